Background: an optimization exercise with open tools, aiming at small area, a short achievable clock period and few clock cycles per item. Do not read the settings as production practice. Where RTL was checked, it was by simulation tests only, not by an equivalence proof against the original. Runs are listed by start time; runs that overlapped did not see each other's results, and the first one shown may already differ from the original design. The series may have gaps, and a smaller design here may also do less where the tests do not look. Only the layout flow was run in runs 2 and 3; the RTL was not checked for function there. Power and IR drop assume default switching activity.

$ cat config.mk
export PLATFORM = sky130hd
export DESIGN_NAME = armax_decrypt
export DESIGN_NICKNAME = armax_decrypt
export VERILOG_FILES = /design/flow/design.v
export SDC_FILE = /design/flow/constraint.sdc
export NUM_CORES = 4
export LEC_CHECK = 0
export CAP_MARGIN = 20
export CORE_MARGIN = 2
export CORE_UTILIZATION = 40
export PLACE_DENSITY = 0.6
export SLEW_MARGIN = 20
$ cat constraint.sdc
create_clock -name core_clock -period 10.0 [get_ports {clk}]
set_input_delay 2.0000 -clock core_clock [delete_from_list [all_inputs] [get_ports {clk}]]
set_output_delay 2.0000 -clock core_clock [all_outputs]
set_load 0.01 [all_outputs]
$ cat design.v
module armax_octet_mask (
    input  wire [31:0] x,
    input  wire [31:0] y,
    output wire [31:0] m
);
    reg [31:0] t0;
    reg [31:0] t1;
    reg [31:0] t2;
    reg [31:0] t3;
    reg [31:0] t4;
    reg [31:0] t5;
    reg [31:0] t6;
    reg [31:0] t7;
    always @(*) begin
        case (x[29:24])
            6'd0: t0 = 32'h01010400;
            6'd1: t0 = 32'h00000000;
            6'd2: t0 = 32'h00010000;
            6'd3: t0 = 32'h01010404;
            6'd4: t0 = 32'h01010004;
            6'd5: t0 = 32'h00010404;
            6'd6: t0 = 32'h00000004;
            6'd7: t0 = 32'h00010000;
            6'd8: t0 = 32'h00000400;
            6'd9: t0 = 32'h01010400;
            6'd10: t0 = 32'h01010404;
            6'd11: t0 = 32'h00000400;
            6'd12: t0 = 32'h01000404;
            6'd13: t0 = 32'h01010004;
            6'd14: t0 = 32'h01000000;
            6'd15: t0 = 32'h00000004;
            6'd16: t0 = 32'h00000404;
            6'd17: t0 = 32'h01000400;
            6'd18: t0 = 32'h01000400;
            6'd19: t0 = 32'h00010400;
            6'd20: t0 = 32'h00010400;
            6'd21: t0 = 32'h01010000;
            6'd22: t0 = 32'h01010000;
            6'd23: t0 = 32'h01000404;
            6'd24: t0 = 32'h00010004;
            6'd25: t0 = 32'h01000004;
            6'd26: t0 = 32'h01000004;
            6'd27: t0 = 32'h00010004;
            6'd28: t0 = 32'h00000000;
            6'd29: t0 = 32'h00000404;
            6'd30: t0 = 32'h00010404;
            6'd31: t0 = 32'h01000000;
            6'd32: t0 = 32'h00010000;
            6'd33: t0 = 32'h01010404;
            6'd34: t0 = 32'h00000004;
            6'd35: t0 = 32'h01010000;
            6'd36: t0 = 32'h01010400;
            6'd37: t0 = 32'h01000000;
            6'd38: t0 = 32'h01000000;
            6'd39: t0 = 32'h00000400;
            6'd40: t0 = 32'h01010004;
            6'd41: t0 = 32'h00010000;
            6'd42: t0 = 32'h00010400;
            6'd43: t0 = 32'h01000004;
            6'd44: t0 = 32'h00000400;
            6'd45: t0 = 32'h00000004;
            6'd46: t0 = 32'h01000404;
            6'd47: t0 = 32'h00010404;
            6'd48: t0 = 32'h01010404;
            6'd49: t0 = 32'h00010004;
            6'd50: t0 = 32'h01010000;
            6'd51: t0 = 32'h01000404;
            6'd52: t0 = 32'h01000004;
            6'd53: t0 = 32'h00000404;
            6'd54: t0 = 32'h00010404;
            6'd55: t0 = 32'h01010400;
            6'd56: t0 = 32'h00000404;
            6'd57: t0 = 32'h01000400;
            6'd58: t0 = 32'h01000400;
            6'd59: t0 = 32'h00000000;
            6'd60: t0 = 32'h00010004;
            6'd61: t0 = 32'h00010400;
            6'd62: t0 = 32'h00000000;
            default: t0 = 32'h01010004;
        endcase
    end
    always @(*) begin
        case (y[29:24])
            6'd0: t1 = 32'h80108020;
            6'd1: t1 = 32'h80008000;
            6'd2: t1 = 32'h00008000;
            6'd3: t1 = 32'h00108020;
            6'd4: t1 = 32'h00100000;
            6'd5: t1 = 32'h00000020;
            6'd6: t1 = 32'h80100020;
            6'd7: t1 = 32'h80008020;
            6'd8: t1 = 32'h80000020;
            6'd9: t1 = 32'h80108020;
            6'd10: t1 = 32'h80108000;
            6'd11: t1 = 32'h80000000;
            6'd12: t1 = 32'h80008000;
            6'd13: t1 = 32'h00100000;
            6'd14: t1 = 32'h00000020;
            6'd15: t1 = 32'h80100020;
            6'd16: t1 = 32'h00108000;
            6'd17: t1 = 32'h00100020;
            6'd18: t1 = 32'h80008020;
            6'd19: t1 = 32'h00000000;
            6'd20: t1 = 32'h80000000;
            6'd21: t1 = 32'h00008000;
            6'd22: t1 = 32'h00108020;
            6'd23: t1 = 32'h80100000;
            6'd24: t1 = 32'h00100020;
            6'd25: t1 = 32'h80000020;
            6'd26: t1 = 32'h00000000;
            6'd27: t1 = 32'h00108000;
            6'd28: t1 = 32'h00008020;
            6'd29: t1 = 32'h80108000;
            6'd30: t1 = 32'h80100000;
            6'd31: t1 = 32'h00008020;
            6'd32: t1 = 32'h00000000;
            6'd33: t1 = 32'h00108020;
            6'd34: t1 = 32'h80100020;
            6'd35: t1 = 32'h00100000;
            6'd36: t1 = 32'h80008020;
            6'd37: t1 = 32'h80100000;
            6'd38: t1 = 32'h80108000;
            6'd39: t1 = 32'h00008000;
            6'd40: t1 = 32'h80100000;
            6'd41: t1 = 32'h80008000;
            6'd42: t1 = 32'h00000020;
            6'd43: t1 = 32'h80108020;
            6'd44: t1 = 32'h00108020;
            6'd45: t1 = 32'h00000020;
            6'd46: t1 = 32'h00008000;
            6'd47: t1 = 32'h80000000;
            6'd48: t1 = 32'h00008020;
            6'd49: t1 = 32'h80108000;
            6'd50: t1 = 32'h00100000;
            6'd51: t1 = 32'h80000020;
            6'd52: t1 = 32'h00100020;
            6'd53: t1 = 32'h80008020;
            6'd54: t1 = 32'h80000020;
            6'd55: t1 = 32'h00100020;
            6'd56: t1 = 32'h00108000;
            6'd57: t1 = 32'h00000000;
            6'd58: t1 = 32'h80008000;
            6'd59: t1 = 32'h00008020;
            6'd60: t1 = 32'h80000000;
            6'd61: t1 = 32'h80100020;
            6'd62: t1 = 32'h80108020;
            default: t1 = 32'h00108000;
        endcase
    end
    always @(*) begin
        case (x[21:16])
            6'd0: t2 = 32'h00000208;
            6'd1: t2 = 32'h08020200;
            6'd2: t2 = 32'h00000000;
            6'd3: t2 = 32'h08020008;
            6'd4: t2 = 32'h08000200;
            6'd5: t2 = 32'h00000000;
            6'd6: t2 = 32'h00020208;
            6'd7: t2 = 32'h08000200;
            6'd8: t2 = 32'h00020008;
            6'd9: t2 = 32'h08000008;
            6'd10: t2 = 32'h08000008;
            6'd11: t2 = 32'h00020000;
            6'd12: t2 = 32'h08020208;
            6'd13: t2 = 32'h00020008;
            6'd14: t2 = 32'h08020000;
            6'd15: t2 = 32'h00000208;
            6'd16: t2 = 32'h08000000;
            6'd17: t2 = 32'h00000008;
            6'd18: t2 = 32'h08020200;
            6'd19: t2 = 32'h00000200;
            6'd20: t2 = 32'h00020200;
            6'd21: t2 = 32'h08020000;
            6'd22: t2 = 32'h08020008;
            6'd23: t2 = 32'h00020208;
            6'd24: t2 = 32'h08000208;
            6'd25: t2 = 32'h00020200;
            6'd26: t2 = 32'h00020000;
            6'd27: t2 = 32'h08000208;
            6'd28: t2 = 32'h00000008;
            6'd29: t2 = 32'h08020208;
            6'd30: t2 = 32'h00000200;
            6'd31: t2 = 32'h08000000;
            6'd32: t2 = 32'h08020200;
            6'd33: t2 = 32'h08000000;
            6'd34: t2 = 32'h00020008;
            6'd35: t2 = 32'h00000208;
            6'd36: t2 = 32'h00020000;
            6'd37: t2 = 32'h08020200;
            6'd38: t2 = 32'h08000200;
            6'd39: t2 = 32'h00000000;
            6'd40: t2 = 32'h00000200;
            6'd41: t2 = 32'h00020008;
            6'd42: t2 = 32'h08020208;
            6'd43: t2 = 32'h08000200;
            6'd44: t2 = 32'h08000008;
            6'd45: t2 = 32'h00000200;
            6'd46: t2 = 32'h00000000;
            6'd47: t2 = 32'h08020008;
            6'd48: t2 = 32'h08000208;
            6'd49: t2 = 32'h00020000;
            6'd50: t2 = 32'h08000000;
            6'd51: t2 = 32'h08020208;
            6'd52: t2 = 32'h00000008;
            6'd53: t2 = 32'h00020208;
            6'd54: t2 = 32'h00020200;
            6'd55: t2 = 32'h08000008;
            6'd56: t2 = 32'h08020000;
            6'd57: t2 = 32'h08000208;
            6'd58: t2 = 32'h00000208;
            6'd59: t2 = 32'h08020000;
            6'd60: t2 = 32'h00020208;
            6'd61: t2 = 32'h00000008;
            6'd62: t2 = 32'h08020008;
            default: t2 = 32'h00020200;
        endcase
    end
    always @(*) begin
        case (y[21:16])
            6'd0: t3 = 32'h00802001;
            6'd1: t3 = 32'h00002081;
            6'd2: t3 = 32'h00002081;
            6'd3: t3 = 32'h00000080;
            6'd4: t3 = 32'h00802080;
            6'd5: t3 = 32'h00800081;
            6'd6: t3 = 32'h00800001;
            6'd7: t3 = 32'h00002001;
            6'd8: t3 = 32'h00000000;
            6'd9: t3 = 32'h00802000;
            6'd10: t3 = 32'h00802000;
            6'd11: t3 = 32'h00802081;
            6'd12: t3 = 32'h00000081;
            6'd13: t3 = 32'h00000000;
            6'd14: t3 = 32'h00800080;
            6'd15: t3 = 32'h00800001;
            6'd16: t3 = 32'h00000001;
            6'd17: t3 = 32'h00002000;
            6'd18: t3 = 32'h00800000;
            6'd19: t3 = 32'h00802001;
            6'd20: t3 = 32'h00000080;
            6'd21: t3 = 32'h00800000;
            6'd22: t3 = 32'h00002001;
            6'd23: t3 = 32'h00002080;
            6'd24: t3 = 32'h00800081;
            6'd25: t3 = 32'h00000001;
            6'd26: t3 = 32'h00002080;
            6'd27: t3 = 32'h00800080;
            6'd28: t3 = 32'h00002000;
            6'd29: t3 = 32'h00802080;
            6'd30: t3 = 32'h00802081;
            6'd31: t3 = 32'h00000081;
            6'd32: t3 = 32'h00800080;
            6'd33: t3 = 32'h00800001;
            6'd34: t3 = 32'h00802000;
            6'd35: t3 = 32'h00802081;
            6'd36: t3 = 32'h00000081;
            6'd37: t3 = 32'h00000000;
            6'd38: t3 = 32'h00000000;
            6'd39: t3 = 32'h00802000;
            6'd40: t3 = 32'h00002080;
            6'd41: t3 = 32'h00800080;
            6'd42: t3 = 32'h00800081;
            6'd43: t3 = 32'h00000001;
            6'd44: t3 = 32'h00802001;
            6'd45: t3 = 32'h00002081;
            6'd46: t3 = 32'h00002081;
            6'd47: t3 = 32'h00000080;
            6'd48: t3 = 32'h00802081;
            6'd49: t3 = 32'h00000081;
            6'd50: t3 = 32'h00000001;
            6'd51: t3 = 32'h00002000;
            6'd52: t3 = 32'h00800001;
            6'd53: t3 = 32'h00002001;
            6'd54: t3 = 32'h00802080;
            6'd55: t3 = 32'h00800081;
            6'd56: t3 = 32'h00002001;
            6'd57: t3 = 32'h00002080;
            6'd58: t3 = 32'h00800000;
            6'd59: t3 = 32'h00802001;
            6'd60: t3 = 32'h00000080;
            6'd61: t3 = 32'h00800000;
            6'd62: t3 = 32'h00002000;
            default: t3 = 32'h00802080;
        endcase
    end
    always @(*) begin
        case (x[13:8])
            6'd0: t4 = 32'h00000100;
            6'd1: t4 = 32'h02080100;
            6'd2: t4 = 32'h02080000;
            6'd3: t4 = 32'h42000100;
            6'd4: t4 = 32'h00080000;
            6'd5: t4 = 32'h00000100;
            6'd6: t4 = 32'h40000000;
            6'd7: t4 = 32'h02080000;
            6'd8: t4 = 32'h40080100;
            6'd9: t4 = 32'h00080000;
            6'd10: t4 = 32'h02000100;
            6'd11: t4 = 32'h40080100;
            6'd12: t4 = 32'h42000100;
            6'd13: t4 = 32'h42080000;
            6'd14: t4 = 32'h00080100;
            6'd15: t4 = 32'h40000000;
            6'd16: t4 = 32'h02000000;
            6'd17: t4 = 32'h40080000;
            6'd18: t4 = 32'h40080000;
            6'd19: t4 = 32'h00000000;
            6'd20: t4 = 32'h40000100;
            6'd21: t4 = 32'h42080100;
            6'd22: t4 = 32'h42080100;
            6'd23: t4 = 32'h02000100;
            6'd24: t4 = 32'h42080000;
            6'd25: t4 = 32'h40000100;
            6'd26: t4 = 32'h00000000;
            6'd27: t4 = 32'h42000000;
            6'd28: t4 = 32'h02080100;
            6'd29: t4 = 32'h02000000;
            6'd30: t4 = 32'h42000000;
            6'd31: t4 = 32'h00080100;
            6'd32: t4 = 32'h00080000;
            6'd33: t4 = 32'h42000100;
            6'd34: t4 = 32'h00000100;
            6'd35: t4 = 32'h02000000;
            6'd36: t4 = 32'h40000000;
            6'd37: t4 = 32'h02080000;
            6'd38: t4 = 32'h42000100;
            6'd39: t4 = 32'h40080100;
            6'd40: t4 = 32'h02000100;
            6'd41: t4 = 32'h40000000;
            6'd42: t4 = 32'h42080000;
            6'd43: t4 = 32'h02080100;
            6'd44: t4 = 32'h40080100;
            6'd45: t4 = 32'h00000100;
            6'd46: t4 = 32'h02000000;
            6'd47: t4 = 32'h42080000;
            6'd48: t4 = 32'h42080100;
            6'd49: t4 = 32'h00080100;
            6'd50: t4 = 32'h42000000;
            6'd51: t4 = 32'h42080100;
            6'd52: t4 = 32'h02080000;
            6'd53: t4 = 32'h00000000;
            6'd54: t4 = 32'h40080000;
            6'd55: t4 = 32'h42000000;
            6'd56: t4 = 32'h00080100;
            6'd57: t4 = 32'h02000100;
            6'd58: t4 = 32'h40000100;
            6'd59: t4 = 32'h00080000;
            6'd60: t4 = 32'h00000000;
            6'd61: t4 = 32'h40080000;
            6'd62: t4 = 32'h02080100;
            default: t4 = 32'h40000100;
        endcase
    end
    always @(*) begin
        case (y[13:8])
            6'd0: t5 = 32'h20000010;
            6'd1: t5 = 32'h20400000;
            6'd2: t5 = 32'h00004000;
            6'd3: t5 = 32'h20404010;
            6'd4: t5 = 32'h20400000;
            6'd5: t5 = 32'h00000010;
            6'd6: t5 = 32'h20404010;
            6'd7: t5 = 32'h00400000;
            6'd8: t5 = 32'h20004000;
            6'd9: t5 = 32'h00404010;
            6'd10: t5 = 32'h00400000;
            6'd11: t5 = 32'h20000010;
            6'd12: t5 = 32'h00400010;
            6'd13: t5 = 32'h20004000;
            6'd14: t5 = 32'h20000000;
            6'd15: t5 = 32'h00004010;
            6'd16: t5 = 32'h00000000;
            6'd17: t5 = 32'h00400010;
            6'd18: t5 = 32'h20004010;
            6'd19: t5 = 32'h00004000;
            6'd20: t5 = 32'h00404000;
            6'd21: t5 = 32'h20004010;
            6'd22: t5 = 32'h00000010;
            6'd23: t5 = 32'h20400010;
            6'd24: t5 = 32'h20400010;
            6'd25: t5 = 32'h00000000;
            6'd26: t5 = 32'h00404010;
            6'd27: t5 = 32'h20404000;
            6'd28: t5 = 32'h00004010;
            6'd29: t5 = 32'h00404000;
            6'd30: t5 = 32'h20404000;
            6'd31: t5 = 32'h20000000;
            6'd32: t5 = 32'h20004000;
            6'd33: t5 = 32'h00000010;
            6'd34: t5 = 32'h20400010;
            6'd35: t5 = 32'h00404000;
            6'd36: t5 = 32'h20404010;
            6'd37: t5 = 32'h00400000;
            6'd38: t5 = 32'h00004010;
            6'd39: t5 = 32'h20000010;
            6'd40: t5 = 32'h00400000;
            6'd41: t5 = 32'h20004000;
            6'd42: t5 = 32'h20000000;
            6'd43: t5 = 32'h00004010;
            6'd44: t5 = 32'h20000010;
            6'd45: t5 = 32'h20404010;
            6'd46: t5 = 32'h00404000;
            6'd47: t5 = 32'h20400000;
            6'd48: t5 = 32'h00404010;
            6'd49: t5 = 32'h20404000;
            6'd50: t5 = 32'h00000000;
            6'd51: t5 = 32'h20400010;
            6'd52: t5 = 32'h00000010;
            6'd53: t5 = 32'h00004000;
            6'd54: t5 = 32'h20400000;
            6'd55: t5 = 32'h00404010;
            6'd56: t5 = 32'h00004000;
            6'd57: t5 = 32'h00400010;
            6'd58: t5 = 32'h20004010;
            6'd59: t5 = 32'h00000000;
            6'd60: t5 = 32'h20404000;
            6'd61: t5 = 32'h20000000;
            6'd62: t5 = 32'h00400010;
            default: t5 = 32'h20004010;
        endcase
    end
    always @(*) begin
        case (x[5:0])
            6'd0: t6 = 32'h00200000;
            6'd1: t6 = 32'h04200002;
            6'd2: t6 = 32'h04000802;
            6'd3: t6 = 32'h00000000;
            6'd4: t6 = 32'h00000800;
            6'd5: t6 = 32'h04000802;
            6'd6: t6 = 32'h00200802;
            6'd7: t6 = 32'h04200800;
            6'd8: t6 = 32'h04200802;
            6'd9: t6 = 32'h00200000;
            6'd10: t6 = 32'h00000000;
            6'd11: t6 = 32'h04000002;
            6'd12: t6 = 32'h00000002;
            6'd13: t6 = 32'h04000000;
            6'd14: t6 = 32'h04200002;
            6'd15: t6 = 32'h00000802;
            6'd16: t6 = 32'h04000800;
            6'd17: t6 = 32'h00200802;
            6'd18: t6 = 32'h00200002;
            6'd19: t6 = 32'h04000800;
            6'd20: t6 = 32'h04000002;
            6'd21: t6 = 32'h04200000;
            6'd22: t6 = 32'h04200800;
            6'd23: t6 = 32'h00200002;
            6'd24: t6 = 32'h04200000;
            6'd25: t6 = 32'h00000800;
            6'd26: t6 = 32'h00000802;
            6'd27: t6 = 32'h04200802;
            6'd28: t6 = 32'h00200800;
            6'd29: t6 = 32'h00000002;
            6'd30: t6 = 32'h04000000;
            6'd31: t6 = 32'h00200800;
            6'd32: t6 = 32'h04000000;
            6'd33: t6 = 32'h00200800;
            6'd34: t6 = 32'h00200000;
            6'd35: t6 = 32'h04000802;
            6'd36: t6 = 32'h04000802;
            6'd37: t6 = 32'h04200002;
            6'd38: t6 = 32'h04200002;
            6'd39: t6 = 32'h00000002;
            6'd40: t6 = 32'h00200002;
            6'd41: t6 = 32'h04000000;
            6'd42: t6 = 32'h04000800;
            6'd43: t6 = 32'h00200000;
            6'd44: t6 = 32'h04200800;
            6'd45: t6 = 32'h00000802;
            6'd46: t6 = 32'h00200802;
            6'd47: t6 = 32'h04200800;
            6'd48: t6 = 32'h00000802;
            6'd49: t6 = 32'h04000002;
            6'd50: t6 = 32'h04200802;
            6'd51: t6 = 32'h04200000;
            6'd52: t6 = 32'h00200800;
            6'd53: t6 = 32'h00000000;
            6'd54: t6 = 32'h00000002;
            6'd55: t6 = 32'h04200802;
            6'd56: t6 = 32'h00000000;
            6'd57: t6 = 32'h00200802;
            6'd58: t6 = 32'h04200000;
            6'd59: t6 = 32'h00000800;
            6'd60: t6 = 32'h04000002;
            6'd61: t6 = 32'h04000800;
            6'd62: t6 = 32'h00000800;
            default: t6 = 32'h00200002;
        endcase
    end
    always @(*) begin
        case (y[5:0])
            6'd0: t7 = 32'h10001040;
            6'd1: t7 = 32'h00001000;
            6'd2: t7 = 32'h00040000;
            6'd3: t7 = 32'h10041040;
            6'd4: t7 = 32'h10000000;
            6'd5: t7 = 32'h10001040;
            6'd6: t7 = 32'h00000040;
            6'd7: t7 = 32'h10000000;
            6'd8: t7 = 32'h00040040;
            6'd9: t7 = 32'h10040000;
            6'd10: t7 = 32'h10041040;
            6'd11: t7 = 32'h00041000;
            6'd12: t7 = 32'h10041000;
            6'd13: t7 = 32'h00041040;
            6'd14: t7 = 32'h00001000;
            6'd15: t7 = 32'h00000040;
            6'd16: t7 = 32'h10040000;
            6'd17: t7 = 32'h10000040;
            6'd18: t7 = 32'h10001000;
            6'd19: t7 = 32'h00001040;
            6'd20: t7 = 32'h00041000;
            6'd21: t7 = 32'h00040040;
            6'd22: t7 = 32'h10040040;
            6'd23: t7 = 32'h10041000;
            6'd24: t7 = 32'h00001040;
            6'd25: t7 = 32'h00000000;
            6'd26: t7 = 32'h00000000;
            6'd27: t7 = 32'h10040040;
            6'd28: t7 = 32'h10000040;
            6'd29: t7 = 32'h10001000;
            6'd30: t7 = 32'h00041040;
            6'd31: t7 = 32'h00040000;
            6'd32: t7 = 32'h00041040;
            6'd33: t7 = 32'h00040000;
            6'd34: t7 = 32'h10041000;
            6'd35: t7 = 32'h00001000;
            6'd36: t7 = 32'h00000040;
            6'd37: t7 = 32'h10040040;
            6'd38: t7 = 32'h00001000;
            6'd39: t7 = 32'h00041040;
            6'd40: t7 = 32'h10001000;
            6'd41: t7 = 32'h00000040;
            6'd42: t7 = 32'h10000040;
            6'd43: t7 = 32'h10040000;
            6'd44: t7 = 32'h10040040;
            6'd45: t7 = 32'h10000000;
            6'd46: t7 = 32'h00040000;
            6'd47: t7 = 32'h10001040;
            6'd48: t7 = 32'h00000000;
            6'd49: t7 = 32'h10041040;
            6'd50: t7 = 32'h00040040;
            6'd51: t7 = 32'h10000040;
            6'd52: t7 = 32'h10040000;
            6'd53: t7 = 32'h10001000;
            6'd54: t7 = 32'h10001040;
            6'd55: t7 = 32'h00000000;
            6'd56: t7 = 32'h10041040;
            6'd57: t7 = 32'h00041000;
            6'd58: t7 = 32'h00041000;
            6'd59: t7 = 32'h00001040;
            6'd60: t7 = 32'h00001040;
            6'd61: t7 = 32'h00040040;
            6'd62: t7 = 32'h10000000;
            default: t7 = 32'h10041000;
        endcase
    end
    assign m = t0 ^ t2 ^ t4 ^ t6 ^ t1 ^ t3 ^ t5 ^ t7;
endmodule
module armax_sched_rom (
    input  wire [4:0]  idx,
    output reg  [31:0] word
);
    always @(*) begin
        case (idx)
            5'd0: word = 32'h21323E26;
            5'd1: word = 32'h3105192B;
            5'd2: word = 32'h0E243331;
            5'd3: word = 32'h2F0C2F17;
            5'd4: word = 32'h132B0F33;
            5'd5: word = 32'h2402182B;
            5'd6: word = 32'h25111D1F;
            5'd7: word = 32'h39181F36;
            5'd8: word = 32'h130A2B29;
            5'd9: word = 32'h03392B1E;
            5'd10: word = 32'h2A3C3D35;
            5'd11: word = 32'h3010122B;
            5'd12: word = 32'h29001D0A;
            5'd13: word = 32'h26273F32;
            5'd14: word = 32'h09252E2D;
            5'd15: word = 32'h083A071F;
            5'd16: word = 32'h35390512;
            5'd17: word = 32'h14203F37;
            5'd18: word = 32'h28130A2F;
            5'd19: word = 32'h03311D1F;
            5'd20: word = 32'h002C3F33;
            5'd21: word = 32'h132E323C;
            5'd22: word = 32'h2A281138;
            5'd23: word = 32'h0C051B37;
            5'd24: word = 32'h34052C27;
            5'd25: word = 32'h202E1D3A;
            5'd26: word = 32'h07121F2D;
            5'd27: word = 32'h0D28333C;
            5'd28: word = 32'h160B3138;
            5'd29: word = 32'h3214273B;
            5'd30: word = 32'h02150B1F;
            default: word = 32'h020B3E3C;
        endcase
    end
endmodule
module armax_un1 (
    input  wire [31:0] a_in,
    input  wire [31:0] v_in,
    output wire [31:0] a_out,
    output wire [31:0] v_out
);
    wire [31:0] v0, t1, a1, w1, v1, t2, a2, w2, v2, t3, a3, w3, v3;
    wire [31:0] t4, a4, w4, v4, t5, b5;
    assign v0 = {v_in[27:0], v_in[31:28]};       
    assign t1 = (a_in ^ v0) & 32'hF0F0F0F0;
    assign a1 = a_in ^ t1;
    assign w1 = v0 ^ t1;
    assign v1 = {w1[19:0], w1[31:20]};           
    assign t2 = (a1 ^ v1) & 32'hFFFF0000;
    assign a2 = a1 ^ t2;
    assign w2 = v1 ^ t2;
    assign v2 = {w2[17:0], w2[31:18]};           
    assign t3 = (a2 ^ v2) & 32'h33333333;
    assign a3 = a2 ^ t3;
    assign w3 = v2 ^ t3;
    assign v3 = {w3[5:0], w3[31:6]};             
    assign t4 = (a3 ^ v3) & 32'h00FF00FF;
    assign a4 = a3 ^ t4;
    assign w4 = v3 ^ t4;
    assign v4 = {w4[22:0], w4[31:23]};           
    assign t5    = (a4 ^ v4) & 32'hAAAAAAAA;
    assign b5    = a4 ^ t5;
    assign a_out = {b5[30:0], b5[31]};           
    assign v_out = v4 ^ t5;
endmodule
module armax_un2 (
    input  wire [31:0] a_in,
    input  wire [31:0] v_in,
    output wire [31:0] a_out,
    output wire [31:0] v_out
);
    wire [31:0] v0, t1, v1, b1, a1, t2, v2, b2, a2, t3, v3, b3, a3;
    wire [31:0] t4, v4, b4, a4, t5, b5;
    assign v0 = {v_in[0], v_in[31:1]};           
    assign t1 = (a_in ^ v0) & 32'hAAAAAAAA;
    assign v1 = v0 ^ t1;
    assign b1 = a_in ^ t1;
    assign a1 = {b1[8:0], b1[31:9]};             
    assign t2 = (a1 ^ v1) & 32'h00FF00FF;
    assign v2 = v1 ^ t2;
    assign b2 = a1 ^ t2;
    assign a2 = {b2[25:0], b2[31:26]};           
    assign t3 = (a2 ^ v2) & 32'h33333333;
    assign v3 = v2 ^ t3;
    assign b3 = a2 ^ t3;
    assign a3 = {b3[13:0], b3[31:14]};           
    assign t4 = (a3 ^ v3) & 32'hFFFF0000;
    assign v4 = v3 ^ t4;
    assign b4 = a3 ^ t4;
    assign a4 = {b4[11:0], b4[31:12]};           
    assign t5    = (a4 ^ v4) & 32'hF0F0F0F0;
    assign v_out = v4 ^ t5;
    assign b5    = a4 ^ t5;
    assign a_out = {b5[3:0], b5[31:4]};          
endmodule
module armax_decrypt (
    input  wire        clk,
    input  wire        rst,
    input  wire        in_valid,
    output wire        in_ready,
    input  wire [31:0] in_addr,
    input  wire [31:0] in_val,
    output wire        out_valid,
    input  wire        out_ready,
    output wire [31:0] out_addr,
    output wire [31:0] out_val
);
    localparam [1:0] S_IDLE = 2'd0,
                     S_RUN  = 2'd1,
                     S_DONE = 2'd2;
    reg  [1:0]  state;
    reg  [3:0]  hr;         
    reg  [31:0] a, v;
    wire [31:0] in_a_sw = {in_addr[7:0], in_addr[15:8], in_addr[23:16], in_addr[31:24]};
    wire [31:0] in_v_sw = {in_val[7:0],  in_val[15:8],  in_val[23:16],  in_val[31:24]};
    wire [31:0] un1_a, un1_v;
    armax_un1 u_un1 (
        .a_in (in_a_sw), .v_in (in_v_sw),
        .a_out(un1_a),   .v_out(un1_v)
    );
    wire [31:0] k0, k1;
    armax_sched_rom u_k0 (.idx({hr, 1'b0}), .word(k0));
    armax_sched_rom u_k1 (.idx({hr, 1'b1}), .word(k1));
    wire [31:0] src   = hr[0] ? a : v;                  
    wire [31:0] src_r = {src[3:0], src[31:4]};           
    wire [31:0] mask;
    armax_octet_mask u_f (
        .x(src_r ^ k0),
        .y(src   ^ k1),
        .m(mask)
    );
    wire [31:0] un2_a, un2_v;
    armax_un2 u_un2 (
        .a_in (a),     .v_in (v),
        .a_out(un2_a), .v_out(un2_v)
    );
    assign out_addr  = {un2_v[7:0], un2_v[15:8], un2_v[23:16], un2_v[31:24]};
    assign out_val   = {un2_a[7:0], un2_a[15:8], un2_a[23:16], un2_a[31:24]};
    assign out_valid = (state == S_DONE);
    assign in_ready  = (state == S_IDLE);
    always @(posedge clk) begin
        if (rst) begin
            state <= S_IDLE;
            hr    <= 4'd0;
        end else begin
            case (state)
                S_IDLE: begin
                    if (in_valid) begin
                        a     <= un1_a;
                        v     <= un1_v;
                        hr    <= 4'd0;
                        state <= S_RUN;
                    end
                end
                S_RUN: begin
                    if (hr[0])
                        v <= v ^ mask;
                    else
                        a <= a ^ mask;
                    hr <= hr + 4'd1;
                    if (hr == 4'd15)
                        state <= S_DONE;
                end
                S_DONE: begin
                    if (out_ready)
                        state <= S_IDLE;
                end
                default: state <= S_IDLE;
            endcase
        end
    end
endmodule
$ cat run.sh
#!/bin/bash
# synth_recipe.tcl (not shown) runs the flow's synth.tcl, then flattens the netlist and writes it again
# the make line also repeats each setting of config.mk as NAME=value (left out here)
make -C /OpenROAD-flow-scripts/flow DESIGN_CONFIG=/design/flow/config.mk WORK_HOME=/design/flow/orfs CLKGATE_MAP_FILE= SYNTH_SCRIPT=/design/flow/synth_recipe.tcl finish
==> flow_results.xml, run 1 <==
<?xml version="1.0" encoding="UTF-8"?>
<metrics>
  <group name="worst_setup_path">
    <metric name="timing.critical_path.required" unit="ns">10.33</metric>
    <metric name="crit_slowest_cell" unit="">inv_1</metric>
    <metric name="crit_arrival" unit="ns">5.40</metric>
    <metric name="path_buf_inv" unit="">2</metric>
    <metric name="cpPeakStageDelay" unit="ns">0.85</metric>
    <metric name="path_max_fanout" unit="">29</metric>
    <metric name="crit_path_end_kind" unit="">register</metric>
    <metric name="critPathTopFamily" unit="">compound AO/OA/AOI/OAI gates</metric>
    <metric name="setup.worst_path.start_class" unit="">input pin</metric>
    <metric name="path_class" unit="">input pin to register</metric>
    <metric name="crit_path_cell_trace" unit="">clkdlybuf4s50_1 &gt; o21bai_1 &gt; a22o_1 &gt; nand2_1 &gt; inv_1 &gt; nor2_1 &gt; a221o_1</metric>
  </group>
  <group name="drt">
    <metric name="per_cell_via_count_in_the_routed_design" unit="">5.97</metric>
    <metric name="wl_met2" unit="mm">18.2</metric>
    <metric name="route.detailed.drc" unit="">0</metric>
    <metric name="wire_per_inst" unit="um">19.4</metric>
    <metric name="firstDrtPassIters" unit="">5</metric>
    <metric name="drtIter0Drc" unit="">1262</metric>
    <metric name="dr_wl_met3" unit="mm">2.23</metric>
    <metric name="m1WireLength" unit="mm">19.1</metric>
    <metric name="top_signal_layer_used" unit="">met4</metric>
    <metric name="number_of_vias_after_detailed_routing" unit="">12500</metric>
    <metric name="wirelength" unit="mm">40.6</metric>
    <metric name="drtAntennaViolNets" unit="">0</metric>
  </group>
  <group name="synth">
    <metric name="synth_area" unit="um^2">13100</metric>
    <metric name="synth-main-ff-cell" unit="">edfxtp_1</metric>
    <metric name="ys_async_sr_fraction" unit="%">0</metric>
    <metric name="yosys_warnings" unit="">3</metric>
    <metric name="ys_types" unit="">90</metric>
    <metric name="synth_nets" unit="">1757</metric>
    <metric name="cell_type_with_the_highest_aggregate_area_in_the_netlist" unit="">edfxtp_1</metric>
    <metric name="postSynthAreaPerCell" unit="um^2">8.09</metric>
    <metric name="post-synth-top-area-fraction" unit="%">14.7</metric>
    <metric name="synth.area.top_cells" unit="">edfxtp_1, dfxtp_1, ha_1, mux2i_1, nand2_1</metric>
    <metric name="yosysSeqAreaShare" unit="%">22.9</metric>
    <metric name="synthesis.instances" unit="">1620</metric>
    <metric name="synth_edf_count" unit="">64</metric>
    <metric name="synth.ff_latch_count" unit="">118</metric>
  </group>
  <group name="clock_network">
    <metric name="hold_fix_buffer_count_after_cts" unit="">0</metric>
    <metric name="h-tree-depth" unit="">4</metric>
    <metric name="cts-buffers-inserted" unit="">17</metric>
    <metric name="clock_transition_time_at_the_flip_flop_clock_pins_of_the_worst_setup_and_hold_paths" unit="ns">0.06</metric>
    <metric name="cts_root_buffer" unit="">clkbuf_16</metric>
    <metric name="cts.repair.resized" unit="">0</metric>
    <metric name="tritoncts_clock_tree" unit="">built</metric>
    <metric name="clockBufferDepth" unit="">2</metric>
    <metric name="cts_setup_buffers" unit="">0</metric>
    <metric name="worst_skew_pair.late_latency" unit="ns">0.45</metric>
    <metric name="numClockSinks" unit="">118</metric>
  </group>
  <group name="place">
    <metric name="gpl.final_weighted_congestion" unit="">0.943</metric>
    <metric name="detailed_place_hpwl" unit="mm">29.0</metric>
    <metric name="detailedPlace.worstSlack" unit="ns">4.56</metric>
    <metric name="port_buffers" unit="">133</metric>
  </group>
  <group name="timing">
    <metric name="max_freq" unit="GHz">0.197</metric>
    <metric name="period_needed" unit="ns">5.07</metric>
    <metric name="setup_ws" unit="ns">4.93</metric>
    <metric name="skew" unit="ns">0.0110</metric>
    <metric name="setup_total_negative_slack" unit="ns">0</metric>
    <metric name="worst_pin_slew" unit="ns">1.09</metric>
    <metric name="timing.final.max_slew_violations" unit="">0</metric>
    <metric name="rsz_0062_raised_after_global_routing" unit="">false</metric>
    <metric name="fin_crit_sh" unit="%">50.7</metric>
    <metric name="finalSetupViolations" unit="">0</metric>
    <metric name="finalHoldViolations" unit="">0</metric>
    <metric name="max_slew_headroom_at_the_worst_pin" unit="%">27.4</metric>
    <metric name="holdWs" unit="ns">0.686</metric>
  </group>
  <group name="final_layout">
    <metric name="drive_above_1_share" unit="%">8.61</metric>
    <metric name="finish.net_count" unit="">1773</metric>
    <metric name="final.fill_count" unit="">3216</metric>
    <metric name="area.growth.synth_to_final" unit="%">15.8</metric>
    <metric name="num_antenna_cells" unit="">0</metric>
  </group>
  <group name="pwr">
    <metric name="worst_ir_drop_vdd" unit="mV">0.118</metric>
    <metric name="power_leakage" unit="nW">5.67</metric>
    <metric name="post-layout-total-power" unit="mW">2.79</metric>
    <metric name="pwr_density_cell" unit="nW/um^2">184</metric>
  </group>
  <group name="global_route">
    <metric name="grt_start_max_net_pins" unit="">72</metric>
    <metric name="globalRouteTotalUtil" unit="%">23.5</metric>
    <metric name="grt_first_pass_wirelength" unit="mm">63.7</metric>
    <metric name="vias_in_the_first_global_route" unit="">11500</metric>
    <metric name="antenna_found_initial" unit="">0</metric>
    <metric name="grt-ovfl-total" unit="">0</metric>
  </group>
  <group name="status">
    <metric name="outcome" unit="">complete, no violations</metric>
  </group>
  <group name="floorplan">
    <metric name="fp.dieArea" unit="um^2">34200</metric>
    <metric name="dieHeight" unit="um">185</metric>
    <metric name="floorplan.core_area" unit="um^2">32400</metric>
    <metric name="placementRows" unit="">66</metric>
    <metric name="floorplan.initialDensity" unit="%">40.5</metric>
    <metric name="io_pins" unit="">134</metric>
    <metric name="die_x" unit="um">185</metric>
  </group>
  <group name="hold_path">
    <metric name="hold_path.class" unit="">register to register</metric>
  </group>
  <group name="flow_run">
    <metric name="drv.max_cap_violation_count" unit="">0</metric>
  </group>
</metrics>
## cells in the final DEF (no fill, tap or decap), types with 27 or more instances in the layout
cell | netlist | layout
nand2_1 | 153 | 153
a31oi_1 | 27 | 27
o21ai_0 | 108 | 108
a211oi_1 | 33 | 32
o211ai_1 | 34 | 34
mux2i_1 | 75 | 75
xor2_1 | 40 | 39
a21oi_1 | 62 | 62
inv_1 | 45 | 45
xnor2_1 | 65 | 63
ha_1 | 69 | 69
nand3_1 | 46 | 46
dfxtp_1 | 54 | 53
clkdlybuf4s50_1 | 0 | 133
nor3_1 | 54 | 54
nor2_1 | 136 | 136
edfxtp_1 | 64 | 64
buf_4 | 4 | 29
## power breakdown
| group | internal, mW | total [mW] | switching [mW] |
|---|---|---|---|
| combinational | 0.610 | 1.51 | 0.899 |
| clock | 0.378 | 0.646 | 0.269 |
| sequential | 0.571 | 0.632 | 0.0608 |
## metrics by stage
step,instances,utilization (%),instance area [um^2]
final,2091,46.9,15200
after global routing,2091,46.9,15200
after CTS,2090,46.8,15100
after detailed placement,2058,44.9,14500
after global placement,2058,44.9,14500
after floorplan,1620,-,13100
## synth_stat cells (12+ instances only)
cell type	instances
nand3_1	46
or3_1	12
xnor2_1	65
a31oi_1	27
o21ai_0	108
mux2_2	14
xor2_1	40
mux2i_1	75
inv_1	45
and3_1	14
edfxtp_1	64
a211oi_1	33
dfxtp_1	54
nor2b_1	15
buf_2	24
o211ai_1	34
a21boi_0	14
nor3_1	54
o2111ai_1	13
o31ai_1	22
a21oi_1	62
nor2_1	136
clkbuf_1	131
ha_1	69
nand4_1	12
nand2_1	153
## state kept, by name, summed over array words and instances (netlist names)
register and cells:
a 32, hr 4, k0 24, k1 24, state 2, v 32
## tightest hold or removal path: stages (launching register included)
cell	delay [ns]
dfxtp_1	0.36
a31oi_1	0.21
nor2_1	0.07
## kinds of logic after synthesis
| group | synth area share [%] |
|---|---|
| XOR/XNOR | 10.0 |
| multiplexers | 9.62 |
| flip-flops | 22.9 |
| AO/OA/AOI/OAI | 26.8 |
| adder cells (fa/ha/maj) | 6.59 |
| buffers and inverters | 6.82 |
| AND/OR/NAND/NOR | 17.2 |
## metal layers
metal	vias up	global-route usage, %
li1	6024	-
met2	365	36.5
met1	6050	32.7
met3	54	4.42
met5	-	0
met4	0	8.06
## final cells by class
type	count	area (um^2)	area share, %
tap	442	553	3.64
multi-input combinational	1286	9270	61.1
clock inverter	13	129	0.849
clock buffer	19	475	3.13
timing repair buffer	163	1560	10.3
inverter	50	188	1.24
sequential	118	3010	19.8
## worst paths after layout
path	from	to	slack [ns]	cells after the start
max	in_valid	k0[19]	4.93	7
min	hr[3]	state[1]	0.69	2
min reg2reg	hr[3]	state[1]	0.69	2
max reg2reg	hr[0]	a[5]	5.16	11
Testbench counts, summed over its fixed seeds: cycles 57,600, items 3,200.
==> run 2, diff against run 1 <==
--- a/design.v
+++ b/design.v
@@ -670,68 +670,282 @@
     output wire [31:0] out_addr,
     output wire [31:0] out_val
 );
-    localparam [1:0] S_IDLE = 2'd0,
-                     S_RUN  = 2'd1,
-                     S_DONE = 2'd2;
-    reg  [1:0]  state;
-    reg  [3:0]  hr;         
-    reg  [31:0] a, v;
+    localparam [31:0] SCHED_0 = 32'h21323E26;
+    localparam [31:0] SCHED_1 = 32'h3105192B;
+    localparam [31:0] SCHED_2 = 32'h0E243331;
+    localparam [31:0] SCHED_3 = 32'h2F0C2F17;
+    localparam [31:0] SCHED_4 = 32'h132B0F33;
+    localparam [31:0] SCHED_5 = 32'h2402182B;
+    localparam [31:0] SCHED_6 = 32'h25111D1F;
+    localparam [31:0] SCHED_7 = 32'h39181F36;
+    localparam [31:0] SCHED_8 = 32'h130A2B29;
+    localparam [31:0] SCHED_9 = 32'h03392B1E;
+    localparam [31:0] SCHED_10 = 32'h2A3C3D35;
+    localparam [31:0] SCHED_11 = 32'h3010122B;
+    localparam [31:0] SCHED_12 = 32'h29001D0A;
+    localparam [31:0] SCHED_13 = 32'h26273F32;
+    localparam [31:0] SCHED_14 = 32'h09252E2D;
+    localparam [31:0] SCHED_15 = 32'h083A071F;
+    localparam [31:0] SCHED_16 = 32'h35390512;
+    localparam [31:0] SCHED_17 = 32'h14203F37;
+    localparam [31:0] SCHED_18 = 32'h28130A2F;
+    localparam [31:0] SCHED_19 = 32'h03311D1F;
+    localparam [31:0] SCHED_20 = 32'h002C3F33;
+    localparam [31:0] SCHED_21 = 32'h132E323C;
+    localparam [31:0] SCHED_22 = 32'h2A281138;
+    localparam [31:0] SCHED_23 = 32'h0C051B37;
+    localparam [31:0] SCHED_24 = 32'h34052C27;
+    localparam [31:0] SCHED_25 = 32'h202E1D3A;
+    localparam [31:0] SCHED_26 = 32'h07121F2D;
+    localparam [31:0] SCHED_27 = 32'h0D28333C;
+    localparam [31:0] SCHED_28 = 32'h160B3138;
+    localparam [31:0] SCHED_29 = 32'h3214273B;
+    localparam [31:0] SCHED_30 = 32'h02150B1F;
+    localparam [31:0] SCHED_31 = 32'h020B3E3C;
     wire [31:0] in_a_sw = {in_addr[7:0], in_addr[15:8], in_addr[23:16], in_addr[31:24]};
     wire [31:0] in_v_sw = {in_val[7:0],  in_val[15:8],  in_val[23:16],  in_val[31:24]};
-    wire [31:0] un1_a, un1_v;
-    armax_un1 u_un1 (
-        .a_in (in_a_sw), .v_in (in_v_sw),
-        .a_out(un1_a),   .v_out(un1_v)
-    );
-    wire [31:0] k0, k1;
-    armax_sched_rom u_k0 (.idx({hr, 1'b0}), .word(k0));
-    armax_sched_rom u_k1 (.idx({hr, 1'b1}), .word(k1));
-    wire [31:0] src   = hr[0] ? a : v;                  
-    wire [31:0] src_r = {src[3:0], src[31:4]};           
-    wire [31:0] mask;
-    armax_octet_mask u_f (
-        .x(src_r ^ k0),
-        .y(src   ^ k1),
-        .m(mask)
-    );
-    wire [31:0] un2_a, un2_v;
-    armax_un2 u_un2 (
-        .a_in (a),     .v_in (v),
-        .a_out(un2_a), .v_out(un2_v)
-    );
-    assign out_addr  = {un2_v[7:0], un2_v[15:8], un2_v[23:16], un2_v[31:24]};
-    assign out_val   = {un2_a[7:0], un2_a[15:8], un2_a[23:16], un2_a[31:24]};
-    assign out_valid = (state == S_DONE);
-    assign in_ready  = (state == S_IDLE);
+    wire [31:0] a0, v0;
+    armax_un1 u_un1 (.a_in(in_a_sw), .v_in(in_v_sw), .a_out(a0), .v_out(v0));
+    reg         s_valid;    
+    reg         o_valid;    
+    wire        adv = ~s_valid;                  
+    wire        o_ld = ~o_valid | out_ready;     
+    assign in_ready = adv;
+    reg [31:0] a_r0, v_r0;
+    reg        vld_r0;
+    always @(posedge clk) begin
+        if (rst)      vld_r0 <= 1'b0;
+        else if (adv) vld_r0 <= in_valid;
+        if (adv) begin
+            a_r0 <= a0;
+            v_r0 <= v0;
+        end
+    end
+    wire [31:0] m_h1, a_h1;
+    armax_octet_mask u_f1 (.x({v_r0[3:0], v_r0[31:4]} ^ SCHED_0), .y(v_r0 ^ SCHED_1), .m(m_h1));
+    assign a_h1 = a_r0 ^ m_h1;
+    reg [31:0] a_r1, v_r1;
+    reg        vld_r1;
+    always @(posedge clk) begin
+        if (rst)      vld_r1 <= 1'b0;
+        else if (adv) vld_r1 <= vld_r0;
+        if (adv) begin
+            a_r1 <= a_h1;
+            v_r1 <= v_r0;
+        end
+    end
+    wire [31:0] m_h2, v_h2;
+    armax_octet_mask u_f2 (.x({a_r1[3:0], a_r1[31:4]} ^ SCHED_2), .y(a_r1 ^ SCHED_3), .m(m_h2));
+    assign v_h2 = v_r1 ^ m_h2;
+    reg [31:0] a_r2, v_r2;
+    reg        vld_r2;
+    always @(posedge clk) begin
+        if (rst)      vld_r2 <= 1'b0;
+        else if (adv) vld_r2 <= vld_r1;
+        if (adv) begin
+            a_r2 <= a_r1;
+            v_r2 <= v_h2;
+        end
+    end
+    wire [31:0] m_h3, a_h3;
+    armax_octet_mask u_f3 (.x({v_r2[3:0], v_r2[31:4]} ^ SCHED_4), .y(v_r2 ^ SCHED_5), .m(m_h3));
+    assign a_h3 = a_r2 ^ m_h3;
+    reg [31:0] a_r3, v_r3;
+    reg        vld_r3;
+    always @(posedge clk) begin
+        if (rst)      vld_r3 <= 1'b0;
+        else if (adv) vld_r3 <= vld_r2;
+        if (adv) begin
+            a_r3 <= a_h3;
+            v_r3 <= v_r2;
+        end
+    end
+    wire [31:0] m_h4, v_h4;
+    armax_octet_mask u_f4 (.x({a_r3[3:0], a_r3[31:4]} ^ SCHED_6), .y(a_r3 ^ SCHED_7), .m(m_h4));
+    assign v_h4 = v_r3 ^ m_h4;
+    reg [31:0] a_r4, v_r4;
+    reg        vld_r4;
+    always @(posedge clk) begin
+        if (rst)      vld_r4 <= 1'b0;
+        else if (adv) vld_r4 <= vld_r3;
+        if (adv) begin
+            a_r4 <= a_r3;
+            v_r4 <= v_h4;
+        end
+    end
+    wire [31:0] m_h5, a_h5;
+    armax_octet_mask u_f5 (.x({v_r4[3:0], v_r4[31:4]} ^ SCHED_8), .y(v_r4 ^ SCHED_9), .m(m_h5));
+    assign a_h5 = a_r4 ^ m_h5;
+    reg [31:0] a_r5, v_r5;
+    reg        vld_r5;
+    always @(posedge clk) begin
+        if (rst)      vld_r5 <= 1'b0;
+        else if (adv) vld_r5 <= vld_r4;
+        if (adv) begin
+            a_r5 <= a_h5;
+            v_r5 <= v_r4;
+        end
+    end
+    wire [31:0] m_h6, v_h6;
+    armax_octet_mask u_f6 (.x({a_r5[3:0], a_r5[31:4]} ^ SCHED_10), .y(a_r5 ^ SCHED_11), .m(m_h6));
+    assign v_h6 = v_r5 ^ m_h6;
+    reg [31:0] a_r6, v_r6;
+    reg        vld_r6;
+    always @(posedge clk) begin
+        if (rst)      vld_r6 <= 1'b0;
+        else if (adv) vld_r6 <= vld_r5;
+        if (adv) begin
+            a_r6 <= a_r5;
+            v_r6 <= v_h6;
+        end
+    end
+    wire [31:0] m_h7, a_h7;
+    armax_octet_mask u_f7 (.x({v_r6[3:0], v_r6[31:4]} ^ SCHED_12), .y(v_r6 ^ SCHED_13), .m(m_h7));
+    assign a_h7 = a_r6 ^ m_h7;
+    reg [31:0] a_r7, v_r7;
+    reg        vld_r7;
+    always @(posedge clk) begin
+        if (rst)      vld_r7 <= 1'b0;
+        else if (adv) vld_r7 <= vld_r6;
+        if (adv) begin
+            a_r7 <= a_h7;
+            v_r7 <= v_r6;
+        end
+    end
+    wire [31:0] m_h8, v_h8;
+    armax_octet_mask u_f8 (.x({a_r7[3:0], a_r7[31:4]} ^ SCHED_14), .y(a_r7 ^ SCHED_15), .m(m_h8));
+    assign v_h8 = v_r7 ^ m_h8;
+    reg [31:0] a_r8, v_r8;
+    reg        vld_r8;
+    always @(posedge clk) begin
+        if (rst)      vld_r8 <= 1'b0;
+        else if (adv) vld_r8 <= vld_r7;
+        if (adv) begin
+            a_r8 <= a_r7;
+            v_r8 <= v_h8;
+        end
+    end
+    wire [31:0] m_h9, a_h9;
+    armax_octet_mask u_f9 (.x({v_r8[3:0], v_r8[31:4]} ^ SCHED_16), .y(v_r8 ^ SCHED_17), .m(m_h9));
+    assign a_h9 = a_r8 ^ m_h9;
+    reg [31:0] a_r9, v_r9;
+    reg        vld_r9;
+    always @(posedge clk) begin
+        if (rst)      vld_r9 <= 1'b0;
+        else if (adv) vld_r9 <= vld_r8;
+        if (adv) begin
+            a_r9 <= a_h9;
+            v_r9 <= v_r8;
+        end
+    end
+    wire [31:0] m_h10, v_h10;
+    armax_octet_mask u_f10 (.x({a_r9[3:0], a_r9[31:4]} ^ SCHED_18), .y(a_r9 ^ SCHED_19), .m(m_h10));
+    assign v_h10 = v_r9 ^ m_h10;
+    reg [31:0] a_r10, v_r10;
+    reg        vld_r10;
+    always @(posedge clk) begin
+        if (rst)      vld_r10 <= 1'b0;
+        else if (adv) vld_r10 <= vld_r9;
+        if (adv) begin
+            a_r10 <= a_r9;
+            v_r10 <= v_h10;
+        end
+    end
+    wire [31:0] m_h11, a_h11;
+    armax_octet_mask u_f11 (.x({v_r10[3:0], v_r10[31:4]} ^ SCHED_20), .y(v_r10 ^ SCHED_21), .m(m_h11));
+    assign a_h11 = a_r10 ^ m_h11;
+    reg [31:0] a_r11, v_r11;
+    reg        vld_r11;
+    always @(posedge clk) begin
+        if (rst)      vld_r11 <= 1'b0;
+        else if (adv) vld_r11 <= vld_r10;
+        if (adv) begin
+            a_r11 <= a_h11;
+            v_r11 <= v_r10;
+        end
+    end
+    wire [31:0] m_h12, v_h12;
+    armax_octet_mask u_f12 (.x({a_r11[3:0], a_r11[31:4]} ^ SCHED_22), .y(a_r11 ^ SCHED_23), .m(m_h12));
+    assign v_h12 = v_r11 ^ m_h12;
+    reg [31:0] a_r12, v_r12;
+    reg        vld_r12;
+    always @(posedge clk) begin
+        if (rst)      vld_r12 <= 1'b0;
+        else if (adv) vld_r12 <= vld_r11;
+        if (adv) begin
+            a_r12 <= a_r11;
+            v_r12 <= v_h12;
+        end
+    end
+    wire [31:0] m_h13, a_h13;
+    armax_octet_mask u_f13 (.x({v_r12[3:0], v_r12[31:4]} ^ SCHED_24), .y(v_r12 ^ SCHED_25), .m(m_h13));
+    assign a_h13 = a_r12 ^ m_h13;
+    reg [31:0] a_r13, v_r13;
+    reg        vld_r13;
+    always @(posedge clk) begin
+        if (rst)      vld_r13 <= 1'b0;
+        else if (adv) vld_r13 <= vld_r12;
+        if (adv) begin
+            a_r13 <= a_h13;
+            v_r13 <= v_r12;
+        end
+    end
+    wire [31:0] m_h14, v_h14;
+    armax_octet_mask u_f14 (.x({a_r13[3:0], a_r13[31:4]} ^ SCHED_26), .y(a_r13 ^ SCHED_27), .m(m_h14));
+    assign v_h14 = v_r13 ^ m_h14;
+    reg [31:0] a_r14, v_r14;
+    reg        vld_r14;
+    always @(posedge clk) begin
+        if (rst)      vld_r14 <= 1'b0;
+        else if (adv) vld_r14 <= vld_r13;
+        if (adv) begin
+            a_r14 <= a_r13;
+            v_r14 <= v_h14;
+        end
+    end
+    wire [31:0] m_h15, a_h15;
+    armax_octet_mask u_f15 (.x({v_r14[3:0], v_r14[31:4]} ^ SCHED_28), .y(v_r14 ^ SCHED_29), .m(m_h15));
+    assign a_h15 = a_r14 ^ m_h15;
+    reg [31:0] a_r15, v_r15;
+    reg        vld_r15;
+    always @(posedge clk) begin
+        if (rst)      vld_r15 <= 1'b0;
+        else if (adv) vld_r15 <= vld_r14;
+        if (adv) begin
+            a_r15 <= a_h15;
+            v_r15 <= v_r14;
+        end
+    end
+    wire [31:0] m_h16, v_h16;
+    armax_octet_mask u_f16 (.x({a_r15[3:0], a_r15[31:4]} ^ SCHED_30), .y(a_r15 ^ SCHED_31), .m(m_h16));
+    assign v_h16 = v_r15 ^ m_h16;
+    reg [31:0] a_o, v_o, a_s, v_s;
     always @(posedge clk) begin
         if (rst) begin
-            state <= S_IDLE;
-            hr    <= 4'd0;
+            o_valid <= 1'b0;
+            s_valid <= 1'b0;
+        end else if (s_valid) begin
+            if (o_ld) begin
+                o_valid <= 1'b1;
+                s_valid <= 1'b0;
+            end
+        end else if (o_ld) begin
+            o_valid <= vld_r15;
         end else begin
-            case (state)
-                S_IDLE: begin
-                    if (in_valid) begin
-                        a     <= un1_a;
-                        v     <= un1_v;
-                        hr    <= 4'd0;
-                        state <= S_RUN;
-                    end
-                end
-                S_RUN: begin
-                    if (hr[0])
-                        v <= v ^ mask;
-                    else
-                        a <= a ^ mask;
-                    hr <= hr + 4'd1;
-                    if (hr == 4'd15)
-                        state <= S_DONE;
-                end
-                S_DONE: begin
-                    if (out_ready)
-                        state <= S_IDLE;
-                end
-                default: state <= S_IDLE;
-            endcase
+            s_valid <= vld_r15;
+        end
+        if (o_ld) begin
+            a_o <= s_valid ? a_s : a_r15;
+            v_o <= s_valid ? v_s : v_h16;
+        end
+        if (adv) begin
+            a_s <= a_r15;
+            v_s <= v_h16;
         end
     end
+    wire [31:0] un2_a, un2_v;
+    armax_un2 u_un2 (.a_in(a_o), .v_in(v_o), .a_out(un2_a), .v_out(un2_v));
+    assign out_addr  = {un2_v[7:0], un2_v[15:8], un2_v[23:16], un2_v[31:24]};
+    assign out_val   = {un2_a[7:0], un2_a[15:8], un2_a[23:16], un2_a[31:24]};
+    assign out_valid = o_valid;
 endmodule
==> flow/run.sh (new file) <==
#!/bin/bash
# Own layout flow: the standard ORFS flow, except that synthesis maps
# the logic with flow/abc_map.script (instead of ORFS's abc_speed/abc_area
# script) and does not extract half/full adders (ADDER_MAP_FILE empty).
# Registers, their names and cell types are as in the standard synthesis.
set -euo pipefail
here=$(pwd)
export MY_ABC_SCRIPT="$here/flow/abc_map.script"
sed -e "s#SYNTH_SCRIPT=[^ ]*#SYNTH_SCRIPT=$here/flow/my_synth.tcl ADDER_MAP_FILE=#" standard.sh > own_standard.sh
grep -q "my_synth.tcl ADDER_MAP_FILE=" own_standard.sh
bash own_standard.sh synth > synth.log 2>&1
bash own_standard.sh finish > layout.log 2>&1
test -s out/final.def
==> flow/abc_map.script (new file) <==
strash
&get -n
&fraig -x
&put
dc2
strash
&get -n
&dch -f
&nf -R 1000
&put
buffer -c
topo
stime -c
upsize -c
dnsize -c
==> flow/my_synth.tcl (new file) <==
proc synth {args} { yosys synth -nofsm -noshare {*}$args }
# Technology mapping with this flow's own ABC script (flow/abc_map.script)
# in place of ORFS's abc_area/abc_speed scripts.
if {[info exists ::env(MY_ABC_SCRIPT)] && $::env(MY_ABC_SCRIPT) ne ""} {
  proc abc {args} {
    set i [lsearch -exact $args -script]
    if {$i >= 0} { lset args [expr {$i + 1}] $::env(MY_ABC_SCRIPT) }
    puts "abc with script $::env(MY_ABC_SCRIPT)"
    yosys abc {*}$args
  }
}
source $::env(SCRIPTS_DIR)/synth.tcl
# left out here: clear keep_hierarchy, flatten, clean up, hide names made inside functions, write 1_2_yosys.v
==> standard.sh (new file) <==
#!/bin/bash
# synth_recipe.tcl (not shown) runs the flow's synth.tcl, then flattens the netlist and writes it again
# the make line also repeats each setting of config.mk as NAME=value (left out here)
make -C /OpenROAD-flow-scripts/flow DESIGN_CONFIG=/design/flow/config.mk WORK_HOME=/design/flow/orfs CLKGATE_MAP_FILE= SYNTH_SCRIPT=/design/flow/synth_recipe.tcl "${@:-finish}"
removed: run.sh
==> flow_results.xml, run 2 <==
<?xml version="1.0" encoding="UTF-8"?>
<metrics>
  <group name="synth">
    <metric name="fraction_of_synthesized_cell_area_in_xor_and_xnor_cells" unit="%">7.56</metric>
    <metric name="synth-main-ff-cell" unit="">edfxtp_1</metric>
    <metric name="synth.ff_latch_count" unit="">1178</metric>
    <metric name="synth_area" unit="um^2">89600</metric>
    <metric name="post-synth-top-area-fraction" unit="%">36.5</metric>
    <metric name="yosysSeqAreaShare" unit="%">38.5</metric>
    <metric name="synthesized_area_fraction_occupied_by_ao_oa_aoi_and_oai_cells" unit="%">26.9</metric>
    <metric name="postSynthAreaPerCell" unit="um^2">7.93</metric>
    <metric name="synthSimpleGateAreaFrac" unit="%">21.5</metric>
    <metric name="synth_nets" unit="">11400</metric>
    <metric name="cell_type_with_the_highest_aggregate_area_in_the_netlist" unit="">edfxtp_1</metric>
    <metric name="main_combinational_cell_family_by_area_after_synthesis" unit="">compound AO/OA/AOI/OAI gates</metric>
    <metric name="synth_edf_count" unit="">1088</metric>
    <metric name="synth_common_cells" unit="">nand2_1, nor2_1, a21oi_1</metric>
    <metric name="synthesis.instances" unit="">11300</metric>
    <metric name="synth.area.top_cells" unit="">edfxtp_1, a21oi_1, o21ai_0, nand2_1, nor2_1</metric>
    <metric name="yosys_warnings" unit="">2</metric>
    <metric name="synth-adder-area-share" unit="%">0</metric>
    <metric name="synth.area.mux_share" unit="%">0.821</metric>
    <metric name="ys_async_sr_fraction" unit="%">0</metric>
    <metric name="library_cell_with_the_highest_instance_count_after_synthesis" unit="">nand2_1</metric>
    <metric name="ys_types" unit="">92</metric>
  </group>
  <group name="clock_network">
    <metric name="numClockSinks" unit="">1178</metric>
    <metric name="worst_skew_pair.late_latency" unit="ns">0.84</metric>
    <metric name="cts_setup_buffers" unit="">0</metric>
    <metric name="cts_root_buffer" unit="">clkbuf_16</metric>
    <metric name="clock_transition_time_at_the_flip_flop_clock_pins_of_the_worst_setup_and_hold_paths" unit="ns">0.06</metric>
    <metric name="hold_fix_buffer_count_after_cts" unit="">0</metric>
    <metric name="cts-buffers-inserted" unit="">145</metric>
    <metric name="clockBufferDepth" unit="">3</metric>
    <metric name="h-tree-depth" unit="">4</metric>
    <metric name="tritoncts_clock_tree" unit="">built</metric>
    <metric name="cts.repair.resized" unit="">0</metric>
  </group>
  <group name="timing">
    <metric name="max_slew_headroom_at_the_worst_pin" unit="%">28.3</metric>
    <metric name="fin_crit_sh" unit="%">45.7</metric>
    <metric name="finalHoldViolations" unit="">0</metric>
    <metric name="finalSetupViolations" unit="">0</metric>
    <metric name="worst_pin_slew" unit="ns">1.08</metric>
    <metric name="skew" unit="ns">0.0720</metric>
    <metric name="rsz_0062_raised_after_global_routing" unit="">false</metric>
    <metric name="holdWs" unit="ns">0.454</metric>
    <metric name="period_needed" unit="ns">4.57</metric>
    <metric name="setup_total_negative_slack" unit="ns">0</metric>
    <metric name="max_freq" unit="GHz">0.219</metric>
    <metric name="timing.final.max_slew_violations" unit="">0</metric>
  </group>
  <group name="worst_setup_path">
    <metric name="crit_slowest_cell" unit="">dfxtp_4</metric>
    <metric name="crit_path_cell_trace" unit="">clkinv_16 &gt; clkdlybuf4s50_1</metric>
    <metric name="cpPeakStageDelay" unit="ns">0.64</metric>
    <metric name="setup.worst_path.start_class" unit="">register</metric>
    <metric name="crit_arrival" unit="ns">2.57</metric>
    <metric name="worst_r2r_path_depth" unit="">14</metric>
    <metric name="timing.critical_path.required" unit="ns">8.00</metric>
    <metric name="path_class" unit="">register to output pin</metric>
    <metric name="crit_path_end_kind" unit="">output pin</metric>
    <metric name="path_max_fanout" unit="">111</metric>
  </group>
  <group name="floorplan">
    <metric name="die_x" unit="um">477</metric>
    <metric name="io_pins" unit="">134</metric>
    <metric name="fp.dieArea" unit="um^2">228000</metric>
    <metric name="floorplan.initialDensity" unit="%">40.3</metric>
    <metric name="floorplan.core_area" unit="um^2">223000</metric>
    <metric name="dieHeight" unit="um">477</metric>
    <metric name="placementRows" unit="">173</metric>
  </group>
  <group name="final_layout">
    <metric name="finalInstanceArea" unit="um^2">96300</metric>
    <metric name="mostFrequentLayoutCell" unit="">nand2_1</metric>
    <metric name="drive_above_1_share" unit="%">3.99</metric>
    <metric name="area.growth.synth_to_final" unit="%">7.44</metric>
    <metric name="most-common-layout-cells" unit="">nand2_1, nor2_1, a21oi_1, o21ai_0, edfxtp_1</metric>
    <metric name="finish.net_count" unit="">10700</metric>
  </group>
  <group name="hold_path">
    <metric name="hold_path_cells" unit="">0</metric>
    <metric name="hold_path.class" unit="">register to register</metric>
  </group>
  <group name="drt">
    <metric name="per_cell_via_count_in_the_routed_design" unit="">6.11</metric>
    <metric name="number_of_vias_after_detailed_routing" unit="">84000</metric>
    <metric name="drtIter0Drc" unit="">10300</metric>
    <metric name="wire_per_inst" unit="um">21.5</metric>
    <metric name="firstDrtPassIters" unit="">7</metric>
    <metric name="route.detailed.drc" unit="">0</metric>
    <metric name="wirelength" unit="mm">296</metric>
    <metric name="drtAntennaViolNets" unit="">0</metric>
  </group>
  <group name="flow_run">
    <metric name="drv.max_cap_violation_count" unit="">0</metric>
  </group>
  <group name="global_route">
    <metric name="grt_first_pass_wirelength" unit="mm">449</metric>
    <metric name="antenna_found_initial" unit="">3</metric>
    <metric name="globalRouteTotalUtil" unit="%">24.7</metric>
    <metric name="grt_start_max_net_pins" unit="">180</metric>
    <metric name="vias_in_the_first_global_route" unit="">75200</metric>
    <metric name="grt-ovfl-total" unit="">0</metric>
  </group>
  <group name="place">
    <metric name="port_buffers" unit="">133</metric>
    <metric name="gpl.final_weighted_congestion" unit="">0.932</metric>
    <metric name="placement.cell_area" unit="um^2">91200</metric>
    <metric name="detailed_place_hpwl" unit="mm">216</metric>
  </group>
  <group name="status">
    <metric name="outcome" unit="">complete, no violations</metric>
  </group>
</metrics>
[run 2: cell type report]
| type | count | area [um^2] |
|---|---|---|
| Antenna cell | 3 | 7.51 |
| Clock buffer | 170 | 3800 |
| Clock inverter | 101 | 1240 |
| Fill cell | 22000 | 126000 |
| Inverter | 151 | 593 |
| Multi-Input combinational cell | 9015 | 50900 |
| Sequential cell | 1178 | 34500 |
| Tap cell | 2975 | 3720 |
| Timing Repair Buffer | 153 | 1530 |
[run 2: worst max-delay path: cells and delay by family, from the launching register on]
family,cells,cell delay [ns]
buffers and inverters,2,1.02
DFF,1,0.64
[run 2: layer usage]
| layer | up-vias | track usage, % | routed length (um) |
|---|---|---|---|
| li1 | 40000 | - | - |
| met1 | 39700 | 32.4 | 125000 |
| met4 | 2 | 11.4 | 14900 |
| met3 | 576 | 3.00 | 18000 |
| met5 | - | 0 | 15 |
| met2 | 3698 | 40.5 | 138000 |
[run 2: path summary, 6_finish.rpt]
kind	start	endpoint	slack, ns
min reg2reg	v_r6[23]	v_r7[23]	0.45
min	v_r6[23]	v_r7[23]	0.45
max reg2reg	a_r5[8]	u_f7.t2[3]	6.04
max	s_valid	in_ready	5.43
[run 2: per-stage QoR]
stage / utilization, % / setup WS (ns) / cells
floorplan: - / 1.93 / 11300
global placement: 41.0 / 5.94 / 13500
detailed placement: 41.0 / 6.16 / 13500
CTS: 43.3 / 5.34 / 13700
global route: 43.3 / 5.34 / 13700
finish: 43.3 / 5.43 / 13700
[run 2: cell families after synthesis]
| kind of cell | Yosys count |
|---|---|
| compound gates | 3969 |
| xor+xnor | 773 |
| buf+inv | 1115 |
| flops | 1178 |
| mux | 68 |
| simple gates | 4205 |
Power of run 2 is not shown: the default activity estimate is doubtful for this run.
==> run 3, diff against run 2 <==
--- a/flow/run.sh
+++ b/flow/run.sh
@@ -5,7 +5,7 @@
 # Registers, their names and cell types are as in the standard synthesis.
 set -euo pipefail
 here=$(pwd)
-export MY_ABC_SCRIPT="$here/flow/abc_map.script"
+export MY_ABC_SCRIPT=
 sed -e "s#SYNTH_SCRIPT=[^ ]*#SYNTH_SCRIPT=$here/flow/my_synth.tcl ADDER_MAP_FILE=#" standard.sh > own_standard.sh
 grep -q "my_synth.tcl ADDER_MAP_FILE=" own_standard.sh
 bash own_standard.sh synth > synth.log 2>&1
removed: flow/abc_map.script
==> flow_results.xml, run 3 <==
<?xml version="1.0" encoding="UTF-8"?>
<metrics>
  <group name="synth">
    <metric name="synth_edf_count" unit="">1088</metric>
    <metric name="synth_common_cells" unit="">a21oi_1, nand2_1, o21ai_0</metric>
    <metric name="synth-main-ff-cell" unit="">edfxtp_1</metric>
    <metric name="synthesis.instances" unit="">14700</metric>
    <metric name="library_cell_with_the_highest_instance_count_after_synthesis" unit="">a21oi_1</metric>
    <metric name="ys_types" unit="">111</metric>
    <metric name="synth_area" unit="um^2">109000</metric>
    <metric name="post-synth-top-area-fraction" unit="%">30.0</metric>
    <metric name="synth.area.top_cells" unit="">edfxtp_1, a21oi_1, o21ai_0, nand2_1, nor2_1</metric>
    <metric name="yosysSeqAreaShare" unit="%">31.6</metric>
    <metric name="postSynthAreaPerCell" unit="um^2">7.44</metric>
    <metric name="synth.ff_latch_count" unit="">1178</metric>
    <metric name="yosys_warnings" unit="">2</metric>
    <metric name="cell_type_with_the_highest_aggregate_area_in_the_netlist" unit="">edfxtp_1</metric>
    <metric name="ys_async_sr_fraction" unit="%">0</metric>
    <metric name="synth_nets" unit="">14700</metric>
  </group>
  <group name="drt">
    <metric name="firstDrtPassIters" unit="">6</metric>
    <metric name="drtAntennaViolNets" unit="">0</metric>
    <metric name="number_of_vias_after_detailed_routing" unit="">104000</metric>
    <metric name="wire_per_inst" unit="um">19.1</metric>
    <metric name="per_cell_via_count_in_the_routed_design" unit="">6.07</metric>
    <metric name="wirelength" unit="mm">327</metric>
    <metric name="drtIter0Drc" unit="">11900</metric>
    <metric name="route.detailed.drc" unit="">0</metric>
  </group>
  <group name="clock_network">
    <metric name="h-tree-depth" unit="">4</metric>
    <metric name="cts_root_buffer" unit="">clkbuf_16</metric>
    <metric name="hold_fix_buffer_count_after_cts" unit="">0</metric>
    <metric name="cts_setup_buffers" unit="">0</metric>
    <metric name="cts-buffers-inserted" unit="">150</metric>
    <metric name="cts.repair.resized" unit="">0</metric>
    <metric name="clockBufferDepth" unit="">4</metric>
    <metric name="worst_skew_pair.late_latency" unit="ns">0.87</metric>
    <metric name="clock_transition_time_at_the_flip_flop_clock_pins_of_the_worst_setup_and_hold_paths" unit="ns">0.06</metric>
    <metric name="tritoncts_clock_tree" unit="">built</metric>
    <metric name="numClockSinks" unit="">1178</metric>
  </group>
  <group name="global_route">
    <metric name="grt_start_max_net_pins" unit="">83</metric>
    <metric name="globalRouteTotalUtil" unit="%">22.3</metric>
    <metric name="vias_in_the_first_global_route" unit="">88300</metric>
    <metric name="antenna_found_initial" unit="">2</metric>
    <metric name="grt-ovfl-total" unit="">0</metric>
    <metric name="grt_first_pass_wirelength" unit="mm">512</metric>
  </group>
  <group name="worst_setup_path">
    <metric name="ff2ff_setup_slack" unit="ns">5.29</metric>
    <metric name="cpPeakStageDelay" unit="ns">1.08</metric>
    <metric name="critPathTopFamily" unit="">flip-flops</metric>
    <metric name="timing.critical_path.required" unit="ns">8.00</metric>
    <metric name="worstReg2RegEnd" unit="">v_r0[18]</metric>
    <metric name="worstSetupPathDepth" unit="">2</metric>
    <metric name="rr_startpoint" unit="">s_valid</metric>
    <metric name="worst_r2r_path_depth" unit="">5</metric>
    <metric name="crit_path_cell_trace" unit="">inv_8 &gt; clkdlybuf4s50_1</metric>
    <metric name="path_max_fanout" unit="">65</metric>
    <metric name="setup.worst_path.start_class" unit="">register</metric>
    <metric name="path_class" unit="">register to output pin</metric>
    <metric name="crit_slowest_cell" unit="">dfxtp_4</metric>
    <metric name="crit_arrival" unit="ns">2.98</metric>
    <metric name="path_buf_inv" unit="">2</metric>
    <metric name="startpoint" unit="">s_valid</metric>
    <metric name="crit_path_end_kind" unit="">output pin</metric>
  </group>
  <group name="floorplan">
    <metric name="die_x" unit="um">526</metric>
    <metric name="fp.dieArea" unit="um^2">277000</metric>
    <metric name="floorplan.core_area" unit="um^2">271000</metric>
    <metric name="placementRows" unit="">191</metric>
    <metric name="dieHeight" unit="um">526</metric>
    <metric name="floorplan.initialDensity" unit="%">40.2</metric>
    <metric name="io_pins" unit="">134</metric>
  </group>
  <group name="timing">
    <metric name="period_needed" unit="ns">4.98</metric>
    <metric name="finalSetupViolations" unit="">0</metric>
    <metric name="fin_crit_sh" unit="%">49.8</metric>
    <metric name="worst_pin_slew" unit="ns">1.12</metric>
    <metric name="setup_total_negative_slack" unit="ns">0</metric>
    <metric name="timing.final.max_slew_violations" unit="">0</metric>
    <metric name="finalHoldViolations" unit="">0</metric>
    <metric name="max_freq" unit="GHz">0.201</metric>
    <metric name="setup_ws" unit="ns">5.02</metric>
    <metric name="rsz_0062_raised_after_global_routing" unit="">false</metric>
    <metric name="holdWs" unit="ns">0.470</metric>
    <metric name="skew" unit="ns">0.0876</metric>
    <metric name="max_slew_headroom_at_the_worst_pin" unit="%">24.8</metric>
  </group>
  <group name="place">
    <metric name="port_buffers" unit="">133</metric>
    <metric name="detailed_place_hpwl" unit="mm">216</metric>
    <metric name="detailedPlace.worstSlack" unit="ns">5.20</metric>
    <metric name="placement.cell_area" unit="um^2">110000</metric>
    <metric name="gpl.final_weighted_congestion" unit="">0.859</metric>
  </group>
  <group name="flow_run">
    <metric name="drv.max_cap_violation_count" unit="">0</metric>
  </group>
  <group name="final_layout">
    <metric name="drive_above_1_share" unit="%">4.84</metric>
    <metric name="final.fill_count" unit="">27500</metric>
    <metric name="area.growth.synth_to_final" unit="%">5.73</metric>
    <metric name="finish.net_count" unit="">13500</metric>
    <metric name="most-common-layout-cells" unit="">a21oi_1, nand2_1, o21ai_0, nor2_1, edfxtp_1</metric>
    <metric name="mostFrequentLayoutCell" unit="">a21oi_1</metric>
    <metric name="finalInstanceArea" unit="um^2">115000</metric>
  </group>
  <group name="hold_path">
    <metric name="holdPathEnd" unit="">a_s[22]</metric>
    <metric name="hp-start" unit="">a_s[22]</metric>
    <metric name="hold_path.class" unit="">register to register</metric>
    <metric name="hold_path_cells" unit="">1</metric>
  </group>
  <group name="status">
    <metric name="outcome" unit="">complete, no violations</metric>
  </group>
</metrics>
-- run 3: cell count changes after synthesis, moves of 132 or more --
cell / change
a221oi_1: +132
xor2_1: +142
a21oi_1: +371
nor2_1: +190
clkbuf_1: +489
buf_1: +270
o21ai_0: +344
nand2_1: +215
-- run 3: metal layers --
| metal | GRT usage [%] | up-vias | share of wire [%] |
|---|---|---|---|
| met4 | 6.86 | 0 | 3.1 |
| met5 | 0 | - | 0 |
| li1 | - | 51700 | - |
| met3 | 1.92 | 372 | 5.0 |
| met2 | 35.7 | 3147 | 46 |
| met1 | 31.7 | 48900 | 45 |
-- run 3: cells by family after synthesis --
| kind of cell | Yosys count | synth area share (%) |
|---|---|---|
| fa+ha+maj | 11 | 0.101 |
| buf+inv | 2073 | 7.26 |
| mux | 195 | 2.00 |
| compound gates | 5571 | 32.0 |
| simple gates | 4669 | 19.3 |
| xor+xnor | 962 | 7.74 |
| flops | 1178 | 31.6 |
-- run 3: worst max-delay path by stage --
stage / end / slack (ns)
2_1_floorplan: in_ready / 0.56
3_5_place_dp: a_r0[8] / 5.20
5_1_grt: in_ready / 4.85
6_report: in_ready / 5.02
4_1_cts: in_ready / 4.90
3_3_place_gp: v_r0[15] / 5.30
-- run 3: cell type report --
type                            count  area (um^2)  share of cell area [%]
Timing Repair Buffer              410         3430                    2.98
Tap cell                         3570         4470                    3.87
Clock buffer                      166         3890                    3.37
Clock inverter                    100         1120                   0.976
Antenna cell                        5         12.5                  0.0109
Sequential cell                  1178        34500                    29.9
Inverter                          323         1220                    1.06
Multi-Input combinational cell  11400        66700                    57.8
-- run 3: metrics by stage --
| stage | std cells | utilization [%] |
|---|---|---|
| after global routing | 17200 | 42.5 |
| after floorplan | 14700 | - |
| after detailed placement | 16900 | 40.7 |
| after global placement | 16900 | 40.7 |
| final | 17200 | 42.5 |
| after CTS | 17200 | 42.5 |
-- run 3: worst register-to-register path, delay by kind of cell (launching register included) --
| kind | cells | cell delay, ns |
|---|---|---|
| flip-flops | 1 | 0.67 |
| buffers and inverters | 5 | 3.64 |
Power of run 3 is not shown: the default activity estimate is doubtful for this run.
==> run 4, diff against run 3 <==
==> design.v (replaced) <==
module armax_sb0 (input wire [5:0] i, output wire [3:0] o);
    wire new_n11, new_n12, new_n13, new_n14, new_n15, new_n16, new_n17, new_n18, new_n19, new_n20, new_n21, new_n22, new_n23, new_n24, new_n25, new_n26, new_n27, new_n28, new_n29, new_n30, new_n31, new_n32, new_n33, new_n34, new_n35, new_n36, new_n37, new_n38, new_n39, new_n40, new_n41, new_n42, new_n43, new_n44, new_n45, new_n46, new_n47, new_n49, new_n50, new_n51, new_n52, new_n53, new_n54, new_n55, new_n56, new_n57, new_n58, new_n59, new_n60, new_n61, new_n62, new_n63, new_n64, new_n65, new_n66, new_n67, new_n68, new_n69, new_n70, new_n71, new_n72, new_n73, new_n74, new_n75, new_n76, new_n77, new_n79, new_n80, new_n81, new_n82, new_n83, new_n84, new_n85, new_n86, new_n87, new_n88, new_n89, new_n90, new_n91, new_n92, new_n93, new_n94, new_n95, new_n97, new_n98, new_n99, new_n100, new_n101, new_n102, new_n103, new_n104, new_n105, new_n106, new_n107, new_n108;
    assign new_n11 = (~i[0] & ~i[2]);
    assign new_n12 = (i[0] & i[1]);
    assign new_n13 = (i[2] & ~new_n12);
    assign new_n14 = (~i[2] & new_n12);
    assign new_n15 = (~new_n13 & ~new_n14);
    assign new_n16 = (~i[3] & ~new_n15);
    assign new_n17 = (~i[0] & ~i[1]);
    assign new_n18 = (~new_n12 & ~new_n17);
    assign new_n19 = (~i[2] & new_n18);
    assign new_n20 = (~i[3] & new_n19);
    assign new_n21 = (~i[0] & i[1]);
    assign new_n22 = (new_n20 & ~new_n21);
    assign new_n23 = (~new_n16 & ~new_n22);
    assign new_n24 = (i[3] & new_n15);
    assign new_n25 = (new_n12 & new_n24);
    assign new_n26 = (~new_n17 & ~new_n25);
    assign new_n27 = (new_n23 & new_n26);
    assign new_n28 = (~new_n11 & ~new_n27);
    assign new_n29 = (i[4] & ~new_n20);
    assign new_n30 = (~new_n28 & new_n29);
    assign new_n31 = (i[0] & ~i[1]);
    assign new_n32 = (i[3] & ~new_n31);
    assign new_n33 = (~new_n19 & new_n32);
    assign new_n34 = (~new_n28 & new_n33);
    assign new_n35 = (new_n15 & ~new_n32);
    assign new_n36 = (~i[4] & ~new_n35);
    assign new_n37 = (~new_n34 & new_n36);
    assign new_n38 = (~new_n30 & ~new_n37);
    assign new_n39 = (~i[5] & ~new_n38);
    assign new_n40 = (i[4] & new_n27);
    assign new_n41 = (i[2] & new_n17);
    assign new_n42 = (~new_n19 & ~new_n41);
    assign new_n43 = (i[3] & new_n42);
    assign new_n44 = (~i[4] & ~new_n20);
    assign new_n45 = (~new_n43 & new_n44);
    assign new_n46 = (i[5] & ~new_n45);
    assign new_n47 = (~new_n40 & new_n46);
    assign o[0] = ~((~new_n39 & ~new_n47));
    assign new_n49 = (i[2] & ~new_n18);
    assign new_n50 = (~new_n21 & ~new_n49);
    assign new_n51 = (~i[3] & ~new_n22);
    assign new_n52 = (new_n50 & new_n51);
    assign new_n53 = (i[2] & ~new_n17);
    assign new_n54 = (i[3] & ~new_n53);
    assign new_n55 = (~i[4] & ~new_n54);
    assign new_n56 = (~new_n52 & new_n55);
    assign new_n57 = (i[3] & ~new_n28);
    assign new_n58 = (i[2] & new_n57);
    assign new_n59 = (new_n15 & ~new_n17);
    assign new_n60 = (~i[3] & ~new_n21);
    assign new_n61 = (~new_n53 & new_n60);
    assign new_n62 = (~new_n59 & ~new_n61);
    assign new_n63 = (~i[3] & ~new_n62);
    assign new_n64 = (i[4] & ~new_n63);
    assign new_n65 = (~new_n58 & new_n64);
    assign new_n66 = (~new_n56 & ~new_n65);
    assign new_n67 = (~i[5] & ~new_n66);
    assign new_n68 = (~new_n49 & new_n51);
    assign new_n69 = (i[3] & new_n50);
    assign new_n70 = (~i[4] & ~new_n69);
    assign new_n71 = (~new_n68 & new_n70);
    assign new_n72 = (~i[3] & ~new_n42);
    assign new_n73 = (~new_n11 & new_n32);
    assign new_n74 = (i[4] & ~new_n73);
    assign new_n75 = (~new_n72 & new_n74);
    assign new_n76 = (i[5] & ~new_n75);
    assign new_n77 = (~new_n71 & new_n76);
    assign o[1] = (~new_n67 & ~new_n77);
    assign new_n79 = (i[4] & ~new_n22);
    assign new_n80 = (new_n23 & ~new_n34);
    assign new_n81 = (new_n79 & ~new_n80);
    assign new_n82 = (~new_n15 & ~new_n21);
    assign new_n83 = (~i[3] & ~new_n82);
    assign new_n84 = (~new_n23 & new_n83);
    assign new_n85 = (~i[4] & ~new_n33);
    assign new_n86 = (~new_n84 & new_n85);
    assign new_n87 = (~new_n81 & ~new_n86);
    assign new_n88 = (~i[5] & ~new_n87);
    assign new_n89 = (~new_n13 & new_n74);
    assign new_n90 = (~new_n81 & ~new_n89);
    assign new_n91 = (~new_n83 & ~new_n90);
    assign new_n92 = (~i[4] & ~new_n61);
    assign new_n93 = (~new_n24 & new_n92);
    assign new_n94 = (i[5] & ~new_n93);
    assign new_n95 = (~new_n91 & new_n94);
    assign o[2] = ~((~new_n88 & ~new_n95));
    assign new_n97 = (~new_n19 & ~new_n53);
    assign new_n98 = (~i[4] & ~new_n57);
    assign new_n99 = (~new_n97 & new_n98);
    assign new_n100 = (i[4] & new_n58);
    assign new_n101 = (new_n97 & ~new_n98);
    assign new_n102 = (~new_n100 & ~new_n101);
    assign new_n103 = (~new_n99 & new_n102);
    assign new_n104 = (~i[5] & ~new_n103);
    assign new_n105 = (~i[4] & ~new_n80);
    assign new_n106 = (~new_n62 & new_n79);
    assign new_n107 = (i[5] & ~new_n106);
    assign new_n108 = (~new_n105 & new_n107);
    assign o[3] = (~new_n104 & ~new_n108);
endmodule
module armax_sb1 (input wire [5:0] i, output wire [3:0] o);
    wire new_n11, new_n12, new_n13, new_n14, new_n15, new_n16, new_n17, new_n18, new_n19, new_n20, new_n21, new_n22, new_n23, new_n24, new_n25, new_n26, new_n27, new_n28, new_n29, new_n30, new_n31, new_n32, new_n33, new_n34, new_n35, new_n36, new_n37, new_n38, new_n39, new_n41, new_n42, new_n43, new_n44, new_n45, new_n46, new_n47, new_n48, new_n49, new_n50, new_n51, new_n52, new_n53, new_n54, new_n55, new_n56, new_n57, new_n58, new_n59, new_n60, new_n61, new_n62, new_n63, new_n64, new_n65, new_n66, new_n67, new_n68, new_n69, new_n71, new_n72, new_n73, new_n74, new_n75, new_n76, new_n77, new_n78, new_n79, new_n80, new_n81, new_n82, new_n83, new_n84, new_n85, new_n86, new_n87, new_n88, new_n89, new_n91, new_n92, new_n93, new_n94, new_n95, new_n96, new_n97, new_n98, new_n99, new_n100, new_n101, new_n102, new_n103, new_n104, new_n105, new_n106, new_n107, new_n108;
    assign new_n11 = (~i[0] & ~i[1]);
    assign new_n12 = (i[0] & i[1]);
    assign new_n13 = (~new_n11 & ~new_n12);
    assign new_n14 = (~i[2] & new_n13);
    assign new_n15 = (i[2] & ~new_n13);
    assign new_n16 = (~new_n14 & ~new_n15);
    assign new_n17 = (~i[3] & new_n16);
    assign new_n18 = (i[1] & ~i[2]);
    assign new_n19 = (~i[1] & i[2]);
    assign new_n20 = (~new_n18 & ~new_n19);
    assign new_n21 = (~i[1] & ~i[3]);
    assign new_n22 = (new_n20 & ~new_n21);
    assign new_n23 = (~i[4] & ~new_n22);
    assign new_n24 = (~new_n17 & new_n23);
    assign new_n25 = (~i[1] & ~i[2]);
    assign new_n26 = (~new_n13 & ~new_n18);
    assign new_n27 = (~new_n25 & ~new_n26);
    assign new_n28 = (i[3] & ~new_n27);
    assign new_n29 = (~i[3] & ~new_n19);
    assign new_n30 = (new_n13 & new_n29);
    assign new_n31 = (i[4] & ~new_n30);
    assign new_n32 = (~new_n28 & new_n31);
    assign new_n33 = (~new_n24 & ~new_n32);
    assign new_n34 = (~i[5] & ~new_n33);
    assign new_n35 = (i[3] & new_n26);
    assign new_n36 = (i[4] & ~new_n14);
    assign new_n37 = (~new_n35 & new_n36);
    assign new_n38 = (i[5] & ~new_n37);
    assign new_n39 = (~new_n24 & new_n38);
    assign o[0] = (~new_n34 & ~new_n39);
    assign new_n41 = (~i[1] & ~new_n16);
    assign new_n42 = (~i[3] & ~new_n13);
    assign new_n43 = (new_n41 & ~new_n42);
    assign new_n44 = (~new_n14 & ~new_n42);
    assign new_n45 = (~new_n41 & ~new_n44);
    assign new_n46 = (~i[4] & ~new_n45);
    assign new_n47 = (~new_n43 & new_n46);
    assign new_n48 = (~new_n12 & ~new_n19);
    assign new_n49 = (i[0] & new_n13);
    assign new_n50 = (~i[3] & ~new_n49);
    assign new_n51 = (~new_n48 & ~new_n50);
    assign new_n52 = (new_n48 & new_n50);
    assign new_n53 = (i[4] & ~new_n52);
    assign new_n54 = (~new_n51 & new_n53);
    assign new_n55 = (~i[5] & ~new_n54);
    assign new_n56 = (~new_n47 & new_n55);
    assign new_n57 = (i[3] & new_n16);
    assign new_n58 = (~i[3] & new_n20);
    assign new_n59 = (~new_n57 & ~new_n58);
    assign new_n60 = (i[1] & ~new_n59);
    assign new_n61 = (~i[4] & ~new_n41);
    assign new_n62 = (~new_n60 & new_n61);
    assign new_n63 = (i[3] & ~new_n19);
    assign new_n64 = (~new_n49 & new_n63);
    assign new_n65 = (~new_n15 & new_n21);
    assign new_n66 = (i[4] & ~new_n65);
    assign new_n67 = (~new_n64 & new_n66);
    assign new_n68 = (i[5] & ~new_n67);
    assign new_n69 = (~new_n62 & new_n68);
    assign o[1] = ~((~new_n56 & ~new_n69));
    assign new_n71 = (i[0] & i[2]);
    assign new_n72 = (~new_n14 & ~new_n71);
    assign new_n73 = (~i[3] & new_n72);
    assign new_n74 = (i[3] & ~new_n72);
    assign new_n75 = (~i[4] & ~new_n74);
    assign new_n76 = (~new_n73 & new_n75);
    assign new_n77 = (i[4] & new_n59);
    assign new_n78 = (~new_n76 & ~new_n77);
    assign new_n79 = (~i[5] & ~new_n78);
    assign new_n80 = (~new_n18 & ~new_n41);
    assign new_n81 = (i[3] & ~new_n80);
    assign new_n82 = (i[4] & ~new_n17);
    assign new_n83 = (~new_n81 & new_n82);
    assign new_n84 = (i[3] & new_n13);
    assign new_n85 = (~new_n18 & new_n42);
    assign new_n86 = (~new_n84 & ~new_n85);
    assign new_n87 = (new_n75 & new_n86);
    assign new_n88 = (i[5] & ~new_n87);
    assign new_n89 = (~new_n83 & new_n88);
    assign o[2] = (~new_n79 & ~new_n89);
    assign new_n91 = (~new_n12 & ~new_n25);
    assign new_n92 = (i[3] & ~new_n91);
    assign new_n93 = (~i[4] & ~new_n92);
    assign new_n94 = (~new_n58 & new_n93);
    assign new_n95 = (~new_n81 & new_n94);
    assign new_n96 = (~new_n16 & new_n50);
    assign new_n97 = (~new_n18 & new_n84);
    assign new_n98 = (i[4] & ~new_n97);
    assign new_n99 = (~new_n96 & new_n98);
    assign new_n100 = (~i[5] & ~new_n99);
    assign new_n101 = (~new_n95 & new_n100);
    assign new_n102 = (~new_n85 & ~new_n92);
    assign new_n103 = (~new_n96 & new_n102);
    assign new_n104 = (i[4] & ~new_n103);
    assign new_n105 = (~i[3] & new_n91);
    assign new_n106 = (new_n93 & ~new_n105);
    assign new_n107 = (i[5] & ~new_n106);
    assign new_n108 = (~new_n104 & new_n107);
    assign o[3] = ~((~new_n101 & ~new_n108));
endmodule
module armax_sb2 (input wire [5:0] i, output wire [3:0] o);
    wire new_n11, new_n12, new_n13, new_n14, new_n15, new_n16, new_n17, new_n18, new_n19, new_n20, new_n21, new_n22, new_n23, new_n24, new_n25, new_n26, new_n27, new_n28, new_n29, new_n30, new_n31, new_n32, new_n33, new_n34, new_n35, new_n36, new_n37, new_n38, new_n39, new_n40, new_n41, new_n42, new_n43, new_n44, new_n45, new_n46, new_n47, new_n48, new_n49, new_n50, new_n51, new_n52, new_n53, new_n54, new_n55, new_n56, new_n57, new_n58, new_n59, new_n60, new_n61, new_n62, new_n63, new_n64, new_n65, new_n67, new_n68, new_n69, new_n70, new_n71, new_n72, new_n73, new_n74, new_n75, new_n76, new_n77, new_n78, new_n79, new_n80, new_n81, new_n83, new_n84, new_n85, new_n86, new_n87, new_n88, new_n89, new_n90, new_n91, new_n92, new_n93, new_n94, new_n95, new_n97, new_n98, new_n99, new_n100, new_n101, new_n102, new_n103, new_n104, new_n105, new_n106;
    assign new_n11 = (i[1] & ~i[2]);
    assign new_n12 = (~i[1] & i[2]);
    assign new_n13 = (~new_n11 & ~new_n12);
    assign new_n14 = (i[0] & ~new_n13);
    assign new_n15 = (~i[0] & new_n13);
    assign new_n16 = (~new_n14 & ~new_n15);
    assign new_n17 = (i[1] & ~i[3]);
    assign new_n18 = (i[0] & new_n17);
    assign new_n19 = (~new_n16 & ~new_n18);
    assign new_n20 = (i[0] & ~i[1]);
    assign new_n21 = (~i[3] & ~new_n14);
    assign new_n22 = (new_n20 & new_n21);
    assign new_n23 = (~i[4] & ~new_n22);
    assign new_n24 = (~i[3] & ~new_n20);
    assign new_n25 = (~new_n11 & new_n24);
    assign new_n26 = (new_n23 & ~new_n25);
    assign new_n27 = (~new_n19 & new_n26);
    assign new_n28 = (~i[0] & i[1]);
    assign new_n29 = (~new_n20 & ~new_n28);
    assign new_n30 = (new_n21 & ~new_n29);
    assign new_n31 = (~i[0] & i[2]);
    assign new_n32 = (i[3] & ~new_n31);
    assign new_n33 = (new_n29 & new_n32);
    assign new_n34 = (i[4] & ~new_n33);
    assign new_n35 = (~new_n30 & new_n34);
    assign new_n36 = (~new_n27 & ~new_n35);
    assign new_n37 = (i[5] & ~new_n36);
    assign new_n38 = (i[0] & ~i[2]);
    assign new_n39 = (~i[1] & i[3]);
    assign new_n40 = (~new_n17 & ~new_n39);
    assign new_n41 = (new_n38 & new_n40);
    assign new_n42 = (~new_n38 & new_n39);
    assign new_n43 = (i[2] & new_n17);
    assign new_n44 = (~new_n42 & ~new_n43);
    assign new_n45 = (~new_n41 & new_n44);
    assign new_n46 = (i[4] & ~new_n45);
    assign new_n47 = (i[1] & i[3]);
    assign new_n48 = (~new_n12 & ~new_n47);
    assign new_n49 = (new_n31 & new_n40);
    assign new_n50 = (~new_n31 & ~new_n40);
    assign new_n51 = (~new_n49 & ~new_n50);
    assign new_n52 = (new_n28 & new_n51);
    assign new_n53 = (~i[2] & i[3]);
    assign new_n54 = (i[0] & ~new_n17);
    assign new_n55 = (~new_n53 & new_n54);
    assign new_n56 = (~new_n12 & ~new_n55);
    assign new_n57 = (~new_n52 & new_n56);
    assign new_n58 = (~new_n48 & new_n57);
    assign new_n59 = (~i[2] & ~new_n28);
    assign new_n60 = (~i[3] & ~new_n59);
    assign new_n61 = (~new_n15 & new_n60);
    assign new_n62 = (new_n23 & ~new_n61);
    assign new_n63 = (~new_n58 & new_n62);
    assign new_n64 = (~new_n46 & ~new_n63);
    assign new_n65 = (~i[5] & ~new_n64);
    assign o[0] = ~((~new_n37 & ~new_n65));
    assign new_n67 = (i[2] & new_n29);
    assign new_n68 = (new_n26 & ~new_n67);
    assign new_n69 = (i[4] & new_n51);
    assign new_n70 = (~new_n58 & new_n69);
    assign new_n71 = (~new_n68 & ~new_n70);
    assign new_n72 = (~i[5] & ~new_n71);
    assign new_n73 = (i[0] & new_n48);
    assign new_n74 = (new_n32 & ~new_n73);
    assign new_n75 = (new_n68 & new_n74);
    assign new_n76 = (i[3] & i[4]);
    assign new_n77 = (new_n16 & new_n76);
    assign new_n78 = (~i[3] & ~new_n16);
    assign new_n79 = (i[5] & ~new_n78);
    assign new_n80 = (~new_n77 & new_n79);
    assign new_n81 = (~new_n75 & new_n80);
    assign o[1] = (~new_n72 & ~new_n81);
    assign new_n83 = (~new_n29 & new_n32);
    assign new_n84 = (i[4] & ~new_n83);
    assign new_n85 = (~new_n60 & new_n84);
    assign new_n86 = (i[1] & ~new_n16);
    assign new_n87 = (~new_n42 & ~new_n86);
    assign new_n88 = (new_n23 & new_n87);
    assign new_n89 = (~new_n85 & ~new_n88);
    assign new_n90 = (~i[5] & ~new_n89);
    assign new_n91 = (~new_n18 & new_n88);
    assign new_n92 = (new_n24 & ~new_n86);
    assign new_n93 = (new_n84 & ~new_n92);
    assign new_n94 = (i[5] & ~new_n93);
    assign new_n95 = (~new_n91 & new_n94);
    assign o[2] = (~new_n90 & ~new_n95);
    assign new_n97 = (i[4] & new_n57);
    assign new_n98 = (~i[4] & new_n51);
    assign new_n99 = (i[5] & ~new_n98);
    assign new_n100 = (~new_n97 & new_n99);
    assign new_n101 = (~i[0] & ~new_n48);
    assign new_n102 = (~new_n73 & ~new_n101);
    assign new_n103 = (i[4] & new_n102);
    assign new_n104 = (~i[4] & ~new_n102);
    assign new_n105 = (~i[5] & ~new_n104);
    assign new_n106 = (~new_n103 & new_n105);
    assign o[3] = (~new_n100 & ~new_n106);
endmodule
module armax_sb3 (input wire [5:0] i, output wire [3:0] o);
    wire new_n11, new_n12, new_n13, new_n14, new_n15, new_n16, new_n17, new_n18, new_n19, new_n20, new_n21, new_n22, new_n23, new_n24, new_n25, new_n26, new_n27, new_n28, new_n29, new_n30, new_n31, new_n32, new_n33, new_n34, new_n35, new_n36, new_n37, new_n38, new_n39, new_n40, new_n41, new_n42, new_n43, new_n44, new_n45, new_n46, new_n47, new_n48, new_n49, new_n50, new_n52, new_n53, new_n54, new_n55, new_n56, new_n57, new_n58, new_n59, new_n60, new_n61, new_n62, new_n63, new_n64, new_n65, new_n66, new_n67, new_n68, new_n69, new_n70, new_n71, new_n72, new_n74, new_n75, new_n76, new_n77, new_n78, new_n79, new_n80, new_n81, new_n82, new_n83, new_n84, new_n85, new_n86, new_n87, new_n88, new_n89, new_n90, new_n91, new_n92, new_n93, new_n94, new_n95, new_n96, new_n97, new_n98, new_n99, new_n100, new_n101, new_n103, new_n104, new_n105, new_n106, new_n107, new_n108, new_n109, new_n110, new_n111, new_n112, new_n113, new_n114, new_n115, new_n116, new_n117, new_n118, new_n119;
    assign new_n11 = (~i[0] & ~i[1]);
    assign new_n12 = (i[0] & i[1]);
    assign new_n13 = (~new_n11 & ~new_n12);
    assign new_n14 = (~i[2] & ~new_n13);
    assign new_n15 = (i[2] & new_n13);
    assign new_n16 = (~new_n14 & ~new_n15);
    assign new_n17 = (~i[3] & ~new_n16);
    assign new_n18 = (i[1] & new_n17);
    assign new_n19 = (~i[3] & ~new_n14);
    assign new_n20 = (~new_n18 & new_n19);
    assign new_n21 = (i[1] & ~i[2]);
    assign new_n22 = (~i[1] & i[2]);
    assign new_n23 = (~new_n21 & ~new_n22);
    assign new_n24 = (i[3] & ~new_n23);
    assign new_n25 = (i[4] & ~new_n24);
    assign new_n26 = (~new_n20 & new_n25);
    assign new_n27 = (~new_n13 & new_n24);
    assign new_n28 = (i[2] & ~new_n13);
    assign new_n29 = (i[3] & ~new_n28);
    assign new_n30 = (~i[0] & i[2]);
    assign new_n31 = (~i[1] & new_n30);
    assign new_n32 = (i[0] & ~i[2]);
    assign new_n33 = (i[1] & new_n32);
    assign new_n34 = (~new_n31 & ~new_n33);
    assign new_n35 = (~new_n29 & new_n34);
    assign new_n36 = (~new_n27 & ~new_n35);
    assign new_n37 = (~i[4] & ~new_n36);
    assign new_n38 = (~i[5] & ~new_n37);
    assign new_n39 = (~new_n26 & new_n38);
    assign new_n40 = (i[3] & ~new_n14);
    assign new_n41 = (i[4] & ~new_n40);
    assign new_n42 = (~new_n18 & new_n41);
    assign new_n43 = (~new_n31 & ~new_n32);
    assign new_n44 = (i[3] & new_n13);
    assign new_n45 = (new_n43 & ~new_n44);
    assign new_n46 = (~new_n43 & new_n44);
    assign new_n47 = (~i[4] & ~new_n46);
    assign new_n48 = (~new_n45 & new_n47);
    assign new_n49 = (i[5] & ~new_n48);
    assign new_n50 = (~new_n42 & new_n49);
    assign o[0] = (~new_n39 & ~new_n50);
    assign new_n52 = (~i[3] & ~new_n28);
    assign new_n53 = (i[3] & ~new_n21);
    assign new_n54 = (~new_n43 & new_n53);
    assign new_n55 = (~new_n52 & ~new_n54);
    assign new_n56 = (i[4] & ~new_n55);
    assign new_n57 = (new_n23 & ~new_n32);
    assign new_n58 = (~new_n44 & ~new_n57);
    assign new_n59 = (new_n44 & new_n57);
    assign new_n60 = (~i[4] & ~new_n59);
    assign new_n61 = (~new_n58 & new_n60);
    assign new_n62 = (~new_n56 & ~new_n61);
    assign new_n63 = (~i[5] & ~new_n62);
    assign new_n64 = (~i[4] & ~new_n27);
    assign new_n65 = (new_n19 & new_n35);
    assign new_n66 = (new_n64 & ~new_n65);
    assign new_n67 = (new_n29 & ~new_n46);
    assign new_n68 = (~i[3] & ~new_n23);
    assign new_n69 = (i[4] & ~new_n68);
    assign new_n70 = (~new_n67 & new_n69);
    assign new_n71 = (i[5] & ~new_n70);
    assign new_n72 = (~new_n66 & new_n71);
    assign o[1] = (~new_n63 & ~new_n72);
    assign new_n74 = (i[1] & ~new_n30);
    assign new_n75 = (~new_n32 & ~new_n74);
    assign new_n76 = (i[3] & new_n75);
    assign new_n77 = (~i[3] & new_n74);
    assign new_n78 = (~i[4] & ~new_n77);
    assign new_n79 = (~new_n76 & new_n78);
    assign new_n80 = (i[3] & ~new_n13);
    assign new_n81 = (~new_n30 & new_n80);
    assign new_n82 = (~new_n46 & ~new_n81);
    assign new_n83 = (i[4] & ~new_n59);
    assign new_n84 = (~new_n17 & new_n83);
    assign new_n85 = (new_n82 & new_n84);
    assign new_n86 = (~new_n79 & ~new_n85);
    assign new_n87 = (i[5] & ~new_n86);
    assign new_n88 = (~new_n33 & ~new_n80);
    assign new_n89 = (~new_n11 & ~new_n68);
    assign new_n90 = (new_n88 & ~new_n89);
    assign new_n91 = (new_n82 & ~new_n90);
    assign new_n92 = (i[4] & ~new_n91);
    assign new_n93 = (i[2] & ~new_n12);
    assign new_n94 = (~new_n80 & new_n93);
    assign new_n95 = (~i[4] & ~new_n81);
    assign new_n96 = (~new_n94 & new_n95);
    assign new_n97 = (~new_n64 & ~new_n96);
    assign new_n98 = (~new_n15 & new_n88);
    assign new_n99 = (~new_n97 & ~new_n98);
    assign new_n100 = (~new_n92 & ~new_n99);
    assign new_n101 = (~i[5] & ~new_n100);
    assign o[2] = (~new_n87 & ~new_n101);
    assign new_n103 = (i[3] & ~new_n16);
    assign new_n104 = (~new_n23 & new_n52);
    assign new_n105 = (~new_n103 & ~new_n104);
    assign new_n106 = (i[4] & ~new_n105);
    assign new_n107 = (~i[1] & new_n76);
    assign new_n108 = (~i[3] & ~new_n75);
    assign new_n109 = (~i[4] & ~new_n108);
    assign new_n110 = (~new_n107 & new_n109);
    assign new_n111 = (~i[5] & ~new_n110);
    assign new_n112 = (~new_n106 & new_n111);
    assign new_n113 = (new_n52 & ~new_n57);
    assign new_n114 = (i[0] & i[2]);
    assign new_n115 = (new_n53 & ~new_n114);
    assign new_n116 = (i[4] & ~new_n115);
    assign new_n117 = (~new_n113 & new_n116);
    assign new_n118 = (i[5] & ~new_n96);
    assign new_n119 = (~new_n117 & new_n118);
    assign o[3] = (~new_n112 & ~new_n119);
endmodule
module armax_sb4 (input wire [5:0] i, output wire [3:0] o);
    wire new_n11, new_n12, new_n13, new_n14, new_n15, new_n16, new_n17, new_n18, new_n19, new_n20, new_n21, new_n22, new_n23, new_n24, new_n25, new_n26, new_n27, new_n28, new_n29, new_n30, new_n31, new_n32, new_n33, new_n34, new_n35, new_n36, new_n37, new_n38, new_n39, new_n40, new_n41, new_n42, new_n43, new_n44, new_n45, new_n46, new_n47, new_n48, new_n49, new_n50, new_n51, new_n52, new_n53, new_n54, new_n55, new_n56, new_n57, new_n59, new_n60, new_n61, new_n62, new_n63, new_n64, new_n65, new_n66, new_n67, new_n68, new_n69, new_n70, new_n71, new_n72, new_n73, new_n74, new_n75, new_n76, new_n78, new_n79, new_n80, new_n81, new_n82, new_n83, new_n84, new_n85, new_n86, new_n87, new_n88, new_n89, new_n90, new_n91, new_n92, new_n93, new_n94, new_n95, new_n96, new_n97, new_n98, new_n99, new_n100, new_n101, new_n102, new_n104, new_n105, new_n106, new_n107, new_n108, new_n109, new_n110, new_n111, new_n112, new_n113, new_n114, new_n115;
    assign new_n11 = (i[1] & i[2]);
    assign new_n12 = (~i[1] & ~i[2]);
    assign new_n13 = (~new_n11 & ~new_n12);
    assign new_n14 = (i[0] & ~new_n13);
    assign new_n15 = (~i[0] & new_n13);
    assign new_n16 = (~new_n14 & ~new_n15);
    assign new_n17 = (i[3] & ~new_n16);
    assign new_n18 = (i[1] & ~i[2]);
    assign new_n19 = (~i[0] & new_n18);
    assign new_n20 = (i[0] & i[2]);
    assign new_n21 = (~new_n19 & ~new_n20);
    assign new_n22 = (~i[3] & ~new_n21);
    assign new_n23 = (~new_n17 & ~new_n22);
    assign new_n24 = (i[4] & new_n23);
    assign new_n25 = (~i[3] & new_n16);
    assign new_n26 = (~new_n21 & ~new_n25);
    assign new_n27 = (new_n21 & new_n25);
    assign new_n28 = (~new_n26 & ~new_n27);
    assign new_n29 = (i[4] & ~new_n28);
    assign new_n30 = (~new_n24 & ~new_n29);
    assign new_n31 = (i[2] & ~i[3]);
    assign new_n32 = (i[2] & ~new_n23);
    assign new_n33 = (~new_n31 & ~new_n32);
    assign new_n34 = (~new_n30 & new_n33);
    assign new_n35 = (~i[0] & i[1]);
    assign new_n36 = (~new_n14 & ~new_n35);
    assign new_n37 = (i[3] & ~new_n36);
    assign new_n38 = (i[0] & ~new_n37);
    assign new_n39 = (~new_n26 & new_n38);
    assign new_n40 = (~i[3] & ~new_n12);
    assign new_n41 = (~i[0] & ~new_n40);
    assign new_n42 = (~i[4] & ~new_n41);
    assign new_n43 = (~new_n39 & new_n42);
    assign new_n44 = (~i[5] & ~new_n43);
    assign new_n45 = (~new_n34 & new_n44);
    assign new_n46 = (~i[3] & ~new_n36);
    assign new_n47 = (i[3] & new_n36);
    assign new_n48 = (~i[4] & ~new_n47);
    assign new_n49 = (~new_n46 & new_n48);
    assign new_n50 = (i[3] & new_n13);
    assign new_n51 = (~new_n31 & ~new_n50);
    assign new_n52 = (i[0] & new_n51);
    assign new_n53 = (i[4] & ~new_n52);
    assign new_n54 = (~new_n12 & ~new_n37);
    assign new_n55 = (new_n53 & new_n54);
    assign new_n56 = (i[5] & ~new_n55);
    assign new_n57 = (~new_n49 & new_n56);
    assign o[0] = ~((~new_n45 & ~new_n57));
    assign new_n59 = (~new_n12 & new_n17);
    assign new_n60 = (~new_n25 & ~new_n59);
    assign new_n61 = (~i[4] & ~new_n60);
    assign new_n62 = (i[0] & ~i[1]);
    assign new_n63 = (~new_n35 & ~new_n62);
    assign new_n64 = (~i[3] & ~new_n63);
    assign new_n65 = (i[4] & ~new_n64);
    assign new_n66 = (i[3] & ~new_n18);
    assign new_n67 = (new_n63 & new_n66);
    assign new_n68 = (new_n65 & ~new_n67);
    assign new_n69 = (~new_n61 & ~new_n68);
    assign new_n70 = (~i[5] & ~new_n69);
    assign new_n71 = (~new_n40 & ~new_n62);
    assign new_n72 = (~new_n66 & new_n71);
    assign new_n73 = (~new_n32 & ~new_n72);
    assign new_n74 = (~i[4] & ~new_n73);
    assign new_n75 = (i[5] & ~new_n24);
    assign new_n76 = (~new_n74 & new_n75);
    assign o[1] = (~new_n70 & ~new_n76);
    assign new_n78 = (i[2] & i[3]);
    assign new_n79 = (new_n15 & ~new_n78);
    assign new_n80 = (new_n53 & ~new_n79);
    assign new_n81 = (~i[3] & new_n52);
    assign new_n82 = (~new_n26 & ~new_n78);
    assign new_n83 = (~new_n81 & new_n82);
    assign new_n84 = (i[3] & new_n11);
    assign new_n85 = (~i[4] & ~new_n84);
    assign new_n86 = (~new_n83 & new_n85);
    assign new_n87 = (~new_n80 & ~new_n86);
    assign new_n88 = (~i[5] & ~new_n87);
    assign new_n89 = (~i[2] & i[3]);
    assign new_n90 = (~i[0] & ~new_n11);
    assign new_n91 = (~new_n89 & new_n90);
    assign new_n92 = (i[0] & ~new_n84);
    assign new_n93 = (~new_n39 & new_n92);
    assign new_n94 = (~new_n91 & ~new_n93);
    assign new_n95 = (~i[4] & ~new_n94);
    assign new_n96 = (new_n37 & ~new_n59);
    assign new_n97 = (~new_n18 & ~new_n63);
    assign new_n98 = (~i[3] & ~new_n97);
    assign new_n99 = (i[4] & ~new_n98);
    assign new_n100 = (~new_n96 & new_n99);
    assign new_n101 = (i[5] & ~new_n100);
    assign new_n102 = (~new_n95 & new_n101);
    assign o[2] = ~((~new_n88 & ~new_n102));
    assign new_n104 = (~i[0] & ~new_n51);
    assign new_n105 = (~new_n14 & ~new_n104);
    assign new_n106 = (~i[4] & ~new_n105);
    assign new_n107 = (~new_n29 & ~new_n106);
    assign new_n108 = (i[5] & ~new_n107);
    assign new_n109 = (new_n28 & ~new_n59);
    assign new_n110 = (new_n65 & ~new_n109);
    assign new_n111 = (i[1] & ~new_n19);
    assign new_n112 = (~new_n60 & new_n111);
    assign new_n113 = (new_n48 & ~new_n112);
    assign new_n114 = (~i[5] & ~new_n113);
    assign new_n115 = (~new_n110 & new_n114);
    assign o[3] = ~((~new_n108 & ~new_n115));
endmodule
module armax_sb5 (input wire [5:0] i, output wire [3:0] o);
    wire new_n11, new_n12, new_n13, new_n14, new_n15, new_n16, new_n17, new_n18, new_n19, new_n20, new_n21, new_n22, new_n23, new_n24, new_n25, new_n26, new_n27, new_n28, new_n29, new_n30, new_n31, new_n32, new_n33, new_n34, new_n35, new_n36, new_n37, new_n38, new_n39, new_n40, new_n41, new_n42, new_n43, new_n44, new_n45, new_n46, new_n47, new_n48, new_n49, new_n50, new_n51, new_n52, new_n53, new_n55, new_n56, new_n57, new_n58, new_n59, new_n60, new_n61, new_n62, new_n63, new_n64, new_n65, new_n66, new_n67, new_n68, new_n69, new_n70, new_n71, new_n72, new_n73, new_n74, new_n75, new_n76, new_n77, new_n78, new_n79, new_n80, new_n82, new_n83, new_n84, new_n85, new_n86, new_n87, new_n88, new_n89, new_n90, new_n91, new_n92, new_n93, new_n94, new_n95, new_n96, new_n97, new_n98, new_n99, new_n101, new_n102, new_n103, new_n104, new_n105, new_n106, new_n107, new_n108, new_n109, new_n110, new_n111, new_n112, new_n113;
    assign new_n11 = (~i[1] & i[2]);
    assign new_n12 = (i[1] & ~i[2]);
    assign new_n13 = (~new_n11 & ~new_n12);
    assign new_n14 = (i[0] & ~new_n13);
    assign new_n15 = (~i[0] & new_n11);
    assign new_n16 = (i[0] & new_n13);
    assign new_n17 = (~new_n15 & ~new_n16);
    assign new_n18 = (i[3] & ~new_n17);
    assign new_n19 = (~i[1] & i[3]);
    assign new_n20 = (~new_n18 & ~new_n19);
    assign new_n21 = (new_n14 & new_n20);
    assign new_n22 = (i[0] & ~i[1]);
    assign new_n23 = (i[3] & ~new_n22);
    assign new_n24 = (new_n13 & ~new_n23);
    assign new_n25 = (~i[0] & new_n24);
    assign new_n26 = (~i[4] & ~new_n25);
    assign new_n27 = (~new_n18 & new_n26);
    assign new_n28 = (~new_n21 & new_n27);
    assign new_n29 = (i[0] & i[2]);
    assign new_n30 = (~i[0] & new_n12);
    assign new_n31 = (~new_n29 & ~new_n30);
    assign new_n32 = (~i[3] & ~new_n31);
    assign new_n33 = (~i[0] & i[1]);
    assign new_n34 = (~new_n22 & ~new_n33);
    assign new_n35 = (~i[3] & ~new_n34);
    assign new_n36 = (i[4] & ~new_n35);
    assign new_n37 = (~new_n12 & ~new_n19);
    assign new_n38 = (~i[0] & ~new_n37);
    assign new_n39 = (new_n36 & ~new_n38);
    assign new_n40 = (~new_n32 & new_n39);
    assign new_n41 = (~new_n28 & ~new_n40);
    assign new_n42 = (~i[5] & ~new_n41);
    assign new_n43 = (~i[3] & new_n17);
    assign new_n44 = (~new_n33 & new_n43);
    assign new_n45 = (i[3] & ~new_n11);
    assign new_n46 = (~new_n14 & new_n45);
    assign new_n47 = (~i[4] & ~new_n46);
    assign new_n48 = (~new_n44 & new_n47);
    assign new_n49 = (i[3] & ~new_n33);
    assign new_n50 = (~new_n16 & new_n49);
    assign new_n51 = (new_n36 & ~new_n50);
    assign new_n52 = (i[5] & ~new_n51);
    assign new_n53 = (~new_n48 & new_n52);
    assign o[0] = (~new_n42 & ~new_n53);
    assign new_n55 = (i[0] & new_n37);
    assign new_n56 = (i[1] & ~i[3]);
    assign new_n57 = (i[2] & ~new_n19);
    assign new_n58 = (~new_n56 & ~new_n57);
    assign new_n59 = (~i[0] & new_n58);
    assign new_n60 = (~new_n55 & ~new_n59);
    assign new_n61 = (i[4] & ~new_n60);
    assign new_n62 = (~i[0] & ~new_n13);
    assign new_n63 = (~i[2] & new_n22);
    assign new_n64 = (~new_n56 & ~new_n63);
    assign new_n65 = (~new_n62 & new_n64);
    assign new_n66 = (new_n45 & new_n65);
    assign new_n67 = (i[4] & ~new_n32);
    assign new_n68 = (~new_n66 & new_n67);
    assign new_n69 = (~new_n61 & ~new_n68);
    assign new_n70 = (new_n13 & ~new_n69);
    assign new_n71 = (~new_n15 & ~new_n20);
    assign new_n72 = (~new_n29 & new_n56);
    assign new_n73 = (~i[4] & ~new_n72);
    assign new_n74 = (~new_n71 & new_n73);
    assign new_n75 = (~new_n70 & ~new_n74);
    assign new_n76 = (~i[5] & ~new_n75);
    assign new_n77 = (~i[4] & ~new_n38);
    assign new_n78 = (~new_n55 & new_n77);
    assign new_n79 = (i[5] & ~new_n78);
    assign new_n80 = (~new_n61 & new_n79);
    assign o[1] = (~new_n76 & ~new_n80);
    assign new_n82 = (~i[0] & ~i[1]);
    assign new_n83 = (new_n31 & ~new_n82);
    assign new_n84 = (~i[4] & new_n83);
    assign new_n85 = (~new_n74 & ~new_n84);
    assign new_n86 = (~new_n65 & ~new_n85);
    assign new_n87 = (i[4] & ~new_n18);
    assign new_n88 = (~new_n43 & new_n87);
    assign new_n89 = (~new_n86 & ~new_n88);
    assign new_n90 = (~i[5] & ~new_n89);
    assign new_n91 = (~new_n24 & ~new_n58);
    assign new_n92 = (~new_n85 & ~new_n91);
    assign new_n93 = (~new_n51 & ~new_n87);
    assign new_n94 = (i[0] & new_n23);
    assign new_n95 = (~new_n11 & ~new_n38);
    assign new_n96 = (~new_n94 & new_n95);
    assign new_n97 = (~new_n93 & ~new_n96);
    assign new_n98 = (i[5] & ~new_n97);
    assign new_n99 = (~new_n92 & new_n98);
    assign o[2] = ~((~new_n90 & ~new_n99));
    assign new_n101 = (~new_n30 & ~new_n32);
    assign new_n102 = (~new_n18 & new_n101);
    assign new_n103 = (~i[4] & ~new_n102);
    assign new_n104 = (new_n31 & new_n45);
    assign new_n105 = (~new_n103 & new_n104);
    assign new_n106 = (~i[4] & ~new_n22);
    assign new_n107 = (~new_n83 & ~new_n106);
    assign new_n108 = (~new_n84 & ~new_n107);
    assign new_n109 = (~i[3] & ~new_n108);
    assign new_n110 = (i[5] & ~new_n109);
    assign new_n111 = (~new_n105 & new_n110);
    assign new_n112 = (~i[5] & ~new_n68);
    assign new_n113 = (~new_n103 & new_n112);
    assign o[3] = ~((~new_n111 & ~new_n113));
endmodule
module armax_sb6 (input wire [5:0] i, output wire [3:0] o);
    wire new_n11, new_n12, new_n13, new_n14, new_n15, new_n16, new_n17, new_n18, new_n19, new_n20, new_n21, new_n22, new_n23, new_n24, new_n25, new_n26, new_n27, new_n28, new_n29, new_n30, new_n31, new_n32, new_n33, new_n34, new_n35, new_n36, new_n37, new_n38, new_n39, new_n40, new_n41, new_n42, new_n43, new_n44, new_n45, new_n46, new_n47, new_n48, new_n49, new_n50, new_n52, new_n53, new_n54, new_n55, new_n56, new_n57, new_n58, new_n59, new_n60, new_n61, new_n62, new_n63, new_n64, new_n65, new_n66, new_n67, new_n68, new_n69, new_n71, new_n72, new_n73, new_n74, new_n75, new_n76, new_n77, new_n78, new_n79, new_n80, new_n81, new_n82, new_n83, new_n84, new_n85, new_n86, new_n88, new_n89, new_n90, new_n91, new_n92, new_n93, new_n94, new_n95, new_n96, new_n97, new_n98, new_n99, new_n100, new_n101, new_n102, new_n103, new_n104;
    assign new_n11 = (i[1] & i[2]);
    assign new_n12 = (~i[0] & ~i[1]);
    assign new_n13 = (i[0] & i[1]);
    assign new_n14 = (~new_n12 & ~new_n13);
    assign new_n15 = (i[3] & new_n14);
    assign new_n16 = (~new_n11 & new_n15);
    assign new_n17 = (~i[3] & ~new_n14);
    assign new_n18 = (~i[4] & ~new_n17);
    assign new_n19 = (~new_n16 & new_n18);
    assign new_n20 = (~i[2] & new_n14);
    assign new_n21 = (i[2] & ~new_n14);
    assign new_n22 = (~new_n20 & ~new_n21);
    assign new_n23 = (~i[3] & new_n22);
    assign new_n24 = (~i[1] & ~i[2]);
    assign new_n25 = (~new_n11 & ~new_n24);
    assign new_n26 = (~new_n12 & new_n25);
    assign new_n27 = (i[3] & ~new_n26);
    assign new_n28 = (i[4] & ~new_n27);
    assign new_n29 = (~new_n23 & new_n28);
    assign new_n30 = (~new_n19 & ~new_n29);
    assign new_n31 = (~i[5] & ~new_n30);
    assign new_n32 = (~i[0] & ~i[3]);
    assign new_n33 = (~i[0] & i[1]);
    assign new_n34 = (~new_n22 & ~new_n33);
    assign new_n35 = (new_n32 & new_n34);
    assign new_n36 = (~new_n32 & ~new_n34);
    assign new_n37 = (i[4] & ~new_n36);
    assign new_n38 = (~new_n35 & new_n37);
    assign new_n39 = (~i[3] & ~new_n12);
    assign new_n40 = (i[3] & ~new_n22);
    assign new_n41 = (~i[2] & ~new_n33);
    assign new_n42 = (i[2] & new_n33);
    assign new_n43 = (~new_n41 & ~new_n42);
    assign new_n44 = (~new_n27 & ~new_n43);
    assign new_n45 = (~new_n40 & ~new_n44);
    assign new_n46 = (~new_n39 & ~new_n45);
    assign new_n47 = (~i[4] & ~new_n20);
    assign new_n48 = (~new_n46 & new_n47);
    assign new_n49 = (~new_n38 & ~new_n48);
    assign new_n50 = (i[5] & ~new_n49);
    assign o[0] = ~((~new_n31 & ~new_n50));
    assign new_n52 = (new_n39 & ~new_n41);
    assign new_n53 = (~new_n39 & new_n41);
    assign new_n54 = (~new_n52 & ~new_n53);
    assign new_n55 = (~i[4] & ~new_n54);
    assign new_n56 = (i[0] & ~new_n11);
    assign new_n57 = (~new_n42 & ~new_n56);
    assign new_n58 = (~i[3] & new_n57);
    assign new_n59 = (i[3] & ~new_n57);
    assign new_n60 = (i[4] & ~new_n59);
    assign new_n61 = (~new_n58 & new_n60);
    assign new_n62 = (~new_n55 & ~new_n61);
    assign new_n63 = (i[5] & ~new_n62);
    assign new_n64 = (~new_n11 & ~new_n45);
    assign new_n65 = (~i[4] & ~new_n59);
    assign new_n66 = (~new_n64 & new_n65);
    assign new_n67 = (i[4] & ~new_n45);
    assign new_n68 = (~i[5] & ~new_n67);
    assign new_n69 = (~new_n66 & new_n68);
    assign o[1] = (~new_n63 & ~new_n69);
    assign new_n71 = (~i[3] & new_n54);
    assign new_n72 = (~new_n12 & ~new_n22);
    assign new_n73 = (~new_n71 & ~new_n72);
    assign new_n74 = (new_n71 & new_n72);
    assign new_n75 = (i[4] & ~new_n74);
    assign new_n76 = (~new_n73 & new_n75);
    assign new_n77 = (~new_n19 & ~new_n76);
    assign new_n78 = (i[5] & ~new_n77);
    assign new_n79 = (new_n17 & ~new_n72);
    assign new_n80 = (~new_n15 & ~new_n79);
    assign new_n81 = (i[4] & ~new_n80);
    assign new_n82 = (i[3] & new_n43);
    assign new_n83 = (~new_n25 & ~new_n82);
    assign new_n84 = (~i[4] & ~new_n83);
    assign new_n85 = (~i[5] & ~new_n84);
    assign new_n86 = (~new_n81 & new_n85);
    assign o[2] = ~((~new_n78 & ~new_n86));
    assign new_n88 = (~i[3] & ~new_n72);
    assign new_n89 = (~new_n40 & ~new_n88);
    assign new_n90 = (i[2] & new_n56);
    assign new_n91 = (~new_n89 & ~new_n90);
    assign new_n92 = (~i[4] & ~new_n91);
    assign new_n93 = (i[4] & ~new_n82);
    assign new_n94 = (~new_n72 & new_n93);
    assign new_n95 = (~i[5] & ~new_n94);
    assign new_n96 = (~new_n92 & new_n95);
    assign new_n97 = (~new_n13 & new_n88);
    assign new_n98 = (~new_n11 & ~new_n41);
    assign new_n99 = (i[3] & ~new_n98);
    assign new_n100 = (i[4] & ~new_n99);
    assign new_n101 = (~new_n97 & new_n100);
    assign new_n102 = (~i[4] & ~new_n89);
    assign new_n103 = (i[5] & ~new_n102);
    assign new_n104 = (~new_n101 & new_n103);
    assign o[3] = (~new_n96 & ~new_n104);
endmodule
module armax_sb7 (input wire [5:0] i, output wire [3:0] o);
    wire new_n11, new_n12, new_n13, new_n14, new_n15, new_n16, new_n17, new_n18, new_n19, new_n20, new_n21, new_n22, new_n23, new_n24, new_n25, new_n26, new_n27, new_n28, new_n29, new_n30, new_n31, new_n32, new_n33, new_n34, new_n35, new_n36, new_n37, new_n38, new_n39, new_n40, new_n41, new_n42, new_n43, new_n44, new_n45, new_n46, new_n47, new_n49, new_n50, new_n51, new_n52, new_n53, new_n54, new_n55, new_n56, new_n57, new_n58, new_n59, new_n60, new_n61, new_n62, new_n63, new_n64, new_n65, new_n66, new_n67, new_n68, new_n69, new_n70, new_n71, new_n72, new_n73, new_n74, new_n75, new_n76, new_n77, new_n79, new_n80, new_n81, new_n82, new_n83, new_n84, new_n85, new_n86, new_n87, new_n88, new_n89, new_n90, new_n91, new_n92, new_n93, new_n94, new_n95, new_n97, new_n98, new_n99, new_n100, new_n101, new_n102, new_n103, new_n104, new_n105, new_n106, new_n107, new_n108, new_n109, new_n110, new_n111, new_n112, new_n113, new_n114, new_n115;
    assign new_n11 = (~i[1] & ~i[3]);
    assign new_n12 = (i[1] & ~i[2]);
    assign new_n13 = (~new_n11 & ~new_n12);
    assign new_n14 = (~i[0] & new_n13);
    assign new_n15 = (i[0] & ~new_n13);
    assign new_n16 = (i[4] & ~new_n15);
    assign new_n17 = (~new_n14 & new_n16);
    assign new_n18 = (~i[0] & i[2]);
    assign new_n19 = (i[0] & ~i[2]);
    assign new_n20 = (~new_n18 & ~new_n19);
    assign new_n21 = (i[1] & ~i[3]);
    assign new_n22 = (~new_n20 & new_n21);
    assign new_n23 = (new_n20 & ~new_n21);
    assign new_n24 = (~i[4] & ~new_n23);
    assign new_n25 = (~new_n22 & new_n24);
    assign new_n26 = (~i[5] & ~new_n25);
    assign new_n27 = (~new_n17 & new_n26);
    assign new_n28 = (~i[0] & i[1]);
    assign new_n29 = (~i[3] & ~new_n28);
    assign new_n30 = (~new_n19 & new_n29);
    assign new_n31 = (i[1] & i[2]);
    assign new_n32 = (i[0] & ~i[1]);
    assign new_n33 = (~new_n28 & ~new_n32);
    assign new_n34 = (~i[2] & ~new_n33);
    assign new_n35 = (~new_n31 & ~new_n34);
    assign new_n36 = (i[3] & ~new_n35);
    assign new_n37 = (~new_n30 & ~new_n36);
    assign new_n38 = (i[4] & ~new_n37);
    assign new_n39 = (i[0] & new_n31);
    assign new_n40 = (~i[1] & new_n18);
    assign new_n41 = (~new_n34 & ~new_n40);
    assign new_n42 = (~new_n39 & new_n41);
    assign new_n43 = (i[3] & ~new_n42);
    assign new_n44 = (~i[4] & ~new_n30);
    assign new_n45 = (~new_n43 & new_n44);
    assign new_n46 = (i[5] & ~new_n45);
    assign new_n47 = (~new_n38 & new_n46);
    assign o[0] = ~((~new_n27 & ~new_n47));
    assign new_n49 = (~i[1] & ~i[2]);
    assign new_n50 = (~i[0] & ~i[2]);
    assign new_n51 = (~new_n33 & ~new_n50);
    assign new_n52 = (~new_n49 & ~new_n51);
    assign new_n53 = (i[3] & ~new_n52);
    assign new_n54 = (new_n42 & new_n53);
    assign new_n55 = (~i[3] & new_n52);
    assign new_n56 = (i[4] & ~new_n55);
    assign new_n57 = (~new_n54 & new_n56);
    assign new_n58 = (~new_n20 & ~new_n49);
    assign new_n59 = (i[3] & new_n58);
    assign new_n60 = (~i[4] & ~new_n59);
    assign new_n61 = (i[2] & ~new_n32);
    assign new_n62 = (new_n29 & ~new_n61);
    assign new_n63 = (new_n20 & ~new_n33);
    assign new_n64 = (i[3] & new_n63);
    assign new_n65 = (~new_n62 & ~new_n64);
    assign new_n66 = (new_n60 & new_n65);
    assign new_n67 = (~i[5] & ~new_n66);
    assign new_n68 = (~new_n57 & new_n67);
    assign new_n69 = (~i[3] & ~new_n51);
    assign new_n70 = (i[2] & new_n53);
    assign new_n71 = (~new_n69 & ~new_n70);
    assign new_n72 = (i[4] & ~new_n71);
    assign new_n73 = (new_n20 & new_n33);
    assign new_n74 = (~i[4] & ~new_n21);
    assign new_n75 = (~new_n73 & new_n74);
    assign new_n76 = (i[5] & ~new_n75);
    assign new_n77 = (~new_n72 & new_n76);
    assign o[1] = ~((~new_n68 & ~new_n77));
    assign new_n79 = (~i[3] & new_n41);
    assign new_n80 = (~new_n59 & ~new_n79);
    assign new_n81 = (i[4] & ~new_n80);
    assign new_n82 = (~i[3] & ~new_n58);
    assign new_n83 = (new_n60 & ~new_n82);
    assign new_n84 = (i[5] & ~new_n83);
    assign new_n85 = (~new_n81 & new_n84);
    assign new_n86 = (~i[3] & new_n35);
    assign new_n87 = (i[1] & ~new_n50);
    assign new_n88 = (~new_n86 & new_n87);
    assign new_n89 = (new_n11 & ~new_n19);
    assign new_n90 = (i[4] & ~new_n89);
    assign new_n91 = (~new_n88 & new_n90);
    assign new_n92 = (~new_n11 & ~new_n31);
    assign new_n93 = (~i[4] & ~new_n92);
    assign new_n94 = (~i[5] & ~new_n93);
    assign new_n95 = (~new_n91 & new_n94);
    assign o[2] = ~((~new_n85 & ~new_n95));
    assign new_n97 = (new_n35 & ~new_n49);
    assign new_n98 = (i[3] & new_n97);
    assign new_n99 = (~i[3] & ~new_n97);
    assign new_n100 = (i[4] & ~new_n99);
    assign new_n101 = (~new_n98 & new_n100);
    assign new_n102 = (i[3] & ~new_n41);
    assign new_n103 = (new_n44 & ~new_n86);
    assign new_n104 = (~new_n102 & new_n103);
    assign new_n105 = (~i[5] & ~new_n104);
    assign new_n106 = (~new_n101 & new_n105);
    assign new_n107 = (~new_n32 & new_n82);
    assign new_n108 = (~new_n102 & ~new_n107);
    assign new_n109 = (~new_n98 & new_n108);
    assign new_n110 = (i[4] & ~new_n109);
    assign new_n111 = (i[3] & new_n33);
    assign new_n112 = (~i[4] & ~new_n63);
    assign new_n113 = (~new_n111 & new_n112);
    assign new_n114 = (i[5] & ~new_n113);
    assign new_n115 = (~new_n110 & new_n114);
    assign o[3] = ~((~new_n106 & ~new_n115));
endmodule
module armax_un1 (
    input  wire [31:0] a_in,
    input  wire [31:0] v_in,
    output wire [31:0] a_out,
    output wire [31:0] v_out
);
    wire [31:0] v0, t1, a1, w1, v1, t2, a2, w2, v2, t3, a3, w3, v3;
    wire [31:0] t4, a4, w4, v4, t5, b5;
    assign v0 = {v_in[27:0], v_in[31:28]};       
    assign t1 = (a_in ^ v0) & 32'hF0F0F0F0;
    assign a1 = a_in ^ t1;
    assign w1 = v0 ^ t1;
    assign v1 = {w1[19:0], w1[31:20]};           
    assign t2 = (a1 ^ v1) & 32'hFFFF0000;
    assign a2 = a1 ^ t2;
    assign w2 = v1 ^ t2;
    assign v2 = {w2[17:0], w2[31:18]};           
    assign t3 = (a2 ^ v2) & 32'h33333333;
    assign a3 = a2 ^ t3;
    assign w3 = v2 ^ t3;
    assign v3 = {w3[5:0], w3[31:6]};             
    assign t4 = (a3 ^ v3) & 32'h00FF00FF;
    assign a4 = a3 ^ t4;
    assign w4 = v3 ^ t4;
    assign v4 = {w4[22:0], w4[31:23]};           
    assign t5    = (a4 ^ v4) & 32'hAAAAAAAA;
    assign b5    = a4 ^ t5;
    assign a_out = {b5[30:0], b5[31]};           
    assign v_out = v4 ^ t5;
endmodule
module armax_un2 (
    input  wire [31:0] a_in,
    input  wire [31:0] v_in,
    output wire [31:0] a_out,
    output wire [31:0] v_out
);
    wire [31:0] v0, t1, v1, b1, a1, t2, v2, b2, a2, t3, v3, b3, a3;
    wire [31:0] t4, v4, b4, a4, t5, b5;
    assign v0 = {v_in[0], v_in[31:1]};           
    assign t1 = (a_in ^ v0) & 32'hAAAAAAAA;
    assign v1 = v0 ^ t1;
    assign b1 = a_in ^ t1;
    assign a1 = {b1[8:0], b1[31:9]};             
    assign t2 = (a1 ^ v1) & 32'h00FF00FF;
    assign v2 = v1 ^ t2;
    assign b2 = a1 ^ t2;
    assign a2 = {b2[25:0], b2[31:26]};           
    assign t3 = (a2 ^ v2) & 32'h33333333;
    assign v3 = v2 ^ t3;
    assign b3 = a2 ^ t3;
    assign a3 = {b3[13:0], b3[31:14]};           
    assign t4 = (a3 ^ v3) & 32'hFFFF0000;
    assign v4 = v3 ^ t4;
    assign b4 = a3 ^ t4;
    assign a4 = {b4[11:0], b4[31:12]};           
    assign t5    = (a4 ^ v4) & 32'hF0F0F0F0;
    assign v_out = v4 ^ t5;
    assign b5    = a4 ^ t5;
    assign a_out = {b5[3:0], b5[31:4]};          
endmodule
module armax_decrypt (
    input  wire        clk,
    input  wire        rst,
    input  wire        in_valid,
    output wire        in_ready,
    input  wire [31:0] in_addr,
    input  wire [31:0] in_val,
    output wire        out_valid,
    input  wire        out_ready,
    output wire [31:0] out_addr,
    output wire [31:0] out_val
);
    wire [31:0] in_a_sw = {in_addr[7:0], in_addr[15:8], in_addr[23:16], in_addr[31:24]};
    wire [31:0] in_v_sw = {in_val[7:0],  in_val[15:8],  in_val[23:16],  in_val[31:24]};
    wire [31:0] a0, v0;
    armax_un1 u_un1 (.a_in(in_a_sw), .v_in(in_v_sw), .a_out(a0), .v_out(v0));
    reg         s_valid;    
    reg         o_valid;    
    reg         o_empty;    
    reg         in_rdy;     
    wire        adv = ~s_valid;                  
    wire        o_ld = o_empty | out_ready;      
    assign in_ready = in_rdy;
    wire        s_nxt;      
    reg [31:0] a_r0, v_r0;
    reg        vld_r0;
    reg        en_r0;     
    wire       vld_r0_nxt = adv ? in_valid : vld_r0;
    always @(posedge clk) begin
        if (rst) begin
            vld_r0 <= 1'b0;
            en_r0  <= 1'b1;
        end else begin
            vld_r0 <= vld_r0_nxt;
            en_r0  <= ~s_nxt | ~vld_r0_nxt;
        end
        if (en_r0) begin
            a_r0 <= a0;
            v_r0 <= v0;
        end
    end
    wire [31:0] m_h1, a_h1;
    armax_sb0 u_h1_s0 (.i({v_r0[1], v_r0[0], v_r0[31], v_r0[30], v_r0[29], v_r0[28]} ^ 6'h21), .o({m_h1[24], m_h1[16], m_h1[10], m_h1[2]}));
    armax_sb1 u_h1_s1 (.i({v_r0[29], v_r0[28], v_r0[27], v_r0[26], v_r0[25], v_r0[24]} ^ 6'h31), .o({m_h1[31], m_h1[20], m_h1[15], m_h1[5]}));
    armax_sb2 u_h1_s2 (.i({v_r0[25], v_r0[24], v_r0[23], v_r0[22], v_r0[21], v_r0[20]} ^ 6'h32), .o({m_h1[27], m_h1[17], m_h1[9], m_h1[3]}));
    armax_sb3 u_h1_s3 (.i({v_r0[21], v_r0[20], v_r0[19], v_r0[18], v_r0[17], v_r0[16]} ^ 6'h05), .o({m_h1[23], m_h1[13], m_h1[7], m_h1[0]}));
    armax_sb4 u_h1_s4 (.i({v_r0[17], v_r0[16], v_r0[15], v_r0[14], v_r0[13], v_r0[12]} ^ 6'h3e), .o({m_h1[30], m_h1[25], m_h1[19], m_h1[8]}));
    armax_sb5 u_h1_s5 (.i({v_r0[13], v_r0[12], v_r0[11], v_r0[10], v_r0[9], v_r0[8]} ^ 6'h19), .o({m_h1[29], m_h1[22], m_h1[14], m_h1[4]}));
    armax_sb6 u_h1_s6 (.i({v_r0[9], v_r0[8], v_r0[7], v_r0[6], v_r0[5], v_r0[4]} ^ 6'h26), .o({m_h1[26], m_h1[21], m_h1[11], m_h1[1]}));
    armax_sb7 u_h1_s7 (.i({v_r0[5], v_r0[4], v_r0[3], v_r0[2], v_r0[1], v_r0[0]} ^ 6'h2b), .o({m_h1[28], m_h1[18], m_h1[12], m_h1[6]}));
    assign a_h1 = a_r0 ^ m_h1;
    reg [31:0] a_r1, v_r1;
    reg        vld_r1;
    reg        en_r1;     
    wire       vld_r1_nxt = adv ? vld_r0 : vld_r1;
    always @(posedge clk) begin
        if (rst) begin
            vld_r1 <= 1'b0;
            en_r1  <= 1'b1;
        end else begin
            vld_r1 <= vld_r1_nxt;
            en_r1  <= ~s_nxt | ~vld_r1_nxt;
        end
        if (en_r1) begin
            a_r1 <= a_h1;
            v_r1 <= v_r0;
        end
    end
    wire [31:0] m_h2, v_h2;
    armax_sb0 u_h2_s0 (.i({a_r1[1], a_r1[0], a_r1[31], a_r1[30], a_r1[29], a_r1[28]} ^ 6'h0e), .o({m_h2[24], m_h2[16], m_h2[10], m_h2[2]}));
    armax_sb1 u_h2_s1 (.i({a_r1[29], a_r1[28], a_r1[27], a_r1[26], a_r1[25], a_r1[24]} ^ 6'h2f), .o({m_h2[31], m_h2[20], m_h2[15], m_h2[5]}));
    armax_sb2 u_h2_s2 (.i({a_r1[25], a_r1[24], a_r1[23], a_r1[22], a_r1[21], a_r1[20]} ^ 6'h24), .o({m_h2[27], m_h2[17], m_h2[9], m_h2[3]}));
    armax_sb3 u_h2_s3 (.i({a_r1[21], a_r1[20], a_r1[19], a_r1[18], a_r1[17], a_r1[16]} ^ 6'h0c), .o({m_h2[23], m_h2[13], m_h2[7], m_h2[0]}));
    armax_sb4 u_h2_s4 (.i({a_r1[17], a_r1[16], a_r1[15], a_r1[14], a_r1[13], a_r1[12]} ^ 6'h33), .o({m_h2[30], m_h2[25], m_h2[19], m_h2[8]}));
    armax_sb5 u_h2_s5 (.i({a_r1[13], a_r1[12], a_r1[11], a_r1[10], a_r1[9], a_r1[8]} ^ 6'h2f), .o({m_h2[29], m_h2[22], m_h2[14], m_h2[4]}));
    armax_sb6 u_h2_s6 (.i({a_r1[9], a_r1[8], a_r1[7], a_r1[6], a_r1[5], a_r1[4]} ^ 6'h31), .o({m_h2[26], m_h2[21], m_h2[11], m_h2[1]}));
    armax_sb7 u_h2_s7 (.i({a_r1[5], a_r1[4], a_r1[3], a_r1[2], a_r1[1], a_r1[0]} ^ 6'h17), .o({m_h2[28], m_h2[18], m_h2[12], m_h2[6]}));
    assign v_h2 = v_r1 ^ m_h2;
    reg [31:0] a_r2, v_r2;
    reg        vld_r2;
    reg        en_r2;     
    wire       vld_r2_nxt = adv ? vld_r1 : vld_r2;
    always @(posedge clk) begin
        if (rst) begin
            vld_r2 <= 1'b0;
            en_r2  <= 1'b1;
        end else begin
            vld_r2 <= vld_r2_nxt;
            en_r2  <= ~s_nxt | ~vld_r2_nxt;
        end
        if (en_r2) begin
            a_r2 <= a_r1;
            v_r2 <= v_h2;
        end
    end
    wire [31:0] m_h3, a_h3;
    armax_sb0 u_h3_s0 (.i({v_r2[1], v_r2[0], v_r2[31], v_r2[30], v_r2[29], v_r2[28]} ^ 6'h13), .o({m_h3[24], m_h3[16], m_h3[10], m_h3[2]}));
    armax_sb1 u_h3_s1 (.i({v_r2[29], v_r2[28], v_r2[27], v_r2[26], v_r2[25], v_r2[24]} ^ 6'h24), .o({m_h3[31], m_h3[20], m_h3[15], m_h3[5]}));
    armax_sb2 u_h3_s2 (.i({v_r2[25], v_r2[24], v_r2[23], v_r2[22], v_r2[21], v_r2[20]} ^ 6'h2b), .o({m_h3[27], m_h3[17], m_h3[9], m_h3[3]}));
    armax_sb3 u_h3_s3 (.i({v_r2[21], v_r2[20], v_r2[19], v_r2[18], v_r2[17], v_r2[16]} ^ 6'h02), .o({m_h3[23], m_h3[13], m_h3[7], m_h3[0]}));
    armax_sb4 u_h3_s4 (.i({v_r2[17], v_r2[16], v_r2[15], v_r2[14], v_r2[13], v_r2[12]} ^ 6'h0f), .o({m_h3[30], m_h3[25], m_h3[19], m_h3[8]}));
    armax_sb5 u_h3_s5 (.i({v_r2[13], v_r2[12], v_r2[11], v_r2[10], v_r2[9], v_r2[8]} ^ 6'h18), .o({m_h3[29], m_h3[22], m_h3[14], m_h3[4]}));
    armax_sb6 u_h3_s6 (.i({v_r2[9], v_r2[8], v_r2[7], v_r2[6], v_r2[5], v_r2[4]} ^ 6'h33), .o({m_h3[26], m_h3[21], m_h3[11], m_h3[1]}));
    armax_sb7 u_h3_s7 (.i({v_r2[5], v_r2[4], v_r2[3], v_r2[2], v_r2[1], v_r2[0]} ^ 6'h2b), .o({m_h3[28], m_h3[18], m_h3[12], m_h3[6]}));
    assign a_h3 = a_r2 ^ m_h3;
    reg [31:0] a_r3, v_r3;
    reg        vld_r3;
    reg        en_r3;     
    wire       vld_r3_nxt = adv ? vld_r2 : vld_r3;
    always @(posedge clk) begin
        if (rst) begin
            vld_r3 <= 1'b0;
            en_r3  <= 1'b1;
        end else begin
            vld_r3 <= vld_r3_nxt;
            en_r3  <= ~s_nxt | ~vld_r3_nxt;
        end
        if (en_r3) begin
            a_r3 <= a_h3;
            v_r3 <= v_r2;
        end
    end
    wire [31:0] m_h4, v_h4;
    armax_sb0 u_h4_s0 (.i({a_r3[1], a_r3[0], a_r3[31], a_r3[30], a_r3[29], a_r3[28]} ^ 6'h25), .o({m_h4[24], m_h4[16], m_h4[10], m_h4[2]}));
    armax_sb1 u_h4_s1 (.i({a_r3[29], a_r3[28], a_r3[27], a_r3[26], a_r3[25], a_r3[24]} ^ 6'h39), .o({m_h4[31], m_h4[20], m_h4[15], m_h4[5]}));
    armax_sb2 u_h4_s2 (.i({a_r3[25], a_r3[24], a_r3[23], a_r3[22], a_r3[21], a_r3[20]} ^ 6'h11), .o({m_h4[27], m_h4[17], m_h4[9], m_h4[3]}));
    armax_sb3 u_h4_s3 (.i({a_r3[21], a_r3[20], a_r3[19], a_r3[18], a_r3[17], a_r3[16]} ^ 6'h18), .o({m_h4[23], m_h4[13], m_h4[7], m_h4[0]}));
    armax_sb4 u_h4_s4 (.i({a_r3[17], a_r3[16], a_r3[15], a_r3[14], a_r3[13], a_r3[12]} ^ 6'h1d), .o({m_h4[30], m_h4[25], m_h4[19], m_h4[8]}));
    armax_sb5 u_h4_s5 (.i({a_r3[13], a_r3[12], a_r3[11], a_r3[10], a_r3[9], a_r3[8]} ^ 6'h1f), .o({m_h4[29], m_h4[22], m_h4[14], m_h4[4]}));
    armax_sb6 u_h4_s6 (.i({a_r3[9], a_r3[8], a_r3[7], a_r3[6], a_r3[5], a_r3[4]} ^ 6'h1f), .o({m_h4[26], m_h4[21], m_h4[11], m_h4[1]}));
    armax_sb7 u_h4_s7 (.i({a_r3[5], a_r3[4], a_r3[3], a_r3[2], a_r3[1], a_r3[0]} ^ 6'h36), .o({m_h4[28], m_h4[18], m_h4[12], m_h4[6]}));
    assign v_h4 = v_r3 ^ m_h4;
    reg [31:0] a_r4, v_r4;
    reg        vld_r4;
    reg        en_r4;     
    wire       vld_r4_nxt = adv ? vld_r3 : vld_r4;
    always @(posedge clk) begin
        if (rst) begin
            vld_r4 <= 1'b0;
            en_r4  <= 1'b1;
        end else begin
            vld_r4 <= vld_r4_nxt;
            en_r4  <= ~s_nxt | ~vld_r4_nxt;
        end
        if (en_r4) begin
            a_r4 <= a_r3;
            v_r4 <= v_h4;
        end
    end
    wire [31:0] m_h5, a_h5;
    armax_sb0 u_h5_s0 (.i({v_r4[1], v_r4[0], v_r4[31], v_r4[30], v_r4[29], v_r4[28]} ^ 6'h13), .o({m_h5[24], m_h5[16], m_h5[10], m_h5[2]}));
    armax_sb1 u_h5_s1 (.i({v_r4[29], v_r4[28], v_r4[27], v_r4[26], v_r4[25], v_r4[24]} ^ 6'h03), .o({m_h5[31], m_h5[20], m_h5[15], m_h5[5]}));
    armax_sb2 u_h5_s2 (.i({v_r4[25], v_r4[24], v_r4[23], v_r4[22], v_r4[21], v_r4[20]} ^ 6'h0a), .o({m_h5[27], m_h5[17], m_h5[9], m_h5[3]}));
    armax_sb3 u_h5_s3 (.i({v_r4[21], v_r4[20], v_r4[19], v_r4[18], v_r4[17], v_r4[16]} ^ 6'h39), .o({m_h5[23], m_h5[13], m_h5[7], m_h5[0]}));
    armax_sb4 u_h5_s4 (.i({v_r4[17], v_r4[16], v_r4[15], v_r4[14], v_r4[13], v_r4[12]} ^ 6'h2b), .o({m_h5[30], m_h5[25], m_h5[19], m_h5[8]}));
    armax_sb5 u_h5_s5 (.i({v_r4[13], v_r4[12], v_r4[11], v_r4[10], v_r4[9], v_r4[8]} ^ 6'h2b), .o({m_h5[29], m_h5[22], m_h5[14], m_h5[4]}));
    armax_sb6 u_h5_s6 (.i({v_r4[9], v_r4[8], v_r4[7], v_r4[6], v_r4[5], v_r4[4]} ^ 6'h29), .o({m_h5[26], m_h5[21], m_h5[11], m_h5[1]}));
    armax_sb7 u_h5_s7 (.i({v_r4[5], v_r4[4], v_r4[3], v_r4[2], v_r4[1], v_r4[0]} ^ 6'h1e), .o({m_h5[28], m_h5[18], m_h5[12], m_h5[6]}));
    assign a_h5 = a_r4 ^ m_h5;
    reg [31:0] a_r5, v_r5;
    reg        vld_r5;
    reg        en_r5;     
    wire       vld_r5_nxt = adv ? vld_r4 : vld_r5;
    always @(posedge clk) begin
        if (rst) begin
            vld_r5 <= 1'b0;
            en_r5  <= 1'b1;
        end else begin
            vld_r5 <= vld_r5_nxt;
            en_r5  <= ~s_nxt | ~vld_r5_nxt;
        end
        if (en_r5) begin
            a_r5 <= a_h5;
            v_r5 <= v_r4;
        end
    end
    wire [31:0] m_h6, v_h6;
    armax_sb0 u_h6_s0 (.i({a_r5[1], a_r5[0], a_r5[31], a_r5[30], a_r5[29], a_r5[28]} ^ 6'h2a), .o({m_h6[24], m_h6[16], m_h6[10], m_h6[2]}));
    armax_sb1 u_h6_s1 (.i({a_r5[29], a_r5[28], a_r5[27], a_r5[26], a_r5[25], a_r5[24]} ^ 6'h30), .o({m_h6[31], m_h6[20], m_h6[15], m_h6[5]}));
    armax_sb2 u_h6_s2 (.i({a_r5[25], a_r5[24], a_r5[23], a_r5[22], a_r5[21], a_r5[20]} ^ 6'h3c), .o({m_h6[27], m_h6[17], m_h6[9], m_h6[3]}));
    armax_sb3 u_h6_s3 (.i({a_r5[21], a_r5[20], a_r5[19], a_r5[18], a_r5[17], a_r5[16]} ^ 6'h10), .o({m_h6[23], m_h6[13], m_h6[7], m_h6[0]}));
    armax_sb4 u_h6_s4 (.i({a_r5[17], a_r5[16], a_r5[15], a_r5[14], a_r5[13], a_r5[12]} ^ 6'h3d), .o({m_h6[30], m_h6[25], m_h6[19], m_h6[8]}));
    armax_sb5 u_h6_s5 (.i({a_r5[13], a_r5[12], a_r5[11], a_r5[10], a_r5[9], a_r5[8]} ^ 6'h12), .o({m_h6[29], m_h6[22], m_h6[14], m_h6[4]}));
    armax_sb6 u_h6_s6 (.i({a_r5[9], a_r5[8], a_r5[7], a_r5[6], a_r5[5], a_r5[4]} ^ 6'h35), .o({m_h6[26], m_h6[21], m_h6[11], m_h6[1]}));
    armax_sb7 u_h6_s7 (.i({a_r5[5], a_r5[4], a_r5[3], a_r5[2], a_r5[1], a_r5[0]} ^ 6'h2b), .o({m_h6[28], m_h6[18], m_h6[12], m_h6[6]}));
    assign v_h6 = v_r5 ^ m_h6;
    reg [31:0] a_r6, v_r6;
    reg        vld_r6;
    reg        en_r6;     
    wire       vld_r6_nxt = adv ? vld_r5 : vld_r6;
    always @(posedge clk) begin
        if (rst) begin
            vld_r6 <= 1'b0;
            en_r6  <= 1'b1;
        end else begin
            vld_r6 <= vld_r6_nxt;
            en_r6  <= ~s_nxt | ~vld_r6_nxt;
        end
        if (en_r6) begin
            a_r6 <= a_r5;
            v_r6 <= v_h6;
        end
    end
    wire [31:0] m_h7, a_h7;
    armax_sb0 u_h7_s0 (.i({v_r6[1], v_r6[0], v_r6[31], v_r6[30], v_r6[29], v_r6[28]} ^ 6'h29), .o({m_h7[24], m_h7[16], m_h7[10], m_h7[2]}));
    armax_sb1 u_h7_s1 (.i({v_r6[29], v_r6[28], v_r6[27], v_r6[26], v_r6[25], v_r6[24]} ^ 6'h26), .o({m_h7[31], m_h7[20], m_h7[15], m_h7[5]}));
    armax_sb2 u_h7_s2 (.i({v_r6[25], v_r6[24], v_r6[23], v_r6[22], v_r6[21], v_r6[20]} ^ 6'h00), .o({m_h7[27], m_h7[17], m_h7[9], m_h7[3]}));
    armax_sb3 u_h7_s3 (.i({v_r6[21], v_r6[20], v_r6[19], v_r6[18], v_r6[17], v_r6[16]} ^ 6'h27), .o({m_h7[23], m_h7[13], m_h7[7], m_h7[0]}));
    armax_sb4 u_h7_s4 (.i({v_r6[17], v_r6[16], v_r6[15], v_r6[14], v_r6[13], v_r6[12]} ^ 6'h1d), .o({m_h7[30], m_h7[25], m_h7[19], m_h7[8]}));
    armax_sb5 u_h7_s5 (.i({v_r6[13], v_r6[12], v_r6[11], v_r6[10], v_r6[9], v_r6[8]} ^ 6'h3f), .o({m_h7[29], m_h7[22], m_h7[14], m_h7[4]}));
    armax_sb6 u_h7_s6 (.i({v_r6[9], v_r6[8], v_r6[7], v_r6[6], v_r6[5], v_r6[4]} ^ 6'h0a), .o({m_h7[26], m_h7[21], m_h7[11], m_h7[1]}));
    armax_sb7 u_h7_s7 (.i({v_r6[5], v_r6[4], v_r6[3], v_r6[2], v_r6[1], v_r6[0]} ^ 6'h32), .o({m_h7[28], m_h7[18], m_h7[12], m_h7[6]}));
    assign a_h7 = a_r6 ^ m_h7;
    reg [31:0] a_r7, v_r7;
    reg        vld_r7;
    reg        en_r7;     
    wire       vld_r7_nxt = adv ? vld_r6 : vld_r7;
    always @(posedge clk) begin
        if (rst) begin
            vld_r7 <= 1'b0;
            en_r7  <= 1'b1;
        end else begin
            vld_r7 <= vld_r7_nxt;
            en_r7  <= ~s_nxt | ~vld_r7_nxt;
        end
        if (en_r7) begin
            a_r7 <= a_h7;
            v_r7 <= v_r6;
        end
    end
    wire [31:0] m_h8, v_h8;
    armax_sb0 u_h8_s0 (.i({a_r7[1], a_r7[0], a_r7[31], a_r7[30], a_r7[29], a_r7[28]} ^ 6'h09), .o({m_h8[24], m_h8[16], m_h8[10], m_h8[2]}));
    armax_sb1 u_h8_s1 (.i({a_r7[29], a_r7[28], a_r7[27], a_r7[26], a_r7[25], a_r7[24]} ^ 6'h08), .o({m_h8[31], m_h8[20], m_h8[15], m_h8[5]}));
    armax_sb2 u_h8_s2 (.i({a_r7[25], a_r7[24], a_r7[23], a_r7[22], a_r7[21], a_r7[20]} ^ 6'h25), .o({m_h8[27], m_h8[17], m_h8[9], m_h8[3]}));
    armax_sb3 u_h8_s3 (.i({a_r7[21], a_r7[20], a_r7[19], a_r7[18], a_r7[17], a_r7[16]} ^ 6'h3a), .o({m_h8[23], m_h8[13], m_h8[7], m_h8[0]}));
    armax_sb4 u_h8_s4 (.i({a_r7[17], a_r7[16], a_r7[15], a_r7[14], a_r7[13], a_r7[12]} ^ 6'h2e), .o({m_h8[30], m_h8[25], m_h8[19], m_h8[8]}));
    armax_sb5 u_h8_s5 (.i({a_r7[13], a_r7[12], a_r7[11], a_r7[10], a_r7[9], a_r7[8]} ^ 6'h07), .o({m_h8[29], m_h8[22], m_h8[14], m_h8[4]}));
    armax_sb6 u_h8_s6 (.i({a_r7[9], a_r7[8], a_r7[7], a_r7[6], a_r7[5], a_r7[4]} ^ 6'h2d), .o({m_h8[26], m_h8[21], m_h8[11], m_h8[1]}));
    armax_sb7 u_h8_s7 (.i({a_r7[5], a_r7[4], a_r7[3], a_r7[2], a_r7[1], a_r7[0]} ^ 6'h1f), .o({m_h8[28], m_h8[18], m_h8[12], m_h8[6]}));
    assign v_h8 = v_r7 ^ m_h8;
    reg [31:0] a_r8, v_r8;
    reg        vld_r8;
    reg        en_r8;     
    wire       vld_r8_nxt = adv ? vld_r7 : vld_r8;
    always @(posedge clk) begin
        if (rst) begin
            vld_r8 <= 1'b0;
            en_r8  <= 1'b1;
        end else begin
            vld_r8 <= vld_r8_nxt;
            en_r8  <= ~s_nxt | ~vld_r8_nxt;
        end
        if (en_r8) begin
            a_r8 <= a_r7;
            v_r8 <= v_h8;
        end
    end
    wire [31:0] m_h9, a_h9;
    armax_sb0 u_h9_s0 (.i({v_r8[1], v_r8[0], v_r8[31], v_r8[30], v_r8[29], v_r8[28]} ^ 6'h35), .o({m_h9[24], m_h9[16], m_h9[10], m_h9[2]}));
    armax_sb1 u_h9_s1 (.i({v_r8[29], v_r8[28], v_r8[27], v_r8[26], v_r8[25], v_r8[24]} ^ 6'h14), .o({m_h9[31], m_h9[20], m_h9[15], m_h9[5]}));
    armax_sb2 u_h9_s2 (.i({v_r8[25], v_r8[24], v_r8[23], v_r8[22], v_r8[21], v_r8[20]} ^ 6'h39), .o({m_h9[27], m_h9[17], m_h9[9], m_h9[3]}));
    armax_sb3 u_h9_s3 (.i({v_r8[21], v_r8[20], v_r8[19], v_r8[18], v_r8[17], v_r8[16]} ^ 6'h20), .o({m_h9[23], m_h9[13], m_h9[7], m_h9[0]}));
    armax_sb4 u_h9_s4 (.i({v_r8[17], v_r8[16], v_r8[15], v_r8[14], v_r8[13], v_r8[12]} ^ 6'h05), .o({m_h9[30], m_h9[25], m_h9[19], m_h9[8]}));
    armax_sb5 u_h9_s5 (.i({v_r8[13], v_r8[12], v_r8[11], v_r8[10], v_r8[9], v_r8[8]} ^ 6'h3f), .o({m_h9[29], m_h9[22], m_h9[14], m_h9[4]}));
    armax_sb6 u_h9_s6 (.i({v_r8[9], v_r8[8], v_r8[7], v_r8[6], v_r8[5], v_r8[4]} ^ 6'h12), .o({m_h9[26], m_h9[21], m_h9[11], m_h9[1]}));
    armax_sb7 u_h9_s7 (.i({v_r8[5], v_r8[4], v_r8[3], v_r8[2], v_r8[1], v_r8[0]} ^ 6'h37), .o({m_h9[28], m_h9[18], m_h9[12], m_h9[6]}));
    assign a_h9 = a_r8 ^ m_h9;
    reg [31:0] a_r9, v_r9;
    reg        vld_r9;
    reg        en_r9;     
    wire       vld_r9_nxt = adv ? vld_r8 : vld_r9;
    always @(posedge clk) begin
        if (rst) begin
            vld_r9 <= 1'b0;
            en_r9  <= 1'b1;
        end else begin
            vld_r9 <= vld_r9_nxt;
            en_r9  <= ~s_nxt | ~vld_r9_nxt;
        end
        if (en_r9) begin
            a_r9 <= a_h9;
            v_r9 <= v_r8;
        end
    end
    wire [31:0] m_h10, v_h10;
    armax_sb0 u_h10_s0 (.i({a_r9[1], a_r9[0], a_r9[31], a_r9[30], a_r9[29], a_r9[28]} ^ 6'h28), .o({m_h10[24], m_h10[16], m_h10[10], m_h10[2]}));
    armax_sb1 u_h10_s1 (.i({a_r9[29], a_r9[28], a_r9[27], a_r9[26], a_r9[25], a_r9[24]} ^ 6'h03), .o({m_h10[31], m_h10[20], m_h10[15], m_h10[5]}));
    armax_sb2 u_h10_s2 (.i({a_r9[25], a_r9[24], a_r9[23], a_r9[22], a_r9[21], a_r9[20]} ^ 6'h13), .o({m_h10[27], m_h10[17], m_h10[9], m_h10[3]}));
    armax_sb3 u_h10_s3 (.i({a_r9[21], a_r9[20], a_r9[19], a_r9[18], a_r9[17], a_r9[16]} ^ 6'h31), .o({m_h10[23], m_h10[13], m_h10[7], m_h10[0]}));
    armax_sb4 u_h10_s4 (.i({a_r9[17], a_r9[16], a_r9[15], a_r9[14], a_r9[13], a_r9[12]} ^ 6'h0a), .o({m_h10[30], m_h10[25], m_h10[19], m_h10[8]}));
    armax_sb5 u_h10_s5 (.i({a_r9[13], a_r9[12], a_r9[11], a_r9[10], a_r9[9], a_r9[8]} ^ 6'h1d), .o({m_h10[29], m_h10[22], m_h10[14], m_h10[4]}));
    armax_sb6 u_h10_s6 (.i({a_r9[9], a_r9[8], a_r9[7], a_r9[6], a_r9[5], a_r9[4]} ^ 6'h2f), .o({m_h10[26], m_h10[21], m_h10[11], m_h10[1]}));
    armax_sb7 u_h10_s7 (.i({a_r9[5], a_r9[4], a_r9[3], a_r9[2], a_r9[1], a_r9[0]} ^ 6'h1f), .o({m_h10[28], m_h10[18], m_h10[12], m_h10[6]}));
    assign v_h10 = v_r9 ^ m_h10;
    reg [31:0] a_r10, v_r10;
    reg        vld_r10;
    reg        en_r10;     
    wire       vld_r10_nxt = adv ? vld_r9 : vld_r10;
    always @(posedge clk) begin
        if (rst) begin
            vld_r10 <= 1'b0;
            en_r10  <= 1'b1;
        end else begin
            vld_r10 <= vld_r10_nxt;
            en_r10  <= ~s_nxt | ~vld_r10_nxt;
        end
        if (en_r10) begin
            a_r10 <= a_r9;
            v_r10 <= v_h10;
        end
    end
    wire [31:0] m_h11, a_h11;
    armax_sb0 u_h11_s0 (.i({v_r10[1], v_r10[0], v_r10[31], v_r10[30], v_r10[29], v_r10[28]} ^ 6'h00), .o({m_h11[24], m_h11[16], m_h11[10], m_h11[2]}));
    armax_sb1 u_h11_s1 (.i({v_r10[29], v_r10[28], v_r10[27], v_r10[26], v_r10[25], v_r10[24]} ^ 6'h13), .o({m_h11[31], m_h11[20], m_h11[15], m_h11[5]}));
    armax_sb2 u_h11_s2 (.i({v_r10[25], v_r10[24], v_r10[23], v_r10[22], v_r10[21], v_r10[20]} ^ 6'h2c), .o({m_h11[27], m_h11[17], m_h11[9], m_h11[3]}));
    armax_sb3 u_h11_s3 (.i({v_r10[21], v_r10[20], v_r10[19], v_r10[18], v_r10[17], v_r10[16]} ^ 6'h2e), .o({m_h11[23], m_h11[13], m_h11[7], m_h11[0]}));
    armax_sb4 u_h11_s4 (.i({v_r10[17], v_r10[16], v_r10[15], v_r10[14], v_r10[13], v_r10[12]} ^ 6'h3f), .o({m_h11[30], m_h11[25], m_h11[19], m_h11[8]}));
    armax_sb5 u_h11_s5 (.i({v_r10[13], v_r10[12], v_r10[11], v_r10[10], v_r10[9], v_r10[8]} ^ 6'h32), .o({m_h11[29], m_h11[22], m_h11[14], m_h11[4]}));
    armax_sb6 u_h11_s6 (.i({v_r10[9], v_r10[8], v_r10[7], v_r10[6], v_r10[5], v_r10[4]} ^ 6'h33), .o({m_h11[26], m_h11[21], m_h11[11], m_h11[1]}));
    armax_sb7 u_h11_s7 (.i({v_r10[5], v_r10[4], v_r10[3], v_r10[2], v_r10[1], v_r10[0]} ^ 6'h3c), .o({m_h11[28], m_h11[18], m_h11[12], m_h11[6]}));
    assign a_h11 = a_r10 ^ m_h11;
    reg [31:0] a_r11, v_r11;
    reg        vld_r11;
    reg        en_r11;     
    wire       vld_r11_nxt = adv ? vld_r10 : vld_r11;
    always @(posedge clk) begin
        if (rst) begin
            vld_r11 <= 1'b0;
            en_r11  <= 1'b1;
        end else begin
            vld_r11 <= vld_r11_nxt;
            en_r11  <= ~s_nxt | ~vld_r11_nxt;
        end
        if (en_r11) begin
            a_r11 <= a_h11;
            v_r11 <= v_r10;
        end
    end
    wire [31:0] m_h12, v_h12;
    armax_sb0 u_h12_s0 (.i({a_r11[1], a_r11[0], a_r11[31], a_r11[30], a_r11[29], a_r11[28]} ^ 6'h2a), .o({m_h12[24], m_h12[16], m_h12[10], m_h12[2]}));
    armax_sb1 u_h12_s1 (.i({a_r11[29], a_r11[28], a_r11[27], a_r11[26], a_r11[25], a_r11[24]} ^ 6'h0c), .o({m_h12[31], m_h12[20], m_h12[15], m_h12[5]}));
    armax_sb2 u_h12_s2 (.i({a_r11[25], a_r11[24], a_r11[23], a_r11[22], a_r11[21], a_r11[20]} ^ 6'h28), .o({m_h12[27], m_h12[17], m_h12[9], m_h12[3]}));
    armax_sb3 u_h12_s3 (.i({a_r11[21], a_r11[20], a_r11[19], a_r11[18], a_r11[17], a_r11[16]} ^ 6'h05), .o({m_h12[23], m_h12[13], m_h12[7], m_h12[0]}));
    armax_sb4 u_h12_s4 (.i({a_r11[17], a_r11[16], a_r11[15], a_r11[14], a_r11[13], a_r11[12]} ^ 6'h11), .o({m_h12[30], m_h12[25], m_h12[19], m_h12[8]}));
    armax_sb5 u_h12_s5 (.i({a_r11[13], a_r11[12], a_r11[11], a_r11[10], a_r11[9], a_r11[8]} ^ 6'h1b), .o({m_h12[29], m_h12[22], m_h12[14], m_h12[4]}));
    armax_sb6 u_h12_s6 (.i({a_r11[9], a_r11[8], a_r11[7], a_r11[6], a_r11[5], a_r11[4]} ^ 6'h38), .o({m_h12[26], m_h12[21], m_h12[11], m_h12[1]}));
    armax_sb7 u_h12_s7 (.i({a_r11[5], a_r11[4], a_r11[3], a_r11[2], a_r11[1], a_r11[0]} ^ 6'h37), .o({m_h12[28], m_h12[18], m_h12[12], m_h12[6]}));
    assign v_h12 = v_r11 ^ m_h12;
    reg [31:0] a_r12, v_r12;
    reg        vld_r12;
    reg        en_r12;     
    wire       vld_r12_nxt = adv ? vld_r11 : vld_r12;
    always @(posedge clk) begin
        if (rst) begin
            vld_r12 <= 1'b0;
            en_r12  <= 1'b1;
        end else begin
            vld_r12 <= vld_r12_nxt;
            en_r12  <= ~s_nxt | ~vld_r12_nxt;
        end
        if (en_r12) begin
            a_r12 <= a_r11;
            v_r12 <= v_h12;
        end
    end
    wire [31:0] m_h13, a_h13;
    armax_sb0 u_h13_s0 (.i({v_r12[1], v_r12[0], v_r12[31], v_r12[30], v_r12[29], v_r12[28]} ^ 6'h34), .o({m_h13[24], m_h13[16], m_h13[10], m_h13[2]}));
    armax_sb1 u_h13_s1 (.i({v_r12[29], v_r12[28], v_r12[27], v_r12[26], v_r12[25], v_r12[24]} ^ 6'h20), .o({m_h13[31], m_h13[20], m_h13[15], m_h13[5]}));
    armax_sb2 u_h13_s2 (.i({v_r12[25], v_r12[24], v_r12[23], v_r12[22], v_r12[21], v_r12[20]} ^ 6'h05), .o({m_h13[27], m_h13[17], m_h13[9], m_h13[3]}));
    armax_sb3 u_h13_s3 (.i({v_r12[21], v_r12[20], v_r12[19], v_r12[18], v_r12[17], v_r12[16]} ^ 6'h2e), .o({m_h13[23], m_h13[13], m_h13[7], m_h13[0]}));
    armax_sb4 u_h13_s4 (.i({v_r12[17], v_r12[16], v_r12[15], v_r12[14], v_r12[13], v_r12[12]} ^ 6'h2c), .o({m_h13[30], m_h13[25], m_h13[19], m_h13[8]}));
    armax_sb5 u_h13_s5 (.i({v_r12[13], v_r12[12], v_r12[11], v_r12[10], v_r12[9], v_r12[8]} ^ 6'h1d), .o({m_h13[29], m_h13[22], m_h13[14], m_h13[4]}));
    armax_sb6 u_h13_s6 (.i({v_r12[9], v_r12[8], v_r12[7], v_r12[6], v_r12[5], v_r12[4]} ^ 6'h27), .o({m_h13[26], m_h13[21], m_h13[11], m_h13[1]}));
    armax_sb7 u_h13_s7 (.i({v_r12[5], v_r12[4], v_r12[3], v_r12[2], v_r12[1], v_r12[0]} ^ 6'h3a), .o({m_h13[28], m_h13[18], m_h13[12], m_h13[6]}));
    assign a_h13 = a_r12 ^ m_h13;
    reg [31:0] a_r13, v_r13;
    reg        vld_r13;
    reg        en_r13;     
    wire       vld_r13_nxt = adv ? vld_r12 : vld_r13;
    always @(posedge clk) begin
        if (rst) begin
            vld_r13 <= 1'b0;
            en_r13  <= 1'b1;
        end else begin
            vld_r13 <= vld_r13_nxt;
            en_r13  <= ~s_nxt | ~vld_r13_nxt;
        end
        if (en_r13) begin
            a_r13 <= a_h13;
            v_r13 <= v_r12;
        end
    end
    wire [31:0] m_h14, v_h14;
    armax_sb0 u_h14_s0 (.i({a_r13[1], a_r13[0], a_r13[31], a_r13[30], a_r13[29], a_r13[28]} ^ 6'h07), .o({m_h14[24], m_h14[16], m_h14[10], m_h14[2]}));
    armax_sb1 u_h14_s1 (.i({a_r13[29], a_r13[28], a_r13[27], a_r13[26], a_r13[25], a_r13[24]} ^ 6'h0d), .o({m_h14[31], m_h14[20], m_h14[15], m_h14[5]}));
    armax_sb2 u_h14_s2 (.i({a_r13[25], a_r13[24], a_r13[23], a_r13[22], a_r13[21], a_r13[20]} ^ 6'h12), .o({m_h14[27], m_h14[17], m_h14[9], m_h14[3]}));
    armax_sb3 u_h14_s3 (.i({a_r13[21], a_r13[20], a_r13[19], a_r13[18], a_r13[17], a_r13[16]} ^ 6'h28), .o({m_h14[23], m_h14[13], m_h14[7], m_h14[0]}));
    armax_sb4 u_h14_s4 (.i({a_r13[17], a_r13[16], a_r13[15], a_r13[14], a_r13[13], a_r13[12]} ^ 6'h1f), .o({m_h14[30], m_h14[25], m_h14[19], m_h14[8]}));
    armax_sb5 u_h14_s5 (.i({a_r13[13], a_r13[12], a_r13[11], a_r13[10], a_r13[9], a_r13[8]} ^ 6'h33), .o({m_h14[29], m_h14[22], m_h14[14], m_h14[4]}));
    armax_sb6 u_h14_s6 (.i({a_r13[9], a_r13[8], a_r13[7], a_r13[6], a_r13[5], a_r13[4]} ^ 6'h2d), .o({m_h14[26], m_h14[21], m_h14[11], m_h14[1]}));
    armax_sb7 u_h14_s7 (.i({a_r13[5], a_r13[4], a_r13[3], a_r13[2], a_r13[1], a_r13[0]} ^ 6'h3c), .o({m_h14[28], m_h14[18], m_h14[12], m_h14[6]}));
    assign v_h14 = v_r13 ^ m_h14;
    reg [31:0] a_r14, v_r14;
    reg        vld_r14;
    reg        en_r14;     
    wire       vld_r14_nxt = adv ? vld_r13 : vld_r14;
    always @(posedge clk) begin
        if (rst) begin
            vld_r14 <= 1'b0;
            en_r14  <= 1'b1;
        end else begin
            vld_r14 <= vld_r14_nxt;
            en_r14  <= ~s_nxt | ~vld_r14_nxt;
        end
        if (en_r14) begin
            a_r14 <= a_r13;
            v_r14 <= v_h14;
        end
    end
    wire [31:0] m_h15, a_h15;
    armax_sb0 u_h15_s0 (.i({v_r14[1], v_r14[0], v_r14[31], v_r14[30], v_r14[29], v_r14[28]} ^ 6'h16), .o({m_h15[24], m_h15[16], m_h15[10], m_h15[2]}));
    armax_sb1 u_h15_s1 (.i({v_r14[29], v_r14[28], v_r14[27], v_r14[26], v_r14[25], v_r14[24]} ^ 6'h32), .o({m_h15[31], m_h15[20], m_h15[15], m_h15[5]}));
    armax_sb2 u_h15_s2 (.i({v_r14[25], v_r14[24], v_r14[23], v_r14[22], v_r14[21], v_r14[20]} ^ 6'h0b), .o({m_h15[27], m_h15[17], m_h15[9], m_h15[3]}));
    armax_sb3 u_h15_s3 (.i({v_r14[21], v_r14[20], v_r14[19], v_r14[18], v_r14[17], v_r14[16]} ^ 6'h14), .o({m_h15[23], m_h15[13], m_h15[7], m_h15[0]}));
    armax_sb4 u_h15_s4 (.i({v_r14[17], v_r14[16], v_r14[15], v_r14[14], v_r14[13], v_r14[12]} ^ 6'h31), .o({m_h15[30], m_h15[25], m_h15[19], m_h15[8]}));
    armax_sb5 u_h15_s5 (.i({v_r14[13], v_r14[12], v_r14[11], v_r14[10], v_r14[9], v_r14[8]} ^ 6'h27), .o({m_h15[29], m_h15[22], m_h15[14], m_h15[4]}));
    armax_sb6 u_h15_s6 (.i({v_r14[9], v_r14[8], v_r14[7], v_r14[6], v_r14[5], v_r14[4]} ^ 6'h38), .o({m_h15[26], m_h15[21], m_h15[11], m_h15[1]}));
    armax_sb7 u_h15_s7 (.i({v_r14[5], v_r14[4], v_r14[3], v_r14[2], v_r14[1], v_r14[0]} ^ 6'h3b), .o({m_h15[28], m_h15[18], m_h15[12], m_h15[6]}));
    assign a_h15 = a_r14 ^ m_h15;
    reg [31:0] a_r15, v_r15;
    reg        vld_r15;
    reg        en_r15;     
    wire       vld_r15_nxt = adv ? vld_r14 : vld_r15;
    always @(posedge clk) begin
        if (rst) begin
            vld_r15 <= 1'b0;
            en_r15  <= 1'b1;
        end else begin
            vld_r15 <= vld_r15_nxt;
            en_r15  <= ~s_nxt | ~vld_r15_nxt;
        end
        if (en_r15) begin
            a_r15 <= a_h15;
            v_r15 <= v_r14;
        end
    end
    wire [31:0] m_h16, v_h16;
    armax_sb0 u_h16_s0 (.i({a_r15[1], a_r15[0], a_r15[31], a_r15[30], a_r15[29], a_r15[28]} ^ 6'h02), .o({m_h16[24], m_h16[16], m_h16[10], m_h16[2]}));
    armax_sb1 u_h16_s1 (.i({a_r15[29], a_r15[28], a_r15[27], a_r15[26], a_r15[25], a_r15[24]} ^ 6'h02), .o({m_h16[31], m_h16[20], m_h16[15], m_h16[5]}));
    armax_sb2 u_h16_s2 (.i({a_r15[25], a_r15[24], a_r15[23], a_r15[22], a_r15[21], a_r15[20]} ^ 6'h15), .o({m_h16[27], m_h16[17], m_h16[9], m_h16[3]}));
    armax_sb3 u_h16_s3 (.i({a_r15[21], a_r15[20], a_r15[19], a_r15[18], a_r15[17], a_r15[16]} ^ 6'h0b), .o({m_h16[23], m_h16[13], m_h16[7], m_h16[0]}));
    armax_sb4 u_h16_s4 (.i({a_r15[17], a_r15[16], a_r15[15], a_r15[14], a_r15[13], a_r15[12]} ^ 6'h0b), .o({m_h16[30], m_h16[25], m_h16[19], m_h16[8]}));
    armax_sb5 u_h16_s5 (.i({a_r15[13], a_r15[12], a_r15[11], a_r15[10], a_r15[9], a_r15[8]} ^ 6'h3e), .o({m_h16[29], m_h16[22], m_h16[14], m_h16[4]}));
    armax_sb6 u_h16_s6 (.i({a_r15[9], a_r15[8], a_r15[7], a_r15[6], a_r15[5], a_r15[4]} ^ 6'h1f), .o({m_h16[26], m_h16[21], m_h16[11], m_h16[1]}));
    armax_sb7 u_h16_s7 (.i({a_r15[5], a_r15[4], a_r15[3], a_r15[2], a_r15[1], a_r15[0]} ^ 6'h3c), .o({m_h16[28], m_h16[18], m_h16[12], m_h16[6]}));
    assign v_h16 = v_r15 ^ m_h16;
    reg [31:0] a_o, v_o, a_s, v_s;
    assign s_nxt = ~o_ld & (s_valid | vld_r15);
    wire o_nxt = ~o_ld | s_valid | vld_r15;
    always @(posedge clk) begin
        if (rst) begin
            o_valid <= 1'b0;
            o_empty <= 1'b1;
            s_valid <= 1'b0;
            in_rdy  <= 1'b1;
        end else begin
            o_valid <= o_nxt;
            o_empty <= ~o_nxt;
            s_valid <= s_nxt;
            in_rdy  <= ~s_nxt;
        end
        if (o_ld) begin
            a_o <= s_valid ? a_s : a_r15;
            v_o <= s_valid ? v_s : v_h16;
        end
        if (adv) begin
            a_s <= a_r15;
            v_s <= v_h16;
        end
    end
    wire [31:0] un2_a, un2_v;
    armax_un2 u_un2 (.a_in(a_o), .v_in(v_o), .a_out(un2_a), .v_out(un2_v));
    assign out_addr  = {un2_v[7:0], un2_v[15:8], un2_v[23:16], un2_v[31:24]};
    assign out_val   = {un2_a[7:0], un2_a[15:8], un2_a[23:16], un2_a[31:24]};
    assign out_valid = o_valid;
endmodule
==> flow/run.sh (replaced) <==
#!/bin/bash
# Own layout flow: the standard ORFS flow (standard.sh), except that
#  - synthesis maps the logic with flow/abc_map.script instead of ORFS's
#    abc_speed/abc_area script, and extracts no half/full adders
#    (ADDER_MAP_FILE empty); registers, their names and cell types are those
#    of the standard synthesis;
#  - the port buffers are sky130_fd_sc_hd__buf_2 (ORFS otherwise picks a
#    delay buffer, clkdlybuf4s50_1).
# Each step's full log is in orfs/logs/; make's output is in synth.log and
# layout.log here.
set -euo pipefail
here=$(pwd)
export MY_ABC_SCRIPT="$here/flow/abc_map.script"
extra="SYNTH_SCRIPT=$here/flow/my_synth.tcl ADDER_MAP_FILE= 'BUFFER_PORTS_ARGS=-buffer_cell sky130_fd_sc_hd__buf_2'"
sed -e "s#SYNTH_SCRIPT=[^ ]*#$extra#" standard.sh > own_standard.sh
grep -q "my_synth.tcl ADDER_MAP_FILE=" own_standard.sh
bash own_standard.sh synth > synth.log 2>&1
bash own_standard.sh finish > layout.log 2>&1
test -s out/final.def
==> flow/abc_map.script (new file) <==
strash
&get -n
&fraig -x
&put
dc2
strash
&get -n
&dch -f
&nf -R 1000
&put
buffer -c
topo
stime -c
upsize -c
dnsize -c
==> flow_results.xml, run 4 <==
<?xml version="1.0" encoding="UTF-8"?>
<metrics>
  <group name="drt">
    <metric name="route.detailed.drc" unit="">0</metric>
    <metric name="firstDrtPassIters" unit="">6</metric>
    <metric name="drtAntennaViolNets" unit="">0</metric>
    <metric name="wire_per_inst" unit="um">20.3</metric>
    <metric name="per_cell_via_count_in_the_routed_design" unit="">5.96</metric>
    <metric name="wirelength" unit="mm">269</metric>
    <metric name="drtIter0Drc" unit="">8663</metric>
    <metric name="number_of_vias_after_detailed_routing" unit="">79100</metric>
  </group>
  <group name="worst_setup_path">
    <metric name="timing.critical_path.required" unit="ns">8.00</metric>
    <metric name="path_max_fanout" unit="">1</metric>
    <metric name="ff2ff_setup_slack" unit="ns">6.61</metric>
    <metric name="crit_arrival" unit="ns">1.60</metric>
    <metric name="crit_slowest_cell" unit="">edfxtp_1</metric>
    <metric name="path_buf_inv" unit="">1</metric>
    <metric name="setup.worst_path.start_class" unit="">register</metric>
    <metric name="cpPeakStageDelay" unit="ns">0.56</metric>
    <metric name="crit_path_cell_trace" unit="">buf_2</metric>
    <metric name="path_class" unit="">register to output pin</metric>
    <metric name="crit_path_end_kind" unit="">output pin</metric>
    <metric name="critPathTopFamily" unit="">flip-flops</metric>
  </group>
  <group name="floorplan">
    <metric name="floorplan.core_area" unit="um^2">218000</metric>
    <metric name="placementRows" unit="">171</metric>
    <metric name="die_x" unit="um">472</metric>
    <metric name="dieHeight" unit="um">472</metric>
    <metric name="floorplan.initialDensity" unit="%">40.3</metric>
    <metric name="fp.dieArea" unit="um^2">223000</metric>
    <metric name="io_pins" unit="">134</metric>
  </group>
  <group name="timing">
    <metric name="period_needed" unit="ns">3.60</metric>
    <metric name="finalHoldViolations" unit="">0</metric>
    <metric name="holdWs" unit="ns">0.454</metric>
    <metric name="timing.final.max_slew_violations" unit="">0</metric>
    <metric name="max_freq" unit="GHz">0.278</metric>
    <metric name="fin_crit_sh" unit="%">36.0</metric>
    <metric name="skew" unit="ns">0.0678</metric>
    <metric name="rsz_0062_raised_after_global_routing" unit="">false</metric>
    <metric name="worst_pin_slew" unit="ns">1.25</metric>
    <metric name="max_slew_headroom_at_the_worst_pin" unit="%">15.6</metric>
    <metric name="finalSetupViolations" unit="">0</metric>
    <metric name="setup_total_negative_slack" unit="ns">0</metric>
  </group>
  <group name="final_layout">
    <metric name="most-common-layout-cells" unit="">nand2_1, nor2_1, edfxtp_1, o21ai_0, a21oi_1</metric>
    <metric name="area.growth.synth_to_final" unit="%">6.94</metric>
    <metric name="finish.net_count" unit="">10400</metric>
    <metric name="drive_above_1_share" unit="%">5.64</metric>
    <metric name="mostFrequentLayoutCell" unit="">nand2_1</metric>
  </group>
  <group name="global_route">
    <metric name="grt-ovfl-total" unit="">0</metric>
    <metric name="globalRouteTotalUtil" unit="%">23.1</metric>
    <metric name="grt_start_max_net_pins" unit="">68</metric>
    <metric name="antenna_found_initial" unit="">3</metric>
    <metric name="grt_first_pass_wirelength" unit="mm">411</metric>
    <metric name="vias_in_the_first_global_route" unit="">71700</metric>
  </group>
  <group name="clock_network">
    <metric name="numClockSinks" unit="">1188</metric>
    <metric name="hold_fix_buffer_count_after_cts" unit="">0</metric>
    <metric name="h-tree-depth" unit="">4</metric>
    <metric name="clockBufferDepth" unit="">3</metric>
    <metric name="cts_root_buffer" unit="">clkbuf_16</metric>
    <metric name="worst_skew_pair.late_latency" unit="ns">0.84</metric>
    <metric name="cts-buffers-inserted" unit="">140</metric>
    <metric name="tritoncts_clock_tree" unit="">built</metric>
    <metric name="cts_setup_buffers" unit="">0</metric>
    <metric name="clock_transition_time_at_the_flip_flop_clock_pins_of_the_worst_setup_and_hold_paths" unit="ns">0.06</metric>
    <metric name="cts.repair.resized" unit="">0</metric>
  </group>
  <group name="synth">
    <metric name="yosys_warnings" unit="">1</metric>
    <metric name="library_cell_with_the_highest_instance_count_after_synthesis" unit="">nand2_1</metric>
    <metric name="ys_types" unit="">87</metric>
    <metric name="synthesis.instances" unit="">10900</metric>
    <metric name="yosysSeqAreaShare" unit="%">39.6</metric>
    <metric name="synth-main-ff-cell" unit="">edfxtp_1</metric>
    <metric name="synth.area.top_cells" unit="">edfxtp_1, o21ai_0, nand2_1, a21oi_1, nor2_1</metric>
    <metric name="ys_async_sr_fraction" unit="%">0</metric>
    <metric name="cell_type_with_the_highest_aggregate_area_in_the_netlist" unit="">edfxtp_1</metric>
    <metric name="synth_common_cells" unit="">nand2_1, nor2_1, edfxtp_1</metric>
    <metric name="synth.ff_latch_count" unit="">1188</metric>
    <metric name="synth_area" unit="um^2">87700</metric>
    <metric name="postSynthAreaPerCell" unit="um^2">8.07</metric>
    <metric name="synth_nets" unit="">10900</metric>
    <metric name="synth_edf_count" unit="">1088</metric>
    <metric name="post-synth-top-area-fraction" unit="%">37.3</metric>
  </group>
  <group name="place">
    <metric name="gpl.final_weighted_congestion" unit="">0.939</metric>
    <metric name="port_buffers" unit="">133</metric>
    <metric name="detailed_place_hpwl" unit="mm">197</metric>
  </group>
  <group name="status">
    <metric name="outcome" unit="">complete, no violations</metric>
  </group>
  <group name="hold_path">
    <metric name="hold_path.class" unit="">register to register</metric>
  </group>
  <group name="flow_run">
    <metric name="drv.max_cap_violation_count" unit="">0</metric>
  </group>
</metrics>
## run 4: cells by family (layout without fill, tap and decap cells)
logic type	count (synthesis)	in the layout	share of synthesized area [%]
buffers and inverters	1102	658	4.78
xor gates and xnor gates	879	879	8.78
muxes	72	72	0.874
other	0	4	0
DFF	1188	1188	39.6
AOI/OAI and AO/OA	3536	3536	24.8
and+or+nand+nor	4085	4085	21.2
## run 4: metrics by stage
stage	util, %	instances	worst slack, ns	instance area [um^2]
finish	43.1	13300	6.40	93700
global route	43.1	13300	6.25	93700
CTS	43.1	13300	6.35	93700
global placement	40.9	13000	5.94	89000
detailed placement	40.9	13000	6.00	89000
floorplan	-	10900	6.39	87700
## run 4: final cells by class
class | count | area [um^2]
clock inverters | 87 | 1070
flip-flops and latches | 1188 | 34700
inverters | 208 | 781
clock buffers | 169 | 3700
multi-input cells | 8572 | 48800
diodes | 4 | 10.0
well taps | 2854 | 3570
fillers | 21000 | 124000
repair buffers | 194 | 1120
## run 4: worst paths after layout
path | start | cells past startpoint | endpoint
setup / recovery | v_o[17] | 1 | out_addr[4]
hold / removal | a_r1[17] | 0 | a_r2[17]
setup reg to reg | a_r7[28] | 11 | v_r8[2]
hold reg to reg | a_r1[17] | 0 | a_r2[17]
## run 4: per-layer routing
layer	GRT usage (%)	wire length [um]
met1	28.3	108000
met2	40.0	131000
met3	2.52	14900
met4	12.4	15100
met5	0	0
Testbench counts for the RTL of run 4, summed over its fixed seeds: cycles 3,336, items 3,200.
Power of run 4 is not shown: the default activity estimate is doubtful for this run.
==> run 5, diff against run 4 <==
--- a/config.mk
+++ b/config.mk
@@ -7,6 +7,6 @@
 export LEC_CHECK = 0
 export CAP_MARGIN = 20
 export CORE_MARGIN = 2
-export CORE_UTILIZATION = 40
-export PLACE_DENSITY = 0.6
+export CORE_UTILIZATION = 65
+export PLACE_DENSITY = 0.75
 export SLEW_MARGIN = 20
==> flow_results.xml, run 5 <==
<?xml version="1.0" encoding="UTF-8"?>
<metrics>
  <group name="status">
    <metric name="outcome" unit="">complete, no violations</metric>
  </group>
  <group name="floorplan">
    <metric name="dieHeight" unit="um">371</metric>
    <metric name="io_pins" unit="">134</metric>
    <metric name="floorplan.core_area" unit="um^2">134000</metric>
    <metric name="floorplan.initialDensity" unit="%">65.6</metric>
    <metric name="die_x" unit="um">371</metric>
    <metric name="fp.dieArea" unit="um^2">138000</metric>
    <metric name="placementRows" unit="">134</metric>
  </group>
  <group name="synth">
    <metric name="synth_common_cells" unit="">nand2_1, nor2_1, edfxtp_1</metric>
    <metric name="synth.ff_latch_count" unit="">1188</metric>
    <metric name="yosysSeqAreaShare" unit="%">39.6</metric>
    <metric name="synth.area.top_cells" unit="">edfxtp_1, o21ai_0, nand2_1, a21oi_1, nor2_1</metric>
    <metric name="synthesis.instances" unit="">10900</metric>
    <metric name="ys_types" unit="">87</metric>
    <metric name="yosys_warnings" unit="">1</metric>
    <metric name="ys_async_sr_fraction" unit="%">0</metric>
    <metric name="synth-main-ff-cell" unit="">edfxtp_1</metric>
    <metric name="synth_edf_count" unit="">1088</metric>
    <metric name="synth_nets" unit="">10900</metric>
    <metric name="postSynthAreaPerCell" unit="um^2">8.07</metric>
    <metric name="library_cell_with_the_highest_instance_count_after_synthesis" unit="">nand2_1</metric>
    <metric name="cell_type_with_the_highest_aggregate_area_in_the_netlist" unit="">edfxtp_1</metric>
    <metric name="synth_area" unit="um^2">87700</metric>
    <metric name="post-synth-top-area-fraction" unit="%">37.3</metric>
  </group>
  <group name="global_route">
    <metric name="grt_first_pass_wirelength" unit="mm">387</metric>
    <metric name="vias_in_the_first_global_route" unit="">71200</metric>
    <metric name="globalRouteTotalUtil" unit="%">34.8</metric>
    <metric name="grt_start_max_net_pins" unit="">76</metric>
    <metric name="antenna_found_initial" unit="">4</metric>
    <metric name="grt-ovfl-total" unit="">0</metric>
  </group>
  <group name="clock_network">
    <metric name="hold_fix_buffer_count_after_cts" unit="">0</metric>
    <metric name="clock_transition_time_at_the_flip_flop_clock_pins_of_the_worst_setup_and_hold_paths" unit="ns">0.06</metric>
    <metric name="clockBufferDepth" unit="">3</metric>
    <metric name="cts_root_buffer" unit="">clkbuf_16</metric>
    <metric name="cts_setup_buffers" unit="">0</metric>
    <metric name="tritoncts_clock_tree" unit="">built</metric>
    <metric name="numClockSinks" unit="">1188</metric>
    <metric name="cts.repair.resized" unit="">0</metric>
    <metric name="h-tree-depth" unit="">4</metric>
    <metric name="worst_skew_pair.late_latency" unit="ns">0.78</metric>
    <metric name="cts-buffers-inserted" unit="">135</metric>
  </group>
  <group name="worst_setup_path">
    <metric name="crit_path_cell_trace" unit="">buf_2</metric>
    <metric name="ff2ff_setup_slack" unit="ns">6.58</metric>
    <metric name="crit_path_end_kind" unit="">output pin</metric>
    <metric name="worst_r2r_path_depth" unit="">13</metric>
    <metric name="path_max_fanout" unit="">1</metric>
    <metric name="rr_startpoint" unit="">a_r15[28]</metric>
    <metric name="worstSetupPathDepth" unit="">1</metric>
    <metric name="worstReg2RegEnd" unit="">v_o[16]</metric>
    <metric name="path_buf_inv" unit="">1</metric>
    <metric name="cpPeakStageDelay" unit="ns">0.48</metric>
    <metric name="crit_arrival" unit="ns">1.43</metric>
    <metric name="setup.worst_path.start_class" unit="">register</metric>
    <metric name="path_class" unit="">register to output pin</metric>
    <metric name="timing.critical_path.required" unit="ns">8.00</metric>
    <metric name="critPathTopFamily" unit="">flip-flops</metric>
    <metric name="crit_slowest_cell" unit="">edfxtp_1</metric>
  </group>
  <group name="timing">
    <metric name="finalSetupViolations" unit="">0</metric>
    <metric name="skew" unit="ns">0.0309</metric>
    <metric name="max_freq" unit="GHz">0.291</metric>
    <metric name="timing.final.max_slew_violations" unit="">0</metric>
    <metric name="max_slew_headroom_at_the_worst_pin" unit="%">28.6</metric>
    <metric name="fin_crit_sh" unit="%">34.3</metric>
    <metric name="setup_total_negative_slack" unit="ns">0</metric>
    <metric name="rsz_0062_raised_after_global_routing" unit="">false</metric>
    <metric name="holdWs" unit="ns">0.464</metric>
    <metric name="period_needed" unit="ns">3.43</metric>
    <metric name="worst_pin_slew" unit="ns">1.04</metric>
    <metric name="finalHoldViolations" unit="">0</metric>
  </group>
  <group name="flow_run">
    <metric name="drv.max_cap_violation_count" unit="">0</metric>
  </group>
  <group name="final_layout">
    <metric name="num_antenna_cells" unit="">0</metric>
    <metric name="final_core_util" unit="%">68.7</metric>
    <metric name="final.fill_count" unit="">10700</metric>
    <metric name="drive_above_1_share" unit="%">5.25</metric>
    <metric name="most-common-layout-cells" unit="">nand2_1, nor2_1, edfxtp_1, o21ai_0, a21oi_1</metric>
    <metric name="finish.net_count" unit="">10300</metric>
    <metric name="area.growth.synth_to_final" unit="%">4.72</metric>
    <metric name="mostFrequentLayoutCell" unit="">nand2_1</metric>
  </group>
  <group name="drt">
    <metric name="dr_wl_met3" unit="mm">24.2</metric>
    <metric name="drtAntennaViolNets" unit="">0</metric>
    <metric name="route.detailed.drc" unit="">0</metric>
    <metric name="top_signal_layer_used" unit="">met5</metric>
    <metric name="firstDrtPassIters" unit="">8</metric>
    <metric name="m1WireLength" unit="mm">103</metric>
    <metric name="drtIter0Drc" unit="">11200</metric>
    <metric name="wirelength" unit="mm">248</metric>
    <metric name="wl_met2" unit="mm">111</metric>
    <metric name="per_cell_via_count_in_the_routed_design" unit="">6.66</metric>
    <metric name="number_of_vias_after_detailed_routing" unit="">80900</metric>
    <metric name="wire_per_inst" unit="um">20.4</metric>
  </group>
  <group name="place">
    <metric name="gpl.final_weighted_congestion" unit="">0.972</metric>
    <metric name="detailed_place_hpwl" unit="mm">177</metric>
    <metric name="port_buffers" unit="">133</metric>
  </group>
  <group name="hold_path">
    <metric name="holdPathEnd" unit="">v_s[2]</metric>
    <metric name="hold_path_cells" unit="">2</metric>
    <metric name="hp-start" unit="">v_s[2]</metric>
    <metric name="hold_path.class" unit="">register to register</metric>
  </group>
</metrics>
run 5: cell counts after synthesis:
Identical to the previous run, type by type.
run 5: cells by family (layout without fill, tap and decap cells):
kind of cell,after synthesis,after routing,synth area share (%)
XOR/XNOR,879,879,8.78
AO/OA/AOI/OAI,3536,3536,24.8
AND/OR/NAND/NOR,4085,4085,21.2
multiplexers,72,72,0.874
buffers and inverters,1102,618,4.78
flip-flops,1188,1188,39.6
run 5: per-stage QoR:
| stage | cell area, um^2 | worst slack, ns | std cells |
|---|---|---|---|
| after floorplan | 87700 | 6.39 | 10900 |
| after global placement | 87400 | 6.58 | 11900 |
| after detailed placement | 87400 | 6.55 | 11900 |
| after CTS | 91800 | 6.52 | 12100 |
| after global routing | 91800 | 6.25 | 12100 |
| final | 91800 | 6.57 | 12100 |
run 5: area by class of cell:
type / instances / area [um^2] / area share (%)
tap: 1768 / 2210 / 2.41
clock inverter: 74 / 736 / 0.801
multi-input combinational: 8572 / 48800 / 53.2
timing repair buffer: 169 / 936 / 1.02
inverter: 208 / 781 / 0.851
sequential: 1188 / 34700 / 37.8
clock buffer: 167 / 3630 / 3.96
run 5: worst max path at each step:
stage	start	endpoint
final	v_o[13]	out_val[2]
after global routing	a_r15[28]	v_o[16]
after CTS	v_o[20]	out_addr[28]
after detailed placement	out_ready	s_valid
after global placement	out_ready	en_r8
after floorplan	out_ready	en_r10
run 5: metal layers:
| metal | GRT usage (%) | vias to the layer above |
|---|---|---|
| li1 | - | 38200 |
| met1 | 49.6 | 37500 |
| met2 | 54.0 | 4625 |
| met3 | 4.87 | 566 |
| met4 | 13.0 | 2 |
| met5 | 0 | - |
Power of run 5 is not shown: the default activity estimate is doubtful for this run.
==> run 6, diff against run 5 <==
--- a/design.v
+++ b/design.v
@@ -922,6 +922,16 @@
     wire        o_ld = o_empty | out_ready;      
     assign in_ready = in_rdy;
     wire        s_nxt;      
+    wire [31:0] m_h1, a_h1;
+    armax_sb0 u_h1_s0 (.i({v0[1], v0[0], v0[31], v0[30], v0[29], v0[28]} ^ 6'h21), .o({m_h1[24], m_h1[16], m_h1[10], m_h1[2]}));
+    armax_sb1 u_h1_s1 (.i({v0[29], v0[28], v0[27], v0[26], v0[25], v0[24]} ^ 6'h31), .o({m_h1[31], m_h1[20], m_h1[15], m_h1[5]}));
+    armax_sb2 u_h1_s2 (.i({v0[25], v0[24], v0[23], v0[22], v0[21], v0[20]} ^ 6'h32), .o({m_h1[27], m_h1[17], m_h1[9], m_h1[3]}));
+    armax_sb3 u_h1_s3 (.i({v0[21], v0[20], v0[19], v0[18], v0[17], v0[16]} ^ 6'h05), .o({m_h1[23], m_h1[13], m_h1[7], m_h1[0]}));
+    armax_sb4 u_h1_s4 (.i({v0[17], v0[16], v0[15], v0[14], v0[13], v0[12]} ^ 6'h3e), .o({m_h1[30], m_h1[25], m_h1[19], m_h1[8]}));
+    armax_sb5 u_h1_s5 (.i({v0[13], v0[12], v0[11], v0[10], v0[9], v0[8]} ^ 6'h19), .o({m_h1[29], m_h1[22], m_h1[14], m_h1[4]}));
+    armax_sb6 u_h1_s6 (.i({v0[9], v0[8], v0[7], v0[6], v0[5], v0[4]} ^ 6'h26), .o({m_h1[26], m_h1[21], m_h1[11], m_h1[1]}));
+    armax_sb7 u_h1_s7 (.i({v0[5], v0[4], v0[3], v0[2], v0[1], v0[0]} ^ 6'h2b), .o({m_h1[28], m_h1[18], m_h1[12], m_h1[6]}));
+    assign a_h1 = a0 ^ m_h1;
     reg [31:0] a_r0, v_r0;
     reg        vld_r0;
     reg        en_r0;     
@@ -935,20 +945,20 @@
             en_r0  <= ~s_nxt | ~vld_r0_nxt;
         end
         if (en_r0) begin
-            a_r0 <= a0;
+            a_r0 <= a_h1;
             v_r0 <= v0;
         end
     end
-    wire [31:0] m_h1, a_h1;
-    armax_sb0 u_h1_s0 (.i({v_r0[1], v_r0[0], v_r0[31], v_r0[30], v_r0[29], v_r0[28]} ^ 6'h21), .o({m_h1[24], m_h1[16], m_h1[10], m_h1[2]}));
-    armax_sb1 u_h1_s1 (.i({v_r0[29], v_r0[28], v_r0[27], v_r0[26], v_r0[25], v_r0[24]} ^ 6'h31), .o({m_h1[31], m_h1[20], m_h1[15], m_h1[5]}));
-    armax_sb2 u_h1_s2 (.i({v_r0[25], v_r0[24], v_r0[23], v_r0[22], v_r0[21], v_r0[20]} ^ 6'h32), .o({m_h1[27], m_h1[17], m_h1[9], m_h1[3]}));
-    armax_sb3 u_h1_s3 (.i({v_r0[21], v_r0[20], v_r0[19], v_r0[18], v_r0[17], v_r0[16]} ^ 6'h05), .o({m_h1[23], m_h1[13], m_h1[7], m_h1[0]}));
-    armax_sb4 u_h1_s4 (.i({v_r0[17], v_r0[16], v_r0[15], v_r0[14], v_r0[13], v_r0[12]} ^ 6'h3e), .o({m_h1[30], m_h1[25], m_h1[19], m_h1[8]}));
-    armax_sb5 u_h1_s5 (.i({v_r0[13], v_r0[12], v_r0[11], v_r0[10], v_r0[9], v_r0[8]} ^ 6'h19), .o({m_h1[29], m_h1[22], m_h1[14], m_h1[4]}));
-    armax_sb6 u_h1_s6 (.i({v_r0[9], v_r0[8], v_r0[7], v_r0[6], v_r0[5], v_r0[4]} ^ 6'h26), .o({m_h1[26], m_h1[21], m_h1[11], m_h1[1]}));
-    armax_sb7 u_h1_s7 (.i({v_r0[5], v_r0[4], v_r0[3], v_r0[2], v_r0[1], v_r0[0]} ^ 6'h2b), .o({m_h1[28], m_h1[18], m_h1[12], m_h1[6]}));
-    assign a_h1 = a_r0 ^ m_h1;
+    wire [31:0] m_h2, v_h2;
+    armax_sb0 u_h2_s0 (.i({a_r0[1], a_r0[0], a_r0[31], a_r0[30], a_r0[29], a_r0[28]} ^ 6'h0e), .o({m_h2[24], m_h2[16], m_h2[10], m_h2[2]}));
+    armax_sb1 u_h2_s1 (.i({a_r0[29], a_r0[28], a_r0[27], a_r0[26], a_r0[25], a_r0[24]} ^ 6'h2f), .o({m_h2[31], m_h2[20], m_h2[15], m_h2[5]}));
+    armax_sb2 u_h2_s2 (.i({a_r0[25], a_r0[24], a_r0[23], a_r0[22], a_r0[21], a_r0[20]} ^ 6'h24), .o({m_h2[27], m_h2[17], m_h2[9], m_h2[3]}));
+    armax_sb3 u_h2_s3 (.i({a_r0[21], a_r0[20], a_r0[19], a_r0[18], a_r0[17], a_r0[16]} ^ 6'h0c), .o({m_h2[23], m_h2[13], m_h2[7], m_h2[0]}));
+    armax_sb4 u_h2_s4 (.i({a_r0[17], a_r0[16], a_r0[15], a_r0[14], a_r0[13], a_r0[12]} ^ 6'h33), .o({m_h2[30], m_h2[25], m_h2[19], m_h2[8]}));
+    armax_sb5 u_h2_s5 (.i({a_r0[13], a_r0[12], a_r0[11], a_r0[10], a_r0[9], a_r0[8]} ^ 6'h2f), .o({m_h2[29], m_h2[22], m_h2[14], m_h2[4]}));
+    armax_sb6 u_h2_s6 (.i({a_r0[9], a_r0[8], a_r0[7], a_r0[6], a_r0[5], a_r0[4]} ^ 6'h31), .o({m_h2[26], m_h2[21], m_h2[11], m_h2[1]}));
+    armax_sb7 u_h2_s7 (.i({a_r0[5], a_r0[4], a_r0[3], a_r0[2], a_r0[1], a_r0[0]} ^ 6'h17), .o({m_h2[28], m_h2[18], m_h2[12], m_h2[6]}));
+    assign v_h2 = v_r0 ^ m_h2;
     reg [31:0] a_r1, v_r1;
     reg        vld_r1;
     reg        en_r1;     
@@ -962,20 +972,20 @@
             en_r1  <= ~s_nxt | ~vld_r1_nxt;
         end
         if (en_r1) begin
-            a_r1 <= a_h1;
-            v_r1 <= v_r0;
+            a_r1 <= a_r0;
+            v_r1 <= v_h2;
         end
     end
-    wire [31:0] m_h2, v_h2;
-    armax_sb0 u_h2_s0 (.i({a_r1[1], a_r1[0], a_r1[31], a_r1[30], a_r1[29], a_r1[28]} ^ 6'h0e), .o({m_h2[24], m_h2[16], m_h2[10], m_h2[2]}));
-    armax_sb1 u_h2_s1 (.i({a_r1[29], a_r1[28], a_r1[27], a_r1[26], a_r1[25], a_r1[24]} ^ 6'h2f), .o({m_h2[31], m_h2[20], m_h2[15], m_h2[5]}));
-    armax_sb2 u_h2_s2 (.i({a_r1[25], a_r1[24], a_r1[23], a_r1[22], a_r1[21], a_r1[20]} ^ 6'h24), .o({m_h2[27], m_h2[17], m_h2[9], m_h2[3]}));
-    armax_sb3 u_h2_s3 (.i({a_r1[21], a_r1[20], a_r1[19], a_r1[18], a_r1[17], a_r1[16]} ^ 6'h0c), .o({m_h2[23], m_h2[13], m_h2[7], m_h2[0]}));
-    armax_sb4 u_h2_s4 (.i({a_r1[17], a_r1[16], a_r1[15], a_r1[14], a_r1[13], a_r1[12]} ^ 6'h33), .o({m_h2[30], m_h2[25], m_h2[19], m_h2[8]}));
-    armax_sb5 u_h2_s5 (.i({a_r1[13], a_r1[12], a_r1[11], a_r1[10], a_r1[9], a_r1[8]} ^ 6'h2f), .o({m_h2[29], m_h2[22], m_h2[14], m_h2[4]}));
-    armax_sb6 u_h2_s6 (.i({a_r1[9], a_r1[8], a_r1[7], a_r1[6], a_r1[5], a_r1[4]} ^ 6'h31), .o({m_h2[26], m_h2[21], m_h2[11], m_h2[1]}));
-    armax_sb7 u_h2_s7 (.i({a_r1[5], a_r1[4], a_r1[3], a_r1[2], a_r1[1], a_r1[0]} ^ 6'h17), .o({m_h2[28], m_h2[18], m_h2[12], m_h2[6]}));
-    assign v_h2 = v_r1 ^ m_h2;
+    wire [31:0] m_h3, a_h3;
+    armax_sb0 u_h3_s0 (.i({v_r1[1], v_r1[0], v_r1[31], v_r1[30], v_r1[29], v_r1[28]} ^ 6'h13), .o({m_h3[24], m_h3[16], m_h3[10], m_h3[2]}));
+    armax_sb1 u_h3_s1 (.i({v_r1[29], v_r1[28], v_r1[27], v_r1[26], v_r1[25], v_r1[24]} ^ 6'h24), .o({m_h3[31], m_h3[20], m_h3[15], m_h3[5]}));
+    armax_sb2 u_h3_s2 (.i({v_r1[25], v_r1[24], v_r1[23], v_r1[22], v_r1[21], v_r1[20]} ^ 6'h2b), .o({m_h3[27], m_h3[17], m_h3[9], m_h3[3]}));
+    armax_sb3 u_h3_s3 (.i({v_r1[21], v_r1[20], v_r1[19], v_r1[18], v_r1[17], v_r1[16]} ^ 6'h02), .o({m_h3[23], m_h3[13], m_h3[7], m_h3[0]}));
+    armax_sb4 u_h3_s4 (.i({v_r1[17], v_r1[16], v_r1[15], v_r1[14], v_r1[13], v_r1[12]} ^ 6'h0f), .o({m_h3[30], m_h3[25], m_h3[19], m_h3[8]}));
+    armax_sb5 u_h3_s5 (.i({v_r1[13], v_r1[12], v_r1[11], v_r1[10], v_r1[9], v_r1[8]} ^ 6'h18), .o({m_h3[29], m_h3[22], m_h3[14], m_h3[4]}));
+    armax_sb6 u_h3_s6 (.i({v_r1[9], v_r1[8], v_r1[7], v_r1[6], v_r1[5], v_r1[4]} ^ 6'h33), .o({m_h3[26], m_h3[21], m_h3[11], m_h3[1]}));
+    armax_sb7 u_h3_s7 (.i({v_r1[5], v_r1[4], v_r1[3], v_r1[2], v_r1[1], v_r1[0]} ^ 6'h2b), .o({m_h3[28], m_h3[18], m_h3[12], m_h3[6]}));
+    assign a_h3 = a_r1 ^ m_h3;
     reg [31:0] a_r2, v_r2;
     reg        vld_r2;
     reg        en_r2;     
@@ -989,20 +999,20 @@
             en_r2  <= ~s_nxt | ~vld_r2_nxt;
         end
         if (en_r2) begin
-            a_r2 <= a_r1;
-            v_r2 <= v_h2;
+            a_r2 <= a_h3;
+            v_r2 <= v_r1;
         end
     end
-    wire [31:0] m_h3, a_h3;
-    armax_sb0 u_h3_s0 (.i({v_r2[1], v_r2[0], v_r2[31], v_r2[30], v_r2[29], v_r2[28]} ^ 6'h13), .o({m_h3[24], m_h3[16], m_h3[10], m_h3[2]}));
-    armax_sb1 u_h3_s1 (.i({v_r2[29], v_r2[28], v_r2[27], v_r2[26], v_r2[25], v_r2[24]} ^ 6'h24), .o({m_h3[31], m_h3[20], m_h3[15], m_h3[5]}));
-    armax_sb2 u_h3_s2 (.i({v_r2[25], v_r2[24], v_r2[23], v_r2[22], v_r2[21], v_r2[20]} ^ 6'h2b), .o({m_h3[27], m_h3[17], m_h3[9], m_h3[3]}));
-    armax_sb3 u_h3_s3 (.i({v_r2[21], v_r2[20], v_r2[19], v_r2[18], v_r2[17], v_r2[16]} ^ 6'h02), .o({m_h3[23], m_h3[13], m_h3[7], m_h3[0]}));
-    armax_sb4 u_h3_s4 (.i({v_r2[17], v_r2[16], v_r2[15], v_r2[14], v_r2[13], v_r2[12]} ^ 6'h0f), .o({m_h3[30], m_h3[25], m_h3[19], m_h3[8]}));
-    armax_sb5 u_h3_s5 (.i({v_r2[13], v_r2[12], v_r2[11], v_r2[10], v_r2[9], v_r2[8]} ^ 6'h18), .o({m_h3[29], m_h3[22], m_h3[14], m_h3[4]}));
-    armax_sb6 u_h3_s6 (.i({v_r2[9], v_r2[8], v_r2[7], v_r2[6], v_r2[5], v_r2[4]} ^ 6'h33), .o({m_h3[26], m_h3[21], m_h3[11], m_h3[1]}));
-    armax_sb7 u_h3_s7 (.i({v_r2[5], v_r2[4], v_r2[3], v_r2[2], v_r2[1], v_r2[0]} ^ 6'h2b), .o({m_h3[28], m_h3[18], m_h3[12], m_h3[6]}));
-    assign a_h3 = a_r2 ^ m_h3;
+    wire [31:0] m_h4, v_h4;
+    armax_sb0 u_h4_s0 (.i({a_r2[1], a_r2[0], a_r2[31], a_r2[30], a_r2[29], a_r2[28]} ^ 6'h25), .o({m_h4[24], m_h4[16], m_h4[10], m_h4[2]}));
+    armax_sb1 u_h4_s1 (.i({a_r2[29], a_r2[28], a_r2[27], a_r2[26], a_r2[25], a_r2[24]} ^ 6'h39), .o({m_h4[31], m_h4[20], m_h4[15], m_h4[5]}));
+    armax_sb2 u_h4_s2 (.i({a_r2[25], a_r2[24], a_r2[23], a_r2[22], a_r2[21], a_r2[20]} ^ 6'h11), .o({m_h4[27], m_h4[17], m_h4[9], m_h4[3]}));
+    armax_sb3 u_h4_s3 (.i({a_r2[21], a_r2[20], a_r2[19], a_r2[18], a_r2[17], a_r2[16]} ^ 6'h18), .o({m_h4[23], m_h4[13], m_h4[7], m_h4[0]}));
+    armax_sb4 u_h4_s4 (.i({a_r2[17], a_r2[16], a_r2[15], a_r2[14], a_r2[13], a_r2[12]} ^ 6'h1d), .o({m_h4[30], m_h4[25], m_h4[19], m_h4[8]}));
+    armax_sb5 u_h4_s5 (.i({a_r2[13], a_r2[12], a_r2[11], a_r2[10], a_r2[9], a_r2[8]} ^ 6'h1f), .o({m_h4[29], m_h4[22], m_h4[14], m_h4[4]}));
+    armax_sb6 u_h4_s6 (.i({a_r2[9], a_r2[8], a_r2[7], a_r2[6], a_r2[5], a_r2[4]} ^ 6'h1f), .o({m_h4[26], m_h4[21], m_h4[11], m_h4[1]}));
+    armax_sb7 u_h4_s7 (.i({a_r2[5], a_r2[4], a_r2[3], a_r2[2], a_r2[1], a_r2[0]} ^ 6'h36), .o({m_h4[28], m_h4[18], m_h4[12], m_h4[6]}));
+    assign v_h4 = v_r2 ^ m_h4;
     reg [31:0] a_r3, v_r3;
     reg        vld_r3;
     reg        en_r3;     
@@ -1016,20 +1026,20 @@
             en_r3  <= ~s_nxt | ~vld_r3_nxt;
         end
         if (en_r3) begin
-            a_r3 <= a_h3;
-            v_r3 <= v_r2;
+            a_r3 <= a_r2;
+            v_r3 <= v_h4;
         end
     end
-    wire [31:0] m_h4, v_h4;
-    armax_sb0 u_h4_s0 (.i({a_r3[1], a_r3[0], a_r3[31], a_r3[30], a_r3[29], a_r3[28]} ^ 6'h25), .o({m_h4[24], m_h4[16], m_h4[10], m_h4[2]}));
-    armax_sb1 u_h4_s1 (.i({a_r3[29], a_r3[28], a_r3[27], a_r3[26], a_r3[25], a_r3[24]} ^ 6'h39), .o({m_h4[31], m_h4[20], m_h4[15], m_h4[5]}));
-    armax_sb2 u_h4_s2 (.i({a_r3[25], a_r3[24], a_r3[23], a_r3[22], a_r3[21], a_r3[20]} ^ 6'h11), .o({m_h4[27], m_h4[17], m_h4[9], m_h4[3]}));
-    armax_sb3 u_h4_s3 (.i({a_r3[21], a_r3[20], a_r3[19], a_r3[18], a_r3[17], a_r3[16]} ^ 6'h18), .o({m_h4[23], m_h4[13], m_h4[7], m_h4[0]}));
-    armax_sb4 u_h4_s4 (.i({a_r3[17], a_r3[16], a_r3[15], a_r3[14], a_r3[13], a_r3[12]} ^ 6'h1d), .o({m_h4[30], m_h4[25], m_h4[19], m_h4[8]}));
-    armax_sb5 u_h4_s5 (.i({a_r3[13], a_r3[12], a_r3[11], a_r3[10], a_r3[9], a_r3[8]} ^ 6'h1f), .o({m_h4[29], m_h4[22], m_h4[14], m_h4[4]}));
-    armax_sb6 u_h4_s6 (.i({a_r3[9], a_r3[8], a_r3[7], a_r3[6], a_r3[5], a_r3[4]} ^ 6'h1f), .o({m_h4[26], m_h4[21], m_h4[11], m_h4[1]}));
-    armax_sb7 u_h4_s7 (.i({a_r3[5], a_r3[4], a_r3[3], a_r3[2], a_r3[1], a_r3[0]} ^ 6'h36), .o({m_h4[28], m_h4[18], m_h4[12], m_h4[6]}));
-    assign v_h4 = v_r3 ^ m_h4;
+    wire [31:0] m_h5, a_h5;
+    armax_sb0 u_h5_s0 (.i({v_r3[1], v_r3[0], v_r3[31], v_r3[30], v_r3[29], v_r3[28]} ^ 6'h13), .o({m_h5[24], m_h5[16], m_h5[10], m_h5[2]}));
+    armax_sb1 u_h5_s1 (.i({v_r3[29], v_r3[28], v_r3[27], v_r3[26], v_r3[25], v_r3[24]} ^ 6'h03), .o({m_h5[31], m_h5[20], m_h5[15], m_h5[5]}));
+    armax_sb2 u_h5_s2 (.i({v_r3[25], v_r3[24], v_r3[23], v_r3[22], v_r3[21], v_r3[20]} ^ 6'h0a), .o({m_h5[27], m_h5[17], m_h5[9], m_h5[3]}));
+    armax_sb3 u_h5_s3 (.i({v_r3[21], v_r3[20], v_r3[19], v_r3[18], v_r3[17], v_r3[16]} ^ 6'h39), .o({m_h5[23], m_h5[13], m_h5[7], m_h5[0]}));
+    armax_sb4 u_h5_s4 (.i({v_r3[17], v_r3[16], v_r3[15], v_r3[14], v_r3[13], v_r3[12]} ^ 6'h2b), .o({m_h5[30], m_h5[25], m_h5[19], m_h5[8]}));
+    armax_sb5 u_h5_s5 (.i({v_r3[13], v_r3[12], v_r3[11], v_r3[10], v_r3[9], v_r3[8]} ^ 6'h2b), .o({m_h5[29], m_h5[22], m_h5[14], m_h5[4]}));
+    armax_sb6 u_h5_s6 (.i({v_r3[9], v_r3[8], v_r3[7], v_r3[6], v_r3[5], v_r3[4]} ^ 6'h29), .o({m_h5[26], m_h5[21], m_h5[11], m_h5[1]}));
+    armax_sb7 u_h5_s7 (.i({v_r3[5], v_r3[4], v_r3[3], v_r3[2], v_r3[1], v_r3[0]} ^ 6'h1e), .o({m_h5[28], m_h5[18], m_h5[12], m_h5[6]}));
+    assign a_h5 = a_r3 ^ m_h5;
     reg [31:0] a_r4, v_r4;
     reg        vld_r4;
     reg        en_r4;     
@@ -1043,20 +1053,20 @@
             en_r4  <= ~s_nxt | ~vld_r4_nxt;
         end
         if (en_r4) begin
-            a_r4 <= a_r3;
-            v_r4 <= v_h4;
+            a_r4 <= a_h5;
+            v_r4 <= v_r3;
         end
     end
-    wire [31:0] m_h5, a_h5;
-    armax_sb0 u_h5_s0 (.i({v_r4[1], v_r4[0], v_r4[31], v_r4[30], v_r4[29], v_r4[28]} ^ 6'h13), .o({m_h5[24], m_h5[16], m_h5[10], m_h5[2]}));
-    armax_sb1 u_h5_s1 (.i({v_r4[29], v_r4[28], v_r4[27], v_r4[26], v_r4[25], v_r4[24]} ^ 6'h03), .o({m_h5[31], m_h5[20], m_h5[15], m_h5[5]}));
-    armax_sb2 u_h5_s2 (.i({v_r4[25], v_r4[24], v_r4[23], v_r4[22], v_r4[21], v_r4[20]} ^ 6'h0a), .o({m_h5[27], m_h5[17], m_h5[9], m_h5[3]}));
-    armax_sb3 u_h5_s3 (.i({v_r4[21], v_r4[20], v_r4[19], v_r4[18], v_r4[17], v_r4[16]} ^ 6'h39), .o({m_h5[23], m_h5[13], m_h5[7], m_h5[0]}));
-    armax_sb4 u_h5_s4 (.i({v_r4[17], v_r4[16], v_r4[15], v_r4[14], v_r4[13], v_r4[12]} ^ 6'h2b), .o({m_h5[30], m_h5[25], m_h5[19], m_h5[8]}));
-    armax_sb5 u_h5_s5 (.i({v_r4[13], v_r4[12], v_r4[11], v_r4[10], v_r4[9], v_r4[8]} ^ 6'h2b), .o({m_h5[29], m_h5[22], m_h5[14], m_h5[4]}));
-    armax_sb6 u_h5_s6 (.i({v_r4[9], v_r4[8], v_r4[7], v_r4[6], v_r4[5], v_r4[4]} ^ 6'h29), .o({m_h5[26], m_h5[21], m_h5[11], m_h5[1]}));
-    armax_sb7 u_h5_s7 (.i({v_r4[5], v_r4[4], v_r4[3], v_r4[2], v_r4[1], v_r4[0]} ^ 6'h1e), .o({m_h5[28], m_h5[18], m_h5[12], m_h5[6]}));
-    assign a_h5 = a_r4 ^ m_h5;
+    wire [31:0] m_h6, v_h6;
+    armax_sb0 u_h6_s0 (.i({a_r4[1], a_r4[0], a_r4[31], a_r4[30], a_r4[29], a_r4[28]} ^ 6'h2a), .o({m_h6[24], m_h6[16], m_h6[10], m_h6[2]}));
+    armax_sb1 u_h6_s1 (.i({a_r4[29], a_r4[28], a_r4[27], a_r4[26], a_r4[25], a_r4[24]} ^ 6'h30), .o({m_h6[31], m_h6[20], m_h6[15], m_h6[5]}));
+    armax_sb2 u_h6_s2 (.i({a_r4[25], a_r4[24], a_r4[23], a_r4[22], a_r4[21], a_r4[20]} ^ 6'h3c), .o({m_h6[27], m_h6[17], m_h6[9], m_h6[3]}));
+    armax_sb3 u_h6_s3 (.i({a_r4[21], a_r4[20], a_r4[19], a_r4[18], a_r4[17], a_r4[16]} ^ 6'h10), .o({m_h6[23], m_h6[13], m_h6[7], m_h6[0]}));
+    armax_sb4 u_h6_s4 (.i({a_r4[17], a_r4[16], a_r4[15], a_r4[14], a_r4[13], a_r4[12]} ^ 6'h3d), .o({m_h6[30], m_h6[25], m_h6[19], m_h6[8]}));
+    armax_sb5 u_h6_s5 (.i({a_r4[13], a_r4[12], a_r4[11], a_r4[10], a_r4[9], a_r4[8]} ^ 6'h12), .o({m_h6[29], m_h6[22], m_h6[14], m_h6[4]}));
+    armax_sb6 u_h6_s6 (.i({a_r4[9], a_r4[8], a_r4[7], a_r4[6], a_r4[5], a_r4[4]} ^ 6'h35), .o({m_h6[26], m_h6[21], m_h6[11], m_h6[1]}));
+    armax_sb7 u_h6_s7 (.i({a_r4[5], a_r4[4], a_r4[3], a_r4[2], a_r4[1], a_r4[0]} ^ 6'h2b), .o({m_h6[28], m_h6[18], m_h6[12], m_h6[6]}));
+    assign v_h6 = v_r4 ^ m_h6;
     reg [31:0] a_r5, v_r5;
     reg        vld_r5;
     reg        en_r5;     
@@ -1070,20 +1080,20 @@
             en_r5  <= ~s_nxt | ~vld_r5_nxt;
         end
         if (en_r5) begin
-            a_r5 <= a_h5;
-            v_r5 <= v_r4;
+            a_r5 <= a_r4;
+            v_r5 <= v_h6;
         end
     end
-    wire [31:0] m_h6, v_h6;
-    armax_sb0 u_h6_s0 (.i({a_r5[1], a_r5[0], a_r5[31], a_r5[30], a_r5[29], a_r5[28]} ^ 6'h2a), .o({m_h6[24], m_h6[16], m_h6[10], m_h6[2]}));
-    armax_sb1 u_h6_s1 (.i({a_r5[29], a_r5[28], a_r5[27], a_r5[26], a_r5[25], a_r5[24]} ^ 6'h30), .o({m_h6[31], m_h6[20], m_h6[15], m_h6[5]}));
-    armax_sb2 u_h6_s2 (.i({a_r5[25], a_r5[24], a_r5[23], a_r5[22], a_r5[21], a_r5[20]} ^ 6'h3c), .o({m_h6[27], m_h6[17], m_h6[9], m_h6[3]}));
-    armax_sb3 u_h6_s3 (.i({a_r5[21], a_r5[20], a_r5[19], a_r5[18], a_r5[17], a_r5[16]} ^ 6'h10), .o({m_h6[23], m_h6[13], m_h6[7], m_h6[0]}));
-    armax_sb4 u_h6_s4 (.i({a_r5[17], a_r5[16], a_r5[15], a_r5[14], a_r5[13], a_r5[12]} ^ 6'h3d), .o({m_h6[30], m_h6[25], m_h6[19], m_h6[8]}));
-    armax_sb5 u_h6_s5 (.i({a_r5[13], a_r5[12], a_r5[11], a_r5[10], a_r5[9], a_r5[8]} ^ 6'h12), .o({m_h6[29], m_h6[22], m_h6[14], m_h6[4]}));
-    armax_sb6 u_h6_s6 (.i({a_r5[9], a_r5[8], a_r5[7], a_r5[6], a_r5[5], a_r5[4]} ^ 6'h35), .o({m_h6[26], m_h6[21], m_h6[11], m_h6[1]}));
-    armax_sb7 u_h6_s7 (.i({a_r5[5], a_r5[4], a_r5[3], a_r5[2], a_r5[1], a_r5[0]} ^ 6'h2b), .o({m_h6[28], m_h6[18], m_h6[12], m_h6[6]}));
-    assign v_h6 = v_r5 ^ m_h6;
+    wire [31:0] m_h7, a_h7;
+    armax_sb0 u_h7_s0 (.i({v_r5[1], v_r5[0], v_r5[31], v_r5[30], v_r5[29], v_r5[28]} ^ 6'h29), .o({m_h7[24], m_h7[16], m_h7[10], m_h7[2]}));
+    armax_sb1 u_h7_s1 (.i({v_r5[29], v_r5[28], v_r5[27], v_r5[26], v_r5[25], v_r5[24]} ^ 6'h26), .o({m_h7[31], m_h7[20], m_h7[15], m_h7[5]}));
+    armax_sb2 u_h7_s2 (.i({v_r5[25], v_r5[24], v_r5[23], v_r5[22], v_r5[21], v_r5[20]} ^ 6'h00), .o({m_h7[27], m_h7[17], m_h7[9], m_h7[3]}));
+    armax_sb3 u_h7_s3 (.i({v_r5[21], v_r5[20], v_r5[19], v_r5[18], v_r5[17], v_r5[16]} ^ 6'h27), .o({m_h7[23], m_h7[13], m_h7[7], m_h7[0]}));
+    armax_sb4 u_h7_s4 (.i({v_r5[17], v_r5[16], v_r5[15], v_r5[14], v_r5[13], v_r5[12]} ^ 6'h1d), .o({m_h7[30], m_h7[25], m_h7[19], m_h7[8]}));
+    armax_sb5 u_h7_s5 (.i({v_r5[13], v_r5[12], v_r5[11], v_r5[10], v_r5[9], v_r5[8]} ^ 6'h3f), .o({m_h7[29], m_h7[22], m_h7[14], m_h7[4]}));
+    armax_sb6 u_h7_s6 (.i({v_r5[9], v_r5[8], v_r5[7], v_r5[6], v_r5[5], v_r5[4]} ^ 6'h0a), .o({m_h7[26], m_h7[21], m_h7[11], m_h7[1]}));
+    armax_sb7 u_h7_s7 (.i({v_r5[5], v_r5[4], v_r5[3], v_r5[2], v_r5[1], v_r5[0]} ^ 6'h32), .o({m_h7[28], m_h7[18], m_h7[12], m_h7[6]}));
+    assign a_h7 = a_r5 ^ m_h7;
     reg [31:0] a_r6, v_r6;
     reg        vld_r6;
     reg        en_r6;     
@@ -1097,20 +1107,20 @@
             en_r6  <= ~s_nxt | ~vld_r6_nxt;
         end
         if (en_r6) begin
-            a_r6 <= a_r5;
-            v_r6 <= v_h6;
+            a_r6 <= a_h7;
+            v_r6 <= v_r5;
         end
     end
-    wire [31:0] m_h7, a_h7;
-    armax_sb0 u_h7_s0 (.i({v_r6[1], v_r6[0], v_r6[31], v_r6[30], v_r6[29], v_r6[28]} ^ 6'h29), .o({m_h7[24], m_h7[16], m_h7[10], m_h7[2]}));
-    armax_sb1 u_h7_s1 (.i({v_r6[29], v_r6[28], v_r6[27], v_r6[26], v_r6[25], v_r6[24]} ^ 6'h26), .o({m_h7[31], m_h7[20], m_h7[15], m_h7[5]}));
-    armax_sb2 u_h7_s2 (.i({v_r6[25], v_r6[24], v_r6[23], v_r6[22], v_r6[21], v_r6[20]} ^ 6'h00), .o({m_h7[27], m_h7[17], m_h7[9], m_h7[3]}));
-    armax_sb3 u_h7_s3 (.i({v_r6[21], v_r6[20], v_r6[19], v_r6[18], v_r6[17], v_r6[16]} ^ 6'h27), .o({m_h7[23], m_h7[13], m_h7[7], m_h7[0]}));
-    armax_sb4 u_h7_s4 (.i({v_r6[17], v_r6[16], v_r6[15], v_r6[14], v_r6[13], v_r6[12]} ^ 6'h1d), .o({m_h7[30], m_h7[25], m_h7[19], m_h7[8]}));
-    armax_sb5 u_h7_s5 (.i({v_r6[13], v_r6[12], v_r6[11], v_r6[10], v_r6[9], v_r6[8]} ^ 6'h3f), .o({m_h7[29], m_h7[22], m_h7[14], m_h7[4]}));
-    armax_sb6 u_h7_s6 (.i({v_r6[9], v_r6[8], v_r6[7], v_r6[6], v_r6[5], v_r6[4]} ^ 6'h0a), .o({m_h7[26], m_h7[21], m_h7[11], m_h7[1]}));
-    armax_sb7 u_h7_s7 (.i({v_r6[5], v_r6[4], v_r6[3], v_r6[2], v_r6[1], v_r6[0]} ^ 6'h32), .o({m_h7[28], m_h7[18], m_h7[12], m_h7[6]}));
-    assign a_h7 = a_r6 ^ m_h7;
+    wire [31:0] m_h8, v_h8;
+    armax_sb0 u_h8_s0 (.i({a_r6[1], a_r6[0], a_r6[31], a_r6[30], a_r6[29], a_r6[28]} ^ 6'h09), .o({m_h8[24], m_h8[16], m_h8[10], m_h8[2]}));
+    armax_sb1 u_h8_s1 (.i({a_r6[29], a_r6[28], a_r6[27], a_r6[26], a_r6[25], a_r6[24]} ^ 6'h08), .o({m_h8[31], m_h8[20], m_h8[15], m_h8[5]}));
+    armax_sb2 u_h8_s2 (.i({a_r6[25], a_r6[24], a_r6[23], a_r6[22], a_r6[21], a_r6[20]} ^ 6'h25), .o({m_h8[27], m_h8[17], m_h8[9], m_h8[3]}));
+    armax_sb3 u_h8_s3 (.i({a_r6[21], a_r6[20], a_r6[19], a_r6[18], a_r6[17], a_r6[16]} ^ 6'h3a), .o({m_h8[23], m_h8[13], m_h8[7], m_h8[0]}));
+    armax_sb4 u_h8_s4 (.i({a_r6[17], a_r6[16], a_r6[15], a_r6[14], a_r6[13], a_r6[12]} ^ 6'h2e), .o({m_h8[30], m_h8[25], m_h8[19], m_h8[8]}));
+    armax_sb5 u_h8_s5 (.i({a_r6[13], a_r6[12], a_r6[11], a_r6[10], a_r6[9], a_r6[8]} ^ 6'h07), .o({m_h8[29], m_h8[22], m_h8[14], m_h8[4]}));
+    armax_sb6 u_h8_s6 (.i({a_r6[9], a_r6[8], a_r6[7], a_r6[6], a_r6[5], a_r6[4]} ^ 6'h2d), .o({m_h8[26], m_h8[21], m_h8[11], m_h8[1]}));
+    armax_sb7 u_h8_s7 (.i({a_r6[5], a_r6[4], a_r6[3], a_r6[2], a_r6[1], a_r6[0]} ^ 6'h1f), .o({m_h8[28], m_h8[18], m_h8[12], m_h8[6]}));
+    assign v_h8 = v_r6 ^ m_h8;
     reg [31:0] a_r7, v_r7;
     reg        vld_r7;
     reg        en_r7;     
@@ -1124,20 +1134,20 @@
             en_r7  <= ~s_nxt | ~vld_r7_nxt;
         end
         if (en_r7) begin
-            a_r7 <= a_h7;
-            v_r7 <= v_r6;
+            a_r7 <= a_r6;
+            v_r7 <= v_h8;
         end
     end
-    wire [31:0] m_h8, v_h8;
-    armax_sb0 u_h8_s0 (.i({a_r7[1], a_r7[0], a_r7[31], a_r7[30], a_r7[29], a_r7[28]} ^ 6'h09), .o({m_h8[24], m_h8[16], m_h8[10], m_h8[2]}));
-    armax_sb1 u_h8_s1 (.i({a_r7[29], a_r7[28], a_r7[27], a_r7[26], a_r7[25], a_r7[24]} ^ 6'h08), .o({m_h8[31], m_h8[20], m_h8[15], m_h8[5]}));
-    armax_sb2 u_h8_s2 (.i({a_r7[25], a_r7[24], a_r7[23], a_r7[22], a_r7[21], a_r7[20]} ^ 6'h25), .o({m_h8[27], m_h8[17], m_h8[9], m_h8[3]}));
-    armax_sb3 u_h8_s3 (.i({a_r7[21], a_r7[20], a_r7[19], a_r7[18], a_r7[17], a_r7[16]} ^ 6'h3a), .o({m_h8[23], m_h8[13], m_h8[7], m_h8[0]}));
-    armax_sb4 u_h8_s4 (.i({a_r7[17], a_r7[16], a_r7[15], a_r7[14], a_r7[13], a_r7[12]} ^ 6'h2e), .o({m_h8[30], m_h8[25], m_h8[19], m_h8[8]}));
-    armax_sb5 u_h8_s5 (.i({a_r7[13], a_r7[12], a_r7[11], a_r7[10], a_r7[9], a_r7[8]} ^ 6'h07), .o({m_h8[29], m_h8[22], m_h8[14], m_h8[4]}));
-    armax_sb6 u_h8_s6 (.i({a_r7[9], a_r7[8], a_r7[7], a_r7[6], a_r7[5], a_r7[4]} ^ 6'h2d), .o({m_h8[26], m_h8[21], m_h8[11], m_h8[1]}));
-    armax_sb7 u_h8_s7 (.i({a_r7[5], a_r7[4], a_r7[3], a_r7[2], a_r7[1], a_r7[0]} ^ 6'h1f), .o({m_h8[28], m_h8[18], m_h8[12], m_h8[6]}));
-    assign v_h8 = v_r7 ^ m_h8;
+    wire [31:0] m_h9, a_h9;
+    armax_sb0 u_h9_s0 (.i({v_r7[1], v_r7[0], v_r7[31], v_r7[30], v_r7[29], v_r7[28]} ^ 6'h35), .o({m_h9[24], m_h9[16], m_h9[10], m_h9[2]}));
+    armax_sb1 u_h9_s1 (.i({v_r7[29], v_r7[28], v_r7[27], v_r7[26], v_r7[25], v_r7[24]} ^ 6'h14), .o({m_h9[31], m_h9[20], m_h9[15], m_h9[5]}));
+    armax_sb2 u_h9_s2 (.i({v_r7[25], v_r7[24], v_r7[23], v_r7[22], v_r7[21], v_r7[20]} ^ 6'h39), .o({m_h9[27], m_h9[17], m_h9[9], m_h9[3]}));
+    armax_sb3 u_h9_s3 (.i({v_r7[21], v_r7[20], v_r7[19], v_r7[18], v_r7[17], v_r7[16]} ^ 6'h20), .o({m_h9[23], m_h9[13], m_h9[7], m_h9[0]}));
+    armax_sb4 u_h9_s4 (.i({v_r7[17], v_r7[16], v_r7[15], v_r7[14], v_r7[13], v_r7[12]} ^ 6'h05), .o({m_h9[30], m_h9[25], m_h9[19], m_h9[8]}));
+    armax_sb5 u_h9_s5 (.i({v_r7[13], v_r7[12], v_r7[11], v_r7[10], v_r7[9], v_r7[8]} ^ 6'h3f), .o({m_h9[29], m_h9[22], m_h9[14], m_h9[4]}));
+    armax_sb6 u_h9_s6 (.i({v_r7[9], v_r7[8], v_r7[7], v_r7[6], v_r7[5], v_r7[4]} ^ 6'h12), .o({m_h9[26], m_h9[21], m_h9[11], m_h9[1]}));
+    armax_sb7 u_h9_s7 (.i({v_r7[5], v_r7[4], v_r7[3], v_r7[2], v_r7[1], v_r7[0]} ^ 6'h37), .o({m_h9[28], m_h9[18], m_h9[12], m_h9[6]}));
+    assign a_h9 = a_r7 ^ m_h9;
     reg [31:0] a_r8, v_r8;
     reg        vld_r8;
     reg        en_r8;     
@@ -1151,20 +1161,20 @@
             en_r8  <= ~s_nxt | ~vld_r8_nxt;
         end
         if (en_r8) begin
-            a_r8 <= a_r7;
-            v_r8 <= v_h8;
+            a_r8 <= a_h9;
+            v_r8 <= v_r7;
         end
     end
-    wire [31:0] m_h9, a_h9;
-    armax_sb0 u_h9_s0 (.i({v_r8[1], v_r8[0], v_r8[31], v_r8[30], v_r8[29], v_r8[28]} ^ 6'h35), .o({m_h9[24], m_h9[16], m_h9[10], m_h9[2]}));
-    armax_sb1 u_h9_s1 (.i({v_r8[29], v_r8[28], v_r8[27], v_r8[26], v_r8[25], v_r8[24]} ^ 6'h14), .o({m_h9[31], m_h9[20], m_h9[15], m_h9[5]}));
-    armax_sb2 u_h9_s2 (.i({v_r8[25], v_r8[24], v_r8[23], v_r8[22], v_r8[21], v_r8[20]} ^ 6'h39), .o({m_h9[27], m_h9[17], m_h9[9], m_h9[3]}));
-    armax_sb3 u_h9_s3 (.i({v_r8[21], v_r8[20], v_r8[19], v_r8[18], v_r8[17], v_r8[16]} ^ 6'h20), .o({m_h9[23], m_h9[13], m_h9[7], m_h9[0]}));
-    armax_sb4 u_h9_s4 (.i({v_r8[17], v_r8[16], v_r8[15], v_r8[14], v_r8[13], v_r8[12]} ^ 6'h05), .o({m_h9[30], m_h9[25], m_h9[19], m_h9[8]}));
-    armax_sb5 u_h9_s5 (.i({v_r8[13], v_r8[12], v_r8[11], v_r8[10], v_r8[9], v_r8[8]} ^ 6'h3f), .o({m_h9[29], m_h9[22], m_h9[14], m_h9[4]}));
-    armax_sb6 u_h9_s6 (.i({v_r8[9], v_r8[8], v_r8[7], v_r8[6], v_r8[5], v_r8[4]} ^ 6'h12), .o({m_h9[26], m_h9[21], m_h9[11], m_h9[1]}));
-    armax_sb7 u_h9_s7 (.i({v_r8[5], v_r8[4], v_r8[3], v_r8[2], v_r8[1], v_r8[0]} ^ 6'h37), .o({m_h9[28], m_h9[18], m_h9[12], m_h9[6]}));
-    assign a_h9 = a_r8 ^ m_h9;
+    wire [31:0] m_h10, v_h10;
+    armax_sb0 u_h10_s0 (.i({a_r8[1], a_r8[0], a_r8[31], a_r8[30], a_r8[29], a_r8[28]} ^ 6'h28), .o({m_h10[24], m_h10[16], m_h10[10], m_h10[2]}));
+    armax_sb1 u_h10_s1 (.i({a_r8[29], a_r8[28], a_r8[27], a_r8[26], a_r8[25], a_r8[24]} ^ 6'h03), .o({m_h10[31], m_h10[20], m_h10[15], m_h10[5]}));
+    armax_sb2 u_h10_s2 (.i({a_r8[25], a_r8[24], a_r8[23], a_r8[22], a_r8[21], a_r8[20]} ^ 6'h13), .o({m_h10[27], m_h10[17], m_h10[9], m_h10[3]}));
+    armax_sb3 u_h10_s3 (.i({a_r8[21], a_r8[20], a_r8[19], a_r8[18], a_r8[17], a_r8[16]} ^ 6'h31), .o({m_h10[23], m_h10[13], m_h10[7], m_h10[0]}));
+    armax_sb4 u_h10_s4 (.i({a_r8[17], a_r8[16], a_r8[15], a_r8[14], a_r8[13], a_r8[12]} ^ 6'h0a), .o({m_h10[30], m_h10[25], m_h10[19], m_h10[8]}));
+    armax_sb5 u_h10_s5 (.i({a_r8[13], a_r8[12], a_r8[11], a_r8[10], a_r8[9], a_r8[8]} ^ 6'h1d), .o({m_h10[29], m_h10[22], m_h10[14], m_h10[4]}));
+    armax_sb6 u_h10_s6 (.i({a_r8[9], a_r8[8], a_r8[7], a_r8[6], a_r8[5], a_r8[4]} ^ 6'h2f), .o({m_h10[26], m_h10[21], m_h10[11], m_h10[1]}));
+    armax_sb7 u_h10_s7 (.i({a_r8[5], a_r8[4], a_r8[3], a_r8[2], a_r8[1], a_r8[0]} ^ 6'h1f), .o({m_h10[28], m_h10[18], m_h10[12], m_h10[6]}));
+    assign v_h10 = v_r8 ^ m_h10;
     reg [31:0] a_r9, v_r9;
     reg        vld_r9;
     reg        en_r9;     
@@ -1178,20 +1188,20 @@
             en_r9  <= ~s_nxt | ~vld_r9_nxt;
         end
         if (en_r9) begin
-            a_r9 <= a_h9;
-            v_r9 <= v_r8;
+            a_r9 <= a_r8;
+            v_r9 <= v_h10;
         end
     end
-    wire [31:0] m_h10, v_h10;
-    armax_sb0 u_h10_s0 (.i({a_r9[1], a_r9[0], a_r9[31], a_r9[30], a_r9[29], a_r9[28]} ^ 6'h28), .o({m_h10[24], m_h10[16], m_h10[10], m_h10[2]}));
-    armax_sb1 u_h10_s1 (.i({a_r9[29], a_r9[28], a_r9[27], a_r9[26], a_r9[25], a_r9[24]} ^ 6'h03), .o({m_h10[31], m_h10[20], m_h10[15], m_h10[5]}));
-    armax_sb2 u_h10_s2 (.i({a_r9[25], a_r9[24], a_r9[23], a_r9[22], a_r9[21], a_r9[20]} ^ 6'h13), .o({m_h10[27], m_h10[17], m_h10[9], m_h10[3]}));
-    armax_sb3 u_h10_s3 (.i({a_r9[21], a_r9[20], a_r9[19], a_r9[18], a_r9[17], a_r9[16]} ^ 6'h31), .o({m_h10[23], m_h10[13], m_h10[7], m_h10[0]}));
-    armax_sb4 u_h10_s4 (.i({a_r9[17], a_r9[16], a_r9[15], a_r9[14], a_r9[13], a_r9[12]} ^ 6'h0a), .o({m_h10[30], m_h10[25], m_h10[19], m_h10[8]}));
-    armax_sb5 u_h10_s5 (.i({a_r9[13], a_r9[12], a_r9[11], a_r9[10], a_r9[9], a_r9[8]} ^ 6'h1d), .o({m_h10[29], m_h10[22], m_h10[14], m_h10[4]}));
-    armax_sb6 u_h10_s6 (.i({a_r9[9], a_r9[8], a_r9[7], a_r9[6], a_r9[5], a_r9[4]} ^ 6'h2f), .o({m_h10[26], m_h10[21], m_h10[11], m_h10[1]}));
-    armax_sb7 u_h10_s7 (.i({a_r9[5], a_r9[4], a_r9[3], a_r9[2], a_r9[1], a_r9[0]} ^ 6'h1f), .o({m_h10[28], m_h10[18], m_h10[12], m_h10[6]}));
-    assign v_h10 = v_r9 ^ m_h10;
+    wire [31:0] m_h11, a_h11;
+    armax_sb0 u_h11_s0 (.i({v_r9[1], v_r9[0], v_r9[31], v_r9[30], v_r9[29], v_r9[28]} ^ 6'h00), .o({m_h11[24], m_h11[16], m_h11[10], m_h11[2]}));
+    armax_sb1 u_h11_s1 (.i({v_r9[29], v_r9[28], v_r9[27], v_r9[26], v_r9[25], v_r9[24]} ^ 6'h13), .o({m_h11[31], m_h11[20], m_h11[15], m_h11[5]}));
+    armax_sb2 u_h11_s2 (.i({v_r9[25], v_r9[24], v_r9[23], v_r9[22], v_r9[21], v_r9[20]} ^ 6'h2c), .o({m_h11[27], m_h11[17], m_h11[9], m_h11[3]}));
+    armax_sb3 u_h11_s3 (.i({v_r9[21], v_r9[20], v_r9[19], v_r9[18], v_r9[17], v_r9[16]} ^ 6'h2e), .o({m_h11[23], m_h11[13], m_h11[7], m_h11[0]}));
+    armax_sb4 u_h11_s4 (.i({v_r9[17], v_r9[16], v_r9[15], v_r9[14], v_r9[13], v_r9[12]} ^ 6'h3f), .o({m_h11[30], m_h11[25], m_h11[19], m_h11[8]}));
+    armax_sb5 u_h11_s5 (.i({v_r9[13], v_r9[12], v_r9[11], v_r9[10], v_r9[9], v_r9[8]} ^ 6'h32), .o({m_h11[29], m_h11[22], m_h11[14], m_h11[4]}));
+    armax_sb6 u_h11_s6 (.i({v_r9[9], v_r9[8], v_r9[7], v_r9[6], v_r9[5], v_r9[4]} ^ 6'h33), .o({m_h11[26], m_h11[21], m_h11[11], m_h11[1]}));
+    armax_sb7 u_h11_s7 (.i({v_r9[5], v_r9[4], v_r9[3], v_r9[2], v_r9[1], v_r9[0]} ^ 6'h3c), .o({m_h11[28], m_h11[18], m_h11[12], m_h11[6]}));
+    assign a_h11 = a_r9 ^ m_h11;
     reg [31:0] a_r10, v_r10;
     reg        vld_r10;
     reg        en_r10;     
@@ -1205,20 +1215,20 @@
             en_r10  <= ~s_nxt | ~vld_r10_nxt;
         end
         if (en_r10) begin
-            a_r10 <= a_r9;
-            v_r10 <= v_h10;
+            a_r10 <= a_h11;
+            v_r10 <= v_r9;
         end
     end
-    wire [31:0] m_h11, a_h11;
-    armax_sb0 u_h11_s0 (.i({v_r10[1], v_r10[0], v_r10[31], v_r10[30], v_r10[29], v_r10[28]} ^ 6'h00), .o({m_h11[24], m_h11[16], m_h11[10], m_h11[2]}));
-    armax_sb1 u_h11_s1 (.i({v_r10[29], v_r10[28], v_r10[27], v_r10[26], v_r10[25], v_r10[24]} ^ 6'h13), .o({m_h11[31], m_h11[20], m_h11[15], m_h11[5]}));
-    armax_sb2 u_h11_s2 (.i({v_r10[25], v_r10[24], v_r10[23], v_r10[22], v_r10[21], v_r10[20]} ^ 6'h2c), .o({m_h11[27], m_h11[17], m_h11[9], m_h11[3]}));
-    armax_sb3 u_h11_s3 (.i({v_r10[21], v_r10[20], v_r10[19], v_r10[18], v_r10[17], v_r10[16]} ^ 6'h2e), .o({m_h11[23], m_h11[13], m_h11[7], m_h11[0]}));
-    armax_sb4 u_h11_s4 (.i({v_r10[17], v_r10[16], v_r10[15], v_r10[14], v_r10[13], v_r10[12]} ^ 6'h3f), .o({m_h11[30], m_h11[25], m_h11[19], m_h11[8]}));
-    armax_sb5 u_h11_s5 (.i({v_r10[13], v_r10[12], v_r10[11], v_r10[10], v_r10[9], v_r10[8]} ^ 6'h32), .o({m_h11[29], m_h11[22], m_h11[14], m_h11[4]}));
-    armax_sb6 u_h11_s6 (.i({v_r10[9], v_r10[8], v_r10[7], v_r10[6], v_r10[5], v_r10[4]} ^ 6'h33), .o({m_h11[26], m_h11[21], m_h11[11], m_h11[1]}));
-    armax_sb7 u_h11_s7 (.i({v_r10[5], v_r10[4], v_r10[3], v_r10[2], v_r10[1], v_r10[0]} ^ 6'h3c), .o({m_h11[28], m_h11[18], m_h11[12], m_h11[6]}));
-    assign a_h11 = a_r10 ^ m_h11;
+    wire [31:0] m_h12, v_h12;
+    armax_sb0 u_h12_s0 (.i({a_r10[1], a_r10[0], a_r10[31], a_r10[30], a_r10[29], a_r10[28]} ^ 6'h2a), .o({m_h12[24], m_h12[16], m_h12[10], m_h12[2]}));
+    armax_sb1 u_h12_s1 (.i({a_r10[29], a_r10[28], a_r10[27], a_r10[26], a_r10[25], a_r10[24]} ^ 6'h0c), .o({m_h12[31], m_h12[20], m_h12[15], m_h12[5]}));
+    armax_sb2 u_h12_s2 (.i({a_r10[25], a_r10[24], a_r10[23], a_r10[22], a_r10[21], a_r10[20]} ^ 6'h28), .o({m_h12[27], m_h12[17], m_h12[9], m_h12[3]}));
+    armax_sb3 u_h12_s3 (.i({a_r10[21], a_r10[20], a_r10[19], a_r10[18], a_r10[17], a_r10[16]} ^ 6'h05), .o({m_h12[23], m_h12[13], m_h12[7], m_h12[0]}));
+    armax_sb4 u_h12_s4 (.i({a_r10[17], a_r10[16], a_r10[15], a_r10[14], a_r10[13], a_r10[12]} ^ 6'h11), .o({m_h12[30], m_h12[25], m_h12[19], m_h12[8]}));
+    armax_sb5 u_h12_s5 (.i({a_r10[13], a_r10[12], a_r10[11], a_r10[10], a_r10[9], a_r10[8]} ^ 6'h1b), .o({m_h12[29], m_h12[22], m_h12[14], m_h12[4]}));
+    armax_sb6 u_h12_s6 (.i({a_r10[9], a_r10[8], a_r10[7], a_r10[6], a_r10[5], a_r10[4]} ^ 6'h38), .o({m_h12[26], m_h12[21], m_h12[11], m_h12[1]}));
+    armax_sb7 u_h12_s7 (.i({a_r10[5], a_r10[4], a_r10[3], a_r10[2], a_r10[1], a_r10[0]} ^ 6'h37), .o({m_h12[28], m_h12[18], m_h12[12], m_h12[6]}));
+    assign v_h12 = v_r10 ^ m_h12;
     reg [31:0] a_r11, v_r11;
     reg        vld_r11;
     reg        en_r11;     
@@ -1232,20 +1242,20 @@
             en_r11  <= ~s_nxt | ~vld_r11_nxt;
         end
         if (en_r11) begin
-            a_r11 <= a_h11;
-            v_r11 <= v_r10;
+            a_r11 <= a_r10;
+            v_r11 <= v_h12;
         end
     end
-    wire [31:0] m_h12, v_h12;
-    armax_sb0 u_h12_s0 (.i({a_r11[1], a_r11[0], a_r11[31], a_r11[30], a_r11[29], a_r11[28]} ^ 6'h2a), .o({m_h12[24], m_h12[16], m_h12[10], m_h12[2]}));
-    armax_sb1 u_h12_s1 (.i({a_r11[29], a_r11[28], a_r11[27], a_r11[26], a_r11[25], a_r11[24]} ^ 6'h0c), .o({m_h12[31], m_h12[20], m_h12[15], m_h12[5]}));
-    armax_sb2 u_h12_s2 (.i({a_r11[25], a_r11[24], a_r11[23], a_r11[22], a_r11[21], a_r11[20]} ^ 6'h28), .o({m_h12[27], m_h12[17], m_h12[9], m_h12[3]}));
-    armax_sb3 u_h12_s3 (.i({a_r11[21], a_r11[20], a_r11[19], a_r11[18], a_r11[17], a_r11[16]} ^ 6'h05), .o({m_h12[23], m_h12[13], m_h12[7], m_h12[0]}));
-    armax_sb4 u_h12_s4 (.i({a_r11[17], a_r11[16], a_r11[15], a_r11[14], a_r11[13], a_r11[12]} ^ 6'h11), .o({m_h12[30], m_h12[25], m_h12[19], m_h12[8]}));
-    armax_sb5 u_h12_s5 (.i({a_r11[13], a_r11[12], a_r11[11], a_r11[10], a_r11[9], a_r11[8]} ^ 6'h1b), .o({m_h12[29], m_h12[22], m_h12[14], m_h12[4]}));
-    armax_sb6 u_h12_s6 (.i({a_r11[9], a_r11[8], a_r11[7], a_r11[6], a_r11[5], a_r11[4]} ^ 6'h38), .o({m_h12[26], m_h12[21], m_h12[11], m_h12[1]}));
-    armax_sb7 u_h12_s7 (.i({a_r11[5], a_r11[4], a_r11[3], a_r11[2], a_r11[1], a_r11[0]} ^ 6'h37), .o({m_h12[28], m_h12[18], m_h12[12], m_h12[6]}));
-    assign v_h12 = v_r11 ^ m_h12;
+    wire [31:0] m_h13, a_h13;
+    armax_sb0 u_h13_s0 (.i({v_r11[1], v_r11[0], v_r11[31], v_r11[30], v_r11[29], v_r11[28]} ^ 6'h34), .o({m_h13[24], m_h13[16], m_h13[10], m_h13[2]}));
+    armax_sb1 u_h13_s1 (.i({v_r11[29], v_r11[28], v_r11[27], v_r11[26], v_r11[25], v_r11[24]} ^ 6'h20), .o({m_h13[31], m_h13[20], m_h13[15], m_h13[5]}));
+    armax_sb2 u_h13_s2 (.i({v_r11[25], v_r11[24], v_r11[23], v_r11[22], v_r11[21], v_r11[20]} ^ 6'h05), .o({m_h13[27], m_h13[17], m_h13[9], m_h13[3]}));
+    armax_sb3 u_h13_s3 (.i({v_r11[21], v_r11[20], v_r11[19], v_r11[18], v_r11[17], v_r11[16]} ^ 6'h2e), .o({m_h13[23], m_h13[13], m_h13[7], m_h13[0]}));
+    armax_sb4 u_h13_s4 (.i({v_r11[17], v_r11[16], v_r11[15], v_r11[14], v_r11[13], v_r11[12]} ^ 6'h2c), .o({m_h13[30], m_h13[25], m_h13[19], m_h13[8]}));
+    armax_sb5 u_h13_s5 (.i({v_r11[13], v_r11[12], v_r11[11], v_r11[10], v_r11[9], v_r11[8]} ^ 6'h1d), .o({m_h13[29], m_h13[22], m_h13[14], m_h13[4]}));
+    armax_sb6 u_h13_s6 (.i({v_r11[9], v_r11[8], v_r11[7], v_r11[6], v_r11[5], v_r11[4]} ^ 6'h27), .o({m_h13[26], m_h13[21], m_h13[11], m_h13[1]}));
+    armax_sb7 u_h13_s7 (.i({v_r11[5], v_r11[4], v_r11[3], v_r11[2], v_r11[1], v_r11[0]} ^ 6'h3a), .o({m_h13[28], m_h13[18], m_h13[12], m_h13[6]}));
+    assign a_h13 = a_r11 ^ m_h13;
     reg [31:0] a_r12, v_r12;
     reg        vld_r12;
     reg        en_r12;     
@@ -1259,20 +1269,20 @@
             en_r12  <= ~s_nxt | ~vld_r12_nxt;
         end
         if (en_r12) begin
-            a_r12 <= a_r11;
-            v_r12 <= v_h12;
+            a_r12 <= a_h13;
+            v_r12 <= v_r11;
         end
     end
-    wire [31:0] m_h13, a_h13;
-    armax_sb0 u_h13_s0 (.i({v_r12[1], v_r12[0], v_r12[31], v_r12[30], v_r12[29], v_r12[28]} ^ 6'h34), .o({m_h13[24], m_h13[16], m_h13[10], m_h13[2]}));
-    armax_sb1 u_h13_s1 (.i({v_r12[29], v_r12[28], v_r12[27], v_r12[26], v_r12[25], v_r12[24]} ^ 6'h20), .o({m_h13[31], m_h13[20], m_h13[15], m_h13[5]}));
-    armax_sb2 u_h13_s2 (.i({v_r12[25], v_r12[24], v_r12[23], v_r12[22], v_r12[21], v_r12[20]} ^ 6'h05), .o({m_h13[27], m_h13[17], m_h13[9], m_h13[3]}));
-    armax_sb3 u_h13_s3 (.i({v_r12[21], v_r12[20], v_r12[19], v_r12[18], v_r12[17], v_r12[16]} ^ 6'h2e), .o({m_h13[23], m_h13[13], m_h13[7], m_h13[0]}));
-    armax_sb4 u_h13_s4 (.i({v_r12[17], v_r12[16], v_r12[15], v_r12[14], v_r12[13], v_r12[12]} ^ 6'h2c), .o({m_h13[30], m_h13[25], m_h13[19], m_h13[8]}));
-    armax_sb5 u_h13_s5 (.i({v_r12[13], v_r12[12], v_r12[11], v_r12[10], v_r12[9], v_r12[8]} ^ 6'h1d), .o({m_h13[29], m_h13[22], m_h13[14], m_h13[4]}));
-    armax_sb6 u_h13_s6 (.i({v_r12[9], v_r12[8], v_r12[7], v_r12[6], v_r12[5], v_r12[4]} ^ 6'h27), .o({m_h13[26], m_h13[21], m_h13[11], m_h13[1]}));
-    armax_sb7 u_h13_s7 (.i({v_r12[5], v_r12[4], v_r12[3], v_r12[2], v_r12[1], v_r12[0]} ^ 6'h3a), .o({m_h13[28], m_h13[18], m_h13[12], m_h13[6]}));
-    assign a_h13 = a_r12 ^ m_h13;
+    wire [31:0] m_h14, v_h14;
+    armax_sb0 u_h14_s0 (.i({a_r12[1], a_r12[0], a_r12[31], a_r12[30], a_r12[29], a_r12[28]} ^ 6'h07), .o({m_h14[24], m_h14[16], m_h14[10], m_h14[2]}));
+    armax_sb1 u_h14_s1 (.i({a_r12[29], a_r12[28], a_r12[27], a_r12[26], a_r12[25], a_r12[24]} ^ 6'h0d), .o({m_h14[31], m_h14[20], m_h14[15], m_h14[5]}));
+    armax_sb2 u_h14_s2 (.i({a_r12[25], a_r12[24], a_r12[23], a_r12[22], a_r12[21], a_r12[20]} ^ 6'h12), .o({m_h14[27], m_h14[17], m_h14[9], m_h14[3]}));
+    armax_sb3 u_h14_s3 (.i({a_r12[21], a_r12[20], a_r12[19], a_r12[18], a_r12[17], a_r12[16]} ^ 6'h28), .o({m_h14[23], m_h14[13], m_h14[7], m_h14[0]}));
+    armax_sb4 u_h14_s4 (.i({a_r12[17], a_r12[16], a_r12[15], a_r12[14], a_r12[13], a_r12[12]} ^ 6'h1f), .o({m_h14[30], m_h14[25], m_h14[19], m_h14[8]}));
+    armax_sb5 u_h14_s5 (.i({a_r12[13], a_r12[12], a_r12[11], a_r12[10], a_r12[9], a_r12[8]} ^ 6'h33), .o({m_h14[29], m_h14[22], m_h14[14], m_h14[4]}));
+    armax_sb6 u_h14_s6 (.i({a_r12[9], a_r12[8], a_r12[7], a_r12[6], a_r12[5], a_r12[4]} ^ 6'h2d), .o({m_h14[26], m_h14[21], m_h14[11], m_h14[1]}));
+    armax_sb7 u_h14_s7 (.i({a_r12[5], a_r12[4], a_r12[3], a_r12[2], a_r12[1], a_r12[0]} ^ 6'h3c), .o({m_h14[28], m_h14[18], m_h14[12], m_h14[6]}));
+    assign v_h14 = v_r12 ^ m_h14;
     reg [31:0] a_r13, v_r13;
     reg        vld_r13;
     reg        en_r13;     
@@ -1286,20 +1296,20 @@
             en_r13  <= ~s_nxt | ~vld_r13_nxt;
         end
         if (en_r13) begin
-            a_r13 <= a_h13;
-            v_r13 <= v_r12;
+            a_r13 <= a_r12;
+            v_r13 <= v_h14;
         end
     end
-    wire [31:0] m_h14, v_h14;
-    armax_sb0 u_h14_s0 (.i({a_r13[1], a_r13[0], a_r13[31], a_r13[30], a_r13[29], a_r13[28]} ^ 6'h07), .o({m_h14[24], m_h14[16], m_h14[10], m_h14[2]}));
-    armax_sb1 u_h14_s1 (.i({a_r13[29], a_r13[28], a_r13[27], a_r13[26], a_r13[25], a_r13[24]} ^ 6'h0d), .o({m_h14[31], m_h14[20], m_h14[15], m_h14[5]}));
-    armax_sb2 u_h14_s2 (.i({a_r13[25], a_r13[24], a_r13[23], a_r13[22], a_r13[21], a_r13[20]} ^ 6'h12), .o({m_h14[27], m_h14[17], m_h14[9], m_h14[3]}));
-    armax_sb3 u_h14_s3 (.i({a_r13[21], a_r13[20], a_r13[19], a_r13[18], a_r13[17], a_r13[16]} ^ 6'h28), .o({m_h14[23], m_h14[13], m_h14[7], m_h14[0]}));
-    armax_sb4 u_h14_s4 (.i({a_r13[17], a_r13[16], a_r13[15], a_r13[14], a_r13[13], a_r13[12]} ^ 6'h1f), .o({m_h14[30], m_h14[25], m_h14[19], m_h14[8]}));
-    armax_sb5 u_h14_s5 (.i({a_r13[13], a_r13[12], a_r13[11], a_r13[10], a_r13[9], a_r13[8]} ^ 6'h33), .o({m_h14[29], m_h14[22], m_h14[14], m_h14[4]}));
-    armax_sb6 u_h14_s6 (.i({a_r13[9], a_r13[8], a_r13[7], a_r13[6], a_r13[5], a_r13[4]} ^ 6'h2d), .o({m_h14[26], m_h14[21], m_h14[11], m_h14[1]}));
-    armax_sb7 u_h14_s7 (.i({a_r13[5], a_r13[4], a_r13[3], a_r13[2], a_r13[1], a_r13[0]} ^ 6'h3c), .o({m_h14[28], m_h14[18], m_h14[12], m_h14[6]}));
-    assign v_h14 = v_r13 ^ m_h14;
+    wire [31:0] m_h15, a_h15;
+    armax_sb0 u_h15_s0 (.i({v_r13[1], v_r13[0], v_r13[31], v_r13[30], v_r13[29], v_r13[28]} ^ 6'h16), .o({m_h15[24], m_h15[16], m_h15[10], m_h15[2]}));
+    armax_sb1 u_h15_s1 (.i({v_r13[29], v_r13[28], v_r13[27], v_r13[26], v_r13[25], v_r13[24]} ^ 6'h32), .o({m_h15[31], m_h15[20], m_h15[15], m_h15[5]}));
+    armax_sb2 u_h15_s2 (.i({v_r13[25], v_r13[24], v_r13[23], v_r13[22], v_r13[21], v_r13[20]} ^ 6'h0b), .o({m_h15[27], m_h15[17], m_h15[9], m_h15[3]}));
+    armax_sb3 u_h15_s3 (.i({v_r13[21], v_r13[20], v_r13[19], v_r13[18], v_r13[17], v_r13[16]} ^ 6'h14), .o({m_h15[23], m_h15[13], m_h15[7], m_h15[0]}));
+    armax_sb4 u_h15_s4 (.i({v_r13[17], v_r13[16], v_r13[15], v_r13[14], v_r13[13], v_r13[12]} ^ 6'h31), .o({m_h15[30], m_h15[25], m_h15[19], m_h15[8]}));
+    armax_sb5 u_h15_s5 (.i({v_r13[13], v_r13[12], v_r13[11], v_r13[10], v_r13[9], v_r13[8]} ^ 6'h27), .o({m_h15[29], m_h15[22], m_h15[14], m_h15[4]}));
+    armax_sb6 u_h15_s6 (.i({v_r13[9], v_r13[8], v_r13[7], v_r13[6], v_r13[5], v_r13[4]} ^ 6'h38), .o({m_h15[26], m_h15[21], m_h15[11], m_h15[1]}));
+    armax_sb7 u_h15_s7 (.i({v_r13[5], v_r13[4], v_r13[3], v_r13[2], v_r13[1], v_r13[0]} ^ 6'h3b), .o({m_h15[28], m_h15[18], m_h15[12], m_h15[6]}));
+    assign a_h15 = a_r13 ^ m_h15;
     reg [31:0] a_r14, v_r14;
     reg        vld_r14;
     reg        en_r14;     
@@ -1313,50 +1323,23 @@
             en_r14  <= ~s_nxt | ~vld_r14_nxt;
         end
         if (en_r14) begin
-            a_r14 <= a_r13;
-            v_r14 <= v_h14;
-        end
-    end
-    wire [31:0] m_h15, a_h15;
-    armax_sb0 u_h15_s0 (.i({v_r14[1], v_r14[0], v_r14[31], v_r14[30], v_r14[29], v_r14[28]} ^ 6'h16), .o({m_h15[24], m_h15[16], m_h15[10], m_h15[2]}));
-    armax_sb1 u_h15_s1 (.i({v_r14[29], v_r14[28], v_r14[27], v_r14[26], v_r14[25], v_r14[24]} ^ 6'h32), .o({m_h15[31], m_h15[20], m_h15[15], m_h15[5]}));
-    armax_sb2 u_h15_s2 (.i({v_r14[25], v_r14[24], v_r14[23], v_r14[22], v_r14[21], v_r14[20]} ^ 6'h0b), .o({m_h15[27], m_h15[17], m_h15[9], m_h15[3]}));
-    armax_sb3 u_h15_s3 (.i({v_r14[21], v_r14[20], v_r14[19], v_r14[18], v_r14[17], v_r14[16]} ^ 6'h14), .o({m_h15[23], m_h15[13], m_h15[7], m_h15[0]}));
-    armax_sb4 u_h15_s4 (.i({v_r14[17], v_r14[16], v_r14[15], v_r14[14], v_r14[13], v_r14[12]} ^ 6'h31), .o({m_h15[30], m_h15[25], m_h15[19], m_h15[8]}));
-    armax_sb5 u_h15_s5 (.i({v_r14[13], v_r14[12], v_r14[11], v_r14[10], v_r14[9], v_r14[8]} ^ 6'h27), .o({m_h15[29], m_h15[22], m_h15[14], m_h15[4]}));
-    armax_sb6 u_h15_s6 (.i({v_r14[9], v_r14[8], v_r14[7], v_r14[6], v_r14[5], v_r14[4]} ^ 6'h38), .o({m_h15[26], m_h15[21], m_h15[11], m_h15[1]}));
-    armax_sb7 u_h15_s7 (.i({v_r14[5], v_r14[4], v_r14[3], v_r14[2], v_r14[1], v_r14[0]} ^ 6'h3b), .o({m_h15[28], m_h15[18], m_h15[12], m_h15[6]}));
-    assign a_h15 = a_r14 ^ m_h15;
-    reg [31:0] a_r15, v_r15;
-    reg        vld_r15;
-    reg        en_r15;     
-    wire       vld_r15_nxt = adv ? vld_r14 : vld_r15;
-    always @(posedge clk) begin
-        if (rst) begin
-            vld_r15 <= 1'b0;
-            en_r15  <= 1'b1;
-        end else begin
-            vld_r15 <= vld_r15_nxt;
-            en_r15  <= ~s_nxt | ~vld_r15_nxt;
-        end
-        if (en_r15) begin
-            a_r15 <= a_h15;
-            v_r15 <= v_r14;
+            a_r14 <= a_h15;
+            v_r14 <= v_r13;
         end
     end
     wire [31:0] m_h16, v_h16;
-    armax_sb0 u_h16_s0 (.i({a_r15[1], a_r15[0], a_r15[31], a_r15[30], a_r15[29], a_r15[28]} ^ 6'h02), .o({m_h16[24], m_h16[16], m_h16[10], m_h16[2]}));
-    armax_sb1 u_h16_s1 (.i({a_r15[29], a_r15[28], a_r15[27], a_r15[26], a_r15[25], a_r15[24]} ^ 6'h02), .o({m_h16[31], m_h16[20], m_h16[15], m_h16[5]}));
-    armax_sb2 u_h16_s2 (.i({a_r15[25], a_r15[24], a_r15[23], a_r15[22], a_r15[21], a_r15[20]} ^ 6'h15), .o({m_h16[27], m_h16[17], m_h16[9], m_h16[3]}));
-    armax_sb3 u_h16_s3 (.i({a_r15[21], a_r15[20], a_r15[19], a_r15[18], a_r15[17], a_r15[16]} ^ 6'h0b), .o({m_h16[23], m_h16[13], m_h16[7], m_h16[0]}));
-    armax_sb4 u_h16_s4 (.i({a_r15[17], a_r15[16], a_r15[15], a_r15[14], a_r15[13], a_r15[12]} ^ 6'h0b), .o({m_h16[30], m_h16[25], m_h16[19], m_h16[8]}));
-    armax_sb5 u_h16_s5 (.i({a_r15[13], a_r15[12], a_r15[11], a_r15[10], a_r15[9], a_r15[8]} ^ 6'h3e), .o({m_h16[29], m_h16[22], m_h16[14], m_h16[4]}));
-    armax_sb6 u_h16_s6 (.i({a_r15[9], a_r15[8], a_r15[7], a_r15[6], a_r15[5], a_r15[4]} ^ 6'h1f), .o({m_h16[26], m_h16[21], m_h16[11], m_h16[1]}));
-    armax_sb7 u_h16_s7 (.i({a_r15[5], a_r15[4], a_r15[3], a_r15[2], a_r15[1], a_r15[0]} ^ 6'h3c), .o({m_h16[28], m_h16[18], m_h16[12], m_h16[6]}));
-    assign v_h16 = v_r15 ^ m_h16;
+    armax_sb0 u_h16_s0 (.i({a_r14[1], a_r14[0], a_r14[31], a_r14[30], a_r14[29], a_r14[28]} ^ 6'h02), .o({m_h16[24], m_h16[16], m_h16[10], m_h16[2]}));
+    armax_sb1 u_h16_s1 (.i({a_r14[29], a_r14[28], a_r14[27], a_r14[26], a_r14[25], a_r14[24]} ^ 6'h02), .o({m_h16[31], m_h16[20], m_h16[15], m_h16[5]}));
+    armax_sb2 u_h16_s2 (.i({a_r14[25], a_r14[24], a_r14[23], a_r14[22], a_r14[21], a_r14[20]} ^ 6'h15), .o({m_h16[27], m_h16[17], m_h16[9], m_h16[3]}));
+    armax_sb3 u_h16_s3 (.i({a_r14[21], a_r14[20], a_r14[19], a_r14[18], a_r14[17], a_r14[16]} ^ 6'h0b), .o({m_h16[23], m_h16[13], m_h16[7], m_h16[0]}));
+    armax_sb4 u_h16_s4 (.i({a_r14[17], a_r14[16], a_r14[15], a_r14[14], a_r14[13], a_r14[12]} ^ 6'h0b), .o({m_h16[30], m_h16[25], m_h16[19], m_h16[8]}));
+    armax_sb5 u_h16_s5 (.i({a_r14[13], a_r14[12], a_r14[11], a_r14[10], a_r14[9], a_r14[8]} ^ 6'h3e), .o({m_h16[29], m_h16[22], m_h16[14], m_h16[4]}));
+    armax_sb6 u_h16_s6 (.i({a_r14[9], a_r14[8], a_r14[7], a_r14[6], a_r14[5], a_r14[4]} ^ 6'h1f), .o({m_h16[26], m_h16[21], m_h16[11], m_h16[1]}));
+    armax_sb7 u_h16_s7 (.i({a_r14[5], a_r14[4], a_r14[3], a_r14[2], a_r14[1], a_r14[0]} ^ 6'h3c), .o({m_h16[28], m_h16[18], m_h16[12], m_h16[6]}));
+    assign v_h16 = v_r14 ^ m_h16;
     reg [31:0] a_o, v_o, a_s, v_s;
-    assign s_nxt = ~o_ld & (s_valid | vld_r15);
-    wire o_nxt = ~o_ld | s_valid | vld_r15;
+    assign s_nxt = ~o_ld & (s_valid | vld_r14);
+    wire o_nxt = ~o_ld | s_valid | vld_r14;
     always @(posedge clk) begin
         if (rst) begin
             o_valid <= 1'b0;
@@ -1370,11 +1353,11 @@
             in_rdy  <= ~s_nxt;
         end
         if (o_ld) begin
-            a_o <= s_valid ? a_s : a_r15;
+            a_o <= s_valid ? a_s : a_r14;
             v_o <= s_valid ? v_s : v_h16;
         end
         if (adv) begin
-            a_s <= a_r15;
+            a_s <= a_r14;
             v_s <= v_h16;
         end
     end
==> flow_results.xml, run 6 <==
<?xml version="1.0" encoding="UTF-8"?>
<metrics>
  <group name="synth">
    <metric name="synth_edf_count" unit="">1024</metric>
    <metric name="cell_type_with_the_highest_aggregate_area_in_the_netlist" unit="">edfxtp_1</metric>
    <metric name="yosys_warnings" unit="">1</metric>
    <metric name="synth_nets" unit="">10800</metric>
    <metric name="synth_common_cells" unit="">nand2_1, nor2_1, edfxtp_1</metric>
    <metric name="synth.area.top_cells" unit="">edfxtp_1, nand2_1, a21oi_1, o21ai_0, nor2_1</metric>
    <metric name="library_cell_with_the_highest_instance_count_after_synthesis" unit="">nand2_1</metric>
    <metric name="synthesis.instances" unit="">10700</metric>
    <metric name="ys_async_sr_fraction" unit="%">0</metric>
    <metric name="synth_area" unit="um^2">85300</metric>
    <metric name="synth.ff_latch_count" unit="">1122</metric>
    <metric name="post-synth-top-area-fraction" unit="%">36.0</metric>
    <metric name="synth-main-ff-cell" unit="">edfxtp_1</metric>
    <metric name="ys_types" unit="">91</metric>
    <metric name="postSynthAreaPerCell" unit="um^2">7.95</metric>
    <metric name="yosysSeqAreaShare" unit="%">38.3</metric>
  </group>
  <group name="floorplan">
    <metric name="floorplan.core_area" unit="um^2">130000</metric>
    <metric name="die_x" unit="um">366</metric>
    <metric name="floorplan.initialDensity" unit="%">65.7</metric>
    <metric name="dieHeight" unit="um">366</metric>
    <metric name="placementRows" unit="">132</metric>
    <metric name="fp.dieArea" unit="um^2">134000</metric>
    <metric name="io_pins" unit="">134</metric>
  </group>
  <group name="timing">
    <metric name="worst_pin_slew" unit="ns">1.13</metric>
    <metric name="period_needed" unit="ns">3.72</metric>
    <metric name="timing.final.max_slew_violations" unit="">0</metric>
    <metric name="rsz_0062_raised_after_global_routing" unit="">false</metric>
    <metric name="max_slew_headroom_at_the_worst_pin" unit="%">24.9</metric>
    <metric name="max_freq" unit="GHz">0.269</metric>
    <metric name="finalHoldViolations" unit="">0</metric>
    <metric name="fin_crit_sh" unit="%">37.2</metric>
    <metric name="finalSetupViolations" unit="">0</metric>
    <metric name="setup_total_negative_slack" unit="ns">0</metric>
    <metric name="skew" unit="ns">0.0393</metric>
  </group>
  <group name="worst_setup_path">
    <metric name="setup.worst_path.start_class" unit="">input pin</metric>
    <metric name="crit_arrival" unit="ns">4.22</metric>
    <metric name="rr_startpoint" unit="">a_r14[28]</metric>
    <metric name="worstReg2RegEnd" unit="">v_o[16]</metric>
    <metric name="path_class" unit="">input pin to register</metric>
    <metric name="path_max_fanout" unit="">23</metric>
    <metric name="crit_path_end_kind" unit="">register</metric>
    <metric name="ff2ff_setup_slack" unit="ns">6.47</metric>
    <metric name="worst_r2r_path_depth" unit="">15</metric>
    <metric name="timing.critical_path.required" unit="ns">10.50</metric>
  </group>
  <group name="final_layout">
    <metric name="most-common-layout-cells" unit="">nand2_1, nor2_1, edfxtp_1, a21oi_1, o21ai_0</metric>
    <metric name="multi_input_comb_area" unit="um^2">48500</metric>
    <metric name="final.fill_count" unit="">10500</metric>
    <metric name="finish.net_count" unit="">10200</metric>
    <metric name="mostFrequentLayoutCell" unit="">nand2_1</metric>
    <metric name="area.growth.synth_to_final" unit="%">4.71</metric>
    <metric name="seq_area" unit="um^2">32700</metric>
    <metric name="drive_above_1_share" unit="%">5.11</metric>
  </group>
  <group name="drt">
    <metric name="m1WireLength" unit="mm">100</metric>
    <metric name="wire_per_inst" unit="um">20.4</metric>
    <metric name="dr_wl_met3" unit="mm">24.6</metric>
    <metric name="wirelength" unit="mm">244</metric>
    <metric name="top_signal_layer_used" unit="">met5</metric>
    <metric name="drtAntennaViolNets" unit="">0</metric>
    <metric name="drtIter0Drc" unit="">11000</metric>
    <metric name="route.detailed.drc" unit="">0</metric>
    <metric name="per_cell_via_count_in_the_routed_design" unit="">6.69</metric>
    <metric name="number_of_vias_after_detailed_routing" unit="">80300</metric>
    <metric name="firstDrtPassIters" unit="">8</metric>
    <metric name="wl_met2" unit="mm">110</metric>
  </group>
  <group name="global_route">
    <metric name="grt-ovfl-total" unit="">0</metric>
    <metric name="grt_first_pass_wirelength" unit="mm">383</metric>
    <metric name="vias_in_the_first_global_route" unit="">71000</metric>
    <metric name="grt_start_max_net_pins" unit="">90</metric>
    <metric name="globalRouteTotalUtil" unit="%">34.8</metric>
    <metric name="antenna_found_initial" unit="">7</metric>
  </group>
  <group name="clock_network">
    <metric name="cts-buffers-inserted" unit="">120</metric>
    <metric name="tritoncts_clock_tree" unit="">built</metric>
    <metric name="worst_skew_pair.late_latency" unit="ns">0.77</metric>
    <metric name="cts_root_buffer" unit="">clkbuf_16</metric>
    <metric name="cts.repair.resized" unit="">0</metric>
    <metric name="clockBufferDepth" unit="">3</metric>
    <metric name="hold_fix_buffer_count_after_cts" unit="">0</metric>
    <metric name="cts_setup_buffers" unit="">0</metric>
    <metric name="numClockSinks" unit="">1122</metric>
    <metric name="h-tree-depth" unit="">3</metric>
    <metric name="clock_transition_time_at_the_flip_flop_clock_pins_of_the_worst_setup_and_hold_paths" unit="ns">0.07</metric>
  </group>
  <group name="place">
    <metric name="gpl.final_weighted_congestion" unit="">0.972</metric>
    <metric name="detailed_place_hpwl" unit="mm">173</metric>
    <metric name="port_buffers" unit="">133</metric>
  </group>
  <group name="hold_path">
    <metric name="hold_path.class" unit="">register to register</metric>
    <metric name="hp-start" unit="">a_s[9]</metric>
    <metric name="holdPathEnd" unit="">a_s[9]</metric>
    <metric name="hold_path_cells" unit="">2</metric>
  </group>
  <group name="flow_run">
    <metric name="drv.max_cap_violation_count" unit="">0</metric>
  </group>
  <group name="status">
    <metric name="outcome" unit="">complete, no violations</metric>
  </group>
</metrics>
[run 6: logic make-up (layout without fill, tap and decap cells)]
logic type,Yosys count,in the layout,synth area share (%)
AO/OA/AOI/OAI,3588,3588,25.8
other,0,3,0
AND/OR/NAND/NOR,4009,4009,21.3
adder cells (fa/ha/maj),1,1,0.0117
buffers and inverters,1078,608,4.78
flip-flops,1122,1122,38.3
multiplexers,69,69,0.876
XOR/XNOR,863,863,8.86
[run 6: final cells by class]
class | instances | share of cell area, %
flip-flops and latches | 1122 | 36.6
diodes | 3 | 0.00840
multi-input cells | 8530 | 54.3
clock inverters | 75 | 1.03
clock buffers | 151 | 3.63
repair buffers | 163 | 0.997
well taps | 1742 | 2.44
inverters | 219 | 0.920
[run 6: worst max-delay path by stage]
stage | from | endpoint | slack [ns] | cells past startpoint
3_5_place_dp | in_addr[31] | a_r0[16] | 5.56 | 13
4_1_cts | in_addr[31] | a_r0[16] | 6.36 | 13
6_report | in_addr[31] | a_r0[16] | 6.28 | 13
3_3_place_gp | in_addr[3] | a_r0[22] | 5.53 | 12
2_1_floorplan | in_addr[3] | a_r0[22] | 6.04 | 12
5_1_grt | in_addr[31] | a_r0[16] | 6.00 | 13
[run 6: worst max-delay path, stage by stage]
cell     delay, ns
buf_2         0.33
nor2b_1       0.13
xnor2_1       0.39
nor2_1        0.08
nor2_1        0.16
a31oi_1       0.14
nor3_1        0.24
nor2_1        0.09
nor2_1        0.15
nor2_1        0.07
o21ai_0       0.14
o21ai_0       0.11
xor2_1        0.17
[run 6: per-layer routing]
layer	GRT usage (%)	vias up
li1	-	37800
met1	49.4	37200
met2	54.3	4641
met3	4.97	623
met4	12.6	6
met5	0	-
[run 6: through the flow]
step	util [%]	worst slack (ns)	std cells	area [um^2]	hold WS [ns]
2_1_floorplan	-	6.04	10700	85300	0.421
3_3_place_gp	65.6	5.53	11800	85200	0.448
3_5_place_dp	65.6	5.56	11800	85200	0.453
4_1_cts	68.8	6.36	12000	89300	0.466
5_1_grt	68.8	6.00	12000	89300	0.482
6_report	68.8	6.28	12000	89300	0.466
Testbench counts for the RTL of run 6, summed over its fixed seeds: cycles 3,328, items 3,200.
Power of run 6 is not shown: default switching activity piles up to over one toggle a cycle in this logic, so the estimate is an artifact.
==> run 7, diff against run 6 <==
==> design.v: back to that of run 4 <==
--- a/flow/run.sh
+++ b/flow/run.sh
@@ -4,6 +4,8 @@
 #    abc_speed/abc_area script, and extracts no half/full adders
 #    (ADDER_MAP_FILE empty); registers, their names and cell types are those
 #    of the standard synthesis;
+#  - repair_timing aims for 6.7 ns of setup slack (SETUP_SLACK_MARGIN),
+#    so that it sizes the gates of the longest paths;
 #  - the port buffers are sky130_fd_sc_hd__buf_2 (ORFS otherwise picks a
 #    delay buffer, clkdlybuf4s50_1).
 # Each step's full log is in orfs/logs/; make's output is in synth.log and
@@ -11,7 +13,7 @@
 set -euo pipefail
 here=$(pwd)
 export MY_ABC_SCRIPT="$here/flow/abc_map.script"
-extra="SYNTH_SCRIPT=$here/flow/my_synth.tcl ADDER_MAP_FILE= 'BUFFER_PORTS_ARGS=-buffer_cell sky130_fd_sc_hd__buf_2'"
+extra="SYNTH_SCRIPT=$here/flow/my_synth.tcl ADDER_MAP_FILE= 'BUFFER_PORTS_ARGS=-buffer_cell sky130_fd_sc_hd__buf_2' SETUP_SLACK_MARGIN=6.7"
 sed -e "s#SYNTH_SCRIPT=[^ ]*#$extra#" standard.sh > own_standard.sh
 grep -q "my_synth.tcl ADDER_MAP_FILE=" own_standard.sh
 bash own_standard.sh synth > synth.log 2>&1
==> flow_results.xml, run 7 <==
<?xml version="1.0" encoding="UTF-8"?>
<metrics>
  <group name="timing">
    <metric name="timing.final.max_slew_violations" unit="">0</metric>
    <metric name="finalHoldViolations" unit="">0</metric>
    <metric name="setup_total_negative_slack" unit="ns">0</metric>
    <metric name="fin_crit_sh" unit="%">34.6</metric>
    <metric name="period_needed" unit="ns">3.46</metric>
    <metric name="rsz_0062_raised_after_global_routing" unit="">true</metric>
    <metric name="max_freq" unit="GHz">0.289</metric>
    <metric name="worst_pin_slew" unit="ns">1.14</metric>
    <metric name="finalSetupViolations" unit="">0</metric>
    <metric name="skew" unit="ns">0.0236</metric>
    <metric name="max_slew_headroom_at_the_worst_pin" unit="%">21.8</metric>
  </group>
  <group name="synth">
    <metric name="synth_edf_count" unit="">1088</metric>
    <metric name="synthesis.instances" unit="">10900</metric>
    <metric name="synth-main-ff-cell" unit="">edfxtp_1</metric>
    <metric name="synth.ff_latch_count" unit="">1188</metric>
    <metric name="yosysSeqAreaShare" unit="%">39.6</metric>
    <metric name="postSynthAreaPerCell" unit="um^2">8.07</metric>
    <metric name="ys_types" unit="">87</metric>
    <metric name="synth_nets" unit="">10900</metric>
    <metric name="synth.area.top_cells" unit="">edfxtp_1, o21ai_0, nand2_1, a21oi_1, nor2_1</metric>
    <metric name="library_cell_with_the_highest_instance_count_after_synthesis" unit="">nand2_1</metric>
    <metric name="yosys_warnings" unit="">1</metric>
    <metric name="synth_common_cells" unit="">nand2_1, nor2_1, edfxtp_1</metric>
    <metric name="synth_area" unit="um^2">87700</metric>
    <metric name="post-synth-top-area-fraction" unit="%">37.3</metric>
    <metric name="ys_async_sr_fraction" unit="%">0</metric>
    <metric name="cell_type_with_the_highest_aggregate_area_in_the_netlist" unit="">edfxtp_1</metric>
  </group>
  <group name="hold_path">
    <metric name="hold_path.class" unit="">register to register</metric>
    <metric name="hold_path_cells" unit="">2</metric>
    <metric name="holdPathEnd" unit="">v_s[18]</metric>
    <metric name="hp-start" unit="">v_s[18]</metric>
  </group>
  <group name="worst_setup_path">
    <metric name="crit_arrival" unit="ns">1.46</metric>
    <metric name="setup.worst_path.start_class" unit="">register</metric>
    <metric name="crit_slowest_cell" unit="">edfxtp_1</metric>
    <metric name="worstReg2RegEnd" unit="">a_r7[16]</metric>
    <metric name="rr_startpoint" unit="">v_r6[28]</metric>
    <metric name="path_class" unit="">register to output pin</metric>
    <metric name="path_buf_inv" unit="">1</metric>
    <metric name="timing.critical_path.required" unit="ns">8.00</metric>
    <metric name="worst_r2r_path_depth" unit="">15</metric>
    <metric name="crit_path_cell_trace" unit="">buf_6</metric>
    <metric name="critPathTopFamily" unit="">flip-flops</metric>
    <metric name="cpPeakStageDelay" unit="ns">0.49</metric>
    <metric name="ff2ff_setup_slack" unit="ns">6.82</metric>
    <metric name="path_max_fanout" unit="">1</metric>
    <metric name="crit_path_end_kind" unit="">output pin</metric>
  </group>
  <group name="global_route">
    <metric name="vias_in_the_first_global_route" unit="">71300</metric>
    <metric name="globalRouteTotalUtil" unit="%">34.6</metric>
    <metric name="grt-ovfl-total" unit="">0</metric>
    <metric name="antenna_found_initial" unit="">5</metric>
    <metric name="grt_first_pass_wirelength" unit="mm">385</metric>
    <metric name="grt_start_max_net_pins" unit="">96</metric>
  </group>
  <group name="place">
    <metric name="port_buffers" unit="">133</metric>
    <metric name="gpl.final_weighted_congestion" unit="">0.990</metric>
    <metric name="detailed_place_hpwl" unit="mm">176</metric>
  </group>
  <group name="floorplan">
    <metric name="dieHeight" unit="um">371</metric>
    <metric name="die_x" unit="um">371</metric>
    <metric name="placementRows" unit="">134</metric>
    <metric name="io_pins" unit="">134</metric>
    <metric name="floorplan.initialDensity" unit="%">65.6</metric>
    <metric name="fp.dieArea" unit="um^2">138000</metric>
    <metric name="floorplan.core_area" unit="um^2">134000</metric>
  </group>
  <group name="clock_network">
    <metric name="hold_fix_buffer_count_after_cts" unit="">0</metric>
    <metric name="tritoncts_clock_tree" unit="">built</metric>
    <metric name="clock_transition_time_at_the_flip_flop_clock_pins_of_the_worst_setup_and_hold_paths" unit="ns">0.06</metric>
    <metric name="numClockSinks" unit="">1188</metric>
    <metric name="h-tree-depth" unit="">4</metric>
    <metric name="cts_root_buffer" unit="">clkbuf_16</metric>
    <metric name="clockBufferDepth" unit="">3</metric>
    <metric name="cts-buffers-inserted" unit="">137</metric>
    <metric name="worst_skew_pair.late_latency" unit="ns">0.78</metric>
  </group>
  <group name="final_layout">
    <metric name="finish.net_count" unit="">10500</metric>
    <metric name="drive_above_1_share" unit="%">6.47</metric>
    <metric name="mostFrequentLayoutCell" unit="">nand2_1</metric>
    <metric name="final.fill_count" unit="">10700</metric>
    <metric name="area.growth.synth_to_final" unit="%">6.03</metric>
    <metric name="multi_input_comb_area" unit="um^2">48800</metric>
    <metric name="seq_area" unit="um^2">34700</metric>
    <metric name="most-common-layout-cells" unit="">nand2_1, nor2_1, edfxtp_1, o21ai_0, a21oi_1</metric>
  </group>
  <group name="drt">
    <metric name="firstDrtPassIters" unit="">7</metric>
    <metric name="wirelength" unit="mm">250</metric>
    <metric name="route.detailed.drc" unit="">0</metric>
    <metric name="per_cell_via_count_in_the_routed_design" unit="">6.68</metric>
    <metric name="number_of_vias_after_detailed_routing" unit="">81900</metric>
    <metric name="drtIter0Drc" unit="">10500</metric>
    <metric name="drtAntennaViolNets" unit="">0</metric>
    <metric name="wire_per_inst" unit="um">20.4</metric>
  </group>
  <group name="status">
    <metric name="outcome" unit="">complete, no violations</metric>
  </group>
  <group name="flow_run">
    <metric name="drv.max_cap_violation_count" unit="">0</metric>
  </group>
</metrics>
## run 7: cell count changes after synthesis, moves of 14 or more
cell	delta
clkbuf_1	+27
nor2b_1	+29
nor2_1	+66
o311ai_0	+14
nand2_1	-20
o21ai_1	-52
o21ai_0	+51
edfxtp_1	+64
a21oi_1	-51
o21a_1	+15
## run 7: worst max path at each step
| stage | endpoint | slack [ns] | start | cells after the start |
|---|---|---|---|---|
| floorplan | en_r10 | 6.77 | out_ready | 4 |
| global placement | en_r1 | 6.34 | out_ready | 4 |
| detailed placement | en_r7 | 6.32 | out_ready | 4 |
| CTS | out_val[18] | 6.50 | v_o[15] | 1 |
| global route | out_val[18] | 6.51 | v_o[15] | 1 |
| finish | out_addr[4] | 6.54 | v_o[17] | 1 |
## run 7: layer usage
layer  part of all wire (%)  track usage, %  up-vias
met5                  0.016               0        -
met4                    4.1            13.8        6
met3                     10            5.71      683
met2                     45            53.3     4687
met1                     41            48.7    38100
li1                       -               -    38400
## run 7: cell type report
cell class | instances | area share, %
Antenna cell | 2 | 0.00538
Clock buffer | 165 | 3.97
Clock inverter | 89 | 1.00
Inverter | 208 | 0.840
Multi-Input combinational cell | 8572 | 52.5
Sequential cell | 1188 | 37.3
Tap cell | 1768 | 2.38
Timing Repair Buffer | 280 | 1.95
## run 7: logic make-up (layout without fill, tap and decap cells)
| kind of cell | count (synthesis) | count (layout) | synth area share [%] |
|---|---|---|---|
| AND/OR/NAND/NOR | 4085 | 4085 | 21.2 |
| AO/OA/AOI/OAI | 3536 | 3536 | 24.8 |
| buffers and inverters | 1102 | 742 | 4.78 |
| other | 0 | 2 | 0 |
| XOR/XNOR | 879 | 879 | 8.78 |
| flip-flops | 1188 | 1188 | 39.6 |
| multiplexers | 72 | 72 | 0.874 |
## run 7: repair_timing
action                     4_1_cts  5_1_grt
cloned                           0        0
setup buffers                    0      111
setup endpoints to repair       65      117
resized for setup                2       13
## run 7: stage by stage
step	instances	setup WS [ns]	hold slack (ns)	area [um^2]	utilization [%]
global placement	11900	6.34	0.447	87400	65.4
finish	12300	6.54	0.468	93000	69.6
floorplan	10900	6.77	0.421	87700	-
detailed placement	11900	6.32	0.457	87400	65.4
global route	12300	6.51	0.485	92900	69.6
CTS	12200	6.50	0.469	92100	68.9
Testbench counts for the RTL of run 7, summed over its fixed seeds: cycles 3,336, items 3,200.
Power of run 7 is left out for the same reason.
==> run 8, diff against run 7 <==
--- a/config.mk
+++ b/config.mk
@@ -7,6 +7,6 @@
 export LEC_CHECK = 0
 export CAP_MARGIN = 20
 export CORE_MARGIN = 2
-export CORE_UTILIZATION = 65
-export PLACE_DENSITY = 0.75
+export CORE_UTILIZATION = 78
+export PLACE_DENSITY = 0.86
 export SLEW_MARGIN = 20
==> flow_results.xml, run 8 <==
<?xml version="1.0" encoding="UTF-8"?>
<metrics>
  <group name="status">
    <metric name="outcome" unit="">complete, no violations</metric>
  </group>
  <group name="worst_setup_path">
    <metric name="ff2ff_setup_slack" unit="ns">6.84</metric>
    <metric name="rr_startpoint" unit="">a_r7[12]</metric>
    <metric name="timing.critical_path.required" unit="ns">8.00</metric>
    <metric name="worst_r2r_path_depth" unit="">10</metric>
    <metric name="crit_slowest_cell" unit="">edfxtp_1</metric>
    <metric name="worstReg2RegEnd" unit="">v_r8[25]</metric>
    <metric name="cpPeakStageDelay" unit="ns">0.46</metric>
    <metric name="crit_path_cell_trace" unit="">buf_2</metric>
    <metric name="path_buf_inv" unit="">1</metric>
    <metric name="path_max_fanout" unit="">1</metric>
    <metric name="crit_path_end_kind" unit="">output pin</metric>
    <metric name="setup.worst_path.start_class" unit="">register</metric>
    <metric name="crit_arrival" unit="ns">1.39</metric>
    <metric name="critPathTopFamily" unit="">flip-flops</metric>
    <metric name="path_class" unit="">register to output pin</metric>
  </group>
  <group name="drt">
    <metric name="route.detailed.drc" unit="">0</metric>
    <metric name="drtIter0Drc" unit="">14900</metric>
    <metric name="per_cell_via_count_in_the_routed_design" unit="">7.10</metric>
    <metric name="firstDrtPassIters" unit="">12</metric>
    <metric name="drtAntennaViolNets" unit="">0</metric>
    <metric name="number_of_vias_after_detailed_routing" unit="">84900</metric>
    <metric name="wirelength" unit="mm">256</metric>
    <metric name="wire_per_inst" unit="um">21.4</metric>
  </group>
  <group name="clock_network">
    <metric name="clockBufferDepth" unit="">3</metric>
    <metric name="worst_skew_pair.late_latency" unit="ns">0.76</metric>
    <metric name="cts-buffers-inserted" unit="">121</metric>
    <metric name="tritoncts_clock_tree" unit="">built</metric>
    <metric name="h-tree-depth" unit="">3</metric>
    <metric name="cts_root_buffer" unit="">clkbuf_16</metric>
    <metric name="numClockSinks" unit="">1188</metric>
    <metric name="clock_transition_time_at_the_flip_flop_clock_pins_of_the_worst_setup_and_hold_paths" unit="ns">0.07</metric>
  </group>
  <group name="place">
    <metric name="detailed_place_hpwl" unit="mm">173</metric>
    <metric name="gpl.final_weighted_congestion" unit="">0.992</metric>
    <metric name="detailedPlace.worstSlack" unit="ns">6.38</metric>
    <metric name="port_buffers" unit="">133</metric>
  </group>
  <group name="synth">
    <metric name="synth_edf_count" unit="">1088</metric>
    <metric name="cell_type_with_the_highest_aggregate_area_in_the_netlist" unit="">edfxtp_1</metric>
    <metric name="synth_common_cells" unit="">nand2_1, nor2_1, edfxtp_1</metric>
    <metric name="synth-main-ff-cell" unit="">edfxtp_1</metric>
    <metric name="ys_types" unit="">87</metric>
    <metric name="synth.area.top_cells" unit="">edfxtp_1, o21ai_0, nand2_1, a21oi_1, nor2_1</metric>
    <metric name="yosys_warnings" unit="">1</metric>
    <metric name="yosysSeqAreaShare" unit="%">39.6</metric>
    <metric name="ys_async_sr_fraction" unit="%">0</metric>
    <metric name="synth_area" unit="um^2">87700</metric>
    <metric name="post-synth-top-area-fraction" unit="%">37.3</metric>
    <metric name="synth.ff_latch_count" unit="">1188</metric>
    <metric name="library_cell_with_the_highest_instance_count_after_synthesis" unit="">nand2_1</metric>
    <metric name="synth_nets" unit="">10900</metric>
    <metric name="postSynthAreaPerCell" unit="um^2">8.07</metric>
    <metric name="synthesis.instances" unit="">10900</metric>
  </group>
  <group name="global_route">
    <metric name="grt_start_max_net_pins" unit="">100</metric>
    <metric name="globalRouteTotalUtil" unit="%">42.0</metric>
    <metric name="vias_in_the_first_global_route" unit="">75700</metric>
    <metric name="grt-ovfl-total" unit="">0</metric>
    <metric name="grt_first_pass_wirelength" unit="mm">398</metric>
    <metric name="antenna_found_initial" unit="">1</metric>
  </group>
  <group name="final_layout">
    <metric name="area.growth.synth_to_final" unit="%">5.10</metric>
    <metric name="finish.net_count" unit="">10400</metric>
    <metric name="mostFrequentLayoutCell" unit="">nand2_1</metric>
    <metric name="most-common-layout-cells" unit="">nand2_1, nor2_1, edfxtp_1, o21ai_0, a21oi_1</metric>
    <metric name="drive_above_1_share" unit="%">6.25</metric>
  </group>
  <group name="timing">
    <metric name="worst_pin_slew" unit="ns">1.17</metric>
    <metric name="finalHoldViolations" unit="">0</metric>
    <metric name="skew" unit="ns">0.0312</metric>
    <metric name="max_freq" unit="GHz">0.295</metric>
    <metric name="rsz_0062_raised_after_global_routing" unit="">true</metric>
    <metric name="fin_crit_sh" unit="%">33.9</metric>
    <metric name="timing.final.max_slew_violations" unit="">0</metric>
    <metric name="finalSetupViolations" unit="">0</metric>
    <metric name="setup_ws" unit="ns">6.61</metric>
    <metric name="setup_total_negative_slack" unit="ns">0</metric>
    <metric name="max_slew_headroom_at_the_worst_pin" unit="%">22.1</metric>
    <metric name="period_needed" unit="ns">3.39</metric>
  </group>
  <group name="hold_path">
    <metric name="holdPathEnd" unit="">v_s[15]</metric>
    <metric name="hold_path.class" unit="">register to register</metric>
    <metric name="hp-start" unit="">v_s[15]</metric>
    <metric name="hold_path_cells" unit="">2</metric>
  </group>
  <group name="flow_run">
    <metric name="drv.max_cap_violation_count" unit="">0</metric>
  </group>
  <group name="floorplan">
    <metric name="floorplan.core_area" unit="um^2">111000</metric>
    <metric name="floorplan.initialDensity" unit="%">78.9</metric>
    <metric name="die_x" unit="um">339</metric>
    <metric name="placementRows" unit="">122</metric>
    <metric name="dieHeight" unit="um">339</metric>
    <metric name="fp.dieArea" unit="um^2">115000</metric>
    <metric name="io_pins" unit="">134</metric>
  </group>
</metrics>
==> run 8: changes by cell type in the layout (fill, tap and decap cells not counted), sizes merged <==
cell | previous run | this run
diode | 2 | 1
clkinv | 63 | 54
inv | 211 | 208
buf | 275 | 272
clkbuf | 170 | 155
==> run 8: cell type report <==
class / count / area [um^2]
multi-input combinational: 8572 / 48900
sequential: 1188 / 34700
inverter: 208 / 781
clock buffer: 148 / 3310
clock inverter: 77 / 840
tap: 1488 / 1860
timing repair buffer: 279 / 1790
fill: 6941 / 19000
antenna: 1 / 2.50
==> run 8: through the flow <==
step | cells | hold WS, ns | instance area (um^2) | utilization, %
floorplan | 10900 | 0.421 | 87700 | -
global placement | 11600 | 0.444 | 87100 | 78.4
detailed placement | 11600 | 0.457 | 87100 | 78.4
CTS | 11900 | 0.469 | 91300 | 82.1
global route | 12000 | 0.488 | 92100 | 82.9
finish | 12000 | 0.473 | 92100 | 82.9
==> run 8: worst max path at each step <==
stage,start,endpoint,slack (ns),cells past startpoint
floorplan,out_ready,en_r10,6.77,4
CTS,v_o[24],out_val[28],6.60,1
global placement,out_ready,en_r1,6.45,4
detailed placement,out_ready,en_r14,6.38,4
finish,v_o[24],out_val[28],6.61,1
global route,a_r11[29],v_r12[16],6.62,14
==> run 8: tightest hold or removal path: stages (launching register included) <==
cell	delay [ns]
dfxtp_1	0.31
nand2_1	0.04
o21ai_0	0.08
==> run 8: layer usage <==
layer | part of all wire [%] | global-route usage [%] | vias to the layer above
li1 | - | - | 38300
met5 | 0 | 0 | -
met1 | 37 | 57.0 | 38600
met4 | 5.6 | 19.7 | 0
met3 | 13 | 7.57 | 1236
met2 | 45 | 65.9 | 6744
==> run 8: kinds of logic after synthesis <==
logic type	synth area share (%)
mux	0.874
compound gates	24.8
flops	39.6
buf+inv	4.78
simple gates	21.2
xor+xnor	8.78
==> run 8: what timing repair did <==
item                                    in CTS  in global routing
pin swaps                                    0                  0
endpoints found under the setup margin      28                104
setup buffers                                0                109
cloned                                       0                  0
hold buffers                                 0                  0
gates resized for setup                      3                 12
Power of run 8 is left out for the same reason.
==> run 9, diff against run 8 <==
--- a/config.mk
+++ b/config.mk
@@ -8,5 +8,6 @@
 export CAP_MARGIN = 20
 export CORE_MARGIN = 2
 export CORE_UTILIZATION = 78
+export CTS_BUF_LIST = sky130_fd_sc_hd__clkbuf_8
 export PLACE_DENSITY = 0.86
 export SLEW_MARGIN = 20
==> flow_results.xml, run 9 <==
<?xml version="1.0" encoding="UTF-8"?>
<metrics>
  <group name="synth">
    <metric name="yosysSeqAreaShare" unit="%">39.6</metric>
    <metric name="ys_types" unit="">87</metric>
    <metric name="synth_area" unit="um^2">87700</metric>
    <metric name="synthesis.instances" unit="">10900</metric>
    <metric name="synth_nets" unit="">10900</metric>
    <metric name="yosys_warnings" unit="">1</metric>
    <metric name="synth.ff_latch_count" unit="">1188</metric>
    <metric name="synth_common_cells" unit="">nand2_1, nor2_1, edfxtp_1</metric>
    <metric name="synth.area.top_cells" unit="">edfxtp_1, o21ai_0, nand2_1, a21oi_1, nor2_1</metric>
    <metric name="synth_edf_count" unit="">1088</metric>
    <metric name="synth-main-ff-cell" unit="">edfxtp_1</metric>
    <metric name="cell_type_with_the_highest_aggregate_area_in_the_netlist" unit="">edfxtp_1</metric>
    <metric name="postSynthAreaPerCell" unit="um^2">8.07</metric>
    <metric name="library_cell_with_the_highest_instance_count_after_synthesis" unit="">nand2_1</metric>
    <metric name="ys_async_sr_fraction" unit="%">0</metric>
    <metric name="post-synth-top-area-fraction" unit="%">37.3</metric>
  </group>
  <group name="floorplan">
    <metric name="floorplan.core_area" unit="um^2">111000</metric>
    <metric name="io_pins" unit="">134</metric>
    <metric name="floorplan.initialDensity" unit="%">78.9</metric>
    <metric name="fp.dieArea" unit="um^2">115000</metric>
    <metric name="die_x" unit="um">339</metric>
    <metric name="dieHeight" unit="um">339</metric>
    <metric name="placementRows" unit="">122</metric>
  </group>
  <group name="drt">
    <metric name="route.detailed.drc" unit="">0</metric>
    <metric name="wire_per_inst" unit="um">21.0</metric>
    <metric name="number_of_vias_after_detailed_routing" unit="">85100</metric>
    <metric name="drtIter0Drc" unit="">15100</metric>
    <metric name="per_cell_via_count_in_the_routed_design" unit="">7.03</metric>
    <metric name="firstDrtPassIters" unit="">13</metric>
    <metric name="wirelength" unit="mm">254</metric>
    <metric name="drtAntennaViolNets" unit="">0</metric>
  </group>
  <group name="worst_setup_path">
    <metric name="crit_arrival" unit="ns">1.54</metric>
    <metric name="critPathTopFamily" unit="">flip-flops</metric>
    <metric name="cpPeakStageDelay" unit="ns">0.46</metric>
    <metric name="path_class" unit="">register to output pin</metric>
    <metric name="crit_path_end_kind" unit="">output pin</metric>
    <metric name="crit_path_cell_trace" unit="">buf_2</metric>
    <metric name="setup.worst_path.start_class" unit="">register</metric>
    <metric name="crit_slowest_cell" unit="">edfxtp_1</metric>
    <metric name="path_buf_inv" unit="">1</metric>
    <metric name="path_max_fanout" unit="">1</metric>
    <metric name="timing.critical_path.required" unit="ns">8.00</metric>
  </group>
  <group name="final_layout">
    <metric name="multi_input_comb_area" unit="um^2">48900</metric>
    <metric name="drive_above_1_share" unit="%">7.01</metric>
    <metric name="most-common-layout-cells" unit="">nand2_1, nor2_1, edfxtp_1, o21ai_0, a21oi_1</metric>
    <metric name="seq_area" unit="um^2">34700</metric>
    <metric name="area.growth.synth_to_final" unit="%">5.15</metric>
    <metric name="finish.net_count" unit="">10500</metric>
    <metric name="final.fill_count" unit="">6949</metric>
    <metric name="mostFrequentLayoutCell" unit="">nand2_1</metric>
  </group>
  <group name="place">
    <metric name="gpl.final_weighted_congestion" unit="">0.992</metric>
    <metric name="detailed_place_hpwl" unit="mm">173</metric>
    <metric name="port_buffers" unit="">133</metric>
  </group>
  <group name="clock_network">
    <metric name="clockBufferDepth" unit="">3</metric>
    <metric name="clock_transition_time_at_the_flip_flop_clock_pins_of_the_worst_setup_and_hold_paths" unit="ns">0.06</metric>
    <metric name="h-tree-depth" unit="">4</metric>
    <metric name="tritoncts_clock_tree" unit="">built</metric>
    <metric name="hold_fix_buffer_count_after_cts" unit="">0</metric>
    <metric name="cts-buffers-inserted" unit="">196</metric>
    <metric name="worst_skew_pair.late_latency" unit="ns">0.93</metric>
    <metric name="numClockSinks" unit="">1188</metric>
    <metric name="cts_root_buffer" unit="">clkbuf_8</metric>
  </group>
  <group name="global_route">
    <metric name="vias_in_the_first_global_route" unit="">75600</metric>
    <metric name="globalRouteTotalUtil" unit="%">41.8</metric>
    <metric name="grt_start_max_net_pins" unit="">100</metric>
    <metric name="grt_first_pass_wirelength" unit="mm">395</metric>
    <metric name="grt-ovfl-total" unit="">0</metric>
    <metric name="antenna_found_initial" unit="">2</metric>
  </group>
  <group name="timing">
    <metric name="max_freq" unit="GHz">0.282</metric>
    <metric name="worst_pin_slew" unit="ns">1.14</metric>
    <metric name="rsz_0062_raised_after_global_routing" unit="">true</metric>
    <metric name="finalSetupViolations" unit="">0</metric>
    <metric name="max_slew_headroom_at_the_worst_pin" unit="%">23.9</metric>
    <metric name="setup_total_negative_slack" unit="ns">0</metric>
    <metric name="finalHoldViolations" unit="">0</metric>
    <metric name="timing.final.max_slew_violations" unit="">0</metric>
    <metric name="fin_crit_sh" unit="%">35.4</metric>
    <metric name="period_needed" unit="ns">3.54</metric>
    <metric name="skew" unit="ns">0.0400</metric>
  </group>
  <group name="status">
    <metric name="outcome" unit="">complete, no violations</metric>
  </group>
  <group name="flow_run">
    <metric name="drv.max_cap_violation_count" unit="">0</metric>
  </group>
  <group name="hold_path">
    <metric name="hold_path.class" unit="">register to register</metric>
  </group>
</metrics>
run 9: cell counts after synthesis:
No cell type changed its count.
run 9: through the flow:
stage | setup slack [ns] | area, um^2 | util [%] | hold WS [ns] | cells
after floorplan | 6.77 | 87700 | - | 0.421 | 10900
after global placement | 6.45 | 87100 | 78.4 | 0.444 | 11600
after detailed placement | 6.38 | 87100 | 78.4 | 0.457 | 11600
after CTS | 6.42 | 91300 | 82.2 | 0.474 | 12000
after global routing | 6.46 | 92200 | 82.9 | 0.492 | 12100
final | 6.46 | 92200 | 82.9 | 0.474 | 12100
run 9: worst paths after layout:
path,startpoint,to,slack [ns],depth (start not counted)
setup / recovery,v_o[24],out_val[28],6.46,1
hold / removal,v_s[22],v_s[22],0.47,2
setup reg to reg,a_r15[16],v_o[0],6.69,10
hold reg to reg,v_s[22],v_s[22],0.47,2
run 9: cell families (layout without fill, tap and decap cells):
logic type,after synthesis,in the layout,share of synthesized area (%)
compound gates,3536,3536,24.8
mux,72,72,0.874
xor+xnor,879,879,8.78
other cells,0,5,0
flops,1188,1188,39.6
buf+inv,1102,842,4.78
simple gates,4085,4085,21.2
run 9: repair_timing:
| action | CTS | global route |
|---|---|---|
| gates resized for setup | 5 | 15 |
| setup endpoints to repair | 67 | 114 |
| setup buffers | 1 | 104 |
run 9: cell type report:
class / count / area share [%]
multi-input combinational: 8572 / 53.0
antenna: 5 / 0.0136
timing repair buffer: 276 / 1.93
clock inverter: 148 / 1.40
sequential: 1188 / 37.6
inverter: 208 / 0.847
tap: 1488 / 2.02
clock buffer: 210 / 3.14
run 9: layer usage:
layer | up-vias | wire length, um | track usage, %
met3 | 1225 | 33300 | 7.63
met1 | 38700 | 92200 | 56.7
met4 | 2 | 14200 | 20.7
met2 | 6674 | 114000 | 64.9
li1 | 38500 | - | -
met5 | - | 18 | 0
Power of run 9 is left out for the same reason.
==> run 10, diff against run 9 <==
--- a/flow/run.sh
+++ b/flow/run.sh
@@ -1,7 +1,8 @@
 #!/bin/bash
 # Own layout flow: the standard ORFS flow (standard.sh), except that
 #  - synthesis maps the logic with flow/abc_map.script instead of ORFS's
-#    abc_speed/abc_area script, and extracts no half/full adders
+#    abc_speed/abc_area script (delay-oriented &nf mapping, no ABC buffering
+#    or sizing; OpenROAD sizes the gates later), and extracts no half/full adders
 #    (ADDER_MAP_FILE empty); registers, their names and cell types are those
 #    of the standard synthesis;
 #  - repair_timing aims for 6.7 ns of setup slack (SETUP_SLACK_MARGIN),
==> flow/abc_map.script (replaced) <==
strash
&get -n
&fraig -x
&put
dc2
strash
&get -n
&dch -f
&nf -D 1000
&put
--- a/config.mk
+++ b/config.mk
@@ -8,6 +8,5 @@
 export CAP_MARGIN = 20
 export CORE_MARGIN = 2
 export CORE_UTILIZATION = 78
-export CTS_BUF_LIST = sky130_fd_sc_hd__clkbuf_8
 export PLACE_DENSITY = 0.86
 export SLEW_MARGIN = 20
==> flow_results.xml, run 10 <==
<?xml version="1.0" encoding="UTF-8"?>
<metrics>
  <group name="synth">
    <metric name="synth_common_cells" unit="">nand2_1, nor2_1, edfxtp_1</metric>
    <metric name="synthSimpleGateAreaFrac" unit="%">21.2</metric>
    <metric name="synth_edf_count" unit="">1088</metric>
    <metric name="synth.area.mux_share" unit="%">0.889</metric>
    <metric name="synth_nets" unit="">10100</metric>
    <metric name="synth-main-ff-cell" unit="">edfxtp_1</metric>
    <metric name="synth.ff_latch_count" unit="">1188</metric>
    <metric name="synthesis.instances" unit="">10100</metric>
    <metric name="post-synth-top-area-fraction" unit="%">38.3</metric>
    <metric name="cell_type_with_the_highest_aggregate_area_in_the_netlist" unit="">edfxtp_1</metric>
    <metric name="synth_area" unit="um^2">85300</metric>
    <metric name="ys_async_sr_fraction" unit="%">0</metric>
    <metric name="synth.area.top_cells" unit="">edfxtp_1, o21ai_0, a21oi_1, nand2_1, nor2_1</metric>
    <metric name="main_combinational_cell_family_by_area_after_synthesis" unit="">compound AO/OA/AOI/OAI gates</metric>
    <metric name="yosys_warnings" unit="">1</metric>
    <metric name="postSynthAreaPerCell" unit="um^2">8.48</metric>
    <metric name="library_cell_with_the_highest_instance_count_after_synthesis" unit="">nand2_1</metric>
    <metric name="ys_types" unit="">75</metric>
    <metric name="synth-adder-area-share" unit="%">0</metric>
    <metric name="synthesized_area_fraction_occupied_by_ao_oa_aoi_and_oai_cells" unit="%">26.1</metric>
    <metric name="yosysSeqAreaShare" unit="%">40.7</metric>
    <metric name="fraction_of_synthesized_cell_area_in_xor_and_xnor_cells" unit="%">9.52</metric>
  </group>
  <group name="global_route">
    <metric name="globalRouteTotalUtil" unit="%">43.6</metric>
    <metric name="vias_in_the_first_global_route" unit="">76000</metric>
    <metric name="grt-ovfl-total" unit="">0</metric>
    <metric name="antenna_found_initial" unit="">3</metric>
    <metric name="grt_start_max_net_pins" unit="">91</metric>
    <metric name="grt_first_pass_wirelength" unit="mm">398</metric>
  </group>
  <group name="floorplan">
    <metric name="io_pins" unit="">134</metric>
    <metric name="dieHeight" unit="um">335</metric>
    <metric name="floorplan.initialDensity" unit="%">78.4</metric>
    <metric name="die_x" unit="um">335</metric>
    <metric name="placementRows" unit="">121</metric>
    <metric name="fp.dieArea" unit="um^2">112000</metric>
    <metric name="floorplan.core_area" unit="um^2">109000</metric>
  </group>
  <group name="clock_network">
    <metric name="h-tree-depth" unit="">4</metric>
    <metric name="hold_fix_buffer_count_after_cts" unit="">0</metric>
    <metric name="clockBufferDepth" unit="">3</metric>
    <metric name="numClockSinks" unit="">1188</metric>
    <metric name="tritoncts_clock_tree" unit="">built</metric>
    <metric name="clock_transition_time_at_the_flip_flop_clock_pins_of_the_worst_setup_and_hold_paths" unit="ns">0.06</metric>
    <metric name="cts_root_buffer" unit="">clkbuf_16</metric>
    <metric name="worst_skew_pair.late_latency" unit="ns">0.78</metric>
    <metric name="cts-buffers-inserted" unit="">130</metric>
  </group>
  <group name="place">
    <metric name="gpl.final_weighted_congestion" unit="">1.01</metric>
    <metric name="detailed_place_hpwl" unit="mm">173</metric>
    <metric name="port_buffers" unit="">133</metric>
  </group>
  <group name="worst_setup_path">
    <metric name="worst_r2r_path_depth" unit="">8</metric>
    <metric name="path_buf_inv" unit="">1</metric>
    <metric name="cpPeakStageDelay" unit="ns">0.41</metric>
    <metric name="crit_path_cell_trace" unit="">buf_2</metric>
    <metric name="timing.critical_path.required" unit="ns">8.00</metric>
    <metric name="crit_arrival" unit="ns">1.35</metric>
    <metric name="setup.worst_path.start_class" unit="">register</metric>
    <metric name="critPathTopFamily" unit="">flip-flops</metric>
    <metric name="ff2ff_setup_slack" unit="ns">6.77</metric>
    <metric name="rr_startpoint" unit="">v_r14[4]</metric>
    <metric name="crit_slowest_cell" unit="">edfxtp_1</metric>
    <metric name="path_class" unit="">register to output pin</metric>
    <metric name="path_max_fanout" unit="">1</metric>
    <metric name="crit_path_end_kind" unit="">output pin</metric>
    <metric name="worstReg2RegEnd" unit="">a_r15[1]</metric>
  </group>
  <group name="timing">
    <metric name="skew" unit="ns">0.0250</metric>
    <metric name="period_needed" unit="ns">3.35</metric>
    <metric name="finalSetupViolations" unit="">0</metric>
    <metric name="fin_crit_sh" unit="%">33.5</metric>
    <metric name="max_slew_headroom_at_the_worst_pin" unit="%">25.7</metric>
    <metric name="rsz_0062_raised_after_global_routing" unit="">true</metric>
    <metric name="timing.final.max_slew_violations" unit="">0</metric>
    <metric name="setup_total_negative_slack" unit="ns">0</metric>
    <metric name="max_freq" unit="GHz">0.298</metric>
    <metric name="finalHoldViolations" unit="">0</metric>
    <metric name="worst_pin_slew" unit="ns">1.12</metric>
  </group>
  <group name="hold_path">
    <metric name="holdPathEnd" unit="">a_s[27]</metric>
    <metric name="hold_path.class" unit="">register to register</metric>
    <metric name="hp-start" unit="">a_s[27]</metric>
    <metric name="hold_path_cells" unit="">1</metric>
  </group>
  <group name="drt">
    <metric name="number_of_vias_after_detailed_routing" unit="">84900</metric>
    <metric name="drtAntennaViolNets" unit="">0</metric>
    <metric name="route.detailed.drc" unit="">0</metric>
    <metric name="wirelength" unit="mm">254</metric>
    <metric name="drtIter0Drc" unit="">14600</metric>
    <metric name="per_cell_via_count_in_the_routed_design" unit="">7.22</metric>
    <metric name="wire_per_inst" unit="um">21.6</metric>
    <metric name="firstDrtPassIters" unit="">12</metric>
  </group>
  <group name="final_layout">
    <metric name="drive_above_1_share" unit="%">4.04</metric>
    <metric name="num_antenna_cells" unit="">0</metric>
    <metric name="most-common-layout-cells" unit="">nand2_1, nor2_1, edfxtp_1, o21ai_0, a21oi_1</metric>
    <metric name="area.growth.synth_to_final" unit="%">8.20</metric>
    <metric name="finish.net_count" unit="">10300</metric>
    <metric name="mostFrequentLayoutCell" unit="">nand2_1</metric>
  </group>
  <group name="flow_run">
    <metric name="drv.max_cap_violation_count" unit="">0</metric>
  </group>
  <group name="status">
    <metric name="outcome" unit="">complete, no violations</metric>
  </group>
</metrics>
-- run 10: cell types whose count changed after synthesis, sizes merged, moves of 33 or more --
cell / before / now
xor2: 399 / 432
clkbuf: 837 / 0
o21ai: 1056 / 1002
clkinv: 7 / 227
buf: 57 / 127
inv: 201 / 0
nor2: 1233 / 1156
nand2: 1357 / 1236
-- run 10: metal layers --
| layer | GRT usage [%] | part of all wire, % | vias to the layer above |
|---|---|---|---|
| li1 | - | - | 38200 |
| met1 | 58.2 | 36 | 38500 |
| met2 | 68.8 | 45 | 6892 |
| met3 | 8.74 | 13 | 1298 |
| met4 | 20.6 | 5.5 | 6 |
| met5 | 0 | 0.013 | - |
-- run 10: area by class of cell --
type	count	area (um^2)
Clock buffer	169	3710
Tap cell	1414	1770
Sequential cell	1188	34700
Clock inverter	68	862
Fill cell	6216	16400
Inverter	227	856
Multi-Input combinational cell	8511	49300
Timing Repair Buffer	183	1060
-- run 10: logic make-up (layout without fill, tap and decap cells) --
| logic type | Yosys count | count (layout) |
|---|---|---|
| mux | 71 | 71 |
| flops | 1188 | 1188 |
| xor+xnor | 924 | 924 |
| simple gates | 3931 | 3931 |
| buf+inv | 354 | 647 |
| compound gates | 3585 | 3585 |
-- run 10: what timing repair did --
item                       4_1_cts  5_1_grt
setup buffers                    0       16
setup endpoints to repair       48       80
gates resized for setup          2        9
-- run 10: worst max path at each step --
stage	from	endpoint	slack (ns)	depth (start not counted)
CTS	v_o[24]	out_val[28]	6.64	1
finish	v_o[24]	out_val[28]	6.65	1
global placement	out_ready	en_r0	6.60	5
global route	a_r11[28]	v_r12[16]	6.62	9
detailed placement	out_ready	en_r4	6.52	5
floorplan	out_ready	in_rdy	6.96	2
-- run 10: per-stage QoR --
step / area [um^2] / utilization (%) / setup slack [ns] / instances / hold slack [ns]
6_report: 92300 / 84.9 / 6.65 / 11800 / 0.464
2_1_floorplan: 85300 / - / 6.96 / 10100 / 0.427
3_3_place_gp: 87500 / 80.5 / 6.60 / 11500 / 0.442
4_1_cts: 92100 / 84.7 / 6.64 / 11700 / 0.467
3_5_place_dp: 87500 / 80.5 / 6.52 / 11500 / 0.454
5_1_grt: 92300 / 84.9 / 6.62 / 11800 / 0.480
-- run 10: worst register-to-register path, stage by stage, from the launching register on --
cell and delay [ns]:
edfxtp_1 0.77, xnor2_1 0.63, xor2_1 0.30, nor2_1 0.09, a21oi_1 0.29, o221ai_1 0.15
a21boi_0 0.17, o21ai_0 0.39, xor2_1 0.15
Power of run 10 is left out for the same reason.
==> run 11, diff against run 10 <==
--- a/design.v
+++ b/design.v
@@ -1,104 +1,102 @@
 module armax_sb0 (input wire [5:0] i, output wire [3:0] o);
-    wire new_n11, new_n12, new_n13, new_n14, new_n15, new_n16, new_n17, new_n18, new_n19, new_n20, new_n21, new_n22, new_n23, new_n24, new_n25, new_n26, new_n27, new_n28, new_n29, new_n30, new_n31, new_n32, new_n33, new_n34, new_n35, new_n36, new_n37, new_n38, new_n39, new_n40, new_n41, new_n42, new_n43, new_n44, new_n45, new_n46, new_n47, new_n49, new_n50, new_n51, new_n52, new_n53, new_n54, new_n55, new_n56, new_n57, new_n58, new_n59, new_n60, new_n61, new_n62, new_n63, new_n64, new_n65, new_n66, new_n67, new_n68, new_n69, new_n70, new_n71, new_n72, new_n73, new_n74, new_n75, new_n76, new_n77, new_n79, new_n80, new_n81, new_n82, new_n83, new_n84, new_n85, new_n86, new_n87, new_n88, new_n89, new_n90, new_n91, new_n92, new_n93, new_n94, new_n95, new_n97, new_n98, new_n99, new_n100, new_n101, new_n102, new_n103, new_n104, new_n105, new_n106, new_n107, new_n108;
-    assign new_n11 = (~i[0] & ~i[2]);
+    wire new_n11, new_n12, new_n13, new_n14, new_n15, new_n16, new_n17, new_n18, new_n19, new_n20, new_n21, new_n22, new_n23, new_n24, new_n25, new_n26, new_n27, new_n28, new_n29, new_n30, new_n31, new_n32, new_n33, new_n34, new_n35, new_n36, new_n37, new_n38, new_n39, new_n40, new_n41, new_n42, new_n43, new_n44, new_n45, new_n46, new_n47, new_n48, new_n49, new_n50, new_n51, new_n52, new_n53, new_n54, new_n55, new_n56, new_n57, new_n58, new_n59, new_n60, new_n61, new_n63, new_n64, new_n65, new_n66, new_n67, new_n68, new_n69, new_n70, new_n71, new_n72, new_n73, new_n74, new_n75, new_n76, new_n77, new_n78, new_n79, new_n81, new_n82, new_n83, new_n84, new_n85, new_n86, new_n87, new_n88, new_n89, new_n90, new_n91, new_n92, new_n93, new_n94, new_n96, new_n97, new_n98, new_n99, new_n100, new_n101, new_n102, new_n103, new_n104, new_n105, new_n106;
+    assign new_n11 = (i[1] & i[3]);
     assign new_n12 = (i[0] & i[1]);
     assign new_n13 = (i[2] & ~new_n12);
     assign new_n14 = (~i[2] & new_n12);
     assign new_n15 = (~new_n13 & ~new_n14);
-    assign new_n16 = (~i[3] & ~new_n15);
-    assign new_n17 = (~i[0] & ~i[1]);
-    assign new_n18 = (~new_n12 & ~new_n17);
-    assign new_n19 = (~i[2] & new_n18);
-    assign new_n20 = (~i[3] & new_n19);
-    assign new_n21 = (~i[0] & i[1]);
-    assign new_n22 = (new_n20 & ~new_n21);
-    assign new_n23 = (~new_n16 & ~new_n22);
-    assign new_n24 = (i[3] & new_n15);
-    assign new_n25 = (new_n12 & new_n24);
-    assign new_n26 = (~new_n17 & ~new_n25);
-    assign new_n27 = (new_n23 & new_n26);
-    assign new_n28 = (~new_n11 & ~new_n27);
-    assign new_n29 = (i[4] & ~new_n20);
-    assign new_n30 = (~new_n28 & new_n29);
-    assign new_n31 = (i[0] & ~i[1]);
-    assign new_n32 = (i[3] & ~new_n31);
-    assign new_n33 = (~new_n19 & new_n32);
-    assign new_n34 = (~new_n28 & new_n33);
-    assign new_n35 = (new_n15 & ~new_n32);
-    assign new_n36 = (~i[4] & ~new_n35);
-    assign new_n37 = (~new_n34 & new_n36);
-    assign new_n38 = (~new_n30 & ~new_n37);
-    assign new_n39 = (~i[5] & ~new_n38);
-    assign new_n40 = (i[4] & new_n27);
-    assign new_n41 = (i[2] & new_n17);
-    assign new_n42 = (~new_n19 & ~new_n41);
-    assign new_n43 = (i[3] & new_n42);
-    assign new_n44 = (~i[4] & ~new_n20);
-    assign new_n45 = (~new_n43 & new_n44);
-    assign new_n46 = (i[5] & ~new_n45);
-    assign new_n47 = (~new_n40 & new_n46);
-    assign o[0] = ~((~new_n39 & ~new_n47));
-    assign new_n49 = (i[2] & ~new_n18);
-    assign new_n50 = (~new_n21 & ~new_n49);
-    assign new_n51 = (~i[3] & ~new_n22);
-    assign new_n52 = (new_n50 & new_n51);
-    assign new_n53 = (i[2] & ~new_n17);
-    assign new_n54 = (i[3] & ~new_n53);
-    assign new_n55 = (~i[4] & ~new_n54);
-    assign new_n56 = (~new_n52 & new_n55);
-    assign new_n57 = (i[3] & ~new_n28);
-    assign new_n58 = (i[2] & new_n57);
-    assign new_n59 = (new_n15 & ~new_n17);
-    assign new_n60 = (~i[3] & ~new_n21);
-    assign new_n61 = (~new_n53 & new_n60);
-    assign new_n62 = (~new_n59 & ~new_n61);
-    assign new_n63 = (~i[3] & ~new_n62);
-    assign new_n64 = (i[4] & ~new_n63);
-    assign new_n65 = (~new_n58 & new_n64);
-    assign new_n66 = (~new_n56 & ~new_n65);
-    assign new_n67 = (~i[5] & ~new_n66);
-    assign new_n68 = (~new_n49 & new_n51);
-    assign new_n69 = (i[3] & new_n50);
-    assign new_n70 = (~i[4] & ~new_n69);
-    assign new_n71 = (~new_n68 & new_n70);
-    assign new_n72 = (~i[3] & ~new_n42);
-    assign new_n73 = (~new_n11 & new_n32);
-    assign new_n74 = (i[4] & ~new_n73);
-    assign new_n75 = (~new_n72 & new_n74);
-    assign new_n76 = (i[5] & ~new_n75);
-    assign new_n77 = (~new_n71 & new_n76);
-    assign o[1] = (~new_n67 & ~new_n77);
-    assign new_n79 = (i[4] & ~new_n22);
-    assign new_n80 = (new_n23 & ~new_n34);
-    assign new_n81 = (new_n79 & ~new_n80);
-    assign new_n82 = (~new_n15 & ~new_n21);
-    assign new_n83 = (~i[3] & ~new_n82);
-    assign new_n84 = (~new_n23 & new_n83);
-    assign new_n85 = (~i[4] & ~new_n33);
-    assign new_n86 = (~new_n84 & new_n85);
-    assign new_n87 = (~new_n81 & ~new_n86);
-    assign new_n88 = (~i[5] & ~new_n87);
-    assign new_n89 = (~new_n13 & new_n74);
-    assign new_n90 = (~new_n81 & ~new_n89);
-    assign new_n91 = (~new_n83 & ~new_n90);
-    assign new_n92 = (~i[4] & ~new_n61);
-    assign new_n93 = (~new_n24 & new_n92);
-    assign new_n94 = (i[5] & ~new_n93);
-    assign new_n95 = (~new_n91 & new_n94);
-    assign o[2] = ~((~new_n88 & ~new_n95));
-    assign new_n97 = (~new_n19 & ~new_n53);
-    assign new_n98 = (~i[4] & ~new_n57);
-    assign new_n99 = (~new_n97 & new_n98);
-    assign new_n100 = (i[4] & new_n58);
-    assign new_n101 = (new_n97 & ~new_n98);
-    assign new_n102 = (~new_n100 & ~new_n101);
-    assign new_n103 = (~new_n99 & new_n102);
-    assign new_n104 = (~i[5] & ~new_n103);
-    assign new_n105 = (~i[4] & ~new_n80);
-    assign new_n106 = (~new_n62 & new_n79);
-    assign new_n107 = (i[5] & ~new_n106);
-    assign new_n108 = (~new_n105 & new_n107);
-    assign o[3] = (~new_n104 & ~new_n108);
+    assign new_n16 = (~new_n11 & new_n15);
+    assign new_n17 = (i[1] & new_n13);
+    assign new_n18 = (~i[0] & ~i[1]);
+    assign new_n19 = (~new_n12 & ~new_n18);
+    assign new_n20 = (i[3] & ~new_n19);
+    assign new_n21 = (~new_n17 & ~new_n20);
+    assign new_n22 = (~i[0] & new_n11);
+    assign new_n23 = (~i[2] & i[3]);
+    assign new_n24 = (~new_n14 & ~new_n23);
+    assign new_n25 = (~new_n22 & new_n24);
+    assign new_n26 = (~new_n21 & ~new_n25);
+    assign new_n27 = (~i[4] & ~new_n26);
+    assign new_n28 = (~new_n16 & new_n27);
+    assign new_n29 = (i[2] & new_n18);
+    assign new_n30 = (i[0] & i[2]);
+    assign new_n31 = (i[1] & new_n30);
+    assign new_n32 = (i[3] & new_n31);
+    assign new_n33 = (i[4] & ~new_n32);
+    assign new_n34 = (~new_n29 & new_n33);
+    assign new_n35 = (~i[3] & new_n19);
+    assign new_n36 = (~i[3] & ~new_n15);
+    assign new_n37 = (~new_n35 & ~new_n36);
+    assign new_n38 = (new_n34 & new_n37);
+    assign new_n39 = (~new_n28 & ~new_n38);
+    assign new_n40 = (~i[5] & ~new_n39);
+    assign new_n41 = (~i[1] & ~i[2]);
+    assign new_n42 = (~i[2] & new_n35);
+    assign new_n43 = (i[0] & new_n42);
+    assign new_n44 = (new_n21 & ~new_n43);
+    assign new_n45 = (~new_n30 & new_n44);
+    assign new_n46 = (~new_n13 & ~new_n45);
+    assign new_n47 = (~new_n35 & ~new_n46);
+    assign new_n48 = (~new_n41 & ~new_n47);
+    assign new_n49 = (~i[3] & ~new_n48);
+    assign new_n50 = (i[3] & new_n18);
+    assign new_n51 = (new_n33 & ~new_n50);
+    assign new_n52 = (i[2] & new_n35);
+    assign new_n53 = (new_n51 & ~new_n52);
+    assign new_n54 = (~new_n49 & new_n53);
+    assign new_n55 = (~i[4] & ~new_n42);
+    assign new_n56 = (~i[2] & new_n19);
+    assign new_n57 = (i[3] & ~new_n29);
+    assign new_n58 = (~new_n56 & new_n57);
+    assign new_n59 = (new_n55 & ~new_n58);
+    assign new_n60 = (i[5] & ~new_n59);
+    assign new_n61 = (~new_n54 & new_n60);
+    assign o[0] = ~((~new_n40 & ~new_n61));
+    assign new_n63 = (i[2] & ~new_n19);
+    assign new_n64 = (~new_n22 & ~new_n63);
+    assign new_n65 = (~new_n43 & new_n64);
+    assign new_n66 = (~i[4] & ~new_n65);
+    assign new_n67 = (new_n11 & ~new_n15);
+    assign new_n68 = (~new_n42 & ~new_n67);
+    assign new_n69 = (new_n34 & new_n68);
+    assign new_n70 = (i[5] & ~new_n69);
+    assign new_n71 = (~new_n66 & new_n70);
+    assign new_n72 = (~new_n23 & ~new_n52);
+    assign new_n73 = (new_n51 & new_n72);
+    assign new_n74 = (i[0] & new_n35);
+    assign new_n75 = (i[2] & ~new_n50);
+    assign new_n76 = (~new_n74 & new_n75);
+    assign new_n77 = (new_n55 & ~new_n76);
+    assign new_n78 = (~i[5] & ~new_n77);
+    assign new_n79 = (~new_n73 & new_n78);
+    assign o[1] = (~new_n71 & ~new_n79);
+    assign new_n81 = (~i[4] & ~new_n44);
+    assign new_n82 = (i[4] & ~new_n36);
+    assign new_n83 = (~new_n26 & new_n82);
+    assign new_n84 = (~i[5] & ~new_n83);
+    assign new_n85 = (~new_n81 & new_n84);
+    assign new_n86 = (new_n15 & ~new_n48);
+    assign new_n87 = (~i[4] & ~new_n32);
+    assign new_n88 = (~new_n49 & new_n87);
+    assign new_n89 = (~new_n86 & new_n88);
+    assign new_n90 = (~i[1] & new_n36);
+    assign new_n91 = (new_n25 & ~new_n90);
+    assign new_n92 = (i[4] & ~new_n91);
+    assign new_n93 = (i[5] & ~new_n92);
+    assign new_n94 = (~new_n89 & new_n93);
+    assign o[2] = ~((~new_n85 & ~new_n94));
+    assign new_n96 = (i[4] & ~new_n31);
+    assign new_n97 = (~new_n45 & new_n96);
+    assign new_n98 = (~new_n36 & ~new_n43);
+    assign new_n99 = (new_n27 & new_n98);
+    assign new_n100 = (i[5] & ~new_n99);
+    assign new_n101 = (~new_n97 & new_n100);
+    assign new_n102 = (~i[4] & ~new_n47);
+    assign new_n103 = (~new_n56 & new_n96);
+    assign new_n104 = (~new_n52 & new_n103);
+    assign new_n105 = (~i[5] & ~new_n104);
+    assign new_n106 = (~new_n102 & new_n105);
+    assign o[3] = ~((~new_n101 & ~new_n106));
 endmodule
 module armax_sb1 (input wire [5:0] i, output wire [3:0] o);
     wire new_n11, new_n12, new_n13, new_n14, new_n15, new_n16, new_n17, new_n18, new_n19, new_n20, new_n21, new_n22, new_n23, new_n24, new_n25, new_n26, new_n27, new_n28, new_n29, new_n30, new_n31, new_n32, new_n33, new_n34, new_n35, new_n36, new_n37, new_n38, new_n39, new_n41, new_n42, new_n43, new_n44, new_n45, new_n46, new_n47, new_n48, new_n49, new_n50, new_n51, new_n52, new_n53, new_n54, new_n55, new_n56, new_n57, new_n58, new_n59, new_n60, new_n61, new_n62, new_n63, new_n64, new_n65, new_n66, new_n67, new_n68, new_n69, new_n71, new_n72, new_n73, new_n74, new_n75, new_n76, new_n77, new_n78, new_n79, new_n80, new_n81, new_n82, new_n83, new_n84, new_n85, new_n86, new_n87, new_n88, new_n89, new_n91, new_n92, new_n93, new_n94, new_n95, new_n96, new_n97, new_n98, new_n99, new_n100, new_n101, new_n102, new_n103, new_n104, new_n105, new_n106, new_n107, new_n108;
@@ -203,217 +201,206 @@
     assign o[3] = ~((~new_n101 & ~new_n108));
 endmodule
 module armax_sb2 (input wire [5:0] i, output wire [3:0] o);
-    wire new_n11, new_n12, new_n13, new_n14, new_n15, new_n16, new_n17, new_n18, new_n19, new_n20, new_n21, new_n22, new_n23, new_n24, new_n25, new_n26, new_n27, new_n28, new_n29, new_n30, new_n31, new_n32, new_n33, new_n34, new_n35, new_n36, new_n37, new_n38, new_n39, new_n40, new_n41, new_n42, new_n43, new_n44, new_n45, new_n46, new_n47, new_n48, new_n49, new_n50, new_n51, new_n52, new_n53, new_n54, new_n55, new_n56, new_n57, new_n58, new_n59, new_n60, new_n61, new_n62, new_n63, new_n64, new_n65, new_n67, new_n68, new_n69, new_n70, new_n71, new_n72, new_n73, new_n74, new_n75, new_n76, new_n77, new_n78, new_n79, new_n80, new_n81, new_n83, new_n84, new_n85, new_n86, new_n87, new_n88, new_n89, new_n90, new_n91, new_n92, new_n93, new_n94, new_n95, new_n97, new_n98, new_n99, new_n100, new_n101, new_n102, new_n103, new_n104, new_n105, new_n106;
-    assign new_n11 = (i[1] & ~i[2]);
-    assign new_n12 = (~i[1] & i[2]);
+    wire new_n11, new_n12, new_n13, new_n14, new_n15, new_n16, new_n17, new_n18, new_n19, new_n20, new_n21, new_n22, new_n23, new_n24, new_n25, new_n26, new_n27, new_n28, new_n29, new_n30, new_n31, new_n32, new_n33, new_n34, new_n35, new_n36, new_n37, new_n38, new_n39, new_n40, new_n41, new_n42, new_n43, new_n44, new_n45, new_n46, new_n47, new_n48, new_n49, new_n50, new_n52, new_n53, new_n54, new_n55, new_n56, new_n57, new_n58, new_n59, new_n60, new_n61, new_n62, new_n63, new_n64, new_n65, new_n66, new_n67, new_n68, new_n69, new_n70, new_n71, new_n72, new_n73, new_n74, new_n75, new_n77, new_n78, new_n79, new_n80, new_n81, new_n82, new_n83, new_n84, new_n85, new_n86, new_n87, new_n88, new_n89, new_n90, new_n91, new_n92, new_n94, new_n95, new_n96, new_n97, new_n98, new_n99, new_n100, new_n101, new_n102, new_n103, new_n104, new_n105, new_n106, new_n107;
+    assign new_n11 = (i[0] & ~i[1]);
+    assign new_n12 = (~i[0] & i[1]);
     assign new_n13 = (~new_n11 & ~new_n12);
-    assign new_n14 = (i[0] & ~new_n13);
-    assign new_n15 = (~i[0] & new_n13);
-    assign new_n16 = (~new_n14 & ~new_n15);
-    assign new_n17 = (i[1] & ~i[3]);
-    assign new_n18 = (i[0] & new_n17);
-    assign new_n19 = (~new_n16 & ~new_n18);
-    assign new_n20 = (i[0] & ~i[1]);
-    assign new_n21 = (~i[3] & ~new_n14);
-    assign new_n22 = (new_n20 & new_n21);
-    assign new_n23 = (~i[4] & ~new_n22);
-    assign new_n24 = (~i[3] & ~new_n20);
-    assign new_n25 = (~new_n11 & new_n24);
-    assign new_n26 = (new_n23 & ~new_n25);
-    assign new_n27 = (~new_n19 & new_n26);
-    assign new_n28 = (~i[0] & i[1]);
-    assign new_n29 = (~new_n20 & ~new_n28);
-    assign new_n30 = (new_n21 & ~new_n29);
-    assign new_n31 = (~i[0] & i[2]);
-    assign new_n32 = (i[3] & ~new_n31);
-    assign new_n33 = (new_n29 & new_n32);
-    assign new_n34 = (i[4] & ~new_n33);
-    assign new_n35 = (~new_n30 & new_n34);
-    assign new_n36 = (~new_n27 & ~new_n35);
-    assign new_n37 = (i[5] & ~new_n36);
-    assign new_n38 = (i[0] & ~i[2]);
-    assign new_n39 = (~i[1] & i[3]);
-    assign new_n40 = (~new_n17 & ~new_n39);
-    assign new_n41 = (new_n38 & new_n40);
-    assign new_n42 = (~new_n38 & new_n39);
-    assign new_n43 = (i[2] & new_n17);
-    assign new_n44 = (~new_n42 & ~new_n43);
-    assign new_n45 = (~new_n41 & new_n44);
+    assign new_n14 = (~i[2] & new_n13);
+    assign new_n15 = (~i[0] & i[2]);
+    assign new_n16 = (i[1] & new_n15);
+    assign new_n17 = (~new_n14 & ~new_n16);
+    assign new_n18 = (~i[3] & new_n17);
+    assign new_n19 = (i[1] & i[3]);
+    assign new_n20 = (~new_n17 & new_n19);
+    assign new_n21 = (~i[4] & ~new_n20);
+    assign new_n22 = (~new_n18 & new_n21);
+    assign new_n23 = (i[0] & ~i[2]);
+    assign new_n24 = (~i[1] & i[3]);
+    assign new_n25 = (~new_n23 & new_n24);
+    assign new_n26 = (new_n23 & ~new_n24);
+    assign new_n27 = (~new_n25 & ~new_n26);
+    assign new_n28 = (i[3] & new_n27);
+    assign new_n29 = (i[1] & i[2]);
+    assign new_n30 = (new_n27 & ~new_n29);
+    assign new_n31 = (i[1] & ~i[2]);
+    assign new_n32 = (~i[3] & new_n31);
+    assign new_n33 = (i[4] & ~new_n32);
+    assign new_n34 = (~new_n30 & new_n33);
+    assign new_n35 = (~new_n28 & new_n34);
+    assign new_n36 = (~new_n22 & ~new_n35);
+    assign new_n37 = (~i[5] & ~new_n36);
+    assign new_n38 = (i[2] & ~new_n13);
+    assign new_n39 = (~new_n14 & ~new_n38);
+    assign new_n40 = (i[3] & new_n39);
+    assign new_n41 = (~i[4] & ~new_n32);
+    assign new_n42 = (~new_n40 & new_n41);
+    assign new_n43 = (~i[3] & new_n13);
+    assign new_n44 = (i[3] & ~new_n13);
+    assign new_n45 = (~i[1] & i[2]);
     assign new_n46 = (i[4] & ~new_n45);
-    assign new_n47 = (i[1] & i[3]);
-    assign new_n48 = (~new_n12 & ~new_n47);
-    assign new_n49 = (new_n31 & new_n40);
-    assign new_n50 = (~new_n31 & ~new_n40);
-    assign new_n51 = (~new_n49 & ~new_n50);
-    assign new_n52 = (new_n28 & new_n51);
-    assign new_n53 = (~i[2] & i[3]);
-    assign new_n54 = (i[0] & ~new_n17);
-    assign new_n55 = (~new_n53 & new_n54);
-    assign new_n56 = (~new_n12 & ~new_n55);
-    assign new_n57 = (~new_n52 & new_n56);
-    assign new_n58 = (~new_n48 & new_n57);
-    assign new_n59 = (~i[2] & ~new_n28);
-    assign new_n60 = (~i[3] & ~new_n59);
-    assign new_n61 = (~new_n15 & new_n60);
-    assign new_n62 = (new_n23 & ~new_n61);
-    assign new_n63 = (~new_n58 & new_n62);
-    assign new_n64 = (~new_n46 & ~new_n63);
+    assign new_n47 = (~new_n44 & new_n46);
+    assign new_n48 = (~new_n43 & new_n47);
+    assign new_n49 = (i[5] & ~new_n48);
+    assign new_n50 = (~new_n42 & new_n49);
+    assign o[0] = ~((~new_n37 & ~new_n50));
+    assign new_n52 = (~i[1] & ~i[2]);
+    assign new_n53 = (~new_n38 & ~new_n52);
+    assign new_n54 = (~i[3] & ~new_n53);
+    assign new_n55 = (i[3] & new_n53);
+    assign new_n56 = (~new_n54 & ~new_n55);
+    assign new_n57 = (~new_n20 & ~new_n56);
+    assign new_n58 = (i[4] & ~new_n57);
+    assign new_n59 = (i[0] & i[2]);
+    assign new_n60 = (~new_n45 & ~new_n59);
+    assign new_n61 = (~new_n54 & new_n60);
+    assign new_n62 = (i[2] & new_n11);
+    assign new_n63 = (~i[4] & ~new_n62);
+    assign new_n64 = (~new_n61 & new_n63);
     assign new_n65 = (~i[5] & ~new_n64);
-    assign o[0] = ~((~new_n37 & ~new_n65));
-    assign new_n67 = (i[2] & new_n29);
-    assign new_n68 = (new_n26 & ~new_n67);
-    assign new_n69 = (i[4] & new_n51);
-    assign new_n70 = (~new_n58 & new_n69);
-    assign new_n71 = (~new_n68 & ~new_n70);
-    assign new_n72 = (~i[5] & ~new_n71);
-    assign new_n73 = (i[0] & new_n48);
-    assign new_n74 = (new_n32 & ~new_n73);
-    assign new_n75 = (new_n68 & new_n74);
-    assign new_n76 = (i[3] & i[4]);
-    assign new_n77 = (new_n16 & new_n76);
-    assign new_n78 = (~i[3] & ~new_n16);
-    assign new_n79 = (i[5] & ~new_n78);
-    assign new_n80 = (~new_n77 & new_n79);
-    assign new_n81 = (~new_n75 & new_n80);
-    assign o[1] = (~new_n72 & ~new_n81);
-    assign new_n83 = (~new_n29 & new_n32);
-    assign new_n84 = (i[4] & ~new_n83);
-    assign new_n85 = (~new_n60 & new_n84);
-    assign new_n86 = (i[1] & ~new_n16);
-    assign new_n87 = (~new_n42 & ~new_n86);
-    assign new_n88 = (new_n23 & new_n87);
-    assign new_n89 = (~new_n85 & ~new_n88);
-    assign new_n90 = (~i[5] & ~new_n89);
-    assign new_n91 = (~new_n18 & new_n88);
-    assign new_n92 = (new_n24 & ~new_n86);
-    assign new_n93 = (new_n84 & ~new_n92);
-    assign new_n94 = (i[5] & ~new_n93);
-    assign new_n95 = (~new_n91 & new_n94);
-    assign o[2] = (~new_n90 & ~new_n95);
-    assign new_n97 = (i[4] & new_n57);
-    assign new_n98 = (~i[4] & new_n51);
-    assign new_n99 = (i[5] & ~new_n98);
-    assign new_n100 = (~new_n97 & new_n99);
-    assign new_n101 = (~i[0] & ~new_n48);
-    assign new_n102 = (~new_n73 & ~new_n101);
-    assign new_n103 = (i[4] & new_n102);
-    assign new_n104 = (~i[4] & ~new_n102);
-    assign new_n105 = (~i[5] & ~new_n104);
-    assign new_n106 = (~new_n103 & new_n105);
-    assign o[3] = (~new_n100 & ~new_n106);
+    assign new_n66 = (~new_n58 & new_n65);
+    assign new_n67 = (i[4] & new_n40);
+    assign new_n68 = (~new_n12 & new_n39);
+    assign new_n69 = (~i[4] & ~new_n16);
+    assign new_n70 = (i[3] & new_n69);
+    assign new_n71 = (~new_n68 & new_n70);
+    assign new_n72 = (~i[3] & ~new_n39);
+    assign new_n73 = (i[5] & ~new_n72);
+    assign new_n74 = (~new_n71 & new_n73);
+    assign new_n75 = (~new_n67 & new_n74);
+    assign o[1] = (~new_n66 & ~new_n75);
+    assign new_n77 = (~new_n11 & ~new_n15);
+    assign new_n78 = (new_n28 & new_n77);
+    assign new_n79 = (i[4] & ~new_n59);
+    assign new_n80 = (~new_n30 & ~new_n79);
+    assign new_n81 = (~new_n78 & new_n80);
+    assign new_n82 = (new_n30 & new_n79);
+    assign new_n83 = (i[5] & ~new_n82);
+    assign new_n84 = (~new_n81 & new_n83);
+    assign new_n85 = (~new_n13 & ~new_n15);
+    assign new_n86 = (~new_n54 & new_n85);
+    assign new_n87 = (i[2] & ~i[3]);
+    assign new_n88 = (i[4] & ~new_n87);
+    assign new_n89 = (~new_n86 & new_n88);
+    assign new_n90 = (new_n27 & new_n69);
+    assign new_n91 = (~i[5] & ~new_n90);
+    assign new_n92 = (~new_n89 & new_n91);
+    assign o[2] = ~((~new_n84 & ~new_n92));
+    assign new_n94 = (~new_n19 & ~new_n45);
+    assign new_n95 = (~i[0] & ~i[4]);
+    assign new_n96 = (i[0] & i[4]);
+    assign new_n97 = (~new_n95 & ~new_n96);
+    assign new_n98 = (new_n94 & new_n97);
+    assign new_n99 = (~new_n94 & ~new_n97);
+    assign new_n100 = (~i[5] & ~new_n99);
+    assign new_n101 = (~new_n98 & new_n100);
+    assign new_n102 = (~new_n28 & ~new_n77);
+    assign new_n103 = (i[4] & ~new_n78);
+    assign new_n104 = (~new_n102 & new_n103);
+    assign new_n105 = (~i[4] & ~new_n56);
+    assign new_n106 = (i[5] & ~new_n105);
+    assign new_n107 = (~new_n104 & new_n106);
+    assign o[3] = (~new_n101 & ~new_n107);
 endmodule
 module armax_sb3 (input wire [5:0] i, output wire [3:0] o);
-    wire new_n11, new_n12, new_n13, new_n14, new_n15, new_n16, new_n17, new_n18, new_n19, new_n20, new_n21, new_n22, new_n23, new_n24, new_n25, new_n26, new_n27, new_n28, new_n29, new_n30, new_n31, new_n32, new_n33, new_n34, new_n35, new_n36, new_n37, new_n38, new_n39, new_n40, new_n41, new_n42, new_n43, new_n44, new_n45, new_n46, new_n47, new_n48, new_n49, new_n50, new_n52, new_n53, new_n54, new_n55, new_n56, new_n57, new_n58, new_n59, new_n60, new_n61, new_n62, new_n63, new_n64, new_n65, new_n66, new_n67, new_n68, new_n69, new_n70, new_n71, new_n72, new_n74, new_n75, new_n76, new_n77, new_n78, new_n79, new_n80, new_n81, new_n82, new_n83, new_n84, new_n85, new_n86, new_n87, new_n88, new_n89, new_n90, new_n91, new_n92, new_n93, new_n94, new_n95, new_n96, new_n97, new_n98, new_n99, new_n100, new_n101, new_n103, new_n104, new_n105, new_n106, new_n107, new_n108, new_n109, new_n110, new_n111, new_n112, new_n113, new_n114, new_n115, new_n116, new_n117, new_n118, new_n119;
+    wire new_n11, new_n12, new_n13, new_n14, new_n15, new_n16, new_n17, new_n18, new_n19, new_n20, new_n21, new_n22, new_n23, new_n24, new_n25, new_n26, new_n27, new_n28, new_n29, new_n30, new_n31, new_n32, new_n33, new_n34, new_n35, new_n36, new_n37, new_n38, new_n39, new_n40, new_n41, new_n42, new_n43, new_n44, new_n45, new_n46, new_n47, new_n48, new_n49, new_n50, new_n51, new_n52, new_n53, new_n55, new_n56, new_n57, new_n58, new_n59, new_n60, new_n61, new_n62, new_n63, new_n64, new_n65, new_n66, new_n67, new_n68, new_n69, new_n70, new_n72, new_n73, new_n74, new_n75, new_n76, new_n77, new_n78, new_n79, new_n80, new_n81, new_n82, new_n83, new_n84, new_n85, new_n86, new_n87, new_n88, new_n89, new_n90, new_n91, new_n92, new_n93, new_n94, new_n95, new_n96, new_n98, new_n99, new_n100, new_n101, new_n102, new_n103, new_n104, new_n105, new_n106, new_n107;
     assign new_n11 = (~i[0] & ~i[1]);
     assign new_n12 = (i[0] & i[1]);
     assign new_n13 = (~new_n11 & ~new_n12);
     assign new_n14 = (~i[2] & ~new_n13);
-    assign new_n15 = (i[2] & new_n13);
-    assign new_n16 = (~new_n14 & ~new_n15);
-    assign new_n17 = (~i[3] & ~new_n16);
-    assign new_n18 = (i[1] & new_n17);
-    assign new_n19 = (~i[3] & ~new_n14);
+    assign new_n15 = (i[3] & ~new_n14);
+    assign new_n16 = (i[0] & ~i[2]);
+    assign new_n17 = (~i[0] & i[2]);
+    assign new_n18 = (~new_n16 & ~new_n17);
+    assign new_n19 = (i[1] & ~i[3]);
     assign new_n20 = (~new_n18 & new_n19);
-    assign new_n21 = (i[1] & ~i[2]);
-    assign new_n22 = (~i[1] & i[2]);
-    assign new_n23 = (~new_n21 & ~new_n22);
-    assign new_n24 = (i[3] & ~new_n23);
-    assign new_n25 = (i[4] & ~new_n24);
-    assign new_n26 = (~new_n20 & new_n25);
-    assign new_n27 = (~new_n13 & new_n24);
-    assign new_n28 = (i[2] & ~new_n13);
-    assign new_n29 = (i[3] & ~new_n28);
-    assign new_n30 = (~i[0] & i[2]);
-    assign new_n31 = (~i[1] & new_n30);
-    assign new_n32 = (i[0] & ~i[2]);
-    assign new_n33 = (i[1] & new_n32);
-    assign new_n34 = (~new_n31 & ~new_n33);
-    assign new_n35 = (~new_n29 & new_n34);
-    assign new_n36 = (~new_n27 & ~new_n35);
-    assign new_n37 = (~i[4] & ~new_n36);
-    assign new_n38 = (~i[5] & ~new_n37);
-    assign new_n39 = (~new_n26 & new_n38);
-    assign new_n40 = (i[3] & ~new_n14);
-    assign new_n41 = (i[4] & ~new_n40);
-    assign new_n42 = (~new_n18 & new_n41);
-    assign new_n43 = (~new_n31 & ~new_n32);
+    assign new_n21 = (~new_n15 & ~new_n20);
+    assign new_n22 = (~new_n14 & new_n21);
+    assign new_n23 = (~i[1] & ~i[2]);
+    assign new_n24 = (i[1] & i[2]);
+    assign new_n25 = (~new_n23 & ~new_n24);
+    assign new_n26 = (i[3] & new_n25);
+    assign new_n27 = (i[4] & ~new_n26);
+    assign new_n28 = (~new_n22 & new_n27);
+    assign new_n29 = (~new_n16 & ~new_n25);
+    assign new_n30 = (i[2] & ~new_n13);
+    assign new_n31 = (~i[2] & new_n13);
+    assign new_n32 = (~new_n30 & ~new_n31);
+    assign new_n33 = (i[3] & new_n32);
+    assign new_n34 = (~i[4] & ~new_n33);
+    assign new_n35 = (new_n29 & new_n34);
+    assign new_n36 = (~i[3] & ~new_n11);
+    assign new_n37 = (~new_n14 & new_n36);
+    assign new_n38 = (~new_n18 & new_n26);
+    assign new_n39 = (~new_n37 & ~new_n38);
+    assign new_n40 = (~i[4] & ~new_n39);
+    assign new_n41 = (~new_n35 & ~new_n40);
+    assign new_n42 = (~new_n28 & new_n41);
+    assign new_n43 = (~i[5] & ~new_n42);
     assign new_n44 = (i[3] & new_n13);
-    assign new_n45 = (new_n43 & ~new_n44);
-    assign new_n46 = (~new_n43 & new_n44);
-    assign new_n47 = (~i[4] & ~new_n46);
-    assign new_n48 = (~new_n45 & new_n47);
-    assign new_n49 = (i[5] & ~new_n48);
-    assign new_n50 = (~new_n42 & new_n49);
-    assign o[0] = (~new_n39 & ~new_n50);
-    assign new_n52 = (~i[3] & ~new_n28);
-    assign new_n53 = (i[3] & ~new_n21);
-    assign new_n54 = (~new_n43 & new_n53);
-    assign new_n55 = (~new_n52 & ~new_n54);
-    assign new_n56 = (i[4] & ~new_n55);
-    assign new_n57 = (new_n23 & ~new_n32);
-    assign new_n58 = (~new_n44 & ~new_n57);
-    assign new_n59 = (new_n44 & new_n57);
-    assign new_n60 = (~i[4] & ~new_n59);
-    assign new_n61 = (~new_n58 & new_n60);
-    assign new_n62 = (~new_n56 & ~new_n61);
-    assign new_n63 = (~i[5] & ~new_n62);
-    assign new_n64 = (~i[4] & ~new_n27);
-    assign new_n65 = (new_n19 & new_n35);
-    assign new_n66 = (new_n64 & ~new_n65);
-    assign new_n67 = (new_n29 & ~new_n46);
-    assign new_n68 = (~i[3] & ~new_n23);
-    assign new_n69 = (i[4] & ~new_n68);
-    assign new_n70 = (~new_n67 & new_n69);
-    assign new_n71 = (i[5] & ~new_n70);
-    assign new_n72 = (~new_n66 & new_n71);
-    assign o[1] = (~new_n63 & ~new_n72);
-    assign new_n74 = (i[1] & ~new_n30);
-    assign new_n75 = (~new_n32 & ~new_n74);
-    assign new_n76 = (i[3] & new_n75);
-    assign new_n77 = (~i[3] & new_n74);
-    assign new_n78 = (~i[4] & ~new_n77);
-    assign new_n79 = (~new_n76 & new_n78);
-    assign new_n80 = (i[3] & ~new_n13);
-    assign new_n81 = (~new_n30 & new_n80);
-    assign new_n82 = (~new_n46 & ~new_n81);
-    assign new_n83 = (i[4] & ~new_n59);
-    assign new_n84 = (~new_n17 & new_n83);
-    assign new_n85 = (new_n82 & new_n84);
-    assign new_n86 = (~new_n79 & ~new_n85);
-    assign new_n87 = (i[5] & ~new_n86);
-    assign new_n88 = (~new_n33 & ~new_n80);
-    assign new_n89 = (~new_n11 & ~new_n68);
-    assign new_n90 = (new_n88 & ~new_n89);
-    assign new_n91 = (new_n82 & ~new_n90);
-    assign new_n92 = (i[4] & ~new_n91);
-    assign new_n93 = (i[2] & ~new_n12);
-    assign new_n94 = (~new_n80 & new_n93);
-    assign new_n95 = (~i[4] & ~new_n81);
-    assign new_n96 = (~new_n94 & new_n95);
-    assign new_n97 = (~new_n64 & ~new_n96);
-    assign new_n98 = (~new_n15 & new_n88);
-    assign new_n99 = (~new_n97 & ~new_n98);
-    assign new_n100 = (~new_n92 & ~new_n99);
-    assign new_n101 = (~i[5] & ~new_n100);
-    assign o[2] = (~new_n87 & ~new_n101);
-    assign new_n103 = (i[3] & ~new_n16);
-    assign new_n104 = (~new_n23 & new_n52);
-    assign new_n105 = (~new_n103 & ~new_n104);
-    assign new_n106 = (i[4] & ~new_n105);
-    assign new_n107 = (~i[1] & new_n76);
-    assign new_n108 = (~i[3] & ~new_n75);
-    assign new_n109 = (~i[4] & ~new_n108);
-    assign new_n110 = (~new_n107 & new_n109);
-    assign new_n111 = (~i[5] & ~new_n110);
-    assign new_n112 = (~new_n106 & new_n111);
-    assign new_n113 = (new_n52 & ~new_n57);
-    assign new_n114 = (i[0] & i[2]);
-    assign new_n115 = (new_n53 & ~new_n114);
-    assign new_n116 = (i[4] & ~new_n115);
-    assign new_n117 = (~new_n113 & new_n116);
-    assign new_n118 = (i[5] & ~new_n96);
-    assign new_n119 = (~new_n117 & new_n118);
-    assign o[3] = (~new_n112 & ~new_n119);
+    assign new_n45 = (~new_n29 & ~new_n44);
+    assign new_n46 = (new_n17 & new_n44);
+    assign new_n47 = (~new_n45 & ~new_n46);
+    assign new_n48 = (~new_n18 & ~new_n47);
+    assign new_n49 = (~i[4] & ~new_n26);
+    assign new_n50 = (~new_n48 & new_n49);
+    assign new_n51 = (i[4] & ~new_n21);
+    assign new_n52 = (i[5] & ~new_n51);
+    assign new_n53 = (~new_n50 & new_n52);
+    assign o[0] = ~((~new_n43 & ~new_n53));
+    assign new_n55 = (~new_n24 & new_n36);
+    assign new_n56 = (~new_n23 & new_n55);
+    assign new_n57 = (~new_n33 & ~new_n56);
+    assign new_n58 = (i[4] & ~new_n57);
+    assign new_n59 = (~i[3] & ~new_n30);
+    assign new_n60 = (~i[1] & i[3]);
+    assign new_n61 = (~new_n18 & new_n60);
+    assign new_n62 = (i[4] & ~new_n61);
+    assign new_n63 = (~new_n59 & new_n62);
+    assign new_n64 = (~i[0] & new_n63);
+    assign new_n65 = (~new_n40 & ~new_n64);
+    assign new_n66 = (~new_n58 & new_n65);
+    assign new_n67 = (i[5] & ~new_n66);
+    assign new_n68 = (~i[4] & ~new_n47);
+    assign new_n69 = (~i[5] & ~new_n63);
+    assign new_n70 = (~new_n68 & new_n69);
+    assign o[1] = (~new_n67 & ~new_n70);
+    assign new_n72 = (~new_n12 & ~new_n23);
+    assign new_n73 = (i[3] & ~new_n72);
+    assign new_n74 = (i[4] & ~new_n73);
+    assign new_n75 = (~new_n26 & new_n32);
+    assign new_n76 = (new_n74 & ~new_n75);
+    assign new_n77 = (i[2] & ~new_n12);
+    assign new_n78 = (~new_n11 & ~new_n77);
+    assign new_n79 = (~i[3] & new_n78);
+    assign new_n80 = (i[1] & new_n79);
+    assign new_n81 = (i[3] & ~new_n78);
+    assign new_n82 = (~i[4] & ~new_n81);
+    assign new_n83 = (~new_n80 & new_n82);
+    assign new_n84 = (~new_n76 & ~new_n83);
+    assign new_n85 = (i[5] & ~new_n84);
+    assign new_n86 = (~new_n17 & ~new_n23);
+    assign new_n87 = (i[3] & ~new_n86);
+    assign new_n88 = (~new_n55 & ~new_n87);
+    assign new_n89 = (new_n21 & new_n88);
+    assign new_n90 = (~new_n31 & ~new_n89);
+    assign new_n91 = (~i[4] & ~new_n90);
+    assign new_n92 = (~i[3] & ~new_n24);
+    assign new_n93 = (~new_n16 & new_n92);
+    assign new_n94 = (new_n74 & ~new_n93);
+    assign new_n95 = (~i[5] & ~new_n94);
+    assign new_n96 = (~new_n91 & new_n95);
+    assign o[2] = (~new_n85 & ~new_n96);
+    assign new_n98 = (~i[1] & new_n81);
+    assign new_n99 = (~new_n79 & ~new_n98);
+    assign new_n100 = (i[2] & new_n99);
+    assign new_n101 = (new_n34 & ~new_n100);
+    assign new_n102 = (i[4] & new_n88);
+    assign new_n103 = (i[5] & ~new_n102);
+    assign new_n104 = (~new_n101 & new_n103);
+    assign new_n105 = (~i[4] & new_n99);
+    assign new_n106 = (~i[5] & ~new_n58);
+    assign new_n107 = (~new_n105 & new_n106);
+    assign o[3] = (~new_n104 & ~new_n107);
 endmodule
 module armax_sb4 (input wire [5:0] i, output wire [3:0] o);
     wire new_n11, new_n12, new_n13, new_n14, new_n15, new_n16, new_n17, new_n18, new_n19, new_n20, new_n21, new_n22, new_n23, new_n24, new_n25, new_n26, new_n27, new_n28, new_n29, new_n30, new_n31, new_n32, new_n33, new_n34, new_n35, new_n36, new_n37, new_n38, new_n39, new_n40, new_n41, new_n42, new_n43, new_n44, new_n45, new_n46, new_n47, new_n48, new_n49, new_n50, new_n51, new_n52, new_n53, new_n54, new_n55, new_n56, new_n57, new_n59, new_n60, new_n61, new_n62, new_n63, new_n64, new_n65, new_n66, new_n67, new_n68, new_n69, new_n70, new_n71, new_n72, new_n73, new_n74, new_n75, new_n76, new_n78, new_n79, new_n80, new_n81, new_n82, new_n83, new_n84, new_n85, new_n86, new_n87, new_n88, new_n89, new_n90, new_n91, new_n92, new_n93, new_n94, new_n95, new_n96, new_n97, new_n98, new_n99, new_n100, new_n101, new_n102, new_n104, new_n105, new_n106, new_n107, new_n108, new_n109, new_n110, new_n111, new_n112, new_n113, new_n114, new_n115;
@@ -525,111 +512,112 @@
     assign o[3] = ~((~new_n108 & ~new_n115));
 endmodule
 module armax_sb5 (input wire [5:0] i, output wire [3:0] o);
-    wire new_n11, new_n12, new_n13, new_n14, new_n15, new_n16, new_n17, new_n18, new_n19, new_n20, new_n21, new_n22, new_n23, new_n24, new_n25, new_n26, new_n27, new_n28, new_n29, new_n30, new_n31, new_n32, new_n33, new_n34, new_n35, new_n36, new_n37, new_n38, new_n39, new_n40, new_n41, new_n42, new_n43, new_n44, new_n45, new_n46, new_n47, new_n48, new_n49, new_n50, new_n51, new_n52, new_n53, new_n55, new_n56, new_n57, new_n58, new_n59, new_n60, new_n61, new_n62, new_n63, new_n64, new_n65, new_n66, new_n67, new_n68, new_n69, new_n70, new_n71, new_n72, new_n73, new_n74, new_n75, new_n76, new_n77, new_n78, new_n79, new_n80, new_n82, new_n83, new_n84, new_n85, new_n86, new_n87, new_n88, new_n89, new_n90, new_n91, new_n92, new_n93, new_n94, new_n95, new_n96, new_n97, new_n98, new_n99, new_n101, new_n102, new_n103, new_n104, new_n105, new_n106, new_n107, new_n108, new_n109, new_n110, new_n111, new_n112, new_n113;
-    assign new_n11 = (~i[1] & i[2]);
-    assign new_n12 = (i[1] & ~i[2]);
+    wire new_n11, new_n12, new_n13, new_n14, new_n15, new_n16, new_n17, new_n18, new_n19, new_n20, new_n21, new_n22, new_n23, new_n24, new_n25, new_n26, new_n27, new_n28, new_n29, new_n30, new_n31, new_n32, new_n33, new_n34, new_n35, new_n36, new_n37, new_n38, new_n39, new_n40, new_n41, new_n42, new_n43, new_n44, new_n45, new_n46, new_n47, new_n48, new_n49, new_n50, new_n51, new_n52, new_n53, new_n54, new_n56, new_n57, new_n58, new_n59, new_n60, new_n61, new_n62, new_n63, new_n64, new_n65, new_n66, new_n67, new_n68, new_n69, new_n70, new_n71, new_n72, new_n73, new_n74, new_n75, new_n76, new_n77, new_n78, new_n79, new_n81, new_n82, new_n83, new_n84, new_n85, new_n86, new_n87, new_n88, new_n89, new_n90, new_n91, new_n92, new_n93, new_n94, new_n95, new_n96, new_n97, new_n98, new_n99, new_n101, new_n102, new_n103, new_n104, new_n105, new_n106, new_n107, new_n108, new_n109, new_n110, new_n111, new_n112, new_n113, new_n114;
+    assign new_n11 = (~i[0] & i[1]);
+    assign new_n12 = (i[0] & ~i[1]);
     assign new_n13 = (~new_n11 & ~new_n12);
-    assign new_n14 = (i[0] & ~new_n13);
-    assign new_n15 = (~i[0] & new_n11);
-    assign new_n16 = (i[0] & new_n13);
-    assign new_n17 = (~new_n15 & ~new_n16);
-    assign new_n18 = (i[3] & ~new_n17);
-    assign new_n19 = (~i[1] & i[3]);
-    assign new_n20 = (~new_n18 & ~new_n19);
-    assign new_n21 = (new_n14 & new_n20);
-    assign new_n22 = (i[0] & ~i[1]);
-    assign new_n23 = (i[3] & ~new_n22);
-    assign new_n24 = (new_n13 & ~new_n23);
-    assign new_n25 = (~i[0] & new_n24);
-    assign new_n26 = (~i[4] & ~new_n25);
-    assign new_n27 = (~new_n18 & new_n26);
-    assign new_n28 = (~new_n21 & new_n27);
-    assign new_n29 = (i[0] & i[2]);
-    assign new_n30 = (~i[0] & new_n12);
-    assign new_n31 = (~new_n29 & ~new_n30);
-    assign new_n32 = (~i[3] & ~new_n31);
-    assign new_n33 = (~i[0] & i[1]);
-    assign new_n34 = (~new_n22 & ~new_n33);
-    assign new_n35 = (~i[3] & ~new_n34);
-    assign new_n36 = (i[4] & ~new_n35);
-    assign new_n37 = (~new_n12 & ~new_n19);
+    assign new_n14 = (i[2] & new_n13);
+    assign new_n15 = (~i[2] & ~new_n13);
+    assign new_n16 = (~new_n14 & ~new_n15);
+    assign new_n17 = (i[0] & i[2]);
+    assign new_n18 = (~i[1] & ~i[2]);
+    assign new_n19 = (i[0] & new_n18);
+    assign new_n20 = (i[1] & ~i[2]);
+    assign new_n21 = (~i[1] & i[2]);
+    assign new_n22 = (~new_n20 & ~new_n21);
+    assign new_n23 = (~new_n19 & new_n22);
+    assign new_n24 = (~new_n17 & ~new_n23);
+    assign new_n25 = (i[3] & ~new_n24);
+    assign new_n26 = (new_n16 & ~new_n25);
+    assign new_n27 = (~new_n14 & ~new_n19);
+    assign new_n28 = (i[3] & ~new_n27);
+    assign new_n29 = (~i[4] & ~new_n28);
+    assign new_n30 = (~new_n26 & new_n29);
+    assign new_n31 = (~i[0] & new_n20);
+    assign new_n32 = (~new_n17 & ~new_n31);
+    assign new_n33 = (~i[3] & ~new_n32);
+    assign new_n34 = (i[4] & ~new_n33);
+    assign new_n35 = (i[1] & i[2]);
+    assign new_n36 = (i[3] & ~new_n35);
+    assign new_n37 = (~new_n20 & ~new_n36);
     assign new_n38 = (~i[0] & ~new_n37);
-    assign new_n39 = (new_n36 & ~new_n38);
-    assign new_n40 = (~new_n32 & new_n39);
-    assign new_n41 = (~new_n28 & ~new_n40);
-    assign new_n42 = (~i[5] & ~new_n41);
-    assign new_n43 = (~i[3] & new_n17);
-    assign new_n44 = (~new_n33 & new_n43);
-    assign new_n45 = (i[3] & ~new_n11);
-    assign new_n46 = (~new_n14 & new_n45);
-    assign new_n47 = (~i[4] & ~new_n46);
-    assign new_n48 = (~new_n44 & new_n47);
-    assign new_n49 = (i[3] & ~new_n33);
-    assign new_n50 = (~new_n16 & new_n49);
-    assign new_n51 = (new_n36 & ~new_n50);
-    assign new_n52 = (i[5] & ~new_n51);
-    assign new_n53 = (~new_n48 & new_n52);
-    assign o[0] = (~new_n42 & ~new_n53);
-    assign new_n55 = (i[0] & new_n37);
-    assign new_n56 = (i[1] & ~i[3]);
-    assign new_n57 = (i[2] & ~new_n19);
-    assign new_n58 = (~new_n56 & ~new_n57);
-    assign new_n59 = (~i[0] & new_n58);
-    assign new_n60 = (~new_n55 & ~new_n59);
-    assign new_n61 = (i[4] & ~new_n60);
-    assign new_n62 = (~i[0] & ~new_n13);
-    assign new_n63 = (~i[2] & new_n22);
-    assign new_n64 = (~new_n56 & ~new_n63);
-    assign new_n65 = (~new_n62 & new_n64);
-    assign new_n66 = (new_n45 & new_n65);
-    assign new_n67 = (i[4] & ~new_n32);
-    assign new_n68 = (~new_n66 & new_n67);
-    assign new_n69 = (~new_n61 & ~new_n68);
-    assign new_n70 = (new_n13 & ~new_n69);
-    assign new_n71 = (~new_n15 & ~new_n20);
-    assign new_n72 = (~new_n29 & new_n56);
-    assign new_n73 = (~i[4] & ~new_n72);
-    assign new_n74 = (~new_n71 & new_n73);
-    assign new_n75 = (~new_n70 & ~new_n74);
-    assign new_n76 = (~i[5] & ~new_n75);
-    assign new_n77 = (~i[4] & ~new_n38);
-    assign new_n78 = (~new_n55 & new_n77);
-    assign new_n79 = (i[5] & ~new_n78);
-    assign new_n80 = (~new_n61 & new_n79);
-    assign o[1] = (~new_n76 & ~new_n80);
-    assign new_n82 = (~i[0] & ~i[1]);
-    assign new_n83 = (new_n31 & ~new_n82);
-    assign new_n84 = (~i[4] & new_n83);
-    assign new_n85 = (~new_n74 & ~new_n84);
-    assign new_n86 = (~new_n65 & ~new_n85);
-    assign new_n87 = (i[4] & ~new_n18);
-    assign new_n88 = (~new_n43 & new_n87);
+    assign new_n39 = (~i[3] & ~new_n13);
+    assign new_n40 = (~new_n38 & ~new_n39);
+    assign new_n41 = (new_n34 & new_n40);
+    assign new_n42 = (~new_n30 & ~new_n41);
+    assign new_n43 = (~i[5] & ~new_n42);
+    assign new_n44 = (i[3] & ~new_n21);
+    assign new_n45 = (~new_n26 & new_n44);
+    assign new_n46 = (~i[3] & new_n27);
+    assign new_n47 = (~new_n11 & new_n46);
+    assign new_n48 = (~i[4] & ~new_n47);
+    assign new_n49 = (~new_n45 & new_n48);
+    assign new_n50 = (~new_n15 & new_n36);
+    assign new_n51 = (i[4] & ~new_n39);
+    assign new_n52 = (~new_n50 & new_n51);
+    assign new_n53 = (i[5] & ~new_n52);
+    assign new_n54 = (~new_n49 & new_n53);
+    assign o[0] = (~new_n43 & ~new_n54);
+    assign new_n56 = (~new_n15 & new_n44);
+    assign new_n57 = (new_n34 & ~new_n56);
+    assign new_n58 = (i[0] & new_n37);
+    assign new_n59 = (~i[3] & ~new_n22);
+    assign new_n60 = (~i[0] & ~i[1]);
+    assign new_n61 = (new_n32 & ~new_n60);
+    assign new_n62 = (~new_n12 & ~new_n61);
+    assign new_n63 = (~new_n59 & new_n62);
+    assign new_n64 = (~new_n58 & ~new_n63);
+    assign new_n65 = (i[4] & ~new_n64);
+    assign new_n66 = (~new_n57 & ~new_n65);
+    assign new_n67 = (new_n22 & ~new_n66);
+    assign new_n68 = (~new_n17 & ~new_n18);
+    assign new_n69 = (i[3] & ~new_n68);
+    assign new_n70 = (i[1] & ~i[3]);
+    assign new_n71 = (~new_n17 & new_n70);
+    assign new_n72 = (~i[4] & ~new_n71);
+    assign new_n73 = (~new_n69 & new_n72);
+    assign new_n74 = (~new_n67 & ~new_n73);
+    assign new_n75 = (~i[5] & ~new_n74);
+    assign new_n76 = (~i[4] & ~new_n38);
+    assign new_n77 = (~new_n58 & new_n76);
+    assign new_n78 = (i[5] & ~new_n77);
+    assign new_n79 = (~new_n65 & new_n78);
+    assign o[1] = (~new_n75 & ~new_n79);
+    assign new_n81 = (~new_n16 & ~new_n23);
+    assign new_n82 = (~new_n70 & ~new_n81);
+    assign new_n83 = (~i[3] & new_n62);
+    assign new_n84 = (~i[4] & ~new_n83);
+    assign new_n85 = (~new_n73 & ~new_n84);
+    assign new_n86 = (~new_n82 & ~new_n85);
+    assign new_n87 = (i[4] & ~new_n28);
+    assign new_n88 = (~new_n46 & new_n87);
     assign new_n89 = (~new_n86 & ~new_n88);
     assign new_n90 = (~i[5] & ~new_n89);
-    assign new_n91 = (~new_n24 & ~new_n58);
-    assign new_n92 = (~new_n85 & ~new_n91);
-    assign new_n93 = (~new_n51 & ~new_n87);
-    assign new_n94 = (i[0] & new_n23);
-    assign new_n95 = (~new_n11 & ~new_n38);
-    assign new_n96 = (~new_n94 & new_n95);
-    assign new_n97 = (~new_n93 & ~new_n96);
+    assign new_n91 = (~new_n52 & ~new_n87);
+    assign new_n92 = (i[3] & new_n13);
+    assign new_n93 = (~new_n21 & ~new_n31);
+    assign new_n94 = (~new_n92 & new_n93);
+    assign new_n95 = (~new_n91 & ~new_n94);
+    assign new_n96 = (~i[4] & ~new_n59);
+    assign new_n97 = (~new_n25 & new_n96);
     assign new_n98 = (i[5] & ~new_n97);
-    assign new_n99 = (~new_n92 & new_n98);
+    assign new_n99 = (~new_n95 & new_n98);
     assign o[2] = ~((~new_n90 & ~new_n99));
-    assign new_n101 = (~new_n30 & ~new_n32);
-    assign new_n102 = (~new_n18 & new_n101);
-    assign new_n103 = (~i[4] & ~new_n102);
-    assign new_n104 = (new_n31 & new_n45);
-    assign new_n105 = (~new_n103 & new_n104);
-    assign new_n106 = (~i[4] & ~new_n22);
-    assign new_n107 = (~new_n83 & ~new_n106);
-    assign new_n108 = (~new_n84 & ~new_n107);
-    assign new_n109 = (~i[3] & ~new_n108);
-    assign new_n110 = (i[5] & ~new_n109);
-    assign new_n111 = (~new_n105 & new_n110);
-    assign new_n112 = (~i[5] & ~new_n68);
-    assign new_n113 = (~new_n103 & new_n112);
-    assign o[3] = ~((~new_n111 & ~new_n113));
+    assign new_n101 = (new_n16 & ~new_n21);
+    assign new_n102 = (i[3] & ~new_n101);
+    assign new_n103 = (~new_n61 & new_n102);
+    assign new_n104 = (~i[3] & new_n61);
+    assign new_n105 = (i[4] & ~new_n104);
+    assign new_n106 = (~new_n103 & new_n105);
+    assign new_n107 = (new_n84 & ~new_n102);
+    assign new_n108 = (i[5] & ~new_n107);
+    assign new_n109 = (~new_n106 & new_n108);
+    assign new_n110 = (i[3] & ~new_n16);
+    assign new_n111 = (~new_n33 & ~new_n110);
+    assign new_n112 = (~i[4] & ~new_n111);
+    assign new_n113 = (~i[5] & ~new_n57);
+    assign new_n114 = (~new_n112 & new_n113);
+    assign o[3] = ~((~new_n109 & ~new_n114));
 endmodule
 module armax_sb6 (input wire [5:0] i, output wire [3:0] o);
     wire new_n11, new_n12, new_n13, new_n14, new_n15, new_n16, new_n17, new_n18, new_n19, new_n20, new_n21, new_n22, new_n23, new_n24, new_n25, new_n26, new_n27, new_n28, new_n29, new_n30, new_n31, new_n32, new_n33, new_n34, new_n35, new_n36, new_n37, new_n38, new_n39, new_n40, new_n41, new_n42, new_n43, new_n44, new_n45, new_n46, new_n47, new_n48, new_n49, new_n50, new_n52, new_n53, new_n54, new_n55, new_n56, new_n57, new_n58, new_n59, new_n60, new_n61, new_n62, new_n63, new_n64, new_n65, new_n66, new_n67, new_n68, new_n69, new_n71, new_n72, new_n73, new_n74, new_n75, new_n76, new_n77, new_n78, new_n79, new_n80, new_n81, new_n82, new_n83, new_n84, new_n85, new_n86, new_n88, new_n89, new_n90, new_n91, new_n92, new_n93, new_n94, new_n95, new_n96, new_n97, new_n98, new_n99, new_n100, new_n101, new_n102, new_n103, new_n104;
==> flow_results.xml, run 11 <==
<?xml version="1.0" encoding="UTF-8"?>
<metrics>
  <group name="status">
    <metric name="outcome" unit="">complete, no violations</metric>
  </group>
  <group name="timing">
    <metric name="setup_ws" unit="ns">6.52</metric>
    <metric name="timing.final.max_slew_violations" unit="">0</metric>
    <metric name="worst_pin_slew" unit="ns">1.17</metric>
    <metric name="finalSetupViolations" unit="">0</metric>
    <metric name="max_freq" unit="GHz">0.287</metric>
    <metric name="period_needed" unit="ns">3.49</metric>
    <metric name="setup_total_negative_slack" unit="ns">0</metric>
    <metric name="skew" unit="ns">0.0254</metric>
    <metric name="fin_crit_sh" unit="%">34.9</metric>
    <metric name="finalHoldViolations" unit="">0</metric>
    <metric name="rsz_0062_raised_after_global_routing" unit="">true</metric>
    <metric name="max_slew_headroom_at_the_worst_pin" unit="%">21.7</metric>
  </group>
  <group name="synth">
    <metric name="synth_nets" unit="">9878</metric>
    <metric name="ys_types" unit="">77</metric>
    <metric name="yosys_warnings" unit="">1</metric>
    <metric name="synth_common_cells" unit="">nand2_1, edfxtp_1, nor2_1</metric>
    <metric name="synthesis.instances" unit="">9810</metric>
    <metric name="library_cell_with_the_highest_instance_count_after_synthesis" unit="">nand2_1</metric>
    <metric name="synth_area" unit="um^2">84900</metric>
    <metric name="yosysSeqAreaShare" unit="%">40.8</metric>
    <metric name="synth.ff_latch_count" unit="">1188</metric>
    <metric name="synth-main-ff-cell" unit="">edfxtp_1</metric>
    <metric name="ys_async_sr_fraction" unit="%">0</metric>
    <metric name="synth.area.top_cells" unit="">edfxtp_1, o21ai_0, xnor2_1, a21oi_1, nand2_1</metric>
    <metric name="post-synth-top-area-fraction" unit="%">38.5</metric>
    <metric name="synth_edf_count" unit="">1088</metric>
    <metric name="cell_type_with_the_highest_aggregate_area_in_the_netlist" unit="">edfxtp_1</metric>
    <metric name="postSynthAreaPerCell" unit="um^2">8.66</metric>
  </group>
  <group name="global_route">
    <metric name="grt_first_pass_wirelength" unit="mm">402</metric>
    <metric name="antenna_found_initial" unit="">9</metric>
    <metric name="globalRouteTotalUtil" unit="%">45.0</metric>
    <metric name="grt-ovfl-total" unit="">0</metric>
    <metric name="vias_in_the_first_global_route" unit="">73300</metric>
    <metric name="grt_start_max_net_pins" unit="">95</metric>
  </group>
  <group name="clock_network">
    <metric name="cts_root_buffer" unit="">clkbuf_16</metric>
    <metric name="clock_transition_time_at_the_flip_flop_clock_pins_of_the_worst_setup_and_hold_paths" unit="ns">0.06</metric>
    <metric name="h-tree-depth" unit="">4</metric>
    <metric name="numClockSinks" unit="">1188</metric>
    <metric name="hold_fix_buffer_count_after_cts" unit="">0</metric>
    <metric name="cts-buffers-inserted" unit="">130</metric>
    <metric name="tritoncts_clock_tree" unit="">built</metric>
    <metric name="worst_skew_pair.late_latency" unit="ns">0.78</metric>
    <metric name="clockBufferDepth" unit="">3</metric>
  </group>
  <group name="drt">
    <metric name="m1WireLength" unit="mm">94.3</metric>
    <metric name="wire_per_inst" unit="um">22.7</metric>
    <metric name="route.detailed.drc" unit="">0</metric>
    <metric name="number_of_vias_after_detailed_routing" unit="">83400</metric>
    <metric name="wl_met2" unit="mm">112</metric>
    <metric name="drtAntennaViolNets" unit="">0</metric>
    <metric name="wirelength" unit="mm">261</metric>
    <metric name="per_cell_via_count_in_the_routed_design" unit="">7.25</metric>
    <metric name="top_signal_layer_used" unit="">met5</metric>
    <metric name="firstDrtPassIters" unit="">12</metric>
    <metric name="drtIter0Drc" unit="">14900</metric>
    <metric name="dr_wl_met3" unit="mm">40.6</metric>
  </group>
  <group name="place">
    <metric name="detailedPlace.worstSlack" unit="ns">6.59</metric>
    <metric name="detailed_place_hpwl" unit="mm">177</metric>
    <metric name="port_buffers" unit="">133</metric>
    <metric name="gpl.final_weighted_congestion" unit="">1.03</metric>
  </group>
  <group name="floorplan">
    <metric name="dieHeight" unit="um">334</metric>
    <metric name="placementRows" unit="">121</metric>
    <metric name="floorplan.core_area" unit="um^2">108000</metric>
    <metric name="floorplan.initialDensity" unit="%">78.3</metric>
    <metric name="io_pins" unit="">134</metric>
    <metric name="fp.dieArea" unit="um^2">112000</metric>
    <metric name="die_x" unit="um">334</metric>
  </group>
  <group name="final_layout">
    <metric name="most-common-layout-cells" unit="">nand2_1, edfxtp_1, nor2_1, o21ai_0, a21oi_1</metric>
    <metric name="finish.net_count" unit="">10100</metric>
    <metric name="drive_above_1_share" unit="%">3.89</metric>
    <metric name="mostFrequentLayoutCell" unit="">nand2_1</metric>
    <metric name="area.growth.synth_to_final" unit="%">7.64</metric>
  </group>
  <group name="worst_setup_path">
    <metric name="path_max_fanout" unit="">1</metric>
    <metric name="critPathTopFamily" unit="">flip-flops</metric>
    <metric name="path_class" unit="">register to output pin</metric>
    <metric name="crit_arrival" unit="ns">1.48</metric>
    <metric name="timing.critical_path.required" unit="ns">8.00</metric>
    <metric name="crit_path_cell_trace" unit="">buf_2</metric>
    <metric name="crit_slowest_cell" unit="">edfxtp_1</metric>
    <metric name="cpPeakStageDelay" unit="ns">0.52</metric>
    <metric name="setup.worst_path.start_class" unit="">register</metric>
    <metric name="crit_path_end_kind" unit="">output pin</metric>
    <metric name="path_buf_inv" unit="">1</metric>
  </group>
  <group name="flow_run">
    <metric name="drv.max_cap_violation_count" unit="">0</metric>
  </group>
  <group name="hold_path">
    <metric name="hold_path.class" unit="">register to register</metric>
  </group>
</metrics>
[run 11: cell types whose count changed in the layout (fill, tap and decap cells not counted), sizes merged, moves of 15 or more]
| cell | change |
|---|---|
| a21oi | -61 |
| buf | -15 |
| nand2 | -50 |
| nand2b | -22 |
| nand3b | +18 |
| nor2 | -105 |
| nor3 | -25 |
| o211ai | -21 |
| o21ai | -36 |
| o31ai | -32 |
| xnor2 | +27 |
| xor2 | +34 |
[run 11: final timing paths]
kind | startpoint | to | slack, ns | depth (start not counted)
max | a_o[28] | out_addr[31] | 6.52 | 1
min | v_s[3] | v_s[3] | 0.46 | 1
max reg2reg | a_r9[8] | v_r10[4] | 6.76 | 8
min reg2reg | v_s[3] | v_s[3] | 0.46 | 1
[run 11: final cells by class]
type	count	area (um^2)
Timing Repair Buffer	167	981
Multi-Input combinational cell	8273	48900
Fill cell	6361	17000
Antenna cell	1	2.50
Inverter	222	833
Clock buffer	171	3670
Tap cell	1414	1770
Sequential cell	1188	34700
Clock inverter	64	509
[run 11: layer usage]
layer / global-route usage (%) / vias up
met3: 11.6 / 1171
met1: 62.6 / 38000
met5: 0 / -
met2: 66.1 / 6880
met4: 21.4 / 10
li1: - / 37400
[run 11: kinds of logic (layout without fill, tap and decap cells)]
group	count (synthesis)	count (layout)	synth area share, %
AOI/OAI and AO/OA	3423	3423	25.2
muxes	92	92	1.22
and+or+nand+nor	3759	3759	20.6
buffers and inverters	349	624	1.56
DFF	1188	1188	40.8
xor gates and xnor gates	999	999	10.6
other	0	1	0
[run 11: stage by stage]
step	hold slack [ns]	instances	utilization (%)	instance area (um^2)
after floorplan	0.427	9810	-	84900
final	0.464	11500	84.3	91400
after global placement	0.444	11300	80.3	87100
after global routing	0.483	11500	84.3	91400
after detailed placement	0.455	11300	80.3	87100
after CTS	0.467	11500	84.2	91300
[run 11: what timing repair did]
item / in CTS / in global routing
setup buffers: 0 / 9
gates resized for setup: 5 / 18
hold endpoints to repair: 0 / 0
setup endpoints to repair: 49 / 60
Testbench counts for the RTL of run 11, summed over its fixed seeds: cycles 3,336, items 3,200.
Power of run 11 is left out for the same reason.
==> run 12, diff against run 11 <==
--- a/flow/run.sh
+++ b/flow/run.sh
@@ -5,7 +5,7 @@
 #    or sizing; OpenROAD sizes the gates later), and extracts no half/full adders
 #    (ADDER_MAP_FILE empty); registers, their names and cell types are those
 #    of the standard synthesis;
-#  - repair_timing aims for 6.7 ns of setup slack (SETUP_SLACK_MARGIN),
+#  - repair_timing aims for 6.5 ns of setup slack (SETUP_SLACK_MARGIN),
 #    so that it sizes the gates of the longest paths;
 #  - the port buffers are sky130_fd_sc_hd__buf_2 (ORFS otherwise picks a
 #    delay buffer, clkdlybuf4s50_1).
@@ -14,7 +14,7 @@
 set -euo pipefail
 here=$(pwd)
 export MY_ABC_SCRIPT="$here/flow/abc_map.script"
-extra="SYNTH_SCRIPT=$here/flow/my_synth.tcl ADDER_MAP_FILE= 'BUFFER_PORTS_ARGS=-buffer_cell sky130_fd_sc_hd__buf_2' SETUP_SLACK_MARGIN=6.7"
+extra="SYNTH_SCRIPT=$here/flow/my_synth.tcl ADDER_MAP_FILE= 'BUFFER_PORTS_ARGS=-buffer_cell sky130_fd_sc_hd__buf_2' SETUP_SLACK_MARGIN=6.5"
 sed -e "s#SYNTH_SCRIPT=[^ ]*#$extra#" standard.sh > own_standard.sh
 grep -q "my_synth.tcl ADDER_MAP_FILE=" own_standard.sh
 bash own_standard.sh synth > synth.log 2>&1
==> flow_results.xml, run 12 <==
<?xml version="1.0" encoding="UTF-8"?>
<metrics>
  <group name="worst_setup_path">
    <metric name="crit_path_cell_trace" unit="">buf_2</metric>
    <metric name="crit_arrival" unit="ns">1.38</metric>
    <metric name="timing.critical_path.required" unit="ns">8.00</metric>
    <metric name="startpoint" unit="">v_o[1]</metric>
    <metric name="crit_path_end_kind" unit="">output pin</metric>
    <metric name="worstSetupPathDepth" unit="">1</metric>
    <metric name="rr_startpoint" unit="">a_r15[12]</metric>
    <metric name="worst_r2r_path_depth" unit="">8</metric>
    <metric name="crit_slowest_cell" unit="">edfxtp_1</metric>
    <metric name="path_buf_inv" unit="">1</metric>
    <metric name="setup.worst_path.end" unit="">out_addr[0]</metric>
    <metric name="critPathTopFamily" unit="">flip-flops</metric>
    <metric name="worstReg2RegEnd" unit="">v_o[25]</metric>
    <metric name="path_class" unit="">register to output pin</metric>
    <metric name="path_max_fanout" unit="">1</metric>
    <metric name="ff2ff_setup_slack" unit="ns">6.69</metric>
    <metric name="setup.worst_path.start_class" unit="">register</metric>
    <metric name="cpPeakStageDelay" unit="ns">0.43</metric>
  </group>
  <group name="synth">
    <metric name="synth_area" unit="um^2">84900</metric>
    <metric name="fraction_of_synthesized_cell_area_in_xor_and_xnor_cells" unit="%">10.6</metric>
    <metric name="synth.area.mux_share" unit="%">1.22</metric>
    <metric name="synthesis.instances" unit="">9810</metric>
    <metric name="ys_types" unit="">77</metric>
    <metric name="synthSimpleGateAreaFrac" unit="%">20.6</metric>
    <metric name="synth_nets" unit="">9878</metric>
    <metric name="synth_common_cells" unit="">nand2_1, edfxtp_1, nor2_1</metric>
    <metric name="synth-adder-area-share" unit="%">0</metric>
    <metric name="library_cell_with_the_highest_instance_count_after_synthesis" unit="">nand2_1</metric>
    <metric name="synth-main-ff-cell" unit="">edfxtp_1</metric>
    <metric name="postSynthAreaPerCell" unit="um^2">8.66</metric>
    <metric name="synth_edf_count" unit="">1088</metric>
    <metric name="main_combinational_cell_family_by_area_after_synthesis" unit="">compound AO/OA/AOI/OAI gates</metric>
    <metric name="cell_type_with_the_highest_aggregate_area_in_the_netlist" unit="">edfxtp_1</metric>
    <metric name="synth.area.top_cells" unit="">edfxtp_1, o21ai_0, xnor2_1, a21oi_1, nand2_1</metric>
    <metric name="yosys_warnings" unit="">1</metric>
    <metric name="ys_async_sr_fraction" unit="%">0</metric>
    <metric name="synth.ff_latch_count" unit="">1188</metric>
    <metric name="synthesized_area_fraction_occupied_by_ao_oa_aoi_and_oai_cells" unit="%">25.2</metric>
    <metric name="yosysSeqAreaShare" unit="%">40.8</metric>
    <metric name="post-synth-top-area-fraction" unit="%">38.5</metric>
  </group>
  <group name="timing">
    <metric name="finalHoldViolations" unit="">0</metric>
    <metric name="finalSetupViolations" unit="">0</metric>
    <metric name="max_slew_headroom_at_the_worst_pin" unit="%">32.6</metric>
    <metric name="timing.final.max_slew_violations" unit="">0</metric>
    <metric name="rsz_0062_raised_after_global_routing" unit="">false</metric>
    <metric name="setup_total_negative_slack" unit="ns">0</metric>
    <metric name="period_needed" unit="ns">3.38</metric>
    <metric name="max_freq" unit="GHz">0.296</metric>
    <metric name="skew" unit="ns">0.0278</metric>
    <metric name="fin_crit_sh" unit="%">33.8</metric>
    <metric name="worst_pin_slew" unit="ns">1.01</metric>
  </group>
  <group name="drt">
    <metric name="per_cell_via_count_in_the_routed_design" unit="">7.25</metric>
    <metric name="number_of_vias_after_detailed_routing" unit="">83300</metric>
    <metric name="drtAntennaViolNets" unit="">0</metric>
    <metric name="firstDrtPassIters" unit="">10</metric>
    <metric name="wirelength" unit="mm">259</metric>
    <metric name="wire_per_inst" unit="um">22.5</metric>
    <metric name="route.detailed.drc" unit="">0</metric>
    <metric name="drtIter0Drc" unit="">14900</metric>
  </group>
  <group name="place">
    <metric name="detailed_place_hpwl" unit="mm">176</metric>
    <metric name="gpl.final_weighted_congestion" unit="">1.01</metric>
    <metric name="port_buffers" unit="">133</metric>
    <metric name="numPlacedInstances" unit="">11300</metric>
  </group>
  <group name="global_route">
    <metric name="met2_usage" unit="%">65.9</metric>
    <metric name="grt-ovfl-total" unit="">0</metric>
    <metric name="antenna_found_initial" unit="">14</metric>
    <metric name="grt_first_pass_wirelength" unit="mm">399</metric>
    <metric name="met3_capacity_usage_during_global_routing" unit="%">11.4</metric>
    <metric name="grt_start_max_net_pins" unit="">82</metric>
    <metric name="vias_in_the_first_global_route" unit="">73200</metric>
    <metric name="grt_util_met1" unit="%">61.9</metric>
    <metric name="globalRoute.busiestLayer" unit="">met2</metric>
    <metric name="globalRouteTotalUtil" unit="%">44.6</metric>
  </group>
  <group name="clock_network">
    <metric name="h-tree-depth" unit="">4</metric>
    <metric name="numClockSinks" unit="">1188</metric>
    <metric name="cts.repair.resized" unit="">0</metric>
    <metric name="tritoncts_clock_tree" unit="">built</metric>
    <metric name="cts-buffers-inserted" unit="">130</metric>
    <metric name="worst_skew_pair.late_latency" unit="ns">0.77</metric>
    <metric name="cts_setup_buffers" unit="">0</metric>
    <metric name="clockBufferDepth" unit="">3</metric>
    <metric name="cts_root_buffer" unit="">clkbuf_16</metric>
    <metric name="hold_fix_buffer_count_after_cts" unit="">0</metric>
    <metric name="clock_transition_time_at_the_flip_flop_clock_pins_of_the_worst_setup_and_hold_paths" unit="ns">0.07</metric>
  </group>
  <group name="floorplan">
    <metric name="floorplan.core_area" unit="um^2">108000</metric>
    <metric name="floorplan.initialDensity" unit="%">78.3</metric>
    <metric name="dieHeight" unit="um">334</metric>
    <metric name="placementRows" unit="">121</metric>
    <metric name="fp.dieArea" unit="um^2">112000</metric>
    <metric name="io_pins" unit="">134</metric>
    <metric name="die_x" unit="um">334</metric>
  </group>
  <group name="flow_run">
    <metric name="drv.max_cap_violation_count" unit="">0</metric>
  </group>
  <group name="final_layout">
    <metric name="final_core_util" unit="%">84.3</metric>
    <metric name="finish.net_count" unit="">10000</metric>
    <metric name="area.growth.synth_to_final" unit="%">7.57</metric>
    <metric name="final_cell_count_no_fill" unit="">11500</metric>
    <metric name="drive_above_1_share" unit="%">3.68</metric>
    <metric name="final.fill_count" unit="">6340</metric>
    <metric name="most-common-layout-cells" unit="">nand2_1, edfxtp_1, nor2_1, o21ai_0, a21oi_1</metric>
    <metric name="mostFrequentLayoutCell" unit="">nand2_1</metric>
  </group>
  <group name="hold_path">
    <metric name="hold_path.class" unit="">register to register</metric>
  </group>
  <group name="status">
    <metric name="outcome" unit="">complete, no violations</metric>
  </group>
</metrics>
==> run 12: cell counts after synthesis <==
Identical to the previous run, type by type.
==> run 12: worst min path at each step <==
stage	start	to	slack, ns	cells past startpoint
after floorplan	v_s[7]	v_s[7]	0.43	2
after global placement	a_s[0]	a_s[0]	0.44	1
after detailed placement	a_s[20]	a_s[20]	0.45	1
after CTS	v_s[21]	v_s[21]	0.47	1
after global routing	v_s[21]	v_s[21]	0.49	1
final	v_s[21]	v_s[21]	0.47	1
==> run 12: through the flow <==
| step | worst slack (ns) | cell area, um^2 | hold WS [ns] |
|---|---|---|---|
| after floorplan | 6.57 | 84900 | 0.427 |
| after global placement | 6.20 | 87100 | 0.443 |
| after detailed placement | 6.12 | 87100 | 0.453 |
| after CTS | 6.61 | 91300 | 0.469 |
| after global routing | 6.52 | 91300 | 0.485 |
| final | 6.62 | 91400 | 0.467 |
==> run 12: kinds of logic after synthesis <==
group | after synthesis
simple gates | 3759
flops | 1188
mux | 92
compound gates | 3423
buf+inv | 349
xor+xnor | 999
==> run 12: final cells by class <==
class                      instances  area [um^2]  area share (%)
antenna                            2         5.00         0.00548
clock buffer                     167         3570            3.91
clock inverter                    66          704           0.771
inverter                         222          833           0.912
multi-input combinational       8273        48900            53.6
sequential                      1188        34700            38.0
tap                             1414         1770            1.94
timing repair buffer             156          838           0.918
==> run 12: routing by layer <==
layer	vias up	wire length (um)
li1	37300	-
met1	38100	93400
met2	6748	112000
met3	1112	39400
met4	14	14200
met5	-	111
Power of run 12 is left out for the same reason.

static timing again, ports no longer ideal:
How much do the figures lean on ideal ports? The routed layouts below were timed once more, with nothing changed but the port constraints. Step 1, drivers: a clkbuf_16 drives clk and a buf_2 each remaining input, both assumed. Step 2, shift: input delay + t, output delay - t, t = (earliest + latest rising clock arrival at the registers) / 2. This alone moves slack from input paths to output paths. Three values: ideal ports, drivers, drivers and shift; two values: the first two.
| run | t, ns | setup slack, ns | worst setup path at the end | slew at the worst register clock pin (ns) | worst slew at a driven data input, ns |
|---|---|---|---|---|---|
| run 1 | 0.495 | 4.930 / 4.958 / 4.463 | input to register | 0.07 / 0.07 | 0.04 |
| run 2 | 0.895 | 5.431 / 5.344 / 6.039 | register to register | 0.07 / 0.07 | 0.06 |
| run 3 | 0.917 | 5.023 / 4.931 / 5.291 | register to register | 0.07 / 0.07 | 0.07 |
| run 4 | 0.895 | 6.399 / 6.309 / 6.344 | input to register | 0.07 / 0.07 | 0.04 |
| run 5 | 0.853 | 6.565 / 6.474 / 6.563 | input to register | 0.07 / 0.07 | 0.07 |
| run 6 | 0.837 | 6.285 / 6.344 / 5.507 | input to register | 0.07 / 0.07 | 0.07 |
| run 7 | 0.861 | 6.543 / 6.457 / 6.360 | input to register | 0.06 / 0.06 | 0.10 |
| run 8 | 0.829 | 6.613 / 6.525 / 6.405 | input to register | 0.07 / 0.07 | 0.07 |
| run 9 | 0.984 | 6.459 / 6.379 / 6.389 | input to register | 0.07 / 0.07 | 0.05 |
| run 10 | 0.843 | 6.649 / 6.570 / 6.445 | input to register | 0.07 / 0.07 | 0.06 |
| run 11 | 0.847 | 6.515 / 6.431 / 6.606 | input to register | 0.07 / 0.07 | 0.16 |
| run 12 | 0.839 | 6.624 / 6.541 / 6.029 | input to register | 0.07 / 0.07 | 0.16 |
After both steps setup and hold are still met in every run listed. For run 6, which loses most, drivers alone change the setup slack by +0.059 ns; drivers and shift together by -0.778 ns.
